Background: an optimization exercise with open tools, aiming at small area, a short achievable clock period and few clock cycles. Do not read the settings as production practice.
At most, simulation tests tie the RTL to the original design; equivalence was not proved.
Order is by start time. A run may have started before the one above it ended, and the first run may already hold edits.
Not every run is shown, and edits may drop behaviour that the tests do not exercise.
No functional check of the RTL was part of runs 2, 3, 6, 7 and 10 to 12.

==> flow/design.v <==
module iir_fmul (
    input  wire [31:0] a,
    input  wire [31:0] b,
    output reg  [31:0] y
);
    wire        sa = a[31];
    wire        sb = b[31];
    wire [7:0]  ea = a[30:23];
    wire [7:0]  eb = b[30:23];
    wire [22:0] fa = a[22:0];
    wire [22:0] fb = b[22:0];
    wire a_nan  = (ea == 8'hFF) && (fa != 0);
    wire b_nan  = (eb == 8'hFF) && (fb != 0);
    wire a_inf  = (ea == 8'hFF) && (fa == 0);
    wire b_inf  = (eb == 8'hFF) && (fb == 0);
    wire a_zero = (ea == 8'h00) && (fa == 0);
    wire b_zero = (eb == 8'h00) && (fb == 0);
    wire        s  = sa ^ sb;
    wire [23:0] ma = {(ea != 0), fa};
    wire [23:0] mb = {(eb != 0), fb};
    wire [9:0]  ea1 = (ea == 0) ? 10'd1 : {2'b00, ea};
    wire [9:0]  eb1 = (eb == 0) ? 10'd1 : {2'b00, eb};
    wire [47:0] prod = ma * mb;
    reg  [5:0]        lz;
    reg  [47:0]       pn;
    reg  signed [11:0] eres;      
    reg  [5:0]        rsh;        
    reg  [95:0]       wide;
    reg  [23:0]       mant;
    reg               guard, sticky, rnd;
    reg  [7:0]        efield;
    integer           i;
    always @* begin
        lz = 6'd0;
        for (i = 0; i < 48; i = i + 1)
            if (prod[i]) lz = 6'd47 - i[5:0];
        pn   = prod << lz;
        eres = $signed({2'b00, ea1}) + $signed({2'b00, eb1}) - 12'sd126 - $signed({6'd0, lz});
        if (eres >= 1) begin
            rsh    = 6'd0;
            efield = eres[7:0];
        end else begin
            rsh    = (eres < -28) ? 6'd30 : (6'd1 - eres[5:0]);
            efield = 8'd0;
        end
        wide   = {pn, 48'd0} >> rsh;
        mant   = wide[95:72];
        guard  = wide[71];
        sticky = |wide[70:0];
        rnd    = guard & (sticky | mant[0]);
        if (a_nan || b_nan || (a_inf && b_zero) || (a_zero && b_inf))
            y = 32'h7FC00000;
        else if (a_inf || b_inf)
            y = {s, 8'hFF, 23'd0};
        else if (a_zero || b_zero)
            y = {s, 31'd0};
        else if (eres >= 255)
            y = {s, 8'hFF, 23'd0};
        else
            y = {s, efield, mant[22:0]} + {31'd0, rnd};
    end
endmodule
module iir_fadd (
    input  wire [31:0] a,
    input  wire [31:0] b,
    input  wire        sub,
    output reg  [31:0] y
);
    wire [31:0] bb = {b[31] ^ sub, b[30:0]};
    wire a_nan = (a[30:23] == 8'hFF) && (a[22:0] != 0);
    wire b_nan = (bb[30:23] == 8'hFF) && (bb[22:0] != 0);
    wire a_inf = (a[30:23] == 8'hFF) && (a[22:0] == 0);
    wire b_inf = (bb[30:23] == 8'hFF) && (bb[22:0] == 0);
    wire        swap = (bb[30:0] > a[30:0]);
    wire [31:0] x = swap ? bb : a;
    wire [31:0] z = swap ? a : bb;
    wire        sx = x[31];
    wire        sz = z[31];
    wire [8:0]  ex = (x[30:23] == 0) ? 9'd1 : {1'b0, x[30:23]};
    wire [8:0]  ez = (z[30:23] == 0) ? 9'd1 : {1'b0, z[30:23]};
    wire [26:0] mx = {(x[30:23] != 0), x[22:0], 3'b000};
    wire [26:0] mz = {(z[30:23] != 0), z[22:0], 3'b000};
    wire [8:0]  d  = ex - ez;
    reg  [26:0] mz_al;
    reg  [27:0] sum;
    reg  [4:0]  lz;
    reg  [8:0]  sh;
    reg  [26:0] nm;
    reg  [9:0]  eres;
    reg  [7:0]  efield;
    reg         rnd;
    reg  [26:0] lost;
    integer     i;
    always @* begin
        lost = 27'd0;
        sh   = 9'd0;
        if (d >= 9'd27) begin
            mz_al = {26'd0, (mz != 0)};
        end else begin
            lost  = mz & ((27'd1 << d) - 27'd1);
            mz_al = (mz >> d) | {26'd0, (lost != 0)};
        end
        if (sx == sz) sum = {1'b0, mx} + {1'b0, mz_al};
        else          sum = {1'b0, mx} - {1'b0, mz_al};
        lz = 5'd0;
        for (i = 0; i < 27; i = i + 1)
            if (sum[i]) lz = 5'd26 - i[4:0];
        if (sum[27]) begin
            nm   = sum[27:1] | {26'd0, sum[0]};
            eres = {1'b0, ex} + 10'd1;
        end else begin
            sh   = ({4'd0, lz} < ex) ? {4'd0, lz} : (ex - 9'd1);
            nm   = sum[26:0] << sh;
            eres = {1'b0, ex} - {1'b0, sh};
        end
        efield = nm[26] ? eres[7:0] : 8'd0;
        rnd    = nm[2] & ((|nm[1:0]) | nm[3]);
        if (a_nan || b_nan || (a_inf && b_inf && (a[31] != bb[31])))
            y = 32'h7FC00000;
        else if (a_inf)
            y = a;
        else if (b_inf)
            y = bb;
        else if (sum == 0)
            y = {(a[31] & bb[31]), 31'd0};
        else if (eres >= 10'd255)
            y = {sx, 8'hFF, 23'd0};
        else
            y = {sx, efield, nm[25:3]} + {31'd0, rnd};
    end
endmodule
module iir_line #(
    parameter WORK_WORDS = 64,
    parameter MAX_CHANNELS = 4
) (
    input  wire        clk,
    input  wire        rst,
    input  wire        start,
    input  wire [6:0]  len,         
    input  wire [2:0]  chans,       
    input  wire [31:0] a0a1,
    input  wire [31:0] a2a3,
    input  wire [31:0] b1b2,
    input  wire [31:0] cprev,
    input  wire [31:0] cnext,
    output wire        idle,
    input  wire        in_valid,
    output wire        in_ready,
    input  wire [31:0] in_data,
    output reg         out_valid,
    input  wire        out_ready,
    output reg  [31:0] out_data
);
    localparam S_IDLE  = 2'd0;
    localparam S_FWD   = 2'd1;
    localparam S_BWD   = 2'd2;
    localparam S_DRAIN = 2'd3;
    reg [1:0]  state;
    reg [6:0]  pix;           
    reg [2:0]  ch;            
    reg [5:0]  addr;          
    reg [31:0] work [0:WORK_WORDS-1];
    reg [31:0] acc  [0:MAX_CHANNELS-1];
    wire fwd       = (state == S_FWD);
    wire bwd       = (state == S_BWD);
    wire last_ch   = (ch == chans - 3'd1);
    wire first_pix = fwd ? (pix == 7'd0) : (pix == len - 7'd1);
    wire last_pix  = fwd ? (pix == len - 7'd1) : (pix == 7'd0);
    assign idle     = (state == S_IDLE);
    assign in_ready = fwd | (bwd & (~out_valid | out_ready));
    wire   step     = in_valid & in_ready;
    wire [31:0] gain  = fwd ? a0a1  : a2a3;
    wire [31:0] seedc = fwd ? cprev : cnext;
    wire [31:0] seed, xg, ak, acc_new, y;
    wire [31:0] acc_in = first_pix ? seed : acc[ch[1:0]];
    iir_fmul u_seed (.a(in_data), .b(seedc), .y(seed));
    iir_fmul u_xg   (.a(in_data), .b(gain),  .y(xg));
    iir_fmul u_ak   (.a(acc_in),  .b(b1b2),  .y(ak));
    iir_fadd u_rec  (.a(xg), .b(ak), .sub(1'b1), .y(acc_new));
    iir_fadd u_sum  (.a(work[addr]), .b(acc_new), .sub(1'b0), .y(y));
    always @(posedge clk) begin
        if (step) begin
            acc[ch[1:0]] <= acc_new;
            if (fwd) work[addr] <= acc_new;
        end
    end
    always @(posedge clk) begin
        if (rst) begin
            state     <= S_IDLE;
            pix       <= 7'd0;
            ch        <= 3'd0;
            addr      <= 6'd0;
            out_valid <= 1'b0;
            out_data  <= 32'd0;
        end else begin
            if (out_valid && out_ready)
                out_valid <= 1'b0;
            case (state)
            S_IDLE: begin
                if (start) begin
                    state <= S_FWD;
                    pix   <= 7'd0;
                    ch    <= 3'd0;
                    addr  <= 6'd0;
                end
            end
            S_FWD: begin
                if (step) begin
                    addr <= addr + 6'd1;
                    if (last_ch) begin
                        ch <= 3'd0;
                        if (last_pix) begin
                            state <= S_BWD;
                            pix   <= len - 7'd1;
                            addr  <= addr + 6'd1 - {3'd0, chans};
                        end else begin
                            pix <= pix + 7'd1;
                        end
                    end else begin
                        ch <= ch + 3'd1;
                    end
                end
            end
            S_BWD: begin
                if (step) begin
                    out_valid <= 1'b1;
                    out_data  <= y;
                    if (last_ch) begin
                        ch   <= 3'd0;
                        addr <= addr + 6'd1 - {chans, 1'b0};
                        pix  <= pix - 7'd1;
                        if (last_pix)
                            state <= S_DRAIN;
                    end else begin
                        ch   <= ch + 3'd1;
                        addr <= addr + 6'd1;
                    end
                end
            end
            S_DRAIN: begin
                if (out_valid && out_ready)
                    state <= S_IDLE;
            end
            endcase
        end
    end
endmodule
==> flow/run.sh <==
#!/bin/bash
# synth_recipe.tcl (not shown) runs the flow's synth.tcl, then flattens the netlist and writes it again
# the make line also repeats each setting of config.mk as NAME=value (left out here)
make -C /OpenROAD-flow-scripts/flow DESIGN_CONFIG=/design/flow/config.mk WORK_HOME=/design/flow/orfs CLKGATE_MAP_FILE= SYNTH_SCRIPT=/design/flow/synth_recipe.tcl finish
==> flow/config.mk <==
export PLATFORM = sky130hd
export DESIGN_NAME = iir_line
export DESIGN_NICKNAME = iir_line
export VERILOG_FILES = /design/flow/design.v
export SDC_FILE = /design/flow/constraint.sdc
export NUM_CORES = 8
export LEC_CHECK = 0
export CAP_MARGIN = 20
export CORE_MARGIN = 2
export CORE_UTILIZATION = 30
export PLACE_DENSITY = 0.5
export SLEW_MARGIN = 20
==> flow/constraint.sdc <==
create_clock -name core_clock -period 72.0 [get_ports {clk}]
set_input_delay 14.4000 -clock core_clock [delete_from_list [all_inputs] [get_ports {clk}]]
set_output_delay 14.4000 -clock core_clock [all_outputs]
set_load 0.01 [all_outputs]
==> results of run 1 <==
==> logic make-up after synthesis <==
logic type / count (synthesis)
other cells: 1
mux: 1046
simple gates: 6258
xor+xnor: 423
compound gates: 4144
fa+ha+maj: 2271
flops: 2235
buf+inv: 3109
==> per-stage QoR <==
step	hold slack [ns]	setup TNS, ns	instances
floorplan	0.4762	0	19490
global placement	0.4590	-51.33	31830
detailed placement	0.4537	-58.94	31830
CTS	0.4663	0	32240
global route	0.5067	-14.90	32410
finish	0.4671	0	32430
==> registers in the layout, summed over array words and instances, names as in the netlist, named ones only <==
signal / cells
work: 2048
out_data: 32
ch: 3
addr: 6
state: 2
out_valid: 1
pix: 7
acc: 128
==> layout make-up <==
cell class	instances	area (sq um)	area share (%)
Sequential cell	2235	66550	25.89
Inverter	1965	7403	2.880
Multi-Input combinational cell	14150	126900	49.38
Clock buffer	288	6066	2.360
Antenna cell	24	60.06	0.02336
Tap cell	8909	11150	4.336
Timing Repair Buffer	4738	37940	14.76
Clock inverter	120	973.4	0.3787
==> metal layers <==
layer  up-vias  routed length (um)
met1     90270              363500
met3      1219               53850
li1      78460                   -
met2      6607              374700
met4         4               30560
met5         -                  21
==> final timing paths <==
kind                                endpoint  slack (ns)          from
worst max-delay path            out_data[23]        2.59     cprev[28]
worst min-delay path            out_data[20]        0.47  out_data[20]
worst max register to register  out_data[23]       14.16      state[1]
worst min register to register  out_data[20]        0.47  out_data[20]
==> cells in the final DEF (no fill, tap or decap), types with 76 or more instances in the layout <==
master	netlist	routed
buf_4	93	4315
edfxtp_1	2176	2176
nand2_1	2156	2120
inv_1	1946	1910
fa_1	1460	1447
nor2_1	1291	1173
ha_1	810	775
a21oi_1	816	732
mux4_2	724	724
o21ai_0	667	600
and2_1	592	573
nand3_1	447	432
nor3_1	431	383
nor2b_1	301	296
xnor2_1	288	267
clkbuf_16	0	238
o211ai_1	230	230
clkdlybuf4s50_1	0	209
mux2i_1	218	197
a21o_1	191	187
a211oi_1	203	174
nand4_1	169	169
o22ai_1	169	160
nor4_1	185	157
a31oi_1	148	137
xor2_1	134	131
buf_12	0	130
o21ai_1	110	125
a22oi_1	124	116
or3_1	114	106
o31ai_1	121	106
nand2b_1	105	101
o21a_1	98	96
mux2_2	102	94
o21bai_1	94	91
and3_1	98	91
nor2_4	3	88
a221oi_1	99	80
a21oi_2	10	76
==> cells in the mapped netlist, drive strengths merged, types with 61 or more instances <==
library cell,n
mux2i,218
inv,1964
a21o,196
o21ai,792
and3,100
o2111ai,71
o21a,101
nand3,450
a211o,65
o31ai,123
nor2,1301
edfxtp,2176
a221oi,102
a211oi,213
fa,1460
mux2,104
or2,95
and2,599
o221ai,72
clkbuf,812
a32oi,69
xor2,134
a2111oi,71
nor4,195
ha,810
o211ai,236
nand2b,105
a22oi,128
xnor2,289
nand2,2165
o32ai,61
nor3,442
a31oi,151
o22ai,171
or3,114
mux4,724
buf,329
nand4,169
a21oi,830
nor2b,301
o21bai,95
==> worst reg2reg max path, delay by kind of cell, from the launching register on <==
kind,cells,cell delay (ns)
adder cells (fa/ha/maj),32,11.60
XOR/XNOR,5,0.84
AND/OR/NAND/NOR,130,18.09
AO/OA/AOI/OAI,91,15.88
multiplexers,5,1.71
buffers and inverters,62,9.18
flip-flops,1,0.33
==> what timing repair did <==
action / in CTS / in global routing
setup buffers: 2 / 154
setup endpoints to repair: 31 / 32
gates resized for setup: 44 / 820
pin swaps: 10 / 346
hold buffers: 0 / 0
cloned: 0 / 10
==> results.txt, run 1 <==
* Die X at 822.5 um
* Worst path bufs/invs at 60
* GRT Max-Usage Layer: met2
* WS Path Type: input pin to flip-flop
* Hold Crit Class: flip-flop to flip-flop
* Worst slew margin at 14.30%
* IO Count at 242
* Worst slack at placement at -2.107 ns
* Slew @ Worst Pin at 1.282 ns
* Total congestion overflow at 0
* Max-cap violation count at 0
* Cell Rows at 300
* Seq cells post-synth at 2235
* XOR/XNOR Fraction of Synth Area at 1.847%
* Met3 usage at ~2.7%
* Crit path top cell by count: nor2_1
* Setup violations, final at 0
* Nets at 25800
* Stages on the worst setup path at 322
* Post-route ant nets at 0
* Detailed Route WL at about 820 mm
* Main combinational cell family by area after synthesis: adder cells
* Critical path launch point type: input pin
* Routing usage on met2 at 37.88%
* Compound-Gate Fraction of Synth Area at 14.39%
* Residual DRC at 0
* Post-route cell area at ~0.26 sq mm
* Buffers on Ports at around 240
* Global-route wire length before repair at between 1000 and 1500 mm
* Adder-cell share of the synthesized area at 19.59%
* Met1 Use GR at between 30% and 40%
* First DRT Iteration DRCs at about 17000
* DR vias/cell at 5.445
* Synth async-reset ratio at 0%
* Tot GR Track Use at between 20% and 30%
* Crit path max fanout at 15
* Worst path slowest cell: fa_1
* CTS tree: built
* Critical Path AT at 70.11 ns
* Initial antenna violation count at 46
* Synth top area cells: edfxtp_1 33%, fa_1 15%, mux4_2 8.1%
* Gpl congestion at 1.002
* Clock sinks at approximately 2200
* Tcrit/Tclk final at 96.40%
* Status: timing/DRC/antenna clean
* Post-synthesis mux area share at approximately a tenth
* Vias in the first global route at 177200
* Simple-Gate Fraction of Synth Area at 14.98%
* Placed inst area at 0.2446 sq mm
* Clk root buf: clkbuf_16
* Hold depth at 2
* Clock Latency Late Sink at 0.89 ns
* Commonest register cell after synthesis: edfxtp_1
* Req. time, crit path at 72.70 ns
* DP HPWL at about 630 mm
* Die footprint at 0.6765 sq mm
* FF-to-FF path depth at 325
* Die Y at 822.5 um
* Clock skew at ~0.090 ns
* EDFF count, synth at roughly 2200
* Final hold vios at 0
* Seq/Total Area, Yosys at 33.10%
* Largest area contributor in the netlist: edfxtp_1
* Setup ws final at 2.590 ns
* Layout Utilization at 38.52%
* Slowest stage delay, CP at 0.56 ns
* Routed wire per std cell at 25.37 um
* Synth warn at 3
* Distinct cells, synth at 158
* Period minus WS final at 69.41 ns
* Largest net degree at the start of global routing at around 130
* Cell count after synthesis at 19490
* Crit. End Element: flip-flop
* Top delay family on crit path: simple AND/OR/NAND/NOR gates
* Syn_area_per_cell at between 10 and 15 sq um
* Mapped cell area at roughly 0.2 sq mm
* Synth-to-Final Area Change at 27.90%
* H-tree Lvls at 4
* Max Freq at between 0.01 and 0.015 GHz
* Initial DRT Pass Iterations at 8
* Yosys top cell area share at 32.51%
* Slew Viols, Final at 0
* Filler cells at 66630
* Num CTS Buffers at 230
* Clock Tree Buf Depth at 4
* Initial core utilization at 30.12%
* CTS clk-pin slew, worst paths at 0.06 ns
* Via count at 176600
* Core outline area at 0.6674 sq mm
* Share of cells above drive strength 1 at 28.89%
Testbench counts, summed over its fixed seeds: cycles 14,812.
Power of run 1 is left out: the tool's default activity adds up to more than one toggle a clock period on the data nets, which glitch-free logic cannot reach.
==> run 2: changes to the inputs <==
==> flow/design.v (replaced) <==
module iir_unpack (
    input  wire [31:0] w,
    output wire        nan,
    output wire        inf,
    output wire        zero,
    output wire        s,
    output reg  [9:0]  e,
    output reg  [23:0] m
);
    wire [7:0]  ef = w[30:23];
    wire [22:0] f  = w[22:0];
    assign nan  = (ef == 8'hFF) && (f != 0);
    assign inf  = (ef == 8'hFF) && (f == 0);
    assign zero = (ef == 8'h00) && (f == 0);
    assign s    = w[31];
    reg [4:0] lz;
    integer i;
    always @* begin
        lz = 5'd0;
        for (i = 0; i < 23; i = i + 1)
            if (f[i]) lz = 5'd23 - i[4:0];
        if (ef != 0) begin
            e = {2'b00, ef};
            m = {1'b1, f};
        end else begin
            e = 10'd1 - {5'd0, lz};
            m = {1'b0, f} << lz;
        end
    end
endmodule
module iir_fmul (
    input  wire        a_nan, a_inf, a_zero, a_s,
    input  wire [9:0]  a_e,
    input  wire [23:0] a_m,
    input  wire        b_nan, b_inf, b_zero, b_s,
    input  wire [9:0]  b_e,
    input  wire [23:0] b_m,
    input  wire        force_zero,
    output reg  [31:0] y
);
    wire        s    = a_s ^ b_s;
    wire [47:0] prod = a_m * b_m;
    wire        top  = prod[47];
    wire [47:0] pn   = top ? prod : {prod[46:0], 1'b0};
    wire signed [11:0] e = $signed({{2{a_e[9]}}, a_e}) + $signed({{2{b_e[9]}}, b_e})
                           - 12'sd127 + $signed({11'd0, top});
    reg  [4:0]  sh;
    reg  [73:0] wide;    
    reg  [23:0] mant;
    reg         g, st, rnd;
    reg  [7:0]  ef;
    reg  [47:0] lost;
    always @* begin
        if (e >= 12'sd1) begin
            sh = 5'd0;
            ef = e[7:0];
        end else begin
            sh = (e < -12'sd24) ? 5'd26 : (5'd1 - e[4:0]);
            ef = 8'd0;
        end
        wide = {pn, 26'd0} >> sh;
        mant = wide[73:50];
        g    = wide[49];
        st   = |wide[48:0];
        rnd  = g & (st | mant[0]);
        if (force_zero)
            y = 32'h00000000;
        else if (a_nan || b_nan || (a_inf && b_zero) || (a_zero && b_inf))
            y = 32'h7FC00000;
        else if (a_inf || b_inf)
            y = {s, 8'hFF, 23'd0};
        else if (a_zero || b_zero)
            y = {s, 31'd0};
        else if (e >= 12'sd255)
            y = {s, 8'hFF, 23'd0};
        else
            y = {s, ef, mant[22:0]} + {31'd0, rnd};
    end
endmodule
module iir_pack (
    input  wire        nan, inf, zero, s,
    input  wire [9:0]  e,
    input  wire [23:0] m,
    output reg  [31:0] w
);
    reg [23:0] ms;
    always @* begin
        ms = m >> (5'd1 - e[4:0]);
        if (nan)
            w = 32'h7FC00000;
        else if (inf)
            w = {s, 8'hFF, 23'd0};
        else if (zero)
            w = {s, 31'd0};
        else if (!e[9] && e != 10'd0)
            w = {s, e[7:0], m[22:0]};
        else if ($signed(e) < -10'sd23)
            w = {s, 31'd0};
        else
            w = {s, 8'd0, ms[22:0]};
    end
endmodule
module iir_fadd (
    input  wire [31:0] a,
    input  wire [31:0] b,
    input  wire        sub,
    output reg  [31:0] y
);
    wire [31:0] bb = {b[31] ^ sub, b[30:0]};
    wire a_nan = (a[30:23] == 8'hFF) && (a[22:0] != 0);
    wire b_nan = (bb[30:23] == 8'hFF) && (bb[22:0] != 0);
    wire a_inf = (a[30:23] == 8'hFF) && (a[22:0] == 0);
    wire b_inf = (bb[30:23] == 8'hFF) && (bb[22:0] == 0);
    wire        swap = (bb[30:0] > a[30:0]);
    wire [31:0] x = swap ? bb : a;
    wire [31:0] z = swap ? a : bb;
    wire        sx = x[31];
    wire        sz = z[31];
    wire [8:0]  ex = (x[30:23] == 0) ? 9'd1 : {1'b0, x[30:23]};
    wire [8:0]  ez = (z[30:23] == 0) ? 9'd1 : {1'b0, z[30:23]};
    wire [26:0] mx = {(x[30:23] != 0), x[22:0], 3'b000};
    wire [26:0] mz = {(z[30:23] != 0), z[22:0], 3'b000};
    wire [8:0]  d  = ex - ez;
    reg  [26:0] mz_al;
    reg  [27:0] sum;
    reg  [4:0]  lz;
    reg  [8:0]  sh;
    reg  [26:0] nm;
    reg  [9:0]  eres;
    reg  [7:0]  efield;
    reg         rnd;
    integer     i;
    always @* begin
        if (d >= 9'd27)
            mz_al = {26'd0, (mz != 0)};
        else
            mz_al = (mz >> d) | {26'd0, ((mz & ((27'd1 << d) - 27'd1)) != 0)};
        if (sx == sz) sum = {1'b0, mx} + {1'b0, mz_al};
        else          sum = {1'b0, mx} - {1'b0, mz_al};
        lz = 5'd0;
        for (i = 0; i < 27; i = i + 1)
            if (sum[i]) lz = 5'd26 - i[4:0];
        sh = 9'd0;
        if (sum[27]) begin
            nm   = sum[27:1] | {26'd0, sum[0]};
            eres = {1'b0, ex} + 10'd1;
        end else begin
            sh   = ({4'd0, lz} < ex) ? {4'd0, lz} : (ex - 9'd1);
            nm   = sum[26:0] << sh;
            eres = {1'b0, ex} - {1'b0, sh};
        end
        efield = nm[26] ? eres[7:0] : 8'd0;
        rnd    = nm[2] & ((|nm[1:0]) | nm[3]);
        if (a_nan || b_nan || (a_inf && b_inf && (a[31] != bb[31])))
            y = 32'h7FC00000;
        else if (a_inf)
            y = a;
        else if (b_inf)
            y = bb;
        else if (sum == 0)
            y = {(a[31] & bb[31]), 31'd0};
        else if (eres >= 10'd255)
            y = {sx, 8'hFF, 23'd0};
        else
            y = {sx, efield, nm[25:3]} + {31'd0, rnd};
    end
endmodule
module iir_fsubu (
    input  wire [31:0] a,
    input  wire [31:0] b,
    output reg         nan, inf, zero, s,
    output reg  [9:0]  e,
    output reg  [23:0] m
);
    wire [31:0] bb = {~b[31], b[30:0]};
    wire a_nan = (a[30:23] == 8'hFF) && (a[22:0] != 0);
    wire b_nan = (bb[30:23] == 8'hFF) && (bb[22:0] != 0);
    wire a_inf = (a[30:23] == 8'hFF) && (a[22:0] == 0);
    wire b_inf = (bb[30:23] == 8'hFF) && (bb[22:0] == 0);
    wire        swap = (bb[30:0] > a[30:0]);
    wire [31:0] x = swap ? bb : a;
    wire [31:0] z = swap ? a : bb;
    wire        sx = x[31];
    wire        sz = z[31];
    wire [8:0]  ex = (x[30:23] == 0) ? 9'd1 : {1'b0, x[30:23]};
    wire [8:0]  ez = (z[30:23] == 0) ? 9'd1 : {1'b0, z[30:23]};
    wire [26:0] mx = {(x[30:23] != 0), x[22:0], 3'b000};
    wire [26:0] mz = {(z[30:23] != 0), z[22:0], 3'b000};
    wire [8:0]  d  = ex - ez;
    reg  [26:0] mz_al;
    reg  [27:0] sum;
    reg  [4:0]  lz;
    reg  [26:0] nm;
    reg  [9:0]  eres;
    reg         rnd;
    reg  [24:0] mr;
    integer     i;
    always @* begin
        if (d >= 9'd27)
            mz_al = {26'd0, (mz != 0)};
        else
            mz_al = (mz >> d) | {26'd0, ((mz & ((27'd1 << d) - 27'd1)) != 0)};
        if (sx == sz) sum = {1'b0, mx} + {1'b0, mz_al};
        else          sum = {1'b0, mx} - {1'b0, mz_al};
        lz = 5'd0;
        for (i = 0; i < 27; i = i + 1)
            if (sum[i]) lz = 5'd26 - i[4:0];
        if (sum[27]) begin
            nm   = sum[27:1] | {26'd0, sum[0]};
            eres = {1'b0, ex} + 10'd1;
        end else begin
            nm   = sum[26:0] << lz;
            eres = {1'b0, ex} - {5'd0, lz};
        end
        rnd = nm[2] & ((|nm[1:0]) | nm[3]);
        mr  = {1'b0, nm[26:3]} + {24'd0, rnd};
        nan  = 1'b0;
        inf  = 1'b0;
        zero = 1'b0;
        s    = sx;
        e    = mr[24] ? eres + 10'd1 : eres;
        m    = mr[24] ? 24'h800000 : mr[23:0];
        if (a_nan || b_nan || (a_inf && b_inf && (a[31] != bb[31]))) begin
            nan = 1'b1;
            s   = 1'b0;
        end else if (a_inf) begin
            inf = 1'b1;
            s   = a[31];
        end else if (b_inf) begin
            inf = 1'b1;
            s   = bb[31];
        end else if (sum == 0) begin
            zero = 1'b1;
            s    = a[31] & bb[31];
        end else if (!e[9] && e >= 10'd255) begin
            inf = 1'b1;
        end
    end
endmodule
module iir_line #(
    parameter WORK_WORDS = 64,
    parameter MAX_CHANNELS = 4
) (
    input  wire        clk,
    input  wire        rst,
    input  wire        start,
    input  wire [6:0]  len,         
    input  wire [2:0]  chans,       
    input  wire [31:0] a0a1,
    input  wire [31:0] a2a3,
    input  wire [31:0] b1b2,
    input  wire [31:0] cprev,
    input  wire [31:0] cnext,
    output wire        idle,
    input  wire        in_valid,
    output wire        in_ready,
    input  wire [31:0] in_data,
    output wire        out_valid,
    input  wire        out_ready,
    output wire [31:0] out_data
);
    reg [6:0]  len_r;
    reg [2:0]  chans_r;
    reg [31:0] k_r;
    always @(posedge clk) begin
        len_r   <= len;
        chans_r <= chans;
        k_r     <= b1b2;
    end
    wire        kn_nan_w, kn_inf_w, kn_zero_w, kn_s_w;
    wire [9:0]  kn_e_w;
    wire [23:0] kn_m_w;
    iir_unpack u_kunp (.w(k_r), .nan(kn_nan_w), .inf(kn_inf_w), .zero(kn_zero_w),
                       .s(kn_s_w), .e(kn_e_w), .m(kn_m_w));
    reg        kn_nan, kn_inf, kn_zero, kn_s;
    reg [9:0]  kn_e;
    reg [23:0] kn_m;
    always @(posedge clk) begin
        kn_nan <= kn_nan_w; kn_inf <= kn_inf_w; kn_zero <= kn_zero_w;
        kn_s <= kn_s_w; kn_e <= kn_e_w; kn_m <= kn_m_w;
    end
    reg        busy, idle_r, in_ready_r;
    reg        in_pass, in_done;
    reg [6:0]  pc;
    reg [2:0]  ch;
    reg [5:0]  addr;
    reg [31:0] x_r;
    reg        x_new, x_pend, x_pass, x_first, x_last;
    reg [1:0]  x_ch;
    reg [5:0]  x_addr;
    reg [31:0] acoef;
    reg [31:0] xa_r;
    reg        s2_v, s2_seed, s2_pass, s2_last;
    reg [1:0]  s2_ch;
    reg [5:0]  s2_addr;
    reg        s3_v, s3_pass, s3_last;
    reg [5:0]  s3_addr;
    reg [31:0] f_r;
    reg        r_nan, r_inf, r_zero, r_s;
    reg [9:0]  r_e;
    reg [23:0] r_m;
    reg [31:0] o_data, sk_data;
    reg        o_v, o_last, sk_v, sk_last;
    reg [31:0] work [0:WORK_WORDS-1];
    reg        a_nan [0:MAX_CHANNELS-1];
    reg        a_inf [0:MAX_CHANNELS-1];
    reg        a_zero[0:MAX_CHANNELS-1];
    reg        a_s   [0:MAX_CHANNELS-1];
    reg [9:0]  a_e   [0:MAX_CHANNELS-1];
    reg [23:0] a_m   [0:MAX_CHANNELS-1];
    assign idle      = idle_r;
    assign in_ready  = in_ready_r;
    assign out_valid = o_v;
    assign out_data  = o_data;
    wire stall    = sk_v;
    wire acc_now  = in_valid & in_ready_r;
    wire in_first = (pc == 7'd0);
    wire last_ch  = (ch == chans_r - 3'd1);
    wire last_pix = (pc == len_r - 7'd1);
    wire op_seed  = x_new & x_first;
    wire op_step  = (x_new & ~x_first) | x_pend;
    wire        xu_nan, xu_inf, xu_zero, xu_s, cu_nan, cu_inf, cu_zero, cu_s;
    wire [9:0]  xu_e, cu_e;
    wire [23:0] xu_m, cu_m;
    wire [31:0] xa_w;
    iir_unpack u_xunp (.w(x_r), .nan(xu_nan), .inf(xu_inf), .zero(xu_zero),
                       .s(xu_s), .e(xu_e), .m(xu_m));
    iir_unpack u_cunp (.w(acoef), .nan(cu_nan), .inf(cu_inf), .zero(cu_zero),
                       .s(cu_s), .e(cu_e), .m(cu_m));
    iir_fmul u_mula (
        .a_nan(xu_nan), .a_inf(xu_inf), .a_zero(xu_zero), .a_s(xu_s), .a_e(xu_e), .a_m(xu_m),
        .b_nan(cu_nan), .b_inf(cu_inf), .b_zero(cu_zero), .b_s(cu_s), .b_e(cu_e), .b_m(cu_m),
        .force_zero(1'b0), .y(xa_w));
    wire [31:0] p_w;
    iir_fmul u_mulb (
        .a_nan(a_nan[s2_ch]), .a_inf(a_inf[s2_ch]), .a_zero(a_zero[s2_ch]), .a_s(a_s[s2_ch]),
        .a_e(a_e[s2_ch]), .a_m(a_m[s2_ch]),
        .b_nan(kn_nan), .b_inf(kn_inf), .b_zero(kn_zero), .b_s(kn_s), .b_e(kn_e), .b_m(kn_m),
        .force_zero(s2_seed), .y(p_w));
    wire        n_nan, n_inf, n_zero, n_s;
    wire [9:0]  n_e;
    wire [23:0] n_m;
    iir_fsubu u_rec (.a(xa_r), .b(p_w), .nan(n_nan), .inf(n_inf), .zero(n_zero),
                     .s(n_s), .e(n_e), .m(n_m));
    wire [31:0] b_w, y_w;
    iir_pack u_pack (.nan(r_nan), .inf(r_inf), .zero(r_zero), .s(r_s), .e(r_e), .m(r_m), .w(b_w));
    iir_fadd u_sum (.a(f_r), .b(b_w), .sub(1'b0), .y(y_w));
    wire y_v    = ~stall & s3_v & s3_pass;
    wire o_free = ~o_v | out_ready;
    reg busy_n, done_n, sk_v_n, seed_n;
    always @* begin
        busy_n = busy;
        if (idle_r && start) busy_n = 1'b1;
        if (o_v && out_ready && o_last) busy_n = 1'b0;
        done_n = in_done;
        if (idle_r && start) done_n = 1'b0;
        else if (acc_now && in_pass && last_ch && last_pix) done_n = 1'b1;
        sk_v_n = sk_v;
        if (sk_v) begin
            if (o_free) sk_v_n = 1'b0;
        end else if (y_v && !o_free) sk_v_n = 1'b1;
        seed_n = stall ? op_seed : (acc_now & in_first);
    end
    always @(posedge clk) begin
        if (rst) begin
            busy       <= 1'b0;
            idle_r     <= 1'b1;
            in_ready_r <= 1'b0;
            x_new      <= 1'b0;
            x_pend     <= 1'b0;
            s2_v       <= 1'b0;
            s3_v       <= 1'b0;
            o_v        <= 1'b0;
            sk_v       <= 1'b0;
        end else begin
            busy       <= busy_n;
            idle_r     <= ~busy_n;
            in_ready_r <= busy_n & ~done_n & ~sk_v_n & ~seed_n;
            sk_v       <= sk_v_n;
            if (!stall) begin
                x_new  <= acc_now;
                x_pend <= op_seed;
                s2_v   <= op_seed | op_step;
                s3_v   <= s2_v & ~s2_seed;
            end
            if (o_v && out_ready) o_v <= 1'b0;
            if (sk_v) begin
                if (o_free) o_v <= 1'b1;
            end else if (y_v && o_free) begin
                o_v <= 1'b1;
            end
        end
    end
    always @(posedge clk) begin
        if (idle_r && start) begin
            in_pass <= 1'b0;
            pc      <= 7'd0;
            ch      <= 3'd0;
            addr    <= 6'd0;
        end else if (acc_now) begin
            if (!in_pass) begin
                addr <= addr + 6'd1;
                if (last_ch) begin
                    ch <= 3'd0;
                    if (last_pix) begin
                        in_pass <= 1'b1;
                        pc      <= 7'd0;
                        addr    <= addr + 6'd1 - {3'd0, chans_r};
                    end else begin
                        pc <= pc + 7'd1;
                    end
                end else begin
                    ch <= ch + 3'd1;
                end
            end else begin
                if (last_ch) begin
                    ch   <= 3'd0;
                    addr <= addr + 6'd1 - {2'd0, chans_r, 1'b0};
                    pc   <= pc + 7'd1;
                end else begin
                    ch   <= ch + 3'd1;
                    addr <= addr + 6'd1;
                end
            end
        end
        if (!rst) in_done <= done_n;
    end
    always @(posedge clk) begin
        if (in_ready_r) begin
            x_r     <= in_data;
            x_pass  <= in_pass;
            x_first <= in_first;
            x_last  <= in_pass & last_ch & last_pix;
            x_ch    <= ch[1:0];
            x_addr  <= addr;
        end
        if (!stall) begin
            if (op_seed)
                acoef <= x_pass ? a2a3 : a0a1;
            else if (in_first)
                acoef <= in_pass ? cnext : cprev;
            else
                acoef <= in_pass ? a2a3 : a0a1;
            xa_r    <= xa_w;
            s2_seed <= op_seed;
            s2_pass <= x_pass;
            s2_last <= x_last;
            s2_ch   <= x_ch;
            s2_addr <= x_addr;
            if (s2_v) begin
                a_nan[s2_ch]  <= n_nan;
                a_inf[s2_ch]  <= n_inf;
                a_zero[s2_ch] <= n_zero;
                a_s[s2_ch]    <= n_s;
                a_e[s2_ch]    <= n_e;
                a_m[s2_ch]    <= n_m;
            end
            r_nan   <= n_nan;
            r_inf   <= n_inf;
            r_zero  <= n_zero;
            r_s     <= n_s;
            r_e     <= n_e;
            r_m     <= n_m;
            s3_pass <= s2_pass;
            s3_last <= s2_last;
            s3_addr <= s2_addr;
            f_r     <= work[s2_addr];
            if (s3_v && !s3_pass)
                work[s3_addr] <= b_w;
        end
        if (sk_v) begin
            if (o_free) begin
                o_data <= sk_data;
                o_last <= sk_last;
            end
        end else if (y_v) begin
            if (o_free) begin
                o_data <= y_w;
                o_last <= s3_last;
            end else begin
                sk_data <= y_w;
                sk_last <= s3_last;
            end
        end
    end
endmodule
==> results.txt, run 2 <==
* Status: timing/DRC/antenna clean
* Crit path max fanout at 51 (+36)
* Clock skew at 0.09695 ns (+0.006950 ns)
* Reg2reg setup slack at 37.45 ns (+23.29 ns)
* Slew Viols, Final at 0 (unchanged)
* Hold Path Origin: x_last
* Max FFs per register at 2048 (unchanged)
* Cell Rows at 278 (-7.3%)
* Seq cells post-synth at 2570 (+15%)
* Most frequent cells in the layout: 2463 x edfxtp_1, 1566 x nand2_1, 1384 x inv_1
* Initial DRT Pass Iterations at 17 (+9)
* Clock sinks at 2570 (+15%)
* Tot GR Track Use at 19.44% (-4.1 points)
* Die X at 762.5 um (-7.3%)
* Max-cap violation count at 0 (unchanged)
* Synth-to-Final Area Change at 12.64%
* Storage cell area at 0.07611 sq mm (+14%)
* Nets at 16380 (-36%)
* Hold buffer count at cts at 0 (unchanged)
* Slew @ Worst Pin at 1.161 ns (-0.1205 ns)
* RSZ-0062 raised after global routing: false
* CTS tree: built
* EDFF count, synth at 2463 (+13%)
* Seq/Total Area, Yosys at 44.09% (+11 points)
* Tcrit/Tclk final at 47.98% (-48 points)
* Post-CTS sizing at 0 (-100%)
* Synth top cells by count: 2463 x edfxtp_1, 1568 x nand2_1, 1386 x inv_1
* Max Freq at 0.02895 GHz (+100%)
* Clk root buf: clkbuf_16
* Global-route wire length before repair at 850.5 mm (-30%)
* Cell count after synthesis at 14530 (-25%)
* Yosys top cell area share at 42.85% (+10 points)
* Clock Tree Buf Depth at 4 (unchanged)
* Core outline area at 0.5732 sq mm (-14%)
* Distinct cells, synth at 140 (-11%)
* WL met3 at 35.45 mm (-34%)
* First DRT Iteration DRCs at 12570 (-27%)
* Mapped cell area at 0.1726 sq mm (-14%)
* Largest net degree at the start of global routing at 112 (-13%)
* Area occupied by multi-input gates at 0.08931 sq mm (-30%)
* Met2 WL at 272.8 mm (-27%)
* Residual DRC at 0 (unchanged)
* Filler cells at 56780 (-15%)
* Largest Register: work
* Crit path top cell by count: a21oi_1
* Final hold vios at 0 (unchanged)
* Via count at 121800 (-31%)
* Hold depth at 0 (-2)
* Worst path slowest cell: mux4_2
* Vias in the first global route at 122200 (-31%)
* Buffers on Ports at 241 (unchanged)
* Crit. End Element: flip-flop
* WS Path Type: flip-flop to flip-flop
* Critical Path AT at 35.20 ns (-34.91 ns)
* Post-route ant nets at 0 (unchanged)
* Share of cells above drive strength 1 at 13.02% (-16 points)
* Clock Latency Late Sink at 0.95 ns (+0.06 ns)
* Detailed Route WL at 580.6 mm (-29%)
* Req. time, crit path at 72.66 ns (-0.04 ns)
* M1 wire length at 252.6 mm (-31%)
* Cell with the most instances after synthesis: edfxtp_1
* Top delay family on crit path: compound AO/OA/AOI/OAI gates
* DR vias/cell at 5.437 (-0.13%)
* Syn_area_per_cell at 11.88 sq um (+15%)
* FF-to-FF path depth at 129 (-60%)
* Worst path bufs/invs at 15 (-75%)
* IO Count at 242 (unchanged)
* Setup violations, final at 0 (unchanged)
* H-tree Lvls at 5 (+1)
* Num CTS Buffers at 291 (+27%)
* Initial antenna violation count at 37 (-20%)
* Die footprint at 0.5814 sq mm (-14%)
* Synth top area cells: edfxtp_1 43%, fa_1 11%, mux4_2 10%
* Hold Crit Class: flip-flop to flip-flop
* Largest area contributor in the netlist: edfxtp_1
* Worst slew margin at 22.58% (+8.3 points)
* Die Y at 762.5 um (-7.3%)
* Commonest register cell after synthesis: edfxtp_1
* Synth warn at 6 (+3)
* Period minus WS final at 34.55 ns (-34.86 ns)
* Setup TNS at 0 ns (unchanged)
* DP HPWL at 390.0 mm (-38%)
* Max layer used: met5
* Post CTS Setup Buffer Count at 0 (-2)
* Initial core utilization at 30.11% (about the same)
* Synth async-reset ratio at 0% (unchanged)
* Critical path launch point type: flip-flop
* Routed wire per std cell at 25.92 um (+2.2%)
* Total congestion overflow at 0 (unchanged)
* Hold worst-path end: s2_last
* Gpl congestion at 0.9381 (-6.4%)
* RR Endpoint: a_inf[2]
* Slowest stage delay, CP at 0.84 ns (+0.28 ns)
* Commonest non-fill, non-tap cell in the layout: edfxtp_1
* CTS clk-pin slew, worst paths at 0.06 ns (about the same)
-- run 2: changes by cell type after synthesis, sizes merged, moves of 249 or more --
cell	previous run	this run
fa	1460	974
o21ai	792	518
nand2	2165	1570
inv	1964	1396
a21oi	830	542
nor2	1301	1052
edfxtp	2176	2463
-- run 2: kinds of logic after synthesis --
logic type | Yosys count | share of synthesized area (%)
AOI/OAI and AO/OA | 2405 | 9.495
xor gates and xnor gates | 316 | 1.628
adders and majority gates | 1565 | 15.58
buffers and inverters | 2167 | 4.793
DFF | 2570 | 44.09
muxes | 1270 | 12.97
other | 1 | 0.002173
and+or+nand+nor | 4237 | 11.43
-- run 2: how the worst max path moves through the flow --
| stage | startpoint | to | slack (ns) | cells after the start |
|---|---|---|---|---|
| after CTS | flip-flop | a_inf[3] | 37.65 | 129 |
| after global placement | flip-flop | a_inf[0] | 38.45 | 129 |
| after global routing | flip-flop | a_inf[3] | 35.02 | 130 |
| after detailed placement | flip-flop | a_inf[0] | 37.79 | 130 |
| final | flip-flop | a_inf[2] | 37.45 | 129 |
| after floorplan | flip-flop | a_inf[0] | 42.48 | 143 |
-- run 2: layer usage --
| metal | track usage [%] | vias to the layer above |
|---|---|---|
| met1 | 27.03 | 63330 |
| li1 | - | 53180 |
| met2 | 31.86 | 4391 |
| met3 | 2.363 | 893 |
| met5 | 0 | - |
| met4 | 5.803 | 4 |
-- run 2: layout make-up --
cell class | count | area share [%]
antenna | 14 | 0.01802
clock buffer | 353 | 3.924
clock inverter | 154 | 0.8836
inverter | 1398 | 2.704
multi-input combinational | 9794 | 45.94
sequential | 2570 | 39.15
tap | 7560 | 4.866
timing repair buffer | 558 | 2.516
-- run 2: metrics by stage --
stage               hold WS, ns  setup WS, ns  utilization, %  std cells  cell area (sq um)
floorplan                0.3096         42.48               -      14530             172600
CTS                      0.4149         37.65           33.91      22390             194400
detailed placement       0.4107         37.79           32.28      21880             185000
global placement         0.4077         38.45           32.28      21880             185000
finish                   0.4149         37.45           33.92      22400             194400
global route             0.4185         35.02           33.91      22390             194400
Power of run 2 is left out for the same reason.
==> run 3: changes to the inputs <==
==> flow/design.v (replaced) <==
module iir_unpack (
    input  wire [31:0] w,
    output wire        nan,
    output wire        inf,
    output wire        zero,
    output wire        s,
    output reg  [9:0]  e,
    output reg  [23:0] m
);
    wire [7:0]  ef = w[30:23];
    wire [22:0] f  = w[22:0];
    wire        ez = (ef == 8'h00);
    assign nan  = (ef == 8'hFF) && (f != 0);
    assign inf  = (ef == 8'hFF) && (f == 0);
    assign zero = ez && (f == 0);
    assign s    = w[31];
    reg [4:0] lz;
    integer i;
    always @* begin
        lz = 5'd0;
        for (i = 0; i < 23; i = i + 1)
            if (f[i]) lz = 5'd23 - i[4:0];
        if (!ez) begin
            e = {2'b00, ef};
            m = {1'b1, f};
        end else if (f == 0) begin
            e = 10'h200;
            m = 24'd0;
        end else begin
            e = 10'd1 - {5'd0, lz};
            m = {1'b0, f} << lz;
        end
    end
endmodule
module iir_booth (
    input  wire [23:0] b,
    input  wire        cin,
    output wire [12:0] one,
    output wire [12:0] two,
    output wire [12:0] neg
);
    wire [26:0] bx = {2'b00, b, cin};    
    genvar i;
    generate
        for (i = 0; i < 13; i = i + 1) begin : g_d
            wire b2 = bx[2*i+2];
            wire b1 = bx[2*i+1];
            wire b0 = bx[2*i];
            assign one[i] = b1 ^ b0;
            assign two[i] = (b2 & ~b1 & ~b0) | (~b2 & b1 & b0);
            assign neg[i] = b2 & ~(b1 & b0);
        end
    endgenerate
endmodule
module iir_mround (
    input  wire [47:0] ps,
    input  wire [47:0] pc,
    input  wire [9:0]  e0,         
    input  wire        zero_in,    
    output wire [9:0]  e,
    output wire [24:0] m,
    output wire        ovf,        
    output wire        uflow       
);
    wire [47:0] p   = ps + pc;
    wire        top = p[47];
    wire [23:0] mm  = top ? p[47:24] : p[46:23];
    wire [23:0] lo  = top ? p[23:0] : {p[22:0], 1'b0};
    wire [9:0]  ep  = e0 + {9'd0, top};
    reg  [4:0]  sh;
    always @* begin
        if (!ep[9] && ep != 10'd0)
            sh = 5'd0;
        else if ($signed(ep) < -10'sd23)
            sh = 5'd25;
        else
            sh = 5'd1 - ep[4:0];
    end
    wire [25:0] oh   = 26'd1 << sh;           
    wire [24:0] mask = oh[24:0] - 25'd1;      
    wire [24:0] mx   = {1'b0, mm};
    wire [25:0] mg   = {mx, lo[23]};          
    wire        g    = |(mg[25:0] & oh[25:0]);
    wire        st   = (|(mx & (mask >> 1))) | (sh == 5'd0 ? (|lo[22:0]) : (|lo));
    wire        l    = |(mx & oh[24:0]);
    wire        inc  = g & (st | l);
    wire [24:0] mr   = (mx & ~mask) + (oh[24:0] & {25{inc}});
    assign m     = zero_in ? 25'd0 : mr;
    assign e     = zero_in ? 10'h200 : ep;
    assign uflow = ~zero_in & (mr == 25'd0);
    assign ovf   = ~zero_in & ~ep[9] & ((ep >= 10'd255) | ((ep == 10'd254) & mr[24]));
endmodule
module iir_fmulx (
    input  wire [31:0] x,
    input  wire [31:0] c,
    output wire        nan,
    output wire        inf,
    output wire        zero,
    output wire        s,
    output wire [9:0]  e,
    output wire [24:0] m
);
    wire        xn, xi, xz, xs, cn, ci, cz, cs;
    wire [9:0]  xe, ce;
    wire [23:0] xm, cm;
    iir_unpack u_x (.w(x), .nan(xn), .inf(xi), .zero(xz), .s(xs), .e(xe), .m(xm));
    iir_unpack u_c (.w(c), .nan(cn), .inf(ci), .zero(cz), .s(cs), .e(ce), .m(cm));
    wire [12:0] one, two, neg;
    iir_booth u_bo (.b(xm), .cin(1'b0), .one(one), .two(two), .neg(neg));
    wire [47:0] ps, pc;
    iir_mulcs u_mu (.a(cm), .one(one), .two(two), .neg(neg), .ps(ps), .pc(pc));
    wire        zin = xz | cz;
    wire        ovf, ufl;
    iir_mround u_rd (.ps(ps), .pc(pc), .e0(xe + ce - 10'd127), .zero_in(zin),
                     .e(e), .m(m), .ovf(ovf), .uflow(ufl));
    assign nan  = xn | cn | (xi & cz) | (xz & ci);
    assign inf  = ~nan & (xi | ci | ovf);
    assign zero = ~nan & ~inf & (zin | ufl);
    assign s    = xs ^ cs;
endmodule
module iir_mulcs (input wire [23:0] a, input wire [12:0] one, input wire [12:0] two, input wire [12:0] neg, output wire [47:0] ps, output wire [47:0] pc);
  wire pp0_0 = ((one[0] & a[0])) ^ neg[0];
  wire pp0_1 = ((one[0] & a[1]) | (two[0] & a[0])) ^ neg[0];
  wire pp0_2 = ((one[0] & a[2]) | (two[0] & a[1])) ^ neg[0];
  wire pp0_3 = ((one[0] & a[3]) | (two[0] & a[2])) ^ neg[0];
  wire pp0_4 = ((one[0] & a[4]) | (two[0] & a[3])) ^ neg[0];
  wire pp0_5 = ((one[0] & a[5]) | (two[0] & a[4])) ^ neg[0];
  wire pp0_6 = ((one[0] & a[6]) | (two[0] & a[5])) ^ neg[0];
  wire pp0_7 = ((one[0] & a[7]) | (two[0] & a[6])) ^ neg[0];
  wire pp0_8 = ((one[0] & a[8]) | (two[0] & a[7])) ^ neg[0];
  wire pp0_9 = ((one[0] & a[9]) | (two[0] & a[8])) ^ neg[0];
  wire pp0_10 = ((one[0] & a[10]) | (two[0] & a[9])) ^ neg[0];
  wire pp0_11 = ((one[0] & a[11]) | (two[0] & a[10])) ^ neg[0];
  wire pp0_12 = ((one[0] & a[12]) | (two[0] & a[11])) ^ neg[0];
  wire pp0_13 = ((one[0] & a[13]) | (two[0] & a[12])) ^ neg[0];
  wire pp0_14 = ((one[0] & a[14]) | (two[0] & a[13])) ^ neg[0];
  wire pp0_15 = ((one[0] & a[15]) | (two[0] & a[14])) ^ neg[0];
  wire pp0_16 = ((one[0] & a[16]) | (two[0] & a[15])) ^ neg[0];
  wire pp0_17 = ((one[0] & a[17]) | (two[0] & a[16])) ^ neg[0];
  wire pp0_18 = ((one[0] & a[18]) | (two[0] & a[17])) ^ neg[0];
  wire pp0_19 = ((one[0] & a[19]) | (two[0] & a[18])) ^ neg[0];
  wire pp0_20 = ((one[0] & a[20]) | (two[0] & a[19])) ^ neg[0];
  wire pp0_21 = ((one[0] & a[21]) | (two[0] & a[20])) ^ neg[0];
  wire pp0_22 = ((one[0] & a[22]) | (two[0] & a[21])) ^ neg[0];
  wire pp0_23 = ((one[0] & a[23]) | (two[0] & a[22])) ^ neg[0];
  wire pp0_24 = ((two[0] & a[23])) ^ neg[0];
  wire nn0 = ~neg[0];
  wire pp1_0 = ((one[1] & a[0])) ^ neg[1];
  wire pp1_1 = ((one[1] & a[1]) | (two[1] & a[0])) ^ neg[1];
  wire pp1_2 = ((one[1] & a[2]) | (two[1] & a[1])) ^ neg[1];
  wire pp1_3 = ((one[1] & a[3]) | (two[1] & a[2])) ^ neg[1];
  wire pp1_4 = ((one[1] & a[4]) | (two[1] & a[3])) ^ neg[1];
  wire pp1_5 = ((one[1] & a[5]) | (two[1] & a[4])) ^ neg[1];
  wire pp1_6 = ((one[1] & a[6]) | (two[1] & a[5])) ^ neg[1];
  wire pp1_7 = ((one[1] & a[7]) | (two[1] & a[6])) ^ neg[1];
  wire pp1_8 = ((one[1] & a[8]) | (two[1] & a[7])) ^ neg[1];
  wire pp1_9 = ((one[1] & a[9]) | (two[1] & a[8])) ^ neg[1];
  wire pp1_10 = ((one[1] & a[10]) | (two[1] & a[9])) ^ neg[1];
  wire pp1_11 = ((one[1] & a[11]) | (two[1] & a[10])) ^ neg[1];
  wire pp1_12 = ((one[1] & a[12]) | (two[1] & a[11])) ^ neg[1];
  wire pp1_13 = ((one[1] & a[13]) | (two[1] & a[12])) ^ neg[1];
  wire pp1_14 = ((one[1] & a[14]) | (two[1] & a[13])) ^ neg[1];
  wire pp1_15 = ((one[1] & a[15]) | (two[1] & a[14])) ^ neg[1];
  wire pp1_16 = ((one[1] & a[16]) | (two[1] & a[15])) ^ neg[1];
  wire pp1_17 = ((one[1] & a[17]) | (two[1] & a[16])) ^ neg[1];
  wire pp1_18 = ((one[1] & a[18]) | (two[1] & a[17])) ^ neg[1];
  wire pp1_19 = ((one[1] & a[19]) | (two[1] & a[18])) ^ neg[1];
  wire pp1_20 = ((one[1] & a[20]) | (two[1] & a[19])) ^ neg[1];
  wire pp1_21 = ((one[1] & a[21]) | (two[1] & a[20])) ^ neg[1];
  wire pp1_22 = ((one[1] & a[22]) | (two[1] & a[21])) ^ neg[1];
  wire pp1_23 = ((one[1] & a[23]) | (two[1] & a[22])) ^ neg[1];
  wire pp1_24 = ((two[1] & a[23])) ^ neg[1];
  wire nn1 = ~neg[1];
  wire pp2_0 = ((one[2] & a[0])) ^ neg[2];
  wire pp2_1 = ((one[2] & a[1]) | (two[2] & a[0])) ^ neg[2];
  wire pp2_2 = ((one[2] & a[2]) | (two[2] & a[1])) ^ neg[2];
  wire pp2_3 = ((one[2] & a[3]) | (two[2] & a[2])) ^ neg[2];
  wire pp2_4 = ((one[2] & a[4]) | (two[2] & a[3])) ^ neg[2];
  wire pp2_5 = ((one[2] & a[5]) | (two[2] & a[4])) ^ neg[2];
  wire pp2_6 = ((one[2] & a[6]) | (two[2] & a[5])) ^ neg[2];
  wire pp2_7 = ((one[2] & a[7]) | (two[2] & a[6])) ^ neg[2];
  wire pp2_8 = ((one[2] & a[8]) | (two[2] & a[7])) ^ neg[2];
  wire pp2_9 = ((one[2] & a[9]) | (two[2] & a[8])) ^ neg[2];
  wire pp2_10 = ((one[2] & a[10]) | (two[2] & a[9])) ^ neg[2];
  wire pp2_11 = ((one[2] & a[11]) | (two[2] & a[10])) ^ neg[2];
  wire pp2_12 = ((one[2] & a[12]) | (two[2] & a[11])) ^ neg[2];
  wire pp2_13 = ((one[2] & a[13]) | (two[2] & a[12])) ^ neg[2];
  wire pp2_14 = ((one[2] & a[14]) | (two[2] & a[13])) ^ neg[2];
  wire pp2_15 = ((one[2] & a[15]) | (two[2] & a[14])) ^ neg[2];
  wire pp2_16 = ((one[2] & a[16]) | (two[2] & a[15])) ^ neg[2];
  wire pp2_17 = ((one[2] & a[17]) | (two[2] & a[16])) ^ neg[2];
  wire pp2_18 = ((one[2] & a[18]) | (two[2] & a[17])) ^ neg[2];
  wire pp2_19 = ((one[2] & a[19]) | (two[2] & a[18])) ^ neg[2];
  wire pp2_20 = ((one[2] & a[20]) | (two[2] & a[19])) ^ neg[2];
  wire pp2_21 = ((one[2] & a[21]) | (two[2] & a[20])) ^ neg[2];
  wire pp2_22 = ((one[2] & a[22]) | (two[2] & a[21])) ^ neg[2];
  wire pp2_23 = ((one[2] & a[23]) | (two[2] & a[22])) ^ neg[2];
  wire pp2_24 = ((two[2] & a[23])) ^ neg[2];
  wire nn2 = ~neg[2];
  wire pp3_0 = ((one[3] & a[0])) ^ neg[3];
  wire pp3_1 = ((one[3] & a[1]) | (two[3] & a[0])) ^ neg[3];
  wire pp3_2 = ((one[3] & a[2]) | (two[3] & a[1])) ^ neg[3];
  wire pp3_3 = ((one[3] & a[3]) | (two[3] & a[2])) ^ neg[3];
  wire pp3_4 = ((one[3] & a[4]) | (two[3] & a[3])) ^ neg[3];
  wire pp3_5 = ((one[3] & a[5]) | (two[3] & a[4])) ^ neg[3];
  wire pp3_6 = ((one[3] & a[6]) | (two[3] & a[5])) ^ neg[3];
  wire pp3_7 = ((one[3] & a[7]) | (two[3] & a[6])) ^ neg[3];
  wire pp3_8 = ((one[3] & a[8]) | (two[3] & a[7])) ^ neg[3];
  wire pp3_9 = ((one[3] & a[9]) | (two[3] & a[8])) ^ neg[3];
  wire pp3_10 = ((one[3] & a[10]) | (two[3] & a[9])) ^ neg[3];
  wire pp3_11 = ((one[3] & a[11]) | (two[3] & a[10])) ^ neg[3];
  wire pp3_12 = ((one[3] & a[12]) | (two[3] & a[11])) ^ neg[3];
  wire pp3_13 = ((one[3] & a[13]) | (two[3] & a[12])) ^ neg[3];
  wire pp3_14 = ((one[3] & a[14]) | (two[3] & a[13])) ^ neg[3];
  wire pp3_15 = ((one[3] & a[15]) | (two[3] & a[14])) ^ neg[3];
  wire pp3_16 = ((one[3] & a[16]) | (two[3] & a[15])) ^ neg[3];
  wire pp3_17 = ((one[3] & a[17]) | (two[3] & a[16])) ^ neg[3];
  wire pp3_18 = ((one[3] & a[18]) | (two[3] & a[17])) ^ neg[3];
  wire pp3_19 = ((one[3] & a[19]) | (two[3] & a[18])) ^ neg[3];
  wire pp3_20 = ((one[3] & a[20]) | (two[3] & a[19])) ^ neg[3];
  wire pp3_21 = ((one[3] & a[21]) | (two[3] & a[20])) ^ neg[3];
  wire pp3_22 = ((one[3] & a[22]) | (two[3] & a[21])) ^ neg[3];
  wire pp3_23 = ((one[3] & a[23]) | (two[3] & a[22])) ^ neg[3];
  wire pp3_24 = ((two[3] & a[23])) ^ neg[3];
  wire nn3 = ~neg[3];
  wire pp4_0 = ((one[4] & a[0])) ^ neg[4];
  wire pp4_1 = ((one[4] & a[1]) | (two[4] & a[0])) ^ neg[4];
  wire pp4_2 = ((one[4] & a[2]) | (two[4] & a[1])) ^ neg[4];
  wire pp4_3 = ((one[4] & a[3]) | (two[4] & a[2])) ^ neg[4];
  wire pp4_4 = ((one[4] & a[4]) | (two[4] & a[3])) ^ neg[4];
  wire pp4_5 = ((one[4] & a[5]) | (two[4] & a[4])) ^ neg[4];
  wire pp4_6 = ((one[4] & a[6]) | (two[4] & a[5])) ^ neg[4];
  wire pp4_7 = ((one[4] & a[7]) | (two[4] & a[6])) ^ neg[4];
  wire pp4_8 = ((one[4] & a[8]) | (two[4] & a[7])) ^ neg[4];
  wire pp4_9 = ((one[4] & a[9]) | (two[4] & a[8])) ^ neg[4];
  wire pp4_10 = ((one[4] & a[10]) | (two[4] & a[9])) ^ neg[4];
  wire pp4_11 = ((one[4] & a[11]) | (two[4] & a[10])) ^ neg[4];
  wire pp4_12 = ((one[4] & a[12]) | (two[4] & a[11])) ^ neg[4];
  wire pp4_13 = ((one[4] & a[13]) | (two[4] & a[12])) ^ neg[4];
  wire pp4_14 = ((one[4] & a[14]) | (two[4] & a[13])) ^ neg[4];
  wire pp4_15 = ((one[4] & a[15]) | (two[4] & a[14])) ^ neg[4];
  wire pp4_16 = ((one[4] & a[16]) | (two[4] & a[15])) ^ neg[4];
  wire pp4_17 = ((one[4] & a[17]) | (two[4] & a[16])) ^ neg[4];
  wire pp4_18 = ((one[4] & a[18]) | (two[4] & a[17])) ^ neg[4];
  wire pp4_19 = ((one[4] & a[19]) | (two[4] & a[18])) ^ neg[4];
  wire pp4_20 = ((one[4] & a[20]) | (two[4] & a[19])) ^ neg[4];
  wire pp4_21 = ((one[4] & a[21]) | (two[4] & a[20])) ^ neg[4];
  wire pp4_22 = ((one[4] & a[22]) | (two[4] & a[21])) ^ neg[4];
  wire pp4_23 = ((one[4] & a[23]) | (two[4] & a[22])) ^ neg[4];
  wire pp4_24 = ((two[4] & a[23])) ^ neg[4];
  wire nn4 = ~neg[4];
  wire pp5_0 = ((one[5] & a[0])) ^ neg[5];
  wire pp5_1 = ((one[5] & a[1]) | (two[5] & a[0])) ^ neg[5];
  wire pp5_2 = ((one[5] & a[2]) | (two[5] & a[1])) ^ neg[5];
  wire pp5_3 = ((one[5] & a[3]) | (two[5] & a[2])) ^ neg[5];
  wire pp5_4 = ((one[5] & a[4]) | (two[5] & a[3])) ^ neg[5];
  wire pp5_5 = ((one[5] & a[5]) | (two[5] & a[4])) ^ neg[5];
  wire pp5_6 = ((one[5] & a[6]) | (two[5] & a[5])) ^ neg[5];
  wire pp5_7 = ((one[5] & a[7]) | (two[5] & a[6])) ^ neg[5];
  wire pp5_8 = ((one[5] & a[8]) | (two[5] & a[7])) ^ neg[5];
  wire pp5_9 = ((one[5] & a[9]) | (two[5] & a[8])) ^ neg[5];
  wire pp5_10 = ((one[5] & a[10]) | (two[5] & a[9])) ^ neg[5];
  wire pp5_11 = ((one[5] & a[11]) | (two[5] & a[10])) ^ neg[5];
  wire pp5_12 = ((one[5] & a[12]) | (two[5] & a[11])) ^ neg[5];
  wire pp5_13 = ((one[5] & a[13]) | (two[5] & a[12])) ^ neg[5];
  wire pp5_14 = ((one[5] & a[14]) | (two[5] & a[13])) ^ neg[5];
  wire pp5_15 = ((one[5] & a[15]) | (two[5] & a[14])) ^ neg[5];
  wire pp5_16 = ((one[5] & a[16]) | (two[5] & a[15])) ^ neg[5];
  wire pp5_17 = ((one[5] & a[17]) | (two[5] & a[16])) ^ neg[5];
  wire pp5_18 = ((one[5] & a[18]) | (two[5] & a[17])) ^ neg[5];
  wire pp5_19 = ((one[5] & a[19]) | (two[5] & a[18])) ^ neg[5];
  wire pp5_20 = ((one[5] & a[20]) | (two[5] & a[19])) ^ neg[5];
  wire pp5_21 = ((one[5] & a[21]) | (two[5] & a[20])) ^ neg[5];
  wire pp5_22 = ((one[5] & a[22]) | (two[5] & a[21])) ^ neg[5];
  wire pp5_23 = ((one[5] & a[23]) | (two[5] & a[22])) ^ neg[5];
  wire pp5_24 = ((two[5] & a[23])) ^ neg[5];
  wire nn5 = ~neg[5];
  wire pp6_0 = ((one[6] & a[0])) ^ neg[6];
  wire pp6_1 = ((one[6] & a[1]) | (two[6] & a[0])) ^ neg[6];
  wire pp6_2 = ((one[6] & a[2]) | (two[6] & a[1])) ^ neg[6];
  wire pp6_3 = ((one[6] & a[3]) | (two[6] & a[2])) ^ neg[6];
  wire pp6_4 = ((one[6] & a[4]) | (two[6] & a[3])) ^ neg[6];
  wire pp6_5 = ((one[6] & a[5]) | (two[6] & a[4])) ^ neg[6];
  wire pp6_6 = ((one[6] & a[6]) | (two[6] & a[5])) ^ neg[6];
  wire pp6_7 = ((one[6] & a[7]) | (two[6] & a[6])) ^ neg[6];
  wire pp6_8 = ((one[6] & a[8]) | (two[6] & a[7])) ^ neg[6];
  wire pp6_9 = ((one[6] & a[9]) | (two[6] & a[8])) ^ neg[6];
  wire pp6_10 = ((one[6] & a[10]) | (two[6] & a[9])) ^ neg[6];
  wire pp6_11 = ((one[6] & a[11]) | (two[6] & a[10])) ^ neg[6];
  wire pp6_12 = ((one[6] & a[12]) | (two[6] & a[11])) ^ neg[6];
  wire pp6_13 = ((one[6] & a[13]) | (two[6] & a[12])) ^ neg[6];
  wire pp6_14 = ((one[6] & a[14]) | (two[6] & a[13])) ^ neg[6];
  wire pp6_15 = ((one[6] & a[15]) | (two[6] & a[14])) ^ neg[6];
  wire pp6_16 = ((one[6] & a[16]) | (two[6] & a[15])) ^ neg[6];
  wire pp6_17 = ((one[6] & a[17]) | (two[6] & a[16])) ^ neg[6];
  wire pp6_18 = ((one[6] & a[18]) | (two[6] & a[17])) ^ neg[6];
  wire pp6_19 = ((one[6] & a[19]) | (two[6] & a[18])) ^ neg[6];
  wire pp6_20 = ((one[6] & a[20]) | (two[6] & a[19])) ^ neg[6];
  wire pp6_21 = ((one[6] & a[21]) | (two[6] & a[20])) ^ neg[6];
  wire pp6_22 = ((one[6] & a[22]) | (two[6] & a[21])) ^ neg[6];
  wire pp6_23 = ((one[6] & a[23]) | (two[6] & a[22])) ^ neg[6];
  wire pp6_24 = ((two[6] & a[23])) ^ neg[6];
  wire nn6 = ~neg[6];
  wire pp7_0 = ((one[7] & a[0])) ^ neg[7];
  wire pp7_1 = ((one[7] & a[1]) | (two[7] & a[0])) ^ neg[7];
  wire pp7_2 = ((one[7] & a[2]) | (two[7] & a[1])) ^ neg[7];
  wire pp7_3 = ((one[7] & a[3]) | (two[7] & a[2])) ^ neg[7];
  wire pp7_4 = ((one[7] & a[4]) | (two[7] & a[3])) ^ neg[7];
  wire pp7_5 = ((one[7] & a[5]) | (two[7] & a[4])) ^ neg[7];
  wire pp7_6 = ((one[7] & a[6]) | (two[7] & a[5])) ^ neg[7];
  wire pp7_7 = ((one[7] & a[7]) | (two[7] & a[6])) ^ neg[7];
  wire pp7_8 = ((one[7] & a[8]) | (two[7] & a[7])) ^ neg[7];
  wire pp7_9 = ((one[7] & a[9]) | (two[7] & a[8])) ^ neg[7];
  wire pp7_10 = ((one[7] & a[10]) | (two[7] & a[9])) ^ neg[7];
  wire pp7_11 = ((one[7] & a[11]) | (two[7] & a[10])) ^ neg[7];
  wire pp7_12 = ((one[7] & a[12]) | (two[7] & a[11])) ^ neg[7];
  wire pp7_13 = ((one[7] & a[13]) | (two[7] & a[12])) ^ neg[7];
  wire pp7_14 = ((one[7] & a[14]) | (two[7] & a[13])) ^ neg[7];
  wire pp7_15 = ((one[7] & a[15]) | (two[7] & a[14])) ^ neg[7];
  wire pp7_16 = ((one[7] & a[16]) | (two[7] & a[15])) ^ neg[7];
  wire pp7_17 = ((one[7] & a[17]) | (two[7] & a[16])) ^ neg[7];
  wire pp7_18 = ((one[7] & a[18]) | (two[7] & a[17])) ^ neg[7];
  wire pp7_19 = ((one[7] & a[19]) | (two[7] & a[18])) ^ neg[7];
  wire pp7_20 = ((one[7] & a[20]) | (two[7] & a[19])) ^ neg[7];
  wire pp7_21 = ((one[7] & a[21]) | (two[7] & a[20])) ^ neg[7];
  wire pp7_22 = ((one[7] & a[22]) | (two[7] & a[21])) ^ neg[7];
  wire pp7_23 = ((one[7] & a[23]) | (two[7] & a[22])) ^ neg[7];
  wire pp7_24 = ((two[7] & a[23])) ^ neg[7];
  wire nn7 = ~neg[7];
  wire pp8_0 = ((one[8] & a[0])) ^ neg[8];
  wire pp8_1 = ((one[8] & a[1]) | (two[8] & a[0])) ^ neg[8];
  wire pp8_2 = ((one[8] & a[2]) | (two[8] & a[1])) ^ neg[8];
  wire pp8_3 = ((one[8] & a[3]) | (two[8] & a[2])) ^ neg[8];
  wire pp8_4 = ((one[8] & a[4]) | (two[8] & a[3])) ^ neg[8];
  wire pp8_5 = ((one[8] & a[5]) | (two[8] & a[4])) ^ neg[8];
  wire pp8_6 = ((one[8] & a[6]) | (two[8] & a[5])) ^ neg[8];
  wire pp8_7 = ((one[8] & a[7]) | (two[8] & a[6])) ^ neg[8];
  wire pp8_8 = ((one[8] & a[8]) | (two[8] & a[7])) ^ neg[8];
  wire pp8_9 = ((one[8] & a[9]) | (two[8] & a[8])) ^ neg[8];
  wire pp8_10 = ((one[8] & a[10]) | (two[8] & a[9])) ^ neg[8];
  wire pp8_11 = ((one[8] & a[11]) | (two[8] & a[10])) ^ neg[8];
  wire pp8_12 = ((one[8] & a[12]) | (two[8] & a[11])) ^ neg[8];
  wire pp8_13 = ((one[8] & a[13]) | (two[8] & a[12])) ^ neg[8];
  wire pp8_14 = ((one[8] & a[14]) | (two[8] & a[13])) ^ neg[8];
  wire pp8_15 = ((one[8] & a[15]) | (two[8] & a[14])) ^ neg[8];
  wire pp8_16 = ((one[8] & a[16]) | (two[8] & a[15])) ^ neg[8];
  wire pp8_17 = ((one[8] & a[17]) | (two[8] & a[16])) ^ neg[8];
  wire pp8_18 = ((one[8] & a[18]) | (two[8] & a[17])) ^ neg[8];
  wire pp8_19 = ((one[8] & a[19]) | (two[8] & a[18])) ^ neg[8];
  wire pp8_20 = ((one[8] & a[20]) | (two[8] & a[19])) ^ neg[8];
  wire pp8_21 = ((one[8] & a[21]) | (two[8] & a[20])) ^ neg[8];
  wire pp8_22 = ((one[8] & a[22]) | (two[8] & a[21])) ^ neg[8];
  wire pp8_23 = ((one[8] & a[23]) | (two[8] & a[22])) ^ neg[8];
  wire pp8_24 = ((two[8] & a[23])) ^ neg[8];
  wire nn8 = ~neg[8];
  wire pp9_0 = ((one[9] & a[0])) ^ neg[9];
  wire pp9_1 = ((one[9] & a[1]) | (two[9] & a[0])) ^ neg[9];
  wire pp9_2 = ((one[9] & a[2]) | (two[9] & a[1])) ^ neg[9];
  wire pp9_3 = ((one[9] & a[3]) | (two[9] & a[2])) ^ neg[9];
  wire pp9_4 = ((one[9] & a[4]) | (two[9] & a[3])) ^ neg[9];
  wire pp9_5 = ((one[9] & a[5]) | (two[9] & a[4])) ^ neg[9];
  wire pp9_6 = ((one[9] & a[6]) | (two[9] & a[5])) ^ neg[9];
  wire pp9_7 = ((one[9] & a[7]) | (two[9] & a[6])) ^ neg[9];
  wire pp9_8 = ((one[9] & a[8]) | (two[9] & a[7])) ^ neg[9];
  wire pp9_9 = ((one[9] & a[9]) | (two[9] & a[8])) ^ neg[9];
  wire pp9_10 = ((one[9] & a[10]) | (two[9] & a[9])) ^ neg[9];
  wire pp9_11 = ((one[9] & a[11]) | (two[9] & a[10])) ^ neg[9];
  wire pp9_12 = ((one[9] & a[12]) | (two[9] & a[11])) ^ neg[9];
  wire pp9_13 = ((one[9] & a[13]) | (two[9] & a[12])) ^ neg[9];
  wire pp9_14 = ((one[9] & a[14]) | (two[9] & a[13])) ^ neg[9];
  wire pp9_15 = ((one[9] & a[15]) | (two[9] & a[14])) ^ neg[9];
  wire pp9_16 = ((one[9] & a[16]) | (two[9] & a[15])) ^ neg[9];
  wire pp9_17 = ((one[9] & a[17]) | (two[9] & a[16])) ^ neg[9];
  wire pp9_18 = ((one[9] & a[18]) | (two[9] & a[17])) ^ neg[9];
  wire pp9_19 = ((one[9] & a[19]) | (two[9] & a[18])) ^ neg[9];
  wire pp9_20 = ((one[9] & a[20]) | (two[9] & a[19])) ^ neg[9];
  wire pp9_21 = ((one[9] & a[21]) | (two[9] & a[20])) ^ neg[9];
  wire pp9_22 = ((one[9] & a[22]) | (two[9] & a[21])) ^ neg[9];
  wire pp9_23 = ((one[9] & a[23]) | (two[9] & a[22])) ^ neg[9];
  wire pp9_24 = ((two[9] & a[23])) ^ neg[9];
  wire nn9 = ~neg[9];
  wire pp10_0 = ((one[10] & a[0])) ^ neg[10];
  wire pp10_1 = ((one[10] & a[1]) | (two[10] & a[0])) ^ neg[10];
  wire pp10_2 = ((one[10] & a[2]) | (two[10] & a[1])) ^ neg[10];
  wire pp10_3 = ((one[10] & a[3]) | (two[10] & a[2])) ^ neg[10];
  wire pp10_4 = ((one[10] & a[4]) | (two[10] & a[3])) ^ neg[10];
  wire pp10_5 = ((one[10] & a[5]) | (two[10] & a[4])) ^ neg[10];
  wire pp10_6 = ((one[10] & a[6]) | (two[10] & a[5])) ^ neg[10];
  wire pp10_7 = ((one[10] & a[7]) | (two[10] & a[6])) ^ neg[10];
  wire pp10_8 = ((one[10] & a[8]) | (two[10] & a[7])) ^ neg[10];
  wire pp10_9 = ((one[10] & a[9]) | (two[10] & a[8])) ^ neg[10];
  wire pp10_10 = ((one[10] & a[10]) | (two[10] & a[9])) ^ neg[10];
  wire pp10_11 = ((one[10] & a[11]) | (two[10] & a[10])) ^ neg[10];
  wire pp10_12 = ((one[10] & a[12]) | (two[10] & a[11])) ^ neg[10];
  wire pp10_13 = ((one[10] & a[13]) | (two[10] & a[12])) ^ neg[10];
  wire pp10_14 = ((one[10] & a[14]) | (two[10] & a[13])) ^ neg[10];
  wire pp10_15 = ((one[10] & a[15]) | (two[10] & a[14])) ^ neg[10];
  wire pp10_16 = ((one[10] & a[16]) | (two[10] & a[15])) ^ neg[10];
  wire pp10_17 = ((one[10] & a[17]) | (two[10] & a[16])) ^ neg[10];
  wire pp10_18 = ((one[10] & a[18]) | (two[10] & a[17])) ^ neg[10];
  wire pp10_19 = ((one[10] & a[19]) | (two[10] & a[18])) ^ neg[10];
  wire pp10_20 = ((one[10] & a[20]) | (two[10] & a[19])) ^ neg[10];
  wire pp10_21 = ((one[10] & a[21]) | (two[10] & a[20])) ^ neg[10];
  wire pp10_22 = ((one[10] & a[22]) | (two[10] & a[21])) ^ neg[10];
  wire pp10_23 = ((one[10] & a[23]) | (two[10] & a[22])) ^ neg[10];
  wire pp10_24 = ((two[10] & a[23])) ^ neg[10];
  wire nn10 = ~neg[10];
  wire pp11_0 = ((one[11] & a[0])) ^ neg[11];
  wire pp11_1 = ((one[11] & a[1]) | (two[11] & a[0])) ^ neg[11];
  wire pp11_2 = ((one[11] & a[2]) | (two[11] & a[1])) ^ neg[11];
  wire pp11_3 = ((one[11] & a[3]) | (two[11] & a[2])) ^ neg[11];
  wire pp11_4 = ((one[11] & a[4]) | (two[11] & a[3])) ^ neg[11];
  wire pp11_5 = ((one[11] & a[5]) | (two[11] & a[4])) ^ neg[11];
  wire pp11_6 = ((one[11] & a[6]) | (two[11] & a[5])) ^ neg[11];
  wire pp11_7 = ((one[11] & a[7]) | (two[11] & a[6])) ^ neg[11];
  wire pp11_8 = ((one[11] & a[8]) | (two[11] & a[7])) ^ neg[11];
  wire pp11_9 = ((one[11] & a[9]) | (two[11] & a[8])) ^ neg[11];
  wire pp11_10 = ((one[11] & a[10]) | (two[11] & a[9])) ^ neg[11];
  wire pp11_11 = ((one[11] & a[11]) | (two[11] & a[10])) ^ neg[11];
  wire pp11_12 = ((one[11] & a[12]) | (two[11] & a[11])) ^ neg[11];
  wire pp11_13 = ((one[11] & a[13]) | (two[11] & a[12])) ^ neg[11];
  wire pp11_14 = ((one[11] & a[14]) | (two[11] & a[13])) ^ neg[11];
  wire pp11_15 = ((one[11] & a[15]) | (two[11] & a[14])) ^ neg[11];
  wire pp11_16 = ((one[11] & a[16]) | (two[11] & a[15])) ^ neg[11];
  wire pp11_17 = ((one[11] & a[17]) | (two[11] & a[16])) ^ neg[11];
  wire pp11_18 = ((one[11] & a[18]) | (two[11] & a[17])) ^ neg[11];
  wire pp11_19 = ((one[11] & a[19]) | (two[11] & a[18])) ^ neg[11];
  wire pp11_20 = ((one[11] & a[20]) | (two[11] & a[19])) ^ neg[11];
  wire pp11_21 = ((one[11] & a[21]) | (two[11] & a[20])) ^ neg[11];
  wire pp11_22 = ((one[11] & a[22]) | (two[11] & a[21])) ^ neg[11];
  wire pp11_23 = ((one[11] & a[23]) | (two[11] & a[22])) ^ neg[11];
  wire pp11_24 = ((two[11] & a[23])) ^ neg[11];
  wire nn11 = ~neg[11];
  wire pp12_0 = (one[12] & a[0]);
  wire pp12_1 = (one[12] & a[1]) | (two[12] & a[0]);
  wire pp12_2 = (one[12] & a[2]) | (two[12] & a[1]);
  wire pp12_3 = (one[12] & a[3]) | (two[12] & a[2]);
  wire pp12_4 = (one[12] & a[4]) | (two[12] & a[3]);
  wire pp12_5 = (one[12] & a[5]) | (two[12] & a[4]);
  wire pp12_6 = (one[12] & a[6]) | (two[12] & a[5]);
  wire pp12_7 = (one[12] & a[7]) | (two[12] & a[6]);
  wire pp12_8 = (one[12] & a[8]) | (two[12] & a[7]);
  wire pp12_9 = (one[12] & a[9]) | (two[12] & a[8]);
  wire pp12_10 = (one[12] & a[10]) | (two[12] & a[9]);
  wire pp12_11 = (one[12] & a[11]) | (two[12] & a[10]);
  wire pp12_12 = (one[12] & a[12]) | (two[12] & a[11]);
  wire pp12_13 = (one[12] & a[13]) | (two[12] & a[12]);
  wire pp12_14 = (one[12] & a[14]) | (two[12] & a[13]);
  wire pp12_15 = (one[12] & a[15]) | (two[12] & a[14]);
  wire pp12_16 = (one[12] & a[16]) | (two[12] & a[15]);
  wire pp12_17 = (one[12] & a[17]) | (two[12] & a[16]);
  wire pp12_18 = (one[12] & a[18]) | (two[12] & a[17]);
  wire pp12_19 = (one[12] & a[19]) | (two[12] & a[18]);
  wire pp12_20 = (one[12] & a[20]) | (two[12] & a[19]);
  wire pp12_21 = (one[12] & a[21]) | (two[12] & a[20]);
  wire pp12_22 = (one[12] & a[22]) | (two[12] & a[21]);
  wire pp12_23 = (one[12] & a[23]) | (two[12] & a[22]);
  wire pp12_24 = (two[12] & a[23]);
  wire s1 = pp0_16 ^ pp1_14;
  wire c2 = pp0_16 & pp1_14;
  wire s3 = pp0_17 ^ pp1_15;
  wire c4 = pp0_17 & pp1_15;
  wire s5 = pp0_18 ^ pp1_16 ^ pp2_14;
  wire c6 = (pp0_18 & pp1_16) | (pp0_18 & pp2_14) | (pp1_16 & pp2_14);
  wire s7 = pp3_12 ^ pp4_10;
  wire c8 = pp3_12 & pp4_10;
  wire s9 = pp0_19 ^ pp1_17 ^ pp2_15;
  wire c10 = (pp0_19 & pp1_17) | (pp0_19 & pp2_15) | (pp1_17 & pp2_15);
  wire s11 = pp3_13 ^ pp4_11;
  wire c12 = pp3_13 & pp4_11;
  wire s13 = pp0_20 ^ pp1_18 ^ pp2_16;
  wire c14 = (pp0_20 & pp1_18) | (pp0_20 & pp2_16) | (pp1_18 & pp2_16);
  wire s15 = pp3_14 ^ pp4_12 ^ pp5_10;
  wire c16 = (pp3_14 & pp4_12) | (pp3_14 & pp5_10) | (pp4_12 & pp5_10);
  wire s17 = pp6_8 ^ pp7_6;
  wire c18 = pp6_8 & pp7_6;
  wire s19 = pp0_21 ^ pp1_19 ^ pp2_17;
  wire c20 = (pp0_21 & pp1_19) | (pp0_21 & pp2_17) | (pp1_19 & pp2_17);
  wire s21 = pp3_15 ^ pp4_13 ^ pp5_11;
  wire c22 = (pp3_15 & pp4_13) | (pp3_15 & pp5_11) | (pp4_13 & pp5_11);
  wire s23 = pp6_9 ^ pp7_7;
  wire c24 = pp6_9 & pp7_7;
  wire s25 = pp0_22 ^ pp1_20 ^ pp2_18;
  wire c26 = (pp0_22 & pp1_20) | (pp0_22 & pp2_18) | (pp1_20 & pp2_18);
  wire s27 = pp3_16 ^ pp4_14 ^ pp5_12;
  wire c28 = (pp3_16 & pp4_14) | (pp3_16 & pp5_12) | (pp4_14 & pp5_12);
  wire s29 = pp6_10 ^ pp7_8 ^ pp8_6;
  wire c30 = (pp6_10 & pp7_8) | (pp6_10 & pp8_6) | (pp7_8 & pp8_6);
  wire s31 = pp9_4 ^ pp10_2;
  wire c32 = pp9_4 & pp10_2;
  wire s33 = pp0_23 ^ pp1_21 ^ pp2_19;
  wire c34 = (pp0_23 & pp1_21) | (pp0_23 & pp2_19) | (pp1_21 & pp2_19);
  wire s35 = pp3_17 ^ pp4_15 ^ pp5_13;
  wire c36 = (pp3_17 & pp4_15) | (pp3_17 & pp5_13) | (pp4_15 & pp5_13);
  wire s37 = pp6_11 ^ pp7_9 ^ pp8_7;
  wire c38 = (pp6_11 & pp7_9) | (pp6_11 & pp8_7) | (pp7_9 & pp8_7);
  wire s39 = pp9_5 ^ pp10_3;
  wire c40 = pp9_5 & pp10_3;
  wire s41 = pp0_24 ^ pp1_22 ^ pp2_20;
  wire c42 = (pp0_24 & pp1_22) | (pp0_24 & pp2_20) | (pp1_22 & pp2_20);
  wire s43 = pp3_18 ^ pp4_16 ^ pp5_14;
  wire c44 = (pp3_18 & pp4_16) | (pp3_18 & pp5_14) | (pp4_16 & pp5_14);
  wire s45 = pp6_12 ^ pp7_10 ^ pp8_8;
  wire c46 = (pp6_12 & pp7_10) | (pp6_12 & pp8_8) | (pp7_10 & pp8_8);
  wire s47 = pp9_6 ^ pp10_4 ^ pp11_2;
  wire c48 = (pp9_6 & pp10_4) | (pp9_6 & pp11_2) | (pp10_4 & pp11_2);
  wire s49 = neg[0] ^ pp1_23 ^ pp2_21;
  wire c50 = (neg[0] & pp1_23) | (neg[0] & pp2_21) | (pp1_23 & pp2_21);
  wire s51 = pp3_19 ^ pp4_17 ^ pp5_15;
  wire c52 = (pp3_19 & pp4_17) | (pp3_19 & pp5_15) | (pp4_17 & pp5_15);
  wire s53 = pp6_13 ^ pp7_11 ^ pp8_9;
  wire c54 = (pp6_13 & pp7_11) | (pp6_13 & pp8_9) | (pp7_11 & pp8_9);
  wire s55 = pp9_7 ^ pp10_5 ^ pp11_3;
  wire c56 = (pp9_7 & pp10_5) | (pp9_7 & pp11_3) | (pp10_5 & pp11_3);
  wire s57 = neg[0] ^ pp1_24 ^ pp2_22;
  wire c58 = (neg[0] & pp1_24) | (neg[0] & pp2_22) | (pp1_24 & pp2_22);
  wire s59 = pp3_20 ^ pp4_18 ^ pp5_16;
  wire c60 = (pp3_20 & pp4_18) | (pp3_20 & pp5_16) | (pp4_18 & pp5_16);
  wire s61 = pp6_14 ^ pp7_12 ^ pp8_10;
  wire c62 = (pp6_14 & pp7_12) | (pp6_14 & pp8_10) | (pp7_12 & pp8_10);
  wire s63 = pp9_8 ^ pp10_6 ^ pp11_4;
  wire c64 = (pp9_8 & pp10_6) | (pp9_8 & pp11_4) | (pp10_6 & pp11_4);
  wire s65 = nn0 ^ nn1 ^ pp2_23;
  wire c66 = (nn0 & nn1) | (nn0 & pp2_23) | (nn1 & pp2_23);
  wire s67 = pp3_21 ^ pp4_19 ^ pp5_17;
  wire c68 = (pp3_21 & pp4_19) | (pp3_21 & pp5_17) | (pp4_19 & pp5_17);
  wire s69 = pp6_15 ^ pp7_13 ^ pp8_11;
  wire c70 = (pp6_15 & pp7_13) | (pp6_15 & pp8_11) | (pp7_13 & pp8_11);
  wire s71 = pp9_9 ^ pp10_7 ^ pp11_5;
  wire c72 = (pp9_9 & pp10_7) | (pp9_9 & pp11_5) | (pp10_7 & pp11_5);
  wire s73 = pp2_24 ^ pp3_22 ^ pp4_20;
  wire c74 = (pp2_24 & pp3_22) | (pp2_24 & pp4_20) | (pp3_22 & pp4_20);
  wire s75 = pp5_18 ^ pp6_16 ^ pp7_14;
  wire c76 = (pp5_18 & pp6_16) | (pp5_18 & pp7_14) | (pp6_16 & pp7_14);
  wire s77 = pp8_12 ^ pp9_10 ^ pp10_8;
  wire c78 = (pp8_12 & pp9_10) | (pp8_12 & pp10_8) | (pp9_10 & pp10_8);
  wire s79 = pp11_6 ^ pp12_4;
  wire c80 = pp11_6 & pp12_4;
  wire s81 = nn2 ^ pp3_23 ^ pp4_21;
  wire c82 = (nn2 & pp3_23) | (nn2 & pp4_21) | (pp3_23 & pp4_21);
  wire s83 = pp5_19 ^ pp6_17 ^ pp7_15;
  wire c84 = (pp5_19 & pp6_17) | (pp5_19 & pp7_15) | (pp6_17 & pp7_15);
  wire s85 = pp8_13 ^ pp9_11 ^ pp10_9;
  wire c86 = (pp8_13 & pp9_11) | (pp8_13 & pp10_9) | (pp9_11 & pp10_9);
  wire s87 = pp3_24 ^ pp4_22 ^ pp5_20;
  wire c88 = (pp3_24 & pp4_22) | (pp3_24 & pp5_20) | (pp4_22 & pp5_20);
  wire s89 = pp6_18 ^ pp7_16 ^ pp8_14;
  wire c90 = (pp6_18 & pp7_16) | (pp6_18 & pp8_14) | (pp7_16 & pp8_14);
  wire s91 = pp9_12 ^ pp10_10;
  wire c92 = pp9_12 & pp10_10;
  wire s93 = nn3 ^ pp4_23 ^ pp5_21;
  wire c94 = (nn3 & pp4_23) | (nn3 & pp5_21) | (pp4_23 & pp5_21);
  wire s95 = pp6_19 ^ pp7_17 ^ pp8_15;
  wire c96 = (pp6_19 & pp7_17) | (pp6_19 & pp8_15) | (pp7_17 & pp8_15);
  wire s97 = pp4_24 ^ pp5_22 ^ pp6_20;
  wire c98 = (pp4_24 & pp5_22) | (pp4_24 & pp6_20) | (pp5_22 & pp6_20);
  wire s99 = pp7_18 ^ pp8_16;
  wire c100 = pp7_18 & pp8_16;
  wire s101 = nn4 ^ pp5_23 ^ pp6_21;
  wire c102 = (nn4 & pp5_23) | (nn4 & pp6_21) | (pp5_23 & pp6_21);
  wire s103 = pp5_24 ^ pp6_22;
  wire c104 = pp5_24 & pp6_22;
  wire s105 = pp0_10 ^ pp1_8;
  wire c106 = pp0_10 & pp1_8;
  wire s107 = pp0_11 ^ pp1_9;
  wire c108 = pp0_11 & pp1_9;
  wire s109 = pp0_12 ^ pp1_10 ^ pp2_8;
  wire c110 = (pp0_12 & pp1_10) | (pp0_12 & pp2_8) | (pp1_10 & pp2_8);
  wire s111 = pp3_6 ^ pp4_4;
  wire c112 = pp3_6 & pp4_4;
  wire s113 = pp0_13 ^ pp1_11 ^ pp2_9;
  wire c114 = (pp0_13 & pp1_11) | (pp0_13 & pp2_9) | (pp1_11 & pp2_9);
  wire s115 = pp3_7 ^ pp4_5;
  wire c116 = pp3_7 & pp4_5;
  wire s117 = pp0_14 ^ pp1_12 ^ pp2_10;
  wire c118 = (pp0_14 & pp1_12) | (pp0_14 & pp2_10) | (pp1_12 & pp2_10);
  wire s119 = pp3_8 ^ pp4_6 ^ pp5_4;
  wire c120 = (pp3_8 & pp4_6) | (pp3_8 & pp5_4) | (pp4_6 & pp5_4);
  wire s121 = pp6_2 ^ pp7_0;
  wire c122 = pp6_2 & pp7_0;
  wire s123 = pp0_15 ^ pp1_13 ^ pp2_11;
  wire c124 = (pp0_15 & pp1_13) | (pp0_15 & pp2_11) | (pp1_13 & pp2_11);
  wire s125 = pp3_9 ^ pp4_7 ^ pp5_5;
  wire c126 = (pp3_9 & pp4_7) | (pp3_9 & pp5_5) | (pp4_7 & pp5_5);
  wire s127 = pp6_3 ^ pp7_1;
  wire c128 = pp6_3 & pp7_1;
  wire s129 = s1 ^ pp2_12 ^ pp3_10;
  wire c130 = (s1 & pp2_12) | (s1 & pp3_10) | (pp2_12 & pp3_10);
  wire s131 = pp4_8 ^ pp5_6 ^ pp6_4;
  wire c132 = (pp4_8 & pp5_6) | (pp4_8 & pp6_4) | (pp5_6 & pp6_4);
  wire s133 = pp7_2 ^ pp8_0 ^ neg[8];
  wire c134 = (pp7_2 & pp8_0) | (pp7_2 & neg[8]) | (pp8_0 & neg[8]);
  wire s135 = c2 ^ s3 ^ pp2_13;
  wire c136 = (c2 & s3) | (c2 & pp2_13) | (s3 & pp2_13);
  wire s137 = pp3_11 ^ pp4_9 ^ pp5_7;
  wire c138 = (pp3_11 & pp4_9) | (pp3_11 & pp5_7) | (pp4_9 & pp5_7);
  wire s139 = pp6_5 ^ pp7_3 ^ pp8_1;
  wire c140 = (pp6_5 & pp7_3) | (pp6_5 & pp8_1) | (pp7_3 & pp8_1);
  wire s141 = c4 ^ s5 ^ s7;
  wire c142 = (c4 & s5) | (c4 & s7) | (s5 & s7);
  wire s143 = pp5_8 ^ pp6_6 ^ pp7_4;
  wire c144 = (pp5_8 & pp6_6) | (pp5_8 & pp7_4) | (pp6_6 & pp7_4);
  wire s145 = pp8_2 ^ pp9_0 ^ neg[9];
  wire c146 = (pp8_2 & pp9_0) | (pp8_2 & neg[9]) | (pp9_0 & neg[9]);
  wire s147 = c6 ^ c8 ^ s9;
  wire c148 = (c6 & c8) | (c6 & s9) | (c8 & s9);
  wire s149 = s11 ^ pp5_9 ^ pp6_7;
  wire c150 = (s11 & pp5_9) | (s11 & pp6_7) | (pp5_9 & pp6_7);
  wire s151 = pp7_5 ^ pp8_3 ^ pp9_1;
  wire c152 = (pp7_5 & pp8_3) | (pp7_5 & pp9_1) | (pp8_3 & pp9_1);
  wire s153 = c10 ^ c12 ^ s13;
  wire c154 = (c10 & c12) | (c10 & s13) | (c12 & s13);
  wire s155 = s15 ^ s17 ^ pp8_4;
  wire c156 = (s15 & s17) | (s15 & pp8_4) | (s17 & pp8_4);
  wire s157 = pp9_2 ^ pp10_0 ^ neg[10];
  wire c158 = (pp9_2 & pp10_0) | (pp9_2 & neg[10]) | (pp10_0 & neg[10]);
  wire s159 = c14 ^ c16 ^ c18;
  wire c160 = (c14 & c16) | (c14 & c18) | (c16 & c18);
  wire s161 = s19 ^ s21 ^ s23;
  wire c162 = (s19 & s21) | (s19 & s23) | (s21 & s23);
  wire s163 = pp8_5 ^ pp9_3 ^ pp10_1;
  wire c164 = (pp8_5 & pp9_3) | (pp8_5 & pp10_1) | (pp9_3 & pp10_1);
  wire s165 = c20 ^ c22 ^ c24;
  wire c166 = (c20 & c22) | (c20 & c24) | (c22 & c24);
  wire s167 = s25 ^ s27 ^ s29;
  wire c168 = (s25 & s27) | (s25 & s29) | (s27 & s29);
  wire s169 = s31 ^ pp11_0 ^ neg[11];
  wire c170 = (s31 & pp11_0) | (s31 & neg[11]) | (pp11_0 & neg[11]);
  wire s171 = c26 ^ c28 ^ c30;
  wire c172 = (c26 & c28) | (c26 & c30) | (c28 & c30);
  wire s173 = c32 ^ s33 ^ s35;
  wire c174 = (c32 & s33) | (c32 & s35) | (s33 & s35);
  wire s175 = s37 ^ s39 ^ pp11_1;
  wire c176 = (s37 & s39) | (s37 & pp11_1) | (s39 & pp11_1);
  wire s177 = c34 ^ c36 ^ c38;
  wire c178 = (c34 & c36) | (c34 & c38) | (c36 & c38);
  wire s179 = c40 ^ s41 ^ s43;
  wire c180 = (c40 & s41) | (c40 & s43) | (s41 & s43);
  wire s181 = s45 ^ s47 ^ pp12_0;
  wire c182 = (s45 & s47) | (s45 & pp12_0) | (s47 & pp12_0);
  wire s183 = c42 ^ c44 ^ c46;
  wire c184 = (c42 & c44) | (c42 & c46) | (c44 & c46);
  wire s185 = c48 ^ s49 ^ s51;
  wire c186 = (c48 & s49) | (c48 & s51) | (s49 & s51);
  wire s187 = s53 ^ s55 ^ pp12_1;
  wire c188 = (s53 & s55) | (s53 & pp12_1) | (s55 & pp12_1);
  wire s189 = c50 ^ c52 ^ c54;
  wire c190 = (c50 & c52) | (c50 & c54) | (c52 & c54);
  wire s191 = c56 ^ s57 ^ s59;
  wire c192 = (c56 & s57) | (c56 & s59) | (s57 & s59);
  wire s193 = s61 ^ s63 ^ pp12_2;
  wire c194 = (s61 & s63) | (s61 & pp12_2) | (s63 & pp12_2);
  wire s195 = c58 ^ c60 ^ c62;
  wire c196 = (c58 & c60) | (c58 & c62) | (c60 & c62);
  wire s197 = c64 ^ s65 ^ s67;
  wire c198 = (c64 & s65) | (c64 & s67) | (s65 & s67);
  wire s199 = s69 ^ s71 ^ pp12_3;
  wire c200 = (s69 & s71) | (s69 & pp12_3) | (s71 & pp12_3);
  wire s201 = c66 ^ c68 ^ c70;
  wire c202 = (c66 & c68) | (c66 & c70) | (c68 & c70);
  wire s203 = c72 ^ s73 ^ s75;
  wire c204 = (c72 & s73) | (c72 & s75) | (s73 & s75);
  wire s205 = ~(s77 ^ s79);
  wire c206 = s77 | s79;
  wire s207 = c74 ^ c76 ^ c78;
  wire c208 = (c74 & c76) | (c74 & c78) | (c76 & c78);
  wire s209 = c80 ^ s81 ^ s83;
  wire c210 = (c80 & s81) | (c80 & s83) | (s81 & s83);
  wire s211 = s85 ^ pp11_7 ^ pp12_5;
  wire c212 = (s85 & pp11_7) | (s85 & pp12_5) | (pp11_7 & pp12_5);
  wire s213 = c82 ^ c84 ^ c86;
  wire c214 = (c82 & c84) | (c82 & c86) | (c84 & c86);
  wire s215 = s87 ^ s89 ^ s91;
  wire c216 = (s87 & s89) | (s87 & s91) | (s89 & s91);
  wire s217 = ~(pp11_8 ^ pp12_6);
  wire c218 = pp11_8 | pp12_6;
  wire s219 = c88 ^ c90 ^ c92;
  wire c220 = (c88 & c90) | (c88 & c92) | (c90 & c92);
  wire s221 = s93 ^ s95 ^ pp9_13;
  wire c222 = (s93 & s95) | (s93 & pp9_13) | (s95 & pp9_13);
  wire s223 = pp10_11 ^ pp11_9 ^ pp12_7;
  wire c224 = (pp10_11 & pp11_9) | (pp10_11 & pp12_7) | (pp11_9 & pp12_7);
  wire s225 = c94 ^ c96 ^ s97;
  wire c226 = (c94 & c96) | (c94 & s97) | (c96 & s97);
  wire s227 = s99 ^ pp9_14 ^ pp10_12;
  wire c228 = (s99 & pp9_14) | (s99 & pp10_12) | (pp9_14 & pp10_12);
  wire s229 = ~(pp11_10 ^ pp12_8);
  wire c230 = pp11_10 | pp12_8;
  wire s231 = c98 ^ c100 ^ s101;
  wire c232 = (c98 & c100) | (c98 & s101) | (c100 & s101);
  wire s233 = pp7_19 ^ pp8_17 ^ pp9_15;
  wire c234 = (pp7_19 & pp8_17) | (pp7_19 & pp9_15) | (pp8_17 & pp9_15);
  wire s235 = pp10_13 ^ pp11_11 ^ pp12_9;
  wire c236 = (pp10_13 & pp11_11) | (pp10_13 & pp12_9) | (pp11_11 & pp12_9);
  wire s237 = c102 ^ s103 ^ pp7_20;
  wire c238 = (c102 & s103) | (c102 & pp7_20) | (s103 & pp7_20);
  wire s239 = pp8_18 ^ pp9_16 ^ pp10_14;
  wire c240 = (pp8_18 & pp9_16) | (pp8_18 & pp10_14) | (pp9_16 & pp10_14);
  wire s241 = ~(pp11_12 ^ pp12_10);
  wire c242 = pp11_12 | pp12_10;
  wire s243 = c104 ^ nn5 ^ pp6_23;
  wire c244 = (c104 & nn5) | (c104 & pp6_23) | (nn5 & pp6_23);
  wire s245 = pp7_21 ^ pp8_19 ^ pp9_17;
  wire c246 = (pp7_21 & pp8_19) | (pp7_21 & pp9_17) | (pp8_19 & pp9_17);
  wire s247 = pp10_15 ^ pp11_13 ^ pp12_11;
  wire c248 = (pp10_15 & pp11_13) | (pp10_15 & pp12_11) | (pp11_13 & pp12_11);
  wire s249 = pp6_24 ^ pp7_22 ^ pp8_20;
  wire c250 = (pp6_24 & pp7_22) | (pp6_24 & pp8_20) | (pp7_22 & pp8_20);
  wire s251 = pp9_18 ^ pp10_16 ^ pp11_14;
  wire c252 = (pp9_18 & pp10_16) | (pp9_18 & pp11_14) | (pp10_16 & pp11_14);
  wire s253 = ~pp12_12;
  wire s255 = nn6 ^ pp7_23 ^ pp8_21;
  wire c256 = (nn6 & pp7_23) | (nn6 & pp8_21) | (pp7_23 & pp8_21);
  wire s257 = pp9_19 ^ pp10_17 ^ pp11_15;
  wire c258 = (pp9_19 & pp10_17) | (pp9_19 & pp11_15) | (pp10_17 & pp11_15);
  wire s259 = pp7_24 ^ pp8_22 ^ pp9_20;
  wire c260 = (pp7_24 & pp8_22) | (pp7_24 & pp9_20) | (pp8_22 & pp9_20);
  wire s261 = pp10_18 ^ pp11_16;
  wire c262 = pp10_18 & pp11_16;
  wire s263 = nn7 ^ pp8_23 ^ pp9_21;
  wire c264 = (nn7 & pp8_23) | (nn7 & pp9_21) | (pp8_23 & pp9_21);
  wire s265 = pp8_24 ^ pp9_22;
  wire c266 = pp8_24 & pp9_22;
  wire s267 = pp0_6 ^ pp1_4;
  wire c268 = pp0_6 & pp1_4;
  wire s269 = pp0_7 ^ pp1_5;
  wire c270 = pp0_7 & pp1_5;
  wire s271 = pp0_8 ^ pp1_6 ^ pp2_4;
  wire c272 = (pp0_8 & pp1_6) | (pp0_8 & pp2_4) | (pp1_6 & pp2_4);
  wire s273 = pp3_2 ^ pp4_0;
  wire c274 = pp3_2 & pp4_0;
  wire s275 = pp0_9 ^ pp1_7 ^ pp2_5;
  wire c276 = (pp0_9 & pp1_7) | (pp0_9 & pp2_5) | (pp1_7 & pp2_5);
  wire s277 = pp3_3 ^ pp4_1;
  wire c278 = pp3_3 & pp4_1;
  wire s279 = s105 ^ pp2_6 ^ pp3_4;
  wire c280 = (s105 & pp2_6) | (s105 & pp3_4) | (pp2_6 & pp3_4);
  wire s281 = pp4_2 ^ pp5_0 ^ neg[5];
  wire c282 = (pp4_2 & pp5_0) | (pp4_2 & neg[5]) | (pp5_0 & neg[5]);
  wire s283 = c106 ^ s107 ^ pp2_7;
  wire c284 = (c106 & s107) | (c106 & pp2_7) | (s107 & pp2_7);
  wire s285 = pp3_5 ^ pp4_3 ^ pp5_1;
  wire c286 = (pp3_5 & pp4_3) | (pp3_5 & pp5_1) | (pp4_3 & pp5_1);
  wire s287 = c108 ^ s109 ^ s111;
  wire c288 = (c108 & s109) | (c108 & s111) | (s109 & s111);
  wire s289 = pp5_2 ^ pp6_0 ^ neg[6];
  wire c290 = (pp5_2 & pp6_0) | (pp5_2 & neg[6]) | (pp6_0 & neg[6]);
  wire s291 = c110 ^ c112 ^ s113;
  wire c292 = (c110 & c112) | (c110 & s113) | (c112 & s113);
  wire s293 = s115 ^ pp5_3 ^ pp6_1;
  wire c294 = (s115 & pp5_3) | (s115 & pp6_1) | (pp5_3 & pp6_1);
  wire s295 = c114 ^ c116 ^ s117;
  wire c296 = (c114 & c116) | (c114 & s117) | (c116 & s117);
  wire s297 = s119 ^ s121 ^ neg[7];
  wire c298 = (s119 & s121) | (s119 & neg[7]) | (s121 & neg[7]);
  wire s299 = c118 ^ c120 ^ c122;
  wire c300 = (c118 & c120) | (c118 & c122) | (c120 & c122);
  wire s301 = s123 ^ s125 ^ s127;
  wire c302 = (s123 & s125) | (s123 & s127) | (s125 & s127);
  wire s303 = c124 ^ c126 ^ c128;
  wire c304 = (c124 & c126) | (c124 & c128) | (c126 & c128);
  wire s305 = s129 ^ s131 ^ s133;
  wire c306 = (s129 & s131) | (s129 & s133) | (s131 & s133);
  wire s307 = c130 ^ c132 ^ c134;
  wire c308 = (c130 & c132) | (c130 & c134) | (c132 & c134);
  wire s309 = s135 ^ s137 ^ s139;
  wire c310 = (s135 & s137) | (s135 & s139) | (s137 & s139);
  wire s311 = c136 ^ c138 ^ c140;
  wire c312 = (c136 & c138) | (c136 & c140) | (c138 & c140);
  wire s313 = s141 ^ s143 ^ s145;
  wire c314 = (s141 & s143) | (s141 & s145) | (s143 & s145);
  wire s315 = c142 ^ c144 ^ c146;
  wire c316 = (c142 & c144) | (c142 & c146) | (c144 & c146);
  wire s317 = s147 ^ s149 ^ s151;
  wire c318 = (s147 & s149) | (s147 & s151) | (s149 & s151);
  wire s319 = c148 ^ c150 ^ c152;
  wire c320 = (c148 & c150) | (c148 & c152) | (c150 & c152);
  wire s321 = s153 ^ s155 ^ s157;
  wire c322 = (s153 & s155) | (s153 & s157) | (s155 & s157);
  wire s323 = c154 ^ c156 ^ c158;
  wire c324 = (c154 & c156) | (c154 & c158) | (c156 & c158);
  wire s325 = s159 ^ s161 ^ s163;
  wire c326 = (s159 & s161) | (s159 & s163) | (s161 & s163);
  wire s327 = c160 ^ c162 ^ c164;
  wire c328 = (c160 & c162) | (c160 & c164) | (c162 & c164);
  wire s329 = s165 ^ s167 ^ s169;
  wire c330 = (s165 & s167) | (s165 & s169) | (s167 & s169);
  wire s331 = c166 ^ c168 ^ c170;
  wire c332 = (c166 & c168) | (c166 & c170) | (c168 & c170);
  wire s333 = s171 ^ s173 ^ s175;
  wire c334 = (s171 & s173) | (s171 & s175) | (s173 & s175);
  wire s335 = c172 ^ c174 ^ c176;
  wire c336 = (c172 & c174) | (c172 & c176) | (c174 & c176);
  wire s337 = s177 ^ s179 ^ s181;
  wire c338 = (s177 & s179) | (s177 & s181) | (s179 & s181);
  wire s339 = c178 ^ c180 ^ c182;
  wire c340 = (c178 & c180) | (c178 & c182) | (c180 & c182);
  wire s341 = s183 ^ s185 ^ s187;
  wire c342 = (s183 & s185) | (s183 & s187) | (s185 & s187);
  wire s343 = c184 ^ c186 ^ c188;
  wire c344 = (c184 & c186) | (c184 & c188) | (c186 & c188);
  wire s345 = s189 ^ s191 ^ s193;
  wire c346 = (s189 & s191) | (s189 & s193) | (s191 & s193);
  wire s347 = c190 ^ c192 ^ c194;
  wire c348 = (c190 & c192) | (c190 & c194) | (c192 & c194);
  wire s349 = s195 ^ s197 ^ s199;
  wire c350 = (s195 & s197) | (s195 & s199) | (s197 & s199);
  wire s351 = c196 ^ c198 ^ c200;
  wire c352 = (c196 & c198) | (c196 & c200) | (c198 & c200);
  wire s353 = s201 ^ s203 ^ s205;
  wire c354 = (s201 & s203) | (s201 & s205) | (s203 & s205);
  wire s355 = c202 ^ c204 ^ c206;
  wire c356 = (c202 & c204) | (c202 & c206) | (c204 & c206);
  wire s357 = s207 ^ s209 ^ s211;
  wire c358 = (s207 & s209) | (s207 & s211) | (s209 & s211);
  wire s359 = c208 ^ c210 ^ c212;
  wire c360 = (c208 & c210) | (c208 & c212) | (c210 & c212);
  wire s361 = s213 ^ s215 ^ s217;
  wire c362 = (s213 & s215) | (s213 & s217) | (s215 & s217);
  wire s363 = c214 ^ c216 ^ c218;
  wire c364 = (c214 & c216) | (c214 & c218) | (c216 & c218);
  wire s365 = s219 ^ s221 ^ s223;
  wire c366 = (s219 & s221) | (s219 & s223) | (s221 & s223);
  wire s367 = c220 ^ c222 ^ c224;
  wire c368 = (c220 & c222) | (c220 & c224) | (c222 & c224);
  wire s369 = s225 ^ s227 ^ s229;
  wire c370 = (s225 & s227) | (s225 & s229) | (s227 & s229);
  wire s371 = c226 ^ c228 ^ c230;
  wire c372 = (c226 & c228) | (c226 & c230) | (c228 & c230);
  wire s373 = s231 ^ s233 ^ s235;
  wire c374 = (s231 & s233) | (s231 & s235) | (s233 & s235);
  wire s375 = c232 ^ c234 ^ c236;
  wire c376 = (c232 & c234) | (c232 & c236) | (c234 & c236);
  wire s377 = s237 ^ s239 ^ s241;
  wire c378 = (s237 & s239) | (s237 & s241) | (s239 & s241);
  wire s379 = c238 ^ c240 ^ c242;
  wire c380 = (c238 & c240) | (c238 & c242) | (c240 & c242);
  wire s381 = s243 ^ s245 ^ s247;
  wire c382 = (s243 & s245) | (s243 & s247) | (s245 & s247);
  wire s383 = c244 ^ c246 ^ c248;
  wire c384 = (c244 & c246) | (c244 & c248) | (c246 & c248);
  wire s385 = s249 ^ s251 ^ s253;
  wire c386 = (s249 & s251) | (s249 & s253) | (s251 & s253);
  wire s387 = c250 ^ c252 ^ pp12_12;
  wire c388 = (c250 & c252) | (c250 & pp12_12) | (c252 & pp12_12);
  wire s389 = s255 ^ s257 ^ pp12_13;
  wire c390 = (s255 & s257) | (s255 & pp12_13) | (s257 & pp12_13);
  wire s391 = c256 ^ c258 ^ s259;
  wire c392 = (c256 & c258) | (c256 & s259) | (c258 & s259);
  wire s393 = ~(s261 ^ pp12_14);
  wire c394 = s261 | pp12_14;
  wire s395 = c260 ^ c262 ^ s263;
  wire c396 = (c260 & c262) | (c260 & s263) | (c262 & s263);
  wire s397 = pp10_19 ^ pp11_17 ^ pp12_15;
  wire c398 = (pp10_19 & pp11_17) | (pp10_19 & pp12_15) | (pp11_17 & pp12_15);
  wire s399 = c264 ^ s265 ^ pp10_20;
  wire c400 = (c264 & s265) | (c264 & pp10_20) | (s265 & pp10_20);
  wire s401 = ~(pp11_18 ^ pp12_16);
  wire c402 = pp11_18 | pp12_16;
  wire s403 = c266 ^ nn8 ^ pp9_23;
  wire c404 = (c266 & nn8) | (c266 & pp9_23) | (nn8 & pp9_23);
  wire s405 = pp10_21 ^ pp11_19 ^ pp12_17;
  wire c406 = (pp10_21 & pp11_19) | (pp10_21 & pp12_17) | (pp11_19 & pp12_17);
  wire s407 = pp9_24 ^ pp10_22 ^ pp11_20;
  wire c408 = (pp9_24 & pp10_22) | (pp9_24 & pp11_20) | (pp10_22 & pp11_20);
  wire s409 = ~pp12_18;
  wire s411 = nn9 ^ pp10_23 ^ pp11_21;
  wire c412 = (nn9 & pp10_23) | (nn9 & pp11_21) | (pp10_23 & pp11_21);
  wire s413 = pp10_24 ^ pp11_22;
  wire c414 = pp10_24 & pp11_22;
  wire s415 = pp0_4 ^ pp1_2;
  wire c416 = pp0_4 & pp1_2;
  wire s417 = pp0_5 ^ pp1_3;
  wire c418 = pp0_5 & pp1_3;
  wire s419 = s267 ^ pp2_2 ^ pp3_0;
  wire c420 = (s267 & pp2_2) | (s267 & pp3_0) | (pp2_2 & pp3_0);
  wire s421 = c268 ^ s269 ^ pp2_3;
  wire c422 = (c268 & s269) | (c268 & pp2_3) | (s269 & pp2_3);
  wire s423 = c270 ^ s271 ^ s273;
  wire c424 = (c270 & s271) | (c270 & s273) | (s271 & s273);
  wire s425 = c272 ^ c274 ^ s275;
  wire c426 = (c272 & c274) | (c272 & s275) | (c274 & s275);
  wire s427 = c276 ^ c278 ^ s279;
  wire c428 = (c276 & c278) | (c276 & s279) | (c278 & s279);
  wire s429 = c280 ^ c282 ^ s283;
  wire c430 = (c280 & c282) | (c280 & s283) | (c282 & s283);
  wire s431 = c284 ^ c286 ^ s287;
  wire c432 = (c284 & c286) | (c284 & s287) | (c286 & s287);
  wire s433 = c288 ^ c290 ^ s291;
  wire c434 = (c288 & c290) | (c288 & s291) | (c290 & s291);
  wire s435 = c292 ^ c294 ^ s295;
  wire c436 = (c292 & c294) | (c292 & s295) | (c294 & s295);
  wire s437 = c296 ^ c298 ^ s299;
  wire c438 = (c296 & c298) | (c296 & s299) | (c298 & s299);
  wire s439 = c300 ^ c302 ^ s303;
  wire c440 = (c300 & c302) | (c300 & s303) | (c302 & s303);
  wire s441 = c304 ^ c306 ^ s307;
  wire c442 = (c304 & c306) | (c304 & s307) | (c306 & s307);
  wire s443 = c308 ^ c310 ^ s311;
  wire c444 = (c308 & c310) | (c308 & s311) | (c310 & s311);
  wire s445 = c312 ^ c314 ^ s315;
  wire c446 = (c312 & c314) | (c312 & s315) | (c314 & s315);
  wire s447 = c316 ^ c318 ^ s319;
  wire c448 = (c316 & c318) | (c316 & s319) | (c318 & s319);
  wire s449 = c320 ^ c322 ^ s323;
  wire c450 = (c320 & c322) | (c320 & s323) | (c322 & s323);
  wire s451 = c324 ^ c326 ^ s327;
  wire c452 = (c324 & c326) | (c324 & s327) | (c326 & s327);
  wire s453 = c328 ^ c330 ^ s331;
  wire c454 = (c328 & c330) | (c328 & s331) | (c330 & s331);
  wire s455 = c332 ^ c334 ^ s335;
  wire c456 = (c332 & c334) | (c332 & s335) | (c334 & s335);
  wire s457 = c336 ^ c338 ^ s339;
  wire c458 = (c336 & c338) | (c336 & s339) | (c338 & s339);
  wire s459 = c340 ^ c342 ^ s343;
  wire c460 = (c340 & c342) | (c340 & s343) | (c342 & s343);
  wire s461 = c344 ^ c346 ^ s347;
  wire c462 = (c344 & c346) | (c344 & s347) | (c346 & s347);
  wire s463 = c348 ^ c350 ^ s351;
  wire c464 = (c348 & c350) | (c348 & s351) | (c350 & s351);
  wire s465 = c352 ^ c354 ^ s355;
  wire c466 = (c352 & c354) | (c352 & s355) | (c354 & s355);
  wire s467 = c356 ^ c358 ^ s359;
  wire c468 = (c356 & c358) | (c356 & s359) | (c358 & s359);
  wire s469 = c360 ^ c362 ^ s363;
  wire c470 = (c360 & c362) | (c360 & s363) | (c362 & s363);
  wire s471 = c364 ^ c366 ^ s367;
  wire c472 = (c364 & c366) | (c364 & s367) | (c366 & s367);
  wire s473 = c368 ^ c370 ^ s371;
  wire c474 = (c368 & c370) | (c368 & s371) | (c370 & s371);
  wire s475 = c372 ^ c374 ^ s375;
  wire c476 = (c372 & c374) | (c372 & s375) | (c374 & s375);
  wire s477 = c376 ^ c378 ^ s379;
  wire c478 = (c376 & c378) | (c376 & s379) | (c378 & s379);
  wire s479 = c380 ^ c382 ^ s383;
  wire c480 = (c380 & c382) | (c380 & s383) | (c382 & s383);
  wire s481 = c384 ^ c386 ^ s387;
  wire c482 = (c384 & c386) | (c384 & s387) | (c386 & s387);
  wire s483 = c388 ^ c390 ^ s391;
  wire c484 = (c388 & c390) | (c388 & s391) | (c390 & s391);
  wire s485 = c392 ^ c394 ^ s395;
  wire c486 = (c392 & c394) | (c392 & s395) | (c394 & s395);
  wire s487 = c396 ^ c398 ^ s399;
  wire c488 = (c396 & c398) | (c396 & s399) | (c398 & s399);
  wire s489 = c400 ^ c402 ^ s403;
  wire c490 = (c400 & c402) | (c400 & s403) | (c402 & s403);
  wire s491 = c404 ^ c406 ^ s407;
  wire c492 = (c404 & c406) | (c404 & s407) | (c406 & s407);
  wire s493 = c408 ^ pp12_18 ^ s411;
  wire c494 = (c408 & pp12_18) | (c408 & s411) | (pp12_18 & s411);
  wire s495 = c412 ^ s413 ^ pp12_20;
  wire c496 = (c412 & s413) | (c412 & pp12_20) | (s413 & pp12_20);
  wire s497 = c414 ^ nn10 ^ pp11_23;
  wire c498 = (c414 & nn10) | (c414 & pp11_23) | (nn10 & pp11_23);
  wire s499 = pp11_24 ^ pp12_22;
  wire c500 = pp11_24 & pp12_22;
  wire s501 = pp0_2 ^ pp1_0;
  wire c502 = pp0_2 & pp1_0;
  wire s503 = pp0_3 ^ pp1_1;
  wire c504 = pp0_3 & pp1_1;
  wire s505 = s415 ^ pp2_0 ^ neg[2];
  wire c506 = (s415 & pp2_0) | (s415 & neg[2]) | (pp2_0 & neg[2]);
  wire s507 = c416 ^ s417 ^ pp2_1;
  wire c508 = (c416 & s417) | (c416 & pp2_1) | (s417 & pp2_1);
  wire s509 = c418 ^ s419 ^ neg[3];
  wire c510 = (c418 & s419) | (c418 & neg[3]) | (s419 & neg[3]);
  wire s511 = c420 ^ s421 ^ pp3_1;
  wire c512 = (c420 & s421) | (c420 & pp3_1) | (s421 & pp3_1);
  wire s513 = c422 ^ s423 ^ neg[4];
  wire c514 = (c422 & s423) | (c422 & neg[4]) | (s423 & neg[4]);
  wire s515 = c424 ^ s425 ^ s277;
  wire c516 = (c424 & s425) | (c424 & s277) | (s425 & s277);
  wire s517 = c426 ^ s427 ^ s281;
  wire c518 = (c426 & s427) | (c426 & s281) | (s427 & s281);
  wire s519 = c428 ^ s429 ^ s285;
  wire c520 = (c428 & s429) | (c428 & s285) | (s429 & s285);
  wire s521 = c430 ^ s431 ^ s289;
  wire c522 = (c430 & s431) | (c430 & s289) | (s431 & s289);
  wire s523 = c432 ^ s433 ^ s293;
  wire c524 = (c432 & s433) | (c432 & s293) | (s433 & s293);
  wire s525 = c434 ^ s435 ^ s297;
  wire c526 = (c434 & s435) | (c434 & s297) | (s435 & s297);
  wire s527 = c436 ^ s437 ^ s301;
  wire c528 = (c436 & s437) | (c436 & s301) | (s437 & s301);
  wire s529 = c438 ^ s439 ^ s305;
  wire c530 = (c438 & s439) | (c438 & s305) | (s439 & s305);
  wire s531 = c440 ^ s441 ^ s309;
  wire c532 = (c440 & s441) | (c440 & s309) | (s441 & s309);
  wire s533 = c442 ^ s443 ^ s313;
  wire c534 = (c442 & s443) | (c442 & s313) | (s443 & s313);
  wire s535 = c444 ^ s445 ^ s317;
  wire c536 = (c444 & s445) | (c444 & s317) | (s445 & s317);
  wire s537 = c446 ^ s447 ^ s321;
  wire c538 = (c446 & s447) | (c446 & s321) | (s447 & s321);
  wire s539 = c448 ^ s449 ^ s325;
  wire c540 = (c448 & s449) | (c448 & s325) | (s449 & s325);
  wire s541 = c450 ^ s451 ^ s329;
  wire c542 = (c450 & s451) | (c450 & s329) | (s451 & s329);
  wire s543 = c452 ^ s453 ^ s333;
  wire c544 = (c452 & s453) | (c452 & s333) | (s453 & s333);
  wire s545 = c454 ^ s455 ^ s337;
  wire c546 = (c454 & s455) | (c454 & s337) | (s455 & s337);
  wire s547 = c456 ^ s457 ^ s341;
  wire c548 = (c456 & s457) | (c456 & s341) | (s457 & s341);
  wire s549 = c458 ^ s459 ^ s345;
  wire c550 = (c458 & s459) | (c458 & s345) | (s459 & s345);
  wire s551 = c460 ^ s461 ^ s349;
  wire c552 = (c460 & s461) | (c460 & s349) | (s461 & s349);
  wire s553 = c462 ^ s463 ^ s353;
  wire c554 = (c462 & s463) | (c462 & s353) | (s463 & s353);
  wire s555 = c464 ^ s465 ^ s357;
  wire c556 = (c464 & s465) | (c464 & s357) | (s465 & s357);
  wire s557 = c466 ^ s467 ^ s361;
  wire c558 = (c466 & s467) | (c466 & s361) | (s467 & s361);
  wire s559 = c468 ^ s469 ^ s365;
  wire c560 = (c468 & s469) | (c468 & s365) | (s469 & s365);
  wire s561 = c470 ^ s471 ^ s369;
  wire c562 = (c470 & s471) | (c470 & s369) | (s471 & s369);
  wire s563 = c472 ^ s473 ^ s373;
  wire c564 = (c472 & s473) | (c472 & s373) | (s473 & s373);
  wire s565 = c474 ^ s475 ^ s377;
  wire c566 = (c474 & s475) | (c474 & s377) | (s475 & s377);
  wire s567 = c476 ^ s477 ^ s381;
  wire c568 = (c476 & s477) | (c476 & s381) | (s477 & s381);
  wire s569 = c478 ^ s479 ^ s385;
  wire c570 = (c478 & s479) | (c478 & s385) | (s479 & s385);
  wire s571 = c480 ^ s481 ^ s389;
  wire c572 = (c480 & s481) | (c480 & s389) | (s481 & s389);
  wire s573 = c482 ^ s483 ^ s393;
  wire c574 = (c482 & s483) | (c482 & s393) | (s483 & s393);
  wire s575 = c484 ^ s485 ^ s397;
  wire c576 = (c484 & s485) | (c484 & s397) | (s485 & s397);
  wire s577 = c486 ^ s487 ^ s401;
  wire c578 = (c486 & s487) | (c486 & s401) | (s487 & s401);
  wire s579 = c488 ^ s489 ^ s405;
  wire c580 = (c488 & s489) | (c488 & s405) | (s489 & s405);
  wire s581 = c490 ^ s491 ^ s409;
  wire c582 = (c490 & s491) | (c490 & s409) | (s491 & s409);
  wire s583 = c492 ^ s493 ^ pp12_19;
  wire c584 = (c492 & s493) | (c492 & pp12_19) | (s493 & pp12_19);
  wire s585 = ~(c494 ^ s495);
  wire c586 = c494 | s495;
  wire s587 = c496 ^ s497 ^ pp12_21;
  wire c588 = (c496 & s497) | (c496 & pp12_21) | (s497 & pp12_21);
  wire s589 = ~(c498 ^ s499);
  wire c590 = c498 | s499;
  wire s591 = c500 ^ nn11 ^ pp12_23;
  wire c592 = (c500 & nn11) | (c500 & pp12_23) | (nn11 & pp12_23);
  assign ps = {c590, c588, c586, c584, c582, c580, c578, c576, c574, c572, c570, c568, c566, c564, c562, c560, c558, c556, c554, c552, c550, c548, c546, c544, c542, c540, c538, c536, c534, c532, c530, c528, c526, c524, c522, c520, c518, c516, c514, c512, c510, c508, c506, c504, c502, s501, pp0_1, pp0_0};
  assign pc = {s591, s589, s587, s585, s583, s581, s579, s577, s575, s573, s571, s569, s567, s565, s563, s561, s559, s557, s555, s553, s551, s549, s547, s545, s543, s541, s539, s537, s535, s533, s531, s529, s527, s525, s523, s521, s519, s517, s515, s513, s511, s509, s507, s505, s503, neg[1], 1'b0, neg[0]};
endmodule
module iir_fcore (
    input  wire        xs,
    input  wire [9:0]  xe,
    input  wire [24:0] xm,
    input  wire        ys,
    input  wire [9:0]  ye,
    input  wire [24:0] ym,
    output wire        s,
    output wire [9:0]  e,
    output wire [23:0] m,
    output wire        r,
    output wire        zero
);
    wire [10:0] d     = {xe[9], xe} - {ye[9], ye};
    wire        xbig  = ~d[10];                      
    wire [10:0] dn    = -d;
    wire [10:0] ad    = xbig ? d : dn;
    wire        esub  = xs ^ ys;
    wire        close = (d == 11'd0) | (d == 11'd1) | (d == 11'h7FF);
    wire        near  = esub & close;
    wire [9:0]  eb    = xbig ? xe : ye;
    wire [24:0] bm = xbig ? xm : ym;
    wire [24:0] sm = xbig ? ym : xm;
    wire [4:0]  fsh = (ad > 11'd27) ? 5'd28 : ad[4:0];
    wire [27:0] sf0 = {sm, 3'b000};
    wire [27:0] sfs = sf0 >> fsh;
    wire [27:0] lostm = ~(28'hFFFFFFF << fsh);
    wire        fst = |(sf0 & lostm);
    wire [27:0] sfa = sfs | {27'd0, fst};
    wire [28:0] bf  = {1'b0, bm, 3'b000};
    wire [28:0] fr  = esub ? (bf - {1'b0, sfa}) : (bf + {1'b0, sfa});
    reg  [23:0] fm;
    reg         fg, fs;
    reg  [9:0]  fe;
    always @* begin
        if (fr[28]) begin
            fm = fr[28:5]; fg = fr[4]; fs = |fr[3:0]; fe = eb + 10'd2;
        end else if (fr[27]) begin
            fm = fr[27:4]; fg = fr[3]; fs = |fr[2:0]; fe = eb + 10'd1;
        end else if (fr[26]) begin
            fm = fr[26:3]; fg = fr[2]; fs = |fr[1:0]; fe = eb;
        end else begin
            fm = fr[25:2]; fg = fr[1]; fs = fr[0];    fe = eb - 10'd1;
        end
    end
    wire fzero = (fr == 29'd0);
    wire [25:0] xn = (d == 11'h7FF) ? {1'b0, xm} : {xm, 1'b0};
    wire [25:0] yn = (d == 11'd1)   ? {1'b0, ym} : {ym, 1'b0};
    wire [26:0] n1 = {1'b0, xn} - {1'b0, yn};
    wire [26:0] n2 = {1'b0, yn} - {1'b0, xn};
    wire        nsw = n1[26];
    wire [25:0] nr  = nsw ? n2[25:0] : n1[25:0];
    reg  [4:0]  nlz;
    integer i;
    always @* begin
        nlz = 5'd0;
        for (i = 0; i < 26; i = i + 1)
            if (nr[i]) nlz = 5'd25 - i[4:0];
    end
    wire [25:0] nn  = nr << nlz;
    wire [9:0]  ne  = eb + 10'd1 - {5'd0, nlz};
    wire        nzero = (nr == 26'd0);
    assign m    = near ? nn[25:2] : fm;
    wire   g    = near ? nn[1] : fg;
    wire   st   = near ? nn[0] : fs;
    assign r    = g & (st | m[0]);
    assign e    = near ? ne : fe;
    assign zero = near ? nzero : fzero;
    assign s    = near ? (nsw ? ys : xs) : (xbig ? xs : ys);
endmodule
module iir_pack (
    input  wire        nan,
    input  wire        inf,
    input  wire        zero,
    input  wire        s,
    input  wire [9:0]  e,
    input  wire [23:0] m,
    input  wire        r,
    output reg  [31:0] w
);
    wire [24:0] mr = {1'b0, m} + {24'd0, r};
    wire [9:0]  e1 = mr[24] ? e + 10'd1 : e;
    wire [23:0] m1 = mr[24] ? 24'h800000 : mr[23:0];
    wire [23:0] ms = m1 >> (5'd1 - e1[4:0]);
    always @* begin
        if (nan)
            w = 32'h7FC00000;
        else if (inf)
            w = {s, 8'hFF, 23'd0};
        else if (zero || ($signed(e1) < -10'sd23))
            w = {s, 31'd0};
        else if (!e1[9] && e1 >= 10'd255)
            w = {s, 8'hFF, 23'd0};
        else if (!e1[9] && e1 != 10'd0)
            w = {s, e1[7:0], m1[22:0]};
        else
            w = {s, 8'd0, ms[22:0]};
    end
endmodule
module iir_faddu (
    input  wire        xnan, xinf, xzero, xs,
    input  wire [9:0]  xe,
    input  wire [24:0] xm,
    input  wire        ynan, yinf, yzero, ys0,
    input  wire [9:0]  ye,
    input  wire [24:0] ym,
    input  wire        sub,
    output wire        nan, inf, zero, s,
    output wire [9:0]  e,
    output wire [23:0] m,
    output wire        r
);
    wire ys = ys0 ^ sub;
    wire cs, cz;
    iir_fcore u_c (.xs(xs), .xe(xe), .xm(xm), .ys(ys), .ye(ye), .ym(ym),
                   .s(cs), .e(e), .m(m), .r(r), .zero(cz));
    assign nan  = xnan | ynan | (xinf & yinf & (xs ^ ys));
    wire   ovf  = ~e[9] & ((e >= 10'd255) | ((e == 10'd254) & (&m) & r));
    assign inf  = ~nan & (xinf | yinf | (~cz & ovf));
    assign zero = ~nan & ~inf & cz;
    assign s    = xinf ? xs : yinf ? ys : cz ? ((xzero & yzero) ? (xs & ys) : 1'b0) : cs;
endmodule
module iir_line #(
    parameter WORK_WORDS = 64,
    parameter MAX_CHANNELS = 4
) (
    input  wire        clk,
    input  wire        rst,
    input  wire        start,
    input  wire [6:0]  len,         
    input  wire [2:0]  chans,       
    input  wire [31:0] a0a1,
    input  wire [31:0] a2a3,
    input  wire [31:0] b1b2,
    input  wire [31:0] cprev,
    input  wire [31:0] cnext,
    output wire        idle,
    input  wire        in_valid,
    output wire        in_ready,
    input  wire [31:0] in_data,
    output wire        out_valid,
    input  wire        out_ready,
    output wire [31:0] out_data
);
    reg [6:0]  len_r;
    reg [2:0]  chans_r;
    reg [31:0] k_r;
    always @(posedge clk) begin
        len_r   <= len;
        chans_r <= chans;
        k_r     <= b1b2;
    end
    wire        kn_nan_w, kn_inf_w, kn_zero_w, kn_s_w;
    wire [9:0]  kn_e_w;
    wire [23:0] kn_m_w;
    iir_unpack u_kunp (.w(k_r), .nan(kn_nan_w), .inf(kn_inf_w), .zero(kn_zero_w),
                       .s(kn_s_w), .e(kn_e_w), .m(kn_m_w));
    reg        kn_nan, kn_inf, kn_zero, kn_s;
    reg [9:0]  kn_e;
    reg [23:0] kn_m;
    always @(posedge clk) begin
        kn_nan <= kn_nan_w; kn_inf <= kn_inf_w; kn_zero <= kn_zero_w;
        kn_s <= kn_s_w; kn_e <= kn_e_w; kn_m <= kn_m_w;
    end
    reg        busy, idle_r, in_ready_r;
    reg        in_pass, in_done;
    reg [6:0]  pc;
    reg [2:0]  ch;
    reg [5:0]  addr;
    reg [31:0] x_r;
    reg        x_new, x_pend, x_pass, x_first, x_last;
    reg [1:0]  x_ch;
    reg [5:0]  x_addr;
    reg [31:0] acoef;
    reg        xa_nan, xa_inf, xa_zero, xa_s;
    reg [9:0]  xa_e;
    reg [24:0] xa_m;
    reg        s2_v, s2_seed, s2_pass, s2_last;
    reg [1:0]  s2_ch;
    reg [5:0]  s2_addr;
    reg        s3_v, s3_pass, s3_last;
    reg [1:0]  s3_ch;
    reg [5:0]  s3_addr;
    reg [31:0] f_r;
    reg [31:0] o_data, sk_data;
    reg        o_v, o_last, sk_v, sk_last;
    reg [31:0] work [0:WORK_WORDS-1];
    reg        a_nan [0:MAX_CHANNELS-1];
    reg        a_inf [0:MAX_CHANNELS-1];
    reg        a_zero[0:MAX_CHANNELS-1];
    reg        a_s   [0:MAX_CHANNELS-1];
    reg [9:0]  a_e   [0:MAX_CHANNELS-1];
    reg [23:0] a_m   [0:MAX_CHANNELS-1];
    reg        a_r   [0:MAX_CHANNELS-1];
    assign idle      = idle_r;
    assign in_ready  = in_ready_r;
    assign out_valid = o_v;
    assign out_data  = o_data;
    wire stall    = sk_v;
    wire acc_now  = in_valid & in_ready_r;
    wire in_first = (pc == 7'd0);
    wire last_ch  = (ch == chans_r - 3'd1);
    wire last_pix = (pc == len_r - 7'd1);
    wire op_seed  = x_new & x_first;
    wire op_step  = (x_new & ~x_first) | x_pend;
    wire        xa_nan_w, xa_inf_w, xa_zero_w, xa_s_w;
    wire [9:0]  xa_e_w;
    wire [24:0] xa_m_w;
    iir_fmulx u_mula (.x(x_r), .c(acoef), .nan(xa_nan_w), .inf(xa_inf_w), .zero(xa_zero_w),
                      .s(xa_s_w), .e(xa_e_w), .m(xa_m_w));
    wire        op_nan  = ~s2_seed & a_nan[s2_ch];
    wire        op_inf  = ~s2_seed & a_inf[s2_ch];
    wire        op_zero = s2_seed | a_zero[s2_ch];
    wire        op_s    = a_s[s2_ch];
    wire [9:0]  op_e    = a_e[s2_ch];
    wire [23:0] op_m    = s2_seed ? 24'd0 : a_m[s2_ch];
    wire        op_r    = ~s2_seed & a_r[s2_ch];
    wire [12:0] b_one, b_two, b_neg;
    iir_booth u_bob (.b(op_m), .cin(op_r), .one(b_one), .two(b_two), .neg(b_neg));
    wire [47:0] b_ps, b_pc;
    iir_mulcs u_mub (.a(kn_m), .one(b_one), .two(b_two), .neg(b_neg), .ps(b_ps), .pc(b_pc));
    wire        p_zin = op_zero | kn_zero;
    wire [9:0]  p_e;
    wire [24:0] p_m;
    wire        p_ovf, p_ufl;
    iir_mround u_rdb (.ps(b_ps), .pc(b_pc), .e0(op_e + kn_e - 10'd127), .zero_in(p_zin),
                      .e(p_e), .m(p_m), .ovf(p_ovf), .uflow(p_ufl));
    wire p_nan  = op_nan | kn_nan | (op_inf & kn_zero) | (op_zero & kn_inf);
    wire p_inf  = ~p_nan & (op_inf | kn_inf | p_ovf);
    wire p_zero = ~p_nan & ~p_inf & (p_zin | p_ufl);
    wire p_s    = ~s2_seed & (op_s ^ kn_s);
    wire        n_nan, n_inf, n_zero, n_s, n_r;
    wire [9:0]  n_e;
    wire [23:0] n_m;
    iir_faddu u_rec (
        .xnan(xa_nan), .xinf(xa_inf), .xzero(xa_zero), .xs(xa_s), .xe(xa_e), .xm(xa_m),
        .ynan(p_nan), .yinf(p_inf), .yzero(p_zero), .ys0(p_s), .ye(p_e), .ym(p_m),
        .sub(1'b1),
        .nan(n_nan), .inf(n_inf), .zero(n_zero), .s(n_s), .e(n_e), .m(n_m), .r(n_r));
    wire        b_nan  = a_nan[s3_ch];
    wire        b_inf  = a_inf[s3_ch];
    wire        b_zero = a_zero[s3_ch];
    wire        b_s    = a_s[s3_ch];
    wire [9:0]  b_e    = a_e[s3_ch];
    wire [23:0] b_m    = a_m[s3_ch];
    wire        b_r    = a_r[s3_ch];
    wire [31:0] b_w;
    iir_pack u_pack (.nan(b_nan), .inf(b_inf), .zero(b_zero), .s(b_s), .e(b_e), .m(b_m), .r(b_r),
                     .w(b_w));
    wire        fu_nan, fu_inf, fu_zero, fu_s;
    wire [9:0]  fu_e;
    wire [23:0] fu_m;
    iir_unpack u_funp (.w(f_r), .nan(fu_nan), .inf(fu_inf), .zero(fu_zero),
                       .s(fu_s), .e(fu_e), .m(fu_m));
    wire [24:0] b_m25 = {1'b0, b_m} + {24'd0, b_r};
    wire        y_nan, y_inf, y_zero, y_s, y_r;
    wire [9:0]  y_e;
    wire [23:0] y_m;
    iir_faddu u_sum (
        .xnan(fu_nan), .xinf(fu_inf), .xzero(fu_zero), .xs(fu_s), .xe(fu_e), .xm({1'b0, fu_m}),
        .ynan(b_nan), .yinf(b_inf), .yzero(b_zero), .ys0(b_s),
        .ye(b_zero ? 10'h200 : b_e), .ym(b_zero ? 25'd0 : b_m25),
        .sub(1'b0),
        .nan(y_nan), .inf(y_inf), .zero(y_zero), .s(y_s), .e(y_e), .m(y_m), .r(y_r));
    wire [31:0] y_w;
    iir_pack u_ypack (.nan(y_nan), .inf(y_inf), .zero(y_zero), .s(y_s), .e(y_e), .m(y_m), .r(y_r),
                      .w(y_w));
    wire y_v    = ~stall & s3_v & s3_pass;
    wire o_free = ~o_v | out_ready;
    reg busy_n, done_n, sk_v_n, seed_n;
    always @* begin
        busy_n = busy;
        if (idle_r && start) busy_n = 1'b1;
        if (o_v && out_ready && o_last) busy_n = 1'b0;
        done_n = in_done;
        if (idle_r && start) done_n = 1'b0;
        else if (acc_now && in_pass && last_ch && last_pix) done_n = 1'b1;
        sk_v_n = sk_v;
        if (sk_v) begin
            if (o_free) sk_v_n = 1'b0;
        end else if (y_v && !o_free) sk_v_n = 1'b1;
        seed_n = stall ? op_seed : (acc_now & in_first);
    end
    always @(posedge clk) begin
        if (rst) begin
            busy       <= 1'b0;
            idle_r     <= 1'b1;
            in_ready_r <= 1'b0;
            x_new      <= 1'b0;
            x_pend     <= 1'b0;
            s2_v       <= 1'b0;
            s3_v       <= 1'b0;
            o_v        <= 1'b0;
            sk_v       <= 1'b0;
        end else begin
            busy       <= busy_n;
            idle_r     <= ~busy_n;
            in_ready_r <= busy_n & ~done_n & ~sk_v_n & ~seed_n;
            sk_v       <= sk_v_n;
            if (!stall) begin
                x_new  <= acc_now;
                x_pend <= op_seed;
                s2_v   <= op_seed | op_step;
                s3_v   <= s2_v & ~s2_seed;
            end
            if (o_v && out_ready) o_v <= 1'b0;
            if (sk_v) begin
                if (o_free) o_v <= 1'b1;
            end else if (y_v && o_free) begin
                o_v <= 1'b1;
            end
        end
    end
    always @(posedge clk) begin
        if (idle_r && start) begin
            in_pass <= 1'b0;
            pc      <= 7'd0;
            ch      <= 3'd0;
            addr    <= 6'd0;
        end else if (acc_now) begin
            if (!in_pass) begin
                addr <= addr + 6'd1;
                if (last_ch) begin
                    ch <= 3'd0;
                    if (last_pix) begin
                        in_pass <= 1'b1;
                        pc      <= 7'd0;
                        addr    <= addr + 6'd1 - {3'd0, chans_r};
                    end else begin
                        pc <= pc + 7'd1;
                    end
                end else begin
                    ch <= ch + 3'd1;
                end
            end else begin
                if (last_ch) begin
                    ch   <= 3'd0;
                    addr <= addr + 6'd1 - {2'd0, chans_r, 1'b0};
                    pc   <= pc + 7'd1;
                end else begin
                    ch   <= ch + 3'd1;
                    addr <= addr + 6'd1;
                end
            end
        end
        if (!rst) in_done <= done_n;
    end
    always @(posedge clk) begin
        if (in_ready_r) begin
            x_r     <= in_data;
            x_pass  <= in_pass;
            x_first <= in_first;
            x_last  <= in_pass & last_ch & last_pix;
            x_ch    <= ch[1:0];
            x_addr  <= addr;
        end
        if (stall)
            acoef <= op_seed ? (x_pass ? cnext : cprev) : (x_pass ? a2a3 : a0a1);
        else if (op_seed)
            acoef <= x_pass ? a2a3 : a0a1;
        else if (in_first)
            acoef <= in_pass ? cnext : cprev;
        else
            acoef <= in_pass ? a2a3 : a0a1;
        if (!stall) begin
            xa_nan  <= xa_nan_w;
            xa_inf  <= xa_inf_w;
            xa_zero <= xa_zero_w;
            xa_s    <= xa_s_w;
            xa_e    <= xa_e_w;
            xa_m    <= xa_m_w;
            s2_seed <= op_seed;
            s2_pass <= x_pass;
            s2_last <= x_last;
            s2_ch   <= x_ch;
            s2_addr <= x_addr;
            if (s2_v) begin
                a_nan[s2_ch]  <= n_nan;
                a_inf[s2_ch]  <= n_inf;
                a_zero[s2_ch] <= n_zero;
                a_s[s2_ch]    <= n_s;
                a_e[s2_ch]    <= n_e;
                a_m[s2_ch]    <= n_m;
                a_r[s2_ch]    <= n_r;
            end
            s3_pass <= s2_pass;
            s3_last <= s2_last;
            s3_ch   <= s2_ch;
            s3_addr <= s2_addr;
            f_r     <= work[s2_addr];
            if (s3_v && !s3_pass)
                work[s3_addr] <= b_w;
        end
        if (sk_v) begin
            if (o_free) begin
                o_data <= sk_data;
                o_last <= sk_last;
            end
        end else if (y_v) begin
            if (o_free) begin
                o_data <= y_w;
                o_last <= s3_last;
            end else begin
                sk_data <= y_w;
                sk_last <= s3_last;
            end
        end
    end
endmodule
==> results.txt, run 3 <==
* Status: timing/DRC/antenna clean
* H-tree Lvls at 5 (unchanged)
* DR vias/cell at 5.721 (+5.2%)
* Clk root buf: clkbuf_16
* Num CTS Buffers at 281 (-3.4%)
* Filler cells at 59370 (+4.6%)
* Synth warn at 5 (-1)
* Initial DRT Pass Iterations at 9 (-8)
* IO Count at 242 (unchanged)
* Via count at 138200 (+13%)
* Tot GR Track Use at 21.62% (+2.2 points)
* Adder-cell share of the synthesized area at 9.592% (-6.0 points)
* Post-synthesis mux area share at 13.05% (+0.076 points)
* Synth async-reset ratio at 0% (unchanged)
* Compound-Gate Fraction of Synth Area at 14.80% (+5.3 points)
* Clock sinks at 2548 (-0.86%)
* Slew Viols, Final at 0 (unchanged)
* Vias in the first global route at 134700 (+10%)
* Post-route cell area at 0.2005 sq mm (+3.2%)
* Most frequent cells in the layout: 2406 x edfxtp_1, 1304 x nand2_1, 1060 x nor2_1
* Residual DRC at 0 (unchanged)
* Initial antenna violation count at 24 (-35%)
* Post-CTS sizing at 0 (unchanged)
* Die Y at 775.7 um (+1.7%)
* Hold Crit Class: flip-flop to flip-flop
* Gpl congestion at 0.9458 (+0.82%)
* Seq cells post-synth at 2548 (-0.86%)
* Buffers on Ports at 241 (unchanged)
* Distinct cells, synth at 126 (-10%)
* Synth top cells by count: 2406 x edfxtp_1, 1307 x nand2_1, 1149 x nor2_1
* Yosys top cell area share at 40.44% (-2.4 points)
* Initial core utilization at 30.10% (about the same)
* Crit path max fanout at 32 (-37%)
* Detailed Route WL at 675.5 mm (+16%)
* Largest area contributor in the netlist: edfxtp_1
* Storage cell area at 0.07511 sq mm (-1.3%)
* Critical path launch point type: flip-flop
* Worst path slowest cell: clkinv_1
* Tcrit/Tclk final at 39.78% (-8.2 points)
* WS Path Type: flip-flop to flip-flop
* Cell Rows at 283 (+1.8%)
* Worst hold-check slack at 0.3323 ns (-0.08267 ns)
* Placed inst area at 0.1915 sq mm (+3.5%)
* Clock skew at 0.1207 ns (+0.02375 ns)
* Mapped cell area at 0.1787 sq mm (+3.5%)
* Top delay family on crit path: compound AO/OA/AOI/OAI gates
* Synth top area cells: edfxtp_1 40%, mux4_2 9.8%, fa_1 5.7%
* Max FFs per register at 2048 (unchanged)
* CTS clk-pin slew, worst paths at 0.06 ns (about the same)
* Clock Latency Late Sink at 1.01 ns (+0.06 ns)
* Core outline area at 0.5935 sq mm (+3.5%)
* Simple-Gate Fraction of Synth Area at 11.52% (+0.081 points)
* Largest Register: work
* Critical Path AT at 29.29 ns (-5.91 ns)
* Nets at 17360 (+6.0%)
* EDFF count, synth at 2406 (-2.3%)
* Worst slew margin at 13.89% (-8.7 points)
* DP HPWL at 465.5 mm (+19%)
* Commonest non-fill, non-tap cell in the layout: edfxtp_1
* Setup TNS at 0 ns (unchanged)
* Req. time, crit path at 72.65 ns (about the same)
* Crit. End Element: flip-flop
* Commonest register cell after synthesis: edfxtp_1
* Seq/Total Area, Yosys at 42.03% (-2.1 points)
* Cell with the most instances after synthesis: edfxtp_1
* Final hold vios at 0 (unchanged)
* Area occupied by multi-input gates at 0.09686 sq mm (+8.5%)
* Die footprint at 0.6017 sq mm (+3.5%)
* Slowest stage delay, CP at 0.97 ns (+0.13 ns)
* Worst path bufs/invs at 15 (unchanged)
* Main combinational cell family by area after synthesis: compound AO/OA/AOI/OAI gates
* Setup violations, final at 0 (unchanged)
* First DRT Iteration DRCs at 15510 (+23%)
* Max-cap violation count at 0 (unchanged)
* Share of cells above drive strength 1 at 13.10% (+0.084 points)
* Routed wire per std cell at 27.96 um (+7.9%)
* Syn_area_per_cell at 11.05 sq um (-7.0%)
* Largest net degree at the start of global routing at 153 (+37%)
* Global-route wire length before repair at 974.0 mm (+15%)
* Clock Tree Buf Depth at 4 (unchanged)
* Post CTS Setup Buffer Count at 0 (unchanged)
* Post-route ant nets at 0 (unchanged)
* CTS tree: built
* Final non-filler cell total at 24160 (+7.8%)
* Max Freq at 0.03491 GHz (+21%)
* Period minus WS final at 28.64 ns (-5.906 ns)
* Placed instance count at 23640 (+8.1%)
* Slew @ Worst Pin at 1.284 ns (+0.1226 ns)
* XOR/XNOR Fraction of Synth Area at 4.529% (+2.9 points)
* Hold buffer count at cts at 0 (unchanged)
* Synth-to-Final Area Change at 12.25%
* Total congestion overflow at 0 (unchanged)
* Cell count after synthesis at 16170 (+11%)
* RSZ-0062 raised after global routing: false
* Die X at 775.7 um (+1.7%)
==> run 3: cell types whose count changed after synthesis, sizes merged, moves of 229 or more <==
cell | previous run | this run
a21oi | 542 | 878
fa | 974 | 505
clkbuf | 592 | 821
xnor2 | 212 | 678
and2 | 379 | 134
a22oi | 60 | 590
nand2 | 1570 | 1311
inv | 1396 | 1012
==> run 3: final timing paths <==
path	from	to	slack, ns	cells after the start
hold reg to reg	k_r[31]	kn_s	0.33	0
hold / removal	k_r[31]	kn_s	0.33	0
setup reg to reg	flip-flop	a_inf[1]	43.36	91
setup / recovery	flip-flop	a_inf[1]	43.36	91
==> run 3: stage by stage <==
stage | util (%) | setup WS, ns
2_1_floorplan | - | 46.68
3_3_place_gp | 32.27 | 44.51
3_5_place_dp | 32.27 | 43.94
4_1_cts | 33.78 | 43.82
5_1_grt | 33.79 | 41.40
6_report | 33.79 | 43.36
==> run 3: metal layers <==
layer	vias to the layer above	wire, um	track usage, %
met5	-	34	0
met4	4	24030	6.865
met3	1056	45500	2.615
met2	5742	317200	35.38
met1	70620	288700	29.89
li1	60780	-	-
==> run 3: final cells by class <==
type,count,share of cell area [%]
diodes,8,0.009983
clock inverters,148,0.7924
inverters,1021,1.915
well taps,7837,4.890
multi-input cells,11540,48.30
repair buffers,696,2.951
flip-flops and latches,2548,37.45
clock buffers,357,3.686
==> run 3: cells by family after synthesis <==
logic type | Yosys count
simple gates | 4303
compound gates | 3907
flops | 2548
buf+inv | 2081
mux | 1347
fa+ha+maj | 1067
xor+xnor | 918
==> run 3: worst register-to-register path: cells and delay by family, from the launching register on <==
family / cells / cell delay (ns)
xor+xnor: 2 / 0.66
buf+inv: 15 / 4.04
simple gates: 14 / 4.49
mux: 3 / 0.98
fa+ha+maj: 14 / 5.69
compound gates: 43 / 11.88
flops: 1 / 0.61
Power of run 3 is left out for the same reason.
==> run 4: changes to the inputs <==
--- a/flow/design.v
+++ b/flow/design.v
@@ -118,6 +118,173 @@
     assign zero = ~nan & ~inf & (zin | ufl);
     assign s    = xs ^ cs;
 endmodule
+module iir_tz (
+    input  wire [23:0] m,
+    input  wire        r,
+    output reg  [4:0]  tz
+);
+    wire [23:0] v = r ? ~m : m;      
+    integer i;
+    always @* begin
+        tz = 5'd24;
+        for (i = 23; i >= 0; i = i - 1)
+            if (v[i]) tz = i[4:0];
+    end
+endmodule
+module iir_loop (
+    input  wire [47:0] ps,
+    input  wire [47:0] pc,
+    input  wire [9:0]  e0,         
+    input  wire [5:0]  tzp,        
+    input  wire        p_s,
+    input  wire        p_nan,
+    input  wire        p_inf,
+    input  wire        p_zero,
+    input  wire        x_s, x_nan, x_inf, x_zero,
+    input  wire [9:0]  x_e,
+    input  wire [24:0] x_m,
+    output wire        n_s,
+    output wire        n_nan,
+    output wire        n_inf,
+    output wire [9:0]  n_e,
+    output wire [23:0] n_m,
+    output wire        n_r
+);
+    wire [22:0] lo   = {1'b0, ps[21:0]} + {1'b0, pc[21:0]};
+    wire        c22  = lo[22];
+    wire [2:0]  t0   = {1'b0, ps[23:22]} + {1'b0, pc[23:22]} + {2'd0, c22};
+    wire [3:0]  t1   = {1'b0, t0} + 4'd1;
+    wire        c24a = t0[2];
+    wire        c24b = t1[2];
+    wire [23:0] ha   = ps[47:24];
+    wire [23:0] hb   = pc[47:24];
+    wire [23:0] h0   = ha + hb;
+    wire [23:0] h1   = ha + hb + 24'd1;
+    wire [23:0] k2x  = ha ^ hb ^ 24'd2;                           
+    wire [23:0] k2c  = (ha & hb) | (ha & 24'd2) | (hb & 24'd2);   
+    wire [23:0] h2   = k2x + {k2c[22:0], 1'b0};
+    wire        c24c = t1[3];                 
+    wire [23:0] s0h  = c24a ? h1 : h0;        
+    wire [23:0] s1h  = c24c ? h2 : c24b ? h1 : h0;    
+    wire        top  = s0h[23];
+    wire        tie0 = (tzp == 6'd22);
+    wire        tie1 = (tzp == 6'd23);
+    wire [24:0] ym   = top ? {1'b0, s1h[23:1], s1h[0] & ~tie1}
+                           : {1'b0, s0h[22:0], t0[1] & ~tie0};
+    wire [9:0]  e0p1 = e0 + 10'd1;
+    wire        povf = ~p_zero & (top ? (~e0p1[9] & (e0p1 >= 10'd255))
+                                      : (~e0[9] & (e0 >= 10'd255)));
+    wire        ys   = ~p_s;                  
+    wire [9:0]  ye0  = p_zero ? 10'h200 : e0;
+    wire [9:0]  ye1  = p_zero ? 10'h200 : e0p1;
+    wire [10:0] dA   = {x_e[9], x_e} - {ye0[9], ye0};
+    wire [10:0] dB   = {x_e[9], x_e} - {ye1[9], ye1};
+    wire [10:0] nA   = {ye0[9], ye0} - {x_e[9], x_e};
+    wire [10:0] nB   = {ye1[9], ye1} - {x_e[9], x_e};
+    wire        xbA  = ~dA[10];
+    wire        xbB  = ~dB[10];
+    wire [10:0] aA   = xbA ? dA : nA;
+    wire [10:0] aB   = xbB ? dB : nB;
+    wire [4:0]  fshA = (aA > 11'd27) ? 5'd28 : aA[4:0];
+    wire [4:0]  fshB = (aB > 11'd27) ? 5'd28 : aB[4:0];
+    wire        clA  = (dA == 11'd0) | (dA == 11'd1) | (dA == 11'h7FF);
+    wire        clB  = (dB == 11'd0) | (dB == 11'd1) | (dB == 11'h7FF);
+    wire        d1A  = (dA == 11'd1), d1B = (dB == 11'd1);
+    wire        dmA  = (dA == 11'h7FF), dmB = (dB == 11'h7FF);
+    wire [9:0]  ebA  = xbA ? x_e : ye0;
+    wire [9:0]  ebB  = xbB ? x_e : ye1;
+    wire        xbig = top ? xbB : xbA;
+    wire [4:0]  fsh  = top ? fshB : fshA;
+    wire        esub = x_s ^ ys;
+    wire        near = esub & (top ? clB : clA);
+    wire        d1   = top ? d1B : d1A;
+    wire        dm1  = top ? dmB : dmA;
+    wire [9:0]  eb   = top ? ebB : ebA;
+    wire [24:0] bm  = xbig ? x_m : ym;
+    wire [24:0] sm  = xbig ? ym : x_m;
+    wire [27:0] sf0 = {sm, 3'b000};
+    wire [27:0] sfs = sf0 >> fsh;
+    wire [27:0] lostm = ~(28'hFFFFFFF << fsh);
+    wire        fst = |(sf0 & lostm);
+    wire [27:0] sfa = sfs | {27'd0, fst};
+    wire [28:0] bf  = {1'b0, bm, 3'b000};
+    wire [28:0] fr  = esub ? (bf - {1'b0, sfa}) : (bf + {1'b0, sfa});
+    reg  [23:0] fm;
+    reg         fg, fs;
+    reg  [9:0]  fe;
+    always @* begin
+        if (fr[28]) begin
+            fm = fr[28:5]; fg = fr[4]; fs = |fr[3:0]; fe = eb + 10'd2;
+        end else if (fr[27]) begin
+            fm = fr[27:4]; fg = fr[3]; fs = |fr[2:0]; fe = eb + 10'd1;
+        end else if (fr[26]) begin
+            fm = fr[26:3]; fg = fr[2]; fs = |fr[1:0]; fe = eb;
+        end else begin
+            fm = fr[25:2]; fg = fr[1]; fs = fr[0];    fe = eb - 10'd1;
+        end
+    end
+    wire [25:0] xn = dm1 ? {1'b0, x_m} : {x_m, 1'b0};
+    wire [25:0] yn = d1  ? {1'b0, ym}  : {ym, 1'b0};
+    wire [26:0] n1 = {1'b0, xn} - {1'b0, yn};
+    wire [26:0] n2 = {1'b0, yn} - {1'b0, xn};
+    wire        nsw = n1[26];
+    wire [25:0] nr  = nsw ? n2[25:0] : n1[25:0];
+    reg  [4:0]  nlz;
+    integer i;
+    always @* begin
+        nlz = 5'd0;
+        for (i = 0; i < 26; i = i + 1)
+            if (nr[i]) nlz = 5'd25 - i[4:0];
+    end
+    wire [25:0] nn  = nr << nlz;
+    wire [9:0]  ne  = eb + 10'd1 - {5'd0, nlz};
+    wire        nzero = (nr == 26'd0);
+    assign n_m = near ? nn[25:2] : fm;
+    wire   g   = near ? nn[1] : fg;
+    wire   st  = near ? nn[0] : fs;
+    assign n_r = g & (st | n_m[0]);
+    assign n_e = near ? ne : fe;
+    wire pinf = p_inf | povf;
+    assign n_nan = x_nan | p_nan | (x_inf & pinf & ~(x_s ^ p_s));
+    assign n_inf = ~n_nan & (x_inf | pinf);
+    wire   bz    = x_zero & p_zero;
+    assign n_s   = x_inf ? x_s : pinf ? ys : bz ? (x_s & ys) :
+                   near ? (~nzero & (nsw ? ys : x_s)) : (xbig ? x_s : ys);
+endmodule
+module iir_mslow (
+    input  wire [47:0] ps,
+    input  wire [47:0] pc,
+    input  wire [9:0]  e0,
+    output wire [9:0]  e,
+    output wire [23:0] m
+);
+    wire [47:0] p = ps + pc - 48'h400000;
+    wire [9:0]  re;
+    wire [24:0] rm;
+    wire        ovf, ufl;
+    iir_mround u_r (.ps(p), .pc(48'd0), .e0(e0), .zero_in(1'b0), .e(re), .m(rm), .ovf(ovf), .uflow(ufl));
+    assign m = rm[24] ? 24'h800000 : rm[23:0];
+    assign e = rm[24] ? re + 10'd1 : re;
+endmodule
+module iir_stflags (
+    input  wire [37:0] st,
+    output wire        s,
+    output wire        nan,
+    output wire        inf,
+    output wire        zero,
+    output wire [9:0]  e,
+    output wire [23:0] m,
+    output wire        r
+);
+    assign s    = st[37];
+    assign nan  = st[36];
+    assign r    = st[34];
+    assign e    = st[33:24];
+    assign m    = st[23:0];
+    wire   ovf  = ~e[9] & ((e >= 10'd255) | ((e == 10'd254) & (&m) & r));
+    assign zero = ~nan & ~st[35] & ~m[23];
+    assign inf  = ~nan & (st[35] | (~zero & ovf));
+endmodule
 module iir_mulcs (input wire [23:0] a, input wire [12:0] one, input wire [12:0] two, input wire [12:0] neg, output wire [47:0] ps, output wire [47:0] pc);
   wire pp0_0 = ((one[0] & a[0])) ^ neg[0];
   wire pp0_1 = ((one[0] & a[1]) | (two[0] & a[0])) ^ neg[0];
@@ -1049,6 +1216,937 @@
   assign ps = {c590, c588, c586, c584, c582, c580, c578, c576, c574, c572, c570, c568, c566, c564, c562, c560, c558, c556, c554, c552, c550, c548, c546, c544, c542, c540, c538, c536, c534, c532, c530, c528, c526, c524, c522, c520, c518, c516, c514, c512, c510, c508, c506, c504, c502, s501, pp0_1, pp0_0};
   assign pc = {s591, s589, s587, s585, s583, s581, s579, s577, s575, s573, s571, s569, s567, s565, s563, s561, s559, s557, s555, s553, s551, s549, s547, s545, s543, s541, s539, s537, s535, s533, s531, s529, s527, s525, s523, s521, s519, s517, s515, s513, s511, s509, s507, s505, s503, neg[1], 1'b0, neg[0]};
 endmodule
+module iir_mulcs_r (input wire [23:0] a, input wire [12:0] one, input wire [12:0] two, input wire [12:0] neg, output wire [47:0] ps, output wire [47:0] pc);
+  wire pp0_0 = ((one[0] & a[0])) ^ neg[0];
+  wire pp0_1 = ((one[0] & a[1]) | (two[0] & a[0])) ^ neg[0];
+  wire pp0_2 = ((one[0] & a[2]) | (two[0] & a[1])) ^ neg[0];
+  wire pp0_3 = ((one[0] & a[3]) | (two[0] & a[2])) ^ neg[0];
+  wire pp0_4 = ((one[0] & a[4]) | (two[0] & a[3])) ^ neg[0];
+  wire pp0_5 = ((one[0] & a[5]) | (two[0] & a[4])) ^ neg[0];
+  wire pp0_6 = ((one[0] & a[6]) | (two[0] & a[5])) ^ neg[0];
+  wire pp0_7 = ((one[0] & a[7]) | (two[0] & a[6])) ^ neg[0];
+  wire pp0_8 = ((one[0] & a[8]) | (two[0] & a[7])) ^ neg[0];
+  wire pp0_9 = ((one[0] & a[9]) | (two[0] & a[8])) ^ neg[0];
+  wire pp0_10 = ((one[0] & a[10]) | (two[0] & a[9])) ^ neg[0];
+  wire pp0_11 = ((one[0] & a[11]) | (two[0] & a[10])) ^ neg[0];
+  wire pp0_12 = ((one[0] & a[12]) | (two[0] & a[11])) ^ neg[0];
+  wire pp0_13 = ((one[0] & a[13]) | (two[0] & a[12])) ^ neg[0];
+  wire pp0_14 = ((one[0] & a[14]) | (two[0] & a[13])) ^ neg[0];
+  wire pp0_15 = ((one[0] & a[15]) | (two[0] & a[14])) ^ neg[0];
+  wire pp0_16 = ((one[0] & a[16]) | (two[0] & a[15])) ^ neg[0];
+  wire pp0_17 = ((one[0] & a[17]) | (two[0] & a[16])) ^ neg[0];
+  wire pp0_18 = ((one[0] & a[18]) | (two[0] & a[17])) ^ neg[0];
+  wire pp0_19 = ((one[0] & a[19]) | (two[0] & a[18])) ^ neg[0];
+  wire pp0_20 = ((one[0] & a[20]) | (two[0] & a[19])) ^ neg[0];
+  wire pp0_21 = ((one[0] & a[21]) | (two[0] & a[20])) ^ neg[0];
+  wire pp0_22 = ((one[0] & a[22]) | (two[0] & a[21])) ^ neg[0];
+  wire pp0_23 = ((one[0] & a[23]) | (two[0] & a[22])) ^ neg[0];
+  wire pp0_24 = ((two[0] & a[23])) ^ neg[0];
+  wire nn0 = ~neg[0];
+  wire pp1_0 = ((one[1] & a[0])) ^ neg[1];
+  wire pp1_1 = ((one[1] & a[1]) | (two[1] & a[0])) ^ neg[1];
+  wire pp1_2 = ((one[1] & a[2]) | (two[1] & a[1])) ^ neg[1];
+  wire pp1_3 = ((one[1] & a[3]) | (two[1] & a[2])) ^ neg[1];
+  wire pp1_4 = ((one[1] & a[4]) | (two[1] & a[3])) ^ neg[1];
+  wire pp1_5 = ((one[1] & a[5]) | (two[1] & a[4])) ^ neg[1];
+  wire pp1_6 = ((one[1] & a[6]) | (two[1] & a[5])) ^ neg[1];
+  wire pp1_7 = ((one[1] & a[7]) | (two[1] & a[6])) ^ neg[1];
+  wire pp1_8 = ((one[1] & a[8]) | (two[1] & a[7])) ^ neg[1];
+  wire pp1_9 = ((one[1] & a[9]) | (two[1] & a[8])) ^ neg[1];
+  wire pp1_10 = ((one[1] & a[10]) | (two[1] & a[9])) ^ neg[1];
+  wire pp1_11 = ((one[1] & a[11]) | (two[1] & a[10])) ^ neg[1];
+  wire pp1_12 = ((one[1] & a[12]) | (two[1] & a[11])) ^ neg[1];
+  wire pp1_13 = ((one[1] & a[13]) | (two[1] & a[12])) ^ neg[1];
+  wire pp1_14 = ((one[1] & a[14]) | (two[1] & a[13])) ^ neg[1];
+  wire pp1_15 = ((one[1] & a[15]) | (two[1] & a[14])) ^ neg[1];
+  wire pp1_16 = ((one[1] & a[16]) | (two[1] & a[15])) ^ neg[1];
+  wire pp1_17 = ((one[1] & a[17]) | (two[1] & a[16])) ^ neg[1];
+  wire pp1_18 = ((one[1] & a[18]) | (two[1] & a[17])) ^ neg[1];
+  wire pp1_19 = ((one[1] & a[19]) | (two[1] & a[18])) ^ neg[1];
+  wire pp1_20 = ((one[1] & a[20]) | (two[1] & a[19])) ^ neg[1];
+  wire pp1_21 = ((one[1] & a[21]) | (two[1] & a[20])) ^ neg[1];
+  wire pp1_22 = ((one[1] & a[22]) | (two[1] & a[21])) ^ neg[1];
+  wire pp1_23 = ((one[1] & a[23]) | (two[1] & a[22])) ^ neg[1];
+  wire pp1_24 = ((two[1] & a[23])) ^ neg[1];
+  wire nn1 = ~neg[1];
+  wire pp2_0 = ((one[2] & a[0])) ^ neg[2];
+  wire pp2_1 = ((one[2] & a[1]) | (two[2] & a[0])) ^ neg[2];
+  wire pp2_2 = ((one[2] & a[2]) | (two[2] & a[1])) ^ neg[2];
+  wire pp2_3 = ((one[2] & a[3]) | (two[2] & a[2])) ^ neg[2];
+  wire pp2_4 = ((one[2] & a[4]) | (two[2] & a[3])) ^ neg[2];
+  wire pp2_5 = ((one[2] & a[5]) | (two[2] & a[4])) ^ neg[2];
+  wire pp2_6 = ((one[2] & a[6]) | (two[2] & a[5])) ^ neg[2];
+  wire pp2_7 = ((one[2] & a[7]) | (two[2] & a[6])) ^ neg[2];
+  wire pp2_8 = ((one[2] & a[8]) | (two[2] & a[7])) ^ neg[2];
+  wire pp2_9 = ((one[2] & a[9]) | (two[2] & a[8])) ^ neg[2];
+  wire pp2_10 = ((one[2] & a[10]) | (two[2] & a[9])) ^ neg[2];
+  wire pp2_11 = ((one[2] & a[11]) | (two[2] & a[10])) ^ neg[2];
+  wire pp2_12 = ((one[2] & a[12]) | (two[2] & a[11])) ^ neg[2];
+  wire pp2_13 = ((one[2] & a[13]) | (two[2] & a[12])) ^ neg[2];
+  wire pp2_14 = ((one[2] & a[14]) | (two[2] & a[13])) ^ neg[2];
+  wire pp2_15 = ((one[2] & a[15]) | (two[2] & a[14])) ^ neg[2];
+  wire pp2_16 = ((one[2] & a[16]) | (two[2] & a[15])) ^ neg[2];
+  wire pp2_17 = ((one[2] & a[17]) | (two[2] & a[16])) ^ neg[2];
+  wire pp2_18 = ((one[2] & a[18]) | (two[2] & a[17])) ^ neg[2];
+  wire pp2_19 = ((one[2] & a[19]) | (two[2] & a[18])) ^ neg[2];
+  wire pp2_20 = ((one[2] & a[20]) | (two[2] & a[19])) ^ neg[2];
+  wire pp2_21 = ((one[2] & a[21]) | (two[2] & a[20])) ^ neg[2];
+  wire pp2_22 = ((one[2] & a[22]) | (two[2] & a[21])) ^ neg[2];
+  wire pp2_23 = ((one[2] & a[23]) | (two[2] & a[22])) ^ neg[2];
+  wire pp2_24 = ((two[2] & a[23])) ^ neg[2];
+  wire nn2 = ~neg[2];
+  wire pp3_0 = ((one[3] & a[0])) ^ neg[3];
+  wire pp3_1 = ((one[3] & a[1]) | (two[3] & a[0])) ^ neg[3];
+  wire pp3_2 = ((one[3] & a[2]) | (two[3] & a[1])) ^ neg[3];
+  wire pp3_3 = ((one[3] & a[3]) | (two[3] & a[2])) ^ neg[3];
+  wire pp3_4 = ((one[3] & a[4]) | (two[3] & a[3])) ^ neg[3];
+  wire pp3_5 = ((one[3] & a[5]) | (two[3] & a[4])) ^ neg[3];
+  wire pp3_6 = ((one[3] & a[6]) | (two[3] & a[5])) ^ neg[3];
+  wire pp3_7 = ((one[3] & a[7]) | (two[3] & a[6])) ^ neg[3];
+  wire pp3_8 = ((one[3] & a[8]) | (two[3] & a[7])) ^ neg[3];
+  wire pp3_9 = ((one[3] & a[9]) | (two[3] & a[8])) ^ neg[3];
+  wire pp3_10 = ((one[3] & a[10]) | (two[3] & a[9])) ^ neg[3];
+  wire pp3_11 = ((one[3] & a[11]) | (two[3] & a[10])) ^ neg[3];
+  wire pp3_12 = ((one[3] & a[12]) | (two[3] & a[11])) ^ neg[3];
+  wire pp3_13 = ((one[3] & a[13]) | (two[3] & a[12])) ^ neg[3];
+  wire pp3_14 = ((one[3] & a[14]) | (two[3] & a[13])) ^ neg[3];
+  wire pp3_15 = ((one[3] & a[15]) | (two[3] & a[14])) ^ neg[3];
+  wire pp3_16 = ((one[3] & a[16]) | (two[3] & a[15])) ^ neg[3];
+  wire pp3_17 = ((one[3] & a[17]) | (two[3] & a[16])) ^ neg[3];
+  wire pp3_18 = ((one[3] & a[18]) | (two[3] & a[17])) ^ neg[3];
+  wire pp3_19 = ((one[3] & a[19]) | (two[3] & a[18])) ^ neg[3];
+  wire pp3_20 = ((one[3] & a[20]) | (two[3] & a[19])) ^ neg[3];
+  wire pp3_21 = ((one[3] & a[21]) | (two[3] & a[20])) ^ neg[3];
+  wire pp3_22 = ((one[3] & a[22]) | (two[3] & a[21])) ^ neg[3];
+  wire pp3_23 = ((one[3] & a[23]) | (two[3] & a[22])) ^ neg[3];
+  wire pp3_24 = ((two[3] & a[23])) ^ neg[3];
+  wire nn3 = ~neg[3];
+  wire pp4_0 = ((one[4] & a[0])) ^ neg[4];
+  wire pp4_1 = ((one[4] & a[1]) | (two[4] & a[0])) ^ neg[4];
+  wire pp4_2 = ((one[4] & a[2]) | (two[4] & a[1])) ^ neg[4];
+  wire pp4_3 = ((one[4] & a[3]) | (two[4] & a[2])) ^ neg[4];
+  wire pp4_4 = ((one[4] & a[4]) | (two[4] & a[3])) ^ neg[4];
+  wire pp4_5 = ((one[4] & a[5]) | (two[4] & a[4])) ^ neg[4];
+  wire pp4_6 = ((one[4] & a[6]) | (two[4] & a[5])) ^ neg[4];
+  wire pp4_7 = ((one[4] & a[7]) | (two[4] & a[6])) ^ neg[4];
+  wire pp4_8 = ((one[4] & a[8]) | (two[4] & a[7])) ^ neg[4];
+  wire pp4_9 = ((one[4] & a[9]) | (two[4] & a[8])) ^ neg[4];
+  wire pp4_10 = ((one[4] & a[10]) | (two[4] & a[9])) ^ neg[4];
+  wire pp4_11 = ((one[4] & a[11]) | (two[4] & a[10])) ^ neg[4];
+  wire pp4_12 = ((one[4] & a[12]) | (two[4] & a[11])) ^ neg[4];
+  wire pp4_13 = ((one[4] & a[13]) | (two[4] & a[12])) ^ neg[4];
+  wire pp4_14 = ((one[4] & a[14]) | (two[4] & a[13])) ^ neg[4];
+  wire pp4_15 = ((one[4] & a[15]) | (two[4] & a[14])) ^ neg[4];
+  wire pp4_16 = ((one[4] & a[16]) | (two[4] & a[15])) ^ neg[4];
+  wire pp4_17 = ((one[4] & a[17]) | (two[4] & a[16])) ^ neg[4];
+  wire pp4_18 = ((one[4] & a[18]) | (two[4] & a[17])) ^ neg[4];
+  wire pp4_19 = ((one[4] & a[19]) | (two[4] & a[18])) ^ neg[4];
+  wire pp4_20 = ((one[4] & a[20]) | (two[4] & a[19])) ^ neg[4];
+  wire pp4_21 = ((one[4] & a[21]) | (two[4] & a[20])) ^ neg[4];
+  wire pp4_22 = ((one[4] & a[22]) | (two[4] & a[21])) ^ neg[4];
+  wire pp4_23 = ((one[4] & a[23]) | (two[4] & a[22])) ^ neg[4];
+  wire pp4_24 = ((two[4] & a[23])) ^ neg[4];
+  wire nn4 = ~neg[4];
+  wire pp5_0 = ((one[5] & a[0])) ^ neg[5];
+  wire pp5_1 = ((one[5] & a[1]) | (two[5] & a[0])) ^ neg[5];
+  wire pp5_2 = ((one[5] & a[2]) | (two[5] & a[1])) ^ neg[5];
+  wire pp5_3 = ((one[5] & a[3]) | (two[5] & a[2])) ^ neg[5];
+  wire pp5_4 = ((one[5] & a[4]) | (two[5] & a[3])) ^ neg[5];
+  wire pp5_5 = ((one[5] & a[5]) | (two[5] & a[4])) ^ neg[5];
+  wire pp5_6 = ((one[5] & a[6]) | (two[5] & a[5])) ^ neg[5];
+  wire pp5_7 = ((one[5] & a[7]) | (two[5] & a[6])) ^ neg[5];
+  wire pp5_8 = ((one[5] & a[8]) | (two[5] & a[7])) ^ neg[5];
+  wire pp5_9 = ((one[5] & a[9]) | (two[5] & a[8])) ^ neg[5];
+  wire pp5_10 = ((one[5] & a[10]) | (two[5] & a[9])) ^ neg[5];
+  wire pp5_11 = ((one[5] & a[11]) | (two[5] & a[10])) ^ neg[5];
+  wire pp5_12 = ((one[5] & a[12]) | (two[5] & a[11])) ^ neg[5];
+  wire pp5_13 = ((one[5] & a[13]) | (two[5] & a[12])) ^ neg[5];
+  wire pp5_14 = ((one[5] & a[14]) | (two[5] & a[13])) ^ neg[5];
+  wire pp5_15 = ((one[5] & a[15]) | (two[5] & a[14])) ^ neg[5];
+  wire pp5_16 = ((one[5] & a[16]) | (two[5] & a[15])) ^ neg[5];
+  wire pp5_17 = ((one[5] & a[17]) | (two[5] & a[16])) ^ neg[5];
+  wire pp5_18 = ((one[5] & a[18]) | (two[5] & a[17])) ^ neg[5];
+  wire pp5_19 = ((one[5] & a[19]) | (two[5] & a[18])) ^ neg[5];
+  wire pp5_20 = ((one[5] & a[20]) | (two[5] & a[19])) ^ neg[5];
+  wire pp5_21 = ((one[5] & a[21]) | (two[5] & a[20])) ^ neg[5];
+  wire pp5_22 = ((one[5] & a[22]) | (two[5] & a[21])) ^ neg[5];
+  wire pp5_23 = ((one[5] & a[23]) | (two[5] & a[22])) ^ neg[5];
+  wire pp5_24 = ((two[5] & a[23])) ^ neg[5];
+  wire nn5 = ~neg[5];
+  wire pp6_0 = ((one[6] & a[0])) ^ neg[6];
+  wire pp6_1 = ((one[6] & a[1]) | (two[6] & a[0])) ^ neg[6];
+  wire pp6_2 = ((one[6] & a[2]) | (two[6] & a[1])) ^ neg[6];
+  wire pp6_3 = ((one[6] & a[3]) | (two[6] & a[2])) ^ neg[6];
+  wire pp6_4 = ((one[6] & a[4]) | (two[6] & a[3])) ^ neg[6];
+  wire pp6_5 = ((one[6] & a[5]) | (two[6] & a[4])) ^ neg[6];
+  wire pp6_6 = ((one[6] & a[6]) | (two[6] & a[5])) ^ neg[6];
+  wire pp6_7 = ((one[6] & a[7]) | (two[6] & a[6])) ^ neg[6];
+  wire pp6_8 = ((one[6] & a[8]) | (two[6] & a[7])) ^ neg[6];
+  wire pp6_9 = ((one[6] & a[9]) | (two[6] & a[8])) ^ neg[6];
+  wire pp6_10 = ((one[6] & a[10]) | (two[6] & a[9])) ^ neg[6];
+  wire pp6_11 = ((one[6] & a[11]) | (two[6] & a[10])) ^ neg[6];
+  wire pp6_12 = ((one[6] & a[12]) | (two[6] & a[11])) ^ neg[6];
+  wire pp6_13 = ((one[6] & a[13]) | (two[6] & a[12])) ^ neg[6];
+  wire pp6_14 = ((one[6] & a[14]) | (two[6] & a[13])) ^ neg[6];
+  wire pp6_15 = ((one[6] & a[15]) | (two[6] & a[14])) ^ neg[6];
+  wire pp6_16 = ((one[6] & a[16]) | (two[6] & a[15])) ^ neg[6];
+  wire pp6_17 = ((one[6] & a[17]) | (two[6] & a[16])) ^ neg[6];
+  wire pp6_18 = ((one[6] & a[18]) | (two[6] & a[17])) ^ neg[6];
+  wire pp6_19 = ((one[6] & a[19]) | (two[6] & a[18])) ^ neg[6];
+  wire pp6_20 = ((one[6] & a[20]) | (two[6] & a[19])) ^ neg[6];
+  wire pp6_21 = ((one[6] & a[21]) | (two[6] & a[20])) ^ neg[6];
+  wire pp6_22 = ((one[6] & a[22]) | (two[6] & a[21])) ^ neg[6];
+  wire pp6_23 = ((one[6] & a[23]) | (two[6] & a[22])) ^ neg[6];
+  wire pp6_24 = ((two[6] & a[23])) ^ neg[6];
+  wire nn6 = ~neg[6];
+  wire pp7_0 = ((one[7] & a[0])) ^ neg[7];
+  wire pp7_1 = ((one[7] & a[1]) | (two[7] & a[0])) ^ neg[7];
+  wire pp7_2 = ((one[7] & a[2]) | (two[7] & a[1])) ^ neg[7];
+  wire pp7_3 = ((one[7] & a[3]) | (two[7] & a[2])) ^ neg[7];
+  wire pp7_4 = ((one[7] & a[4]) | (two[7] & a[3])) ^ neg[7];
+  wire pp7_5 = ((one[7] & a[5]) | (two[7] & a[4])) ^ neg[7];
+  wire pp7_6 = ((one[7] & a[6]) | (two[7] & a[5])) ^ neg[7];
+  wire pp7_7 = ((one[7] & a[7]) | (two[7] & a[6])) ^ neg[7];
+  wire pp7_8 = ((one[7] & a[8]) | (two[7] & a[7])) ^ neg[7];
+  wire pp7_9 = ((one[7] & a[9]) | (two[7] & a[8])) ^ neg[7];
+  wire pp7_10 = ((one[7] & a[10]) | (two[7] & a[9])) ^ neg[7];
+  wire pp7_11 = ((one[7] & a[11]) | (two[7] & a[10])) ^ neg[7];
+  wire pp7_12 = ((one[7] & a[12]) | (two[7] & a[11])) ^ neg[7];
+  wire pp7_13 = ((one[7] & a[13]) | (two[7] & a[12])) ^ neg[7];
+  wire pp7_14 = ((one[7] & a[14]) | (two[7] & a[13])) ^ neg[7];
+  wire pp7_15 = ((one[7] & a[15]) | (two[7] & a[14])) ^ neg[7];
+  wire pp7_16 = ((one[7] & a[16]) | (two[7] & a[15])) ^ neg[7];
+  wire pp7_17 = ((one[7] & a[17]) | (two[7] & a[16])) ^ neg[7];
+  wire pp7_18 = ((one[7] & a[18]) | (two[7] & a[17])) ^ neg[7];
+  wire pp7_19 = ((one[7] & a[19]) | (two[7] & a[18])) ^ neg[7];
+  wire pp7_20 = ((one[7] & a[20]) | (two[7] & a[19])) ^ neg[7];
+  wire pp7_21 = ((one[7] & a[21]) | (two[7] & a[20])) ^ neg[7];
+  wire pp7_22 = ((one[7] & a[22]) | (two[7] & a[21])) ^ neg[7];
+  wire pp7_23 = ((one[7] & a[23]) | (two[7] & a[22])) ^ neg[7];
+  wire pp7_24 = ((two[7] & a[23])) ^ neg[7];
+  wire nn7 = ~neg[7];
+  wire pp8_0 = ((one[8] & a[0])) ^ neg[8];
+  wire pp8_1 = ((one[8] & a[1]) | (two[8] & a[0])) ^ neg[8];
+  wire pp8_2 = ((one[8] & a[2]) | (two[8] & a[1])) ^ neg[8];
+  wire pp8_3 = ((one[8] & a[3]) | (two[8] & a[2])) ^ neg[8];
+  wire pp8_4 = ((one[8] & a[4]) | (two[8] & a[3])) ^ neg[8];
+  wire pp8_5 = ((one[8] & a[5]) | (two[8] & a[4])) ^ neg[8];
+  wire pp8_6 = ((one[8] & a[6]) | (two[8] & a[5])) ^ neg[8];
+  wire pp8_7 = ((one[8] & a[7]) | (two[8] & a[6])) ^ neg[8];
+  wire pp8_8 = ((one[8] & a[8]) | (two[8] & a[7])) ^ neg[8];
+  wire pp8_9 = ((one[8] & a[9]) | (two[8] & a[8])) ^ neg[8];
+  wire pp8_10 = ((one[8] & a[10]) | (two[8] & a[9])) ^ neg[8];
+  wire pp8_11 = ((one[8] & a[11]) | (two[8] & a[10])) ^ neg[8];
+  wire pp8_12 = ((one[8] & a[12]) | (two[8] & a[11])) ^ neg[8];
+  wire pp8_13 = ((one[8] & a[13]) | (two[8] & a[12])) ^ neg[8];
+  wire pp8_14 = ((one[8] & a[14]) | (two[8] & a[13])) ^ neg[8];
+  wire pp8_15 = ((one[8] & a[15]) | (two[8] & a[14])) ^ neg[8];
+  wire pp8_16 = ((one[8] & a[16]) | (two[8] & a[15])) ^ neg[8];
+  wire pp8_17 = ((one[8] & a[17]) | (two[8] & a[16])) ^ neg[8];
+  wire pp8_18 = ((one[8] & a[18]) | (two[8] & a[17])) ^ neg[8];
+  wire pp8_19 = ((one[8] & a[19]) | (two[8] & a[18])) ^ neg[8];
+  wire pp8_20 = ((one[8] & a[20]) | (two[8] & a[19])) ^ neg[8];
+  wire pp8_21 = ((one[8] & a[21]) | (two[8] & a[20])) ^ neg[8];
+  wire pp8_22 = ((one[8] & a[22]) | (two[8] & a[21])) ^ neg[8];
+  wire pp8_23 = ((one[8] & a[23]) | (two[8] & a[22])) ^ neg[8];
+  wire pp8_24 = ((two[8] & a[23])) ^ neg[8];
+  wire nn8 = ~neg[8];
+  wire pp9_0 = ((one[9] & a[0])) ^ neg[9];
+  wire pp9_1 = ((one[9] & a[1]) | (two[9] & a[0])) ^ neg[9];
+  wire pp9_2 = ((one[9] & a[2]) | (two[9] & a[1])) ^ neg[9];
+  wire pp9_3 = ((one[9] & a[3]) | (two[9] & a[2])) ^ neg[9];
+  wire pp9_4 = ((one[9] & a[4]) | (two[9] & a[3])) ^ neg[9];
+  wire pp9_5 = ((one[9] & a[5]) | (two[9] & a[4])) ^ neg[9];
+  wire pp9_6 = ((one[9] & a[6]) | (two[9] & a[5])) ^ neg[9];
+  wire pp9_7 = ((one[9] & a[7]) | (two[9] & a[6])) ^ neg[9];
+  wire pp9_8 = ((one[9] & a[8]) | (two[9] & a[7])) ^ neg[9];
+  wire pp9_9 = ((one[9] & a[9]) | (two[9] & a[8])) ^ neg[9];
+  wire pp9_10 = ((one[9] & a[10]) | (two[9] & a[9])) ^ neg[9];
+  wire pp9_11 = ((one[9] & a[11]) | (two[9] & a[10])) ^ neg[9];
+  wire pp9_12 = ((one[9] & a[12]) | (two[9] & a[11])) ^ neg[9];
+  wire pp9_13 = ((one[9] & a[13]) | (two[9] & a[12])) ^ neg[9];
+  wire pp9_14 = ((one[9] & a[14]) | (two[9] & a[13])) ^ neg[9];
+  wire pp9_15 = ((one[9] & a[15]) | (two[9] & a[14])) ^ neg[9];
+  wire pp9_16 = ((one[9] & a[16]) | (two[9] & a[15])) ^ neg[9];
+  wire pp9_17 = ((one[9] & a[17]) | (two[9] & a[16])) ^ neg[9];
+  wire pp9_18 = ((one[9] & a[18]) | (two[9] & a[17])) ^ neg[9];
+  wire pp9_19 = ((one[9] & a[19]) | (two[9] & a[18])) ^ neg[9];
+  wire pp9_20 = ((one[9] & a[20]) | (two[9] & a[19])) ^ neg[9];
+  wire pp9_21 = ((one[9] & a[21]) | (two[9] & a[20])) ^ neg[9];
+  wire pp9_22 = ((one[9] & a[22]) | (two[9] & a[21])) ^ neg[9];
+  wire pp9_23 = ((one[9] & a[23]) | (two[9] & a[22])) ^ neg[9];
+  wire pp9_24 = ((two[9] & a[23])) ^ neg[9];
+  wire nn9 = ~neg[9];
+  wire pp10_0 = ((one[10] & a[0])) ^ neg[10];
+  wire pp10_1 = ((one[10] & a[1]) | (two[10] & a[0])) ^ neg[10];
+  wire pp10_2 = ((one[10] & a[2]) | (two[10] & a[1])) ^ neg[10];
+  wire pp10_3 = ((one[10] & a[3]) | (two[10] & a[2])) ^ neg[10];
+  wire pp10_4 = ((one[10] & a[4]) | (two[10] & a[3])) ^ neg[10];
+  wire pp10_5 = ((one[10] & a[5]) | (two[10] & a[4])) ^ neg[10];
+  wire pp10_6 = ((one[10] & a[6]) | (two[10] & a[5])) ^ neg[10];
+  wire pp10_7 = ((one[10] & a[7]) | (two[10] & a[6])) ^ neg[10];
+  wire pp10_8 = ((one[10] & a[8]) | (two[10] & a[7])) ^ neg[10];
+  wire pp10_9 = ((one[10] & a[9]) | (two[10] & a[8])) ^ neg[10];
+  wire pp10_10 = ((one[10] & a[10]) | (two[10] & a[9])) ^ neg[10];
+  wire pp10_11 = ((one[10] & a[11]) | (two[10] & a[10])) ^ neg[10];
+  wire pp10_12 = ((one[10] & a[12]) | (two[10] & a[11])) ^ neg[10];
+  wire pp10_13 = ((one[10] & a[13]) | (two[10] & a[12])) ^ neg[10];
+  wire pp10_14 = ((one[10] & a[14]) | (two[10] & a[13])) ^ neg[10];
+  wire pp10_15 = ((one[10] & a[15]) | (two[10] & a[14])) ^ neg[10];
+  wire pp10_16 = ((one[10] & a[16]) | (two[10] & a[15])) ^ neg[10];
+  wire pp10_17 = ((one[10] & a[17]) | (two[10] & a[16])) ^ neg[10];
+  wire pp10_18 = ((one[10] & a[18]) | (two[10] & a[17])) ^ neg[10];
+  wire pp10_19 = ((one[10] & a[19]) | (two[10] & a[18])) ^ neg[10];
+  wire pp10_20 = ((one[10] & a[20]) | (two[10] & a[19])) ^ neg[10];
+  wire pp10_21 = ((one[10] & a[21]) | (two[10] & a[20])) ^ neg[10];
+  wire pp10_22 = ((one[10] & a[22]) | (two[10] & a[21])) ^ neg[10];
+  wire pp10_23 = ((one[10] & a[23]) | (two[10] & a[22])) ^ neg[10];
+  wire pp10_24 = ((two[10] & a[23])) ^ neg[10];
+  wire nn10 = ~neg[10];
+  wire pp11_0 = ((one[11] & a[0])) ^ neg[11];
+  wire pp11_1 = ((one[11] & a[1]) | (two[11] & a[0])) ^ neg[11];
+  wire pp11_2 = ((one[11] & a[2]) | (two[11] & a[1])) ^ neg[11];
+  wire pp11_3 = ((one[11] & a[3]) | (two[11] & a[2])) ^ neg[11];
+  wire pp11_4 = ((one[11] & a[4]) | (two[11] & a[3])) ^ neg[11];
+  wire pp11_5 = ((one[11] & a[5]) | (two[11] & a[4])) ^ neg[11];
+  wire pp11_6 = ((one[11] & a[6]) | (two[11] & a[5])) ^ neg[11];
+  wire pp11_7 = ((one[11] & a[7]) | (two[11] & a[6])) ^ neg[11];
+  wire pp11_8 = ((one[11] & a[8]) | (two[11] & a[7])) ^ neg[11];
+  wire pp11_9 = ((one[11] & a[9]) | (two[11] & a[8])) ^ neg[11];
+  wire pp11_10 = ((one[11] & a[10]) | (two[11] & a[9])) ^ neg[11];
+  wire pp11_11 = ((one[11] & a[11]) | (two[11] & a[10])) ^ neg[11];
+  wire pp11_12 = ((one[11] & a[12]) | (two[11] & a[11])) ^ neg[11];
+  wire pp11_13 = ((one[11] & a[13]) | (two[11] & a[12])) ^ neg[11];
+  wire pp11_14 = ((one[11] & a[14]) | (two[11] & a[13])) ^ neg[11];
+  wire pp11_15 = ((one[11] & a[15]) | (two[11] & a[14])) ^ neg[11];
+  wire pp11_16 = ((one[11] & a[16]) | (two[11] & a[15])) ^ neg[11];
+  wire pp11_17 = ((one[11] & a[17]) | (two[11] & a[16])) ^ neg[11];
+  wire pp11_18 = ((one[11] & a[18]) | (two[11] & a[17])) ^ neg[11];
+  wire pp11_19 = ((one[11] & a[19]) | (two[11] & a[18])) ^ neg[11];
+  wire pp11_20 = ((one[11] & a[20]) | (two[11] & a[19])) ^ neg[11];
+  wire pp11_21 = ((one[11] & a[21]) | (two[11] & a[20])) ^ neg[11];
+  wire pp11_22 = ((one[11] & a[22]) | (two[11] & a[21])) ^ neg[11];
+  wire pp11_23 = ((one[11] & a[23]) | (two[11] & a[22])) ^ neg[11];
+  wire pp11_24 = ((two[11] & a[23])) ^ neg[11];
+  wire nn11 = ~neg[11];
+  wire pp12_0 = (one[12] & a[0]);
+  wire pp12_1 = (one[12] & a[1]) | (two[12] & a[0]);
+  wire pp12_2 = (one[12] & a[2]) | (two[12] & a[1]);
+  wire pp12_3 = (one[12] & a[3]) | (two[12] & a[2]);
+  wire pp12_4 = (one[12] & a[4]) | (two[12] & a[3]);
+  wire pp12_5 = (one[12] & a[5]) | (two[12] & a[4]);
+  wire pp12_6 = (one[12] & a[6]) | (two[12] & a[5]);
+  wire pp12_7 = (one[12] & a[7]) | (two[12] & a[6]);
+  wire pp12_8 = (one[12] & a[8]) | (two[12] & a[7]);
+  wire pp12_9 = (one[12] & a[9]) | (two[12] & a[8]);
+  wire pp12_10 = (one[12] & a[10]) | (two[12] & a[9]);
+  wire pp12_11 = (one[12] & a[11]) | (two[12] & a[10]);
+  wire pp12_12 = (one[12] & a[12]) | (two[12] & a[11]);
+  wire pp12_13 = (one[12] & a[13]) | (two[12] & a[12]);
+  wire pp12_14 = (one[12] & a[14]) | (two[12] & a[13]);
+  wire pp12_15 = (one[12] & a[15]) | (two[12] & a[14]);
+  wire pp12_16 = (one[12] & a[16]) | (two[12] & a[15]);
+  wire pp12_17 = (one[12] & a[17]) | (two[12] & a[16]);
+  wire pp12_18 = (one[12] & a[18]) | (two[12] & a[17]);
+  wire pp12_19 = (one[12] & a[19]) | (two[12] & a[18]);
+  wire pp12_20 = (one[12] & a[20]) | (two[12] & a[19]);
+  wire pp12_21 = (one[12] & a[21]) | (two[12] & a[20]);
+  wire pp12_22 = (one[12] & a[22]) | (two[12] & a[21]);
+  wire pp12_23 = (one[12] & a[23]) | (two[12] & a[22]);
+  wire pp12_24 = (two[12] & a[23]);
+  wire s1 = pp0_16 ^ pp1_14;
+  wire c2 = pp0_16 & pp1_14;
+  wire s3 = pp0_17 ^ pp1_15;
+  wire c4 = pp0_17 & pp1_15;
+  wire s5 = pp0_18 ^ pp1_16 ^ pp2_14;
+  wire c6 = (pp0_18 & pp1_16) | (pp0_18 & pp2_14) | (pp1_16 & pp2_14);
+  wire s7 = pp3_12 ^ pp4_10;
+  wire c8 = pp3_12 & pp4_10;
+  wire s9 = pp0_19 ^ pp1_17 ^ pp2_15;
+  wire c10 = (pp0_19 & pp1_17) | (pp0_19 & pp2_15) | (pp1_17 & pp2_15);
+  wire s11 = pp3_13 ^ pp4_11;
+  wire c12 = pp3_13 & pp4_11;
+  wire s13 = pp0_20 ^ pp1_18 ^ pp2_16;
+  wire c14 = (pp0_20 & pp1_18) | (pp0_20 & pp2_16) | (pp1_18 & pp2_16);
+  wire s15 = pp3_14 ^ pp4_12 ^ pp5_10;
+  wire c16 = (pp3_14 & pp4_12) | (pp3_14 & pp5_10) | (pp4_12 & pp5_10);
+  wire s17 = pp6_8 ^ pp7_6;
+  wire c18 = pp6_8 & pp7_6;
+  wire s19 = pp0_21 ^ pp1_19 ^ pp2_17;
+  wire c20 = (pp0_21 & pp1_19) | (pp0_21 & pp2_17) | (pp1_19 & pp2_17);
+  wire s21 = pp3_15 ^ pp4_13 ^ pp5_11;
+  wire c22 = (pp3_15 & pp4_13) | (pp3_15 & pp5_11) | (pp4_13 & pp5_11);
+  wire s23 = pp6_9 ^ pp7_7;
+  wire c24 = pp6_9 & pp7_7;
+  wire s25 = pp0_22 ^ pp1_20 ^ pp2_18;
+  wire c26 = (pp0_22 & pp1_20) | (pp0_22 & pp2_18) | (pp1_20 & pp2_18);
+  wire s27 = pp3_16 ^ pp4_14 ^ pp5_12;
+  wire c28 = (pp3_16 & pp4_14) | (pp3_16 & pp5_12) | (pp4_14 & pp5_12);
+  wire s29 = pp6_10 ^ pp7_8 ^ pp8_6;
+  wire c30 = (pp6_10 & pp7_8) | (pp6_10 & pp8_6) | (pp7_8 & pp8_6);
+  wire s31 = pp9_4 ^ pp10_2;
+  wire c32 = pp9_4 & pp10_2;
+  wire s33 = pp0_23 ^ pp1_21 ^ pp2_19;
+  wire c34 = (pp0_23 & pp1_21) | (pp0_23 & pp2_19) | (pp1_21 & pp2_19);
+  wire s35 = pp3_17 ^ pp4_15 ^ pp5_13;
+  wire c36 = (pp3_17 & pp4_15) | (pp3_17 & pp5_13) | (pp4_15 & pp5_13);
+  wire s37 = pp6_11 ^ pp7_9 ^ pp8_7;
+  wire c38 = (pp6_11 & pp7_9) | (pp6_11 & pp8_7) | (pp7_9 & pp8_7);
+  wire s39 = pp9_5 ^ pp10_3 ^ pp11_1;
+  wire c40 = (pp9_5 & pp10_3) | (pp9_5 & pp11_1) | (pp10_3 & pp11_1);
+  wire s41 = pp0_24 ^ pp1_22 ^ pp2_20;
+  wire c42 = (pp0_24 & pp1_22) | (pp0_24 & pp2_20) | (pp1_22 & pp2_20);
+  wire s43 = pp3_18 ^ pp4_16 ^ pp5_14;
+  wire c44 = (pp3_18 & pp4_16) | (pp3_18 & pp5_14) | (pp4_16 & pp5_14);
+  wire s45 = pp6_12 ^ pp7_10 ^ pp8_8;
+  wire c46 = (pp6_12 & pp7_10) | (pp6_12 & pp8_8) | (pp7_10 & pp8_8);
+  wire s47 = pp9_6 ^ pp10_4 ^ pp11_2;
+  wire c48 = (pp9_6 & pp10_4) | (pp9_6 & pp11_2) | (pp10_4 & pp11_2);
+  wire s49 = neg[0] ^ pp1_23 ^ pp2_21;
+  wire c50 = (neg[0] & pp1_23) | (neg[0] & pp2_21) | (pp1_23 & pp2_21);
+  wire s51 = pp3_19 ^ pp4_17 ^ pp5_15;
+  wire c52 = (pp3_19 & pp4_17) | (pp3_19 & pp5_15) | (pp4_17 & pp5_15);
+  wire s53 = pp6_13 ^ pp7_11 ^ pp8_9;
+  wire c54 = (pp6_13 & pp7_11) | (pp6_13 & pp8_9) | (pp7_11 & pp8_9);
+  wire s55 = pp9_7 ^ pp10_5 ^ pp11_3;
+  wire c56 = (pp9_7 & pp10_5) | (pp9_7 & pp11_3) | (pp10_5 & pp11_3);
+  wire s57 = neg[0] ^ pp1_24 ^ pp2_22;
+  wire c58 = (neg[0] & pp1_24) | (neg[0] & pp2_22) | (pp1_24 & pp2_22);
+  wire s59 = pp3_20 ^ pp4_18 ^ pp5_16;
+  wire c60 = (pp3_20 & pp4_18) | (pp3_20 & pp5_16) | (pp4_18 & pp5_16);
+  wire s61 = pp6_14 ^ pp7_12 ^ pp8_10;
+  wire c62 = (pp6_14 & pp7_12) | (pp6_14 & pp8_10) | (pp7_12 & pp8_10);
+  wire s63 = pp9_8 ^ pp10_6 ^ pp11_4;
+  wire c64 = (pp9_8 & pp10_6) | (pp9_8 & pp11_4) | (pp10_6 & pp11_4);
+  wire s65 = nn0 ^ nn1 ^ pp2_23;
+  wire c66 = (nn0 & nn1) | (nn0 & pp2_23) | (nn1 & pp2_23);
+  wire s67 = pp3_21 ^ pp4_19 ^ pp5_17;
+  wire c68 = (pp3_21 & pp4_19) | (pp3_21 & pp5_17) | (pp4_19 & pp5_17);
+  wire s69 = pp6_15 ^ pp7_13 ^ pp8_11;
+  wire c70 = (pp6_15 & pp7_13) | (pp6_15 & pp8_11) | (pp7_13 & pp8_11);
+  wire s71 = pp9_9 ^ pp10_7 ^ pp11_5;
+  wire c72 = (pp9_9 & pp10_7) | (pp9_9 & pp11_5) | (pp10_7 & pp11_5);
+  wire s73 = pp2_24 ^ pp3_22 ^ pp4_20;
+  wire c74 = (pp2_24 & pp3_22) | (pp2_24 & pp4_20) | (pp3_22 & pp4_20);
+  wire s75 = pp5_18 ^ pp6_16 ^ pp7_14;
+  wire c76 = (pp5_18 & pp6_16) | (pp5_18 & pp7_14) | (pp6_16 & pp7_14);
+  wire s77 = pp8_12 ^ pp9_10 ^ pp10_8;
+  wire c78 = (pp8_12 & pp9_10) | (pp8_12 & pp10_8) | (pp9_10 & pp10_8);
+  wire s79 = pp11_6 ^ pp12_4;
+  wire c80 = pp11_6 & pp12_4;
+  wire s81 = nn2 ^ pp3_23 ^ pp4_21;
+  wire c82 = (nn2 & pp3_23) | (nn2 & pp4_21) | (pp3_23 & pp4_21);
+  wire s83 = pp5_19 ^ pp6_17 ^ pp7_15;
+  wire c84 = (pp5_19 & pp6_17) | (pp5_19 & pp7_15) | (pp6_17 & pp7_15);
+  wire s85 = pp8_13 ^ pp9_11 ^ pp10_9;
+  wire c86 = (pp8_13 & pp9_11) | (pp8_13 & pp10_9) | (pp9_11 & pp10_9);
+  wire s87 = pp3_24 ^ pp4_22 ^ pp5_20;
+  wire c88 = (pp3_24 & pp4_22) | (pp3_24 & pp5_20) | (pp4_22 & pp5_20);
+  wire s89 = pp6_18 ^ pp7_16 ^ pp8_14;
+  wire c90 = (pp6_18 & pp7_16) | (pp6_18 & pp8_14) | (pp7_16 & pp8_14);
+  wire s91 = pp9_12 ^ pp10_10;
+  wire c92 = pp9_12 & pp10_10;
+  wire s93 = nn3 ^ pp4_23 ^ pp5_21;
+  wire c94 = (nn3 & pp4_23) | (nn3 & pp5_21) | (pp4_23 & pp5_21);
+  wire s95 = pp6_19 ^ pp7_17 ^ pp8_15;
+  wire c96 = (pp6_19 & pp7_17) | (pp6_19 & pp8_15) | (pp7_17 & pp8_15);
+  wire s97 = pp4_24 ^ pp5_22 ^ pp6_20;
+  wire c98 = (pp4_24 & pp5_22) | (pp4_24 & pp6_20) | (pp5_22 & pp6_20);
+  wire s99 = pp7_18 ^ pp8_16;
+  wire c100 = pp7_18 & pp8_16;
+  wire s101 = nn4 ^ pp5_23 ^ pp6_21;
+  wire c102 = (nn4 & pp5_23) | (nn4 & pp6_21) | (pp5_23 & pp6_21);
+  wire s103 = pp5_24 ^ pp6_22;
+  wire c104 = pp5_24 & pp6_22;
+  wire s105 = pp0_10 ^ pp1_8;
+  wire c106 = pp0_10 & pp1_8;
+  wire s107 = pp0_11 ^ pp1_9;
+  wire c108 = pp0_11 & pp1_9;
+  wire s109 = pp0_12 ^ pp1_10 ^ pp2_8;
+  wire c110 = (pp0_12 & pp1_10) | (pp0_12 & pp2_8) | (pp1_10 & pp2_8);
+  wire s111 = pp3_6 ^ pp4_4;
+  wire c112 = pp3_6 & pp4_4;
+  wire s113 = pp0_13 ^ pp1_11 ^ pp2_9;
+  wire c114 = (pp0_13 & pp1_11) | (pp0_13 & pp2_9) | (pp1_11 & pp2_9);
+  wire s115 = pp3_7 ^ pp4_5;
+  wire c116 = pp3_7 & pp4_5;
+  wire s117 = pp0_14 ^ pp1_12 ^ pp2_10;
+  wire c118 = (pp0_14 & pp1_12) | (pp0_14 & pp2_10) | (pp1_12 & pp2_10);
+  wire s119 = pp3_8 ^ pp4_6 ^ pp5_4;
+  wire c120 = (pp3_8 & pp4_6) | (pp3_8 & pp5_4) | (pp4_6 & pp5_4);
+  wire s121 = pp6_2 ^ pp7_0;
+  wire c122 = pp6_2 & pp7_0;
+  wire s123 = pp0_15 ^ pp1_13 ^ pp2_11;
+  wire c124 = (pp0_15 & pp1_13) | (pp0_15 & pp2_11) | (pp1_13 & pp2_11);
+  wire s125 = pp3_9 ^ pp4_7 ^ pp5_5;
+  wire c126 = (pp3_9 & pp4_7) | (pp3_9 & pp5_5) | (pp4_7 & pp5_5);
+  wire s127 = pp6_3 ^ pp7_1;
+  wire c128 = pp6_3 & pp7_1;
+  wire s129 = s1 ^ pp2_12 ^ pp3_10;
+  wire c130 = (s1 & pp2_12) | (s1 & pp3_10) | (pp2_12 & pp3_10);
+  wire s131 = pp4_8 ^ pp5_6 ^ pp6_4;
+  wire c132 = (pp4_8 & pp5_6) | (pp4_8 & pp6_4) | (pp5_6 & pp6_4);
+  wire s133 = pp7_2 ^ pp8_0 ^ neg[8];
+  wire c134 = (pp7_2 & pp8_0) | (pp7_2 & neg[8]) | (pp8_0 & neg[8]);
+  wire s135 = c2 ^ s3 ^ pp2_13;
+  wire c136 = (c2 & s3) | (c2 & pp2_13) | (s3 & pp2_13);
+  wire s137 = pp3_11 ^ pp4_9 ^ pp5_7;
+  wire c138 = (pp3_11 & pp4_9) | (pp3_11 & pp5_7) | (pp4_9 & pp5_7);
+  wire s139 = pp6_5 ^ pp7_3 ^ pp8_1;
+  wire c140 = (pp6_5 & pp7_3) | (pp6_5 & pp8_1) | (pp7_3 & pp8_1);
+  wire s141 = c4 ^ s5 ^ s7;
+  wire c142 = (c4 & s5) | (c4 & s7) | (s5 & s7);
+  wire s143 = pp5_8 ^ pp6_6 ^ pp7_4;
+  wire c144 = (pp5_8 & pp6_6) | (pp5_8 & pp7_4) | (pp6_6 & pp7_4);
+  wire s145 = pp8_2 ^ pp9_0 ^ neg[9];
+  wire c146 = (pp8_2 & pp9_0) | (pp8_2 & neg[9]) | (pp9_0 & neg[9]);
+  wire s147 = c6 ^ c8 ^ s9;
+  wire c148 = (c6 & c8) | (c6 & s9) | (c8 & s9);
+  wire s149 = s11 ^ pp5_9 ^ pp6_7;
+  wire c150 = (s11 & pp5_9) | (s11 & pp6_7) | (pp5_9 & pp6_7);
+  wire s151 = pp7_5 ^ pp8_3 ^ pp9_1;
+  wire c152 = (pp7_5 & pp8_3) | (pp7_5 & pp9_1) | (pp8_3 & pp9_1);
+  wire s153 = c10 ^ c12 ^ s13;
+  wire c154 = (c10 & c12) | (c10 & s13) | (c12 & s13);
+  wire s155 = s15 ^ s17 ^ pp8_4;
+  wire c156 = (s15 & s17) | (s15 & pp8_4) | (s17 & pp8_4);
+  wire s157 = pp9_2 ^ pp10_0 ^ neg[10];
+  wire c158 = (pp9_2 & pp10_0) | (pp9_2 & neg[10]) | (pp10_0 & neg[10]);
+  wire s159 = c14 ^ c16 ^ c18;
+  wire c160 = (c14 & c16) | (c14 & c18) | (c16 & c18);
+  wire s161 = s19 ^ s21 ^ s23;
+  wire c162 = (s19 & s21) | (s19 & s23) | (s21 & s23);
+  wire s163 = pp8_5 ^ pp9_3 ^ pp10_1;
+  wire c164 = (pp8_5 & pp9_3) | (pp8_5 & pp10_1) | (pp9_3 & pp10_1);
+  wire s165 = c20 ^ c22 ^ c24;
+  wire c166 = (c20 & c22) | (c20 & c24) | (c22 & c24);
+  wire s167 = s25 ^ s27 ^ s29;
+  wire c168 = (s25 & s27) | (s25 & s29) | (s27 & s29);
+  wire s169 = s31 ^ pp11_0 ^ nn11;
+  wire c170 = (s31 & pp11_0) | (s31 & nn11) | (pp11_0 & nn11);
+  wire s171 = c26 ^ c28 ^ c30;
+  wire c172 = (c26 & c28) | (c26 & c30) | (c28 & c30);
+  wire s173 = c32 ^ s33 ^ s35;
+  wire c174 = (c32 & s33) | (c32 & s35) | (s33 & s35);
+  wire s175 = s37 ^ s39 ^ neg[11];
+  wire c176 = (s37 & s39) | (s37 & neg[11]) | (s39 & neg[11]);
+  wire s177 = c34 ^ c36 ^ c38;
+  wire c178 = (c34 & c36) | (c34 & c38) | (c36 & c38);
+  wire s179 = c40 ^ s41 ^ s43;
+  wire c180 = (c40 & s41) | (c40 & s43) | (s41 & s43);
+  wire s181 = s45 ^ s47 ^ pp12_0;
+  wire c182 = (s45 & s47) | (s45 & pp12_0) | (s47 & pp12_0);
+  wire s183 = c42 ^ c44 ^ c46;
+  wire c184 = (c42 & c44) | (c42 & c46) | (c44 & c46);
+  wire s185 = c48 ^ s49 ^ s51;
+  wire c186 = (c48 & s49) | (c48 & s51) | (s49 & s51);
+  wire s187 = s53 ^ s55 ^ pp12_1;
+  wire c188 = (s53 & s55) | (s53 & pp12_1) | (s55 & pp12_1);
+  wire s189 = c50 ^ c52 ^ c54;
+  wire c190 = (c50 & c52) | (c50 & c54) | (c52 & c54);
+  wire s191 = c56 ^ s57 ^ s59;
+  wire c192 = (c56 & s57) | (c56 & s59) | (s57 & s59);
+  wire s193 = s61 ^ s63 ^ pp12_2;
+  wire c194 = (s61 & s63) | (s61 & pp12_2) | (s63 & pp12_2);
+  wire s195 = c58 ^ c60 ^ c62;
+  wire c196 = (c58 & c60) | (c58 & c62) | (c60 & c62);
+  wire s197 = c64 ^ s65 ^ s67;
+  wire c198 = (c64 & s65) | (c64 & s67) | (s65 & s67);
+  wire s199 = s69 ^ s71 ^ pp12_3;
+  wire c200 = (s69 & s71) | (s69 & pp12_3) | (s71 & pp12_3);
+  wire s201 = c66 ^ c68 ^ c70;
+  wire c202 = (c66 & c68) | (c66 & c70) | (c68 & c70);
+  wire s203 = c72 ^ s73 ^ s75;
+  wire c204 = (c72 & s73) | (c72 & s75) | (s73 & s75);
+  wire s205 = ~(s77 ^ s79);
+  wire c206 = s77 | s79;
+  wire s207 = c74 ^ c76 ^ c78;
+  wire c208 = (c74 & c76) | (c74 & c78) | (c76 & c78);
+  wire s209 = c80 ^ s81 ^ s83;
+  wire c210 = (c80 & s81) | (c80 & s83) | (s81 & s83);
+  wire s211 = s85 ^ pp11_7 ^ pp12_5;
+  wire c212 = (s85 & pp11_7) | (s85 & pp12_5) | (pp11_7 & pp12_5);
+  wire s213 = c82 ^ c84 ^ c86;
+  wire c214 = (c82 & c84) | (c82 & c86) | (c84 & c86);
+  wire s215 = s87 ^ s89 ^ s91;
+  wire c216 = (s87 & s89) | (s87 & s91) | (s89 & s91);
+  wire s217 = ~(pp11_8 ^ pp12_6);
+  wire c218 = pp11_8 | pp12_6;
+  wire s219 = c88 ^ c90 ^ c92;
+  wire c220 = (c88 & c90) | (c88 & c92) | (c90 & c92);
+  wire s221 = s93 ^ s95 ^ pp9_13;
+  wire c222 = (s93 & s95) | (s93 & pp9_13) | (s95 & pp9_13);
+  wire s223 = pp10_11 ^ pp11_9 ^ pp12_7;
+  wire c224 = (pp10_11 & pp11_9) | (pp10_11 & pp12_7) | (pp11_9 & pp12_7);
+  wire s225 = c94 ^ c96 ^ s97;
+  wire c226 = (c94 & c96) | (c94 & s97) | (c96 & s97);
+  wire s227 = s99 ^ pp9_14 ^ pp10_12;
+  wire c228 = (s99 & pp9_14) | (s99 & pp10_12) | (pp9_14 & pp10_12);
+  wire s229 = ~(pp11_10 ^ pp12_8);
+  wire c230 = pp11_10 | pp12_8;
+  wire s231 = c98 ^ c100 ^ s101;
+  wire c232 = (c98 & c100) | (c98 & s101) | (c100 & s101);
+  wire s233 = pp7_19 ^ pp8_17 ^ pp9_15;
+  wire c234 = (pp7_19 & pp8_17) | (pp7_19 & pp9_15) | (pp8_17 & pp9_15);
+  wire s235 = pp10_13 ^ pp11_11 ^ pp12_9;
+  wire c236 = (pp10_13 & pp11_11) | (pp10_13 & pp12_9) | (pp11_11 & pp12_9);
+  wire s237 = c102 ^ s103 ^ pp7_20;
+  wire c238 = (c102 & s103) | (c102 & pp7_20) | (s103 & pp7_20);
+  wire s239 = pp8_18 ^ pp9_16 ^ pp10_14;
+  wire c240 = (pp8_18 & pp9_16) | (pp8_18 & pp10_14) | (pp9_16 & pp10_14);
+  wire s241 = ~(pp11_12 ^ pp12_10);
+  wire c242 = pp11_12 | pp12_10;
+  wire s243 = c104 ^ nn5 ^ pp6_23;
+  wire c244 = (c104 & nn5) | (c104 & pp6_23) | (nn5 & pp6_23);
+  wire s245 = pp7_21 ^ pp8_19 ^ pp9_17;
+  wire c246 = (pp7_21 & pp8_19) | (pp7_21 & pp9_17) | (pp8_19 & pp9_17);
+  wire s247 = pp10_15 ^ pp11_13 ^ pp12_11;
+  wire c248 = (pp10_15 & pp11_13) | (pp10_15 & pp12_11) | (pp11_13 & pp12_11);
+  wire s249 = pp6_24 ^ pp7_22 ^ pp8_20;
+  wire c250 = (pp6_24 & pp7_22) | (pp6_24 & pp8_20) | (pp7_22 & pp8_20);
+  wire s251 = pp9_18 ^ pp10_16 ^ pp11_14;
+  wire c252 = (pp9_18 & pp10_16) | (pp9_18 & pp11_14) | (pp10_16 & pp11_14);
+  wire s253 = ~pp12_12;
+  wire s255 = nn6 ^ pp7_23 ^ pp8_21;
+  wire c256 = (nn6 & pp7_23) | (nn6 & pp8_21) | (pp7_23 & pp8_21);
+  wire s257 = pp9_19 ^ pp10_17 ^ pp11_15;
+  wire c258 = (pp9_19 & pp10_17) | (pp9_19 & pp11_15) | (pp10_17 & pp11_15);
+  wire s259 = pp7_24 ^ pp8_22 ^ pp9_20;
+  wire c260 = (pp7_24 & pp8_22) | (pp7_24 & pp9_20) | (pp8_22 & pp9_20);
+  wire s261 = pp10_18 ^ pp11_16;
+  wire c262 = pp10_18 & pp11_16;
+  wire s263 = nn7 ^ pp8_23 ^ pp9_21;
+  wire c264 = (nn7 & pp8_23) | (nn7 & pp9_21) | (pp8_23 & pp9_21);
+  wire s265 = pp8_24 ^ pp9_22;
+  wire c266 = pp8_24 & pp9_22;
+  wire s267 = pp0_6 ^ pp1_4;
+  wire c268 = pp0_6 & pp1_4;
+  wire s269 = pp0_7 ^ pp1_5;
+  wire c270 = pp0_7 & pp1_5;
+  wire s271 = pp0_8 ^ pp1_6 ^ pp2_4;
+  wire c272 = (pp0_8 & pp1_6) | (pp0_8 & pp2_4) | (pp1_6 & pp2_4);
+  wire s273 = pp3_2 ^ pp4_0;
+  wire c274 = pp3_2 & pp4_0;
+  wire s275 = pp0_9 ^ pp1_7 ^ pp2_5;
+  wire c276 = (pp0_9 & pp1_7) | (pp0_9 & pp2_5) | (pp1_7 & pp2_5);
+  wire s277 = pp3_3 ^ pp4_1;
+  wire c278 = pp3_3 & pp4_1;
+  wire s279 = s105 ^ pp2_6 ^ pp3_4;
+  wire c280 = (s105 & pp2_6) | (s105 & pp3_4) | (pp2_6 & pp3_4);
+  wire s281 = pp4_2 ^ pp5_0 ^ neg[5];
+  wire c282 = (pp4_2 & pp5_0) | (pp4_2 & neg[5]) | (pp5_0 & neg[5]);
+  wire s283 = c106 ^ s107 ^ pp2_7;
+  wire c284 = (c106 & s107) | (c106 & pp2_7) | (s107 & pp2_7);
+  wire s285 = pp3_5 ^ pp4_3 ^ pp5_1;
+  wire c286 = (pp3_5 & pp4_3) | (pp3_5 & pp5_1) | (pp4_3 & pp5_1);
+  wire s287 = c108 ^ s109 ^ s111;
+  wire c288 = (c108 & s109) | (c108 & s111) | (s109 & s111);
+  wire s289 = pp5_2 ^ pp6_0 ^ neg[6];
+  wire c290 = (pp5_2 & pp6_0) | (pp5_2 & neg[6]) | (pp6_0 & neg[6]);
+  wire s291 = c110 ^ c112 ^ s113;
+  wire c292 = (c110 & c112) | (c110 & s113) | (c112 & s113);
+  wire s293 = s115 ^ pp5_3 ^ pp6_1;
+  wire c294 = (s115 & pp5_3) | (s115 & pp6_1) | (pp5_3 & pp6_1);
+  wire s295 = c114 ^ c116 ^ s117;
+  wire c296 = (c114 & c116) | (c114 & s117) | (c116 & s117);
+  wire s297 = s119 ^ s121 ^ neg[7];
+  wire c298 = (s119 & s121) | (s119 & neg[7]) | (s121 & neg[7]);
+  wire s299 = c118 ^ c120 ^ c122;
+  wire c300 = (c118 & c120) | (c118 & c122) | (c120 & c122);
+  wire s301 = s123 ^ s125 ^ s127;
+  wire c302 = (s123 & s125) | (s123 & s127) | (s125 & s127);
+  wire s303 = c124 ^ c126 ^ c128;
+  wire c304 = (c124 & c126) | (c124 & c128) | (c126 & c128);
+  wire s305 = s129 ^ s131 ^ s133;
+  wire c306 = (s129 & s131) | (s129 & s133) | (s131 & s133);
+  wire s307 = c130 ^ c132 ^ c134;
+  wire c308 = (c130 & c132) | (c130 & c134) | (c132 & c134);
+  wire s309 = s135 ^ s137 ^ s139;
+  wire c310 = (s135 & s137) | (s135 & s139) | (s137 & s139);
+  wire s311 = c136 ^ c138 ^ c140;
+  wire c312 = (c136 & c138) | (c136 & c140) | (c138 & c140);
+  wire s313 = s141 ^ s143 ^ s145;
+  wire c314 = (s141 & s143) | (s141 & s145) | (s143 & s145);
+  wire s315 = c142 ^ c144 ^ c146;
+  wire c316 = (c142 & c144) | (c142 & c146) | (c144 & c146);
+  wire s317 = s147 ^ s149 ^ s151;
+  wire c318 = (s147 & s149) | (s147 & s151) | (s149 & s151);
+  wire s319 = c148 ^ c150 ^ c152;
+  wire c320 = (c148 & c150) | (c148 & c152) | (c150 & c152);
+  wire s321 = s153 ^ s155 ^ s157;
+  wire c322 = (s153 & s155) | (s153 & s157) | (s155 & s157);
+  wire s323 = c154 ^ c156 ^ c158;
+  wire c324 = (c154 & c156) | (c154 & c158) | (c156 & c158);
+  wire s325 = s159 ^ s161 ^ s163;
+  wire c326 = (s159 & s161) | (s159 & s163) | (s161 & s163);
+  wire s327 = c160 ^ c162 ^ c164;
+  wire c328 = (c160 & c162) | (c160 & c164) | (c162 & c164);
+  wire s329 = s165 ^ s167 ^ s169;
+  wire c330 = (s165 & s167) | (s165 & s169) | (s167 & s169);
+  wire s331 = c166 ^ c168 ^ c170;
+  wire c332 = (c166 & c168) | (c166 & c170) | (c168 & c170);
+  wire s333 = s171 ^ s173 ^ s175;
+  wire c334 = (s171 & s173) | (s171 & s175) | (s173 & s175);
+  wire s335 = c172 ^ c174 ^ c176;
+  wire c336 = (c172 & c174) | (c172 & c176) | (c174 & c176);
+  wire s337 = s177 ^ s179 ^ s181;
+  wire c338 = (s177 & s179) | (s177 & s181) | (s179 & s181);
+  wire s339 = c178 ^ c180 ^ c182;
+  wire c340 = (c178 & c180) | (c178 & c182) | (c180 & c182);
+  wire s341 = s183 ^ s185 ^ s187;
+  wire c342 = (s183 & s185) | (s183 & s187) | (s185 & s187);
+  wire s343 = c184 ^ c186 ^ c188;
+  wire c344 = (c184 & c186) | (c184 & c188) | (c186 & c188);
+  wire s345 = s189 ^ s191 ^ s193;
+  wire c346 = (s189 & s191) | (s189 & s193) | (s191 & s193);
+  wire s347 = c190 ^ c192 ^ c194;
+  wire c348 = (c190 & c192) | (c190 & c194) | (c192 & c194);
+  wire s349 = s195 ^ s197 ^ s199;
+  wire c350 = (s195 & s197) | (s195 & s199) | (s197 & s199);
+  wire s351 = c196 ^ c198 ^ c200;
+  wire c352 = (c196 & c198) | (c196 & c200) | (c198 & c200);
+  wire s353 = s201 ^ s203 ^ s205;
+  wire c354 = (s201 & s203) | (s201 & s205) | (s203 & s205);
+  wire s355 = c202 ^ c204 ^ c206;
+  wire c356 = (c202 & c204) | (c202 & c206) | (c204 & c206);
+  wire s357 = s207 ^ s209 ^ s211;
+  wire c358 = (s207 & s209) | (s207 & s211) | (s209 & s211);
+  wire s359 = c208 ^ c210 ^ c212;
+  wire c360 = (c208 & c210) | (c208 & c212) | (c210 & c212);
+  wire s361 = s213 ^ s215 ^ s217;
+  wire c362 = (s213 & s215) | (s213 & s217) | (s215 & s217);
+  wire s363 = c214 ^ c216 ^ c218;
+  wire c364 = (c214 & c216) | (c214 & c218) | (c216 & c218);
+  wire s365 = s219 ^ s221 ^ s223;
+  wire c366 = (s219 & s221) | (s219 & s223) | (s221 & s223);
+  wire s367 = c220 ^ c222 ^ c224;
+  wire c368 = (c220 & c222) | (c220 & c224) | (c222 & c224);
+  wire s369 = s225 ^ s227 ^ s229;
+  wire c370 = (s225 & s227) | (s225 & s229) | (s227 & s229);
+  wire s371 = c226 ^ c228 ^ c230;
+  wire c372 = (c226 & c228) | (c226 & c230) | (c228 & c230);
+  wire s373 = s231 ^ s233 ^ s235;
+  wire c374 = (s231 & s233) | (s231 & s235) | (s233 & s235);
+  wire s375 = c232 ^ c234 ^ c236;
+  wire c376 = (c232 & c234) | (c232 & c236) | (c234 & c236);
+  wire s377 = s237 ^ s239 ^ s241;
+  wire c378 = (s237 & s239) | (s237 & s241) | (s239 & s241);
+  wire s379 = c238 ^ c240 ^ c242;
+  wire c380 = (c238 & c240) | (c238 & c242) | (c240 & c242);
+  wire s381 = s243 ^ s245 ^ s247;
+  wire c382 = (s243 & s245) | (s243 & s247) | (s245 & s247);
+  wire s383 = c244 ^ c246 ^ c248;
+  wire c384 = (c244 & c246) | (c244 & c248) | (c246 & c248);
+  wire s385 = s249 ^ s251 ^ s253;
+  wire c386 = (s249 & s251) | (s249 & s253) | (s251 & s253);
+  wire s387 = c250 ^ c252 ^ pp12_12;
+  wire c388 = (c250 & c252) | (c250 & pp12_12) | (c252 & pp12_12);
+  wire s389 = s255 ^ s257 ^ pp12_13;
+  wire c390 = (s255 & s257) | (s255 & pp12_13) | (s257 & pp12_13);
+  wire s391 = c256 ^ c258 ^ s259;
+  wire c392 = (c256 & c258) | (c256 & s259) | (c258 & s259);
+  wire s393 = ~(s261 ^ pp12_14);
+  wire c394 = s261 | pp12_14;
+  wire s395 = c260 ^ c262 ^ s263;
+  wire c396 = (c260 & c262) | (c260 & s263) | (c262 & s263);
+  wire s397 = pp10_19 ^ pp11_17 ^ pp12_15;
+  wire c398 = (pp10_19 & pp11_17) | (pp10_19 & pp12_15) | (pp11_17 & pp12_15);
+  wire s399 = c264 ^ s265 ^ pp10_20;
+  wire c400 = (c264 & s265) | (c264 & pp10_20) | (s265 & pp10_20);
+  wire s401 = ~(pp11_18 ^ pp12_16);
+  wire c402 = pp11_18 | pp12_16;
+  wire s403 = c266 ^ nn8 ^ pp9_23;
+  wire c404 = (c266 & nn8) | (c266 & pp9_23) | (nn8 & pp9_23);
+  wire s405 = pp10_21 ^ pp11_19 ^ pp12_17;
+  wire c406 = (pp10_21 & pp11_19) | (pp10_21 & pp12_17) | (pp11_19 & pp12_17);
+  wire s407 = pp9_24 ^ pp10_22 ^ pp11_20;
+  wire c408 = (pp9_24 & pp10_22) | (pp9_24 & pp11_20) | (pp10_22 & pp11_20);
+  wire s409 = ~pp12_18;
+  wire s411 = nn9 ^ pp10_23 ^ pp11_21;
+  wire c412 = (nn9 & pp10_23) | (nn9 & pp11_21) | (pp10_23 & pp11_21);
+  wire s413 = pp10_24 ^ pp11_22;
+  wire c414 = pp10_24 & pp11_22;
+  wire s415 = pp0_4 ^ pp1_2;
+  wire c416 = pp0_4 & pp1_2;
+  wire s417 = pp0_5 ^ pp1_3;
+  wire c418 = pp0_5 & pp1_3;
+  wire s419 = s267 ^ pp2_2 ^ pp3_0;
+  wire c420 = (s267 & pp2_2) | (s267 & pp3_0) | (pp2_2 & pp3_0);
+  wire s421 = c268 ^ s269 ^ pp2_3;
+  wire c422 = (c268 & s269) | (c268 & pp2_3) | (s269 & pp2_3);
+  wire s423 = c270 ^ s271 ^ s273;
+  wire c424 = (c270 & s271) | (c270 & s273) | (s271 & s273);
+  wire s425 = c272 ^ c274 ^ s275;
+  wire c426 = (c272 & c274) | (c272 & s275) | (c274 & s275);
+  wire s427 = c276 ^ c278 ^ s279;
+  wire c428 = (c276 & c278) | (c276 & s279) | (c278 & s279);
+  wire s429 = c280 ^ c282 ^ s283;
+  wire c430 = (c280 & c282) | (c280 & s283) | (c282 & s283);
+  wire s431 = c284 ^ c286 ^ s287;
+  wire c432 = (c284 & c286) | (c284 & s287) | (c286 & s287);
+  wire s433 = c288 ^ c290 ^ s291;
+  wire c434 = (c288 & c290) | (c288 & s291) | (c290 & s291);
+  wire s435 = c292 ^ c294 ^ s295;
+  wire c436 = (c292 & c294) | (c292 & s295) | (c294 & s295);
+  wire s437 = c296 ^ c298 ^ s299;
+  wire c438 = (c296 & c298) | (c296 & s299) | (c298 & s299);
+  wire s439 = c300 ^ c302 ^ s303;
+  wire c440 = (c300 & c302) | (c300 & s303) | (c302 & s303);
+  wire s441 = c304 ^ c306 ^ s307;
+  wire c442 = (c304 & c306) | (c304 & s307) | (c306 & s307);
+  wire s443 = c308 ^ c310 ^ s311;
+  wire c444 = (c308 & c310) | (c308 & s311) | (c310 & s311);
+  wire s445 = c312 ^ c314 ^ s315;
+  wire c446 = (c312 & c314) | (c312 & s315) | (c314 & s315);
+  wire s447 = c316 ^ c318 ^ s319;
+  wire c448 = (c316 & c318) | (c316 & s319) | (c318 & s319);
+  wire s449 = c320 ^ c322 ^ s323;
+  wire c450 = (c320 & c322) | (c320 & s323) | (c322 & s323);
+  wire s451 = c324 ^ c326 ^ s327;
+  wire c452 = (c324 & c326) | (c324 & s327) | (c326 & s327);
+  wire s453 = c328 ^ c330 ^ s331;
+  wire c454 = (c328 & c330) | (c328 & s331) | (c330 & s331);
+  wire s455 = c332 ^ c334 ^ s335;
+  wire c456 = (c332 & c334) | (c332 & s335) | (c334 & s335);
+  wire s457 = c336 ^ c338 ^ s339;
+  wire c458 = (c336 & c338) | (c336 & s339) | (c338 & s339);
+  wire s459 = c340 ^ c342 ^ s343;
+  wire c460 = (c340 & c342) | (c340 & s343) | (c342 & s343);
+  wire s461 = c344 ^ c346 ^ s347;
+  wire c462 = (c344 & c346) | (c344 & s347) | (c346 & s347);
+  wire s463 = c348 ^ c350 ^ s351;
+  wire c464 = (c348 & c350) | (c348 & s351) | (c350 & s351);
+  wire s465 = c352 ^ c354 ^ s355;
+  wire c466 = (c352 & c354) | (c352 & s355) | (c354 & s355);
+  wire s467 = c356 ^ c358 ^ s359;
+  wire c468 = (c356 & c358) | (c356 & s359) | (c358 & s359);
+  wire s469 = c360 ^ c362 ^ s363;
+  wire c470 = (c360 & c362) | (c360 & s363) | (c362 & s363);
+  wire s471 = c364 ^ c366 ^ s367;
+  wire c472 = (c364 & c366) | (c364 & s367) | (c366 & s367);
+  wire s473 = c368 ^ c370 ^ s371;
+  wire c474 = (c368 & c370) | (c368 & s371) | (c370 & s371);
+  wire s475 = c372 ^ c374 ^ s375;
+  wire c476 = (c372 & c374) | (c372 & s375) | (c374 & s375);
+  wire s477 = c376 ^ c378 ^ s379;
+  wire c478 = (c376 & c378) | (c376 & s379) | (c378 & s379);
+  wire s479 = c380 ^ c382 ^ s383;
+  wire c480 = (c380 & c382) | (c380 & s383) | (c382 & s383);
+  wire s481 = c384 ^ c386 ^ s387;
+  wire c482 = (c384 & c386) | (c384 & s387) | (c386 & s387);
+  wire s483 = c388 ^ c390 ^ s391;
+  wire c484 = (c388 & c390) | (c388 & s391) | (c390 & s391);
+  wire s485 = c392 ^ c394 ^ s395;
+  wire c486 = (c392 & c394) | (c392 & s395) | (c394 & s395);
+  wire s487 = c396 ^ c398 ^ s399;
+  wire c488 = (c396 & c398) | (c396 & s399) | (c398 & s399);
+  wire s489 = c400 ^ c402 ^ s403;
+  wire c490 = (c400 & c402) | (c400 & s403) | (c402 & s403);
+  wire s491 = c404 ^ c406 ^ s407;
+  wire c492 = (c404 & c406) | (c404 & s407) | (c406 & s407);
+  wire s493 = c408 ^ pp12_18 ^ s411;
+  wire c494 = (c408 & pp12_18) | (c408 & s411) | (pp12_18 & s411);
+  wire s495 = c412 ^ s413 ^ pp12_20;
+  wire c496 = (c412 & s413) | (c412 & pp12_20) | (s413 & pp12_20);
+  wire s497 = c414 ^ nn10 ^ pp11_23;
+  wire c498 = (c414 & nn10) | (c414 & pp11_23) | (nn10 & pp11_23);
+  wire s499 = pp11_24 ^ pp12_22;
+  wire c500 = pp11_24 & pp12_22;
+  wire s501 = pp0_2 ^ pp1_0;
+  wire c502 = pp0_2 & pp1_0;
+  wire s503 = pp0_3 ^ pp1_1;
+  wire c504 = pp0_3 & pp1_1;
+  wire s505 = s415 ^ pp2_0 ^ neg[2];
+  wire c506 = (s415 & pp2_0) | (s415 & neg[2]) | (pp2_0 & neg[2]);
+  wire s507 = c416 ^ s417 ^ pp2_1;
+  wire c508 = (c416 & s417) | (c416 & pp2_1) | (s417 & pp2_1);
+  wire s509 = c418 ^ s419 ^ neg[3];
+  wire c510 = (c418 & s419) | (c418 & neg[3]) | (s419 & neg[3]);
+  wire s511 = c420 ^ s421 ^ pp3_1;
+  wire c512 = (c420 & s421) | (c420 & pp3_1) | (s421 & pp3_1);
+  wire s513 = c422 ^ s423 ^ neg[4];
+  wire c514 = (c422 & s423) | (c422 & neg[4]) | (s423 & neg[4]);
+  wire s515 = c424 ^ s425 ^ s277;
+  wire c516 = (c424 & s425) | (c424 & s277) | (s425 & s277);
+  wire s517 = c426 ^ s427 ^ s281;
+  wire c518 = (c426 & s427) | (c426 & s281) | (s427 & s281);
+  wire s519 = c428 ^ s429 ^ s285;
+  wire c520 = (c428 & s429) | (c428 & s285) | (s429 & s285);
+  wire s521 = c430 ^ s431 ^ s289;
+  wire c522 = (c430 & s431) | (c430 & s289) | (s431 & s289);
+  wire s523 = c432 ^ s433 ^ s293;
+  wire c524 = (c432 & s433) | (c432 & s293) | (s433 & s293);
+  wire s525 = c434 ^ s435 ^ s297;
+  wire c526 = (c434 & s435) | (c434 & s297) | (s435 & s297);
+  wire s527 = c436 ^ s437 ^ s301;
+  wire c528 = (c436 & s437) | (c436 & s301) | (s437 & s301);
+  wire s529 = c438 ^ s439 ^ s305;
+  wire c530 = (c438 & s439) | (c438 & s305) | (s439 & s305);
+  wire s531 = c440 ^ s441 ^ s309;
+  wire c532 = (c440 & s441) | (c440 & s309) | (s441 & s309);
+  wire s533 = c442 ^ s443 ^ s313;
+  wire c534 = (c442 & s443) | (c442 & s313) | (s443 & s313);
+  wire s535 = c444 ^ s445 ^ s317;
+  wire c536 = (c444 & s445) | (c444 & s317) | (s445 & s317);
+  wire s537 = c446 ^ s447 ^ s321;
+  wire c538 = (c446 & s447) | (c446 & s321) | (s447 & s321);
+  wire s539 = c448 ^ s449 ^ s325;
+  wire c540 = (c448 & s449) | (c448 & s325) | (s449 & s325);
+  wire s541 = c450 ^ s451 ^ s329;
+  wire c542 = (c450 & s451) | (c450 & s329) | (s451 & s329);
+  wire s543 = c452 ^ s453 ^ s333;
+  wire c544 = (c452 & s453) | (c452 & s333) | (s453 & s333);
+  wire s545 = c454 ^ s455 ^ s337;
+  wire c546 = (c454 & s455) | (c454 & s337) | (s455 & s337);
+  wire s547 = c456 ^ s457 ^ s341;
+  wire c548 = (c456 & s457) | (c456 & s341) | (s457 & s341);
+  wire s549 = c458 ^ s459 ^ s345;
+  wire c550 = (c458 & s459) | (c458 & s345) | (s459 & s345);
+  wire s551 = c460 ^ s461 ^ s349;
+  wire c552 = (c460 & s461) | (c460 & s349) | (s461 & s349);
+  wire s553 = c462 ^ s463 ^ s353;
+  wire c554 = (c462 & s463) | (c462 & s353) | (s463 & s353);
+  wire s555 = c464 ^ s465 ^ s357;
+  wire c556 = (c464 & s465) | (c464 & s357) | (s465 & s357);
+  wire s557 = c466 ^ s467 ^ s361;
+  wire c558 = (c466 & s467) | (c466 & s361) | (s467 & s361);
+  wire s559 = c468 ^ s469 ^ s365;
+  wire c560 = (c468 & s469) | (c468 & s365) | (s469 & s365);
+  wire s561 = c470 ^ s471 ^ s369;
+  wire c562 = (c470 & s471) | (c470 & s369) | (s471 & s369);
+  wire s563 = c472 ^ s473 ^ s373;
+  wire c564 = (c472 & s473) | (c472 & s373) | (s473 & s373);
+  wire s565 = c474 ^ s475 ^ s377;
+  wire c566 = (c474 & s475) | (c474 & s377) | (s475 & s377);
+  wire s567 = c476 ^ s477 ^ s381;
+  wire c568 = (c476 & s477) | (c476 & s381) | (s477 & s381);
+  wire s569 = c478 ^ s479 ^ s385;
+  wire c570 = (c478 & s479) | (c478 & s385) | (s479 & s385);
+  wire s571 = c480 ^ s481 ^ s389;
+  wire c572 = (c480 & s481) | (c480 & s389) | (s481 & s389);
+  wire s573 = c482 ^ s483 ^ s393;
+  wire c574 = (c482 & s483) | (c482 & s393) | (s483 & s393);
+  wire s575 = c484 ^ s485 ^ s397;
+  wire c576 = (c484 & s485) | (c484 & s397) | (s485 & s397);
+  wire s577 = c486 ^ s487 ^ s401;
+  wire c578 = (c486 & s487) | (c486 & s401) | (s487 & s401);
+  wire s579 = c488 ^ s489 ^ s405;
+  wire c580 = (c488 & s489) | (c488 & s405) | (s489 & s405);
+  wire s581 = c490 ^ s491 ^ s409;
+  wire c582 = (c490 & s491) | (c490 & s409) | (s491 & s409);
+  wire s583 = c492 ^ s493 ^ pp12_19;
+  wire c584 = (c492 & s493) | (c492 & pp12_19) | (s493 & pp12_19);
+  wire s585 = ~(c494 ^ s495);
+  wire c586 = c494 | s495;
+  wire s587 = c496 ^ s497 ^ pp12_21;
+  wire c588 = (c496 & s497) | (c496 & pp12_21) | (s497 & pp12_21);
+  wire s589 = ~(c498 ^ s499);
+  wire c590 = c498 | s499;
+  wire s591 = c500 ^ nn11 ^ pp12_23;
+  wire c592 = (c500 & nn11) | (c500 & pp12_23) | (nn11 & pp12_23);
+  assign ps = {c590, c588, c586, c584, c582, c580, c578, c576, c574, c572, c570, c568, c566, c564, c562, c560, c558, c556, c554, c552, c550, c548, c546, c544, c542, c540, c538, c536, c534, c532, c530, c528, c526, c524, c522, c520, c518, c516, c514, c512, c510, c508, c506, c504, c502, s501, pp0_1, pp0_0};
+  assign pc = {s591, s589, s587, s585, s583, s581, s579, s577, s575, s573, s571, s569, s567, s565, s563, s561, s559, s557, s555, s553, s551, s549, s547, s545, s543, s541, s539, s537, s535, s533, s531, s529, s527, s525, s523, s521, s519, s517, s515, s513, s511, s509, s507, s505, s503, neg[1], 1'b0, neg[0]};
+endmodule
 module iir_fcore (
     input  wire        xs,
     input  wire [9:0]  xe,
@@ -1206,12 +2304,15 @@
     wire [23:0] kn_m_w;
     iir_unpack u_kunp (.w(k_r), .nan(kn_nan_w), .inf(kn_inf_w), .zero(kn_zero_w),
                        .s(kn_s_w), .e(kn_e_w), .m(kn_m_w));
+    wire [4:0]  kn_tz_w;
+    iir_tz u_ktz (.m(kn_m_w), .r(1'b0), .tz(kn_tz_w));
     reg        kn_nan, kn_inf, kn_zero, kn_s;
     reg [9:0]  kn_e;
     reg [23:0] kn_m;
+    reg [4:0]  kn_tz;
     always @(posedge clk) begin
         kn_nan <= kn_nan_w; kn_inf <= kn_inf_w; kn_zero <= kn_zero_w;
-        kn_s <= kn_s_w; kn_e <= kn_e_w; kn_m <= kn_m_w;
+        kn_s <= kn_s_w; kn_e <= kn_e_w; kn_m <= kn_m_w; kn_tz <= kn_tz_w;
     end
     reg        busy, idle_r, in_ready_r;
     reg        in_pass, in_done;
@@ -1236,13 +2337,8 @@
     reg [31:0] o_data, sk_data;
     reg        o_v, o_last, sk_v, sk_last;
     reg [31:0] work [0:WORK_WORDS-1];
-    reg        a_nan [0:MAX_CHANNELS-1];
-    reg        a_inf [0:MAX_CHANNELS-1];
-    reg        a_zero[0:MAX_CHANNELS-1];
-    reg        a_s   [0:MAX_CHANNELS-1];
-    reg [9:0]  a_e   [0:MAX_CHANNELS-1];
-    reg [23:0] a_m   [0:MAX_CHANNELS-1];
-    reg        a_r   [0:MAX_CHANNELS-1];
+    reg [37:0] st0, st1, st2, st3;
+    reg        slow1, slow2;      
     assign idle      = idle_r;
     assign in_ready  = in_ready_r;
     assign out_valid = o_v;
@@ -1259,42 +2355,70 @@
     wire [24:0] xa_m_w;
     iir_fmulx u_mula (.x(x_r), .c(acoef), .nan(xa_nan_w), .inf(xa_inf_w), .zero(xa_zero_w),
                       .s(xa_s_w), .e(xa_e_w), .m(xa_m_w));
-    wire        op_nan  = ~s2_seed & a_nan[s2_ch];
-    wire        op_inf  = ~s2_seed & a_inf[s2_ch];
-    wire        op_zero = s2_seed | a_zero[s2_ch];
-    wire        op_s    = a_s[s2_ch];
-    wire [9:0]  op_e    = a_e[s2_ch];
-    wire [23:0] op_m    = s2_seed ? 24'd0 : a_m[s2_ch];
-    wire        op_r    = ~s2_seed & a_r[s2_ch];
+    wire        a_s, a_nan, a_inf, a_zero, a_r;
+    wire [9:0]  a_e;
+    wire [23:0] a_m;
+    iir_stflags u_af (.st(st0), .s(a_s), .nan(a_nan), .inf(a_inf), .zero(a_zero),
+                      .e(a_e), .m(a_m), .r(a_r));
+    wire        k_nan  = ~slow2 & kn_nan;
+    wire        k_inf  = ~slow2 & kn_inf;
+    wire        k_zero = ~slow2 & kn_zero;
+    wire        k_s    = ~slow2 & kn_s;
+    wire [9:0]  k_e    = slow2 ? 10'd127 : kn_e;
+    wire [23:0] k_m    = s2_seed ? 24'd0 : slow2 ? 24'h800000 : kn_m;
+    wire [4:0]  k_tz   = slow2 ? 5'd23 : kn_tz;
+    wire [9:0]  e0     = a_e + k_e - 10'd127;
+    wire [4:0]  a_tz;
+    iir_tz u_atz (.m(a_m), .r(a_r), .tz(a_tz));
+    wire [5:0]  tzp    = {1'b0, a_tz} + {1'b0, k_tz};
+    wire        p_nan  = ~s2_seed & (a_nan | k_nan | (a_inf & k_zero) | (a_zero & k_inf));
+    wire        p_inf  = ~s2_seed & ~p_nan & (a_inf | k_inf);
+    wire        p_zero = s2_seed | (~p_nan & ~p_inf & (a_zero | k_zero));
+    wire        p_s    = ~s2_seed & (a_s ^ k_s);
     wire [12:0] b_one, b_two, b_neg;
-    iir_booth u_bob (.b(op_m), .cin(op_r), .one(b_one), .two(b_two), .neg(b_neg));
+    iir_booth u_bob (.b(a_m), .cin(a_r), .one(b_one), .two(b_two), .neg(b_neg));
     wire [47:0] b_ps, b_pc;
-    iir_mulcs u_mub (.a(kn_m), .one(b_one), .two(b_two), .neg(b_neg), .ps(b_ps), .pc(b_pc));
-    wire        p_zin = op_zero | kn_zero;
-    wire [9:0]  p_e;
-    wire [24:0] p_m;
-    wire        p_ovf, p_ufl;
-    iir_mround u_rdb (.ps(b_ps), .pc(b_pc), .e0(op_e + kn_e - 10'd127), .zero_in(p_zin),
-                      .e(p_e), .m(p_m), .ovf(p_ovf), .uflow(p_ufl));
-    wire p_nan  = op_nan | kn_nan | (op_inf & kn_zero) | (op_zero & kn_inf);
-    wire p_inf  = ~p_nan & (op_inf | kn_inf | p_ovf);
-    wire p_zero = ~p_nan & ~p_inf & (p_zin | p_ufl);
-    wire p_s    = ~s2_seed & (op_s ^ kn_s);
-    wire        n_nan, n_inf, n_zero, n_s, n_r;
+    iir_mulcs_r u_mub (.a(k_m), .one(b_one), .two(b_two), .neg(b_neg), .ps(b_ps), .pc(b_pc));
+    wire        n_s, n_nan, n_inf, n_r;
     wire [9:0]  n_e;
     wire [23:0] n_m;
-    iir_faddu u_rec (
-        .xnan(xa_nan), .xinf(xa_inf), .xzero(xa_zero), .xs(xa_s), .xe(xa_e), .xm(xa_m),
-        .ynan(p_nan), .yinf(p_inf), .yzero(p_zero), .ys0(p_s), .ye(p_e), .ym(p_m),
-        .sub(1'b1),
-        .nan(n_nan), .inf(n_inf), .zero(n_zero), .s(n_s), .e(n_e), .m(n_m), .r(n_r));
-    wire        b_nan  = a_nan[s3_ch];
-    wire        b_inf  = a_inf[s3_ch];
-    wire        b_zero = a_zero[s3_ch];
-    wire        b_s    = a_s[s3_ch];
-    wire [9:0]  b_e    = a_e[s3_ch];
-    wire [23:0] b_m    = a_m[s3_ch];
-    wire        b_r    = a_r[s3_ch];
+    iir_loop u_rec (
+        .ps(b_ps), .pc(b_pc), .e0(e0), .tzp(tzp),
+        .p_s(p_s), .p_nan(p_nan), .p_inf(p_inf), .p_zero(p_zero),
+        .x_s(xa_s), .x_nan(xa_nan), .x_inf(xa_inf), .x_zero(xa_zero), .x_e(xa_e), .x_m(xa_m),
+        .n_s(n_s), .n_nan(n_nan), .n_inf(n_inf), .n_e(n_e), .n_m(n_m), .n_r(n_r));
+    wire [37:0] n_st = {n_s, n_nan, n_inf, n_r, n_e, n_m};
+    wire [9:0]  q_e;
+    wire [23:0] q_m;
+    iir_mslow u_slow (.ps(b_ps), .pc(b_pc), .e0(e0), .e(q_e), .m(q_m));
+    wire [37:0] q_st = {p_s, 3'b000, q_e, q_m};
+    wire        s2_done = ~stall & ~slow1;
+    wire        b1_s, b1_nan, b1_inf, b1_zero, b1_r;
+    wire [9:0]  b1_e;
+    wire [23:0] b1_m;
+    iir_stflags u_bf (.st(st1), .s(b1_s), .nan(b1_nan), .inf(b1_inf), .zero(b1_zero),
+                      .e(b1_e), .m(b1_m), .r(b1_r));
+    wire [10:0] kb     = {kn_e[9], kn_e} - 11'd127;
+    wire        k_fin  = ~kn_nan & ~kn_inf & ~kn_zero;
+    wire [9:0]  ex_lo  = (xa_zero | xa_nan | xa_inf) ? e0 :
+                         (p_zero | p_nan | p_inf) ? xa_e :
+                         ($signed(xa_e) > $signed(e0)) ? xa_e : e0;
+    wire        nres_fin = ~(xa_zero & p_zero) & ~xa_nan & ~xa_inf & ~p_nan & ~p_inf;
+    wire        tiny_n = nres_fin & ($signed({ex_lo[9], ex_lo} - 11'd25 + kb) < 11'sd1);
+    wire        tiny_1 = ~b1_nan & ~b1_inf & ~b1_zero & ($signed({b1_e[9], b1_e} + kb) < 11'sd1);
+    wire        tiny_0 = ~a_nan & ~a_inf & ~a_zero & ($signed({a_e[9], a_e} + kb) < 11'sd1);
+    wire        c_one  = (chans_r == 3'd1);
+    wire        tiny_next = ~k_fin ? 1'b0 :
+                            (s2_v & (s2_seed | c_one)) ? tiny_n :
+                            s2_v ? tiny_1 : tiny_0;
+    wire        slow1_n = ~slow1 & op_step & tiny_next;
+    wire [37:0] st_last = (chans_r == 3'd1) ? st0 : (chans_r == 3'd2) ? st1 :
+                          (chans_r == 3'd3) ? st2 : st3;
+    wire        b_nan, b_inf, b_zero, b_s, b_r;
+    wire [9:0]  b_e;
+    wire [23:0] b_m;
+    iir_stflags u_sf (.st(st_last), .s(b_s), .nan(b_nan), .inf(b_inf), .zero(b_zero),
+                      .e(b_e), .m(b_m), .r(b_r));
     wire [31:0] b_w;
     iir_pack u_pack (.nan(b_nan), .inf(b_inf), .zero(b_zero), .s(b_s), .e(b_e), .m(b_m), .r(b_r),
                      .w(b_w));
@@ -1330,7 +2454,7 @@
         if (sk_v) begin
             if (o_free) sk_v_n = 1'b0;
         end else if (y_v && !o_free) sk_v_n = 1'b1;
-        seed_n = stall ? op_seed : (acc_now & in_first);
+        seed_n = (stall | slow1) ? op_seed : (acc_now & in_first);
     end
     always @(posedge clk) begin
         if (rst) begin
@@ -1341,18 +2465,24 @@
             x_pend     <= 1'b0;
             s2_v       <= 1'b0;
             s3_v       <= 1'b0;
+            slow1      <= 1'b0;
+            slow2      <= 1'b0;
             o_v        <= 1'b0;
             sk_v       <= 1'b0;
         end else begin
             busy       <= busy_n;
             idle_r     <= ~busy_n;
-            in_ready_r <= busy_n & ~done_n & ~sk_v_n & ~seed_n;
+            in_ready_r <= busy_n & ~done_n & ~sk_v_n & ~seed_n & ~(stall ? slow1 : slow1_n);
             sk_v       <= sk_v_n;
             if (!stall) begin
-                x_new  <= acc_now;
-                x_pend <= op_seed;
-                s2_v   <= op_seed | op_step;
-                s3_v   <= s2_v & ~s2_seed;
+                slow1 <= slow1_n;
+                slow2 <= slow1;
+                s3_v  <= ~slow1 & s2_v & ~s2_seed;
+                if (!slow1) begin
+                    x_new  <= acc_now;
+                    x_pend <= op_seed;
+                    s2_v   <= op_seed | op_step;
+                end
             end
             if (o_v && out_ready) o_v <= 1'b0;
             if (sk_v) begin
@@ -1405,7 +2535,7 @@
             x_ch    <= ch[1:0];
             x_addr  <= addr;
         end
-        if (stall)
+        if (stall || slow1)
             acoef <= op_seed ? (x_pass ? cnext : cprev) : (x_pass ? a2a3 : a0a1);
         else if (op_seed)
             acoef <= x_pass ? a2a3 : a0a1;
@@ -1413,7 +2543,7 @@
             acoef <= in_pass ? cnext : cprev;
         else
             acoef <= in_pass ? a2a3 : a0a1;
-        if (!stall) begin
+        if (s2_done) begin
             xa_nan  <= xa_nan_w;
             xa_inf  <= xa_inf_w;
             xa_zero <= xa_zero_w;
@@ -1426,22 +2556,24 @@
             s2_ch   <= x_ch;
             s2_addr <= x_addr;
             if (s2_v) begin
-                a_nan[s2_ch]  <= n_nan;
-                a_inf[s2_ch]  <= n_inf;
-                a_zero[s2_ch] <= n_zero;
-                a_s[s2_ch]    <= n_s;
-                a_e[s2_ch]    <= n_e;
-                a_m[s2_ch]    <= n_m;
-                a_r[s2_ch]    <= n_r;
+                if (s2_seed) begin
+                    st0 <= n_st;
+                end else begin
+                    st0 <= (chans_r == 3'd1) ? n_st : st1;
+                    st1 <= (chans_r == 3'd2) ? n_st : st2;
+                    st2 <= (chans_r == 3'd3) ? n_st : st3;
+                    st3 <= n_st;
+                end
             end
             s3_pass <= s2_pass;
             s3_last <= s2_last;
-            s3_ch   <= s2_ch;
             s3_addr <= s2_addr;
             f_r     <= work[s2_addr];
-            if (s3_v && !s3_pass)
-                work[s3_addr] <= b_w;
+        end else if (!stall) begin
+            st0 <= q_st;                
         end
+        if (!stall && s3_v && !s3_pass)
+            work[s3_addr] <= b_w;
         if (sk_v) begin
             if (o_free) begin
                 o_data <= sk_data;
==> flow/flow/run.sh (new file) <==
#!/bin/bash
set -o pipefail
bash standard.sh SETUP_SLACK_MARGIN=52 finish 2>&1 | tee make_finish.log
==> flow/standard.sh (new file) <==
#!/bin/bash
# synth_recipe.tcl (not shown) runs the flow's synth.tcl, then flattens the netlist and writes it again
# the make line also repeats each setting of config.mk as NAME=value (left out here)
make -C /OpenROAD-flow-scripts/flow DESIGN_CONFIG=/design/flow/config.mk WORK_HOME=/design/flow/orfs CLKGATE_MAP_FILE= SYNTH_SCRIPT=/design/flow/synth_recipe.tcl "${@:-finish}"
removed: flow/run.sh
==> results.txt, run 4 <==
* Critical path launch point type: flip-flop
* Slew Viols, Final at 0 (unchanged)
* Via count at 148900 (+7.8%)
* Clock sinks at 2541 (-0.27%)
* Largest area contributor in the netlist: edfxtp_1
* Synth-to-Final Area Change at 14.52%
* Die Y at 794.8 um (+2.5%)
* Distinct cells, synth at 128 (+1.6%)
* Gpl congestion at 0.9336 (-1.3%)
* Post-route ant nets at 0 (unchanged)
* Cell Rows at 290 (+2.5%)
* Crit path max fanout at 11 (-66%)
* Die footprint at 0.6318 sq mm (+5.0%)
* Worst path slowest cell: or4_4
* H-tree Lvls at 5 (unchanged)
* IO Count at 242 (unchanged)
* FF-to-FF path depth at 105 (+15%)
* Synth async-reset ratio at 0% (unchanged)
* Cell with the most instances after synthesis: edfxtp_1
* Hold Crit Class: flip-flop to flip-flop
* Most frequent cells in the layout: 2396 x edfxtp_1, 1360 x nand2_1, 1276 x inv_1
* Num CTS Buffers at 286 (+1.8%)
* Syn_area_per_cell at 10.61 sq um (-3.9%)
* Die X at 794.8 um (+2.5%)
* Synth warn at 7 (+2)
* Reg2reg setup slack at 52.07 ns (+8.71 ns)
* Slowest stage delay, CP at 0.59 ns (-0.38 ns)
* Commonest non-fill, non-tap cell in the layout: edfxtp_1
* DP HPWL at 497.1 mm (+6.8%)
* EDFF count, synth at 2396 (-0.42%)
* Clock Latency Late Sink at 0.96 ns (-0.05 ns)
* Synth top area cells: edfxtp_1 38%, mux4_2 8.6%, fa_1 5.8%
* Clock Tree Buf Depth at 4 (unchanged)
* Seq cells post-synth at 2541 (-0.27%)
* Max FFs per register at 2048 (unchanged)
* Vias in the first global route at 143300 (+6.4%)
* Tcrit/Tclk final at 27.68% (-12 points)
* Buffers on Ports at 241 (unchanged)
* Critical Path AT at 20.63 ns (-8.66 ns)
* Mapped cell area at 0.1876 sq mm (+5.0%)
* Beginning of the worst register-to-register path: x_r[0]
* End of the critical path: xa_zero
* Largest net degree at the start of global routing at 97 (-37%)
* Final hold vios at 0 (unchanged)
* RR Endpoint: xa_zero
* Global-route wire length before repair at 1016 mm (+4.3%)
* Tot GR Track Use at 21.29% (-0.33 points)
* Initial core utilization at 30.10% (about the same)
* CTS clk-pin slew, worst paths at 0.06 ns (about the same)
* Crit. End Element: flip-flop
* Nets at 19310 (+11%)
* Detailed Route WL at 706.8 mm (+4.6%)
* Setup violations, final at 0 (unchanged)
* Filler cells at 62540 (+5.3%)
* Total congestion overflow at 0 (unchanged)
* Worst slew margin at 13.61% (-0.28 points)
* Status: timing/DRC/antenna clean
* Initial antenna violation count at 32 (+33%)
* Largest Register: work
* Cell count after synthesis at 17680 (+9.3%)
* Seq/Total Area, Yosys at 39.89% (-2.1 points)
* Period minus WS final at 19.93 ns (-8.710 ns)
* DR vias/cell at 5.646 (-1.3%)
* First DRT Iteration DRCs at 16230 (+4.6%)
* RSZ-0062 raised after global routing: true
* Slew @ Worst Pin at 1.288 ns (+0.004138 ns)
* Share of cells above drive strength 1 at 14.63% (+1.5 points)
* CTS tree: built
* Core outline area at 0.6234 sq mm (+5.0%)
* Commonest register cell after synthesis: edfxtp_1
* Max-cap violation count at 0 (unchanged)
* Synth top cells by count: 2396 x edfxtp_1, 1378 x nand2_1, 1292 x inv_1
* Setup TNS at 0 ns (unchanged)
* WS Path Type: flip-flop to flip-flop
* Max Freq at 0.05017 GHz (+44%)
* Worst setup path start: x_r[0]
* Initial DRT Pass Iterations at 9 (unchanged)
* Yosys top cell area share at 38.35% (-2.1 points)
* Residual DRC at 0 (unchanged)
* Routed wire per std cell at 26.79 um (-4.2%)
* Clk root buf: clkbuf_16
* Req. time, crit path at 72.70 ns (+0.05 ns)
* Clock skew at 0.1078 ns (-0.01288 ns)
-- run 4: final cells by class --
cell class                      count  area [sq um]  area share [%]
Inverter                         1322          5019           2.336
Clock buffer                      350          7592           3.534
Sequential cell                  2541         74870           34.85
Multi-Input combinational cell  12740        106600           49.63
Antenna cell                       26         65.06         0.03028
Timing Repair inverter              2         12.51        0.005823
Tap cell                         8322         10410           4.846
Timing Repair Buffer              916          8346           3.884
Clock inverter                    166          1904          0.8863
-- run 4: worst max-delay path: cells and delay by family (launching register included) --
| family | cells | cell delay (ns) |
|---|---|---|
| buffers and inverters | 15 | 1.74 |
| and+or+nand+nor | 18 | 4.01 |
| muxes | 4 | 0.81 |
| AOI/OAI and AO/OA | 53 | 8.10 |
| adders and majority gates | 10 | 3.62 |
| xor gates and xnor gates | 5 | 0.95 |
| DFF | 1 | 0.40 |
-- run 4: repair_timing --
item / CTS / global route
gates resized for setup: 223 / 265
setup buffers: 68 / 112
hold buffers: 0 / 0
gates cloned: 11 / 7
setup endpoints to repair: 58 / 164
endpoints found under the hold margin: 0 / 0
pin swaps: 37 / 141
-- run 4: per-layer routing --
layer / vias to the layer above / GRT usage [%] / wire length (um)
met1: 75370 / 29.17 / 300200
met2: 6227 / 35.13 / 333200
met3: 1196 / 2.489 / 46390
met5: - / 0 / 59
met4: 10 / 6.853 / 26970
li1: 66140 / - / -
-- run 4: worst min-delay path by stage --
| stage | slack, ns | cells after the start | start | to |
|---|---|---|---|---|
| 4_1_cts | 0.41 | 0 | s2_last | s3_last |
| 3_3_place_gp | 0.40 | 0 | x_addr[1] | s2_addr[1] |
| 6_report | 0.41 | 0 | s2_last | s3_last |
| 2_1_floorplan | 0.31 | 0 | k_r[31] | kn_s |
| 5_1_grt | 0.43 | 0 | s2_last | s3_last |
| 3_5_place_dp | 0.41 | 0 | x_addr[2] | s2_addr[2] |
-- run 4: metrics by stage --
stage / util, % / hold WS (ns) / setup WS, ns / cell area (sq um) / instances
floorplan: - / 0.3096 / 52.02 / 187700 / 17680
global placement: 32.30 / 0.4023 / 48.96 / 201300 / 25640
detailed placement: 32.30 / 0.4062 / 48.74 / 201400 / 25640
CTS: 34.10 / 0.4125 / 51.97 / 212600 / 26240
global route: 34.46 / 0.4256 / 51.03 / 214800 / 26370
finish: 34.47 / 0.4078 / 52.07 / 214900 / 26380
-- run 4: cells by family (layout without fill, tap and decap cells) --
group,count (synthesis),count (layout),share of synthesized area (%)
muxes,1274,1274,11.66
DFF,2541,2541,39.89
adders and majority gates,1303,1303,10.86
other,0,26,0
buffers and inverters,2402,2756,4.911
AOI/OAI and AO/OA,4334,4335,15.46
xor gates and xnor gates,1101,1101,5.169
and+or+nand+nor,4723,4724,12.04
Testbench counts for the RTL of run 4, summed over its fixed seeds: cycles 16,008.
Power of run 4 is left out for the same reason.
==> run 5: changes to the inputs <==
==> flow/run.sh (new file) <==
#!/bin/bash
# synth_recipe.tcl (not shown) runs the flow's synth.tcl, then flattens the netlist and writes it again
# the make line also repeats each setting of config.mk as NAME=value (left out here)
make -C /OpenROAD-flow-scripts/flow DESIGN_CONFIG=/design/flow/config.mk WORK_HOME=/design/flow/orfs CLKGATE_MAP_FILE= SYNTH_SCRIPT=/design/flow/synth_recipe.tcl finish
removed: flow/flow/run.sh
removed: flow/standard.sh
==> results.txt, run 5 <==
* Nets at 19090 (-1.1%)
* Total congestion overflow at 0 (unchanged)
* Slew @ Worst Pin at 1.224 ns (-0.06372 ns)
* XOR/XNOR Fraction of Synth Area at 5.169% (unchanged)
* Via count at 147600 (-0.94%)
* Adder-cell share of the synthesized area at 10.86% (unchanged)
* Synth async-reset ratio at 0% (unchanged)
* Die Y at 794.8 um (unchanged)
* Critical path launch point type: flip-flop
* Initial core utilization at 30.10% (unchanged)
* Slowest stage delay, CP at 0.86 ns (+0.27 ns)
* Worst path slowest cell: fa_1
* Vias in the first global route at 143200 (-0.064%)
* Largest area contributor in the netlist: edfxtp_1
* Setup TNS at 0 ns (unchanged)
* Clock skew at 0.1106 ns (+0.002733 ns)
* Syn_area_per_cell at 10.61 sq um (unchanged)
* Status: timing/DRC/antenna clean
* Post-route ant nets at 0 (unchanged)
* First DRT Iteration DRCs at 15650 (-3.6%)
* Global-route wire length before repair at 1022 mm (+0.53%)
* Post CTS Setup Buffer Count at 0 (-100%)
* Detailed Route WL at 708.3 mm (+0.21%)
* Clock Latency Late Sink at 0.96 ns (about the same)
* Synth-to-Final Area Change at 11.92%
* Hold buffer count at cts at 0 (unchanged)
* DP HPWL at 500.3 mm (+0.63%)
* Most frequent cells in the layout: 2396 x edfxtp_1, 1372 x nand2_1, 1290 x inv_1
* Seq/Total Area, Yosys at 39.89% (unchanged)
* Hold Crit Class: flip-flop to flip-flop
* Placed inst area at 0.2014 sq mm (about the same)
* Compound-Gate Fraction of Synth Area at 15.46% (unchanged)
* Mapped cell area at 0.1876 sq mm (unchanged)
* Setup violations, final at 0 (unchanged)
* H-tree Lvls at 5 (unchanged)
* Period minus WS final at 24.30 ns (+4.368 ns)
* Clock sinks at 2541 (unchanged)
* Synth warn at 7 (unchanged)
* Top delay family on crit path: compound AO/OA/AOI/OAI gates
* Slew Viols, Final at 0 (unchanged)
* Die footprint at 0.6318 sq mm (unchanged)
* Crit path max fanout at 40 (+29)
* Distinct cells, synth at 128 (unchanged)
* Largest Register: work
* Largest net degree at the start of global routing at 118 (+22%)
* DR vias/cell at 5.646 (about the same)
* Synth top cells by count: 2396 x edfxtp_1, 1378 x nand2_1, 1292 x inv_1
* Tcrit/Tclk final at 33.75% (+6.1 points)
* Post-route cell area at 0.2100 sq mm (-2.3%)
* Final hold vios at 0 (unchanged)
* IO Count at 242 (unchanged)
* Commonest non-fill, non-tap cell in the layout: edfxtp_1
* Cell with the most instances after synthesis: edfxtp_1
* WS Path Type: flip-flop to flip-flop
* Worst path bufs/invs at 14 (-1)
* EDFF count, synth at 2396 (unchanged)
* Main combinational cell family by area after synthesis: compound AO/OA/AOI/OAI gates
* Simple-Gate Fraction of Synth Area at 12.04% (unchanged)
* Gpl congestion at 0.9422 (+0.92%)
* Routed wire per std cell at 27.10 um (+1.2%)
* Seq cells post-synth at 2541 (unchanged)
* Crit. End Element: flip-flop
* Post-CTS sizing at 0 (-100%)
* Req. time, crit path at 72.68 ns (-0.02 ns)
* Cell count after synthesis at 17680 (unchanged)
* Yosys top cell area share at 38.35% (unchanged)
* Worst slew margin at 18.20% (+4.6 points)
* Max FFs per register at 2048 (unchanged)
* CTS tree: built
* Share of cells above drive strength 1 at 12.02% (-2.6 points)
* Commonest register cell after synthesis: edfxtp_1
* Cell Rows at 290 (unchanged)
* Clock Tree Buf Depth at 4 (unchanged)
* Initial antenna violation count at 19 (-41%)
* Die X at 794.8 um (unchanged)
* Max-cap violation count at 0 (unchanged)
* Max Freq at 0.04115 GHz (-18%)
* Num CTS Buffers at 271 (-5.2%)
* Buffers on Ports at 241 (unchanged)
* RSZ-0062 raised after global routing: false
* Core outline area at 0.6234 sq mm (unchanged)
* Critical Path AT at 24.98 ns (+4.35 ns)
* Synth top area cells: edfxtp_1 38%, mux4_2 8.6%, fa_1 5.8%
* Post-synthesis mux area share at 11.66% (unchanged)
* Clk root buf: clkbuf_16
* Initial DRT Pass Iterations at 6 (-3)
* Residual DRC at 0 (unchanged)
* Crit path top cell by count: a21oi_1
* Tot GR Track Use at 21.46% (+0.16 points)
* CTS clk-pin slew, worst paths at 0.06 ns (about the same)
-- run 5: cell counts after synthesis --
No cell type changed its count.
-- run 5: routing by layer --
metal / wire length [um] / part of all wire (%) / GRT usage [%] / vias up
met5: 13 / 0.0018 / 0 / -
met4: 26870 / 3.8 / 7.055 / 2
met3: 45070 / 6.4 / 2.490 / 1135
met2: 332800 / 47 / 35.40 / 5904
met1: 303600 / 43 / 29.35 / 74820
li1: - / - / - / 65700
-- run 5: logic make-up after synthesis --
group                    count (synthesis)
multiplexers                          1274
buffers and inverters                 2402
flip-flops                            2541
XOR/XNOR                              1101
AO/OA/AOI/OAI                         4334
adder cells (fa/ha/maj)               1303
AND/OR/NAND/NOR                       4723
-- run 5: through the flow --
stage	setup slack, ns	util [%]	hold slack [ns]	std cells
5_1_grt	45.89	33.68	0.3713	26130
4_1_cts	47.92	33.67	0.3629	26110
6_report	47.70	33.69	0.3656	26140
3_5_place_dp	48.00	32.31	0.3403	25640
2_1_floorplan	49.85	-	0.3096	17680
3_3_place_gp	47.88	32.30	0.3428	25640
-- run 5: worst reg2reg max path, delay by kind of cell, from the launching register on --
family	cells	cell delay, ns
and+or+nand+nor	25	6.07
AOI/OAI and AO/OA	45	8.36
xor gates and xnor gates	4	0.82
muxes	1	0.52
buffers and inverters	14	2.83
DFF	1	0.55
adders and majority gates	12	4.93
-- run 5: final cells by class --
| class | count | area [sq um] |
|---|---|---|
| Inverter | 1322 | 4967 |
| Clock inverter | 150 | 1359 |
| Antenna cell | 18 | 45.04 |
| Timing Repair Buffer | 723 | 6148 |
| Multi-Input combinational cell | 12740 | 105000 |
| Sequential cell | 2541 | 74860 |
| Clock buffer | 324 | 7149 |
| Fill cell | 62960 | 413400 |
| Tap cell | 8322 | 10410 |
-- run 5: path summary, 6_finish.rpt --
path            from      end  slack, ns  depth (start not counted)
min          k_r[31]     kn_s       0.37                          0
max           x_r[0]  xa_zero      47.70                        101
max reg2reg   x_r[0]  xa_zero      47.70                        101
min reg2reg  k_r[31]     kn_s       0.37                          0
Power of run 5 is left out for the same reason.
==> run 6: changes to the inputs <==
--- a/flow/design.v
+++ b/flow/design.v
@@ -52,72 +52,6 @@
         end
     endgenerate
 endmodule
-module iir_mround (
-    input  wire [47:0] ps,
-    input  wire [47:0] pc,
-    input  wire [9:0]  e0,         
-    input  wire        zero_in,    
-    output wire [9:0]  e,
-    output wire [24:0] m,
-    output wire        ovf,        
-    output wire        uflow       
-);
-    wire [47:0] p   = ps + pc;
-    wire        top = p[47];
-    wire [23:0] mm  = top ? p[47:24] : p[46:23];
-    wire [23:0] lo  = top ? p[23:0] : {p[22:0], 1'b0};
-    wire [9:0]  ep  = e0 + {9'd0, top};
-    reg  [4:0]  sh;
-    always @* begin
-        if (!ep[9] && ep != 10'd0)
-            sh = 5'd0;
-        else if ($signed(ep) < -10'sd23)
-            sh = 5'd25;
-        else
-            sh = 5'd1 - ep[4:0];
-    end
-    wire [25:0] oh   = 26'd1 << sh;           
-    wire [24:0] mask = oh[24:0] - 25'd1;      
-    wire [24:0] mx   = {1'b0, mm};
-    wire [25:0] mg   = {mx, lo[23]};          
-    wire        g    = |(mg[25:0] & oh[25:0]);
-    wire        st   = (|(mx & (mask >> 1))) | (sh == 5'd0 ? (|lo[22:0]) : (|lo));
-    wire        l    = |(mx & oh[24:0]);
-    wire        inc  = g & (st | l);
-    wire [24:0] mr   = (mx & ~mask) + (oh[24:0] & {25{inc}});
-    assign m     = zero_in ? 25'd0 : mr;
-    assign e     = zero_in ? 10'h200 : ep;
-    assign uflow = ~zero_in & (mr == 25'd0);
-    assign ovf   = ~zero_in & ~ep[9] & ((ep >= 10'd255) | ((ep == 10'd254) & mr[24]));
-endmodule
-module iir_fmulx (
-    input  wire [31:0] x,
-    input  wire [31:0] c,
-    output wire        nan,
-    output wire        inf,
-    output wire        zero,
-    output wire        s,
-    output wire [9:0]  e,
-    output wire [24:0] m
-);
-    wire        xn, xi, xz, xs, cn, ci, cz, cs;
-    wire [9:0]  xe, ce;
-    wire [23:0] xm, cm;
-    iir_unpack u_x (.w(x), .nan(xn), .inf(xi), .zero(xz), .s(xs), .e(xe), .m(xm));
-    iir_unpack u_c (.w(c), .nan(cn), .inf(ci), .zero(cz), .s(cs), .e(ce), .m(cm));
-    wire [12:0] one, two, neg;
-    iir_booth u_bo (.b(xm), .cin(1'b0), .one(one), .two(two), .neg(neg));
-    wire [47:0] ps, pc;
-    iir_mulcs u_mu (.a(cm), .one(one), .two(two), .neg(neg), .ps(ps), .pc(pc));
-    wire        zin = xz | cz;
-    wire        ovf, ufl;
-    iir_mround u_rd (.ps(ps), .pc(pc), .e0(xe + ce - 10'd127), .zero_in(zin),
-                     .e(e), .m(m), .ovf(ovf), .uflow(ufl));
-    assign nan  = xn | cn | (xi & cz) | (xz & ci);
-    assign inf  = ~nan & (xi | ci | ovf);
-    assign zero = ~nan & ~inf & (zin | ufl);
-    assign s    = xs ^ cs;
-endmodule
 module iir_tz (
     input  wire [23:0] m,
     input  wire        r,
@@ -154,8 +88,6 @@
     wire        c22  = lo[22];
     wire [2:0]  t0   = {1'b0, ps[23:22]} + {1'b0, pc[23:22]} + {2'd0, c22};
     wire [3:0]  t1   = {1'b0, t0} + 4'd1;
-    wire        c24a = t0[2];
-    wire        c24b = t1[2];
     wire [23:0] ha   = ps[47:24];
     wire [23:0] hb   = pc[47:24];
     wire [23:0] h0   = ha + hb;
@@ -163,45 +95,31 @@
     wire [23:0] k2x  = ha ^ hb ^ 24'd2;                           
     wire [23:0] k2c  = (ha & hb) | (ha & 24'd2) | (hb & 24'd2);   
     wire [23:0] h2   = k2x + {k2c[22:0], 1'b0};
-    wire        c24c = t1[3];                 
-    wire [23:0] s0h  = c24a ? h1 : h0;        
-    wire [23:0] s1h  = c24c ? h2 : c24b ? h1 : h0;    
+    wire [23:0] s0h  = t0[2] ? h1 : h0;                     
+    wire [23:0] s1h  = t1[3] ? h2 : t1[2] ? h1 : h0;         
     wire        top  = s0h[23];
     wire        tie0 = (tzp == 6'd22);
     wire        tie1 = (tzp == 6'd23);
-    wire [24:0] ym   = top ? {1'b0, s1h[23:1], s1h[0] & ~tie1}
+    wire [24:0] y    = top ? {s1h[23:1], s1h[0] & ~tie1, 1'b0}
                            : {1'b0, s0h[22:0], t0[1] & ~tie0};
     wire [9:0]  e0p1 = e0 + 10'd1;
-    wire        povf = ~p_zero & (top ? (~e0p1[9] & (e0p1 >= 10'd255))
-                                      : (~e0[9] & (e0 >= 10'd255)));
+    wire        povf = ~p_zero & ~e0[9] & (top ? (e0p1 >= 10'd255) : (e0 >= 10'd255));
     wire        ys   = ~p_s;                  
-    wire [9:0]  ye0  = p_zero ? 10'h200 : e0;
-    wire [9:0]  ye1  = p_zero ? 10'h200 : e0p1;
-    wire [10:0] dA   = {x_e[9], x_e} - {ye0[9], ye0};
-    wire [10:0] dB   = {x_e[9], x_e} - {ye1[9], ye1};
-    wire [10:0] nA   = {ye0[9], ye0} - {x_e[9], x_e};
-    wire [10:0] nB   = {ye1[9], ye1} - {x_e[9], x_e};
-    wire        xbA  = ~dA[10];
-    wire        xbB  = ~dB[10];
-    wire [10:0] aA   = xbA ? dA : nA;
-    wire [10:0] aB   = xbB ? dB : nB;
-    wire [4:0]  fshA = (aA > 11'd27) ? 5'd28 : aA[4:0];
-    wire [4:0]  fshB = (aB > 11'd27) ? 5'd28 : aB[4:0];
-    wire        clA  = (dA == 11'd0) | (dA == 11'd1) | (dA == 11'h7FF);
-    wire        clB  = (dB == 11'd0) | (dB == 11'd1) | (dB == 11'h7FF);
-    wire        d1A  = (dA == 11'd1), d1B = (dB == 11'd1);
-    wire        dmA  = (dA == 11'h7FF), dmB = (dB == 11'h7FF);
-    wire [9:0]  ebA  = xbA ? x_e : ye0;
-    wire [9:0]  ebB  = xbB ? x_e : ye1;
-    wire        xbig = top ? xbB : xbA;
-    wire [4:0]  fsh  = top ? fshB : fshA;
+    wire [9:0]  ye   = p_zero ? 10'h200 : e0;
+    wire [10:0] d    = {x_e[9], x_e} - {ye[9], ye};
+    wire [10:0] nd   = {ye[9], ye} - {x_e[9], x_e};
+    wire        xb   = ~d[10];                                
+    wire [10:0] ad   = xb ? d : nd;
+    wire [4:0]  fsh  = (ad > 11'd28) ? 5'd29 : ad[4:0];
     wire        esub = x_s ^ ys;
-    wire        near = esub & (top ? clB : clA);
-    wire        d1   = top ? d1B : d1A;
-    wire        dm1  = top ? dmB : dmA;
-    wire [9:0]  eb   = top ? ebB : ebA;
-    wire [24:0] bm  = xbig ? x_m : ym;
-    wire [24:0] sm  = xbig ? ym : x_m;
+    wire        dm1  = (d == 11'h7FF);
+    wire        d0   = (d == 11'd0);
+    wire        d1   = (d == 11'd1);
+    wire        d2   = (d == 11'd2);
+    wire        near = esub & (dm1 | d0 | d1 | d2);
+    wire [9:0]  eb   = xb ? x_e : ye;
+    wire [24:0] bm  = xb ? x_m : y;
+    wire [24:0] sm  = xb ? y : x_m;
     wire [27:0] sf0 = {sm, 3'b000};
     wire [27:0] sfs = sf0 >> fsh;
     wire [27:0] lostm = ~(28'hFFFFFFF << fsh);
@@ -223,25 +141,26 @@
             fm = fr[25:2]; fg = fr[1]; fs = fr[0];    fe = eb - 10'd1;
         end
     end
-    wire [25:0] xn = dm1 ? {1'b0, x_m} : {x_m, 1'b0};
-    wire [25:0] yn = d1  ? {1'b0, ym}  : {ym, 1'b0};
-    wire [26:0] n1 = {1'b0, xn} - {1'b0, yn};
-    wire [26:0] n2 = {1'b0, yn} - {1'b0, xn};
-    wire        nsw = n1[26];
-    wire [25:0] nr  = nsw ? n2[25:0] : n1[25:0];
+    wire [27:0] yn = {2'b00, y, 1'b0};
+    wire [27:0] xn = dm1 ? {3'b000, x_m} : d0 ? {2'b00, x_m, 1'b0} :
+                     d1  ? {1'b0, x_m, 2'b00} : {x_m, 3'b000};
+    wire [28:0] n1 = {1'b0, xn} - {1'b0, yn};
+    wire [28:0] n2 = {1'b0, yn} - {1'b0, xn};
+    wire        nsw = n1[28];
+    wire [27:0] nr  = nsw ? n2[27:0] : n1[27:0];
     reg  [4:0]  nlz;
     integer i;
     always @* begin
         nlz = 5'd0;
-        for (i = 0; i < 26; i = i + 1)
-            if (nr[i]) nlz = 5'd25 - i[4:0];
+        for (i = 0; i < 28; i = i + 1)
+            if (nr[i]) nlz = 5'd27 - i[4:0];
     end
-    wire [25:0] nn  = nr << nlz;
-    wire [9:0]  ne  = eb + 10'd1 - {5'd0, nlz};
-    wire        nzero = (nr == 26'd0);
-    assign n_m = near ? nn[25:2] : fm;
-    wire   g   = near ? nn[1] : fg;
-    wire   st  = near ? nn[0] : fs;
+    wire [27:0] nn  = nr << nlz;
+    wire [9:0]  ne  = e0 + 10'd3 - {5'd0, nlz};
+    wire        nzero = (nr == 28'd0);
+    assign n_m = near ? nn[27:4] : fm;
+    wire   g   = near ? nn[3] : fg;
+    wire   st  = near ? (|nn[2:0]) : fs;
     assign n_r = g & (st | n_m[0]);
     assign n_e = near ? ne : fe;
     wire pinf = p_inf | povf;
@@ -249,22 +168,7 @@
     assign n_inf = ~n_nan & (x_inf | pinf);
     wire   bz    = x_zero & p_zero;
     assign n_s   = x_inf ? x_s : pinf ? ys : bz ? (x_s & ys) :
-                   near ? (~nzero & (nsw ? ys : x_s)) : (xbig ? x_s : ys);
-endmodule
-module iir_mslow (
-    input  wire [47:0] ps,
-    input  wire [47:0] pc,
-    input  wire [9:0]  e0,
-    output wire [9:0]  e,
-    output wire [23:0] m
-);
-    wire [47:0] p = ps + pc - 48'h400000;
-    wire [9:0]  re;
-    wire [24:0] rm;
-    wire        ovf, ufl;
-    iir_mround u_r (.ps(p), .pc(48'd0), .e0(e0), .zero_in(1'b0), .e(re), .m(rm), .ovf(ovf), .uflow(ufl));
-    assign m = rm[24] ? 24'h800000 : rm[23:0];
-    assign e = rm[24] ? re + 10'd1 : re;
+                   near ? (~nzero & (nsw ? ys : x_s)) : (xb ? x_s : ys);
 endmodule
 module iir_stflags (
     input  wire [37:0] st,
@@ -285,6 +189,75 @@
     assign zero = ~nan & ~st[35] & ~m[23];
     assign inf  = ~nan & (st[35] | (~zero & ovf));
 endmodule
+module iir_mroundg (
+    input  wire [47:0] ps,
+    input  wire [47:0] pc,
+    input  wire [9:0]  e0,
+    input  wire [5:0]  tzp,        
+    input  wire        zero_in,
+    output wire [9:0]  e,
+    output wire [24:0] m,
+    output wire        ovf,
+    output wire        uflow
+);
+    wire [47:0] p    = ps + pc;
+    wire        top  = p[47];
+    wire        sub  = e0[9] | (e0 == 10'd0);
+    wire [9:0]  lsub = 10'd24 - e0;
+    wire [5:0]  ls   = (~lsub[9] & (lsub > 10'd48)) ? 6'd49 : lsub[5:0];
+    wire [5:0]  lA   = sub ? ls : 6'd23;
+    wire [5:0]  lB   = sub ? ls : 6'd24;
+    wire [49:0] ohA  = 50'd1 << lA;
+    wire [49:0] ohB  = 50'd1 << lB;
+    wire        stA  = ({1'b0, tzp} < ({1'b0, lA} - 7'd1));
+    wire        stB  = ({1'b0, tzp} < ({1'b0, lB} - 7'd1));
+    wire [49:0] oh   = top ? ohB : ohA;
+    wire [48:0] mask = oh[48:0] - 49'd1;
+    wire        st   = top ? stB : stA;
+    wire [48:0] px   = {1'b0, p};
+    wire        g    = |(px & oh[49:1]);
+    wire        l    = |(px & oh[48:0]);
+    wire        inc  = g & (st | l);
+    wire [48:0] ru   = (px | mask) + 49'd1;
+    wire [48:0] rd   = px & ~mask;
+    wire [48:0] r    = inc ? ru : rd;
+    wire        rtop = r[48] | r[47];
+    wire [9:0]  e0p1 = e0 + 10'd1;
+    assign m     = zero_in ? 25'd0 : rtop ? r[48:24] : {1'b0, r[46:23]};
+    assign e     = zero_in ? 10'h200 : rtop ? e0p1 : e0;
+    assign uflow = ~zero_in & sub & (r == 49'd0);
+    assign ovf   = ~zero_in & ~sub & (rtop ? (~e0p1[9] & (e0p1 >= 10'd255)) : (e0 >= 10'd255));
+endmodule
+module iir_fmulu (
+    input  wire        a_nan, a_inf, a_zero, a_s,
+    input  wire [9:0]  a_e,
+    input  wire [23:0] a_m,
+    input  wire        a_r,
+    input  wire [4:0]  a_tz,       
+    input  wire        c_nan, c_inf, c_zero, c_s,
+    input  wire [9:0]  c_e,
+    input  wire [23:0] c_m,
+    input  wire [4:0]  c_tz,
+    output wire        nan,
+    output wire        inf,
+    output wire        zero,
+    output wire        s,
+    output wire [9:0]  e,
+    output wire [24:0] m
+);
+    wire [12:0] one, two, neg;
+    iir_booth u_bo (.b(a_m), .cin(a_r), .one(one), .two(two), .neg(neg));
+    wire [47:0] ps, pc;
+    iir_mulcs u_mu (.a(c_m), .one(one), .two(two), .neg(neg), .ps(ps), .pc(pc));
+    wire        zin = a_zero | c_zero;
+    wire        ovf, ufl;
+    iir_mroundg u_rd (.ps(ps), .pc(pc), .e0(a_e + c_e - 10'd127), .tzp({1'b0, a_tz} + {1'b0, c_tz}),
+                      .zero_in(zin), .e(e), .m(m), .ovf(ovf), .uflow(ufl));
+    assign nan  = a_nan | c_nan | (a_inf & c_zero) | (a_zero & c_inf);
+    assign inf  = ~nan & (a_inf | c_inf | ovf);
+    assign zero = ~nan & ~inf & (zin | ufl);
+    assign s    = a_s ^ c_s;
+endmodule
 module iir_mulcs (input wire [23:0] a, input wire [12:0] one, input wire [12:0] two, input wire [12:0] neg, output wire [47:0] ps, output wire [47:0] pc);
   wire pp0_0 = ((one[0] & a[0])) ^ neg[0];
   wire pp0_1 = ((one[0] & a[1]) | (two[0] & a[0])) ^ neg[0];
@@ -2314,7 +2287,7 @@
         kn_nan <= kn_nan_w; kn_inf <= kn_inf_w; kn_zero <= kn_zero_w;
         kn_s <= kn_s_w; kn_e <= kn_e_w; kn_m <= kn_m_w; kn_tz <= kn_tz_w;
     end
-    reg        busy, idle_r, in_ready_r;
+    reg        busy, idle_r, in_ready_r, rdy_n, ov_n;
     reg        in_pass, in_done;
     reg [6:0]  pc;
     reg [2:0]  ch;
@@ -2333,7 +2306,9 @@
     reg        s3_v, s3_pass, s3_last;
     reg [1:0]  s3_ch;
     reg [5:0]  s3_addr;
-    reg [31:0] f_r;
+    reg        fu_nan, fu_inf, fu_zero, fu_s;
+    reg [9:0]  fu_e;
+    reg [23:0] fu_m;
     reg [31:0] o_data, sk_data;
     reg        o_v, o_last, sk_v, sk_last;
     reg [31:0] work [0:WORK_WORDS-1];
@@ -2344,22 +2319,43 @@
     assign out_valid = o_v;
     assign out_data  = o_data;
     wire stall    = sk_v;
-    wire acc_now  = in_valid & in_ready_r;
+    wire acc_now  = in_valid & ~rdy_n;
     wire in_first = (pc == 7'd0);
     wire last_ch  = (ch == chans_r - 3'd1);
     wire last_pix = (pc == len_r - 7'd1);
+    wire last_word = in_pass & last_ch & last_pix;
     wire op_seed  = x_new & x_first;
     wire op_step  = (x_new & ~x_first) | x_pend;
-    wire        xa_nan_w, xa_inf_w, xa_zero_w, xa_s_w;
-    wire [9:0]  xa_e_w;
-    wire [24:0] xa_m_w;
-    iir_fmulx u_mula (.x(x_r), .c(acoef), .nan(xa_nan_w), .inf(xa_inf_w), .zero(xa_zero_w),
-                      .s(xa_s_w), .e(xa_e_w), .m(xa_m_w));
     wire        a_s, a_nan, a_inf, a_zero, a_r;
     wire [9:0]  a_e;
     wire [23:0] a_m;
+    wire [4:0]  a_tz;
     iir_stflags u_af (.st(st0), .s(a_s), .nan(a_nan), .inf(a_inf), .zero(a_zero),
                       .e(a_e), .m(a_m), .r(a_r));
+    iir_tz u_atz (.m(a_m), .r(a_r), .tz(a_tz));
+    wire        xu_nan, xu_inf, xu_zero, xu_s, cu_nan, cu_inf, cu_zero, cu_s;
+    wire [9:0]  xu_e, cu_e;
+    wire [23:0] xu_m, cu_m;
+    wire [4:0]  xu_tz, cu_tz;
+    iir_unpack u_xunp (.w(x_r), .nan(xu_nan), .inf(xu_inf), .zero(xu_zero),
+                       .s(xu_s), .e(xu_e), .m(xu_m));
+    iir_unpack u_cunp (.w(acoef), .nan(cu_nan), .inf(cu_inf), .zero(cu_zero),
+                       .s(cu_s), .e(cu_e), .m(cu_m));
+    iir_tz u_xtz (.m(xu_m), .r(1'b0), .tz(xu_tz));
+    iir_tz u_ctz (.m(cu_m), .r(1'b0), .tz(cu_tz));
+    wire        xa_nan_w, xa_inf_w, xa_zero_w, xa_s_w;
+    wire [9:0]  xa_e_w;
+    wire [24:0] xa_m_w;
+    iir_fmulu u_mula (
+        .a_nan (slow1 ? a_nan  : xu_nan),  .a_inf(slow1 ? a_inf : xu_inf),
+        .a_zero(slow1 ? a_zero : xu_zero), .a_s  (slow1 ? a_s   : xu_s),
+        .a_e   (slow1 ? a_e    : xu_e),    .a_m  (slow1 ? a_m   : xu_m),
+        .a_r   (slow1 & a_r),              .a_tz (slow1 ? a_tz  : xu_tz),
+        .c_nan (slow1 ? kn_nan  : cu_nan), .c_inf(slow1 ? kn_inf : cu_inf),
+        .c_zero(slow1 ? kn_zero : cu_zero),.c_s  (slow1 ? kn_s   : cu_s),
+        .c_e   (slow1 ? kn_e    : cu_e),   .c_m  (slow1 ? kn_m   : cu_m),
+        .c_tz  (slow1 ? kn_tz   : cu_tz),
+        .nan(xa_nan_w), .inf(xa_inf_w), .zero(xa_zero_w), .s(xa_s_w), .e(xa_e_w), .m(xa_m_w));
     wire        k_nan  = ~slow2 & kn_nan;
     wire        k_inf  = ~slow2 & kn_inf;
     wire        k_zero = ~slow2 & kn_zero;
@@ -2368,8 +2364,6 @@
     wire [23:0] k_m    = s2_seed ? 24'd0 : slow2 ? 24'h800000 : kn_m;
     wire [4:0]  k_tz   = slow2 ? 5'd23 : kn_tz;
     wire [9:0]  e0     = a_e + k_e - 10'd127;
-    wire [4:0]  a_tz;
-    iir_tz u_atz (.m(a_m), .r(a_r), .tz(a_tz));
     wire [5:0]  tzp    = {1'b0, a_tz} + {1'b0, k_tz};
     wire        p_nan  = ~s2_seed & (a_nan | k_nan | (a_inf & k_zero) | (a_zero & k_inf));
     wire        p_inf  = ~s2_seed & ~p_nan & (a_inf | k_inf);
@@ -2388,10 +2382,8 @@
         .x_s(xa_s), .x_nan(xa_nan), .x_inf(xa_inf), .x_zero(xa_zero), .x_e(xa_e), .x_m(xa_m),
         .n_s(n_s), .n_nan(n_nan), .n_inf(n_inf), .n_e(n_e), .n_m(n_m), .n_r(n_r));
     wire [37:0] n_st = {n_s, n_nan, n_inf, n_r, n_e, n_m};
-    wire [9:0]  q_e;
-    wire [23:0] q_m;
-    iir_mslow u_slow (.ps(b_ps), .pc(b_pc), .e0(e0), .e(q_e), .m(q_m));
-    wire [37:0] q_st = {p_s, 3'b000, q_e, q_m};
+    wire [37:0] q_st = {xa_s_w, 3'b000, xa_m_w[24] ? xa_e_w + 10'd1 : xa_e_w,
+                        xa_m_w[24] ? 24'h800000 : xa_m_w[23:0]};
     wire        s2_done = ~stall & ~slow1;
     wire        b1_s, b1_nan, b1_inf, b1_zero, b1_r;
     wire [9:0]  b1_e;
@@ -2419,14 +2411,11 @@
     wire [23:0] b_m;
     iir_stflags u_sf (.st(st_last), .s(b_s), .nan(b_nan), .inf(b_inf), .zero(b_zero),
                       .e(b_e), .m(b_m), .r(b_r));
-    wire [31:0] b_w;
-    iir_pack u_pack (.nan(b_nan), .inf(b_inf), .zero(b_zero), .s(b_s), .e(b_e), .m(b_m), .r(b_r),
-                     .w(b_w));
-    wire        fu_nan, fu_inf, fu_zero, fu_s;
-    wire [9:0]  fu_e;
-    wire [23:0] fu_m;
-    iir_unpack u_funp (.w(f_r), .nan(fu_nan), .inf(fu_inf), .zero(fu_zero),
-                       .s(fu_s), .e(fu_e), .m(fu_m));
+    wire        fw_nan, fw_inf, fw_zero, fw_s;
+    wire [9:0]  fw_e;
+    wire [23:0] fw_m;
+    iir_unpack u_funp (.w(work[s2_addr]), .nan(fw_nan), .inf(fw_inf), .zero(fw_zero),
+                       .s(fw_s), .e(fw_e), .m(fw_m));
     wire [24:0] b_m25 = {1'b0, b_m} + {24'd0, b_r};
     wire        y_nan, y_inf, y_zero, y_s, y_r;
     wire [9:0]  y_e;
@@ -2437,19 +2426,29 @@
         .ye(b_zero ? 10'h200 : b_e), .ym(b_zero ? 25'd0 : b_m25),
         .sub(1'b0),
         .nan(y_nan), .inf(y_inf), .zero(y_zero), .s(y_s), .e(y_e), .m(y_m), .r(y_r));
-    wire [31:0] y_w;
-    iir_pack u_ypack (.nan(y_nan), .inf(y_inf), .zero(y_zero), .s(y_s), .e(y_e), .m(y_m), .r(y_r),
-                      .w(y_w));
+    wire [31:0] y_w, b_w;
+    iir_pack u_pack (
+        .nan (s3_pass ? y_nan  : b_nan),  .inf(s3_pass ? y_inf : b_inf),
+        .zero(s3_pass ? y_zero : b_zero), .s  (s3_pass ? y_s   : b_s),
+        .e   (s3_pass ? y_e    : b_e),    .m  (s3_pass ? y_m   : b_m),
+        .r   (s3_pass ? y_r    : b_r),    .w  (y_w));
+    assign b_w = y_w;
     wire y_v    = ~stall & s3_v & s3_pass;
-    wire o_free = ~o_v | out_ready;
-    reg busy_n, done_n, sk_v_n, seed_n;
+    wire o_free = ov_n | out_ready;
+    reg busy_n, done_n, sk_v_n, seed_n, o_v_n;
     always @* begin
         busy_n = busy;
-        if (idle_r && start) busy_n = 1'b1;
-        if (o_v && out_ready && o_last) busy_n = 1'b0;
+        if (!busy && start) busy_n = 1'b1;
+        if (!ov_n && out_ready && o_last) busy_n = 1'b0;
         done_n = in_done;
-        if (idle_r && start) done_n = 1'b0;
-        else if (acc_now && in_pass && last_ch && last_pix) done_n = 1'b1;
+        if (!busy && start) done_n = 1'b0;
+        else if (acc_now && last_word) done_n = 1'b1;
+        o_v_n = ~ov_n & ~out_ready;
+        if (sk_v) begin
+            if (o_free) o_v_n = 1'b1;
+        end else if (y_v && o_free) begin
+            o_v_n = 1'b1;
+        end
         sk_v_n = sk_v;
         if (sk_v) begin
             if (o_free) sk_v_n = 1'b0;
@@ -2461,6 +2460,8 @@
             busy       <= 1'b0;
             idle_r     <= 1'b1;
             in_ready_r <= 1'b0;
+            rdy_n      <= 1'b1;
+            ov_n       <= 1'b1;
             x_new      <= 1'b0;
             x_pend     <= 1'b0;
             s2_v       <= 1'b0;
@@ -2473,6 +2474,9 @@
             busy       <= busy_n;
             idle_r     <= ~busy_n;
             in_ready_r <= busy_n & ~done_n & ~sk_v_n & ~seed_n & ~(stall ? slow1 : slow1_n);
+            rdy_n      <= ~(busy_n & ~done_n & ~sk_v_n & ~seed_n & ~(stall ? slow1 : slow1_n));
+            o_v        <= o_v_n;
+            ov_n       <= ~o_v_n;
             sk_v       <= sk_v_n;
             if (!stall) begin
                 slow1 <= slow1_n;
@@ -2484,50 +2488,47 @@
                     s2_v   <= op_seed | op_step;
                 end
             end
-            if (o_v && out_ready) o_v <= 1'b0;
-            if (sk_v) begin
-                if (o_free) o_v <= 1'b1;
-            end else if (y_v && o_free) begin
-                o_v <= 1'b1;
+        end
+    end
+    reg        pass_t;
+    reg [6:0]  pc_t;
+    reg [2:0]  ch_t;
+    reg [5:0]  addr_t;
+    always @* begin
+        pass_t = in_pass;
+        pc_t   = pc;
+        ch_t   = ch + 3'd1;
+        addr_t = addr + 6'd1;
+        if (last_ch) begin
+            ch_t = 3'd0;
+            pc_t = pc + 7'd1;
+            if (!in_pass) begin
+                if (last_pix) begin
+                    pass_t = 1'b1;
+                    pc_t   = 7'd0;
+                    addr_t = addr + 6'd1 - {3'd0, chans_r};
+                end
+            end else begin
+                addr_t = addr + 6'd1 - {2'd0, chans_r, 1'b0};
             end
         end
     end
     always @(posedge clk) begin
-        if (idle_r && start) begin
+        if (!busy && start) begin
             in_pass <= 1'b0;
             pc      <= 7'd0;
             ch      <= 3'd0;
             addr    <= 6'd0;
         end else if (acc_now) begin
-            if (!in_pass) begin
-                addr <= addr + 6'd1;
-                if (last_ch) begin
-                    ch <= 3'd0;
-                    if (last_pix) begin
-                        in_pass <= 1'b1;
-                        pc      <= 7'd0;
-                        addr    <= addr + 6'd1 - {3'd0, chans_r};
-                    end else begin
-                        pc <= pc + 7'd1;
-                    end
-                end else begin
-                    ch <= ch + 3'd1;
-                end
-            end else begin
-                if (last_ch) begin
-                    ch   <= 3'd0;
-                    addr <= addr + 6'd1 - {2'd0, chans_r, 1'b0};
-                    pc   <= pc + 7'd1;
-                end else begin
-                    ch   <= ch + 3'd1;
-                    addr <= addr + 6'd1;
-                end
-            end
+            in_pass <= pass_t;
+            pc      <= pc_t;
+            ch      <= ch_t;
+            addr    <= addr_t;
         end
         if (!rst) in_done <= done_n;
     end
     always @(posedge clk) begin
-        if (in_ready_r) begin
+        if (!rdy_n) begin
             x_r     <= in_data;
             x_pass  <= in_pass;
             x_first <= in_first;
@@ -2568,7 +2569,12 @@
             s3_pass <= s2_pass;
             s3_last <= s2_last;
             s3_addr <= s2_addr;
-            f_r     <= work[s2_addr];
+            fu_nan  <= fw_nan;
+            fu_inf  <= fw_inf;
+            fu_zero <= fw_zero;
+            fu_s    <= fw_s;
+            fu_e    <= fw_e;
+            fu_m    <= fw_m;
         end else if (!stall) begin
             st0 <= q_st;                
         end
==> flow/flow/run.sh (new file) <==
#!/bin/bash
set -o pipefail
bash standard.sh SETUP_SLACK_MARGIN=55 finish 2>&1 | tee make_finish.log
==> flow/standard.sh (new file) <==
#!/bin/bash
# synth_recipe.tcl (not shown) runs the flow's synth.tcl, then flattens the netlist and writes it again
# the make line also repeats each setting of config.mk as NAME=value (left out here)
make -C /OpenROAD-flow-scripts/flow DESIGN_CONFIG=/design/flow/config.mk WORK_HOME=/design/flow/orfs CLKGATE_MAP_FILE= SYNTH_SCRIPT=/design/flow/synth_recipe.tcl "${@:-finish}"
--- a/flow/config.mk
+++ b/flow/config.mk
@@ -7,6 +7,6 @@
 export LEC_CHECK = 0
 export CAP_MARGIN = 20
 export CORE_MARGIN = 2
-export CORE_UTILIZATION = 30
-export PLACE_DENSITY = 0.5
+export CORE_UTILIZATION = 55
+export PLACE_DENSITY = 0.75
 export SLEW_MARGIN = 20
removed: flow/run.sh
==> results.txt, run 6 <==
* Status: timing/DRC/antenna clean
* Crit path max fanout at 38 (-5.0%)
* Beginning of the worst register-to-register path: x_r[1]
* Syn_area_per_cell at 10.65 sq um (+0.33%)
* Worst hold-check slack at 0.4326 ns (+0.06698 ns)
* CTS clk-pin slew, worst paths at 0.07 ns (about the same)
* CTS tree: built
* Mapped cell area at 0.1847 sq mm (-1.6%)
* Worst slew margin at 13.90% (-4.3 points)
* Nets at 18560 (-2.8%)
* Slew Viols, Final at 0 (unchanged)
* Largest net degree at the start of global routing at 148 (+25%)
* Total congestion overflow at 0 (unchanged)
* Detailed Route WL at 718.1 mm (+1.4%)
* End of the critical path: xa_zero
* Slew @ Worst Pin at 1.291 ns (+0.06713 ns)
* Residual DRC at 0 (unchanged)
* Share of cells above drive strength 1 at 13.13% (+1.1 points)
* Commonest non-fill, non-tap cell in the layout: edfxtp_1
* Period minus WS final at 16.71 ns (-7.592 ns)
* Area occupied by multi-input gates at 0.1027 sq mm (-2.3%)
* Routed wire per std cell at 32.96 um (+22%)
* Post-route ant nets at 0 (unchanged)
* Yosys top cell area share at 39.06% (+0.71 points)
* Crit. End Element: flip-flop
* Num CTS Buffers at 233 (-14%)
* Clock Latency Late Sink at 1.03 ns (+0.07 ns)
* RR Endpoint: xa_zero
* Distinct cells, synth at 138 (+7.8%)
* First DRT Iteration DRCs at 25290 (+62%)
* Initial DRT Pass Iterations at 11 (+5)
* Most frequent cells in the layout: 2402 x edfxtp_1, 1531 x nand2_1, 1160 x inv_1
* Buffers on Ports at 241 (unchanged)
* FF-to-FF path depth at 55 (-46%)
* Critical path launch point type: flip-flop
* WS Path Type: flip-flop to flip-flop
* Top delay family on crit path: compound AO/OA/AOI/OAI gates
* Hold Crit Class: flip-flop to flip-flop
* Vias in the first global route at 147500 (+3.0%)
* Initial core utilization at 55.30% (+25 points)
* Seq cells post-synth at 2555 (+0.55%)
* Req. time, crit path at 72.75 ns (+0.07 ns)
* Synth-to-Final Area Change at 9.428%
* Max-cap violation count at 0 (unchanged)
* Post-route cell area at 0.2021 sq mm (-3.8%)
* EDFF count, synth at 2402 (+0.25%)
* Clock Tree Buf Depth at 4 (unchanged)
* Clock sinks at 2555 (+0.55%)
* Die X at 583.5 um (-27%)
* Synth top cells by count: 2402 x edfxtp_1, 1540 x nand2_1, 1172 x inv_1
* Reg2reg setup slack at 55.29 ns (+7.59 ns)
* Die footprint at 0.3404 sq mm (-46%)
* Synth warn at 6 (-1)
* Gpl congestion at 1.121 (+19%)
* Synth top area cells: edfxtp_1 39%, mux4_2 8.8%, fa_1 5.8%
* Clock skew at 0.1771 ns (+0.06650 ns)
* Initial antenna violation count at 43 (+24)
* DR vias/cell at 7.149 (+27%)
* Seq/Total Area, Yosys at 40.72% (+0.82 points)
* Slowest stage delay, CP at 0.88 ns (+0.02 ns)
* Max FFs per register at 2048 (unchanged)
* Stages on the worst setup path at 55 (-46%)
* Cell with the most instances after synthesis: edfxtp_1
* Largest area contributor in the netlist: edfxtp_1
* Global-route wire length before repair at 1033 mm (+1.1%)
* Max Freq at 0.05985 GHz (+45%)
* Worst path bufs/invs at 8 (-6)
* H-tree Lvls at 4 (-1)
* Storage cell area at 0.07522 sq mm (+0.48%)
* Critical Path AT at 17.45 ns (-7.53 ns)
* Setup TNS at 0 ns (unchanged)
* Worst setup path start: x_r[1]
* Setup violations, final at 0 (unchanged)
* Hold buffer count at cts at 0 (unchanged)
* Final hold vios at 0 (unchanged)
* Via count at 155800 (+5.6%)
* Tot GR Track Use at 41.17% (+20 points)
* Commonest register cell after synthesis: edfxtp_1
* Die Y at 583.5 um (-27%)
* Clk root buf: clkbuf_16
* RSZ-0062 raised after global routing: true
* Core outline area at 0.3340 sq mm (-46%)
* Tcrit/Tclk final at 23.21% (-11 points)
* IO Count at 242 (unchanged)
* Filler cells at 26390 (-58%)
* Worst path slowest cell: a2111oi_1
* Placed inst area at 0.1927 sq mm (-4.3%)
* DP HPWL at 481.4 mm (-3.8%)
* Largest Register: work
* Cell count after synthesis at 17340 (-1.9%)
* Synth async-reset ratio at 0% (unchanged)
* Cell Rows at 212 (-27%)
run 6: cell types whose count changed after synthesis, sizes merged, moves of 28 or more:
cell / previous run / this run
inv: 1310 / 1188
clkbuf: 854 / 930
o21a: 123 / 93
xor2: 246 / 218
ha: 745 / 623
xnor2: 852 / 788
nor2: 1283 / 1167
o21bai: 143 / 75
a21oi: 931 / 879
nand2: 1379 / 1541
o22ai: 145 / 97
o21ai: 850 / 937
run 6: timing repair:
item                        CTS  global route
resized for setup            68           176
setup endpoints to repair  2188          2205
pin swaps                     9            22
cloned                        5            16
setup buffers                12            61
run 6: logic make-up (layout without fill, tap and decap cells):
family / count (synthesis) / after routing / synth area share [%]
multiplexers: 1271 / 1271 / 11.84
XOR/XNOR: 1008 / 1008 / 4.812
buffers and inverters: 2346 / 2362 / 4.869
AO/OA/AOI/OAI: 4301 / 4302 / 15.66
flip-flops: 2555 / 2555 / 40.72
other: 0 / 22 / 0
AND/OR/NAND/NOR: 4693 / 4712 / 12.03
adder cells (fa/ha/maj): 1168 / 1168 / 10.07
run 6: worst min path at each step:
stage | startpoint | endpoint | cells past startpoint | slack (ns)
5_1_grt | s2_pass | s3_pass | 0 | 0.44
4_1_cts | s2_pass | s3_pass | 0 | 0.42
6_report | s2_pass | s3_pass | 0 | 0.43
2_1_floorplan | k_r[31] | kn_s | 0 | 0.31
3_5_place_dp | s2_pass | s3_pass | 0 | 0.41
3_3_place_gp | s2_pass | s3_pass | 0 | 0.40
run 6: final cells by class:
type,count,share of cell area (%)
Inverter,1199,2.250
Antenna cell,22,0.02724
Multi-Input combinational cell,12460,50.79
Timing Repair Buffer,744,3.222
Clock inverter,148,0.7869
Timing Repair inverter,1,0.002477
Clock buffer,270,2.980
Sequential cell,2555,37.22
Tap cell,4387,2.716
run 6: stage by stage:
stage	util (%)	setup slack [ns]	instances
finish	60.51	55.29	21790
global route	60.51	54.88	21780
global placement	57.67	53.07	21250
CTS	60.09	55.01	21690
floorplan	-	55.71	17340
detailed placement	57.69	52.90	21250
run 6: layer usage:
metal	vias up	part of all wire, %	track usage [%]
met5	-	0.11	0.1984
met4	36	7.2	22.87
met3	2830	13	10.82
met2	12680	44	63.42
met1	75700	35	52.98
li1	64500	-	-
Power of run 6 is left out for the same reason.
==> run 7: changes to the inputs <==
--- a/flow/design.v
+++ b/flow/design.v
@@ -2200,21 +2200,19 @@
     input  wire        r,
     output reg  [31:0] w
 );
-    wire [24:0] mr = {1'b0, m} + {24'd0, r};
-    wire [9:0]  e1 = mr[24] ? e + 10'd1 : e;
-    wire [23:0] m1 = mr[24] ? 24'h800000 : mr[23:0];
-    wire [23:0] ms = m1 >> (5'd1 - e1[4:0]);
+    wire [30:0] wn = {e[7:0], m[22:0]} + {30'd0, r};
+    wire [23:0] ms = m >> (5'd1 - e[4:0]);
+    wire        big = ~e[9] & (e >= 10'd255);
+    wire        nrm = ~e[9] & (e != 10'd0);
     always @* begin
         if (nan)
             w = 32'h7FC00000;
-        else if (inf)
+        else if (inf || (~zero && big))
             w = {s, 8'hFF, 23'd0};
-        else if (zero || ($signed(e1) < -10'sd23))
+        else if (zero || ($signed(e) < -10'sd23))
             w = {s, 31'd0};
-        else if (!e1[9] && e1 >= 10'd255)
-            w = {s, 8'hFF, 23'd0};
-        else if (!e1[9] && e1 != 10'd0)
-            w = {s, e1[7:0], m1[22:0]};
+        else if (nrm)
+            w = {s, wn};
         else
             w = {s, 8'd0, ms[22:0]};
     end
@@ -2272,21 +2270,16 @@
         chans_r <= chans;
         k_r     <= b1b2;
     end
-    wire        kn_nan_w, kn_inf_w, kn_zero_w, kn_s_w;
-    wire [9:0]  kn_e_w;
-    wire [23:0] kn_m_w;
-    iir_unpack u_kunp (.w(k_r), .nan(kn_nan_w), .inf(kn_inf_w), .zero(kn_zero_w),
-                       .s(kn_s_w), .e(kn_e_w), .m(kn_m_w));
-    wire [4:0]  kn_tz_w;
-    iir_tz u_ktz (.m(kn_m_w), .r(1'b0), .tz(kn_tz_w));
-    reg        kn_nan, kn_inf, kn_zero, kn_s;
-    reg [9:0]  kn_e;
-    reg [23:0] kn_m;
-    reg [4:0]  kn_tz;
-    always @(posedge clk) begin
-        kn_nan <= kn_nan_w; kn_inf <= kn_inf_w; kn_zero <= kn_zero_w;
-        kn_s <= kn_s_w; kn_e <= kn_e_w; kn_m <= kn_m_w; kn_tz <= kn_tz_w;
-    end
+    wire [7:0]  kf      = k_r[30:23];
+    wire        kn_sub  = (kf == 8'd0) & (k_r[22:0] != 23'd0);
+    wire        kn_nan  = (kf == 8'hFF) & (k_r[22:0] != 23'd0);
+    wire        kn_inf  = (kf == 8'hFF) & (k_r[22:0] == 23'd0);
+    wire        kn_zero = (kf == 8'd0) & (k_r[22:0] == 23'd0);
+    wire        kn_s    = k_r[31];
+    wire [9:0]  kn_e    = {2'b00, kf};
+    wire [23:0] kn_m    = {kf != 8'd0, k_r[22:0]};
+    wire [4:0]  kn_tz;
+    iir_tz u_ktz (.m(kn_m), .r(1'b0), .tz(kn_tz));
     reg        busy, idle_r, in_ready_r, rdy_n, ov_n;
     reg        in_pass, in_done;
     reg [6:0]  pc;
@@ -2339,7 +2332,7 @@
     wire [4:0]  xu_tz, cu_tz;
     iir_unpack u_xunp (.w(x_r), .nan(xu_nan), .inf(xu_inf), .zero(xu_zero),
                        .s(xu_s), .e(xu_e), .m(xu_m));
-    iir_unpack u_cunp (.w(acoef), .nan(cu_nan), .inf(cu_inf), .zero(cu_zero),
+    iir_unpack u_cunp (.w(slow1 ? k_r : acoef), .nan(cu_nan), .inf(cu_inf), .zero(cu_zero),
                        .s(cu_s), .e(cu_e), .m(cu_m));
     iir_tz u_xtz (.m(xu_m), .r(1'b0), .tz(xu_tz));
     iir_tz u_ctz (.m(cu_m), .r(1'b0), .tz(cu_tz));
@@ -2351,10 +2344,8 @@
         .a_zero(slow1 ? a_zero : xu_zero), .a_s  (slow1 ? a_s   : xu_s),
         .a_e   (slow1 ? a_e    : xu_e),    .a_m  (slow1 ? a_m   : xu_m),
         .a_r   (slow1 & a_r),              .a_tz (slow1 ? a_tz  : xu_tz),
-        .c_nan (slow1 ? kn_nan  : cu_nan), .c_inf(slow1 ? kn_inf : cu_inf),
-        .c_zero(slow1 ? kn_zero : cu_zero),.c_s  (slow1 ? kn_s   : cu_s),
-        .c_e   (slow1 ? kn_e    : cu_e),   .c_m  (slow1 ? kn_m   : cu_m),
-        .c_tz  (slow1 ? kn_tz   : cu_tz),
+        .c_nan (cu_nan), .c_inf(cu_inf), .c_zero(cu_zero), .c_s(cu_s),
+        .c_e   (cu_e),   .c_m  (cu_m),   .c_tz  (cu_tz),
         .nan(xa_nan_w), .inf(xa_inf_w), .zero(xa_zero_w), .s(xa_s_w), .e(xa_e_w), .m(xa_m_w));
     wire        k_nan  = ~slow2 & kn_nan;
     wire        k_inf  = ~slow2 & kn_inf;
@@ -2382,9 +2373,13 @@
         .x_s(xa_s), .x_nan(xa_nan), .x_inf(xa_inf), .x_zero(xa_zero), .x_e(xa_e), .x_m(xa_m),
         .n_s(n_s), .n_nan(n_nan), .n_inf(n_inf), .n_e(n_e), .n_m(n_m), .n_r(n_r));
     wire [37:0] n_st = {n_s, n_nan, n_inf, n_r, n_e, n_m};
-    wire [37:0] q_st = {xa_s_w, 3'b000, xa_m_w[24] ? xa_e_w + 10'd1 : xa_e_w,
+    wire [37:0] q_st = {xa_s_w, xa_nan_w, xa_inf_w, 1'b0, xa_m_w[24] ? xa_e_w + 10'd1 : xa_e_w,
                         xa_m_w[24] ? 24'h800000 : xa_m_w[23:0]};
+    wire        st0_n  = ~slow1 & (s2_seed | c_one);
+    wire        st0_r  = ~slow1 & ~(s2_seed | c_one);
+    wire [37:0] st0_d  = ({38{st0_n}} & n_st) | ({38{st0_r}} & st1) | ({38{slow1}} & q_st);
     wire        s2_done = ~stall & ~slow1;
+    wire        c_one  = (chans_r == 3'd1);
     wire        b1_s, b1_nan, b1_inf, b1_zero, b1_r;
     wire [9:0]  b1_e;
     wire [23:0] b1_m;
@@ -2399,8 +2394,7 @@
     wire        tiny_n = nres_fin & ($signed({ex_lo[9], ex_lo} - 11'd25 + kb) < 11'sd1);
     wire        tiny_1 = ~b1_nan & ~b1_inf & ~b1_zero & ($signed({b1_e[9], b1_e} + kb) < 11'sd1);
     wire        tiny_0 = ~a_nan & ~a_inf & ~a_zero & ($signed({a_e[9], a_e} + kb) < 11'sd1);
-    wire        c_one  = (chans_r == 3'd1);
-    wire        tiny_next = ~k_fin ? 1'b0 :
+    wire        tiny_next = kn_sub ? 1'b1 : ~k_fin ? 1'b0 :
                             (s2_v & (s2_seed | c_one)) ? tiny_n :
                             s2_v ? tiny_1 : tiny_0;
     wire        slow1_n = ~slow1 & op_step & tiny_next;
@@ -2414,7 +2408,15 @@
     wire        fw_nan, fw_inf, fw_zero, fw_s;
     wire [9:0]  fw_e;
     wire [23:0] fw_m;
-    iir_unpack u_funp (.w(work[s2_addr]), .nan(fw_nan), .inf(fw_inf), .zero(fw_zero),
+    wire [63:0] rd_oh = 64'd1 << s2_addr;
+    reg  [31:0] rd_w;
+    integer k;
+    always @* begin
+        rd_w = 32'd0;
+        for (k = 0; k < WORK_WORDS; k = k + 1)
+            rd_w = rd_w | (work[k] & {32{rd_oh[k]}});
+    end
+    iir_unpack u_funp (.w(rd_w), .nan(fw_nan), .inf(fw_inf), .zero(fw_zero),
                        .s(fw_s), .e(fw_e), .m(fw_m));
     wire [24:0] b_m25 = {1'b0, b_m} + {24'd0, b_r};
     wire        y_nan, y_inf, y_zero, y_s, y_r;
@@ -2435,6 +2437,11 @@
     assign b_w = y_w;
     wire y_v    = ~stall & s3_v & s3_pass;
     wire o_free = ov_n | out_ready;
+    wire s1hold = stall | slow1;
+    wire rdy_a  = busy & ~in_done & ~(stall ? slow1 : slow1_n) & ~(s1hold & op_seed);
+    wire rdy_b  = ~rdy_n & (last_word | (in_first & ~s1hold));
+    wire rdy_c  = (sk_v | y_v) & ~ov_n;
+    wire rdy_nx = busy ? (rdy_a & ~(in_valid & rdy_b) & ~(~out_ready & rdy_c)) : start;
     reg busy_n, done_n, sk_v_n, seed_n, o_v_n;
     always @* begin
         busy_n = busy;
@@ -2473,8 +2480,8 @@
         end else begin
             busy       <= busy_n;
             idle_r     <= ~busy_n;
-            in_ready_r <= busy_n & ~done_n & ~sk_v_n & ~seed_n & ~(stall ? slow1 : slow1_n);
-            rdy_n      <= ~(busy_n & ~done_n & ~sk_v_n & ~seed_n & ~(stall ? slow1 : slow1_n));
+            in_ready_r <= rdy_nx;
+            rdy_n      <= ~rdy_nx;
             o_v        <= o_v_n;
             ov_n       <= ~o_v_n;
             sk_v       <= sk_v_n;
@@ -2557,10 +2564,8 @@
             s2_ch   <= x_ch;
             s2_addr <= x_addr;
             if (s2_v) begin
-                if (s2_seed) begin
-                    st0 <= n_st;
-                end else begin
-                    st0 <= (chans_r == 3'd1) ? n_st : st1;
+                st0 <= st0_d;
+                if (!s2_seed) begin
                     st1 <= (chans_r == 3'd2) ? n_st : st2;
                     st2 <= (chans_r == 3'd3) ? n_st : st3;
                     st3 <= n_st;
@@ -2576,7 +2581,7 @@
             fu_e    <= fw_e;
             fu_m    <= fw_m;
         end else if (!stall) begin
-            st0 <= q_st;                
+            st0 <= st0_d;               
         end
         if (!stall && s3_v && !s3_pass)
             work[s3_addr] <= b_w;
==> flow/flow/run.sh (replaced) <==
#!/bin/bash
set -o pipefail
bash standard.sh SETUP_SLACK_MARGIN=56 finish 2>&1 | tee make_finish.log
==> results.txt, run 7 <==
* Critical path launch point type: flip-flop
* Stages on the worst setup path at 1 (-98%)
* Filler cells at 26860 (+1.8%)
* Yosys top cell area share at 39.99% (+0.93 points)
* Tcrit/Tclk final at 22.17% (-1.0 points)
* Setup ws final at 56.04 ns (+0.7470 ns)
* DP HPWL at 505.4 mm (+5.0%)
* Clock skew at 0.1154 ns (-0.06166 ns)
* Synth warn at 6 (unchanged)
* Largest area contributor in the netlist: edfxtp_1
* Worst slew margin at 12.05% (-1.8 points)
* First DRT Iteration DRCs at 29010 (+15%)
* Setup TNS at 0 ns (unchanged)
* Final hold vios at 0 (unchanged)
* Req. time, crit path at 57.60 ns (-15.15 ns)
* H-tree Lvls at 4 (unchanged)
* FF-to-FF path depth at 44 (-20%)
* Post-route ant nets at 0 (unchanged)
* Buffers on Ports at 241 (unchanged)
* Cell with the most instances after synthesis: edfxtp_1
* Clock sinks at 2506 (-1.9%)
* Worst-path cell chain: clkdlybuf4s15_1
* Seq/Total Area, Yosys at 41.14% (+0.43 points)
* Hold buffer count at cts at 0 (unchanged)
* IO Count at 242 (unchanged)
* Initial core utilization at 55.19% (-0.11 points)
* Largest Register: work
* Status: timing/DRC/antenna clean
* Worst path slowest cell: edfxtp_1
* Seq cells post-synth at 2506 (-1.9%)
* Crit path max fanout at 1 (-97%)
* Synth top area cells: edfxtp_1 40%, a22oi_1 6.5%, fa_1 5.9%
* Routed wire per std cell at 32.91 um (-0.16%)
* Distinct cells, synth at 152 (+10%)
* Syn_area_per_cell at 9.920 sq um (-6.8%)
* CTS clk-pin slew, worst paths at 0.07 ns (about the same)
* Die X at 576.7 um (-1.2%)
* DR vias/cell at 7.208 (+0.83%)
* Mapped cell area at 0.1804 sq mm (-2.3%)
* Slew Viols, Final at 0 (unchanged)
* Commonest non-fill, non-tap cell in the layout: edfxtp_1
* Worst slack at placement at 54.09 ns (+1.193 ns)
* Storage cell area at 0.07422 sq mm (-1.3%)
* Period minus WS final at 15.96 ns (-0.7470 ns)
* Worst path bufs/invs at 1 (-7)
* Share of cells above drive strength 1 at 10.68% (-2.5 points)
* Crit. End Element: primary output
* Clock Tree Buf Depth at 4 (unchanged)
* Vias in the first global route at 150700 (+2.2%)
* Max FFs per register at 2048 (unchanged)
* Top delay family on crit path: flip-flops
* Cell count after synthesis at 18180 (+4.8%)
* Hold Crit Class: flip-flop to flip-flop
* Die footprint at 0.3326 sq mm (-2.3%)
* RSZ-0062 raised after global routing: false
* EDFF count, synth at 2402 (unchanged)
* Hold depth at 0 (unchanged)
* Setup violations, final at 0 (unchanged)
* Synth-to-Final Area Change at 10.29%
* CTS tree: built
* Synth async-reset ratio at 0% (unchanged)
* Initial antenna violation count at 53 (+23%)
* Clk root buf: clkbuf_16
* Max-cap violation count at 0 (unchanged)
* Slew @ Worst Pin at 1.307 ns (+0.01597 ns)
* Die Y at 576.7 um (-1.2%)
* Total congestion overflow at 0 (unchanged)
* Critical Path AT at 1.56 ns (-15.89 ns)
* Num CTS Buffers at 231 (-0.86%)
* Area occupied by multi-input gates at 0.09970 sq mm (-2.9%)
* WL met3 at 113.8 mm (+22%)
* Reg2reg setup slack at 56.35 ns (+1.06 ns)
* Max Freq at 0.06265 GHz (+4.7%)
* Synth top cells by count: 2402 x edfxtp_1, 1566 x a22oi_1, 1546 x nand2_1
* Nets at 19450 (+4.8%)
* Cell Rows at 210 (-0.94%)
* Commonest register cell after synthesis: edfxtp_1
* Global-route wire length before repair at 1061 mm (+2.6%)
* Met2 WL at 311.7 mm (-1.9%)
* Core outline area at 0.3269 sq mm (-2.1%)
* Slowest stage delay, CP at 0.43 ns (-0.45 ns)
* Max layer used: met5
* Clock Latency Late Sink at 0.95 ns (-0.08 ns)
* Most frequent cells in the layout: 2402 x edfxtp_1, 1566 x a22oi_1, 1533 x nand2_1
* Via count at 163200 (+4.8%)
* Detailed Route WL at 745.1 mm (+3.8%)
* Gpl congestion at 1.070 (-4.6%)
* Largest net degree at the start of global routing at 86 (-42%)
* Tot GR Track Use at 43.26% (+2.1 points)
* M1 wire length at 269.7 mm (+6.0%)
* WS Path Type: flip-flop to primary output
* Initial DRT Pass Iterations at 9 (-2)
* Residual DRC at 0 (unchanged)
run 7: cell types whose count changed in the layout (fill, tap and decap cells not counted), sizes merged, moves of 49 or more:
cell	previous run	this run
nand4	174	302
a22oi	601	1568
nor3	353	425
nor2	1177	1237
mux4	719	38
nor4	136	187
inv	1198	1149
o21ai	937	848
a21o	206	255
dfxtp	153	104
buf	501	635
run 7: layer usage:
metal,GRT usage [%],vias up
met5,0.08608,-
met4,23.22,32
met3,13.81,2860
met2,63.21,13870
met1,57.22,78430
li1,-,68040
run 7: repair_timing:
action                                  in CTS  in global routing
pin swaps                                    7                 24
setup buffers                               15                 71
endpoints found under the setup margin    2242               2252
cloned                                       2                  8
resized for setup                          140                231
run 7: worst paths after layout:
path                 end       from
max          out_data[2]  o_data[2]
min reg2reg   s2_addr[3]  x_addr[3]
max reg2reg       st0[0]      slow1
min           s2_addr[3]  x_addr[3]
run 7: cell families (layout without fill, tap and decap cells):
| group | after synthesis | after routing | share of synthesized area [%] |
|---|---|---|---|
| DFF | 2506 | 2506 | 41.14 |
| muxes | 571 | 571 | 3.526 |
| AOI/OAI and AO/OA | 5408 | 5409 | 20.92 |
| xor gates and xnor gates | 985 | 985 | 4.831 |
| adders and majority gates | 1166 | 1166 | 10.30 |
| buffers and inverters | 2373 | 2457 | 5.147 |
| other | 0 | 25 | 0 |
| and+or+nand+nor | 5174 | 5179 | 14.13 |
run 7: area by class of cell:
| class | count | share of cell area, % |
|---|---|---|
| Multi-Input combinational cell | 13310 | 50.12 |
| Sequential cell | 2506 | 37.31 |
| Timing Repair Buffer | 879 | 3.760 |
| Clock buffer | 278 | 3.044 |
| Tap cell | 4346 | 2.733 |
| Inverter | 1156 | 2.201 |
| Clock inverter | 142 | 0.7987 |
| Antenna cell | 25 | 0.03145 |
| Timing Repair inverter | 2 | 0.005031 |
run 7: through the flow:
step	instances	instance area [sq um]	util, %	hold WS (ns)
after floorplan	18180	180400	-	0.4003
after global placement	22100	189100	57.85	0.4033
after detailed placement	22100	189100	57.85	0.4045
after CTS	22540	197200	60.33	0.3912
after global routing	22630	198900	60.85	0.4122
final	22640	198900	60.86	0.4014
Power of run 7 is left out for the same reason.
==> run 8: changes to the inputs <==
--- a/flow/design.v
+++ b/flow/design.v
@@ -122,7 +122,13 @@
     wire [24:0] sm  = xb ? y : x_m;
     wire [27:0] sf0 = {sm, 3'b000};
     wire [27:0] sfs = sf0 >> fsh;
-    wire [27:0] lostm = ~(28'hFFFFFFF << fsh);
+    wire [27:0] lostm;              
+    genvar k;
+    generate
+        for (k = 0; k < 28; k = k + 1) begin : g_lost
+            assign lostm[k] = (k < fsh);
+        end
+    endgenerate
     wire        fst = |(sf0 & lostm);
     wire [27:0] sfa = sfs | {27'd0, fst};
     wire [28:0] bf  = {1'b0, bm, 3'b000};
@@ -207,12 +213,23 @@
     wire [5:0]  ls   = (~lsub[9] & (lsub > 10'd48)) ? 6'd49 : lsub[5:0];
     wire [5:0]  lA   = sub ? ls : 6'd23;
     wire [5:0]  lB   = sub ? ls : 6'd24;
-    wire [49:0] ohA  = 50'd1 << lA;
-    wire [49:0] ohB  = 50'd1 << lB;
+    wire [49:0] ohA, ohB;           
+    wire [48:0] mkA, mkB;           
+    genvar k;
+    generate
+        for (k = 0; k < 50; k = k + 1) begin : g_oh
+            assign ohA[k] = (lA == k);
+            assign ohB[k] = (lB == k);
+        end
+        for (k = 0; k < 49; k = k + 1) begin : g_mk
+            assign mkA[k] = (k < lA);
+            assign mkB[k] = (k < lB);
+        end
+    endgenerate
     wire        stA  = ({1'b0, tzp} < ({1'b0, lA} - 7'd1));
     wire        stB  = ({1'b0, tzp} < ({1'b0, lB} - 7'd1));
     wire [49:0] oh   = top ? ohB : ohA;
-    wire [48:0] mask = oh[48:0] - 49'd1;
+    wire [48:0] mask = top ? mkB : mkA;
     wire        st   = top ? stB : stA;
     wire [48:0] px   = {1'b0, p};
     wire        g    = |(px & oh[49:1]);
@@ -2146,7 +2163,13 @@
     wire [4:0]  fsh = (ad > 11'd27) ? 5'd28 : ad[4:0];
     wire [27:0] sf0 = {sm, 3'b000};
     wire [27:0] sfs = sf0 >> fsh;
-    wire [27:0] lostm = ~(28'hFFFFFFF << fsh);
+    wire [27:0] lostm;              
+    genvar k;
+    generate
+        for (k = 0; k < 28; k = k + 1) begin : g_lost
+            assign lostm[k] = (k < fsh);
+        end
+    endgenerate
     wire        fst = |(sf0 & lostm);
     wire [27:0] sfa = sfs | {27'd0, fst};
     wire [28:0] bf  = {1'b0, bm, 3'b000};
==> results.txt, run 8 <==
* Status: timing/DRC/antenna clean
* Hold Crit Class: flip-flop to flip-flop
* Global-route wire length before repair at 1123 mm (+5.9%)
* Largest Register: work
* First DRT Iteration DRCs at 32840 (+13%)
* Met1 Use GR at 60.45% (+3.2 points)
* Share of cells above drive strength 1 at 11.03% (+0.35 points)
* Cell Rows at 209 (-0.48%)
* Synth-to-Final Area Change at 11.68%
* IO Count at 242 (unchanged)
* Most frequent cells in the layout: 2402 x edfxtp_1, 1538 x nand2_1, 1088 x nor2_1
* Critical Path AT at 1.85 ns (+0.29 ns)
* Slew Viols, Final at 0 (unchanged)
* Total congestion overflow at 0 (unchanged)
* Tcrit/Tclk final at 22.57% (+0.40 points)
* RSZ-0062 raised after global routing: true
* Via count at 167200 (+2.4%)
* Detailed Route WL at 811.0 mm (+8.8%)
* H-tree Lvls at 5 (+1)
* WS Path Type: flip-flop to primary output
* Post-route ant nets at 0 (unchanged)
* Initial antenna violation count at 40 (-25%)
* Crit path max fanout at 1 (unchanged)
* Crit. End Element: primary output
* Seq/Total Area, Yosys at 41.64% (+0.50 points)
* CTS clk-pin slew, worst paths at 0.07 ns (about the same)
* Mapped cell area at 0.1782 sq mm (-1.2%)
* Max Freq at 0.06155 GHz (-1.8%)
* Buffers on Ports at 241 (unchanged)
* Largest area contributor in the netlist: edfxtp_1
* Commonest register cell after synthesis: edfxtp_1
* Die X at 573.2 um (-0.60%)
* Synth top cells by count: 2402 x edfxtp_1, 1554 x nand2_1, 1244 x nor2_1
* Setup violations, final at 0 (unchanged)
* Vias in the first global route at 151100 (+0.27%)
* Layout Utilization at 61.58% (+0.71 points)
* Critical path launch point type: flip-flop
* Cell count after synthesis at 17850 (-1.8%)
* Initial core utilization at 55.14% (about the same)
* Clock Tree Buf Depth at 4 (unchanged)
* Clock sinks at 2506 (unchanged)
* EDFF count, synth at 2402 (unchanged)
* Req. time, crit path at 57.60 ns (about the same)
* Yosys top cell area share at 40.47% (+0.49 points)
* Period minus WS final at 16.25 ns (+0.2858 ns)
* Routing usage on met2 at 65.25% (+2.0 points)
* Initial DRT Pass Iterations at 11 (+2)
* Num CTS Buffers at 263 (+14%)
* Die footprint at 0.3286 sq mm (-1.2%)
* Core outline area at 0.3232 sq mm (-1.1%)
* Worst path slowest cell: edfxtp_1
* Setup TNS at 0 ns (unchanged)
* Max FFs per register at 2048 (unchanged)
* Worst slew margin at 12.19% (+0.14 points)
* Routed wire per std cell at 36.16 um (+9.9%)
* Clock Latency Late Sink at 1.01 ns (+0.06 ns)
* Cell with the most instances after synthesis: edfxtp_1
* Commonest non-fill, non-tap cell in the layout: edfxtp_1
* Residual DRC at 0 (unchanged)
* Final hold vios at 0 (unchanged)
* Seq cells post-synth at 2506 (unchanged)
* CTS tree: built
* Syn_area_per_cell at 9.982 sq um (+0.62%)
* Worst-path cell chain: buf_2
* Gpl congestion at 1.062 (-0.73%)
* Top delay family on crit path: flip-flops
* Nets at 19230 (-1.1%)
* Tot GR Track Use at 47.19% (+3.9 points)
* Slew @ Worst Pin at 1.314 ns (+0.006506 ns)
* DP HPWL at 541.7 mm (+7.2%)
* Placed instance count at 21770 (-1.5%)
* Synth async-reset ratio at 0% (unchanged)
* Synth warn at 6 (unchanged)
* GRT Max-Usage Layer: met2
* Clock skew at 0.1297 ns (+0.01428 ns)
* Worst path bufs/invs at 1 (unchanged)
* Clk root buf: clkbuf_16
* DR vias/cell at 7.454 (+3.4%)
* Max-cap violation count at 0 (unchanged)
* Slowest stage delay, CP at 0.64 ns (+0.21 ns)
* Distinct cells, synth at 128 (-16%)
* Final non-filler cell total at 22430 (-0.95%)
* Die Y at 573.2 um (-0.60%)
* Met3 usage at 19.69% (+5.9 points)
* Filler cells at 26260 (-2.2%)
* Synth top area cells: edfxtp_1 40%, fa_1 6.0%, ha_1 4.4%
* Largest net degree at the start of global routing at 99 (+15%)
==> run 8: changes by cell type in the layout (fill, tap and decap cells not counted), sizes merged, moves of 35 or more <==
| cell | change |
|---|---|
| buf | +58 |
| a22o | +376 |
| inv | -45 |
| mux2 | -35 |
| nor4 | -54 |
| nor2b | +37 |
| a22oi | -757 |
| mux2i | +36 |
| clkbuf | +44 |
| nor3 | -77 |
| xnor2 | -47 |
| a221oi | +378 |
==> run 8: logic make-up (layout without fill, tap and decap cells) <==
logic type | after synthesis | count (layout) | synth area share [%]
flip-flops | 2506 | 2506 | 41.64
XOR/XNOR | 952 | 952 | 4.711
buffers and inverters | 2315 | 2498 | 4.995
adder cells (fa/ha/maj) | 1171 | 1171 | 10.47
multiplexers | 571 | 571 | 3.540
AND/OR/NAND/NOR | 4972 | 4993 | 13.36
AO/OA/AOI/OAI | 5367 | 5367 | 21.29
other | 0 | 47 | 0
==> run 8: per-stage QoR <==
stage          worst slack (ns)  cell area, sq um  hold slack [ns]
6_report                  55.75            199000           0.4162
5_1_grt                   55.83            198900           0.4348
4_1_cts                   55.81            196800           0.4206
3_5_place_dp              53.70            187400           0.4066
3_3_place_gp              53.07            187200           0.4034
2_1_floorplan             55.78            178200           0.4003
==> run 8: layer usage <==
metal | share of wire, % | vias up
met4 | 8.7 | 32
met3 | 18 | 4044
met1 | 34 | 79610
met2 | 39 | 16290
li1 | - | 67220
met5 | 0.13 | -
==> run 8: layout make-up <==
class                      instances  area, sq um  share of cell area (%)
multi-input combinational      13050        98480                   49.48
sequential                      2506        74220                   37.29
timing repair buffer             921         7956                   3.998
clock buffer                     315         6945                   3.490
tap                             4325         5411                   2.719
inverter                        1108         4222                   2.121
clock inverter                   150         1640                  0.8242
antenna                           47        117.6                 0.05910
timing repair inverter             4        22.52                 0.01132
==> run 8: what timing repair did <==
item | 4_1_cts | 5_1_grt
pin swaps | 9 | 29
hold buffers | 0 | 0
hold endpoints to repair | 0 | 0
gates cloned | 10 | 18
gates resized for setup | 254 | 302
setup buffers | 33 | 83
endpoints found under the setup margin | 2310 | 2305
==> run 8: path summary, 6_finish.rpt <==
| kind | from | endpoint | slack (ns) | depth (start not counted) |
|---|---|---|---|---|
| worst max-delay path | o_data[5] | out_data[5] | 55.75 | 1 |
| worst min-delay path | x_addr[2] | s2_addr[2] | 0.42 | 0 |
| worst max register to register | st0[10] | st0[33] | 56.33 | 60 |
| worst min register to register | x_addr[2] | s2_addr[2] | 0.42 | 0 |
==> run 8: worst register-to-register path, delay by kind of cell (launching register included) <==
| kind | cells | cell delay, ns |
|---|---|---|
| AOI/OAI and AO/OA | 22 | 4.98 |
| adders and majority gates | 12 | 4.66 |
| and+or+nand+nor | 14 | 2.48 |
| buffers and inverters | 8 | 1.65 |
| muxes | 3 | 0.84 |
| DFF | 1 | 0.62 |
| xor gates and xnor gates | 1 | 0.23 |
Testbench counts for the RTL of run 8, summed over its fixed seeds: cycles 16,008.
Power of run 8 is left out for the same reason.
==> run 9: changes to the inputs <==
--- a/flow/config.mk
+++ b/flow/config.mk
@@ -5,6 +5,7 @@
 export SDC_FILE = /design/flow/constraint.sdc
 export NUM_CORES = 8
 export LEC_CHECK = 0
+export ABC_AREA = 1
 export CAP_MARGIN = 20
 export CORE_MARGIN = 2
 export CORE_UTILIZATION = 55
==> results.txt, run 9 <==
* Hold Crit Class: flip-flop to flip-flop
* Layout Utilization at 61.26% (-0.32 points)
* Req. time, crit path at 57.60 ns (about the same)
* Via count at 165500 (-1.0%)
* Slew Viols, Final at 0 (unchanged)
* IO Count at 242 (unchanged)
* Cell Rows at 206 (-1.4%)
* Cell with the most instances after synthesis: nand2_1
* Synth async-reset ratio at 0% (unchanged)
* Status: timing/DRC/antenna clean
* Buffers on Ports at 241 (unchanged)
* Syn_area_per_cell at 8.530 sq um (-15%)
* CTS tree: built
* Setup ws final at 55.90 ns (+0.1444 ns)
* Slowest stage delay, CP at 0.48 ns (-0.16 ns)
* Seq cells post-synth at 2506 (unchanged)
* Global-route wire length before repair at 1080 mm (-3.8%)
* Die Y at 567.6 um (-0.99%)
* Worst-path cell chain: buf_2
* Top delay family on crit path: flip-flops
* Routed wire per std cell at 30.77 um (-15%)
* Num CTS Buffers at 245 (-6.8%)
* Clk root buf: clkbuf_16
* Worst slack at placement at 55.06 ns (+1.361 ns)
* Period minus WS final at 16.10 ns (-0.1444 ns)
* Largest area contributor in the netlist: edfxtp_1
* Most frequent cells in the layout: 4894 x nand2_1, 2402 x edfxtp_1, 2266 x inv_1
* Mapped cell area at 0.1747 sq mm (-2.0%)
* Initial core utilization at 55.37% (+0.23 points)
* Initial DRT Pass Iterations at 7 (-4)
* Seq/Total Area, Yosys at 42.49% (+0.84 points)
* DR vias/cell at 6.604 (-11%)
* Core outline area at 0.3155 sq mm (-2.4%)
* Worst path slowest cell: edfxtp_1
* Post-route ant nets at 0 (unchanged)
* H-tree Lvls at 4 (-1)
* Largest net degree at the start of global routing at 77 (-22%)
* Setup violations, final at 0 (unchanged)
* Crit path max fanout at 1 (unchanged)
* Synth warn at 6 (unchanged)
* Slew @ Worst Pin at 1.305 ns (-0.009421 ns)
* Crit. End Element: primary output
* Yosys top cell area share at 41.29% (+0.82 points)
* Clock Tree Buf Depth at 4 (unchanged)
* Residual DRC at 0 (unchanged)
* Share of cells above drive strength 1 at 7.731% (-3.3 points)
* Clock sinks at 2506 (unchanged)
* Worst slew margin at 12.45% (+0.25 points)
* Max Freq at 0.06210 GHz (+0.90%)
* Commonest register cell after synthesis: edfxtp_1
* Largest Register: work
* WS Path Type: flip-flop to primary output
* Synth top area cells: edfxtp_1 41%, nand2_1 11%, fa_1 6.1%
* Die footprint at 0.3221 sq mm (-2.0%)
* Critical Path AT at 1.70 ns (-0.15 ns)
* RSZ-0062 raised after global routing: true
* Die X at 567.6 um (-0.99%)
* Commonest non-fill, non-tap cell in the layout: nand2_1
* Worst path bufs/invs at 1 (unchanged)
* Initial antenna violation count at 49 (+23%)
* Final hold vios at 0 (unchanged)
* DP HPWL at 536.0 mm (-1.0%)
* Clock skew at 0.2254 ns (+0.09571 ns)
* Gpl congestion at 1.067 (+0.43%)
* Cell count after synthesis at 20480 (+15%)
* CTS clk-pin slew, worst paths at 0.07 ns (about the same)
* Placed inst area at 0.1836 sq mm (-2.0%)
* Synth top cells by count: 4913 x nand2_1, 2402 x edfxtp_1, 2289 x inv_1
* Tot GR Track Use at 46.27% (-0.92 points)
* Nets at 22010 (+14%)
* Clock Latency Late Sink at 1.08 ns (+0.07 ns)
* Max-cap violation count at 0 (unchanged)
* Max FFs per register at 2048 (unchanged)
* Critical path launch point type: flip-flop
* EDFF count, synth at 2402 (unchanged)
* Post-route cell area at 0.1933 sq mm (-2.9%)
* Synth-to-Final Area Change at 10.65%
* Distinct cells, synth at 94 (-27%)
* First DRT Iteration DRCs at 28010 (-15%)
* Total congestion overflow at 0 (unchanged)
* Vias in the first global route at 152200 (+0.71%)
* Detailed Route WL at 771.3 mm (-4.9%)
* Setup TNS at 0 ns (unchanged)
* Tcrit/Tclk final at 22.36% (-0.20 points)
-- run 9: worst paths after layout --
kind	start	endpoint	slack (ns)	depth (start not counted)
worst max-delay path	o_data[23]	out_data[23]	55.90	1
worst min register to register	x_addr[5]	s2_addr[5]	0.22	0
worst max register to register	x_r[2]	st0[32]	56.70	75
worst min-delay path	x_addr[5]	s2_addr[5]	0.22	0
-- run 9: per-stage QoR --
step	cells	hold WS (ns)
floorplan	20480	0.4003
global placement	24450	0.4054
detailed placement	24450	0.4051
CTS	24920	0.2255
global route	25020	0.2352
finish	25070	0.2160
-- run 9: layout make-up --
| class | instances | area [sq um] |
|---|---|---|
| clock buffer | 325 | 6534 |
| timing repair inverter | 7 | 42.54 |
| timing repair buffer | 815 | 7053 |
| inverter | 2425 | 9233 |
| tap | 4160 | 5205 |
| clock inverter | 133 | 1191 |
| multi-input combinational | 14640 | 89650 |
| sequential | 2506 | 74220 |
| fill | 27220 | 122200 |
| antenna | 53 | 132.6 |
-- run 9: logic make-up (layout without fill, tap and decap cells) --
logic type / after synthesis / after routing / share of synthesized area, %
AOI/OAI and AO/OA: 3659 / 3659 / 12.96
xor gates and xnor gates: 996 / 996 / 5.029
adders and majority gates: 1168 / 1168 / 10.66
buffers and inverters: 3336 / 3705 / 7.401
DFF: 2506 / 2506 / 42.49
muxes: 16 / 16 / 0.09240
other: 0 / 53 / 0
and+or+nand+nor: 8797 / 8802 / 21.37
-- run 9: routing by layer --
metal  wire [um]  share of wire [%]  GRT usage, %
met1      270200                 35         59.61
met2      314200                 41         66.35
met3      124500                 16         16.30
met4       61950                8.0         28.97
met5         409              0.053        0.1041
-- run 9: timing repair --
action / in CTS / in global routing
setup buffers: 8 / 77
pin swaps: 0 / 21
resized for setup: 171 / 232
gates cloned: 2 / 15
hold buffers: 0 / 0
setup endpoints to repair: 158 / 2293
Power of run 9 is left out for the same reason.
==> run 10: changes to the inputs <==
--- a/flow/design.v
+++ b/flow/design.v
@@ -2544,16 +2544,16 @@
         end
     end
     always @(posedge clk) begin
-        if (!busy && start) begin
+        if (rst) begin
             in_pass <= 1'b0;
             pc      <= 7'd0;
             ch      <= 3'd0;
             addr    <= 6'd0;
         end else if (acc_now) begin
-            in_pass <= pass_t;
-            pc      <= pc_t;
-            ch      <= ch_t;
-            addr    <= addr_t;
+            in_pass <= pass_t & ~last_word;
+            pc      <= last_word ? 7'd0 : pc_t;
+            ch      <= last_word ? 3'd0 : ch_t;
+            addr    <= last_word ? 6'd0 : addr_t;
         end
         if (!rst) in_done <= done_n;
     end
@@ -2594,15 +2594,15 @@
                     st3 <= n_st;
                 end
             end
-            s3_pass <= s2_pass;
-            s3_last <= s2_last;
-            s3_addr <= s2_addr;
             fu_nan  <= fw_nan;
             fu_inf  <= fw_inf;
             fu_zero <= fw_zero;
             fu_s    <= fw_s;
             fu_e    <= fw_e;
             fu_m    <= fw_m;
+            s3_pass <= s2_pass;
+            s3_last <= s2_last;
+            s3_addr <= s2_addr;
         end else if (!stall) begin
             st0 <= st0_d;               
         end
==> flow/flow/run.sh (replaced) <==
#!/bin/bash
set -o pipefail
bash standard.sh SETUP_SLACK_MARGIN=56 "BUFFER_PORTS_ARGS=-buffer_cell sky130_fd_sc_hd__buf_2" finish 2>&1 | tee make_finish.log
--- a/flow/config.mk
+++ b/flow/config.mk
@@ -5,9 +5,9 @@
 export SDC_FILE = /design/flow/constraint.sdc
 export NUM_CORES = 8
 export LEC_CHECK = 0
-export ABC_AREA = 1
 export CAP_MARGIN = 20
 export CORE_MARGIN = 2
 export CORE_UTILIZATION = 55
+export CTS_BUF_LIST = sky130_fd_sc_hd__clkbuf_8
 export PLACE_DENSITY = 0.75
 export SLEW_MARGIN = 20
==> results.txt, run 10 <==
* Req. time, crit path at 57.60 ns (about the same)
* Simple-Gate Fraction of Synth Area at 14.33% (-7.0 points)
* Max-cap violation count at 0 (unchanged)
* Setup violations, final at 0 (unchanged)
* Clk root buf: clkbuf_8
* Commonest non-fill, non-tap cell in the layout: edfxtp_1
* Core outline area at 0.3237 sq mm (+2.6%)
* Largest net degree at the start of global routing at 99 (+29%)
* Global-route wire length before repair at 1128 mm (+4.4%)
* Initial antenna violation count at 50 (+2.0%)
* Slowest stage delay, CP at 0.49 ns (about the same)
* Clock sinks at 2506 (unchanged)
* Clock Latency Late Sink at 1.11 ns (+0.03 ns)
* Synth warn at 6 (unchanged)
* Area occupied by multi-input gates at 0.09928 sq mm (+11%)
* Status: timing/DRC/antenna clean
* Initial core utilization at 55.24% (-0.13 points)
* Tot GR Track Use at 47.03% (+0.76 points)
* Routed wire per std cell at 34.99 um (+14%)
* CTS clk-pin slew, worst paths at 0.07 ns (about the same)
* Die X at 574.2 um (+1.2%)
* Final hold vios at 0 (unchanged)
* RSZ-0062 raised after global routing: true
* Gpl congestion at 1.059 (-0.74%)
* Num CTS Buffers at 370 (+51%)
* Tcrit/Tclk final at 22.33% (-0.039 points)
* CTS tree: built
* Clock Tree Buf Depth at 4 (unchanged)
* Mapped cell area at 0.1788 sq mm (+2.4%)
* Max Freq at 0.06221 GHz (+0.18%)
* H-tree Lvls at 5 (+1)
* XOR/XNOR Fraction of Synth Area at 4.754% (-0.27 points)
* Largest area contributor in the netlist: edfxtp_1
* Hold buffer count at cts at 0 (unchanged)
* Syn_area_per_cell at 9.805 sq um (+15%)
* Initial DRT Pass Iterations at 11 (+4)
* DR vias/cell at 7.295 (+10%)
* Compound-Gate Fraction of Synth Area at 20.56% (+7.6 points)
* Die Y at 574.2 um (+1.2%)
* Worst path slowest cell: edfxtp_1
* Crit path max fanout at 1 (unchanged)
* Via count at 168100 (+1.6%)
* Clock skew at 0.2035 ns (-0.02184 ns)
* Die footprint at 0.3297 sq mm (+2.4%)
* Setup TNS at 0 ns (unchanged)
* Nets at 19750 (-10%)
* Worst-path cell chain: buf_2
* Slew Viols, Final at 0 (unchanged)
* EDFF count, synth at 2402 (unchanged)
* Cell count after synthesis at 18240 (-11%)
* Cell Rows at 209 (+1.5%)
* Share of cells above drive strength 1 at 12.73% (+5.0 points)
* Filler cells at 27040 (-0.66%)
* Residual DRC at 0 (unchanged)
* Synth top cells by count: 2402 x edfxtp_1, 1878 x nand2_1, 1639 x a22oi_1
* Crit. End Element: primary output
* Post-route ant nets at 0 (unchanged)
* Synth async-reset ratio at 0% (unchanged)
* WS Path Type: flip-flop to primary output
* Synth top area cells: edfxtp_1 40%, a22oi_1 6.9%, fa_1 6.0%
* Buffers on Ports at 241 (unchanged)
* DP HPWL at 538.5 mm (+0.47%)
* First DRT Iteration DRCs at 31000 (+11%)
* Detailed Route WL at 806.3 mm (+4.5%)
* Yosys top cell area share at 40.34% (-0.96 points)
* Distinct cells, synth at 133 (+41%)
* Main combinational cell family by area after synthesis: compound AO/OA/AOI/OAI gates
* Vias in the first global route at 154400 (+1.5%)
* Adder-cell share of the synthesized area at 10.44% (-0.22 points)
* Cell with the most instances after synthesis: edfxtp_1
* Worst slew margin at 14.78% (+2.3 points)
* Critical path launch point type: flip-flop
* Seq/Total Area, Yosys at 41.50% (-0.99 points)
* Slew @ Worst Pin at 1.267 ns (-0.03710 ns)
* Period minus WS final at 16.07 ns (-0.02820 ns)
* Worst path bufs/invs at 1 (unchanged)
* Max FFs per register at 2048 (unchanged)
* Synth-to-Final Area Change at 10.44%
* Post-synthesis mux area share at 3.493% (+3.4 points)
* Top delay family on crit path: flip-flops
* IO Count at 242 (unchanged)
* Largest Register: work
* Storage cell area at 0.07422 sq mm (unchanged)
* Most frequent cells in the layout: 2402 x edfxtp_1, 1859 x nand2_1, 1637 x a22oi_1
* Seq cells post-synth at 2506 (unchanged)
* Critical Path AT at 1.67 ns (-0.03 ns)
* Commonest register cell after synthesis: edfxtp_1
* Hold Crit Class: flip-flop to flip-flop
* Total congestion overflow at 0 (unchanged)
[run 10: cell types whose count changed after synthesis, sizes merged, moves of 361 or more]
cell,change
xor2,-705
a22oi,+1566
nand2,-3088
o22ai,-505
clkbuf,+361
mux2i,+373
xnor2,+674
nand3,-1047
inv,-1316
[run 10: routing by layer]
layer  vias to the layer above  track usage [%]  share of wire (%)  wire length (um)
met5                         -           0.2869              0.075               602
met4                        41            27.77                7.6             61630
met3                      3644            17.46                 16            129400
met2                     15560            66.70                 41            328000
met1                     80390            61.32                 36            286700
li1                      68500                -                  -                 -
[run 10: layout make-up]
type / count / area share (%)
Clock inverter: 282 / 0.9136
Antenna cell: 61 / 0.07730
Timing Repair inverter: 1 / 0.002534
Sequential cell: 2506 / 37.59
Clock buffer: 374 / 2.607
Tap cell: 4325 / 2.740
Inverter: 1080 / 2.089
Multi-Input combinational cell: 13460 / 50.27
Timing Repair Buffer: 963 / 3.710
[run 10: metrics by stage]
step                      cells  utilization [%]  hold slack (ns)  setup slack (ns)  instance area, sq um
final                     23050            61.00           0.3695             55.93                197500
after global routing      23000            60.96           0.3861             55.89                197400
after CTS                 22870            60.13           0.3768             55.87                194700
after detailed placement  22160            57.65           0.4045             53.32                186600
after global placement    22160            57.63           0.4039             53.40                186600
after floorplan           18240                -           0.4003             55.27                178800
[run 10: kinds of logic after synthesis]
| kind of cell | Yosys count |
|---|---|
| flops | 2506 |
| simple gates | 5423 |
| xor+xnor | 966 |
| fa+ha+maj | 1172 |
| compound gates | 5327 |
| mux | 557 |
| buf+inv | 2287 |
[run 10: final timing paths]
| kind | from | endpoint | slack [ns] | cells past startpoint |
|---|---|---|---|---|
| max | o_data[11] | out_data[11] | 55.93 | 1 |
| min reg2reg | s2_last | s3_last | 0.37 | 0 |
| max reg2reg | slow1 | st0[14] | 56.08 | 43 |
| min | s2_last | s3_last | 0.37 | 0 |
[run 10: repair_timing]
item | 4_1_cts | 5_1_grt
resized for setup | 162 | 371
gates cloned | 7 | 8
pin swaps | 16 | 59
setup buffers | 44 | 107
endpoints found under the setup margin | 2213 | 2238
Power of run 10 is left out for the same reason.
## Run 11: large edit since run 10, in outline
flow/design.v: 2626 -> 2442 lines; modules unchanged: 7
  iir_booth8: new, 25 lines
  iir_padd: new, 36 lines
  iir_loop: edited, 111 -> 123 lines
  iir_mroundg: edited, 50 -> 54 lines
  iir_mul8_r: new, 644 lines, shown in part
  iir_fcore: edited, 76 -> 86 lines
  iir_pack: edited, 27 -> 30 lines
  iir_line: edited, 361 -> 374 lines
  removed: iir_mulcs_r
==> module iir_booth8 as of run 11 <==
module iir_booth8 (
    input  wire [23:0] b,
    input  wire        cin,
    output wire [8:0]  s1,
    output wire [8:0]  s2,
    output wire [8:0]  s3,
    output wire [8:0]  s4,
    output wire [8:0]  neg
);
    wire [27:0] bx = {3'b000, b, cin};    
    genvar i;
    generate
        for (i = 0; i < 9; i = i + 1) begin : g_d
            wire b3 = bx[3*i+3];
            wire t2 = bx[3*i+2] ^ b3;
            wire t1 = bx[3*i+1] ^ b3;
            wire t0 = bx[3*i]   ^ b3;
            assign s1[i]  = ~t2 & (t1 ^ t0);
            assign s2[i]  = (~t2 & t1 & t0) | (t2 & ~t1 & ~t0);
            assign s3[i]  = t2 & (t1 ^ t0);
            assign s4[i]  = t2 & t1 & t0;
            assign neg[i] = b3 & ~(bx[3*i+2] & bx[3*i+1] & bx[3*i]);
        end
    endgenerate
endmodule
==> module iir_padd as of run 11 <==
module iir_padd #(parameter W = 24) (
    input  wire [W-1:0] a,
    input  wire [W-1:0] b,
    output wire [W-1:0] s0,
    output wire [W-1:0] s1,
    output wire         c0,
    output wire         c1
);
    localparam L = $clog2(W);
    wire [(L+1)*W-1:0] g;
    wire [(L+1)*W-1:0] p;
    assign g[W-1:0] = a & b;
    assign p[W-1:0] = a ^ b;
    genvar l, i;
    generate
        for (l = 0; l < L; l = l + 1) begin : g_lvl
            for (i = 0; i < W; i = i + 1) begin : g_bit
                if (i >= (1 << l)) begin : g_c
                    assign g[(l+1)*W+i] = g[l*W+i] | (p[l*W+i] & g[l*W+i-(1<<l)]);
                    assign p[(l+1)*W+i] = p[l*W+i] & p[l*W+i-(1<<l)];
                end else begin : g_p
                    assign g[(l+1)*W+i] = g[l*W+i];
                    assign p[(l+1)*W+i] = p[l*W+i];
                end
            end
        end
    endgenerate
    wire [W-1:0] gt = g[L*W +: W];
    wire [W-1:0] pt = p[L*W +: W];
    wire [W:0]   k0 = {gt, 1'b0};
    wire [W:0]   k1 = {gt | pt, 1'b1};
    assign s0 = p[W-1:0] ^ k0[W-1:0];
    assign s1 = p[W-1:0] ^ k1[W-1:0];
    assign c0 = k0[W];
    assign c1 = k1[W];
endmodule
==> module iir_loop as of run 11 <==
module iir_loop (
    input  wire [47:0] ps,
    input  wire [47:0] pc,
    input  wire [9:0]  e0,         
    input  wire [5:0]  tzp,        
    input  wire        p_s,
    input  wire        p_nan,
    input  wire        p_inf,
    input  wire        p_zero,
    input  wire        x_s, x_nan, x_inf, x_zero,
    input  wire [9:0]  x_e,
    input  wire [24:0] x_m,
    output wire        n_s,
    output wire        n_nan,
    output wire        n_inf,
    output wire [9:0]  n_e,
    output wire [23:0] n_m,
    output wire        n_r
);
    wire [21:0] lo0, lo1;
    wire        c22, c22x;
    iir_padd #(22) u_lo (.a(ps[21:0]), .b(pc[21:0]), .s0(lo0), .s1(lo1), .c0(c22), .c1(c22x));
    wire [2:0]  t0   = {1'b0, ps[23:22]} + {1'b0, pc[23:22]} + {2'd0, c22};
    wire [3:0]  t1   = {1'b0, t0} + 4'd1;
    wire [23:0] ha   = ps[47:24];
    wire [23:0] hb   = pc[47:24];
    wire [23:0] h0, h1, h2, h2x;
    wire        hc0, hc1, hc2, hc2x;
    iir_padd #(24) u_h (.a(ha), .b(hb), .s0(h0), .s1(h1), .c0(hc0), .c1(hc1));
    wire [23:0] k2x  = ha ^ hb ^ 24'd2;                           
    wire [23:0] k2c  = (ha & hb) | (ha & 24'd2) | (hb & 24'd2);   
    iir_padd #(24) u_h2 (.a(k2x), .b({k2c[22:0], 1'b0}), .s0(h2), .s1(h2x), .c0(hc2), .c1(hc2x));
    wire [23:0] s0h  = t0[2] ? h1 : h0;                     
    wire [23:0] s1h  = t1[3] ? h2 : t1[2] ? h1 : h0;         
    wire        top  = s0h[23];
    wire        tie0 = (tzp == 6'd22);
    wire        tie1 = (tzp == 6'd23);
    wire [24:0] y    = top ? {s1h[23:1], s1h[0] & ~tie1, 1'b0}
                           : {1'b0, s0h[22:0], t0[1] & ~tie0};
    wire [9:0]  e0p1 = e0 + 10'd1;
    wire        povf = ~p_zero & ~e0[9] & (top ? (e0p1 >= 10'd255) : (e0 >= 10'd255));
    wire        ys   = ~p_s;                  
    wire [9:0]  ye   = p_zero ? 10'h200 : e0;
    wire [10:0] d    = {x_e[9], x_e} - {ye[9], ye};
    wire [10:0] nd   = {ye[9], ye} - {x_e[9], x_e};
    wire        xb   = ~d[10];                                
    wire [10:0] ad   = xb ? d : nd;
    wire [4:0]  fsh  = (ad > 11'd28) ? 5'd29 : ad[4:0];
    wire        esub = x_s ^ ys;
    wire        dm1  = (d == 11'h7FF);
    wire        d0   = (d == 11'd0);
    wire        d1   = (d == 11'd1);
    wire        d2   = (d == 11'd2);
    wire        near = esub & (dm1 | d0 | d1 | d2);
    wire [9:0]  eb   = xb ? x_e : ye;
    wire [9:0]  ebp2 = eb + 10'd2;
    wire [9:0]  ebp1 = eb + 10'd1;
    wire [9:0]  ebm1 = eb - 10'd1;
    wire [24:0] bm  = xb ? x_m : y;
    wire [24:0] sm  = xb ? y : x_m;
    wire [27:0] sf0 = {sm, 3'b000};
    wire [27:0] sfs = sf0 >> fsh;
    wire [27:0] lostm;              
    genvar k;
    generate
        for (k = 0; k < 28; k = k + 1) begin : g_lost
            assign lostm[k] = (k < fsh);
        end
    endgenerate
    wire        fst = |(sf0 & lostm);
    wire [27:0] sfa = sfs | {27'd0, fst};
    wire [28:0] bf  = {1'b0, bm, 3'b000};
    wire [28:0] fr0, fr1;
    wire        frc0, frc1;
    iir_padd #(29) u_fr (.a(bf), .b({1'b0, sfa} ^ {29{esub}}), .s0(fr0), .s1(fr1), .c0(frc0), .c1(frc1));
    wire [28:0] fr  = esub ? fr1 : fr0;
    reg  [23:0] fm;
    reg         fg, fs;
    reg  [9:0]  fe;
    always @* begin
        if (fr[28]) begin
            fm = fr[28:5]; fg = fr[4]; fs = |fr[3:0]; fe = ebp2;
        end else if (fr[27]) begin
            fm = fr[27:4]; fg = fr[3]; fs = |fr[2:0]; fe = ebp1;
        end else if (fr[26]) begin
            fm = fr[26:3]; fg = fr[2]; fs = |fr[1:0]; fe = eb;
        end else begin
            fm = fr[25:2]; fg = fr[1]; fs = fr[0];    fe = ebm1;
        end
    end
    wire [27:0] yn = {2'b00, y, 1'b0};
    wire [27:0] xn = dm1 ? {3'b000, x_m} : d0 ? {2'b00, x_m, 1'b0} :
                     d1  ? {1'b0, x_m, 2'b00} : {x_m, 3'b000};
    wire [28:0] n1, n2, n1x, n2x;
    wire        n1c, n2c, n1cx, n2cx;
    iir_padd #(29) u_n1 (.a({1'b0, xn}), .b(~{1'b0, yn}), .s0(n1x), .s1(n1), .c0(n1cx), .c1(n1c));
    iir_padd #(29) u_n2 (.a({1'b0, yn}), .b(~{1'b0, xn}), .s0(n2x), .s1(n2), .c0(n2cx), .c1(n2c));
    wire        nsw = n1[28];
    wire [27:0] nr  = nsw ? n2[27:0] : n1[27:0];
    reg  [4:0]  nlz;
    integer i;
    always @* begin
        nlz = 5'd0;
        for (i = 0; i < 28; i = i + 1)
            if (nr[i]) nlz = 5'd27 - i[4:0];
    end
    wire [27:0] nn  = nr << nlz;
    wire [9:0]  ne, nex;
    wire        nec, necx;
    iir_padd #(10) u_ne (.a(e0 + 10'd3), .b({5'h1F, ~nlz}), .s0(nex), .s1(ne), .c0(necx), .c1(nec));
    wire        nzero = (nr == 28'd0);
    assign n_m = near ? nn[27:4] : fm;
    wire   g   = near ? nn[3] : fg;
    wire   st  = near ? (|nn[2:0]) : fs;
    assign n_r = g & (st | n_m[0]);
    assign n_e = near ? ne : fe;
    wire pinf = p_inf | povf;
    assign n_nan = x_nan | p_nan | (x_inf & pinf & ~(x_s ^ p_s));
    assign n_inf = ~n_nan & (x_inf | pinf);
    wire   bz    = x_zero & p_zero;
    assign n_s   = x_inf ? x_s : pinf ? ys : bz ? (x_s & ys) :
                   near ? (~nzero & (nsw ? ys : x_s)) : (xb ? x_s : ys);
endmodule
==> module iir_mroundg, changes in run 11 <==
@@ -9,7 +9,9 @@
     output wire        ovf,
     output wire        uflow
 );
-    wire [47:0] p    = ps + pc;
+    wire [47:0] p, px1;
+    wire        pco, pcx;
+    iir_padd #(48) u_p (.a(ps), .b(pc), .s0(p), .s1(px1), .c0(pco), .c1(pcx));
     wire        top  = p[47];
     wire        sub  = e0[9] | (e0 == 10'd0);
     wire [9:0]  lsub = 10'd24 - e0;
@@ -38,7 +40,9 @@
     wire        g    = |(px & oh[49:1]);
     wire        l    = |(px & oh[48:0]);
     wire        inc  = g & (st | l);
-    wire [48:0] ru   = (px | mask) + 49'd1;
+    wire [48:0] ru, ru0;
+    wire        ruc, ruc0;
+    iir_padd #(49) u_ru (.a(px | mask), .b(49'd0), .s0(ru0), .s1(ru), .c0(ruc0), .c1(ruc));
     wire [48:0] rd   = px & ~mask;
     wire [48:0] r    = inc ? ru : rd;
     wire        rtop = r[48] | r[47];
==> module iir_mul8_r as of run 11, first 18 of 644 lines <==
module iir_mul8_r (input wire [23:0] a, input wire [25:0] a3, input wire [8:0] s1, input wire [8:0] s2, input wire [8:0] s3, input wire [8:0] s4, input wire [8:0] neg, output wire [47:0] ps, output wire [47:0] pc);
  wire pp0_0 = ((s1[0] & a[0]) | (s3[0] & a3[0])) ^ neg[0];
  wire pp0_1 = ((s1[0] & a[1]) | (s2[0] & a[0]) | (s3[0] & a3[1])) ^ neg[0];
  wire pp0_2 = ((s1[0] & a[2]) | (s2[0] & a[1]) | (s3[0] & a3[2]) | (s4[0] & a[0])) ^ neg[0];
  wire pp0_3 = ((s1[0] & a[3]) | (s2[0] & a[2]) | (s3[0] & a3[3]) | (s4[0] & a[1])) ^ neg[0];
  wire pp0_4 = ((s1[0] & a[4]) | (s2[0] & a[3]) | (s3[0] & a3[4]) | (s4[0] & a[2])) ^ neg[0];
  wire pp0_5 = ((s1[0] & a[5]) | (s2[0] & a[4]) | (s3[0] & a3[5]) | (s4[0] & a[3])) ^ neg[0];
  wire pp0_6 = ((s1[0] & a[6]) | (s2[0] & a[5]) | (s3[0] & a3[6]) | (s4[0] & a[4])) ^ neg[0];
  wire pp0_7 = ((s1[0] & a[7]) | (s2[0] & a[6]) | (s3[0] & a3[7]) | (s4[0] & a[5])) ^ neg[0];
  wire pp0_8 = ((s1[0] & a[8]) | (s2[0] & a[7]) | (s3[0] & a3[8]) | (s4[0] & a[6])) ^ neg[0];
  wire pp0_9 = ((s1[0] & a[9]) | (s2[0] & a[8]) | (s3[0] & a3[9]) | (s4[0] & a[7])) ^ neg[0];
  wire pp0_10 = ((s1[0] & a[10]) | (s2[0] & a[9]) | (s3[0] & a3[10]) | (s4[0] & a[8])) ^ neg[0];
  wire pp0_11 = ((s1[0] & a[11]) | (s2[0] & a[10]) | (s3[0] & a3[11]) | (s4[0] & a[9])) ^ neg[0];
  wire pp0_12 = ((s1[0] & a[12]) | (s2[0] & a[11]) | (s3[0] & a3[12]) | (s4[0] & a[10])) ^ neg[0];
  wire pp0_13 = ((s1[0] & a[13]) | (s2[0] & a[12]) | (s3[0] & a3[13]) | (s4[0] & a[11])) ^ neg[0];
  wire pp0_14 = ((s1[0] & a[14]) | (s2[0] & a[13]) | (s3[0] & a3[14]) | (s4[0] & a[12])) ^ neg[0];
  wire pp0_15 = ((s1[0] & a[15]) | (s2[0] & a[14]) | (s3[0] & a3[15]) | (s4[0] & a[13])) ^ neg[0];
  wire pp0_16 = ((s1[0] & a[16]) | (s2[0] & a[15]) | (s3[0] & a3[16]) | (s4[0] & a[14])) ^ neg[0];
==> module iir_fcore as of run 11 <==
module iir_fcore (
    input  wire        xs,
    input  wire [9:0]  xe,
    input  wire [24:0] xm,
    input  wire        ys,
    input  wire [9:0]  ye,
    input  wire [24:0] ym,
    output wire        s,
    output wire [9:0]  e,
    output wire [23:0] m,
    output wire        r,
    output wire        zero
);
    wire [10:0] d     = {xe[9], xe} - {ye[9], ye};
    wire        xbig  = ~d[10];                      
    wire [10:0] dn    = -d;
    wire [10:0] ad    = xbig ? d : dn;
    wire        esub  = xs ^ ys;
    wire        close = (d == 11'd0) | (d == 11'd1) | (d == 11'h7FF);
    wire        near  = esub & close;
    wire [9:0]  eb    = xbig ? xe : ye;
    wire [9:0]  ebp2  = eb + 10'd2;
    wire [9:0]  ebp1  = eb + 10'd1;
    wire [9:0]  ebm1  = eb - 10'd1;
    wire [24:0] bm = xbig ? xm : ym;
    wire [24:0] sm = xbig ? ym : xm;
    wire [4:0]  fsh = (ad > 11'd27) ? 5'd28 : ad[4:0];
    wire [27:0] sf0 = {sm, 3'b000};
    wire [27:0] sfs = sf0 >> fsh;
    wire [27:0] lostm;              
    genvar k;
    generate
        for (k = 0; k < 28; k = k + 1) begin : g_lost
            assign lostm[k] = (k < fsh);
        end
    endgenerate
    wire        fst = |(sf0 & lostm);
    wire [27:0] sfa = sfs | {27'd0, fst};
    wire [28:0] bf  = {1'b0, bm, 3'b000};
    wire [28:0] fr0, fr1;
    wire        frc0, frc1;
    iir_padd #(29) u_fr (.a(bf), .b({1'b0, sfa} ^ {29{esub}}), .s0(fr0), .s1(fr1), .c0(frc0), .c1(frc1));
    wire [28:0] fr  = esub ? fr1 : fr0;
    reg  [23:0] fm;
    reg         fg, fs;
    reg  [9:0]  fe;
    always @* begin
        if (fr[28]) begin
            fm = fr[28:5]; fg = fr[4]; fs = |fr[3:0]; fe = ebp2;
        end else if (fr[27]) begin
            fm = fr[27:4]; fg = fr[3]; fs = |fr[2:0]; fe = ebp1;
        end else if (fr[26]) begin
            fm = fr[26:3]; fg = fr[2]; fs = |fr[1:0]; fe = eb;
        end else begin
            fm = fr[25:2]; fg = fr[1]; fs = fr[0];    fe = ebm1;
        end
    end
    wire fzero = (fr == 29'd0);
    wire [25:0] xn = (d == 11'h7FF) ? {1'b0, xm} : {xm, 1'b0};
    wire [25:0] yn = (d == 11'd1)   ? {1'b0, ym} : {ym, 1'b0};
    wire [26:0] n1, n2, n1x, n2x;
    wire        n1c, n2c, n1cx, n2cx;
    iir_padd #(27) u_n1 (.a({1'b0, xn}), .b(~{1'b0, yn}), .s0(n1x), .s1(n1), .c0(n1cx), .c1(n1c));
    iir_padd #(27) u_n2 (.a({1'b0, yn}), .b(~{1'b0, xn}), .s0(n2x), .s1(n2), .c0(n2cx), .c1(n2c));
    wire        nsw = n1[26];
    wire [25:0] nr  = nsw ? n2[25:0] : n1[25:0];
    reg  [4:0]  nlz;
    integer i;
    always @* begin
        nlz = 5'd0;
        for (i = 0; i < 26; i = i + 1)
            if (nr[i]) nlz = 5'd25 - i[4:0];
    end
    wire [25:0] nn  = nr << nlz;
    wire [9:0]  ne, nex;
    wire        nec, necx;
    iir_padd #(10) u_ne (.a(ebp1), .b({5'h1F, ~nlz}), .s0(nex), .s1(ne), .c0(necx), .c1(nec));
    wire        nzero = (nr == 26'd0);
    assign m    = near ? nn[25:2] : fm;
    wire   g    = near ? nn[1] : fg;
    wire   st   = near ? nn[0] : fs;
    assign r    = g & (st | m[0]);
    assign e    = near ? ne : fe;
    assign zero = near ? nzero : fzero;
    assign s    = near ? (nsw ? ys : xs) : (xbig ? xs : ys);
endmodule
==> module iir_pack, changes in run 11 <==
@@ -8,7 +8,10 @@
     input  wire        r,
     output reg  [31:0] w
 );
-    wire [30:0] wn = {e[7:0], m[22:0]} + {30'd0, r};
+    wire [30:0] wn0, wn1;
+    wire        wc0, wc1;
+    iir_padd #(31) u_wn (.a({e[7:0], m[22:0]}), .b(31'd0), .s0(wn0), .s1(wn1), .c0(wc0), .c1(wc1));
+    wire [30:0] wn = r ? wn1 : wn0;
     wire [23:0] ms = m >> (5'd1 - e[4:0]);
     wire        big = ~e[9] & (e >= 10'd255);
     wire        nrm = ~e[9] & (e != 10'd0);
==> module iir_line, changes in run 11 <==
@@ -38,6 +38,8 @@
     wire [23:0] kn_m    = {kf != 8'd0, k_r[22:0]};
     wire [4:0]  kn_tz;
     iir_tz u_ktz (.m(kn_m), .r(1'b0), .tz(kn_tz));
+    reg  [23:0] km_r;
+    reg  [25:0] k3_r;
     reg        busy, idle_r, in_ready_r, rdy_n, ov_n;
     reg        in_pass, in_done;
     reg [6:0]  pc;
@@ -110,7 +112,8 @@
     wire        k_zero = ~slow2 & kn_zero;
     wire        k_s    = ~slow2 & kn_s;
     wire [9:0]  k_e    = slow2 ? 10'd127 : kn_e;
-    wire [23:0] k_m    = s2_seed ? 24'd0 : slow2 ? 24'h800000 : kn_m;
+    wire [23:0] k_m    = km_r;
+    wire [25:0] k_m3   = k3_r;
     wire [4:0]  k_tz   = slow2 ? 5'd23 : kn_tz;
     wire [9:0]  e0     = a_e + k_e - 10'd127;
     wire [5:0]  tzp    = {1'b0, a_tz} + {1'b0, k_tz};
@@ -118,10 +121,11 @@
     wire        p_inf  = ~s2_seed & ~p_nan & (a_inf | k_inf);
     wire        p_zero = s2_seed | (~p_nan & ~p_inf & (a_zero | k_zero));
     wire        p_s    = ~s2_seed & (a_s ^ k_s);
-    wire [12:0] b_one, b_two, b_neg;
-    iir_booth u_bob (.b(a_m), .cin(a_r), .one(b_one), .two(b_two), .neg(b_neg));
+    wire [8:0]  b_s1, b_s2, b_s3, b_s4, b_neg;
+    iir_booth8 u_bob (.b(a_m), .cin(a_r), .s1(b_s1), .s2(b_s2), .s3(b_s3), .s4(b_s4), .neg(b_neg));
     wire [47:0] b_ps, b_pc;
-    iir_mulcs_r u_mub (.a(k_m), .one(b_one), .two(b_two), .neg(b_neg), .ps(b_ps), .pc(b_pc));
+    iir_mul8_r u_mub (.a(k_m), .a3(k_m3), .s1(b_s1), .s2(b_s2), .s3(b_s3), .s4(b_s4), .neg(b_neg),
+                      .ps(b_ps), .pc(b_pc));
     wire        n_s, n_nan, n_inf, n_r;
     wire [9:0]  n_e;
     wire [23:0] n_m;
@@ -137,6 +141,12 @@
     wire        st0_r  = ~slow1 & ~(s2_seed | c_one);
     wire [37:0] st0_d  = ({38{st0_n}} & n_st) | ({38{st0_r}} & st1) | ({38{slow1}} & q_st);
     wire        s2_done = ~stall & ~slow1;
+    wire        seed_nx  = s2_done ? op_seed : s2_seed;
+    wire        slow2_nx = stall ? slow2 : slow1;
+    always @(posedge clk) begin
+        km_r <= seed_nx ? 24'd0 : slow2_nx ? 24'h800000 : kn_m;
+        k3_r <= seed_nx ? 26'd0 : slow2_nx ? 26'h1800000 : {2'b00, kn_m} + {1'b0, kn_m, 1'b0};
+    end
     wire        c_one  = (chans_r == 3'd1);
     wire        b1_s, b1_nan, b1_inf, b1_zero, b1_r;
     wire [9:0]  b1_e;
@@ -176,7 +186,10 @@
     end
     iir_unpack u_funp (.w(rd_w), .nan(fw_nan), .inf(fw_inf), .zero(fw_zero),
                        .s(fw_s), .e(fw_e), .m(fw_m));
-    wire [24:0] b_m25 = {1'b0, b_m} + {24'd0, b_r};
+    wire [23:0] bm0, bm1;
+    wire        bmc0, bmc1;
+    iir_padd #(24) u_bm (.a(b_m), .b(24'd0), .s0(bm0), .s1(bm1), .c0(bmc0), .c1(bmc1));
+    wire [24:0] b_m25 = b_r ? {bmc1, bm1} : {1'b0, bm0};
     wire        y_nan, y_inf, y_zero, y_s, y_r;
     wire [9:0]  y_e;
     wire [23:0] y_m;
==> flow/flow/run.sh (replaced) <==
#!/bin/bash
set -o pipefail
bash standard.sh SETUP_SLACK_MARGIN=56 finish 2>&1 | tee make_finish.log
--- a/flow/config.mk
+++ b/flow/config.mk
@@ -5,9 +5,9 @@
 export SDC_FILE = /design/flow/constraint.sdc
 export NUM_CORES = 8
 export LEC_CHECK = 0
+export ABC_AREA = 1
 export CAP_MARGIN = 20
 export CORE_MARGIN = 2
 export CORE_UTILIZATION = 55
-export CTS_BUF_LIST = sky130_fd_sc_hd__clkbuf_8
 export PLACE_DENSITY = 0.75
 export SLEW_MARGIN = 20
==> results.txt, run 11 <==
* Status: timing/DRC/antenna clean
* Syn_area_per_cell at 8.503 sq um (-13%)
* IO Count at 242 (unchanged)
* Buffers on Ports at 241 (unchanged)
* H-tree Lvls at 4 (-1)
* Most frequent cells in the layout: 4928 x nand2_1, 2401 x edfxtp_1, 2226 x inv_1
* Hold depth at 0 (unchanged)
* Max FFs per register at 2048 (unchanged)
* Slew Viols, Final at 0 (unchanged)
* Synth async-reset ratio at 0% (unchanged)
* Total congestion overflow at 0 (unchanged)
* Clock skew at 0.1697 ns (-0.03381 ns)
* Worst slew margin at 5.367% (-9.4 points)
* Max-cap violation count at 0 (unchanged)
* Final hold vios at 0 (unchanged)
* Tot GR Track Use at 45.59% (-1.4 points)
* Cell with the most instances after synthesis: nand2_1
* Die Y at 568.4 um (-1.0%)
* Stages on the worst setup path at 1 (unchanged)
* Clock Tree Buf Depth at 4 (unchanged)
* Routing usage on met2 at 65.91% (-0.79 points)
* Cell Rows at 207 (-0.96%)
* Via count at 165500 (-1.6%)
* Gpl congestion at 1.062 (+0.28%)
* Worst hold-check slack at 0.3890 ns (+0.01956 ns)
* Synth warn at 6 (unchanged)
* Initial core utilization at 55.18% (-0.058 points)
* First DRT Iteration DRCs at 28860 (-6.9%)
* Nets at 21870 (+11%)
* Initial antenna violation count at 54 (+8.0%)
* FF-to-FF path depth at 69 (+60%)
* Worst path bufs/invs at 1 (unchanged)
* CTS tree: built
* Largest net degree at the start of global routing at 128 (+29%)
* Commonest register cell after synthesis: edfxtp_1
* Crit. End Element: primary output
* Num CTS Buffers at 245 (-34%)
* Largest area contributor in the netlist: edfxtp_1
* Clock sinks at 2555 (+2.0%)
* Req. time, crit path at 57.60 ns (about the same)
* Top delay family on crit path: flip-flops
* Reg2reg setup slack at 56.55 ns (+0.47 ns)
* Slowest stage delay, CP at 0.41 ns (-0.08 ns)
* Largest Register: work
* Initial DRT Pass Iterations at 10 (-1)
* Worst-path cell chain: clkdlybuf4s15_1
* WS Path Type: flip-flop to primary output
* Global-route wire length before repair at 1071 mm (-5.0%)
* Die X at 568.4 um (-1.0%)
* Commonest non-fill, non-tap cell in the layout: nand2_1
* Setup violations, final at 0 (unchanged)
* Crit path max fanout at 1 (unchanged)
* Post-route ant nets at 0 (unchanged)
* Slew @ Worst Pin at 1.419 ns (+0.1521 ns)
* Layout Utilization at 60.60% (-0.40 points)
* Core outline area at 0.3175 sq mm (-1.9%)
* Worst setup path start: o_data[3]
* RSZ-0062 raised after global routing: false
* Detailed Route WL at 761.7 mm (-5.5%)
* Met3 usage at 14.93% (-2.5 points)
* Yosys top cell area share at 41.15% (+0.81 points)
* Residual DRC at 0 (unchanged)
* Period minus WS final at 15.99 ns (-0.08800 ns)
* GRT Max-Usage Layer: met2
* Met1 Use GR at 59.19% (-2.1 points)
* Synth top area cells: edfxtp_1 41%, nand2_1 11%, fa_1 5.1%
* Tcrit/Tclk final at 22.20% (-0.12 points)
* Critical Path AT at 1.59 ns (-0.08 ns)
* Seq cells post-synth at 2555 (+2.0%)
* Beginning of the worst register-to-register path: x_r[3]
* Distinct cells, synth at 102 (-23%)
* Cell count after synthesis at 20610 (+13%)
* DP HPWL at 535.3 mm (-0.60%)
* Seq/Total Area, Yosys at 42.91% (+1.4 points)
* CTS clk-pin slew, worst paths at 0.07 ns (about the same)
* End of the critical path: out_data[3]
* Max Freq at 0.06255 GHz (+0.55%)
* Synth-to-Final Area Change at 9.822%
* Critical path launch point type: flip-flop
* Hold Crit Class: flip-flop to flip-flop
* Setup TNS at 0 ns (unchanged)
* Worst path slowest cell: edfxtp_1
* Vias in the first global route at 151800 (-1.7%)
* EDFF count, synth at 2401 (-0.042%)
* Clk root buf: clkbuf_16
* Clock Latency Late Sink at 1.01 ns (-0.10 ns)
* RR Endpoint: st0[11]
* Mapped cell area at 0.1752 sq mm (-2.0%)
* Routed wire per std cell at 30.42 um (-13%)
* Synth top cells by count: 4945 x nand2_1, 2401 x edfxtp_1, 2248 x inv_1
* DR vias/cell at 6.611 (-9.4%)
* Die footprint at 0.3231 sq mm (-2.0%)
* Share of cells above drive strength 1 at 7.144% (-5.6 points)
-- run 11: worst min path at each step --
stage,startpoint,end,slack (ns)
2_1_floorplan,x_addr[0],s2_addr[0],0.40
3_3_place_gp,x_addr[0],s2_addr[0],0.41
3_5_place_dp,x_addr[0],s2_addr[0],0.40
4_1_cts,x_addr[0],s2_addr[0],0.39
5_1_grt,x_addr[0],s2_addr[0],0.41
6_report,x_addr[0],s2_addr[0],0.39
-- run 11: cells by family after synthesis --
kind of cell | count (synthesis) | share of synthesized area [%]
flops | 2555 | 42.91
mux | 25 | 0.1435
fa+ha+maj | 1042 | 9.332
simple gates | 8636 | 20.92
xor+xnor | 1000 | 5.057
compound gates | 3992 | 14.13
buf+inv | 3356 | 7.505
-- run 11: through the flow --
stage               area, sq um  worst slack [ns]  cells
detailed placement       183300             54.88  24480
global placement         183300             54.88  24480
CTS                      191200             55.95  24930
floorplan                175200             56.06  20610
finish                   192400             56.01  25040
global route             192400             55.95  25020
-- run 11: routing by layer --
layer	up-vias	wire, um
met1	78160	273300
li1	70830	-
met4	30	59790
met2	13420	314500
met5	-	588
met3	3080	113500
-- run 11: layout make-up --
class,count,area [sq um]
repair inverters,8,52.55
fillers,27550,125100
diodes,43,107.6
multi-input cells,14700,88730
repair buffers,709,6102
well taps,4180,5230
inverters,2401,9128
clock inverters,148,1474
flip-flops and latches,2555,75200
clock buffers,294,6397
-- run 11: what timing repair did --
item                        CTS  global route
gates cloned                  2            11
setup buffers                 0            52
hold buffers                  0             0
pin swaps                     2             7
gates resized for setup      93           155
setup endpoints to repair  2092          2216
Power of run 11 is left out for the same reason.
==> run 12: changes to the inputs <==
==> flow/flow/run.sh (replaced) <==
#!/bin/bash
set -o pipefail
bash standard.sh SETUP_SLACK_MARGIN=56 "BUFFER_PORTS_ARGS=-buffer_cell sky130_fd_sc_hd__buf_2" finish 2>&1 | tee make_finish.log
==> results.txt, run 12 <==
* Routed wire per std cell at 30.41 um (about the same)
* Tcrit/Tclk final at 22.15% (-0.053 points)
* Max-cap violation count at 0 (unchanged)
* Clock Latency Late Sink at 0.98 ns (-0.03 ns)
* Worst-path cell chain: buf_2
* Post-route ant nets at 0 (unchanged)
* Largest net degree at the start of global routing at 129 (+0.78%)
* Residual DRC at 0 (unchanged)
* Total congestion overflow at 0 (unchanged)
* Die Y at 568.4 um (unchanged)
* Crit. End Element: primary output
* Slew @ Worst Pin at 1.332 ns (-0.08790 ns)
* Max FFs per register at 2048 (unchanged)
* Filler cells at 27450 (-0.34%)
* DP HPWL at 537.7 mm (+0.44%)
* IO Count at 242 (unchanged)
* Most frequent cells in the layout: 4932 x nand2_1, 2401 x edfxtp_1, 2230 x inv_1
* Commonest non-fill, non-tap cell in the layout: nand2_1
* Routing usage on met2 at 66.09% (+0.18 points)
* Cell count after synthesis at 20610 (unchanged)
* Commonest register cell after synthesis: edfxtp_1
* RSZ-0062 raised after global routing: false
* Clk root buf: clkbuf_16
* Largest Register: work
* CTS tree: built
* Cell with the most instances after synthesis: nand2_1
* Yosys top cell area share at 41.15% (unchanged)
* Synth async-reset ratio at 0% (unchanged)
* Syn_area_per_cell at 8.503 sq um (unchanged)
* EDFF count, synth at 2401 (unchanged)
* Vias in the first global route at 151600 (-0.17%)
* GRT Max-Usage Layer: met2
* Slowest stage delay, CP at 0.46 ns (+0.05 ns)
* Initial antenna violation count at 47 (-13%)
* Cell Rows at 207 (unchanged)
* CTS clk-pin slew, worst paths at 0.07 ns (about the same)
* Clock skew at 0.1694 ns (-0.0002960 ns)
* Final non-filler cell total at 25030 (-0.036%)
* Gpl congestion at 1.051 (-0.97%)
* Initial DRT Pass Iterations at 9 (-1)
* Placed inst area at 0.1822 sq mm (-0.60%)
* Top delay family on crit path: flip-flops
* Num CTS Buffers at 240 (-2.0%)
* Hold Crit Class: flip-flop to flip-flop
* Seq/Total Area, Yosys at 42.91% (unchanged)
* Met3 usage at 14.30% (-0.63 points)
* Critical path launch point type: flip-flop
* Synth warn at 6 (unchanged)
* WS Path Type: flip-flop to primary output
* Final hold vios at 0 (unchanged)
* Hold buffer count at cts at 0 (unchanged)
* Setup violations, final at 0 (unchanged)
* Seq cells post-synth at 2555 (unchanged)
* Max Freq at 0.06270 GHz (+0.24%)
* Tot GR Track Use at 45.61% (about the same)
* Placed instance count at 24500 (+0.053%)
* Storage cell area at 0.07519 sq mm (about the same)
* Setup TNS at 0 ns (unchanged)
* Area occupied by multi-input gates at 0.08864 sq mm (-0.10%)
* Clock sinks at 2555 (unchanged)
* Layout Utilization at 60.20% (-0.40 points)
* Die X at 568.4 um (unchanged)
* Req. time, crit path at 57.60 ns (about the same)
* Distinct cells, synth at 102 (unchanged)
* Crit path max fanout at 1 (unchanged)
* Core outline area at 0.3175 sq mm (unchanged)
* DR vias/cell at 6.582 (-0.44%)
* Synth-to-Final Area Change at 9.105%
* Nets at 21850 (-0.082%)
* Slew Viols, Final at 0 (unchanged)
* Status: timing/DRC/antenna clean
* Worst path bufs/invs at 1 (unchanged)
* Critical Path AT at 1.55 ns (-0.04 ns)
* Clock Tree Buf Depth at 4 (unchanged)
* Mapped cell area at 0.1752 sq mm (unchanged)
* Die footprint at 0.3231 sq mm (unchanged)
* Via count at 164700 (-0.48%)
* Worst slew margin at 11.04% (+5.7 points)
* Share of cells above drive strength 1 at 8.188% (+1.0 points)
* Post-route cell area at 0.1912 sq mm (-0.65%)
* H-tree Lvls at 4 (unchanged)
* Synth top cells by count: 4945 x nand2_1, 2401 x edfxtp_1, 2248 x inv_1
* Synth top area cells: edfxtp_1 41%, nand2_1 11%, fa_1 5.1%
* Global-route wire length before repair at 1074 mm (+0.20%)
* Largest area contributor in the netlist: edfxtp_1
* Worst path slowest cell: edfxtp_1
* Period minus WS final at 15.95 ns (-0.03840 ns)
* Met1 Use GR at 59.46% (+0.28 points)
* Detailed Route WL at 761.2 mm (about the same)
* Buffers on Ports at 241 (unchanged)
* Initial core utilization at 55.18% (unchanged)
* First DRT Iteration DRCs at 27490 (-4.7%)
[run 12: cell counts after synthesis]
Identical to the previous run, type by type.
[run 12: final cells by class]
type	count	area share [%]
Multi-Input combinational cell	14700	46.37
Sequential cell	2555	39.34
Inverter	2401	4.759
Clock buffer	291	3.295
Tap cell	4180	2.736
Timing Repair Buffer	702	2.587
Clock inverter	149	0.8378
Antenna cell	49	0.06414
Timing Repair inverter	5	0.01702
[run 12: kinds of logic after synthesis]
family / Yosys count / share of synthesized area, %
fa+ha+maj: 1042 / 9.332
xor+xnor: 1000 / 5.057
flops: 2555 / 42.91
simple gates: 8636 / 20.92
buf+inv: 3356 / 7.505
compound gates: 3992 / 14.13
mux: 25 / 0.1435
[run 12: worst paths after layout]
path                                      to  slack [ns]  cells past startpoint        from
worst max register to register        st0[8]       56.35                     73      x_r[0]
worst min-delay path              s2_addr[5]        0.41                      0   x_addr[5]
worst max-delay path            out_data[12]       56.05                      1  o_data[12]
worst min register to register    s2_addr[5]        0.41                      0   x_addr[5]
[run 12: per-layer routing]
layer	vias up	part of all wire, %	routed length [um]
li1	70760	-	-
met1	77870	36	275200
met2	13160	41	314400
met3	2925	15	111900
met4	20	7.8	59540
met5	-	0.019	141
[run 12: what timing repair did]
action | 4_1_cts | 5_1_grt
pin swaps | 0 | 6
endpoints found under the setup margin | 2079 | 2219
setup buffers | 0 | 32
resized for setup | 19 | 126
gates cloned | 0 | 7
[run 12: through the flow]
step,hold WS [ns],setup slack (ns)
5_1_grt,0.4229,55.98
3_5_place_dp,0.4055,55.39
4_1_cts,0.4226,56.03
3_3_place_gp,0.4016,55.55
2_1_floorplan,0.4003,56.06
6_report,0.4135,56.05
Power of run 12 is left out for the same reason.
==> run 13: changes to the inputs <==
--- a/flow/design.v
+++ b/flow/design.v
@@ -85,7 +85,7 @@
     output wire         c0,
     output wire         c1
 );
-    localparam L = $clog2(W);
+    localparam L = (W > 32) ? 6 : (W > 16) ? 5 : (W > 8) ? 4 : (W > 4) ? 3 : (W > 2) ? 2 : 1;
     wire [(L+1)*W-1:0] g;
     wire [(L+1)*W-1:0] p;
     assign g[W-1:0] = a & b;
==> flow/flow/run.sh (replaced) <==
#!/bin/bash
set -o pipefail
bash standard.sh SETUP_SLACK_MARGIN=56 finish 2>&1 | tee make_finish.log
==> results.txt, run 13 <==
* Period minus WS final at 15.99 ns (+0.03840 ns)
* Global-route wire length before repair at 1071 mm (-0.20%)
* RSZ-0062 raised after global routing: false
* Share of cells above drive strength 1 at 7.144% (-1.0 points)
* Crit path max fanout at 1 (unchanged)
* Worst-path cell chain: clkdlybuf4s15_1
* Largest net degree at the start of global routing at 128 (-0.78%)
* Synth-to-Final Area Change at 9.822%
* Num CTS Buffers at 245 (+2.1%)
* Clock skew at 0.1697 ns (+0.0002960 ns)
* Die Y at 568.4 um (unchanged)
* Die X at 568.4 um (unchanged)
* Worst slack at placement at 54.88 ns (-0.5091 ns)
* Nets at 21870 (+0.082%)
* Synth async-reset ratio at 0% (unchanged)
* Top delay family on crit path: flip-flops
* Critical path launch point type: flip-flop
* Req. time, crit path at 57.60 ns (about the same)
* Routed wire per std cell at 30.42 um (about the same)
* Commonest register cell after synthesis: edfxtp_1
* Max FFs per register at 2048 (unchanged)
* Slew @ Worst Pin at 1.419 ns (+0.08790 ns)
* Mapped cell area at 0.1752 sq mm (unchanged)
* Critical Path AT at 1.59 ns (+0.04 ns)
* Detailed Route WL at 761.7 mm (about the same)
* Clk root buf: clkbuf_16
* H-tree Lvls at 4 (unchanged)
* Buffers on Ports at 241 (unchanged)
* Vias in the first global route at 151800 (+0.17%)
* Cell with the most instances after synthesis: nand2_1
* EDFF count, synth at 2401 (unchanged)
* Distinct cells, synth at 102 (unchanged)
* Synth top cells by count: 4945 x nand2_1, 2401 x edfxtp_1, 2248 x inv_1
* Most frequent cells in the layout: 4928 x nand2_1, 2401 x edfxtp_1, 2226 x inv_1
* Largest Register: work
* Synth top area cells: edfxtp_1 41%, nand2_1 11%, fa_1 5.1%
* Yosys top cell area share at 41.15% (unchanged)
* CTS tree: built
* IO Count at 242 (unchanged)
* Status: timing/DRC/antenna clean
* Tcrit/Tclk final at 22.20% (+0.053 points)
* CTS clk-pin slew, worst paths at 0.07 ns (about the same)
* Clock sinks at 2555 (unchanged)
* Crit. End Element: primary output
* Setup ws final at 56.01 ns (-0.03840 ns)
* Final hold vios at 0 (unchanged)
* Slew Viols, Final at 0 (unchanged)
* Initial core utilization at 55.18% (unchanged)
* Worst path bufs/invs at 1 (unchanged)
* Cell Rows at 207 (unchanged)
* Tot GR Track Use at 45.59% (about the same)
* WS Path Type: flip-flop to primary output
* Post-route ant nets at 0 (unchanged)
* Initial antenna violation count at 54 (+15%)
* Seq/Total Area, Yosys at 42.91% (unchanged)
* DR vias/cell at 6.611 (+0.44%)
* Commonest non-fill, non-tap cell in the layout: nand2_1
* Max Freq at 0.06255 GHz (-0.24%)
* Clock Latency Late Sink at 1.01 ns (+0.03 ns)
* DP HPWL at 535.3 mm (-0.44%)
* Hold buffer count at cts at 0 (unchanged)
* Via count at 165500 (+0.48%)
* Setup TNS at 0 ns (unchanged)
* Total congestion overflow at 0 (unchanged)
* Worst slew margin at 5.367% (-5.7 points)
* Largest area contributor in the netlist: edfxtp_1
* Max-cap violation count at 0 (unchanged)
* Residual DRC at 0 (unchanged)
* Slowest stage delay, CP at 0.41 ns (-0.05 ns)
* Cell count after synthesis at 20610 (unchanged)
* Synth warn at 6 (unchanged)
* Setup violations, final at 0 (unchanged)
* Worst hold-check slack at 0.3890 ns (-0.02448 ns)
* Worst path slowest cell: edfxtp_1
* Hold Crit Class: flip-flop to flip-flop
* Core outline area at 0.3175 sq mm (unchanged)
* Gpl congestion at 1.062 (+0.98%)
* Initial DRT Pass Iterations at 10 (+1)
* Seq cells post-synth at 2555 (unchanged)
* First DRT Iteration DRCs at 28860 (+5.0%)
* Die footprint at 0.3231 sq mm (unchanged)
* Syn_area_per_cell at 8.503 sq um (unchanged)
* Clock Tree Buf Depth at 4 (unchanged)
-- run 13: cell counts after synthesis --
Identical to the previous run, type by type.
-- run 13: per-layer routing --
layer | up-vias | track usage, % | routed length, um
met5 | - | 0.8330 | 588
met4 | 30 | 27.99 | 59790
met3 | 3080 | 14.93 | 113500
met2 | 13420 | 65.91 | 314500
met1 | 78160 | 59.19 | 273300
li1 | 70830 | - | -
-- run 13: worst paths after layout --
check | start | depth (start not counted) | end | slack, ns
worst min register to register | x_addr[0] | 0 | s2_addr[0] | 0.39
worst max-delay path | o_data[3] | 1 | out_data[3] | 56.01
worst min-delay path | x_addr[0] | 0 | s2_addr[0] | 0.39
worst max register to register | x_r[3] | 69 | st0[11] | 56.55
-- run 13: kinds of logic after synthesis --
group,Yosys count,share of synthesized area [%]
buf+inv,3356,7.505
fa+ha+maj,1042,9.332
flops,2555,42.91
simple gates,8636,20.92
compound gates,3992,14.13
xor+xnor,1000,5.057
mux,25,0.1435
-- run 13: area by class of cell --
cell class / count / area, sq um
Clock buffer: 294 / 6397
Sequential cell: 2555 / 75200
Tap cell: 4180 / 5230
Timing Repair inverter: 8 / 52.55
Inverter: 2401 / 9128
Multi-Input combinational cell: 14700 / 88730
Antenna cell: 43 / 107.6
Timing Repair Buffer: 709 / 6102
Clock inverter: 148 / 1474
Fill cell: 27550 / 125100
-- run 13: through the flow --
stage / cell area [sq um] / std cells / util, %
floorplan: 175200 / 20610 / -
finish: 192400 / 25040 / 60.60
CTS: 191200 / 24930 / 60.22
global placement: 183300 / 24480 / 57.72
detailed placement: 183300 / 24480 / 57.73
global route: 192400 / 25020 / 60.59
-- run 13: repair_timing --
item | CTS | global route
pin swaps | 2 | 7
resized for setup | 93 | 155
setup endpoints to repair | 2092 | 2216
cloned | 2 | 11
setup buffers | 0 | 52
hold endpoints to repair | 0 | 0
Testbench counts for the RTL of run 13, summed over its fixed seeds: cycles 16,008.
Power of run 13 is left out for the same reason.
==> run 14: changes to the inputs <==
--- a/flow/design.v
+++ b/flow/design.v
@@ -2276,6 +2276,9 @@
     assign b_w = y_w;
     wire y_v    = ~stall & s3_v & s3_pass;
     wire o_free = ov_n | out_ready;
+    wire ld_sk  = sk_v & o_free;
+    wire ld_y   = ~sk_v & y_v & o_free;
+    wire o_hold = ~(ld_sk | ld_y);
     wire s1hold = stall | slow1;
     wire rdy_a  = busy & ~in_done & ~(stall ? slow1 : slow1_n) & ~(s1hold & op_seed);
     wire rdy_b  = ~rdy_n & (last_word | (in_first & ~s1hold));
@@ -2424,19 +2427,12 @@
         end
         if (!stall && s3_v && !s3_pass)
             work[s3_addr] <= b_w;
-        if (sk_v) begin
-            if (o_free) begin
-                o_data <= sk_data;
-                o_last <= sk_last;
-            end
-        end else if (y_v) begin
-            if (o_free) begin
-                o_data <= y_w;
-                o_last <= s3_last;
-            end else begin
-                sk_data <= y_w;
-                sk_last <= s3_last;
-            end
-        end
+        if (!sk_v && y_v) begin
+            sk_data <= y_w;
+            sk_last <= s3_last;
+        end
+        o_data <= ({32{ld_sk}} & sk_data) | ({32{ld_y}} & y_w) | ({32{o_hold}} & o_data);
+        if (ld_sk) o_last <= sk_last;
+        else if (ld_y) o_last <= s3_last;
     end
 endmodule
==> flow/run.sh (new file) <==
#!/bin/bash
# synth_recipe.tcl (not shown) runs the flow's synth.tcl, then flattens the netlist and writes it again
# the make line also repeats each setting of config.mk as NAME=value (left out here)
make -C /OpenROAD-flow-scripts/flow DESIGN_CONFIG=/design/flow/config.mk WORK_HOME=/design/flow/orfs CLKGATE_MAP_FILE= SYNTH_SCRIPT=/design/flow/synth_recipe.tcl finish
removed: flow/flow/run.sh
removed: flow/standard.sh
==> results.txt, run 14 <==
* Req. time, crit path at 72.72 ns (+15.12 ns)
* Cell Rows at 206 (-0.48%)
* Total congestion overflow at 0 (unchanged)
* Seq/Total Area, Yosys at 43.04% (+0.13 points)
* Global-route wire length before repair at 1069 mm (-0.23%)
* Clock skew at 0.1594 ns (-0.01032 ns)
* Yosys top cell area share at 40.90% (-0.25 points)
* Routed wire per std cell at 30.77 um (+1.2%)
* Core outline area at 0.3147 sq mm (-0.89%)
* Nets at 21550 (-1.4%)
* Share of cells above drive strength 1 at 6.841% (-0.30 points)
* Most frequent cells in the layout: 4858 x nand2_1, 2369 x edfxtp_1, 2216 x inv_1
* Worst slew margin at 5.977% (+0.61 points)
* Buffers on Ports at 241 (unchanged)
* Tot GR Track Use at 45.80% (+0.21 points)
* Crit path max fanout at 44 (+43)
* Setup violations, final at 0 (unchanged)
* Die X at 566.4 um (-0.36%)
* Worst path slowest cell: nor2_1
* Synth warn at 6 (unchanged)
* Synth-to-Final Area Change at 9.562%
* Synth async-reset ratio at 0% (unchanged)
* Clock Latency Late Sink at 0.98 ns (-0.03 ns)
* Clock sinks at 2555 (unchanged)
* Num CTS Buffers at 245 (unchanged)
* Cell with the most instances after synthesis: nand2_1
* Final hold vios at 0 (unchanged)
* Mapped cell area at 0.1739 sq mm (-0.73%)
* Placed instance count at 24210 (-1.1%)
* Clk root buf: clkbuf_16
* Gpl congestion at 1.087 (+2.4%)
* Slew @ Worst Pin at 1.405 ns (-0.01434 ns)
* Post CTS Setup Buffer Count at 0 (unchanged)
* Final non-filler cell total at 24700 (-1.3%)
* Via count at 162700 (-1.7%)
* WS Path Type: flip-flop to flip-flop
* Status: timing/DRC/antenna clean
* Die footprint at 0.3208 sq mm (-0.73%)
* DR vias/cell at 6.588 (-0.35%)
* Die Y at 566.4 um (-0.36%)
* Distinct cells, synth at 100 (-2.0%)
* Synth top cells by count: 4872 x nand2_1, 2369 x edfxtp_1, 2222 x inv_1
* Initial antenna violation count at 44 (-19%)
* Max-cap violation count at 0 (unchanged)
* Crit path top cell by count: nand2_1
* CTS tree: built
* Residual DRC at 0 (unchanged)
* Post-route ant nets at 0 (unchanged)
* First DRT Iteration DRCs at 28000 (-3.0%)
* Beginning of the worst register-to-register path: st0[5]
* Worst hold-check slack at 0.4227 ns (+0.03366 ns)
* Cell count after synthesis at 20310 (-1.5%)
* Commonest register cell after synthesis: edfxtp_1
* IO Count at 242 (unchanged)
* Layout Utilization at 60.55% (about the same)
* Slowest stage delay, CP at 0.67 ns (+0.26 ns)
* Synth top area cells: edfxtp_1 41%, nand2_1 11%, fa_1 5.1%
* Setup TNS at 0 ns (unchanged)
* Worst path bufs/invs at 15 (+14)
* H-tree Lvls at 4 (unchanged)
* Vias in the first global route at 149600 (-1.5%)
* Largest Register: work
* RSZ-0062 raised after global routing: false
* Clock Tree Buf Depth at 4 (unchanged)
* Seq cells post-synth at 2555 (unchanged)
* Largest net degree at the start of global routing at 82 (-36%)
* Worst setup path start: st0[5]
* Max FFs per register at 2048 (unchanged)
* EDFF count, synth at 2369 (-1.3%)
* Post-CTS sizing at 0 (-100%)
* Tcrit/Tclk final at 25.06% (+2.9 points)
* Detailed Route WL at 760.1 mm (-0.20%)
* Crit. End Element: flip-flop
* Slew Viols, Final at 0 (unchanged)
* Hold Crit Class: flip-flop to flip-flop
* Top delay family on crit path: simple AND/OR/NAND/NOR gates
* Period minus WS final at 18.04 ns (+2.054 ns)
* Largest area contributor in the netlist: edfxtp_1
* CTS clk-pin slew, worst paths at 0.06 ns (about the same)
* Hold Path Origin: x_addr[2]
* Critical path launch point type: flip-flop
* Critical Path AT at 18.76 ns (+17.17 ns)
* Max Freq at 0.05543 GHz (-11%)
* Initial core utilization at 55.27% (+0.089 points)
* Syn_area_per_cell at 8.566 sq um (+0.74%)
* Initial DRT Pass Iterations at 10 (unchanged)
* Hold buffer count at cts at 0 (unchanged)
* DP HPWL at 536.2 mm (+0.17%)
* Commonest non-fill, non-tap cell in the layout: nand2_1
==> run 14: changes by cell type after synthesis, moves of 35 or more <==
cell / change
o21ai_0: +39
a22o_1: +54
nor2_1: -78
a221oi_1: -35
nand3_1: -192
nand2_1: -73
==> run 14: kinds of logic after synthesis <==
group,Yosys count,share of synthesized area [%]
AOI/OAI and AO/OA,4066,14.56
xor gates and xnor gates,1021,5.171
adders and majority gates,1041,9.393
muxes,27,0.1590
and+or+nand+nor,8323,20.27
buffers and inverters,3272,7.410
DFF,2555,43.04
==> run 14: worst paths after layout <==
path	end	slack [ns]	cells after the start
setup reg to reg	st0[32]	53.96	83
hold reg to reg	s2_addr[2]	0.42	0
hold / removal	s2_addr[2]	0.42	0
setup / recovery	st0[32]	53.96	83
==> run 14: through the flow <==
| step | worst slack, ns | cell area, sq um |
|---|---|---|
| detailed placement | 54.43 | 182300 |
| finish | 53.96 | 190600 |
| floorplan | 56.27 | 173900 |
| CTS | 54.37 | 190400 |
| global placement | 54.40 | 182200 |
| global route | 52.39 | 190500 |
==> run 14: layout make-up <==
class                           count  area (sq um)
Clock inverter                    159          1759
Multi-Input combinational cell  14480         87660
Sequential cell                  2555         74870
Fill cell                       27240        124100
Inverter                         2332          8763
Tap cell                         4160          5205
Antenna cell                       35         87.58
Clock buffer                      292          6380
Timing Repair Buffer              692          5843
==> run 14: worst reg2reg max path, delay by kind of cell, from the launching register on <==
family	cells	cell delay [ns]
fa+ha+maj	9	3.70
xor+xnor	4	0.92
flops	1	0.62
compound gates	19	4.23
simple gates	36	4.91
buf+inv	15	3.58
==> run 14: per-layer routing <==
metal,vias to the layer above,wire length (um),global-route usage (%)
met5,-,502,0.4165
met4,29,57980,27.42
met3,3021,114500,16.03
met2,13170,312700,66.23
met1,76750,274400,59.04
li1,69770,-,-
Testbench counts for the RTL of run 14, summed over its fixed seeds: cycles 16,008.
Power of run 14 is left out for the same reason.
==> run 15: changes to the inputs <==
==> flow/flow/run.sh (new file) <==
#!/bin/bash
set -o pipefail
bash standard.sh SETUP_SLACK_MARGIN=56 "BUFFER_PORTS_ARGS=-buffer_cell sky130_fd_sc_hd__buf_2" finish 2>&1 | tee make_finish.log
==> flow/standard.sh (new file) <==
#!/bin/bash
# synth_recipe.tcl (not shown) runs the flow's synth.tcl, then flattens the netlist and writes it again
# the make line also repeats each setting of config.mk as NAME=value (left out here)
make -C /OpenROAD-flow-scripts/flow DESIGN_CONFIG=/design/flow/config.mk WORK_HOME=/design/flow/orfs CLKGATE_MAP_FILE= SYNTH_SCRIPT=/design/flow/synth_recipe.tcl "${@:-finish}"
removed: flow/run.sh
==> results.txt, run 15 <==
* Nets at 21630 (+0.37%)
* WS Path Type: flip-flop to primary output
* Largest area contributor in the netlist: edfxtp_1
* Tcrit/Tclk final at 22.12% (-2.9 points)
* Num CTS Buffers at 243 (-0.82%)
* Top delay family on crit path: flip-flops
* Most frequent cells in the layout: 4851 x nand2_1, 2369 x edfxtp_1, 2206 x inv_1
* Slowest stage delay, CP at 0.47 ns (-0.20 ns)
* First DRT Iteration DRCs at 28630 (+2.3%)
* Die X at 566.4 um (unchanged)
* Clock Tree Buf Depth at 4 (unchanged)
* Seq/Total Area, Yosys at 43.04% (unchanged)
* Max-cap violation count at 0 (unchanged)
* Slew Viols, Final at 0 (unchanged)
* Synth top area cells: edfxtp_1 41%, nand2_1 11%, fa_1 5.1%
* Via count at 164800 (+1.3%)
* Largest net degree at the start of global routing at 127 (+55%)
* Period minus WS final at 15.93 ns (-2.114 ns)
* Beginning of the worst register-to-register path: slow1
* Clock Latency Late Sink at 1.00 ns (+0.02 ns)
* Tot GR Track Use at 46.81% (+1.0 points)
* Mapped cell area at 0.1739 sq mm (unchanged)
* Distinct cells, synth at 100 (unchanged)
* CTS clk-pin slew, worst paths at 0.06 ns (about the same)
* Gpl congestion at 1.068 (-1.8%)
* Worst-path cell chain: buf_2
* Setup TNS at 0 ns (unchanged)
* Cell count after synthesis at 20310 (unchanged)
* Share of cells above drive strength 1 at 8.641% (+1.8 points)
* Max FFs per register at 2048 (unchanged)
* Final hold vios at 0 (unchanged)
* Critical path launch point type: flip-flop
* Die Y at 566.4 um (unchanged)
* Detailed Route WL at 776.6 mm (+2.2%)
* Worst slew margin at 11.39% (+5.4 points)
* Seq cells post-synth at 2555 (unchanged)
* Core outline area at 0.3147 sq mm (unchanged)
* Post-route ant nets at 0 (unchanged)
* Clock skew at 0.1765 ns (+0.01713 ns)
* Crit path max fanout at 1 (-98%)
* Global-route wire length before repair at 1090 mm (+2.0%)
* Hold Path Origin: x_addr[1]
* Commonest non-fill, non-tap cell in the layout: nand2_1
* H-tree Lvls at 4 (unchanged)
* Worst path slowest cell: dfxtp_1
* Critical Path AT at 1.53 ns (-17.23 ns)
* Initial antenna violation count at 57 (+30%)
* Filler cells at 27190 (-0.16%)
* Synth warn at 6 (unchanged)
* Initial DRT Pass Iterations at 13 (+3)
* Routed wire per std cell at 31.31 um (+1.8%)
* Commonest register cell after synthesis: edfxtp_1
* Req. time, crit path at 57.60 ns (-15.12 ns)
* Max Freq at 0.06279 GHz (+13%)
* Setup violations, final at 0 (unchanged)
* Slew @ Worst Pin at 1.319 ns (-0.08588 ns)
* Clock sinks at 2555 (unchanged)
* Initial core utilization at 55.27% (unchanged)
* Worst path bufs/invs at 1 (-14)
* EDFF count, synth at 2369 (unchanged)
* Residual DRC at 0 (unchanged)
* IO Count at 242 (unchanged)
* Buffers on Ports at 241 (unchanged)
* Total congestion overflow at 0 (unchanged)
* Status: timing/DRC/antenna clean
* Worst setup path start: in_ready_r
* Yosys top cell area share at 40.90% (unchanged)
* DP HPWL at 546.7 mm (+2.0%)
* Syn_area_per_cell at 8.566 sq um (unchanged)
* RSZ-0062 raised after global routing: true
* Crit. End Element: primary output
* Area occupied by multi-input gates at 0.08797 sq mm (+0.36%)
* Vias in the first global route at 152400 (+1.9%)
* Cell with the most instances after synthesis: nand2_1
* CTS tree: built
* Die footprint at 0.3208 sq mm (unchanged)
* Synth top cells by count: 4872 x nand2_1, 2369 x edfxtp_1, 2222 x inv_1
* Clk root buf: clkbuf_16
* Synth async-reset ratio at 0% (unchanged)
* Synth-to-Final Area Change at 9.393%
* Cell Rows at 206 (unchanged)
* Storage cell area at 0.07487 sq mm (unchanged)
* Largest Register: work
* DR vias/cell at 6.645 (+0.87%)
* Hold Crit Class: flip-flop to flip-flop
-- run 15: cell counts after synthesis --
Identical to the previous run, type by type.
-- run 15: final cells by class --
class,count,area share [%]
Antenna cell,66,0.08680
Clock buffer,293,3.322
Clock inverter,145,0.7996
Inverter,2332,4.643
Multi-Input combinational cell,14480,46.24
Sequential cell,2555,39.35
Tap cell,4160,2.736
Timing Repair Buffer,765,2.809
Timing Repair inverter,5,0.01973
-- run 15: worst paths after layout --
kind | end | slack, ns | cells past startpoint
worst min-delay path | s2_addr[1] | 0.44 | 0
worst min register to register | s2_addr[1] | 0.44 | 0
worst max register to register | st0[19] | 56.54 | 67
worst max-delay path | in_ready | 56.07 | 1
-- run 15: per-layer routing --
metal  wire, um  track usage (%)  vias up
met2     317100            67.24    13570
met1     280200            60.13    77760
li1           -                -    70020
met3     115800            16.42     3433
met5        547           0.7288        -
met4      63050            29.48       46
-- run 15: what timing repair did --
action / 4_1_cts / 5_1_grt
resized for setup: 32 / 120
hold buffers: 0 / 0
pin swaps: 2 / 7
setup endpoints to repair: 1726 / 2198
setup buffers: 11 / 40
cloned: 5 / 5
endpoints found under the hold margin: 0 / 0
-- run 15: per-stage QoR --
step / std cells / setup WS (ns) / utilization [%] / cell area [sq um] / hold slack [ns]
CTS: 24690 / 55.92 / 60.14 / 189300 / 0.4284
global placement: 24230 / 54.24 / 57.57 / 181200 / 0.4031
global route: 24760 / 55.81 / 60.42 / 190100 / 0.4392
detailed placement: 24230 / 54.16 / 57.58 / 181200 / 0.4099
finish: 24800 / 56.07 / 60.46 / 190300 / 0.4363
floorplan: 20310 / 56.27 / - / 173900 / 0.4003
-- run 15: cell families (layout without fill, tap and decap cells) --
kind of cell               after synthesis  in the layout  synth area share (%)
DFF                                   2555           2555                 43.04
xor gates and xnor gates              1021           1021                 5.171
AOI/OAI and AO/OA                     4066           4067                 14.56
and+or+nand+nor                       8323           8326                 20.27
adders and majority gates             1041           1041                 9.393
muxes                                   27             27                0.1590
other                                    0             66                     0
buffers and inverters                 3272           3540                 7.410
Power of run 15 is left out for the same reason.
==> run 16: changes to the inputs <==
--- a/flow/config.mk
+++ b/flow/config.mk
@@ -9,5 +9,7 @@
 export CAP_MARGIN = 20
 export CORE_MARGIN = 2
 export CORE_UTILIZATION = 55
+export CTS_CLUSTER_DIAMETER = 60
+export CTS_CLUSTER_SIZE = 25
 export PLACE_DENSITY = 0.75
 export SLEW_MARGIN = 20
==> results.txt, run 16 <==
* Status: timing/DRC/antenna clean
* H-tree Lvls at 4 (unchanged)
* Residual DRC at 0 (unchanged)
* Buffers on Ports at 241 (unchanged)
* Gpl congestion at 1.068 (unchanged)
* Tcrit/Tclk final at 22.08% (-0.038 points)
* Worst path bufs/invs at 1 (unchanged)
* DR vias/cell at 6.659 (+0.21%)
* Hold Path Origin: x_addr[1]
* Routed wire per std cell at 31.43 um (+0.39%)
* Max-cap violation count at 0 (unchanged)
* Critical path launch point type: flip-flop
* Post-synthesis mux area share at 0.1590% (unchanged)
* XOR/XNOR Fraction of Synth Area at 5.171% (unchanged)
* Initial DRT Pass Iterations at 17 (+4)
* Crit path max fanout at 1 (unchanged)
* Worst-path cell chain: buf_2
* Clk root buf: clkbuf_16
* Num CTS Buffers at 150 (-38%)
* Clock Latency Late Sink at 0.93 ns (-0.07 ns)
* Worst slack at placement at 54.16 ns (unchanged)
* Main combinational cell family by area after synthesis: simple AND/OR/NAND/NOR gates
* CTS clk-pin slew, worst paths at 0.09 ns (+0.03 ns)
* Hold Crit Class: flip-flop to flip-flop
* CTS tree: built
* DP HPWL at 546.7 mm (unchanged)
* Synth warn at 6 (unchanged)
* Die X at 566.4 um (unchanged)
* Tot GR Track Use at 46.49% (-0.32 points)
* Synth-to-Final Area Change at 7.621%
* Cell count after synthesis at 20310 (unchanged)
* Top delay family on crit path: flip-flops
* Stages on the worst setup path at 1 (unchanged)
* RSZ-0062 raised after global routing: true
* Syn_area_per_cell at 8.566 sq um (unchanged)
* Post-route ant nets at 0 (unchanged)
* Most frequent cells in the layout: 4851 x nand2_1, 2369 x edfxtp_1, 2206 x inv_1
* Simple-Gate Fraction of Synth Area at 20.27% (unchanged)
* Crit. End Element: primary output
* Setup TNS at 0 ns (unchanged)
* Beginning of the worst register-to-register path: x_r[2]
* Adder-cell share of the synthesized area at 9.393% (unchanged)
* Compound-Gate Fraction of Synth Area at 14.56% (unchanged)
* IO Count at 242 (unchanged)
* Synth top cells by count: 4872 x nand2_1, 2369 x edfxtp_1, 2222 x inv_1
* Share of cells above drive strength 1 at 8.103% (-0.54 points)
* Distinct cells, synth at 100 (unchanged)
* Slowest stage delay, CP at 0.45 ns (-0.02 ns)
* Nets at 21540 (-0.40%)
* Worst path slowest cell: dfxtp_1
* Synth top area cells: edfxtp_1 41%, nand2_1 11%, fa_1 5.1%
* Req. time, crit path at 57.60 ns (about the same)
* Seq cells post-synth at 2555 (unchanged)
* Hold depth at 0 (unchanged)
* Core outline area at 0.3147 sq mm (unchanged)
* Seq/Total Area, Yosys at 43.04% (unchanged)
* Clock skew at 0.1105 ns (-0.06608 ns)
* Synth async-reset ratio at 0% (unchanged)
* Total congestion overflow at 0 (unchanged)
* Worst slew margin at 13.92% (+2.5 points)
* Via count at 163700 (-0.69%)
* Hold buffer count at cts at 0 (unchanged)
* Max FFs per register at 2048 (unchanged)
* Period minus WS final at 15.90 ns (-0.02770 ns)
* Commonest register cell after synthesis: edfxtp_1
* Initial core utilization at 55.27% (unchanged)
* Cell with the most instances after synthesis: nand2_1
* Vias in the first global route at 150500 (-1.3%)
* Die Y at 566.4 um (unchanged)
* First DRT Iteration DRCs at 28170 (-1.6%)
* Largest net degree at the start of global routing at 127 (unchanged)
* Max Freq at 0.06290 GHz (+0.17%)
* Commonest non-fill, non-tap cell in the layout: nand2_1
* Mapped cell area at 0.1739 sq mm (unchanged)
* Cell Rows at 206 (unchanged)
* Setup ws final at 56.10 ns (+0.02770 ns)
* Setup violations, final at 0 (unchanged)
* EDFF count, synth at 2369 (unchanged)
* Clock sinks at 2555 (unchanged)
* Largest Register: work
* Largest area contributor in the netlist: edfxtp_1
* Global-route wire length before repair at 1081 mm (-0.83%)
* Worst setup path start: in_ready_r
* Final hold vios at 0 (unchanged)
* Initial antenna violation count at 68 (+19%)
* FF-to-FF path depth at 72 (+7.5%)
* WS Path Type: flip-flop to primary output
* Die footprint at 0.3208 sq mm (unchanged)
* Yosys top cell area share at 40.90% (unchanged)
* Critical Path AT at 1.50 ns (-0.03 ns)
* Detailed Route WL at 772.6 mm (-0.52%)
* Clock Tree Buf Depth at 4 (unchanged)
* Slew Viols, Final at 0 (unchanged)
* Slew @ Worst Pin at 1.282 ns (-0.03774 ns)
-- run 16: cell counts after synthesis --
No cell type changed its count.
-- run 16: layout make-up --
class	instances	area (sq um)
Antenna cell	57	142.6
Clock buffer	159	3840
Clock inverter	58	793.3
Fill cell	27600	127500
Inverter	2332	8845
Multi-Input combinational cell	14480	88020
Sequential cell	2555	74870
Tap cell	4160	5205
Timing Repair Buffer	771	5436
Timing Repair inverter	5	37.54
-- run 16: worst paths after layout --
check | endpoint | slack, ns
max | in_ready | 56.10
min | s2_addr[1] | 0.44
max reg2reg | st0[8] | 56.51
min reg2reg | s2_addr[1] | 0.44
-- run 16: layer usage --
metal	up-vias	global-route usage (%)	part of all wire (%)
met5	-	0.3570	0.038
met4	40	28.76	8.0
met3	3345	16.36	15
met2	13440	66.89	41
met1	77190	59.81	36
li1	69670	-	-
-- run 16: cell families after synthesis --
logic type      after synthesis
compound gates             4066
xor+xnor                   1021
fa+ha+maj                  1041
buf+inv                    3272
flops                      2555
mux                          27
simple gates               8323
-- run 16: through the flow --
step	util, %	cell area [sq um]	std cells	hold slack [ns]
floorplan	-	173900	20310	0.4003
global placement	57.57	181200	24230	0.4031
detailed placement	57.58	181200	24230	0.4099
CTS	59.14	186100	24470	0.4330
global route	59.44	187100	24540	0.4454
finish	59.48	187200	24580	0.4404
-- run 16: timing repair --
| action | 4_1_cts | 5_1_grt |
|---|---|---|
| setup buffers | 16 | 40 |
| pin swaps | 2 | 9 |
| gates resized for setup | 35 | 130 |
| gates cloned | 6 | 5 |
| setup endpoints to repair | 1731 | 2181 |
Power of run 16 is left out for the same reason.
==> run 17: changes to the inputs <==
--- a/flow/config.mk
+++ b/flow/config.mk
@@ -9,7 +9,7 @@
 export CAP_MARGIN = 20
 export CORE_MARGIN = 2
 export CORE_UTILIZATION = 55
-export CTS_CLUSTER_DIAMETER = 60
-export CTS_CLUSTER_SIZE = 25
+export CTS_CLUSTER_DIAMETER = 55
+export CTS_CLUSTER_SIZE = 22
 export PLACE_DENSITY = 0.75
 export SLEW_MARGIN = 20
==> results.txt, run 17 <==
* Synth warn at 6 (unchanged)
* H-tree Lvls at 4 (unchanged)
* DP HPWL at 546.7 mm (unchanged)
* EDFF count, synth at 2369 (unchanged)
* Global-route wire length before repair at 1082 mm (about the same)
* Commonest non-fill, non-tap cell in the layout: nand2_1
* Residual DRC at 0 (unchanged)
* Clk root buf: clkbuf_16
* Crit path max fanout at 1 (unchanged)
* Period minus WS final at 15.89 ns (-0.008400 ns)
* Distinct cells, synth at 100 (unchanged)
* Tcrit/Tclk final at 22.07% (about the same)
* Synth-to-Final Area Change at 7.909%
* Seq cells post-synth at 2555 (unchanged)
* Worst hold-check slack at 0.4357 ns (-0.004681 ns)
* Largest Register: work
* DR vias/cell at 6.644 (-0.24%)
* Worst slew margin at 14.83% (+0.90 points)
* Max Freq at 0.06293 GHz (about the same)
* Worst path bufs/invs at 1 (unchanged)
* Clock Latency Late Sink at 0.95 ns (+0.02 ns)
* Initial antenna violation count at 63 (-7.4%)
* Critical path launch point type: flip-flop
* Largest area contributor in the netlist: edfxtp_1
* Final hold vios at 0 (unchanged)
* Core outline area at 0.3147 sq mm (unchanged)
* Via count at 163500 (-0.14%)
* Detailed Route WL at 770.5 mm (-0.28%)
* Nets at 21560 (+0.093%)
* Hold Crit Class: flip-flop to flip-flop
* IO Count at 242 (unchanged)
* Storage cell area at 0.07487 sq mm (unchanged)
* Area occupied by multi-input gates at 0.08799 sq mm (about the same)
* Crit. End Element: primary output
* Clock sinks at 2555 (unchanged)
* Share of cells above drive strength 1 at 8.234% (+0.13 points)
* Synth top area cells: edfxtp_1 41%, nand2_1 11%, fa_1 5.1%
* Status: timing/DRC/antenna clean
* Commonest register cell after synthesis: edfxtp_1
* Most frequent cells in the layout: 4852 x nand2_1, 2369 x edfxtp_1, 2206 x inv_1
* Die Y at 566.4 um (unchanged)
* Gpl congestion at 1.068 (unchanged)
* Worst-path cell chain: buf_2
* Num CTS Buffers at 172 (+15%)
* Syn_area_per_cell at 8.566 sq um (unchanged)
* RSZ-0062 raised after global routing: true
* Clock Tree Buf Depth at 4 (unchanged)
* Critical Path AT at 1.49 ns (about the same)
* Cell with the most instances after synthesis: nand2_1
* Top delay family on crit path: flip-flops
* CTS tree: built
* Die footprint at 0.3208 sq mm (unchanged)
* Synth top cells by count: 4872 x nand2_1, 2369 x edfxtp_1, 2222 x inv_1
* Slowest stage delay, CP at 0.45 ns (about the same)
* Buffers on Ports at 241 (unchanged)
* Routed wire per std cell at 31.31 um (-0.38%)
* Hold buffer count at cts at 0 (unchanged)
* Slew @ Worst Pin at 1.267 ns (-0.01446 ns)
* Worst path slowest cell: dfxtp_1
* Tot GR Track Use at 46.48% (about the same)
* Max-cap violation count at 0 (unchanged)
* Setup violations, final at 0 (unchanged)
* Setup TNS at 0 ns (unchanged)
* Clock skew at 0.1379 ns (+0.02742 ns)
* Filler cells at 27510 (-0.33%)
* Synth async-reset ratio at 0% (unchanged)
* Slew Viols, Final at 0 (unchanged)
* Initial DRT Pass Iterations at 25 (+8)
* First DRT Iteration DRCs at 27710 (-1.6%)
* Max FFs per register at 2048 (unchanged)
* CTS clk-pin slew, worst paths at 0.08 ns (about the same)
* Cell Rows at 206 (unchanged)
* Initial core utilization at 55.27% (unchanged)
* Cell count after synthesis at 20310 (unchanged)
* Vias in the first global route at 150700 (+0.18%)
* Seq/Total Area, Yosys at 43.04% (unchanged)
* Largest net degree at the start of global routing at 127 (unchanged)
* Worst slack at placement at 54.16 ns (unchanged)
* WS Path Type: flip-flop to primary output
* Req. time, crit path at 57.60 ns (about the same)
* Die X at 566.4 um (unchanged)
* Mapped cell area at 0.1739 sq mm (unchanged)
* Post-route ant nets at 0 (unchanged)
* Total congestion overflow at 0 (unchanged)
* Setup ws final at 56.11 ns (+0.008400 ns)
* Yosys top cell area share at 40.90% (unchanged)
[run 17: cell counts after synthesis]
No cell type changed its count.
[run 17: routing by layer]
metal | track usage (%) | vias up | wire length [um]
met5 | 0.5652 | - | 511
met4 | 28.25 | 44 | 61500
met3 | 15.85 | 3287 | 115200
met2 | 67.22 | 13270 | 315700
met1 | 60.02 | 77140 | 277700
li1 | - | 69730 | -
[run 17: final timing paths]
check,from,end,slack (ns),depth (start not counted)
setup reg to reg,x_r[1],st0[8],56.51,73
setup / recovery,in_ready_r,in_ready,56.11,1
hold / removal,x_addr[1],s2_addr[1],0.44,0
hold reg to reg,x_addr[1],s2_addr[1],0.44,0
[run 17: cell families after synthesis]
group / share of synthesized area, %
compound gates: 14.56
mux: 0.1590
xor+xnor: 5.171
buf+inv: 7.410
simple gates: 20.27
fa+ha+maj: 9.393
flops: 43.04
[run 17: cell type report]
class	count	area share [%]
Antenna cell	41	0.05466
Clock buffer	186	2.321
Clock inverter	74	0.4546
Inverter	2332	4.710
Multi-Input combinational cell	14480	46.88
Sequential cell	2555	39.89
Tap cell	4160	2.773
Timing Repair Buffer	770	2.897
Timing Repair inverter	5	0.02000
[run 17: what timing repair did]
action,4_1_cts,5_1_grt
resized for setup,34,121
cloned,6,4
setup endpoints to repair,1729,2174
pin swaps,2,8
setup buffers,16,38
[run 17: per-stage QoR]
step | instances | utilization, % | cell area [sq um]
final | 24610 | 59.64 | 187700
after detailed placement | 24230 | 57.58 | 181200
after CTS | 24520 | 59.33 | 186700
after global placement | 24230 | 57.57 | 181200
after global routing | 24570 | 59.61 | 187600
after floorplan | 20310 | - | 173900
Power of run 17 is left out for the same reason.
==> run 18: changes to the inputs <==
==> flow/config.mk (replaced) <==
export PLATFORM = sky130hd
export DESIGN_NAME = iir_line
export DESIGN_NICKNAME = iir_line
export VERILOG_FILES = /design/flow/design.v
export SDC_FILE = /design/flow/constraint.sdc
export NUM_CORES = 8
export LEC_CHECK = 0
export ABC_AREA = 1
export CAP_MARGIN = 10
export CORE_MARGIN = 2
export CORE_UTILIZATION = 55
export CTS_CLUSTER_DIAMETER = 60
export CTS_CLUSTER_SIZE = 25
export PLACE_DENSITY = 0.75
export SLEW_MARGIN = 10
==> results.txt, run 18 <==
* Share of cells above drive strength 1 at 8.102% (-0.13 points)
* Largest Register: work
* Clk root buf: clkbuf_16
* Tot GR Track Use at 46.42% (-0.062 points)
* Critical Path AT at 1.46 ns (-0.03 ns)
* Synth warn at 6 (unchanged)
* Global-route wire length before repair at 1079 mm (-0.21%)
* Cell count after synthesis at 20310 (unchanged)
* Worst hold-check slack at 0.4518 ns (+0.01608 ns)
* FF-to-FF path depth at 71 (-2.7%)
* Seq/Total Area, Yosys at 43.04% (unchanged)
* Top delay family on crit path: flip-flops
* Worst path slowest cell: dfxtp_1
* IO Count at 242 (unchanged)
* Max-cap violation count at 0 (unchanged)
* Clock skew at 0.1135 ns (-0.02434 ns)
* Crit. End Element: primary output
* Nets at 21550 (-0.083%)
* Final hold vios at 0 (unchanged)
* Setup TNS at 0 ns (unchanged)
* Commonest non-fill, non-tap cell in the layout: nand2_1
* Hold buffer count at cts at 0 (unchanged)
* Filler cells at 27630 (+0.44%)
* DR vias/cell at 6.652 (+0.12%)
* Hold Crit Class: flip-flop to flip-flop
* Residual DRC at 0 (unchanged)
* Commonest register cell after synthesis: edfxtp_1
* Cell with the most instances after synthesis: nand2_1
* Reg2reg setup slack at 56.46 ns (-0.05 ns)
* Tcrit/Tclk final at 22.02% (-0.048 points)
* Clock sinks at 2555 (unchanged)
* Die Y at 566.4 um (unchanged)
* Max FFs per register at 2048 (unchanged)
* Worst-path cell chain: buf_2
* Mapped cell area at 0.1739 sq mm (unchanged)
* Clock Latency Late Sink at 0.92 ns (-0.03 ns)
* Cell Rows at 206 (unchanged)
* Routed wire per std cell at 31.37 um (+0.17%)
* EDFF count, synth at 2369 (unchanged)
* Synth top area cells: edfxtp_1 41%, nand2_1 11%, fa_1 5.1%
* Layout Utilization at 59.47% (-0.17 points)
* Distinct cells, synth at 100 (unchanged)
* Worst slew margin at 1.441% (-13 points)
* CTS clk-pin slew, worst paths at 0.09 ns (about the same)
* H-tree Lvls at 4 (unchanged)
* Via count at 163400 (-0.013%)
* Status: timing/DRC/antenna clean
* Crit path max fanout at 2 (+1)
* DP HPWL at 546.4 mm (about the same)
* Slowest stage delay, CP at 0.42 ns (-0.03 ns)
* Initial DRT Pass Iterations at 13 (-48%)
* Syn_area_per_cell at 8.566 sq um (unchanged)
* Slew Viols, Final at 0 (unchanged)
* Core outline area at 0.3147 sq mm (unchanged)
* First DRT Iteration DRCs at 27720 (+0.022%)
* Gpl congestion at 1.068 (unchanged)
* Worst path bufs/invs at 1 (unchanged)
* Largest net degree at the start of global routing at 127 (unchanged)
* Beginning of the worst register-to-register path: x_r[1]
* Buffers on Ports at 241 (unchanged)
* Max Freq at 0.06307 GHz (+0.22%)
* Req. time, crit path at 57.60 ns (about the same)
* Slew @ Worst Pin at 1.475 ns (+0.2081 ns)
* Hold depth at 0 (unchanged)
* Detailed Route WL at 770.8 mm (about the same)
* Initial core utilization at 55.27% (unchanged)
* CTS tree: built
* Largest area contributor in the netlist: edfxtp_1
* Setup violations, final at 0 (unchanged)
* Hold Path Origin: x_addr[5]
* Post-route ant nets at 0 (unchanged)
* Clock Tree Buf Depth at 4 (unchanged)
* Period minus WS final at 15.86 ns (-0.03490 ns)
* Synth top cells by count: 4872 x nand2_1, 2369 x edfxtp_1, 2222 x inv_1
* Total congestion overflow at 0 (unchanged)
* Synth async-reset ratio at 0% (unchanged)
* Synth-to-Final Area Change at 7.608%
* Hold worst-path end: s2_addr[5]
* Most frequent cells in the layout: 4851 x nand2_1, 2369 x edfxtp_1, 2204 x inv_1
* Seq cells post-synth at 2555 (unchanged)
* Vias in the first global route at 150400 (-0.23%)
* Critical path launch point type: flip-flop
* Yosys top cell area share at 40.90% (unchanged)
* Initial antenna violation count at 60 (-4.8%)
* RR Endpoint: st0[6]
* Die footprint at 0.3208 sq mm (unchanged)
* Num CTS Buffers at 151 (-12%)
* RSZ-0062 raised after global routing: true
* Die X at 566.4 um (unchanged)
* WS Path Type: flip-flop to primary output
run 18: worst max-delay path by stage:
stage / from / endpoint / slack [ns] / cells after the start
finish: o_data[16] / out_data[16] / 56.14 / 1
global route: st0[17] / st0[33] / 55.79 / 89
CTS: st0[14] / st0[33] / 55.97 / 89
detailed placement: st0[5] / st0[33] / 54.25 / 94
global placement: st0[11] / st0[33] / 54.24 / 95
floorplan: out_ready / o_data[22] / 56.27 / 5
run 18: kinds of logic (layout without fill, tap and decap cells):
family / Yosys count / after routing / share of synthesized area [%]
and+or+nand+nor: 8323 / 8326 / 20.27
AOI/OAI and AO/OA: 4066 / 4067 / 14.56
buffers and inverters: 3272 / 3329 / 7.410
DFF: 2555 / 2555 / 43.04
adders and majority gates: 1041 / 1041 / 9.393
xor gates and xnor gates: 1021 / 1021 / 5.171
muxes: 27 / 27 / 0.1590
other: 0 / 46 / 0
run 18: routing by layer:
metal  GRT usage (%)  up-vias  part of all wire [%]
met1           60.03    77240                    36
met5          0.3867        -                 0.076
met3           15.72     3112                    15
met2           67.13    13370                    41
li1                -    69670                     -
met4           28.22       51                   7.8
run 18: metrics by stage:
stage	instances	cell area [sq um]	worst slack (ns)
after floorplan	20310	173900	56.27
after global placement	24230	181200	54.24
after detailed placement	24230	181200	54.25
after CTS	24480	186200	55.97
after global routing	24540	187100	55.79
final	24570	187200	56.14
run 18: worst reg2reg max path, delay by kind of cell, from the launching register on:
kind,cells,cell delay (ns)
AO/OA/AOI/OAI,7,2.83
AND/OR/NAND/NOR,45,5.80
XOR/XNOR,1,0.22
buffers and inverters,11,2.78
adder cells (fa/ha/maj),7,3.28
flip-flops,1,0.48
run 18: final cells by class:
| type | count | area, sq um | area share, % |
|---|---|---|---|
| Timing Repair inverter | 5 | 35.03 | 0.01872 |
| Antenna cell | 46 | 115.1 | 0.06150 |
| Clock buffer | 159 | 3915 | 2.092 |
| Tap cell | 4160 | 5205 | 2.781 |
| Sequential cell | 2555 | 74870 | 40.00 |
| Inverter | 2332 | 8838 | 4.722 |
| Multi-Input combinational cell | 14480 | 87960 | 46.99 |
| Timing Repair Buffer | 773 | 5389 | 2.879 |
| Clock inverter | 60 | 839.6 | 0.4486 |
run 18: repair_timing:
item | 4_1_cts | 5_1_grt
setup buffers | 18 | 46
pin swaps | 2 | 8
resized for setup | 33 | 127
gates cloned | 6 | 3
setup endpoints to repair | 1728 | 2207
Power of run 18 is left out for the same reason.

[what the ideal ports hide]
In the flow no input, the clock included, has a driving cell. The finished layouts below were timed again as built, in two steps. Step 1 assumes that a clkbuf_16 drives the clock port and a buf_2 every other input. Step 2, shift: input delay + t, output delay - t, t = (earliest + latest rising clock arrival at the registers) / 2. This alone moves slack from input paths to output paths. a / b / c = ideal ports / drivers / drivers and shift; a / b = the first two.
run | shift t [ns] | setup WS [ns] | clock arrival spread, ns | worst register clock-pin slew, ns | pins driven straight from the clock port
run 1 | 0.931 | 2.590 / 2.649 / 1.718 | 0.100 / 0.100 | 0.06 / 0.06 | 1
run 2 | 1.008 | 37.452 / 37.452 / 37.452 | 0.102 / 0.101 | 0.10 / 0.10 | 1
run 3 | 1.065 | 43.359 / 43.359 / 43.359 | 0.121 / 0.120 | 0.07 / 0.07 | 1
run 4 | 1.008 | 52.068 / 52.068 / 52.068 | 0.110 / 0.110 | 0.09 / 0.09 | 1
run 5 | 1.021 | 47.700 / 47.700 / 47.700 | 0.112 / 0.112 | 0.07 / 0.07 | 1
run 6 | 1.045 | 55.292 / 55.292 / 54.621 | 0.181 / 0.181 | 0.12 / 0.12 | 1
run 7 | 0.993 | 56.039 / 55.937 / 55.218 | 0.118 / 0.118 | 0.08 / 0.08 | 1
run 8 | 1.050 | 55.753 / 55.639 / 55.090 | 0.144 / 0.145 | 0.08 / 0.08 | 1
run 9 | 1.095 | 55.898 / 55.775 / 55.124 | 0.226 / 0.225 | 0.07 / 0.07 | 1
run 10 | 1.125 | 55.926 / 55.809 / 55.440 | 0.204 / 0.204 | 0.08 / 0.08 | 1
run 11 | 1.032 | 56.014 / 55.903 / 55.382 | 0.176 / 0.176 | 0.07 / 0.07 | 1
run 12 | 0.998 | 56.052 / 55.944 / 55.804 | 0.175 / 0.175 | 0.08 / 0.08 | 1
run 13 | 1.032 | 56.014 / 55.903 / 55.382 | 0.176 / 0.176 | 0.07 / 0.07 | 1
run 14 | 1.010 | 53.960 / 53.960 / 53.960 | 0.170 / 0.169 | 0.08 / 0.08 | 1
run 15 | 1.030 | 56.074 / 55.950 / 55.526 | 0.194 / 0.194 | 0.09 / 0.09 | 1
run 16 | 0.991 | 56.102 / 55.983 / 55.601 | 0.123 / 0.124 | 0.10 / 0.10 | 1
run 17 | 0.988 | 56.110 / 55.998 / 55.587 | 0.145 / 0.145 | 0.09 / 0.09 | 1
run 18 | 0.969 | 56.145 / 56.033 / 55.512 | 0.116 / 0.116 | 0.10 / 0.10 | 1
After both steps setup and hold are still met in every run listed. The setup slack of run 1, which loses most, moves by +0.059 ns with the drivers and by -0.872 ns with both steps.
